Background: an optimization exercise with open tools, aiming at small area, a short achievable clock period and few clock cycles. Do not read the settings as production practice.
RTL that was checked went through simulation tests only; none was proved equivalent to the original.
Runs are listed by start time; runs that overlapped did not see each other's results, and the first one shown may already differ from the original design.
The series may have gaps, and a smaller design here may also do less where the tests do not look.
For runs 6 to 15, 17 to 21, 23 and 25, only the layout was checked, not whether the RTL still works.

<file path="flow/constraint.sdc">
create_clock -name core_clock -period 8.0 [get_ports {clk}]
set_input_delay 1.6000 -clock core_clock [delete_from_list [all_inputs] [get_ports {clk}]]
set_output_delay 1.6000 -clock core_clock [all_outputs]
set_load 0.01 [all_outputs]
</file>
<file path="flow/design.v">
module cmri_parser (
    input  wire       clk,
    input  wire       rst,
    input  wire [7:0] node_addr,
    input  wire       in_valid,
    input  wire [7:0] in_byte,
    output wire       disp_valid,
    output wire       disp_match,
    output wire [7:0] disp_type,
    output wire       error,
    output reg  [6:0] pay_len,
    input  wire [6:0] rd_addr,
    output wire [7:0] rd_data
);
    localparam MAX_LEN = 72;
    localparam ATTN = 8'hFF;
    localparam STX  = 8'h02;
    localparam ETX  = 8'h03;
    localparam DLE  = 8'h10;
    localparam S_START      = 3'd0;
    localparam S_ATTN_NEXT  = 3'd1;
    localparam S_STX_NEXT   = 3'd2;
    localparam S_ADDR_NEXT  = 3'd3;
    localparam S_TYPE_NEXT  = 3'd4;
    localparam S_MAYBE_DATA = 3'd5;
    localparam S_DATA_NEXT  = 3'd6;
    reg [2:0] state;
    reg [7:0] dest;
    reg [7:0] mtype;
    reg [7:0] payload [0:MAX_LEN-1];
    assign rd_data = payload[rd_addr];
    assign disp_valid = in_valid & do_dispatch;
    assign disp_match = (dest == node_addr);
    assign disp_type  = mtype;
    assign error      = in_valid & do_error;
    reg       do_append;
    reg       do_dispatch;
    reg       do_error;
    reg [2:0] next_state;
    always @(*) begin
        do_append   = 1'b0;
        do_dispatch = 1'b0;
        do_error    = 1'b0;
        next_state  = state;
        case (state)
            S_START:
                if (in_byte == ATTN) next_state = S_ATTN_NEXT;
                else                 do_error   = 1'b1;
            S_ATTN_NEXT:
                if (in_byte == ATTN) next_state = S_STX_NEXT;
                else                 do_error   = 1'b1;
            S_STX_NEXT:
                if (in_byte == STX)  next_state = S_ADDR_NEXT;
                else                 do_error   = 1'b1;
            S_ADDR_NEXT:
                next_state = S_TYPE_NEXT;
            S_TYPE_NEXT:
                next_state = S_MAYBE_DATA;
            S_MAYBE_DATA:
                if (in_byte == ETX || in_byte == ATTN) begin
                    do_dispatch = 1'b1;
                    next_state  = S_START;
                end else if (in_byte == DLE) begin
                    next_state = S_DATA_NEXT;
                end else begin
                    do_append  = 1'b1;
                    next_state = S_MAYBE_DATA;
                end
            S_DATA_NEXT: begin
                do_append  = 1'b1;
                next_state = S_MAYBE_DATA;
            end
            default:
                do_error = 1'b1;
        endcase
        if (do_append && pay_len == MAX_LEN) begin
            do_append = 1'b0;
            do_error  = 1'b1;
        end
        if (do_error)
            next_state = S_START;
    end
    always @(posedge clk) begin
        if (rst) begin
            state      <= S_START;
            dest       <= 8'h00;
            mtype      <= 8'h00;
            pay_len    <= 7'd0;
        end else begin
            if (in_valid) begin
                state <= next_state;
                if ((state == S_START && in_byte == ATTN) || do_error) begin
                    dest    <= 8'h00;
                    mtype   <= 8'h00;
                    pay_len <= 7'd0;
                end
                if (state == S_ADDR_NEXT) dest  <= in_byte;
                if (state == S_TYPE_NEXT) mtype <= in_byte;
                if (do_append) pay_len <= pay_len + 7'd1;
            end
        end
    end
    always @(posedge clk) begin
        if (in_valid && do_append)
            payload[pay_len] <= in_byte;
    end
endmodule
module cmri_dispatch (
    input  wire        clk,
    input  wire        rst,
    input  wire [7:0]  node_addr,
    input  wire        disp_valid,
    input  wire [7:0]  disp_type,
    input  wire [63:0] in_lines,
    input  wire [6:0]  pay_len,
    output reg  [6:0]  rd_addr,
    input  wire [7:0]  rd_data,
    output wire        rx_ready,
    output reg         ev_valid,
    input  wire        ev_ready,
    output reg  [2:0]  ev_kind,
    output reg  [7:0]  ev_data,
    output reg         ev_bit,
    output wire [63:0] out_lines
);
    localparam N_OUT = 64;
    localparam RLEN  = 9;           
    localparam EV_TX_BYTE   = 3'd0;
    localparam EV_OUT_LINE  = 3'd1;
    localparam EV_OUT_BULK  = 3'd2;
    localparam EV_INIT_BYTE = 3'd3;
    localparam EV_INIT_END  = 3'd4;
    localparam D_IDLE     = 3'd0;
    localparam D_INIT     = 3'd1;
    localparam D_INIT_END = 3'd2;
    localparam D_TSCAN    = 3'd3;
    localparam D_TBULK    = 3'd4;
    localparam D_PTX      = 3'd5;
    localparam TX_HDR  = 2'd0;
    localparam TX_DATA = 2'd1;
    localparam TX_ETX  = 2'd2;
    reg [2:0]  dstate;
    reg [6:0]  idx;         
    reg        changed;
    reg [63:0] obank;
    reg [63:0] ibank;
    reg [1:0]  tx_phase;
    reg        esc_sent;
    assign rx_ready  = (dstate == D_IDLE);
    assign out_lines = obank;
    wire scan_bit = ({4'b0000, idx[5:3]} < pay_len) ? rd_data[idx[2:0]] : 1'b0;
    wire scan_diff = (scan_bit != obank[idx[5:0]]);
    reg  [7:0] hdr_byte;
    wire [7:0] resp_byte = (idx < 7'd8) ? ibank[idx[2:0]*8 +: 8] : 8'h00;
    wire       resp_esc  = (resp_byte == 8'h02) || (resp_byte == 8'h03) ||
                           (resp_byte == 8'h10);
    always @(*) begin
        case (idx[2:0])
            3'd0:    hdr_byte = 8'hFF;
            3'd1:    hdr_byte = 8'hFF;
            3'd2:    hdr_byte = 8'h02;
            3'd3:    hdr_byte = node_addr;
            default: hdr_byte = 8'h52;      
        endcase
    end
    always @(*) begin
        rd_addr = (dstate == D_TSCAN) ? {4'b0000, idx[5:3]} : idx;
    end
    always @(*) begin
        ev_valid = 1'b0;
        ev_kind  = EV_TX_BYTE;
        ev_data  = 8'h00;
        ev_bit   = 1'b0;
        case (dstate)
            D_INIT: begin
                ev_valid = 1'b1;
                ev_kind  = EV_INIT_BYTE;
                ev_data  = rd_data;
            end
            D_INIT_END: begin
                ev_valid = 1'b1;
                ev_kind  = EV_INIT_END;
                ev_data  = {1'b0, pay_len};
            end
            D_TSCAN: begin
                ev_valid = scan_diff;
                ev_kind  = EV_OUT_LINE;
                ev_data  = {1'b0, idx};
                ev_bit   = scan_bit;
            end
            D_TBULK: begin
                ev_valid = 1'b1;
                ev_kind  = EV_OUT_BULK;
                ev_data  = N_OUT;
            end
            D_PTX: begin
                ev_valid = 1'b1;
                ev_kind  = EV_TX_BYTE;
                case (tx_phase)
                    TX_HDR:  ev_data = hdr_byte;
                    TX_DATA: ev_data = (resp_esc && !esc_sent) ? 8'h10 : resp_byte;
                    default: ev_data = 8'h03;
                endcase
            end
            default: ;
        endcase
    end
    always @(posedge clk) begin
        if (rst) begin
            dstate   <= D_IDLE;
            idx      <= 7'd0;
            changed  <= 1'b0;
            obank    <= 64'd0;
            ibank    <= 64'd0;
            tx_phase <= TX_HDR;
            esc_sent <= 1'b0;
        end else begin
            case (dstate)
                D_IDLE:
                    if (disp_valid) begin
                        idx      <= 7'd0;
                        changed  <= 1'b0;
                        tx_phase <= TX_HDR;
                        esc_sent <= 1'b0;
                        case (disp_type)
                            8'h49: dstate <= (pay_len == 7'd0) ? D_INIT_END : D_INIT;
                            8'h54: dstate <= D_TSCAN;
                            8'h50: begin
                                ibank  <= in_lines;
                                dstate <= D_PTX;
                            end
                            default: dstate <= D_IDLE;
                        endcase
                    end
                D_INIT:
                    if (ev_ready) begin
                        idx <= idx + 7'd1;
                        if (idx + 7'd1 == pay_len)
                            dstate <= D_INIT_END;
                    end
                D_INIT_END:
                    if (ev_ready)
                        dstate <= D_IDLE;
                D_TSCAN:
                    if (!scan_diff || ev_ready) begin
                        if (scan_diff) begin
                            obank[idx[5:0]] <= scan_bit;
                            changed         <= 1'b1;
                        end
                        idx <= idx + 7'd1;
                        if (idx == N_OUT - 1)
                            dstate <= (changed || scan_diff) ? D_TBULK : D_IDLE;
                    end
                D_TBULK:
                    if (ev_ready)
                        dstate <= D_IDLE;
                D_PTX:
                    if (ev_ready) begin
                        case (tx_phase)
                            TX_HDR:
                                if (idx == 7'd4) begin
                                    idx      <= 7'd0;
                                    tx_phase <= TX_DATA;
                                end else begin
                                    idx <= idx + 7'd1;
                                end
                            TX_DATA:
                                if (resp_esc && !esc_sent) begin
                                    esc_sent <= 1'b1;
                                end else begin
                                    esc_sent <= 1'b0;
                                    if (idx == RLEN - 1)
                                        tx_phase <= TX_ETX;
                                    else
                                        idx <= idx + 7'd1;
                                end
                            default:
                                dstate <= D_IDLE;
                        endcase
                    end
                default:
                    dstate <= D_IDLE;
            endcase
        end
    end
endmodule
module cmri_counters (
    input  wire        clk,
    input  wire        rst,
    input  wire        inc_byte,
    input  wire        inc_seen,
    input  wire        inc_proc,
    input  wire        inc_error,
    output reg  [15:0] cnt_bytes,
    output reg  [15:0] cnt_frames_seen,
    output reg  [15:0] cnt_frames_proc,
    output reg  [15:0] cnt_errors
);
    always @(posedge clk) begin
        if (rst) begin
            cnt_bytes       <= 16'd0;
            cnt_frames_seen <= 16'd0;
            cnt_frames_proc <= 16'd0;
            cnt_errors      <= 16'd0;
        end else begin
            if (inc_byte)  cnt_bytes       <= cnt_bytes + 16'd1;
            if (inc_seen)  cnt_frames_seen <= cnt_frames_seen + 16'd1;
            if (inc_proc)  cnt_frames_proc <= cnt_frames_proc + 16'd1;
            if (inc_error) cnt_errors      <= cnt_errors + 16'd1;
        end
    end
endmodule
module cmri_core (
    input  wire        clk,
    input  wire        rst,
    input  wire [6:0]  local_id,
    input  wire        rx_valid,
    input  wire [7:0]  rx_data,
    output wire        rx_ready,
    input  wire [63:0] in_lines,
    output wire        ev_valid,
    input  wire        ev_ready,
    output wire [2:0]  ev_kind,
    output wire [7:0]  ev_data,
    output wire        ev_bit,
    output wire [63:0] out_lines,
    output wire [15:0] cnt_bytes,
    output wire [15:0] cnt_frames_seen,
    output wire [15:0] cnt_frames_proc,
    output wire [15:0] cnt_errors
);
    wire       disp_valid;
    wire       disp_match;
    wire [7:0] disp_type;
    wire [6:0] pay_len;
    wire [7:0] pay_rd_data;
    wire [6:0] pay_rd_addr;
    wire       byte_taken;
    wire       parse_error;
    assign byte_taken = rx_valid & rx_ready;
    cmri_parser u_parser (
        .clk        (clk),
        .rst        (rst),
        .node_addr  ({1'b0, local_id} + 8'd65),
        .in_valid   (byte_taken),
        .in_byte    (rx_data),
        .disp_valid (disp_valid),
        .disp_match (disp_match),
        .disp_type  (disp_type),
        .error      (parse_error),
        .pay_len    (pay_len),
        .rd_addr    (pay_rd_addr),
        .rd_data    (pay_rd_data)
    );
    cmri_dispatch u_dispatch (
        .clk        (clk),
        .rst        (rst),
        .node_addr  ({1'b0, local_id} + 8'd65),
        .disp_valid (disp_valid & disp_match),
        .disp_type  (disp_type),
        .in_lines   (in_lines),
        .pay_len    (pay_len),
        .rd_addr    (pay_rd_addr),
        .rd_data    (pay_rd_data),
        .rx_ready   (rx_ready),
        .ev_valid   (ev_valid),
        .ev_ready   (ev_ready),
        .ev_kind    (ev_kind),
        .ev_data    (ev_data),
        .ev_bit     (ev_bit),
        .out_lines  (out_lines)
    );
    cmri_counters u_counters (
        .clk        (clk),
        .rst        (rst),
        .inc_byte   (byte_taken),
        .inc_seen   (disp_valid),
        .inc_proc   (disp_valid & disp_match),
        .inc_error  (parse_error),
        .cnt_bytes       (cnt_bytes),
        .cnt_frames_seen (cnt_frames_seen),
        .cnt_frames_proc (cnt_frames_proc),
        .cnt_errors      (cnt_errors)
    );
endmodule
</file>
<file path="flow/config.mk">
export PLATFORM = sky130hd
export DESIGN_NAME = cmri_core
export DESIGN_NICKNAME = cmri_core
export VERILOG_FILES = /design/flow/design.v
export SDC_FILE = /design/flow/constraint.sdc
export NUM_CORES = 4
export LEC_CHECK = 0
export CAP_MARGIN = 20
export CORE_MARGIN = 2
export CORE_UTILIZATION = 40
export SETUP_SLACK_MARGIN = 0.3
export SLEW_MARGIN = 20
</file>
<file path="flow/run.sh">
#!/bin/bash
# synth_recipe.tcl (not shown) runs the flow's synth.tcl, then flattens the netlist and writes it again
# the make line also repeats each setting of config.mk as NAME=value (left out here)
make -C /OpenROAD-flow-scripts/flow DESIGN_CONFIG=/design/flow/config.mk WORK_HOME=/design/flow/orfs CLKGATE_MAP_FILE= SYNTH_SCRIPT=/design/flow/synth_recipe.tcl finish
</file>
==> results of run 1 <==
cell type report:
cell class / instances / area (µm²)
Clock buffer: 116 / 2340
Clock inverter: 40 / 439
Fill cell: 7647 / 45500
Inverter: 29 / 109
Multi-Input combinational cell: 1917 / 12300
Sequential cell: 808 / 21900
Tap cell: 1155 / 1450
Timing Repair Buffer: 299 / 2880
metrics by stage:
step	hold slack, ns	util, %	cell area, µm²
after floorplan	0.429	-	35300
after global placement	0.435	44.3	38600
after detailed placement	0.444	44.3	38600
after CTS	0.453	47.6	41400
after global routing	0.468	47.7	41500
final	0.450	47.7	41500
path summary, 6_finish.rpt:
kind | start | to | slack [ns] | cells after the start
setup / recovery | u_dispatch.dstate[2] | ev_valid | 0.51 | 13
setup reg to reg | u_dispatch.dstate[2] | u_dispatch.obank[19] | 2.88 | 13
hold / removal | u_dispatch.ibank[43] | u_dispatch.ibank[43] | 0.45 | 2
hold reg to reg | u_dispatch.ibank[43] | u_dispatch.ibank[43] | 0.45 | 2
synth_stat cells, types with 26 or more instances:
library cell / n / share of area [%]
nand3_1: 109 / 1.5
o21ai_0: 71 / 1.0
a21oi_1: 220 / 3.1
edfxtp_1: 576 / 49
nor2_1: 212 / 2.3
mux4_2: 61 / 3.9
a22oi_1: 61 / 1.3
clkbuf_1: 92 / 0.98
dfxtp_1: 232 / 13
mux2i_1: 140 / 4.0
nand2_1: 460 / 4.9
a221oi_1: 37 / 0.92
buf_2: 37 / 0.53
nor3_1: 68 / 0.97
inv_1: 26 / 0.28
and3_1: 26 / 0.46
and2_1: 43 / 0.76
xor2_1: 46 / 1.1
a211oi_1: 34 / 0.72
per-layer routing:
| metal | part of all wire [%] | wire (µm) | global-route usage, % |
|---|---|---|---|
| met1 | 41 | 44200 | 31.6 |
| met2 | 47 | 50900 | 37.7 |
| met3 | 8.9 | 9660 | 4.37 |
| met4 | 3.1 | 3300 | 7.56 |
| met5 | 0.012 | 13 | 0 |
worst max-delay path: cells and delay by family, from the launching register on:
| kind | cells | cell delay [ns] |
|---|---|---|
| and+or+nand+nor | 5 | 2.08 |
| buffers and inverters | 2 | 0.90 |
| xor gates and xnor gates | 1 | 0.21 |
| DFF | 1 | 0.61 |
| AOI/OAI and AO/OA | 5 | 1.43 |
kinds of logic after synthesis:
| family | share of synthesized area (%) |
|---|---|
| buffers and inverters | 3.03 |
| adders and majority gates | 0.603 |
| and+or+nand+nor | 13.5 |
| xor gates and xnor gates | 1.79 |
| DFF | 62.2 |
| AOI/OAI and AO/OA | 10.6 |
| muxes | 8.26 |
what timing repair did:
item | 4_1_cts | 5_1_grt
setup buffers | 6 | 0
pin swaps | 3 | 0
resized for setup | 4 | 4
cloned | 2 | 0
endpoints found under the setup margin | 1 | 1
==> flow_metrics.py, run 1 <==
metrics = {
    "status": {
        "status": "no timing/DRC/antenna violations",
    },
    "sta": {
        "hold_violations": 0,
        "rsz0062_at_grt": "false",
        "worstMarginPinSlew_ns": 1.08,
        "drv_slew": 0,
        "period_needed_ns": 7.49,
        "fmax_ghz": 0.133,
        "setup_violations": 0,
        "final.setup_skew_ns": 0.0267,
        "fin_crit_sh_pct": 93.6,
        "slew_headroom_pct": 27.8,
        "fin_ws_ns": 0.508,
        "tns_ns": 0,
    },
    "critical_path": {
        "max_stage_delay_ns": 0.71,
        "crit_arrival_ns": 5.89,
        "worst_path_max_delay_cell": "nor4b_2",
        "path_cells": "and3b_1, buf_4, nor4b_2, o221ai_1, nor4_2, nor3_1, a32o_1, or3_4, o21a_4, xnor2_2, o21ai_0, a21oi_1, clkdlybuf4s50_1",
        "startpoint_type": "flip-flop",
        "required_ns": 6.40,
        "critPathCaptureType": "output port",
        "path_class": "flip-flop to output port",
        "crit_fanout": 30,
    },
    "die": {
        "core_um2": 87000,
        "rows": 108,
        "ios": 225,
        "die_width_um": 301,
        "die_y_um": 301,
        "die_area_um2": 90500,
        "start_util_pct": 40.5,
    },
    "logic_synthesis": {
        "seq_area_frac_synth_pct": 62.2,
        "yosys_warnings": 3,
        "synth_nets": 3032,
        "ys_types": 84,
        "yosys_most_used_dff": "edfxtp_1",
        "netlist_area_um2": 35300,
        "syn_avg_cell_area_um2": 12.0,
        "ys_ff_latch": 808,
        "syn_inst": 2932,
        "ys_async_sr_fraction_pct": 0,
        "synth-edff-count": 576,
    },
    "final_layout": {
        "area_delta_synth_final_pct": 17.7,
        "final_nets": 3241,
        "layout_commonest_cell": "edfxtp_1",
        "top_register": "u_parser.payload",
        "layout_common_cells": "edfxtp_1, nand2_1, dfxtp_1",
        "largest_reg_flops": 576,
        "largestRegisters": "u_parser.payload (576), u_dispatch.ibank (64), u_dispatch.obank (64)",
        "drive_gt1_share_pct": 9.54,
        "stdcell_count": 4364,
        "num_antenna_cells": 0,
    },
    "global_routing": {
        "overflow": 0,
        "grt_pass1_wl_um": 160000,
        "antenna_found_initial": 3,
        "grt_max_degree": 104,
        "grt_pass1_vias": 25100,
        "gr-usage-all-layers_pct": 23.3,
    },
    "placed_design": {
        "gp_congestion": 0.920,
        "portBuffers": 224,
        "place_inst": 4199,
        "pre_cts_ws_ns": 0.799,
        "dp_hpwl_um": 71000,
    },
    "detailed_routing": {
        "drtIter0Drc": 3009,
        "wire_per_inst_um": 24.8,
        "drc": 0,
        "drtAntennaViolNets": 0,
        "drtPass1Iterations": 6,
        "wl_um": 108000,
        "post_drt_via_cell_ratio": 5.89,
        "via_count": 25700,
    },
    "clock_tree": {
        "clock_path_buffers": 3,
        "cts_tree": "built",
        "cts_hold_buf": 0,
        "cts_sinks": 808,
        "cts_buffers": 86,
        "clk_pin_slew_worst_paths_ns": 0.06,
        "root_buffer": "clkbuf_16",
        "clock_latency_ns": 0.64,
        "htree_levels": 3,
    },
    "worst_hold_path": {
        "hp-class": "flip-flop to flip-flop",
    },
    "run": {
        "maxCapViolations": 0,
    },
}
Testbench counts, summed over its fixed seeds: cycles 113,665.
Power of run 1 is not shown: the default activity estimate is doubtful for this run.
==> inputs of run 2 (changes only) <==
==> flow/design.v (replaced) <==
module cmri_parser (
    input  wire       clk,
    input  wire       rst,
    input  wire [7:0] node_addr,
    input  wire       in_valid,
    input  wire [7:0] in_byte,
    output wire       disp_valid,
    output wire       disp_match,
    output wire       error,
    output wire       in_payload,    
    output wire       in_maybe,      
    output reg        is_local,
    output reg        is_i,
    output reg        is_t,
    output reg        is_p,
    output reg  [6:0] pay_len,
    input  wire [6:0] rd_addr,
    output wire [7:0] rd_data,
    output wire [63:0] first8
);
    localparam MAX_LEN = 72;
    localparam ATTN = 8'hFF;
    localparam STX  = 8'h02;
    localparam ETX  = 8'h03;
    localparam DLE  = 8'h10;
    localparam S_START      = 3'd0;
    localparam S_ATTN_NEXT  = 3'd1;
    localparam S_STX_NEXT   = 3'd2;
    localparam S_ADDR_NEXT  = 3'd3;
    localparam S_TYPE_NEXT  = 3'd4;
    localparam S_MAYBE_DATA = 3'd5;
    localparam S_DATA_NEXT  = 3'd6;
    reg [2:0] state;
    reg [7:0] payload [0:MAX_LEN-1];
    assign rd_data = payload[rd_addr];
    genvar g;
    generate
        for (g = 0; g < 8; g = g + 1) begin : g_first8
            assign first8[g*8 +: 8] = payload[g];
        end
    endgenerate
    assign in_payload = (state == S_MAYBE_DATA) || (state == S_DATA_NEXT);
    assign in_maybe   = (state == S_MAYBE_DATA);
    assign disp_valid = in_valid & do_dispatch;
    assign disp_match = is_local;
    assign error      = in_valid & do_error;
    reg       do_append;
    reg       do_dispatch;
    reg       do_error;
    reg [2:0] next_state;
    always @(*) begin
        do_append   = 1'b0;
        do_dispatch = 1'b0;
        do_error    = 1'b0;
        next_state  = state;
        case (state)
            S_START:
                if (in_byte == ATTN) next_state = S_ATTN_NEXT;
                else                 do_error   = 1'b1;
            S_ATTN_NEXT:
                if (in_byte == ATTN) next_state = S_STX_NEXT;
                else                 do_error   = 1'b1;
            S_STX_NEXT:
                if (in_byte == STX)  next_state = S_ADDR_NEXT;
                else                 do_error   = 1'b1;
            S_ADDR_NEXT:
                next_state = S_TYPE_NEXT;
            S_TYPE_NEXT:
                next_state = S_MAYBE_DATA;
            S_MAYBE_DATA:
                if (in_byte == ETX || in_byte == ATTN) begin
                    do_dispatch = 1'b1;
                    next_state  = S_START;
                end else if (in_byte == DLE) begin
                    next_state = S_DATA_NEXT;
                end else begin
                    do_append  = 1'b1;
                    next_state = S_MAYBE_DATA;
                end
            S_DATA_NEXT: begin
                do_append  = 1'b1;
                next_state = S_MAYBE_DATA;
            end
            default:
                do_error = 1'b1;
        endcase
        if (do_append && pay_len == MAX_LEN) begin
            do_append = 1'b0;
            do_error  = 1'b1;
        end
        if (do_error)
            next_state = S_START;
    end
    always @(posedge clk) begin
        if (rst) begin
            state    <= S_START;
            is_local <= 1'b0;
            is_i     <= 1'b0;
            is_t     <= 1'b0;
            is_p     <= 1'b0;
            pay_len  <= 7'd0;
        end else begin
            if (in_valid) begin
                state <= next_state;
                if ((state == S_START && in_byte == ATTN) || do_error)
                    pay_len <= 7'd0;
                if (state == S_ADDR_NEXT) is_local <= (in_byte == node_addr);
                if (state == S_TYPE_NEXT) begin
                    is_i <= is_local && (in_byte == 8'h49);
                    is_t <= is_local && (in_byte == 8'h54);
                    is_p <= is_local && (in_byte == 8'h50);
                end
                if (do_append) pay_len <= pay_len + 7'd1;
            end
        end
    end
    always @(posedge clk) begin
        if (in_valid && do_append && (is_i || is_t))
            payload[pay_len] <= in_byte;
    end
endmodule
module cmri_dispatch (
    input  wire        clk,
    input  wire        rst,
    input  wire [7:0]  node_addr,
    input  wire        disp_valid,    
    input  wire        in_payload,
    input  wire        in_maybe,
    input  wire        is_i,
    input  wire        is_t,
    input  wire        is_p,
    input  wire [63:0] in_lines,
    input  wire [6:0]  pay_len,
    output wire [6:0]  rd_addr,
    input  wire [7:0]  rd_data,
    input  wire [63:0] first8,
    output wire        rx_ready,
    output reg         ev_valid,
    input  wire        ev_ready,
    output reg  [2:0]  ev_kind,
    output reg  [7:0]  ev_data,
    output reg         ev_bit,
    output wire [63:0] out_lines
);
    localparam RLEN  = 9;           
    localparam EV_TX_BYTE   = 3'd0;
    localparam EV_OUT_LINE  = 3'd1;
    localparam EV_OUT_BULK  = 3'd2;
    localparam EV_INIT_BYTE = 3'd3;
    localparam EV_INIT_END  = 3'd4;
    localparam J_NONE = 2'd0;
    localparam J_I    = 2'd1;
    localparam J_T    = 2'd2;
    localparam J_P    = 2'd3;
    localparam TX_HDR  = 2'd0;
    localparam TX_DATA = 2'd1;
    localparam TX_ETX  = 2'd2;
    reg [1:0]  a_kind;
    reg [6:0]  a_len;
    reg [1:0]  b_kind;
    reg [6:0]  b_len;
    reg [6:0]  idx;         
    reg        changed;
    reg [1:0]  tx_phase;
    reg        esc_sent;
    reg [63:0] obank;
    reg [63:0] ibank;
    assign out_lines = obank;
    assign rd_addr   = idx;
    wire b_full = (b_kind != J_NONE);
    wire buf_busy_a =
        ((a_kind == J_I) && (pay_len >= idx) && (pay_len < a_len)) ||
        ((a_kind == J_T) && (pay_len < a_len) && (pay_len < 7'd8));
    wire hold_it = in_payload && (is_i || is_t) && (b_full || buf_busy_a);
    wire hold_p  = in_maybe && is_p &&
                   (b_full || ((a_kind == J_P) && (tx_phase != TX_ETX)));
    assign rx_ready = !(hold_it || hold_p);
    wire [1:0] new_kind = is_i ? J_I : is_t ? J_T : is_p ? J_P : J_NONE;
    wire       new_job  = disp_valid && (is_i || is_t || is_p);
    wire [63:0] newpat;
    genvar g;
    generate
        for (g = 0; g < 8; g = g + 1) begin : g_pat
            assign newpat[g*8 +: 8] = (a_len > g) ? first8[g*8 +: 8] : 8'h00;
        end
    endgenerate
    wire [63:0] diff = newpat ^ obank;
    wire [7:0] bnz;
    generate
        for (g = 0; g < 8; g = g + 1) begin : g_bnz
            assign bnz[g] = |diff[g*8 +: 8];
        end
    endgenerate
    wire diff_any = |bnz;
    reg [2:0] kb;
    reg [2:0] jb;
    integer k;
    always @(*) begin
        kb = 3'd0;
        for (k = 7; k >= 0; k = k - 1)
            if (bnz[k]) kb = k;
    end
    wire [7:0] dbyte = diff[kb*8 +: 8];
    wire [7:0] nbyte = newpat[kb*8 +: 8];
    always @(*) begin
        jb = 3'd0;
        for (k = 7; k >= 0; k = k - 1)
            if (dbyte[k]) jb = k;
    end
    wire [5:0] line = {kb, jb};
    wire       nbit = nbyte[jb];
    reg  [7:0] hdr_byte;
    wire [7:0] resp_byte = (idx < 7'd8) ? ibank[idx[2:0]*8 +: 8] : 8'h00;
    wire       resp_esc  = (resp_byte == 8'h02) || (resp_byte == 8'h03) ||
                           (resp_byte == 8'h10);
    always @(*) begin
        case (idx[2:0])
            3'd0:    hdr_byte = 8'hFF;
            3'd1:    hdr_byte = 8'hFF;
            3'd2:    hdr_byte = 8'h02;
            3'd3:    hdr_byte = node_addr;
            default: hdr_byte = 8'h52;      
        endcase
    end
    reg       e_valid;
    reg [2:0] e_kind;
    reg [7:0] e_data;
    reg       e_bit;
    reg       e_last;
    always @(*) begin
        e_valid = 1'b0;
        e_kind  = EV_TX_BYTE;
        e_data  = 8'h00;
        e_bit   = 1'b0;
        e_last  = 1'b0;
        case (a_kind)
            J_I: begin
                e_valid = 1'b1;
                if (idx == a_len) begin
                    e_kind = EV_INIT_END;
                    e_data = {1'b0, a_len};
                    e_last = 1'b1;
                end else begin
                    e_kind = EV_INIT_BYTE;
                    e_data = rd_data;
                end
            end
            J_T: begin
                if (diff_any) begin
                    e_valid = 1'b1;
                    e_kind  = EV_OUT_LINE;
                    e_data  = {2'b00, line};
                    e_bit   = nbit;
                end else begin
                    e_valid = changed;
                    e_kind  = EV_OUT_BULK;
                    e_data  = 8'd64;
                    e_last  = 1'b1;
                end
            end
            J_P: begin
                e_valid = 1'b1;
                case (tx_phase)
                    TX_HDR:  e_data = hdr_byte;
                    TX_DATA: e_data = (resp_esc && !esc_sent) ? 8'h10 : resp_byte;
                    default: begin
                        e_data = 8'h03;
                        e_last = 1'b1;
                    end
                endcase
            end
            default: ;
        endcase
    end
    wire can_push = !ev_valid || ev_ready;
    wire step     = can_push && (a_kind != J_NONE);
    wire a_free   = (a_kind == J_NONE) || (step && e_last);
    always @(posedge clk) begin
        if (rst) begin
            ev_valid <= 1'b0;
            ev_kind  <= EV_TX_BYTE;
            ev_data  <= 8'h00;
            ev_bit   <= 1'b0;
        end else if (can_push) begin
            ev_valid <= e_valid;
            ev_kind  <= e_kind;
            ev_data  <= e_data;
            ev_bit   <= e_bit;
        end
    end
    always @(posedge clk) begin
        if (disp_valid && is_p)
            ibank <= in_lines;
    end
    always @(posedge clk) begin
        if (rst) begin
            a_kind   <= J_NONE;
            a_len    <= 7'd0;
            b_kind   <= J_NONE;
            b_len    <= 7'd0;
            idx      <= 7'd0;
            changed  <= 1'b0;
            tx_phase <= TX_HDR;
            esc_sent <= 1'b0;
            obank    <= 64'd0;
        end else begin
            if (a_free) begin
                idx      <= 7'd0;
                changed  <= 1'b0;
                tx_phase <= TX_HDR;
                esc_sent <= 1'b0;
                if (b_full) begin
                    a_kind <= b_kind;
                    a_len  <= b_len;
                    b_kind <= new_job ? new_kind : J_NONE;
                    b_len  <= pay_len;
                end else begin
                    a_kind <= new_job ? new_kind : J_NONE;
                    a_len  <= pay_len;
                end
            end else begin
                if (new_job) begin
                    b_kind <= new_kind;
                    b_len  <= pay_len;
                end
                if (step) begin
                    case (a_kind)
                        J_I: idx <= idx + 7'd1;
                        J_T: begin
                            obank[line] <= nbit;
                            changed     <= 1'b1;
                        end
                        J_P:
                            case (tx_phase)
                                TX_HDR:
                                    if (idx == 7'd4) begin
                                        idx      <= 7'd0;
                                        tx_phase <= TX_DATA;
                                    end else begin
                                        idx <= idx + 7'd1;
                                    end
                                TX_DATA:
                                    if (resp_esc && !esc_sent) begin
                                        esc_sent <= 1'b1;
                                    end else begin
                                        esc_sent <= 1'b0;
                                        if (idx == RLEN - 1)
                                            tx_phase <= TX_ETX;
                                        else
                                            idx <= idx + 7'd1;
                                    end
                                default: ;
                            endcase
                        default: ;
                    endcase
                end
            end
        end
    end
endmodule
module cmri_counters (
    input  wire        clk,
    input  wire        rst,
    input  wire        inc_byte,
    input  wire        inc_seen,
    input  wire        inc_proc,
    input  wire        inc_error,
    output reg  [15:0] cnt_bytes,
    output reg  [15:0] cnt_frames_seen,
    output reg  [15:0] cnt_frames_proc,
    output reg  [15:0] cnt_errors
);
    always @(posedge clk) begin
        if (rst) begin
            cnt_bytes       <= 16'd0;
            cnt_frames_seen <= 16'd0;
            cnt_frames_proc <= 16'd0;
            cnt_errors      <= 16'd0;
        end else begin
            if (inc_byte)  cnt_bytes       <= cnt_bytes + 16'd1;
            if (inc_seen)  cnt_frames_seen <= cnt_frames_seen + 16'd1;
            if (inc_proc)  cnt_frames_proc <= cnt_frames_proc + 16'd1;
            if (inc_error) cnt_errors      <= cnt_errors + 16'd1;
        end
    end
endmodule
module cmri_core (
    input  wire        clk,
    input  wire        rst,
    input  wire [6:0]  local_id,
    input  wire        rx_valid,
    input  wire [7:0]  rx_data,
    output wire        rx_ready,
    input  wire [63:0] in_lines,
    output wire        ev_valid,
    input  wire        ev_ready,
    output wire [2:0]  ev_kind,
    output wire [7:0]  ev_data,
    output wire        ev_bit,
    output wire [63:0] out_lines,
    output wire [15:0] cnt_bytes,
    output wire [15:0] cnt_frames_seen,
    output wire [15:0] cnt_frames_proc,
    output wire [15:0] cnt_errors
);
    wire       disp_valid;
    wire       disp_match;
    wire       parse_error;
    wire       in_payload;
    wire       in_maybe;
    wire       is_local;
    wire       is_i;
    wire       is_t;
    wire       is_p;
    wire [6:0] pay_len;
    wire [7:0] pay_rd_data;
    wire [6:0] pay_rd_addr;
    wire [63:0] first8;
    wire       byte_taken;
    wire [7:0] node_addr = {1'b0, local_id} + 8'd65;
    assign byte_taken = rx_valid & rx_ready;
    cmri_parser u_parser (
        .clk        (clk),
        .rst        (rst),
        .node_addr  (node_addr),
        .in_valid   (byte_taken),
        .in_byte    (rx_data),
        .disp_valid (disp_valid),
        .disp_match (disp_match),
        .error      (parse_error),
        .in_payload (in_payload),
        .in_maybe   (in_maybe),
        .is_local   (is_local),
        .is_i       (is_i),
        .is_t       (is_t),
        .is_p       (is_p),
        .pay_len    (pay_len),
        .rd_addr    (pay_rd_addr),
        .rd_data    (pay_rd_data),
        .first8     (first8)
    );
    cmri_dispatch u_dispatch (
        .clk        (clk),
        .rst        (rst),
        .node_addr  (node_addr),
        .disp_valid (disp_valid & disp_match),
        .in_payload (in_payload),
        .in_maybe   (in_maybe),
        .is_i       (is_i),
        .is_t       (is_t),
        .is_p       (is_p),
        .in_lines   (in_lines),
        .pay_len    (pay_len),
        .rd_addr    (pay_rd_addr),
        .rd_data    (pay_rd_data),
        .first8     (first8),
        .rx_ready   (rx_ready),
        .ev_valid   (ev_valid),
        .ev_ready   (ev_ready),
        .ev_kind    (ev_kind),
        .ev_data    (ev_data),
        .ev_bit     (ev_bit),
        .out_lines  (out_lines)
    );
    cmri_counters u_counters (
        .clk        (clk),
        .rst        (rst),
        .inc_byte   (byte_taken),
        .inc_seen   (disp_valid),
        .inc_proc   (disp_valid & disp_match),
        .inc_error  (parse_error),
        .cnt_bytes       (cnt_bytes),
        .cnt_frames_seen (cnt_frames_seen),
        .cnt_frames_proc (cnt_frames_proc),
        .cnt_errors      (cnt_errors)
    );
endmodule
==> run 2 against run 1 <==
Compared with the run above:
- still clean
- critical path depth is 5 higher
- die area is 9.0% higher
- sequential share of layout area is 1.5 points lower
- via count is 2.6% higher
- clock-buffer cell count is 2 lower
- core utilization is 0.56 points lower
- non-clock buffer count is 11 lower
- critical path type is now flip-flop to flip-flop
- largest cell class unchanged
==> flow_metrics.py, run 2 <==
metrics = {
    "detailed_routing": {
        "drtIter0Drc": 3245,
        "wl_um": 123000,
        "post_drt_via_cell_ratio": 6.07,
        "drtAntennaViolNets": 0,
        "drc": 0,
        "drtPass1Iterations": 6,
        "wire_per_inst_um": 28.4,
        "via_count": 26400,
    },
    "logic_synthesis": {
        "seq_area_frac_synth_pct": 59.9,
        "ys_types": 106,
        "syn_inst": 2796,
        "synth_nets": 2912,
        "synth-edff-count": 640,
        "synth_top_area_cell": "edfxtp_1",
        "synthTopCellsByCount": "edfxtp_1, nor2_1, mux4_2, dfxtp_1, nand2_1",
        "netlist_area_um2": 38500,
        "yosysMostFrequentCell": "edfxtp_1",
        "netlist_top_cells_area": "edfxtp_1, mux4_2, dfxtp_1",
        "ys_ff_latch": 831,
        "yosys_most_used_dff": "edfxtp_1",
        "ys_async_sr_fraction_pct": 0,
        "yosysTopAreaCellShare_pct": 50.0,
        "syn_avg_cell_area_um2": 13.8,
        "yosys_warnings": 3,
    },
    "global_routing": {
        "grt_max_degree": 74,
        "antenna_found_initial": 5,
        "grt_pass1_vias": 25600,
        "overflow": 0,
        "gr-usage-all-layers_pct": 24.6,
        "grt_pass1_wl_um": 178000,
    },
    "critical_path": {
        "path_cells": "or4_1, o32ai_1, a32oi_1, or3_1, nor4_2, nand2_1, a2111oi_2, a2111oi_2, a2111oi_4, o21ai_2, nand2_4, inv_2, ha_1, nand3_1, o211ai_1, nor3_1, a21oi_1, a311oi_1",
        "crit_fanout": 14,
        "path_delay_family": "simple AND/OR/NAND/NOR gates",
        "max_stage_delay_ns": 0.95,
        "crit_buf_inv": 1,
        "startpoint_type": "flip-flop",
        "path_class": "flip-flop to flip-flop",
        "worst_path_max_delay_cell": "or4_1",
        "critPathCaptureType": "flip-flop",
        "crit_arrival_ns": 7.66,
        "cp_common_cell": "a2111oi_2",
        "required_ns": 8.55,
    },
    "clock_tree": {
        "clk_pin_slew_worst_paths_ns": 0.06,
        "cts_buffers": 87,
        "htree_levels": 3,
        "cts_sinks": 831,
        "clock_path_buffers": 3,
        "cts_tree": "built",
        "cts_resized": 0,
        "cts_setup_buffers": 0,
        "root_buffer": "clkbuf_16",
        "cts_hold_buf": 0,
        "clock_latency_ns": 0.68,
    },
    "status": {
        "status": "no timing/DRC/antenna violations",
    },
    "final_layout": {
        "fin_area_um2": 44800,
        "top_register": "u_parser.payload",
        "area_delta_synth_final_pct": 16.6,
        "drive_gt1_share_pct": 15.1,
        "regArea_um2": 23100,
        "final_nets": 3125,
        "largestRegisters": "u_parser.payload (576), u_dispatch.ibank (64), u_dispatch.obank (64)",
        "layout_common_cells": "edfxtp_1, nor2_1, clkdlybuf4s50_1",
        "layout_commonest_cell": "edfxtp_1",
        "largest_reg_flops": 576,
        "multi_input_area_um2": 14400,
        "fillers": 8310,
    },
    "sta": {
        "fmax_ghz": 0.141,
        "setup_violations": 0,
        "rsz0062_at_grt": "false",
        "worstMarginPinSlew_ns": 1.20,
        "fin_crit_sh_pct": 88.9,
        "period_needed_ns": 7.11,
        "tns_ns": 0,
        "drv_slew": 0,
        "hold_violations": 0,
        "worst_hold_slack_ns": 0.463,
        "final.setup_skew_ns": 0.0321,
        "slew_headroom_pct": 19.9,
    },
    "die": {
        "die_y_um": 314,
        "ios": 225,
        "start_util_pct": 40.4,
        "die_area_um2": 98600,
        "die_width_um": 314,
        "core_um2": 95200,
        "rows": 113,
    },
    "worst_hold_path": {
        "hp-class": "flip-flop to flip-flop",
    },
    "placed_design": {
        "portBuffers": 224,
        "postPlaceCellArea_um2": 42100,
        "dp_hpwl_um": 87900,
        "gp_congestion": 0.982,
    },
    "run": {
        "maxCapViolations": 0,
    },
}
-- run 2: changes by cell type in the layout (fill, tap and decap cells not counted), moves of 38 or more --
cell	previous run	this run
a22oi_1	61	16
nor2_1	211	273
xnor2_1	24	102
mux2i_1	140	27
mux4_2	61	200
nand2_1	459	191
nand3_1	109	47
a311o_1	0	38
edfxtp_1	576	640
inv_1	26	78
a21oi_1	219	110
dfxtp_1	229	188
-- run 2: stage by stage --
stage / worst slack, ns / cells / util [%]
2_1_floorplan: 2.52 / 2796 / -
3_3_place_gp: 1.18 / 4185 / 44.2
3_5_place_dp: 1.11 / 4185 / 44.2
4_1_cts: 1.02 / 4344 / 47.1
5_1_grt: 0.610 / 4344 / 47.1
6_report: 0.892 / 4345 / 47.1
-- run 2: cell type report --
type	instances	share of cell area (%)
Clock buffer	114	5.17
Timing Repair Buffer	288	6.06
Multi-Input combinational cell	1720	32.2
Inverter	81	0.678
Antenna cell	1	0.00558
Sequential cell	831	51.4
Clock inverter	45	0.904
Tap cell	1265	3.53
-- run 2: kinds of logic (layout without fill, tap and decap cells) --
| kind of cell | count (synthesis) | count (layout) | synth area share, % |
|---|---|---|---|
| xor+xnor | 160 | 160 | 3.66 |
| simple gates | 753 | 753 | 9.55 |
| other cells | 0 | 1 | 0 |
| fa+ha+maj | 33 | 33 | 1.07 |
| buf+inv | 245 | 528 | 2.65 |
| flops | 831 | 831 | 59.9 |
| mux | 230 | 230 | 12.5 |
| compound gates | 544 | 544 | 10.6 |
-- run 2: worst paths after layout --
path	start	endpoint	slack, ns	cells past startpoint
max	u_dispatch.a_len[3]	u_dispatch.obank[36]	0.89	18
min	u_dispatch.ev_kind[2]	u_dispatch.ev_kind[2]	0.46	2
max reg2reg	u_dispatch.a_len[3]	u_dispatch.obank[36]	0.89	18
min reg2reg	u_dispatch.ev_kind[2]	u_dispatch.ev_kind[2]	0.46	2
-- run 2: per-layer routing --
layer	part of all wire, %	up-vias	GRT usage [%]
met5	0.042	-	0
met4	2.7	8	6.77
met3	7.0	207	4.20
met2	49	1160	40.8
met1	42	13600	33.4
li1	-	11400	-
-- run 2: tightest hold or removal path: cells and delay by family, from the launching register on --
kind	cells	cell delay (ns)
and+or+nand+nor	1	0.06
DFF	1	0.31
AOI/OAI and AO/OA	1	0.05
Testbench counts for the RTL of run 2, summed over its fixed seeds: cycles 41,509.
Power of run 2 is not shown: the default activity estimate is doubtful for this run.
==> inputs of run 3 (changes only) <==
--- a/flow/design.v
+++ b/flow/design.v
@@ -2,17 +2,18 @@
     input  wire       clk,
     input  wire       rst,
     input  wire [7:0] node_addr,
-    input  wire       in_valid,
+    input  wire       in_valid,      
     input  wire [7:0] in_byte,
     output wire       disp_valid,
     output wire       disp_match,
     output wire       error,
-    output wire       in_payload,    
-    output wire       in_maybe,      
-    output reg        is_local,
     output reg        is_i,
     output reg        is_t,
     output reg        is_p,
+    output wire       n_in_payload,
+    output wire       n_in_maybe,
+    output wire       n_store,
+    output wire       n_is_p,
     output reg  [6:0] pay_len,
     input  wire [6:0] rd_addr,
     output wire [7:0] rd_data,
@@ -28,9 +29,10 @@
     localparam S_STX_NEXT   = 3'd2;
     localparam S_ADDR_NEXT  = 3'd3;
     localparam S_TYPE_NEXT  = 3'd4;
-    localparam S_MAYBE_DATA = 3'd5;
-    localparam S_DATA_NEXT  = 3'd6;
+    localparam S_MAYBE_DATA = 3'd6;
+    localparam S_DATA_NEXT  = 3'd7;
     reg [2:0] state;
+    reg       is_local;
     reg [7:0] payload [0:MAX_LEN-1];
     assign rd_data = payload[rd_addr];
     genvar g;
@@ -39,8 +41,6 @@
             assign first8[g*8 +: 8] = payload[g];
         end
     endgenerate
-    assign in_payload = (state == S_MAYBE_DATA) || (state == S_DATA_NEXT);
-    assign in_maybe   = (state == S_MAYBE_DATA);
     assign disp_valid = in_valid & do_dispatch;
     assign disp_match = is_local;
     assign error      = in_valid & do_error;
@@ -91,6 +91,15 @@
         if (do_error)
             next_state = S_START;
     end
+    wire [2:0] n_state = in_valid ? next_state : state;
+    wire       take_type = in_valid && (state == S_TYPE_NEXT);
+    wire       t_i = is_local && (in_byte == 8'h49);
+    wire       t_t = is_local && (in_byte == 8'h54);
+    wire       t_p = is_local && (in_byte == 8'h50);
+    assign n_in_payload = (n_state[2:1] == 2'b11);
+    assign n_in_maybe   = (n_state == S_MAYBE_DATA);
+    assign n_store      = take_type ? (t_i || t_t) : (is_i || is_t);
+    assign n_is_p       = take_type ? t_p : is_p;
     always @(posedge clk) begin
         if (rst) begin
             state    <= S_START;
@@ -100,18 +109,18 @@
             is_p     <= 1'b0;
             pay_len  <= 7'd0;
         end else begin
+            state <= n_state;
             if (in_valid) begin
-                state <= next_state;
                 if ((state == S_START && in_byte == ATTN) || do_error)
                     pay_len <= 7'd0;
                 if (state == S_ADDR_NEXT) is_local <= (in_byte == node_addr);
-                if (state == S_TYPE_NEXT) begin
-                    is_i <= is_local && (in_byte == 8'h49);
-                    is_t <= is_local && (in_byte == 8'h54);
-                    is_p <= is_local && (in_byte == 8'h50);
-                end
                 if (do_append) pay_len <= pay_len + 7'd1;
             end
+            if (take_type) begin
+                is_i <= t_i;
+                is_t <= t_t;
+                is_p <= t_p;
+            end
         end
     end
     always @(posedge clk) begin
@@ -124,17 +133,19 @@
     input  wire        rst,
     input  wire [7:0]  node_addr,
     input  wire        disp_valid,    
-    input  wire        in_payload,
-    input  wire        in_maybe,
     input  wire        is_i,
     input  wire        is_t,
     input  wire        is_p,
+    input  wire        n_in_payload,
+    input  wire        n_in_maybe,
+    input  wire        n_store,
+    input  wire        n_is_p,
     input  wire [63:0] in_lines,
     input  wire [6:0]  pay_len,
     output wire [6:0]  rd_addr,
     input  wire [7:0]  rd_data,
     input  wire [63:0] first8,
-    output wire        rx_ready,
+    output reg         rx_ready,
     output reg         ev_valid,
     input  wire        ev_ready,
     output reg  [2:0]  ev_kind,
@@ -160,21 +171,14 @@
     reg [1:0]  b_kind;
     reg [6:0]  b_len;
     reg [6:0]  idx;         
-    reg        changed;
+    reg        t_started;
     reg [1:0]  tx_phase;
     reg        esc_sent;
+    reg [63:0] pend;        
     reg [63:0] obank;
     reg [63:0] ibank;
     assign out_lines = obank;
     assign rd_addr   = idx;
-    wire b_full = (b_kind != J_NONE);
-    wire buf_busy_a =
-        ((a_kind == J_I) && (pay_len >= idx) && (pay_len < a_len)) ||
-        ((a_kind == J_T) && (pay_len < a_len) && (pay_len < 7'd8));
-    wire hold_it = in_payload && (is_i || is_t) && (b_full || buf_busy_a);
-    wire hold_p  = in_maybe && is_p &&
-                   (b_full || ((a_kind == J_P) && (tx_phase != TX_ETX)));
-    assign rx_ready = !(hold_it || hold_p);
     wire [1:0] new_kind = is_i ? J_I : is_t ? J_T : is_p ? J_P : J_NONE;
     wire       new_job  = disp_valid && (is_i || is_t || is_p);
     wire [63:0] newpat;
@@ -184,31 +188,19 @@
             assign newpat[g*8 +: 8] = (a_len > g) ? first8[g*8 +: 8] : 8'h00;
         end
     endgenerate
-    wire [63:0] diff = newpat ^ obank;
-    wire [7:0] bnz;
-    generate
-        for (g = 0; g < 8; g = g + 1) begin : g_bnz
-            assign bnz[g] = |diff[g*8 +: 8];
-        end
-    endgenerate
-    wire diff_any = |bnz;
-    reg [2:0] kb;
-    reg [2:0] jb;
+    wire [63:0] tdiff    = newpat ^ obank;
+    wire        tdiff_any = |tdiff;
+    wire [63:0] pend_rest = pend & (pend - 64'd1);   
+    wire [63:0] lowbit    = pend ^ pend_rest;
+    wire        pend_any  = |pend;
+    reg  [5:0]  line;
     integer k;
     always @(*) begin
-        kb = 3'd0;
-        for (k = 7; k >= 0; k = k - 1)
-            if (bnz[k]) kb = k;
+        line = 6'd0;
+        for (k = 0; k < 64; k = k + 1)
+            line = line | (lowbit[k] ? k[5:0] : 6'd0);
     end
-    wire [7:0] dbyte = diff[kb*8 +: 8];
-    wire [7:0] nbyte = newpat[kb*8 +: 8];
-    always @(*) begin
-        jb = 3'd0;
-        for (k = 7; k >= 0; k = k - 1)
-            if (dbyte[k]) jb = k;
-    end
-    wire [5:0] line = {kb, jb};
-    wire       nbit = nbyte[jb];
+    wire nbit = |(lowbit & obank);
     reg  [7:0] hdr_byte;
     wire [7:0] resp_byte = (idx < 7'd8) ? ibank[idx[2:0]*8 +: 8] : 8'h00;
     wire       resp_esc  = (resp_byte == 8'h02) || (resp_byte == 8'h03) ||
@@ -246,13 +238,15 @@
                 end
             end
             J_T: begin
-                if (diff_any) begin
+                if (!t_started) begin
+                    e_last = !tdiff_any;
+                end else if (pend_any) begin
                     e_valid = 1'b1;
                     e_kind  = EV_OUT_LINE;
                     e_data  = {2'b00, line};
                     e_bit   = nbit;
                 end else begin
-                    e_valid = changed;
+                    e_valid = 1'b1;
                     e_kind  = EV_OUT_BULK;
                     e_data  = 8'd64;
                     e_last  = 1'b1;
@@ -275,6 +269,26 @@
     wire can_push = !ev_valid || ev_ready;
     wire step     = can_push && (a_kind != J_NONE);
     wire a_free   = (a_kind == J_NONE) || (step && e_last);
+    wire b_full   = (b_kind != J_NONE);
+    wire [1:0] n_a_kind = !a_free ? a_kind :
+                          b_full  ? b_kind :
+                          new_job ? new_kind : J_NONE;
+    wire [1:0] n_b_kind = (!a_free || b_full) ? (new_job ? new_kind :
+                                                 (a_free ? J_NONE : b_kind))
+                                              : J_NONE;
+    wire p_to_etx = (tx_phase == TX_DATA) && (idx == RLEN - 1) &&
+                    !(resp_esc && !esc_sent);
+    wire n_t_started = !a_free && (t_started || (a_kind == J_T && step));
+    wire n_p_busy    = a_free ? (n_a_kind == J_P)
+                              : ((a_kind == J_P) && (tx_phase != TX_ETX) &&
+                                 !(step && p_to_etx));
+    wire n_iconf     = a_free ? (n_a_kind == J_I)
+                              : ((a_kind == J_I) && ({1'b0, pay_len} + 8'd1 >= {1'b0, idx}) &&
+                                 (pay_len < a_len));
+    wire n_b_full    = (n_b_kind != J_NONE);
+    wire n_hold_it   = n_in_payload && n_store &&
+                       (n_b_full || n_iconf || ((n_a_kind == J_T) && !n_t_started));
+    wire n_hold_p    = n_in_maybe && n_is_p && (n_b_full || n_p_busy);
     always @(posedge clk) begin
         if (rst) begin
             ev_valid <= 1'b0;
@@ -294,69 +308,70 @@
     end
     always @(posedge clk) begin
         if (rst) begin
-            a_kind   <= J_NONE;
-            a_len    <= 7'd0;
-            b_kind   <= J_NONE;
-            b_len    <= 7'd0;
-            idx      <= 7'd0;
-            changed  <= 1'b0;
-            tx_phase <= TX_HDR;
-            esc_sent <= 1'b0;
-            obank    <= 64'd0;
+            rx_ready <= 1'b1;
+        end else begin
+            rx_ready <= !(n_hold_it || n_hold_p);
+        end
+    end
+    always @(posedge clk) begin
+        if (rst) begin
+            a_kind    <= J_NONE;
+            a_len     <= 7'd0;
+            b_kind    <= J_NONE;
+            b_len     <= 7'd0;
+            idx       <= 7'd0;
+            t_started <= 1'b0;
+            tx_phase  <= TX_HDR;
+            esc_sent  <= 1'b0;
+            obank     <= 64'd0;
         end else begin
+            a_kind    <= n_a_kind;
+            b_kind    <= n_b_kind;
+            t_started <= n_t_started;
             if (a_free) begin
                 idx      <= 7'd0;
-                changed  <= 1'b0;
                 tx_phase <= TX_HDR;
                 esc_sent <= 1'b0;
-                if (b_full) begin
-                    a_kind <= b_kind;
-                    a_len  <= b_len;
-                    b_kind <= new_job ? new_kind : J_NONE;
-                    b_len  <= pay_len;
-                end else begin
-                    a_kind <= new_job ? new_kind : J_NONE;
-                    a_len  <= pay_len;
-                end
-            end else begin
-                if (new_job) begin
-                    b_kind <= new_kind;
-                    b_len  <= pay_len;
-                end
-                if (step) begin
-                    case (a_kind)
-                        J_I: idx <= idx + 7'd1;
-                        J_T: begin
-                            obank[line] <= nbit;
-                            changed     <= 1'b1;
-                        end
-                        J_P:
-                            case (tx_phase)
-                                TX_HDR:
-                                    if (idx == 7'd4) begin
-                                        idx      <= 7'd0;
-                                        tx_phase <= TX_DATA;
-                                    end else begin
+                a_len    <= b_full ? b_len : pay_len;
+            end
+            if (new_job && (!a_free || b_full))
+                b_len <= pay_len;
+            if (step && !a_free) begin
+                case (a_kind)
+                    J_I: idx <= idx + 7'd1;
+                    J_T:
+                        if (!t_started)
+                            obank <= newpat;
+                    J_P:
+                        case (tx_phase)
+                            TX_HDR:
+                                if (idx == 7'd4) begin
+                                    idx      <= 7'd0;
+                                    tx_phase <= TX_DATA;
+                                end else begin
+                                    idx <= idx + 7'd1;
+                                end
+                            TX_DATA:
+                                if (resp_esc && !esc_sent) begin
+                                    esc_sent <= 1'b1;
+                                end else begin
+                                    esc_sent <= 1'b0;
+                                    if (idx == RLEN - 1)
+                                        tx_phase <= TX_ETX;
+                                    else
                                         idx <= idx + 7'd1;
-                                    end
-                                TX_DATA:
-                                    if (resp_esc && !esc_sent) begin
-                                        esc_sent <= 1'b1;
-                                    end else begin
-                                        esc_sent <= 1'b0;
-                                        if (idx == RLEN - 1)
-                                            tx_phase <= TX_ETX;
-                                        else
-                                            idx <= idx + 7'd1;
-                                    end
-                                default: ;
-                            endcase
-                        default: ;
-                    endcase
-                end
+                                end
+                            default: ;
+                        endcase
+                    default: ;
+                endcase
             end
         end
     end
+    always @(posedge clk) begin
+        if (step && a_kind == J_T)
+            pend <= t_started ? pend_rest : tdiff;
+    end
 endmodule
 module cmri_counters (
     input  wire        clk,
@@ -406,61 +421,67 @@
     wire       disp_valid;
     wire       disp_match;
     wire       parse_error;
-    wire       in_payload;
-    wire       in_maybe;
-    wire       is_local;
     wire       is_i;
     wire       is_t;
     wire       is_p;
+    wire       n_in_payload;
+    wire       n_in_maybe;
+    wire       n_store;
+    wire       n_is_p;
     wire [6:0] pay_len;
     wire [7:0] pay_rd_data;
     wire [6:0] pay_rd_addr;
     wire [63:0] first8;
     wire       byte_taken;
-    wire [7:0] node_addr = {1'b0, local_id} + 8'd65;
+    reg  [7:0] node_addr;
+    always @(posedge clk)
+        node_addr <= {1'b0, local_id} + 8'd65;
     assign byte_taken = rx_valid & rx_ready;
     cmri_parser u_parser (
-        .clk        (clk),
-        .rst        (rst),
-        .node_addr  (node_addr),
-        .in_valid   (byte_taken),
-        .in_byte    (rx_data),
-        .disp_valid (disp_valid),
-        .disp_match (disp_match),
-        .error      (parse_error),
-        .in_payload (in_payload),
-        .in_maybe   (in_maybe),
-        .is_local   (is_local),
-        .is_i       (is_i),
-        .is_t       (is_t),
-        .is_p       (is_p),
-        .pay_len    (pay_len),
-        .rd_addr    (pay_rd_addr),
-        .rd_data    (pay_rd_data),
-        .first8     (first8)
+        .clk          (clk),
+        .rst          (rst),
+        .node_addr    (node_addr),
+        .in_valid     (byte_taken),
+        .in_byte      (rx_data),
+        .disp_valid   (disp_valid),
+        .disp_match   (disp_match),
+        .error        (parse_error),
+        .is_i         (is_i),
+        .is_t         (is_t),
+        .is_p         (is_p),
+        .n_in_payload (n_in_payload),
+        .n_in_maybe   (n_in_maybe),
+        .n_store      (n_store),
+        .n_is_p       (n_is_p),
+        .pay_len      (pay_len),
+        .rd_addr      (pay_rd_addr),
+        .rd_data      (pay_rd_data),
+        .first8       (first8)
     );
     cmri_dispatch u_dispatch (
-        .clk        (clk),
-        .rst        (rst),
-        .node_addr  (node_addr),
-        .disp_valid (disp_valid & disp_match),
-        .in_payload (in_payload),
-        .in_maybe   (in_maybe),
-        .is_i       (is_i),
-        .is_t       (is_t),
-        .is_p       (is_p),
-        .in_lines   (in_lines),
-        .pay_len    (pay_len),
-        .rd_addr    (pay_rd_addr),
-        .rd_data    (pay_rd_data),
-        .first8     (first8),
-        .rx_ready   (rx_ready),
-        .ev_valid   (ev_valid),
-        .ev_ready   (ev_ready),
-        .ev_kind    (ev_kind),
-        .ev_data    (ev_data),
-        .ev_bit     (ev_bit),
-        .out_lines  (out_lines)
+        .clk          (clk),
+        .rst          (rst),
+        .node_addr    (node_addr),
+        .disp_valid   (disp_valid & disp_match),
+        .is_i         (is_i),
+        .is_t         (is_t),
+        .is_p         (is_p),
+        .n_in_payload (n_in_payload),
+        .n_in_maybe   (n_in_maybe),
+        .n_store      (n_store),
+        .n_is_p       (n_is_p),
+        .in_lines     (in_lines),
+        .pay_len      (pay_len),
+        .rd_addr      (pay_rd_addr),
+        .rd_data      (pay_rd_data),
+        .first8       (first8),
+        .rx_ready     (rx_ready),
+        .ev_valid     (ev_valid),
+        .ev_ready     (ev_ready),
+        .ev_kind      (ev_kind),
+        .ev_data      (ev_data),
+        .ev_bit       (ev_bit),
+        .out_lines    (out_lines)
     );
     cmri_counters u_counters (
         .clk        (clk),
--- a/flow/config.mk
+++ b/flow/config.mk
@@ -5,8 +5,9 @@
 export SDC_FILE = /design/flow/constraint.sdc
 export NUM_CORES = 4
 export LEC_CHECK = 0
+export ABC_CLOCK_PERIOD_IN_PS = 3000
 export CAP_MARGIN = 20
 export CORE_MARGIN = 2
 export CORE_UTILIZATION = 40
-export SETUP_SLACK_MARGIN = 0.3
+export SETUP_SLACK_MARGIN = 4.5
 export SLEW_MARGIN = 20
==> run 3 against run 2 <==
Compared with the run above:
- via count rose by 7.9%
- critical endpoint is now u_dispatch.obank[12]
- hold slack got worse by 0.0030 ns
- global-route usage is 1.0 points lower
- register-to-register slack better by 3.6 ns
- largest cell class unchanged
- synthesized area up 6.9%
==> flow_metrics.py, run 3 <==
metrics = {
    "global_routing": {
        "overflow": 0,
        "grt_use_met2_pct": 36.7,
        "gr-usage-all-layers_pct": 23.6,
        "busiest_layer": "met2",
        "use_met1_pct": 33.7,
        "grt_pass1_wl_um": 186000,
        "grt_max_degree": 79,
        "antenna_found_initial": 1,
        "grtUsageMet3_pct": 3.71,
        "grt_pass1_vias": 26800,
    },
    "detailed_routing": {
        "wire_per_inst_um": 27.0,
        "drtAntennaViolNets": 0,
        "via_count": 28500,
        "post_drt_via_cell_ratio": 5.90,
        "drc": 0,
        "wl_um": 130000,
        "drtIter0Drc": 3678,
        "drtPass1Iterations": 8,
    },
    "sta": {
        "tns_ns": 0,
        "slew_headroom_pct": 27.5,
        "drv_slew": 0,
        "hold_violations": 0,
        "rsz0062_at_grt": "true",
        "period_needed_ns": 3.49,
        "final.setup_skew_ns": 0.0433,
        "fmax_ghz": 0.287,
        "setup_violations": 0,
        "worstMarginPinSlew_ns": 1.06,
        "fin_crit_sh_pct": 43.6,
    },
    "final_layout": {
        "layout_commonest_cell": "edfxtp_1",
        "multi_input_area_um2": 16400,
        "num_antenna_cells": 0,
        "largest_reg_flops": 576,
        "fillers": 8764,
        "drive_gt1_share_pct": 21.9,
        "final_nets": 3491,
        "layout_common_cells": "edfxtp_1, nand2_1, nor2_1",
        "area_delta_synth_final_pct": 22.8,
        "regArea_um2": 25000,
        "top_register": "u_parser.payload",
    },
    "clock_tree": {
        "clock_path_buffers": 3,
        "cts_tree": "built",
        "root_buffer": "clkbuf_16",
        "cts_sinks": 897,
        "clock_latency_ns": 0.70,
        "cts_hold_buf": 0,
        "cts_buffers": 91,
        "clk_pin_slew_worst_paths_ns": 0.06,
        "htree_levels": 3,
    },
    "critical_path": {
        "critPathCaptureType": "flip-flop",
        "timing.rr.end": "u_dispatch.ev_data[1]",
        "cp-startpoint": "ev_ready",
        "timing.rr.start": "u_dispatch.pend[6]",
        "endpoint": "u_dispatch.obank[12]",
        "reg2regPathDepth": 8,
        "ff2ff_setup_slack_ns": 4.51,
        "startpoint_type": "input port",
        "crit_arrival_ns": 4.07,
        "crit_fanout": 20,
        "required_ns": 8.58,
        "path_class": "input port to flip-flop",
    },
    "logic_synthesis": {
        "synthTopCellsByCount": "edfxtp_1, nor2_1, nand2_1, mux4_2, dfxtp_1",
        "synth-edff-count": 704,
        "ys_ff_latch": 897,
        "synth_top_area_cell": "edfxtp_1",
        "yosys_warnings": 4,
        "seq_area_frac_synth_pct": 60.8,
        "netlist_top_cells_area": "edfxtp_1, mux4_2, dfxtp_1",
        "syn_inst": 3089,
        "ys_async_sr_fraction_pct": 0,
        "ys_types": 86,
        "yosysMostFrequentCell": "edfxtp_1",
        "synth_nets": 3202,
        "syn_avg_cell_area_um2": 13.3,
        "yosysTopAreaCellShare_pct": 51.4,
        "netlist_area_um2": 41100,
        "yosys_most_used_dff": "edfxtp_1",
    },
    "status": {
        "status": "no timing/DRC/antenna violations",
    },
    "die": {
        "die_y_um": 325,
        "rows": 117,
        "core_um2": 102000,
        "ios": 225,
        "start_util_pct": 40.3,
        "die_width_um": 325,
        "die_area_um2": 105000,
    },
    "worst_hold_path": {
        "hp-class": "flip-flop to flip-flop",
    },
    "placed_design": {
        "dp_hpwl_um": 83500,
        "gp_congestion": 0.968,
        "portBuffers": 224,
    },
    "run": {
        "maxCapViolations": 0,
    },
}
==> run 3: cell count changes after synthesis, sizes merged, moves of 30 or more <==
cell / change
nor2: +72
o31ai: -47
o22ai: +32
mux2: +72
inv: +30
edfxtp: +64
nand3: +45
a311o: -37
nand2: +75
==> run 3: how the worst min path moves through the flow <==
stage                          startpoint                    end  slack, ns  cells past startpoint
CTS                 u_dispatch.ev_kind[0]  u_dispatch.ev_kind[0]       0.46                      2
detailed placement  u_dispatch.ev_kind[1]  u_dispatch.ev_kind[1]       0.45                      2
global placement    u_dispatch.ev_kind[2]  u_dispatch.ev_kind[2]       0.45                      2
global route        u_dispatch.ev_kind[0]  u_dispatch.ev_kind[0]       0.48                      2
finish              u_dispatch.ev_kind[2]  u_dispatch.ev_kind[2]       0.46                      2
floorplan             u_dispatch.b_len[5]    u_dispatch.a_len[5]       0.46                      2
==> run 3: timing repair <==
| item | CTS | global route |
|---|---|---|
| setup buffers | 34 | 38 |
| cloned | 7 | 9 |
| endpoints found under the setup margin | 774 | 531 |
| resized for setup | 177 | 130 |
| pin swaps | 18 | 23 |
==> run 3: metrics by stage <==
| stage | hold slack (ns) | setup WS [ns] | cells | instance area [µm²] | utilization, % |
|---|---|---|---|---|---|
| after floorplan | 0.458 | 4.32 | 3089 | 41300 | - |
| after global placement | 0.445 | 2.76 | 4565 | 44900 | 44.0 |
| after detailed placement | 0.449 | 2.62 | 4565 | 44900 | 44.0 |
| after CTS | 0.459 | 4.45 | 4777 | 49400 | 48.5 |
| after global routing | 0.475 | 4.43 | 4824 | 50500 | 49.5 |
| final | 0.460 | 4.51 | 4824 | 50500 | 49.5 |
==> run 3: cells by family after synthesis <==
| kind of cell | count (synthesis) | synth area share [%] |
|---|---|---|
| simple gates | 997 | 11.7 |
| flops | 897 | 60.8 |
| compound gates | 441 | 7.10 |
| mux | 288 | 13.1 |
| buf+inv | 259 | 2.50 |
| xor+xnor | 177 | 3.77 |
| fa+ha+maj | 30 | 0.913 |
==> run 3: critical path: stages <==
cell,delay (ns)
clkdlybuf4s50_1,0.43
nor2b_2,0.18
buf_12,0.19
nor2_2,0.07
nand2_2,0.14
nor2_1,0.11
o21ai_2,0.14
o41ai_4,0.11
a31oi_4,0.28
buf_6,0.21
clkbuf_16,0.19
mux2_4,0.30
nor2_1,0.08
==> run 3: routing by layer <==
metal / vias to the layer above / part of all wire (%)
met2: 1328 / 46
met4: 2 / 3.8
met5: - / 0.011
li1: 12500 / -
met1: 14400 / 42
met3: 253 / 7.5
==> run 3: final cells by class <==
type                            instances  share of cell area, %
Sequential cell                       897                   49.6
Multi-Input combinational cell       1933                   32.5
Timing Repair Buffer                  344                   7.35
Clock buffer                          123                   5.14
Tap cell                             1368                   3.39
Clock inverter                         48                   1.24
Inverter                              111                  0.845
Testbench counts for the RTL of run 3, summed over its fixed seeds: cycles 40,267.
Power of run 3 is not shown: the default activity estimate is doubtful for this run.
==> inputs of run 4 (changes only) <==
--- a/flow/config.mk
+++ b/flow/config.mk
@@ -5,7 +5,6 @@
 export SDC_FILE = /design/flow/constraint.sdc
 export NUM_CORES = 4
 export LEC_CHECK = 0
-export ABC_CLOCK_PERIOD_IN_PS = 3000
 export CAP_MARGIN = 20
 export CORE_MARGIN = 2
 export CORE_UTILIZATION = 40
==> run 4 against run 3 <==
Compared with the run above:
- still clean on timing, DRC and antenna
- synthesized area is the same
- register-to-register slack barely moved
- die area stayed put
- critical path type unchanged
==> flow_metrics.py, run 4 <==
metrics = {
    "detailed_routing": {
        "via_count": 28500,
        "drtAntennaViolNets": 0,
        "wl_um": 130000,
        "drtPass1Iterations": 8,
        "wire_per_inst_um": 27.0,
        "drtIter0Drc": 3678,
        "post_drt_via_cell_ratio": 5.90,
        "drc": 0,
    },
    "logic_synthesis": {
        "synth_nets": 3202,
        "syn_avg_cell_area_um2": 13.3,
        "netlist_area_um2": 41100,
        "ys_types": 86,
        "yosys_most_used_dff": "edfxtp_1",
        "seq_area_frac_synth_pct": 60.8,
        "yosysTopAreaCellShare_pct": 51.4,
        "netlist_top_cells_area": "edfxtp_1, mux4_2, dfxtp_1",
        "synthTopCellsByCount": "edfxtp_1, nor2_1, nand2_1, mux4_2, dfxtp_1",
        "yosys_warnings": 4,
        "syn_inst": 3089,
        "synth_top_area_cell": "edfxtp_1",
        "ys_async_sr_fraction_pct": 0,
        "ys_ff_latch": 897,
        "synth-edff-count": 704,
        "yosysMostFrequentCell": "edfxtp_1",
    },
    "sta": {
        "rsz0062_at_grt": "true",
        "fin_ws_ns": 4.51,
        "tns_ns": 0,
        "hold_violations": 0,
        "setup_violations": 0,
        "fin_crit_sh_pct": 43.6,
        "worstMarginPinSlew_ns": 1.06,
        "slew_headroom_pct": 27.5,
        "final.setup_skew_ns": 0.0433,
        "worst_hold_slack_ns": 0.460,
        "fmax_ghz": 0.287,
        "drv_slew": 0,
        "period_needed_ns": 3.49,
    },
    "clock_tree": {
        "clock_latency_ns": 0.70,
        "cts_sinks": 897,
        "htree_levels": 3,
        "cts_tree": "built",
        "clk_pin_slew_worst_paths_ns": 0.06,
        "clock_path_buffers": 3,
        "root_buffer": "clkbuf_16",
        "cts_buffers": 91,
    },
    "final_layout": {
        "final_nets": 3491,
        "top_register": "u_parser.payload",
        "fillers": 8764,
        "drive_gt1_share_pct": 21.9,
        "largest_reg_flops": 576,
        "num_antenna_cells": 0,
        "final_core_util_pct": 49.5,
        "area_delta_synth_final_pct": 22.8,
        "layout_commonest_cell": "edfxtp_1",
        "layout_common_cells": "edfxtp_1, nand2_1, nor2_1",
    },
    "placed_design": {
        "gp_congestion": 0.968,
        "dp_hpwl_um": 83500,
        "portBuffers": 224,
        "pre_cts_ws_ns": 2.62,
    },
    "critical_path": {
        "startpoint_type": "input port",
        "path_class": "input port to flip-flop",
        "crit_arrival_ns": 4.07,
        "required_ns": 8.58,
        "ff2ff_setup_slack_ns": 4.51,
        "crit_fanout": 20,
        "reg2regPathDepth": 8,
        "critPathCaptureType": "flip-flop",
    },
    "die": {
        "die_width_um": 325,
        "rows": 117,
        "die_area_um2": 105000,
        "start_util_pct": 40.3,
        "ios": 225,
        "core_um2": 102000,
        "die_y_um": 325,
    },
    "global_routing": {
        "grt_max_degree": 79,
        "grt_pass1_vias": 26800,
        "antenna_found_initial": 1,
        "gr-usage-all-layers_pct": 23.6,
        "overflow": 0,
        "grt_pass1_wl_um": 186000,
    },
    "run": {
        "maxCapViolations": 0,
    },
    "status": {
        "status": "no timing/DRC/antenna violations",
    },
    "worst_hold_path": {
        "hold-path-cell-count": 2,
        "hp-class": "flip-flop to flip-flop",
    },
}
run 4: cell counts in the layout (fill, tap and decap cells not counted):
No cell type changed its count.
run 4: through the flow:
step,instances,area (µm²)
floorplan,3089,41300
global placement,4565,44900
detailed placement,4565,44900
CTS,4777,49400
global route,4824,50500
finish,4824,50500
run 4: critical path, cell delays in order:
cell and delay, ns:
clkdlybuf4s50_1 0.43, nor2b_2 0.18, buf_12 0.19, nor2_2 0.07, nand2_2 0.14, nor2_1 0.11
o21ai_2 0.14, o41ai_4 0.11, a31oi_4 0.28, buf_6 0.21, clkbuf_16 0.19, mux2_4 0.30
nor2_1 0.08
run 4: what timing repair did:
| item | CTS | global route |
|---|---|---|
| setup buffers | 34 | 38 |
| gates resized for setup | 177 | 130 |
| endpoints found under the setup margin | 774 | 531 |
| cloned | 7 | 9 |
| hold buffers | 0 | 0 |
| pin swaps | 18 | 23 |
run 4: layout make-up:
| cell class | count | area, µm² | area share [%] |
|---|---|---|---|
| clock inverters | 48 | 628 | 1.24 |
| flip-flops and latches | 897 | 25000 | 49.6 |
| well taps | 1368 | 1710 | 3.39 |
| inverters | 111 | 427 | 0.845 |
| multi-input cells | 1933 | 16400 | 32.5 |
| clock buffers | 123 | 2590 | 5.14 |
| repair buffers | 344 | 3710 | 7.35 |
run 4: worst paths after layout:
path	from	end
worst max-delay path	ev_ready	u_dispatch.obank[12]
worst min-delay path	u_dispatch.ev_kind[2]	u_dispatch.ev_kind[2]
worst max register to register	u_dispatch.pend[6]	u_dispatch.ev_data[1]
worst min register to register	u_dispatch.ev_kind[2]	u_dispatch.ev_kind[2]
run 4: layer usage:
| metal | GRT usage, % | part of all wire (%) | wire (µm) |
|---|---|---|---|
| met1 | 33.7 | 42 | 55000 |
| met2 | 36.7 | 46 | 60500 |
| met3 | 3.71 | 7.5 | 9760 |
| met4 | 8.06 | 3.8 | 4900 |
| met5 | 0 | 0.011 | 14 |
run 4: kinds of logic after synthesis:
group                    after synthesis  share of synthesized area [%]
AO/OA/AOI/OAI                        441                           7.10
XOR/XNOR                             177                           3.77
adder cells (fa/ha/maj)               30                          0.913
buffers and inverters                259                           2.50
flip-flops                           897                           60.8
multiplexers                         288                           13.1
AND/OR/NAND/NOR                      997                           11.7
Power of run 4 is not shown: the default activity estimate is doubtful for this run.
==> inputs of run 5 (changes only) <==
==> flow/flow/run.sh (new file) <==
#!/bin/bash
# The standard layout, with plain buffers on the ports instead of the
# default delay-cell choice.
set -euo pipefail
bash standard.sh finish 'BUFFER_PORTS_ARGS=-buffer_cell sky130_fd_sc_hd__buf_2' > make_finish.log 2>&1
==> flow/standard.sh (new file) <==
#!/bin/bash
# synth_recipe.tcl (not shown) runs the flow's synth.tcl, then flattens the netlist and writes it again
# the make line also repeats each setting of config.mk as NAME=value (left out here)
make -C /OpenROAD-flow-scripts/flow DESIGN_CONFIG=/design/flow/config.mk WORK_HOME=/design/flow/orfs CLKGATE_MAP_FILE= SYNTH_SCRIPT=/design/flow/synth_recipe.tcl "${@:-finish}"
removed: flow/run.sh
==> run 5 against run 4 <==
Compared with the run above:
- register-to-register slack worse by 0.18 ns
- highest routed layer is now met4
- critical endpoint is now u_dispatch.ev_data[4]
- clock skew grew 0.0090 ns
- hold slack got worse by 0.0013 ns
- critical path type is now flip-flop to flip-flop
- worst setup slack worse by 0.18 ns
==> flow_metrics.py, run 5 <==
metrics = {
    "placed_design": {
        "gp_congestion": 0.956,
        "portBuffers": 224,
        "postPlaceCellArea_um2": 43800,
        "dp_hpwl_um": 81800,
    },
    "global_routing": {
        "grtUsageMet3_pct": 3.44,
        "grt_pass1_vias": 26400,
        "busiest_layer": "met2",
        "grt_use_met2_pct": 35.0,
        "gr-usage-all-layers_pct": 22.4,
        "use_met1_pct": 32.2,
        "grt_pass1_wl_um": 178000,
        "grt_max_degree": 109,
        "overflow": 0,
        "antenna_found_initial": 1,
    },
    "worst_hold_path": {
        "hold-path-cell-count": 2,
        "hp-class": "flip-flop to flip-flop",
    },
    "final_layout": {
        "final_nets": 3466,
        "fin_area_um2": 48900,
        "largest_reg_flops": 576,
        "drive_gt1_share_pct": 26.7,
        "top_register": "u_parser.payload",
        "area_delta_synth_final_pct": 19.0,
        "layout_commonest_cell": "edfxtp_1",
        "layout_common_cells": "edfxtp_1, nor2_1, nand2_1",
        "fillers": 8883,
        "regArea_um2": 25000,
        "multi_input_area_um2": 16200,
    },
    "logic_synthesis": {
        "netlist_top_cells_area": "edfxtp_1, mux4_2, dfxtp_1",
        "yosys_warnings": 4,
        "yosysTopAreaCellShare_pct": 51.4,
        "seq_area_frac_synth_pct": 60.8,
        "netlist_area_um2": 41100,
        "yosysMostFrequentCell": "edfxtp_1",
        "synth-edff-count": 704,
        "syn_avg_cell_area_um2": 13.3,
        "ys_ff_latch": 897,
        "syn_inst": 3089,
        "synthTopCellsByCount": "edfxtp_1, nor2_1, nand2_1, mux4_2, dfxtp_1",
        "synth_top_area_cell": "edfxtp_1",
        "ys_async_sr_fraction_pct": 0,
        "yosys_most_used_dff": "edfxtp_1",
        "synth_nets": 3202,
        "ys_types": 86,
    },
    "critical_path": {
        "path_class": "flip-flop to flip-flop",
        "crit_arrival_ns": 4.21,
        "critPathCaptureType": "flip-flop",
        "required_ns": 8.54,
        "cp_common_cell": "nand2b_1",
        "path_delay_family": "compound AO/OA/AOI/OAI gates",
        "reg2regPathDepth": 8,
        "max_stage_delay_ns": 1.00,
        "worst_path_max_delay_cell": "a2111oi_0",
        "path_cells": "nor4_1, nand2b_1, nand2b_1, nor4b_4, a2111oi_0, nand3b_1, o31ai_2, a21oi_1",
        "crit_fanout": 7,
        "startpoint_type": "flip-flop",
        "crit_buf_inv": 0,
        "cp.depth": 8,
    },
    "status": {
        "status": "no timing/DRC/antenna violations",
    },
    "sta": {
        "period_needed_ns": 3.67,
        "drv_slew": 0,
        "hold_violations": 0,
        "slew_headroom_pct": 22.5,
        "fmax_ghz": 0.273,
        "rsz0062_at_grt": "true",
        "worstMarginPinSlew_ns": 1.13,
        "final.setup_skew_ns": 0.0523,
        "setup_violations": 0,
        "fin_crit_sh_pct": 45.8,
        "tns_ns": 0,
    },
    "clock_tree": {
        "cts_buffers": 94,
        "cts_hold_buf": 0,
        "cts_tree": "built",
        "clock_path_buffers": 3,
        "htree_levels": 3,
        "clock_latency_ns": 0.69,
        "clk_pin_slew_worst_paths_ns": 0.07,
        "root_buffer": "clkbuf_16",
        "cts_sinks": 897,
    },
    "detailed_routing": {
        "drtAntennaViolNets": 0,
        "wl_um": 123000,
        "drtPass1Iterations": 6,
        "post_drt_via_cell_ratio": 5.86,
        "drtIter0Drc": 3464,
        "wire_per_inst_um": 25.6,
        "via_count": 28100,
        "drc": 0,
    },
    "die": {
        "die_width_um": 325,
        "die_y_um": 325,
        "ios": 225,
        "start_util_pct": 40.3,
        "core_um2": 102000,
        "die_area_um2": 105000,
        "rows": 117,
    },
    "run": {
        "maxCapViolations": 0,
    },
}
==> run 5: routing by layer <==
metal | up-vias | share of wire [%]
met4 | 0 | 3.2
li1 | 12400 | -
met2 | 1355 | 47
met5 | - | 0
met3 | 207 | 7.2
met1 | 14100 | 43
==> run 5: repair_timing <==
item / 4_1_cts / 5_1_grt
pin swaps: 18 / 16
endpoints found under the setup margin: 782 / 461
setup buffers: 35 / 16
gates cloned: 2 / 7
gates resized for setup: 181 / 77
==> run 5: cell type report <==
type	count	area share, %
antenna	1	0.00512
clock buffer	120	5.24
clock inverter	54	1.45
inverter	111	0.862
multi-input combinational	1934	33.1
sequential	897	51.2
tap	1368	3.50
timing repair buffer	315	4.69
==> run 5: metrics by stage <==
stage | cells | utilization [%] | hold slack [ns] | setup slack, ns
detailed placement | 4565 | 43.0 | 0.451 | 2.43
floorplan | 3089 | - | 0.458 | 4.32
global route | 4800 | 48.0 | 0.492 | 4.39
finish | 4800 | 48.0 | 0.458 | 4.33
global placement | 4565 | 43.0 | 0.441 | 2.51
CTS | 4776 | 47.4 | 0.463 | 4.35
==> run 5: cells by family (layout without fill, tap and decap cells) <==
logic type,after synthesis,count (layout),synth area share [%]
simple gates,997,998,11.7
flops,897,897,60.8
compound gates,441,441,7.10
mux,288,288,13.1
buf+inv,259,600,2.50
xor+xnor,177,177,3.77
fa+ha+maj,30,30,0.913
other cells,0,1,0
==> run 5: tightest hold or removal path: stages (launching register included) <==
cell     delay [ns]
dfxtp_1        0.31
nand2_1        0.05
a21oi_1        0.05
==> run 5: worst paths after layout <==
path | start | end | slack, ns
hold / removal | u_dispatch.ev_kind[1] | u_dispatch.ev_kind[1] | 0.46
setup reg to reg | u_dispatch.pend[39] | u_dispatch.ev_data[4] | 4.33
setup / recovery | u_dispatch.pend[39] | u_dispatch.ev_data[4] | 4.33
hold reg to reg | u_dispatch.ev_kind[1] | u_dispatch.ev_kind[1] | 0.46
Power of run 5 is not shown: the default activity estimate is doubtful for this run.
==> inputs of run 6 (changes only) <==
--- a/flow/design.v
+++ b/flow/design.v
@@ -4,6 +4,8 @@
     input  wire [7:0] node_addr,
     input  wire       in_valid,      
     input  wire [7:0] in_byte,
+    input  wire       p_sample,
+    input  wire [63:0] in_lines,
     output wire       disp_valid,
     output wire       disp_match,
     output wire       error,
@@ -33,7 +35,7 @@
     localparam S_DATA_NEXT  = 3'd7;
     reg [2:0] state;
     reg       is_local;
-    reg [7:0] payload [0:MAX_LEN-1];
+    reg  [7:0] payload [0:MAX_LEN-1];
     assign rd_data = payload[rd_addr];
     genvar g;
     generate
@@ -123,9 +125,13 @@
             end
         end
     end
+    integer w;
     always @(posedge clk) begin
         if (in_valid && do_append && (is_i || is_t))
             payload[pay_len] <= in_byte;
+        if (p_sample)
+            for (w = 0; w < 8; w = w + 1)
+                payload[64 + w] <= in_lines[w*8 +: 8];
     end
 endmodule
 module cmri_dispatch (
@@ -140,9 +146,9 @@
     input  wire        n_in_maybe,
     input  wire        n_store,
     input  wire        n_is_p,
-    input  wire [63:0] in_lines,
     input  wire [6:0]  pay_len,
     output wire [6:0]  rd_addr,
+    output wire        p_sample,      
     input  wire [7:0]  rd_data,
     input  wire [63:0] first8,
     output reg         rx_ready,
@@ -153,7 +159,6 @@
     output reg         ev_bit,
     output wire [63:0] out_lines
 );
-    localparam RLEN  = 9;           
     localparam EV_TX_BYTE   = 3'd0;
     localparam EV_OUT_LINE  = 3'd1;
     localparam EV_OUT_BULK  = 3'd2;
@@ -163,50 +168,70 @@
     localparam J_I    = 2'd1;
     localparam J_T    = 2'd2;
     localparam J_P    = 2'd3;
-    localparam TX_HDR  = 2'd0;
-    localparam TX_DATA = 2'd1;
-    localparam TX_ETX  = 2'd2;
+    localparam T_START = 2'd0;
+    localparam T_PRIME = 2'd1;
+    localparam T_EMIT  = 2'd2;
+    localparam T_BULK  = 2'd3;
+    localparam P_HDR   = 2'd0;
+    localparam P_DATA  = 2'd1;
+    localparam P_ETX   = 2'd2;
     reg [1:0]  a_kind;
     reg [6:0]  a_len;
     reg [1:0]  b_kind;
     reg [6:0]  b_len;
+    reg [1:0]  ph;
     reg [6:0]  idx;         
-    reg        t_started;
-    reg [1:0]  tx_phase;
+    reg [2:0]  hcnt;        
     reg        esc_sent;
-    reg [63:0] pend;        
+    reg [7:0]  pbyte;       
+    reg        pesc;        
+    reg [63:0] rest;        
+    reg [5:0]  cur_line;    
+    reg        cur_nbit;    
     reg [63:0] obank;
-    reg [63:0] ibank;
     assign out_lines = obank;
     assign rd_addr   = idx;
     wire [1:0] new_kind = is_i ? J_I : is_t ? J_T : is_p ? J_P : J_NONE;
     wire       new_job  = disp_valid && (is_i || is_t || is_p);
     wire [63:0] newpat;
-    genvar g;
+    genvar g, l;
     generate
         for (g = 0; g < 8; g = g + 1) begin : g_pat
             assign newpat[g*8 +: 8] = (a_len > g) ? first8[g*8 +: 8] : 8'h00;
         end
     endgenerate
-    wire [63:0] tdiff    = newpat ^ obank;
+    wire [63:0] tdiff     = newpat ^ obank;
     wire        tdiff_any = |tdiff;
-    wire [63:0] pend_rest = pend & (pend - 64'd1);   
-    wire [63:0] lowbit    = pend ^ pend_rest;
-    wire        pend_any  = |pend;
-    reg  [5:0]  line;
-    integer k;
-    always @(*) begin
-        line = 6'd0;
-        for (k = 0; k < 64; k = k + 1)
-            line = line | (lowbit[k] ? k[5:0] : 6'd0);
-    end
-    wire nbit = |(lowbit & obank);
+    wire [63:0] rest_next = rest & (rest - 64'd1);   
+    wire        rest_any  = |rest;
+    wire [63:0] pv [0:6];
+    wire [63:0] pd [0:6];
+    wire [5:0]  pi [0:6][0:63];
+    assign pv[0] = rest;
+    assign pd[0] = obank;
+    generate
+        for (g = 0; g < 64; g = g + 1) begin : g_p0
+            assign pi[0][g] = 6'd0;
+        end
+        for (l = 1; l <= 6; l = l + 1) begin : g_pl
+            for (g = 0; g < (64 >> l); g = g + 1) begin : g_pn
+                wire lo = pv[l-1][2*g];
+                assign pv[l][g] = lo | pv[l-1][2*g+1];
+                assign pd[l][g] = lo ? pd[l-1][2*g] : pd[l-1][2*g+1];
+                assign pi[l][g] = lo ? pi[l-1][2*g] : (pi[l-1][2*g+1] | (6'd1 << (l-1)));
+            end
+            for (g = (64 >> l); g < 64; g = g + 1) begin : g_pz
+                assign pv[l][g] = 1'b0;
+                assign pd[l][g] = 1'b0;
+                assign pi[l][g] = 6'd0;
+            end
+        end
+    endgenerate
+    wire [5:0] low_line = pi[6][0];
+    wire       low_nbit = pd[6][0];
     reg  [7:0] hdr_byte;
-    wire [7:0] resp_byte = (idx < 7'd8) ? ibank[idx[2:0]*8 +: 8] : 8'h00;
-    wire       resp_esc  = (resp_byte == 8'h02) || (resp_byte == 8'h03) ||
-                           (resp_byte == 8'h10);
     always @(*) begin
-        case (idx[2:0])
+        case (hcnt)
             3'd0:    hdr_byte = 8'hFF;
             3'd1:    hdr_byte = 8'hFF;
             3'd2:    hdr_byte = 8'h02;
@@ -214,6 +239,10 @@
             default: hdr_byte = 8'h52;      
         endcase
     end
+    wire [7:0] nxt_byte = (idx == 7'd72) ? 8'h00 : rd_data;
+    wire       nxt_esc  = (nxt_byte == 8'h02) || (nxt_byte == 8'h03) ||
+                          (nxt_byte == 8'h10);
+    wire       send_dle = pesc && !esc_sent;
     reg       e_valid;
     reg [2:0] e_kind;
     reg [7:0] e_data;
@@ -237,26 +266,28 @@
                     e_data = rd_data;
                 end
             end
-            J_T: begin
-                if (!t_started) begin
-                    e_last = !tdiff_any;
-                end else if (pend_any) begin
-                    e_valid = 1'b1;
-                    e_kind  = EV_OUT_LINE;
-                    e_data  = {2'b00, line};
-                    e_bit   = nbit;
-                end else begin
-                    e_valid = 1'b1;
-                    e_kind  = EV_OUT_BULK;
-                    e_data  = 8'd64;
-                    e_last  = 1'b1;
-                end
-            end
+            J_T:
+                case (ph)
+                    T_START: e_last = !tdiff_any;
+                    T_PRIME: ;
+                    T_EMIT: begin
+                        e_valid = 1'b1;
+                        e_kind  = EV_OUT_LINE;
+                        e_data  = {2'b00, cur_line};
+                        e_bit   = cur_nbit;
+                    end
+                    default: begin
+                        e_valid = 1'b1;
+                        e_kind  = EV_OUT_BULK;
+                        e_data  = 8'd64;
+                        e_last  = 1'b1;
+                    end
+                endcase
             J_P: begin
                 e_valid = 1'b1;
-                case (tx_phase)
-                    TX_HDR:  e_data = hdr_byte;
-                    TX_DATA: e_data = (resp_esc && !esc_sent) ? 8'h10 : resp_byte;
+                case (ph)
+                    P_HDR:   e_data = hdr_byte;
+                    P_DATA:  e_data = send_dle ? 8'h10 : pbyte;
                     default: begin
                         e_data = 8'h03;
                         e_last = 1'b1;
@@ -276,19 +307,24 @@
     wire [1:0] n_b_kind = (!a_free || b_full) ? (new_job ? new_kind :
                                                  (a_free ? J_NONE : b_kind))
                                               : J_NONE;
-    wire p_to_etx = (tx_phase == TX_DATA) && (idx == RLEN - 1) &&
-                    !(resp_esc && !esc_sent);
-    wire n_t_started = !a_free && (t_started || (a_kind == J_T && step));
+    wire p_to_etx = (ph == P_DATA) && (idx == 7'd73) && !send_dle;
+    wire n_t_unstarted = a_free ? (n_a_kind == J_T)
+                                : ((a_kind == J_T) && (ph == T_START) && !step);
     wire n_p_busy    = a_free ? (n_a_kind == J_P)
-                              : ((a_kind == J_P) && (tx_phase != TX_ETX) &&
+                              : ((a_kind == J_P) && (ph != P_ETX) &&
                                  !(step && p_to_etx));
     wire n_iconf     = a_free ? (n_a_kind == J_I)
                               : ((a_kind == J_I) && ({1'b0, pay_len} + 8'd1 >= {1'b0, idx}) &&
                                  (pay_len < a_len));
     wire n_b_full    = (n_b_kind != J_NONE);
+    wire n_p_hi      = n_p_busy || (n_b_kind == J_P);
+    wire n_i_hi      = ((n_a_kind == J_I) || (n_b_kind == J_I)) &&
+                       ((a_len > 7'd64) || (b_len > 7'd64) || (pay_len > 7'd64));
     wire n_hold_it   = n_in_payload && n_store &&
-                       (n_b_full || n_iconf || ((n_a_kind == J_T) && !n_t_started));
-    wire n_hold_p    = n_in_maybe && n_is_p && (n_b_full || n_p_busy);
+                       (n_b_full || n_iconf || n_t_unstarted ||
+                        (n_p_hi && (pay_len >= 7'd63)));
+    wire n_hold_p    = n_in_maybe && n_is_p && (n_b_full || n_p_busy || n_i_hi);
+    assign p_sample = disp_valid && is_p;
     always @(posedge clk) begin
         if (rst) begin
             ev_valid <= 1'b0;
@@ -303,61 +339,62 @@
         end
     end
     always @(posedge clk) begin
-        if (disp_valid && is_p)
-            ibank <= in_lines;
-    end
-    always @(posedge clk) begin
-        if (rst) begin
+        if (rst)
             rx_ready <= 1'b1;
-        end else begin
+        else
             rx_ready <= !(n_hold_it || n_hold_p);
-        end
     end
     always @(posedge clk) begin
         if (rst) begin
-            a_kind    <= J_NONE;
-            a_len     <= 7'd0;
-            b_kind    <= J_NONE;
-            b_len     <= 7'd0;
-            idx       <= 7'd0;
-            t_started <= 1'b0;
-            tx_phase  <= TX_HDR;
-            esc_sent  <= 1'b0;
-            obank     <= 64'd0;
+            a_kind   <= J_NONE;
+            a_len    <= 7'd0;
+            b_kind   <= J_NONE;
+            b_len    <= 7'd0;
+            ph       <= 2'd0;
+            idx      <= 7'd0;
+            hcnt     <= 3'd0;
+            esc_sent <= 1'b0;
+            obank    <= 64'd0;
         end else begin
-            a_kind    <= n_a_kind;
-            b_kind    <= n_b_kind;
-            t_started <= n_t_started;
+            a_kind <= n_a_kind;
+            b_kind <= n_b_kind;
+            if (new_job && (!a_free || b_full))
+                b_len <= pay_len;
             if (a_free) begin
-                idx      <= 7'd0;
-                tx_phase <= TX_HDR;
+                ph       <= 2'd0;
+                idx      <= (n_a_kind == J_P) ? 7'd64 : 7'd0;
+                hcnt     <= 3'd0;
                 esc_sent <= 1'b0;
                 a_len    <= b_full ? b_len : pay_len;
-            end
-            if (new_job && (!a_free || b_full))
-                b_len <= pay_len;
-            if (step && !a_free) begin
+            end else if (step) begin
                 case (a_kind)
                     J_I: idx <= idx + 7'd1;
                     J_T:
-                        if (!t_started)
-                            obank <= newpat;
+                        case (ph)
+                            T_START: begin
+                                obank <= newpat;
+                                ph    <= T_PRIME;
+                            end
+                            T_PRIME: ph <= T_EMIT;
+                            T_EMIT:  if (!rest_any) ph <= T_BULK;
+                            default: ;
+                        endcase
                     J_P:
-                        case (tx_phase)
-                            TX_HDR:
-                                if (idx == 7'd4) begin
-                                    idx      <= 7'd0;
-                                    tx_phase <= TX_DATA;
-                                end else begin
+                        case (ph)
+                            P_HDR: begin
+                                hcnt <= hcnt + 3'd1;
+                                if (hcnt == 3'd4) begin
+                                    ph  <= P_DATA;
                                     idx <= idx + 7'd1;
                                 end
-                            TX_DATA:
-                                if (resp_esc && !esc_sent) begin
+                            end
+                            P_DATA:
+                                if (send_dle) begin
                                     esc_sent <= 1'b1;
                                 end else begin
                                     esc_sent <= 1'b0;
-                                    if (idx == RLEN - 1)
-                                        tx_phase <= TX_ETX;
+                                    if (idx == 7'd73)
+                                        ph <= P_ETX;
                                     else
                                         idx <= idx + 7'd1;
                                 end
@@ -369,8 +406,20 @@
         end
     end
     always @(posedge clk) begin
-        if (step && a_kind == J_T)
-            pend <= t_started ? pend_rest : tdiff;
+        if (step && a_kind == J_T) begin
+            if (ph == T_START)
+                rest <= tdiff;
+            else begin
+                rest     <= rest_next;
+                cur_line <= low_line;
+                cur_nbit <= low_nbit;
+            end
+        end
+        if (step && a_kind == J_P &&
+            ((ph == P_HDR && hcnt == 3'd4) || (ph == P_DATA && !send_dle))) begin
+            pbyte <= nxt_byte;
+            pesc  <= nxt_esc;
+        end
     end
 endmodule
 module cmri_counters (
@@ -433,6 +482,7 @@
     wire [6:0] pay_rd_addr;
     wire [63:0] first8;
     wire       byte_taken;
+    wire       p_sample;
     reg  [7:0] node_addr;
     always @(posedge clk)
         node_addr <= {1'b0, local_id} + 8'd65;
@@ -443,6 +493,8 @@
         .node_addr    (node_addr),
         .in_valid     (byte_taken),
         .in_byte      (rx_data),
+        .p_sample     (p_sample),
+        .in_lines     (in_lines),
         .disp_valid   (disp_valid),
         .disp_match   (disp_match),
         .error        (parse_error),
@@ -470,9 +522,9 @@
         .n_in_maybe   (n_in_maybe),
         .n_store      (n_store),
         .n_is_p       (n_is_p),
-        .in_lines     (in_lines),
         .pay_len      (pay_len),
         .rd_addr      (pay_rd_addr),
+        .p_sample     (p_sample),
         .rd_data      (pay_rd_data),
         .first8       (first8),
         .rx_ready     (rx_ready),
==> run 6 against run 5 <==
Compared with the run above:
- global-route usage increased by 0.42 points
- still clean on timing, DRC and antenna
- clock-buffer cell count decreased by 3
- worst setup slack improved by 0.15 ns
- highest routed layer is now met5
- synthesized area decreased by 3.0%
==> flow_metrics.py, run 6 <==
metrics = {
    "placed_design": {
        "pre_cts_ws_ns": 2.36,
        "gp_congestion": 0.904,
        "dp_hpwl_um": 76800,
        "portBuffers": 224,
    },
    "logic_synthesis": {
        "netlist_top_cells_area": "edfxtp_1, dfxtp_1, mux4_2",
        "netlist_area_um2": 39900,
        "synth-edff-count": 656,
        "syn_avg_cell_area_um2": 12.5,
        "yosys_warnings": 4,
        "synth_nets": 3314,
        "yosysTopAreaCellShare_pct": 49.4,
        "ys_async_sr_fraction_pct": 0,
        "syn_inst": 3192,
        "synth_top_area_cell": "edfxtp_1",
        "yosys_most_used_dff": "edfxtp_1",
        "seq_area_frac_synth_pct": 59.5,
        "ys_types": 88,
        "synthTopCellsByCount": "edfxtp_1, nand2_1, nor2_1, dfxtp_1, mux4_2",
        "ys_ff_latch": 858,
        "yosysMostFrequentCell": "edfxtp_1",
    },
    "critical_path": {
        "path_cells": "o21ai_1, and2_1, o32ai_2, nand4_1, nor4_4, nand3_4, buf_12, nand2_8, mux2_1, a31oi_1",
        "startpoint_type": "flip-flop",
        "worst_path_max_delay_cell": "dfxtp_1",
        "required_ns": 8.60,
        "crit_fanout": 18,
        "reg2regPathDepth": 10,
        "critPathCaptureType": "flip-flop",
        "max_stage_delay_ns": 0.77,
        "crit_arrival_ns": 4.12,
        "path_class": "flip-flop to flip-flop",
    },
    "final_layout": {
        "num_antenna_cells": 0,
        "drive_gt1_share_pct": 23.4,
        "largestRegisters": "u_parser.payload (576), u_dispatch.obank (64), u_dispatch.rest (64)",
        "layout_commonest_cell": "edfxtp_1",
        "layout_common_cells": "edfxtp_1, nand2_1, nor2_1, buf_2, dfxtp_1",
        "final_nets": 3588,
        "area_delta_synth_final_pct": 19.0,
        "top_register": "u_parser.payload",
        "largest_reg_flops": 576,
    },
    "clock_tree": {
        "htree_levels": 3,
        "clk_pin_slew_worst_paths_ns": 0.06,
        "clock_path_buffers": 3,
        "root_buffer": "clkbuf_16",
        "cts_buffers": 92,
        "cts_sinks": 858,
        "clock_latency_ns": 0.68,
        "cts_tree": "built",
    },
    "detailed_routing": {
        "drtAntennaViolNets": 0,
        "drtIter0Drc": 3146,
        "drc": 0,
        "wire_per_inst_um": 25.3,
        "wl_um": 122000,
        "post_drt_via_cell_ratio": 5.85,
        "via_count": 28200,
        "drtPass1Iterations": 5,
    },
    "sta": {
        "tns_ns": 0,
        "fin_crit_sh_pct": 44.0,
        "final.setup_skew_ns": 0.0303,
        "setup_violations": 0,
        "fmax_ghz": 0.284,
        "worstMarginPinSlew_ns": 1.05,
        "period_needed_ns": 3.52,
        "slew_headroom_pct": 30.0,
        "rsz0062_at_grt": "true",
        "hold_violations": 0,
        "fin_ws_ns": 4.48,
        "drv_slew": 0,
    },
    "die": {
        "start_util_pct": 40.5,
        "ios": 225,
        "die_width_um": 320,
        "rows": 115,
        "core_um2": 98600,
        "die_area_um2": 102000,
        "die_y_um": 320,
    },
    "global_routing": {
        "overflow": 0,
        "grt_pass1_vias": 26600,
        "gr-usage-all-layers_pct": 22.9,
        "grt_max_degree": 98,
        "antenna_found_initial": 1,
        "grt_pass1_wl_um": 177000,
    },
    "worst_hold_path": {
        "hp-class": "flip-flop to flip-flop",
        "hold-path-cell-count": 2,
    },
    "run": {
        "maxCapViolations": 0,
    },
    "status": {
        "status": "no timing/DRC/antenna violations",
    },
}
-- run 6: cell count changes after synthesis, sizes merged, moves of 20 or more --
| cell | delta |
|---|---|
| nand3 | -35 |
| nor3 | -20 |
| o21ai | +70 |
| nand2 | +226 |
| edfxtp | -48 |
| nor2 | -62 |
| mux2i | +26 |
| o22ai | -34 |
| inv | -37 |
| nand4 | +38 |
| mux2 | -58 |
| a21oi | +57 |
-- run 6: cells by family after synthesis --
| group | synth area share (%) |
|---|---|
| buffers and inverters | 2.53 |
| flip-flops | 59.5 |
| AO/OA/AOI/OAI | 8.46 |
| multiplexers | 11.5 |
| XOR/XNOR | 3.89 |
| AND/OR/NAND/NOR | 12.9 |
| adder cells (fa/ha/maj) | 1.22 |
-- run 6: layout make-up --
cell class | count | area, µm²
clock buffer | 117 | 2480
clock inverter | 53 | 594
fill | 8628 | 51100
inverter | 73 | 274
multi-input combinational | 2105 | 16100
sequential | 858 | 23800
tap | 1287 | 1610
timing repair buffer | 336 | 2620
-- run 6: path summary, 6_finish.rpt --
check | slack, ns | to | from
setup / recovery | 4.48 | u_dispatch.rx_ready | u_dispatch.a_len[0]
hold / removal | 0.46 | u_dispatch.ev_bit | u_dispatch.ev_bit
setup reg to reg | 4.48 | u_dispatch.rx_ready | u_dispatch.a_len[0]
hold reg to reg | 0.46 | u_dispatch.ev_bit | u_dispatch.ev_bit
-- run 6: worst max-delay path: cells and delay by family (launching register included) --
kind,cells,cell delay [ns]
multiplexers,1,0.34
flip-flops,1,0.77
AND/OR/NAND/NOR,5,1.46
buffers and inverters,1,0.18
AO/OA/AOI/OAI,3,0.68
-- run 6: through the flow --
stage	hold WS (ns)	utilization [%]	std cells	area, µm²
floorplan	0.439	-	3192	40100
global placement	0.439	43.0	4569	42300
finish	0.458	48.1	4829	47400
global route	0.482	48.1	4829	47400
CTS	0.461	47.4	4784	46700
detailed placement	0.447	43.0	4570	42400
-- run 6: what timing repair did --
action                                  4_1_cts  5_1_grt
endpoints found under the hold margin         0        0
endpoints found under the setup margin      792      516
setup buffers                                33       36
resized for setup                           165       63
pin swaps                                    16       18
hold buffers                                  0        0
cloned                                       11        9
-- run 6: routing by layer --
layer	track usage, %	vias up	wire (µm)
met2	36.6	1202	58200
li1	-	12600	-
met4	7.40	2	3840
met1	31.8	14200	50900
met3	3.71	184	8970
met5	0	-	13
Power of run 6 is not shown: the default activity estimate is doubtful for this run.
==> inputs of run 7 (changes only) <==
==> flow/run.sh (new file) <==
#!/bin/bash
# synth_recipe.tcl (not shown) runs the flow's synth.tcl, then flattens the netlist and writes it again
# the make line also repeats each setting of config.mk as NAME=value (left out here)
make -C /OpenROAD-flow-scripts/flow DESIGN_CONFIG=/design/flow/config.mk WORK_HOME=/design/flow/orfs CLKGATE_MAP_FILE= SYNTH_SCRIPT=/design/flow/synth_recipe.tcl finish
removed: flow/flow/run.sh
removed: flow/standard.sh
==> run 7 against run 6 <==
Compared with the run above:
- cell count fell by 0.54%
- clock skew rose by 0.0041 ns
- global-route usage rose by 0.16 points
- synthesized area did not move
- synthesized cell count did not move
- core utilization rose by 0.73 points
- flip-flop and latch count did not move
- largest cell class unchanged
- critical endpoint is now u_parser.payload[45][6]
==> flow_metrics.py, run 7 <==
metrics = {
    "global_routing": {
        "grt_use_met2_pct": 37.6,
        "overflow": 0,
        "antenna_found_initial": 5,
        "grtUsageMet3_pct": 3.30,
        "grt_max_degree": 101,
        "use_met1_pct": 31.9,
        "grt_pass1_vias": 26600,
        "gr-usage-all-layers_pct": 23.0,
        "busiest_layer": "met2",
        "grt_pass1_wl_um": 177000,
    },
    "sta": {
        "tns_ns": 0,
        "drv_slew": 0,
        "period_needed_ns": 3.51,
        "rsz0062_at_grt": "true",
        "setup_violations": 0,
        "worstMarginPinSlew_ns": 1.11,
        "fin_crit_sh_pct": 43.9,
        "fmax_ghz": 0.285,
        "slew_headroom_pct": 26.1,
        "hold_violations": 0,
        "final.setup_skew_ns": 0.0343,
    },
    "worst_hold_path": {
        "hp-class": "flip-flop to flip-flop",
    },
    "die": {
        "die_area_um2": 102000,
        "die_y_um": 320,
        "core_um2": 98600,
        "ios": 225,
        "start_util_pct": 40.5,
        "rows": 115,
        "die_width_um": 320,
    },
    "critical_path": {
        "ff2ff_setup_slack_ns": 4.52,
        "required_ns": 8.35,
        "path_cells": "clkbuf_4, nand4_1, or3_4, a41oi_4, or3_4, nor2_4, nand4_1, buf_6, buf_4, nor2_4, buf_12",
        "path_delay_family": "simple AND/OR/NAND/NOR gates",
        "worst_path_max_delay_cell": "or3_4",
        "startpoint_type": "input port",
        "path_class": "input port to flip-flop",
        "critPathCaptureType": "flip-flop",
        "crit_buf_inv": 4,
        "crit_fanout": 8,
        "max_stage_delay_ns": 0.46,
        "crit_arrival_ns": 3.86,
    },
    "logic_synthesis": {
        "yosys_most_used_dff": "edfxtp_1",
        "netlist_top_cells_area": "edfxtp_1, dfxtp_1, mux4_2",
        "ys_ff_latch": 858,
        "ys_types": 88,
        "seq_area_frac_synth_pct": 59.5,
        "syn_inst": 3192,
        "synthMuxAreaShare_pct": 11.5,
        "synth_comb_area_leader": "simple AND/OR/NAND/NOR gates",
        "synth_top_area_cell": "edfxtp_1",
        "yosysTopAreaCellShare_pct": 49.4,
        "yosys.area_share.adder_pct": 1.22,
        "synthTopCellsByCount": "edfxtp_1, nand2_1, nor2_1, dfxtp_1, mux4_2",
        "yosys_warnings": 4,
        "netlist_area_um2": 39900,
        "yosysMostFrequentCell": "edfxtp_1",
        "synth_xor_area_share_pct": 3.89,
        "synth-simple-area-share_pct": 12.9,
        "synth-edff-count": 656,
        "synth_compound_gate_area_share_pct": 8.46,
        "synth_nets": 3314,
        "syn_avg_cell_area_um2": 12.5,
        "ys_async_sr_fraction_pct": 0,
    },
    "detailed_routing": {
        "drc": 0,
        "wl_um": 121000,
        "post_drt_via_cell_ratio": 5.85,
        "drtAntennaViolNets": 0,
        "via_count": 28100,
        "drtPass1Iterations": 5,
        "wire_per_inst_um": 25.1,
        "drtIter0Drc": 3052,
    },
    "final_layout": {
        "top_register": "u_parser.payload",
        "largestRegisters": "u_parser.payload (576), u_dispatch.obank (64), u_dispatch.rest (64)",
        "final_nets": 3560,
        "largest_reg_flops": 576,
        "drive_gt1_share_pct": 16.8,
        "layout_commonest_cell": "edfxtp_1",
        "area_delta_synth_final_pct": 20.8,
        "layout_common_cells": "edfxtp_1, nand2_1, nor2_1, clkdlybuf4s50_1, dfxtp_1",
        "fillers": 8525,
    },
    "clock_tree": {
        "htree_levels": 3,
        "clock_latency_ns": 0.66,
        "cts_tree": "built",
        "clock_path_buffers": 3,
        "clk_pin_slew_worst_paths_ns": 0.06,
        "cts_buffers": 92,
        "cts_sinks": 858,
        "root_buffer": "clkbuf_16",
    },
    "placed_design": {
        "portBuffers": 224,
        "gp_congestion": 0.893,
        "dp_hpwl_um": 77400,
    },
    "run": {
        "maxCapViolations": 0,
    },
    "status": {
        "status": "no timing/DRC/antenna violations",
    },
}
[run 7: cell counts after synthesis]
No cell type changed its count.
[run 7: final timing paths]
kind,from,endpoint,depth (start not counted)
worst max register to register,u_dispatch.a_len[6],u_dispatch.rx_ready,12
worst min register to register,u_dispatch.ev_kind[1],u_dispatch.ev_kind[1],2
worst max-delay path,rx_data[5],u_parser.payload[45][6],11
worst min-delay path,u_dispatch.ev_kind[1],u_dispatch.ev_kind[1],2
[run 7: final cells by class]
type	instances	area [µm²]	share of cell area, %
Timing Repair Buffer	309	3320	6.89
Inverter	73	274	0.569
Clock inverter	61	573	1.19
Clock buffer	110	2450	5.09
Tap cell	1287	1610	3.34
Sequential cell	858	23800	49.3
Antenna cell	1	2.50	0.00520
Multi-Input combinational cell	2104	16200	33.6
[run 7: routing by layer]
| metal | wire length [µm] | vias to the layer above |
|---|---|---|
| met1 | 50300 | 14100 |
| met3 | 8420 | 210 |
| li1 | - | 12600 |
| met4 | 3640 | 6 |
| met5 | 42 | - |
| met2 | 58200 | 1217 |
[run 7: logic make-up (layout without fill, tap and decap cells)]
kind of cell             after synthesis  count (layout)
buffers and inverters                237             553
other                                  0               1
AO/OA/AOI/OAI                        536             536
AND/OR/NAND/NOR                     1108            1115
flip-flops                           858             858
multiplexers                         237             237
adder cells (fa/ha/maj)               39              39
XOR/XNOR                             177             177
[run 7: timing repair]
action,CTS,global route
setup buffers,36,11
gates cloned,13,3
setup endpoints to repair,805,668
hold buffers,0,0
pin swaps,26,7
resized for setup,176,30
[run 7: through the flow]
step	setup WS [ns]	util [%]	hold WS, ns	area [µm²]	cells
finish	4.49	48.9	0.461	48200	4803
global route	4.45	48.9	0.482	48200	4803
CTS	4.50	48.5	0.464	47800	4788
detailed placement	2.07	44.1	0.451	43400	4568
global placement	2.17	44.1	0.446	43400	4568
floorplan	3.99	-	0.439	40100	3192
[run 7: worst min-delay path, stage by stage (launching register included)]
cell and delay [ns]:
dfxtp_1 0.31, nand2_1 0.05, a21oi_1 0.05
Power of run 7 is not shown: the default activity estimate is doubtful for this run.
==> inputs of run 8 (changes only) <==
--- a/flow/design.v
+++ b/flow/design.v
@@ -5,6 +5,7 @@
     input  wire       in_valid,      
     input  wire [7:0] in_byte,
     input  wire       p_sample,
+    input  wire       p_region,
     input  wire [63:0] in_lines,
     output wire       disp_valid,
     output wire       disp_match,
@@ -129,9 +130,12 @@
     always @(posedge clk) begin
         if (in_valid && do_append && (is_i || is_t))
             payload[pay_len] <= in_byte;
-        if (p_sample)
+        if (p_sample && !p_region)
             for (w = 0; w < 8; w = w + 1)
                 payload[64 + w] <= in_lines[w*8 +: 8];
+        if (p_sample && p_region)
+            for (w = 0; w < 8; w = w + 1)
+                payload[56 + w] <= in_lines[w*8 +: 8];
     end
 endmodule
 module cmri_dispatch (
@@ -149,6 +153,7 @@
     input  wire [6:0]  pay_len,
     output wire [6:0]  rd_addr,
     output wire        p_sample,      
+    output wire        p_region,
     input  wire [7:0]  rd_data,
     input  wire [63:0] first8,
     output reg         rx_ready,
@@ -177,11 +182,16 @@
     localparam P_ETX   = 2'd2;
     reg [1:0]  a_kind;
     reg [6:0]  a_len;
+    reg        a_reg;       
     reg [1:0]  b_kind;
     reg [6:0]  b_len;
+    reg        b_reg;
+    reg [1:0]  c_kind;
+    reg [6:0]  c_len;
+    reg        c_reg;
     reg [1:0]  ph;
     reg [6:0]  idx;         
-    reg [2:0]  hcnt;        
+    reg [3:0]  hcnt;        
     reg        esc_sent;
     reg [7:0]  pbyte;       
     reg        pesc;        
@@ -189,6 +199,7 @@
     reg [5:0]  cur_line;    
     reg        cur_nbit;    
     reg [63:0] obank;
+    reg [7:0]  a_th;        
     assign out_lines = obank;
     assign rd_addr   = idx;
     wire [1:0] new_kind = is_i ? J_I : is_t ? J_T : is_p ? J_P : J_NONE;
@@ -197,11 +208,10 @@
     genvar g, l;
     generate
         for (g = 0; g < 8; g = g + 1) begin : g_pat
-            assign newpat[g*8 +: 8] = (a_len > g) ? first8[g*8 +: 8] : 8'h00;
+            assign newpat[g*8 +: 8] = a_th[g] ? first8[g*8 +: 8] : 8'h00;
         end
     endgenerate
     wire [63:0] tdiff     = newpat ^ obank;
-    wire        tdiff_any = |tdiff;
     wire [63:0] rest_next = rest & (rest - 64'd1);   
     wire        rest_any  = |rest;
     wire [63:0] pv [0:6];
@@ -231,7 +241,7 @@
     wire       low_nbit = pd[6][0];
     reg  [7:0] hdr_byte;
     always @(*) begin
-        case (hcnt)
+        case (hcnt[2:0])
             3'd0:    hdr_byte = 8'hFF;
             3'd1:    hdr_byte = 8'hFF;
             3'd2:    hdr_byte = 8'h02;
@@ -239,7 +249,8 @@
             default: hdr_byte = 8'h52;      
         endcase
     end
-    wire [7:0] nxt_byte = (idx == 7'd72) ? 8'h00 : rd_data;
+    wire       nxt_zero = (ph == P_DATA) && (hcnt == 4'd7);
+    wire [7:0] nxt_byte = nxt_zero ? 8'h00 : rd_data;
     wire       nxt_esc  = (nxt_byte == 8'h02) || (nxt_byte == 8'h03) ||
                           (nxt_byte == 8'h10);
     wire       send_dle = pesc && !esc_sent;
@@ -268,8 +279,8 @@
             end
             J_T:
                 case (ph)
-                    T_START: e_last = !tdiff_any;
-                    T_PRIME: ;
+                    T_START: ;
+                    T_PRIME: e_last = !rest_any;
                     T_EMIT: begin
                         e_valid = 1'b1;
                         e_kind  = EV_OUT_LINE;
@@ -301,29 +312,67 @@
     wire step     = can_push && (a_kind != J_NONE);
     wire a_free   = (a_kind == J_NONE) || (step && e_last);
     wire b_full   = (b_kind != J_NONE);
-    wire [1:0] n_a_kind = !a_free ? a_kind :
-                          b_full  ? b_kind :
-                          new_job ? new_kind : J_NONE;
-    wire [1:0] n_b_kind = (!a_free || b_full) ? (new_job ? new_kind :
-                                                 (a_free ? J_NONE : b_kind))
-                                              : J_NONE;
-    wire p_to_etx = (ph == P_DATA) && (idx == 7'd73) && !send_dle;
+    wire c_full   = (c_kind != J_NONE);
+    wire p_to_etx = (ph == P_DATA) && (hcnt == 4'd8) && !send_dle;
+    wire a_p_busy = (a_kind == J_P) && (ph != P_ETX);
+    wire used0 = (a_p_busy && !a_reg) || (b_kind == J_P && !b_reg) ||
+                 (c_kind == J_P && !c_reg);
+    wire new_reg = used0;
+    assign p_region = new_reg;
+    wire [1:0] new_k = new_job ? new_kind : J_NONE;
+    reg  [1:0] n_a_kind, n_b_kind, n_c_kind;
+    reg  [6:0] n_a_len,  n_b_len,  n_c_len;
+    reg        n_a_reg,  n_b_reg,  n_c_reg;
+    always @(*) begin
+        n_a_kind = a_kind; n_a_len = a_len; n_a_reg = a_reg;
+        n_b_kind = b_kind; n_b_len = b_len; n_b_reg = b_reg;
+        n_c_kind = c_kind; n_c_len = c_len; n_c_reg = c_reg;
+        if (a_free) begin
+            if (b_full) begin
+                n_a_kind = b_kind; n_a_len = b_len; n_a_reg = b_reg;
+                if (c_full) begin
+                    n_b_kind = c_kind; n_b_len = c_len; n_b_reg = c_reg;
+                    n_c_kind = new_k;  n_c_len = pay_len; n_c_reg = new_reg;
+                end else begin
+                    n_b_kind = new_k;  n_b_len = pay_len; n_b_reg = new_reg;
+                    n_c_kind = J_NONE;
+                end
+            end else begin
+                n_a_kind = new_k;  n_a_len = pay_len; n_a_reg = new_reg;
+                n_b_kind = J_NONE;
+                n_c_kind = J_NONE;
+            end
+        end else if (new_job) begin
+            if (!b_full) begin
+                n_b_kind = new_kind; n_b_len = pay_len; n_b_reg = new_reg;
+            end else begin
+                n_c_kind = new_kind; n_c_len = pay_len; n_c_reg = new_reg;
+            end
+        end
+    end
     wire n_t_unstarted = a_free ? (n_a_kind == J_T)
                                 : ((a_kind == J_T) && (ph == T_START) && !step);
     wire n_p_busy    = a_free ? (n_a_kind == J_P)
-                              : ((a_kind == J_P) && (ph != P_ETX) &&
-                                 !(step && p_to_etx));
+                              : (a_p_busy && !(step && p_to_etx));
     wire n_iconf     = a_free ? (n_a_kind == J_I)
                               : ((a_kind == J_I) && ({1'b0, pay_len} + 8'd1 >= {1'b0, idx}) &&
                                  (pay_len < a_len));
-    wire n_b_full    = (n_b_kind != J_NONE);
-    wire n_p_hi      = n_p_busy || (n_b_kind == J_P);
-    wire n_i_hi      = ((n_a_kind == J_I) || (n_b_kind == J_I)) &&
-                       ((a_len > 7'd64) || (b_len > 7'd64) || (pay_len > 7'd64));
+    wire n_b_buf     = (n_b_kind == J_I) || (n_b_kind == J_T);
+    wire n_c_buf     = (n_c_kind == J_I) || (n_c_kind == J_T);
+    wire n_c_full    = (n_c_kind != J_NONE);
+    wire n_b_p       = (n_b_kind == J_P);
+    wire n_c_p       = (n_c_kind == J_P);
+    wire n_used0     = (n_p_busy && !n_a_reg) || (n_b_p && !n_b_reg) || (n_c_p && !n_c_reg);
+    wire n_used1     = (n_p_busy &&  n_a_reg) || (n_b_p &&  n_b_reg) || (n_c_p &&  n_c_reg);
+    wire n_any_p     = n_p_busy || n_b_p || n_c_p;
+    wire n_any_i     = (n_a_kind == J_I) || (n_b_kind == J_I) || (n_c_kind == J_I);
+    wire n_i_hi      = n_any_i && ((a_len > 7'd56) || (b_len > 7'd56) ||
+                                   (c_len > 7'd56) || (pay_len > 7'd56));
     wire n_hold_it   = n_in_payload && n_store &&
-                       (n_b_full || n_iconf || n_t_unstarted ||
-                        (n_p_hi && (pay_len >= 7'd63)));
-    wire n_hold_p    = n_in_maybe && n_is_p && (n_b_full || n_p_busy || n_i_hi);
+                       (n_c_full || n_b_buf || n_c_buf || n_iconf || n_t_unstarted ||
+                        (n_any_p && (pay_len >= 7'd55)));
+    wire n_hold_p    = n_in_maybe && n_is_p &&
+                       (n_c_full || (n_used0 && n_used1) || n_i_hi);
     assign p_sample = disp_valid && is_p;
     always @(posedge clk) begin
         if (rst) begin
@@ -348,24 +397,35 @@
         if (rst) begin
             a_kind   <= J_NONE;
             a_len    <= 7'd0;
+            a_reg    <= 1'b0;
             b_kind   <= J_NONE;
             b_len    <= 7'd0;
+            b_reg    <= 1'b0;
+            c_kind   <= J_NONE;
+            c_len    <= 7'd0;
+            c_reg    <= 1'b0;
             ph       <= 2'd0;
             idx      <= 7'd0;
-            hcnt     <= 3'd0;
+            hcnt     <= 4'd0;
             esc_sent <= 1'b0;
             obank    <= 64'd0;
         end else begin
             a_kind <= n_a_kind;
             b_kind <= n_b_kind;
-            if (new_job && (!a_free || b_full))
-                b_len <= pay_len;
+            c_kind <= n_c_kind;
+            a_len  <= n_a_len;
+            b_len  <= n_b_len;
+            c_len  <= n_c_len;
+            a_reg  <= n_a_reg;
+            b_reg  <= n_b_reg;
+            c_reg  <= n_c_reg;
             if (a_free) begin
+                a_th     <= {n_a_len > 7'd7, n_a_len > 7'd6, n_a_len > 7'd5, n_a_len > 7'd4,
+                             n_a_len > 7'd3, n_a_len > 7'd2, n_a_len > 7'd1, n_a_len > 7'd0};
                 ph       <= 2'd0;
-                idx      <= (n_a_kind == J_P) ? 7'd64 : 7'd0;
-                hcnt     <= 3'd0;
+                idx      <= (n_a_kind != J_P) ? 7'd0 : n_a_reg ? 7'd56 : 7'd64;
+                hcnt     <= 4'd0;
                 esc_sent <= 1'b0;
-                a_len    <= b_full ? b_len : pay_len;
             end else if (step) begin
                 case (a_kind)
                     J_I: idx <= idx + 7'd1;
@@ -382,10 +442,12 @@
                     J_P:
                         case (ph)
                             P_HDR: begin
-                                hcnt <= hcnt + 3'd1;
-                                if (hcnt == 3'd4) begin
-                                    ph  <= P_DATA;
-                                    idx <= idx + 7'd1;
+                                if (hcnt == 4'd4) begin
+                                    ph   <= P_DATA;
+                                    hcnt <= 4'd0;
+                                    idx  <= idx + 7'd1;
+                                end else begin
+                                    hcnt <= hcnt + 4'd1;
                                 end
                             end
                             P_DATA:
@@ -393,10 +455,10 @@
                                     esc_sent <= 1'b1;
                                 end else begin
                                     esc_sent <= 1'b0;
-                                    if (idx == 7'd73)
+                                    if (hcnt == 4'd8)
                                         ph <= P_ETX;
-                                    else
-                                        idx <= idx + 7'd1;
+                                    hcnt <= hcnt + 4'd1;
+                                    idx  <= idx + 7'd1;
                                 end
                             default: ;
                         endcase
@@ -416,7 +478,7 @@
             end
         end
         if (step && a_kind == J_P &&
-            ((ph == P_HDR && hcnt == 3'd4) || (ph == P_DATA && !send_dle))) begin
+            ((ph == P_HDR && hcnt == 4'd4) || (ph == P_DATA && !send_dle))) begin
             pbyte <= nxt_byte;
             pesc  <= nxt_esc;
         end
@@ -483,6 +545,7 @@
     wire [63:0] first8;
     wire       byte_taken;
     wire       p_sample;
+    wire       p_region;
     reg  [7:0] node_addr;
     always @(posedge clk)
         node_addr <= {1'b0, local_id} + 8'd65;
@@ -494,6 +557,7 @@
         .in_valid     (byte_taken),
         .in_byte      (rx_data),
         .p_sample     (p_sample),
+        .p_region     (p_region),
         .in_lines     (in_lines),
         .disp_valid   (disp_valid),
         .disp_match   (disp_match),
@@ -525,6 +589,7 @@
         .pay_len      (pay_len),
         .rd_addr      (pay_rd_addr),
         .p_sample     (p_sample),
+        .p_region     (p_region),
         .rd_data      (pay_rd_data),
         .first8       (first8),
         .rx_ready     (rx_ready),
==> flow/flow/run.sh (new file) <==
#!/bin/bash
# The standard layout, with plain buffers on the ports instead of the
# default delay-cell choice.
set -euo pipefail
bash standard.sh finish 'BUFFER_PORTS_ARGS=-buffer_cell sky130_fd_sc_hd__buf_2' > make_finish.log 2>&1
==> flow/standard.sh (new file) <==
#!/bin/bash
# synth_recipe.tcl (not shown) runs the flow's synth.tcl, then flattens the netlist and writes it again
# the make line also repeats each setting of config.mk as NAME=value (left out here)
make -C /OpenROAD-flow-scripts/flow DESIGN_CONFIG=/design/flow/config.mk WORK_HOME=/design/flow/orfs CLKGATE_MAP_FILE= SYNTH_SCRIPT=/design/flow/synth_recipe.tcl "${@:-finish}"
removed: flow/run.sh
==> run 8 against run 7 <==
Compared with the run above:
- non-clock buffer count rose by 46
- global-route usage decreased by 0.75 points
- routed wire length fell by 1.5%
- critical path depth rose by 6
- core utilization decreased by 0.54 points
- register-to-register slack worse by 0.39 ns
- clock skew up 0.013 ns
- die area increased by 0.71%
- synthesized cell count grew 3.1%
- cell count rose by 2.7%
- synthesized area up 0.72%
- clock-buffer cell count increased by 13
==> flow_metrics.py, run 8 <==
metrics = {
    "detailed_routing": {
        "drtAntennaViolNets": 0,
        "drtIter0Drc": 2849,
        "dr.max_layer_used": "met5",
        "met2_length_um": 58700,
        "drc": 0,
        "post_drt_via_cell_ratio": 5.62,
        "wire_per_inst_um": 24.1,
        "drtPass1Iterations": 6,
        "route.met3.wl_um": 7690,
        "wl_met1_um": 49000,
        "wl_um": 119000,
        "via_count": 27700,
    },
    "global_routing": {
        "grt_pass1_vias": 26300,
        "gr-usage-all-layers_pct": 22.3,
        "antenna_found_initial": 1,
        "grt_pass1_wl_um": 173000,
        "overflow": 0,
        "grt_max_degree": 106,
    },
    "die": {
        "start_util_pct": 40.2,
        "rows": 116,
        "die_area_um2": 103000,
        "die_width_um": 321,
        "core_um2": 99900,
        "ios": 225,
        "die_y_um": 321,
    },
    "logic_synthesis": {
        "synth_nets": 3416,
        "yosys_warnings": 4,
        "synth_top_area_cell": "edfxtp_1",
        "ys_types": 88,
        "netlist_area_um2": 40200,
        "yosys_most_used_dff": "edfxtp_1",
        "ys_ff_latch": 879,
        "yosysTopAreaCellShare_pct": 49.6,
        "ys_async_sr_fraction_pct": 0,
        "netlist_top_cells_area": "edfxtp_1, dfxtp_1, mux4_2",
        "syn_avg_cell_area_um2": 12.2,
        "syn_inst": 3292,
        "synth-edff-count": 664,
        "yosysMostFrequentCell": "edfxtp_1",
        "synthTopCellsByCount": "edfxtp_1, nand2_1, nor2_1, dfxtp_1, a21oi_1",
        "seq_area_frac_synth_pct": 60.4,
    },
    "final_layout": {
        "fillers": 8738,
        "drive_gt1_share_pct": 23.7,
        "top_register": "u_parser.payload",
        "layout_commonest_cell": "edfxtp_1",
        "largestRegisters": "u_parser.payload (576), u_dispatch.obank (64), u_dispatch.rest (64)",
        "multi_input_area_um2": 16100,
        "num_antenna_cells": 0,
        "final_nets": 3686,
        "largest_reg_flops": 576,
        "layout_common_cells": "edfxtp_1, nand2_1, buf_2",
        "area_delta_synth_final_pct": 20.2,
        "regArea_um2": 24300,
    },
    "worst_hold_path": {
        "hp-class": "flip-flop to flip-flop",
    },
    "sta": {
        "rsz0062_at_grt": "true",
        "drv_slew": 0,
        "hold_violations": 0,
        "period_needed_ns": 3.96,
        "fmax_ghz": 0.252,
        "slew_headroom_pct": 24.0,
        "fin_crit_sh_pct": 49.5,
        "setup_violations": 0,
        "worstMarginPinSlew_ns": 1.14,
        "tns_ns": 0,
        "final.setup_skew_ns": 0.0471,
    },
    "critical_path": {
        "crit_arrival_ns": 4.55,
        "startpoint_type": "input port",
        "max_stage_delay_ns": 0.33,
        "crit_buf_inv": 2,
        "path_delay_family": "compound AO/OA/AOI/OAI gates",
        "cp_common_cell": "o21ai_1",
        "worst_path_max_delay_cell": "o21a_1",
        "critPathCaptureType": "flip-flop",
        "required_ns": 8.59,
        "crit_fanout": 26,
        "path_class": "input port to flip-flop",
        "path_cells": "buf_2, nor2b_4, nor2_2, a31oi_2, o21a_1, nand2_8, nand2_1, o21ai_1, o32ai_2, inv_1, ha_2, a2111oi_4, a311o_1, o311ai_1, o21ai_1, nand3_1, o31ai_2",
    },
    "clock_tree": {
        "htree_levels": 3,
        "cts_sinks": 879,
        "clock_path_buffers": 3,
        "cts_tree": "built",
        "root_buffer": "clkbuf_16",
        "clock_latency_ns": 0.68,
        "clk_pin_slew_worst_paths_ns": 0.06,
        "cts_buffers": 95,
    },
    "placed_design": {
        "portBuffers": 224,
        "dp_hpwl_um": 76400,
        "gp_congestion": 0.887,
    },
    "status": {
        "status": "no timing/DRC/antenna violations",
    },
    "run": {
        "maxCapViolations": 0,
    },
}
==> run 8: cell types whose count changed in the layout (fill, tap and decap cells not counted), moves of 34 or more <==
cell / change
a31oi_1: -34
nand2_1: +149
nand4_1: -50
nand3_1: +69
clkdlybuf4s50_1: -215
buf_2: +209
==> run 8: cell type report <==
cell class,instances,share of cell area [%]
well taps,1298,3.37
clock buffers,123,5.38
inverters,57,0.443
multi-input cells,2174,33.3
flip-flops and latches,879,50.3
repair buffers,355,6.30
clock inverters,49,0.983
==> run 8: stage by stage <==
stage / instances / utilization, % / hold slack (ns) / setup WS [ns] / instance area, µm²
floorplan: 3292 / - / 0.464 / 3.59 / 41100
global placement: 4662 / 43.3 / 0.439 / 2.51 / 43200
detailed placement: 4662 / 43.3 / 0.445 / 2.45 / 43200
CTS: 4887 / 47.5 / 0.454 / 4.06 / 47400
global route: 4935 / 48.3 / 0.484 / 3.81 / 48300
finish: 4935 / 48.3 / 0.451 / 4.04 / 48300
==> run 8: metal layers <==
metal | GRT usage [%] | vias to the layer above
met5 | 0 | -
met4 | 6.88 | 2
met3 | 3.03 | 194
met2 | 37.7 | 1090
met1 | 29.8 | 13700
li1 | - | 12700
==> run 8: path summary, 6_finish.rpt <==
check | slack [ns] | end | start | cells past startpoint
setup / recovery | 4.04 | u_dispatch.rx_ready | ev_ready | 17
hold / removal | 0.45 | u_dispatch.ev_kind[1] | u_dispatch.ev_kind[1] | 2
setup reg to reg | 4.13 | u_dispatch.rx_ready | u_dispatch.rest[57] | 15
hold reg to reg | 0.45 | u_dispatch.ev_kind[1] | u_dispatch.ev_kind[1] | 2
==> run 8: cells by family after synthesis <==
kind of cell | after synthesis | synth area share (%)
xor gates and xnor gates | 144 | 3.14
and+or+nand+nor | 1237 | 13.7
buffers and inverters | 243 | 2.54
DFF | 879 | 60.4
muxes | 227 | 11.2
AOI/OAI and AO/OA | 521 | 7.80
adders and majority gates | 41 | 1.28
==> run 8: tightest hold or removal path, stage by stage (launching register included) <==
cell and delay, ns:
dfxtp_1 0.31, nand2_1 0.05, a21oi_1 0.05
==> run 8: what timing repair did <==
item	in CTS	in global routing
hold buffers	0	0
resized for setup	78	47
setup endpoints to repair	884	701
pin swaps	35	29
cloned	7	8
setup buffers	46	40
Power of run 8 is not shown: the default activity estimate is doubtful for this run.
==> inputs of run 9 (changes only) <==
==> flow/run.sh (new file) <==
#!/bin/bash
# synth_recipe.tcl (not shown) runs the flow's synth.tcl, then flattens the netlist and writes it again
# the make line also repeats each setting of config.mk as NAME=value (left out here)
make -C /OpenROAD-flow-scripts/flow DESIGN_CONFIG=/design/flow/config.mk WORK_HOME=/design/flow/orfs CLKGATE_MAP_FILE= SYNTH_SCRIPT=/design/flow/synth_recipe.tcl finish
removed: flow/flow/run.sh
removed: flow/standard.sh
==> run 9 against run 8 <==
Compared with the run above:
- critical path depth unchanged
- still clean on timing, DRC and antenna
- largest cell class unchanged
- clock skew rose by 0.0072 ns
- cell count shrank 0.77%
- highest routed layer is now met4
- via count shrank 1.4%
- fmax decreased by 0.88%
- hold slack improved by 0.0078 ns
- global-route usage down 0.13 points
- flip-flop and latch count stayed put
- sequential share of layout area decreased by 0.45 points
==> flow_metrics.py, run 9 <==
metrics = {
    "status": {
        "status": "no timing/DRC/antenna violations",
    },
    "logic_synthesis": {
        "yosysTopAreaCellShare_pct": 49.6,
        "netlist_top_cells_area": "edfxtp_1, dfxtp_1, mux4_2",
        "syn_avg_cell_area_um2": 12.2,
        "ys_types": 88,
        "synth_top_area_cell": "edfxtp_1",
        "yosys_warnings": 4,
        "yosysMostFrequentCell": "edfxtp_1",
        "ys_async_sr_fraction_pct": 0,
        "seq_area_frac_synth_pct": 60.4,
        "synth-edff-count": 664,
        "netlist_area_um2": 40200,
        "yosys_most_used_dff": "edfxtp_1",
        "synthTopCellsByCount": "edfxtp_1, nand2_1, nor2_1, dfxtp_1, a21oi_1",
        "ys_ff_latch": 879,
        "syn_inst": 3292,
        "synth_nets": 3416,
    },
    "run": {
        "maxCapViolations": 0,
    },
    "critical_path": {
        "startpoint_type": "input port",
        "path_class": "input port to flip-flop",
        "crit_arrival_ns": 4.55,
        "critPathCaptureType": "flip-flop",
        "required_ns": 8.55,
        "crit_fanout": 20,
    },
    "sta": {
        "tns_ns": 0,
        "worstMarginPinSlew_ns": 1.08,
        "period_needed_ns": 4.00,
        "worst_hold_slack_ns": 0.459,
        "setup_violations": 0,
        "hold_violations": 0,
        "rsz0062_at_grt": "true",
        "final.setup_skew_ns": 0.0544,
        "fin_crit_sh_pct": 50.0,
        "fmax_ghz": 0.250,
        "drv_slew": 0,
        "slew_headroom_pct": 28.1,
    },
    "die": {
        "ios": 225,
        "start_util_pct": 40.2,
        "core_um2": 99900,
        "die_y_um": 321,
        "die_area_um2": 103000,
        "rows": 116,
        "die_width_um": 321,
    },
    "placed_design": {
        "dp_hpwl_um": 75900,
        "gp_congestion": 0.891,
        "postPlaceCellArea_um2": 44300,
        "portBuffers": 224,
    },
    "clock_tree": {
        "cts_tree": "built",
        "clock_path_buffers": 3,
        "cts_buffers": 93,
        "clk_pin_slew_worst_paths_ns": 0.06,
        "htree_levels": 3,
        "clock_latency_ns": 0.68,
        "root_buffer": "clkbuf_16",
        "cts_hold_buf": 0,
        "cts_sinks": 879,
    },
    "global_routing": {
        "overflow": 0,
        "grt_pass1_wl_um": 171000,
        "grt_use_met2_pct": 37.6,
        "busiest_layer": "met2",
        "antenna_found_initial": 0,
        "gr-usage-all-layers_pct": 22.1,
        "grt_pass1_vias": 26300,
        "grt_max_degree": 85,
        "grtUsageMet3_pct": 3.03,
        "use_met1_pct": 29.8,
    },
    "final_layout": {
        "top_register": "u_parser.payload",
        "final_nets": 3644,
        "largestRegisters": "u_parser.payload (576), u_dispatch.obank (64), u_dispatch.rest (64)",
        "layout_commonest_cell": "edfxtp_1",
        "fin_area_um2": 48700,
        "largest_reg_flops": 576,
        "area_delta_synth_final_pct": 21.3,
        "num_antenna_cells": 0,
        "drive_gt1_share_pct": 16.9,
        "layout_common_cells": "edfxtp_1, nand2_1, clkdlybuf4s50_1",
        "final_core_util_pct": 48.8,
    },
    "detailed_routing": {
        "drc": 0,
        "drtIter0Drc": 3228,
        "post_drt_via_cell_ratio": 5.58,
        "wire_per_inst_um": 23.7,
        "drtAntennaViolNets": 0,
        "drtPass1Iterations": 6,
        "via_count": 27300,
        "wl_um": 116000,
    },
    "worst_hold_path": {
        "hp-class": "flip-flop to flip-flop",
    },
}
==> run 9: cell types whose count changed in the layout (fill, tap and decap cells not counted), sizes merged, moves of 2 or more <==
cell           delta
clkinvlp          +8
dlygate4sd2       +2
clkdlybuf4s50   +213
buf             -250
bufinv            +6
bufbuf            -2
clkinv           -11
and2              -2
clkbuf            -2
==> run 9: worst paths after layout <==
path | cells after the start | slack [ns] | endpoint | from
setup reg to reg | 15 | 4.08 | u_dispatch.rx_ready | u_dispatch.rest[10]
hold / removal | 2 | 0.46 | u_dispatch.ev_kind[1] | u_dispatch.ev_kind[1]
setup / recovery | 17 | 4.00 | u_dispatch.rx_ready | rx_data[7]
hold reg to reg | 2 | 0.46 | u_dispatch.ev_kind[1] | u_dispatch.ev_kind[1]
==> run 9: repair_timing <==
item / 4_1_cts / 5_1_grt
setup buffers: 41 / 11
resized for setup: 83 / 22
gates cloned: 6 / 3
endpoints found under the setup margin: 887 / 778
pin swaps: 26 / 8
==> run 9: kinds of logic (layout without fill, tap and decap cells) <==
| family | after synthesis | after routing | share of synthesized area [%] |
|---|---|---|---|
| AOI/OAI and AO/OA | 521 | 521 | 7.80 |
| xor gates and xnor gates | 144 | 144 | 3.14 |
| adders and majority gates | 41 | 41 | 1.28 |
| buffers and inverters | 243 | 547 | 2.54 |
| DFF | 879 | 879 | 60.4 |
| muxes | 227 | 227 | 11.2 |
| and+or+nand+nor | 1237 | 1240 | 13.7 |
==> run 9: worst max-delay path: stages <==
cell	delay, ns
buf_8	0.14
nor4b_4	0.30
and3_4	0.24
nor2_4	0.05
nor4b_4	0.25
and2_4	0.21
a21oi_1	0.06
o221a_2	0.26
a31oi_4	0.21
inv_2	0.08
ha_4	0.18
a2111oi_4	0.19
a311o_1	0.16
o311ai_1	0.09
o21ai_1	0.21
nand3_1	0.12
o31ai_2	0.19
==> run 9: metrics by stage <==
step | instances | setup WS [ns]
final | 4897 | 4.00
after floorplan | 3292 | 3.59
after CTS | 4882 | 4.06
after global placement | 4661 | 2.18
after detailed placement | 4661 | 2.10
after global routing | 4897 | 3.81
==> run 9: area by class of cell <==
class                      count  area, µm²
timing repair buffer         316       3310
inverter                      57        214
sequential                   879      24300
multi-input combinational   2173      16000
fill                        8744      51200
clock inverter                51        692
clock buffer                 123       2570
tap                         1298       1620
==> run 9: routing by layer <==
metal | wire length [µm] | part of all wire, % | up-vias
met3 | 6520 | 5.6 | 158
met1 | 48900 | 42 | 13600
met4 | 2910 | 2.5 | 0
li1 | - | - | 12600
met2 | 57900 | 50 | 897
met5 | 0 | 0 | -
Power of run 9 is not shown: the default activity estimate is doubtful for this run.
==> inputs of run 10 (changes only) <==
--- a/flow/design.v
+++ b/flow/design.v
@@ -20,7 +20,11 @@
     output reg  [6:0] pay_len,
     input  wire [6:0] rd_addr,
     output wire [7:0] rd_data,
-    output wire [63:0] first8
+    output wire [63:0] first8,       
+    output wire [63:0] first8_hi,    
+    input  wire       sel_pick,
+    output reg        f_sel,
+    output wire       n_f_sel
 );
     localparam MAX_LEN = 72;
     localparam ATTN = 8'hFF;
@@ -41,7 +45,8 @@
     genvar g;
     generate
         for (g = 0; g < 8; g = g + 1) begin : g_first8
-            assign first8[g*8 +: 8] = payload[g];
+            assign first8[g*8 +: 8]    = payload[g];
+            assign first8_hi[g*8 +: 8] = payload[32 + g];
         end
     endgenerate
     assign disp_valid = in_valid & do_dispatch;
@@ -103,6 +108,8 @@
     assign n_in_maybe   = (n_state == S_MAYBE_DATA);
     assign n_store      = take_type ? (t_i || t_t) : (is_i || is_t);
     assign n_is_p       = take_type ? t_p : is_p;
+    assign n_f_sel      = take_type ? sel_pick : f_sel;
+    wire [6:0] wr_addr  = {pay_len[6], pay_len[5] ^ (f_sel & ~pay_len[6]), pay_len[4:0]};
     always @(posedge clk) begin
         if (rst) begin
             state    <= S_START;
@@ -110,6 +117,7 @@
             is_i     <= 1'b0;
             is_t     <= 1'b0;
             is_p     <= 1'b0;
+            f_sel    <= 1'b0;
             pay_len  <= 7'd0;
         end else begin
             state <= n_state;
@@ -120,6 +128,7 @@
                 if (do_append) pay_len <= pay_len + 7'd1;
             end
             if (take_type) begin
+                f_sel <= sel_pick;
                 is_i <= t_i;
                 is_t <= t_t;
                 is_p <= t_p;
@@ -129,7 +138,7 @@
     integer w;
     always @(posedge clk) begin
         if (in_valid && do_append && (is_i || is_t))
-            payload[pay_len] <= in_byte;
+            payload[wr_addr] <= in_byte;
         if (p_sample && !p_region)
             for (w = 0; w < 8; w = w + 1)
                 payload[64 + w] <= in_lines[w*8 +: 8];
@@ -154,6 +163,10 @@
     output wire [6:0]  rd_addr,
     output wire        p_sample,      
     output wire        p_region,
+    input  wire [63:0] first8_hi,
+    output wire        sel_pick,      
+    input  wire        f_sel,         
+    input  wire        n_f_sel,
     input  wire [7:0]  rd_data,
     input  wire [63:0] first8,
     output reg         rx_ready,
@@ -201,14 +214,16 @@
     reg [63:0] obank;
     reg [7:0]  a_th;        
     assign out_lines = obank;
-    assign rd_addr   = idx;
+    reg        a_flip;      
+    assign rd_addr   = {idx[6], idx[5] ^ (a_flip & ~idx[6]), idx[4:0]};
     wire [1:0] new_kind = is_i ? J_I : is_t ? J_T : is_p ? J_P : J_NONE;
     wire       new_job  = disp_valid && (is_i || is_t || is_p);
     wire [63:0] newpat;
     genvar g, l;
     generate
         for (g = 0; g < 8; g = g + 1) begin : g_pat
-            assign newpat[g*8 +: 8] = a_th[g] ? first8[g*8 +: 8] : 8'h00;
+            assign newpat[g*8 +: 8] = !a_th[g] ? 8'h00 :
+                                      a_reg ? first8_hi[g*8 +: 8] : first8[g*8 +: 8];
         end
     endgenerate
     wire [63:0] tdiff     = newpat ^ obank;
@@ -315,10 +330,27 @@
     wire c_full   = (c_kind != J_NONE);
     wire p_to_etx = (ph == P_DATA) && (hcnt == 4'd8) && !send_dle;
     wire a_p_busy = (a_kind == J_P) && (ph != P_ETX);
+    wire a_hold = (a_kind == J_I) || (a_kind == J_T && ph == T_START);
+    wire b_hold = (b_kind == J_I) || (b_kind == J_T);
+    wire c_hold = (c_kind == J_I) || (c_kind == J_T);
+    wire a_wide = (a_kind == J_I) && (a_len > 7'd32);
+    wire b_wide = (b_kind == J_I) && (b_len > 7'd32);
+    wire c_wide = (c_kind == J_I) && (c_len > 7'd32);
+    wire occ0 = (a_hold && (!a_reg || a_wide)) || (b_hold && (!b_reg || b_wide)) ||
+                (c_hold && (!c_reg || c_wide));
+    assign sel_pick = occ0;
     wire used0 = (a_p_busy && !a_reg) || (b_kind == J_P && !b_reg) ||
                  (c_kind == J_P && !c_reg);
-    wire new_reg = used0;
-    assign p_region = new_reg;
+    wire used1 = (a_p_busy &&  a_reg) || (b_kind == J_P &&  b_reg) ||
+                 (c_kind == J_P &&  c_reg);
+    wire r0_blk = (a_kind == J_I && a_len > 7'd64) || (b_kind == J_I && b_len > 7'd64) ||
+                  (c_kind == J_I && c_len > 7'd64);
+    wire r1_blk = (a_kind == J_I && (a_reg ? a_len > 7'd24 : a_len > 7'd56)) ||
+                  (b_kind == J_I && (b_reg ? b_len > 7'd24 : b_len > 7'd56)) ||
+                  (c_kind == J_I && (c_reg ? c_len > 7'd24 : c_len > 7'd56));
+    wire r0_free = !used0 && !r0_blk;
+    assign p_region = !r0_free;
+    wire new_reg = is_p ? p_region : f_sel;
     wire [1:0] new_k = new_job ? new_kind : J_NONE;
     reg  [1:0] n_a_kind, n_b_kind, n_c_kind;
     reg  [6:0] n_a_len,  n_b_len,  n_c_len;
@@ -350,29 +382,44 @@
             end
         end
     end
-    wire n_t_unstarted = a_free ? (n_a_kind == J_T)
-                                : ((a_kind == J_T) && (ph == T_START) && !step);
-    wire n_p_busy    = a_free ? (n_a_kind == J_P)
-                              : (a_p_busy && !(step && p_to_etx));
-    wire n_iconf     = a_free ? (n_a_kind == J_I)
-                              : ((a_kind == J_I) && ({1'b0, pay_len} + 8'd1 >= {1'b0, idx}) &&
-                                 (pay_len < a_len));
-    wire n_b_buf     = (n_b_kind == J_I) || (n_b_kind == J_T);
-    wire n_c_buf     = (n_c_kind == J_I) || (n_c_kind == J_T);
-    wire n_c_full    = (n_c_kind != J_NONE);
-    wire n_b_p       = (n_b_kind == J_P);
-    wire n_c_p       = (n_c_kind == J_P);
-    wire n_used0     = (n_p_busy && !n_a_reg) || (n_b_p && !n_b_reg) || (n_c_p && !n_c_reg);
-    wire n_used1     = (n_p_busy &&  n_a_reg) || (n_b_p &&  n_b_reg) || (n_c_p &&  n_c_reg);
-    wire n_any_p     = n_p_busy || n_b_p || n_c_p;
-    wire n_any_i     = (n_a_kind == J_I) || (n_b_kind == J_I) || (n_c_kind == J_I);
-    wire n_i_hi      = n_any_i && ((a_len > 7'd56) || (b_len > 7'd56) ||
-                                   (c_len > 7'd56) || (pay_len > 7'd56));
-    wire n_hold_it   = n_in_payload && n_store &&
-                       (n_c_full || n_b_buf || n_c_buf || n_iconf || n_t_unstarted ||
-                        (n_any_p && (pay_len >= 7'd55)));
-    wire n_hold_p    = n_in_maybe && n_is_p &&
-                       (n_c_full || (n_used0 && n_used1) || n_i_hi);
+    wire s_free = (a_kind == J_NONE) || e_last;    
+    wire       s_a_hold  = s_free ? b_hold : (a_kind == J_I);
+    wire       s_a_wide  = s_free ? b_wide : a_wide;
+    wire       s_a_reg   = s_free ? b_reg  : a_reg;
+    wire [1:0] s_a_kind  = s_free ? b_kind : a_kind;
+    wire [6:0] s_a_len   = s_free ? b_len  : a_len;
+    wire       s_a_pbusy = s_free ? (b_kind == J_P) : (a_p_busy && !p_to_etx);
+    wire       s_b_hold  = s_free ? c_hold : b_hold;
+    wire       s_b_wide  = s_free ? c_wide : b_wide;
+    wire       s_b_reg   = s_free ? c_reg  : b_reg;
+    wire [1:0] s_b_kind  = s_free ? c_kind : b_kind;
+    wire [6:0] s_b_len   = s_free ? c_len  : b_len;
+    wire       s_c_hold  = !s_free && c_hold;
+    wire [1:0] s_c_kind  = s_free ? J_NONE : c_kind;
+    wire h0_it0, h0_it1, h0_p, h1_it0, h1_it1, h1_p;
+    cmri_hold u_hold0 (
+        .a_hold (a_hold),   .a_wide (a_wide),   .a_reg (a_reg),   .a_kind (a_kind),
+        .a_len  (a_len),    .a_pbusy (a_p_busy),
+        .b_hold (b_hold),   .b_wide (b_wide),   .b_reg (b_reg),   .b_kind (b_kind),
+        .b_len  (b_len),
+        .c_hold (c_hold),   .c_wide (c_wide),   .c_reg (c_reg),   .c_kind (c_kind),
+        .c_len  (c_len),
+        .pay_len (pay_len),
+        .hold_it0 (h0_it0), .hold_it1 (h0_it1), .hold_p (h0_p)
+    );
+    cmri_hold u_hold1 (
+        .a_hold (s_a_hold), .a_wide (s_a_wide), .a_reg (s_a_reg), .a_kind (s_a_kind),
+        .a_len  (s_a_len),  .a_pbusy (s_a_pbusy),
+        .b_hold (s_b_hold), .b_wide (s_b_wide), .b_reg (s_b_reg), .b_kind (s_b_kind),
+        .b_len  (s_b_len),
+        .c_hold (s_c_hold), .c_wide (c_wide),   .c_reg (c_reg),   .c_kind (s_c_kind),
+        .c_len  (c_len),
+        .pay_len (pay_len),
+        .hold_it0 (h1_it0), .hold_it1 (h1_it1), .hold_p (h1_p)
+    );
+    wire n_hold_it = n_in_payload && n_store &&
+                     (can_push ? (n_f_sel ? h1_it1 : h1_it0) : (n_f_sel ? h0_it1 : h0_it0));
+    wire n_hold_p  = n_in_maybe && n_is_p && (can_push ? h1_p : h0_p);
     assign p_sample = disp_valid && is_p;
     always @(posedge clk) begin
         if (rst) begin
@@ -420,6 +467,7 @@
             b_reg  <= n_b_reg;
             c_reg  <= n_c_reg;
             if (a_free) begin
+                a_flip   <= (n_a_kind == J_I) && n_a_reg;
                 a_th     <= {n_a_len > 7'd7, n_a_len > 7'd6, n_a_len > 7'd5, n_a_len > 7'd4,
                              n_a_len > 7'd3, n_a_len > 7'd2, n_a_len > 7'd1, n_a_len > 7'd0};
                 ph       <= 2'd0;
@@ -484,6 +532,55 @@
         end
     end
 endmodule
+module cmri_hold (
+    input  wire       a_hold,
+    input  wire       a_wide,
+    input  wire       a_reg,
+    input  wire [1:0] a_kind,
+    input  wire [6:0] a_len,
+    input  wire       a_pbusy,
+    input  wire       b_hold,
+    input  wire       b_wide,
+    input  wire       b_reg,
+    input  wire [1:0] b_kind,
+    input  wire [6:0] b_len,
+    input  wire       c_hold,
+    input  wire       c_wide,
+    input  wire       c_reg,
+    input  wire [1:0] c_kind,
+    input  wire [6:0] c_len,
+    input  wire [6:0] pay_len,
+    output wire       hold_it0,
+    output wire       hold_it1,
+    output wire       hold_p
+);
+    localparam J_NONE = 2'd0;
+    localparam J_I    = 2'd1;
+    localparam J_P    = 2'd3;
+    wire occ0 = (a_hold && (!a_reg || a_wide)) || (b_hold && (!b_reg || b_wide)) ||
+                (c_hold && (!c_reg || c_wide));
+    wire occ1 = (a_hold && ( a_reg || a_wide)) || (b_hold && ( b_reg || b_wide)) ||
+                (c_hold && ( c_reg || c_wide));
+    wire b_p = (b_kind == J_P);
+    wire c_p = (c_kind == J_P);
+    wire used0 = (a_pbusy && !a_reg) || (b_p && !b_reg) || (c_p && !c_reg);
+    wire used1 = (a_pbusy &&  a_reg) || (b_p &&  b_reg) || (c_p &&  c_reg);
+    wire r0_blk = (a_kind == J_I && a_len > 7'd64) || (b_kind == J_I && b_len > 7'd64) ||
+                  (c_kind == J_I && c_len > 7'd64);
+    wire r1_blk = (a_kind == J_I && (a_reg ? a_len > 7'd24 : a_len > 7'd56)) ||
+                  (b_kind == J_I && (b_reg ? b_len > 7'd24 : b_len > 7'd56)) ||
+                  (c_kind == J_I && (c_reg ? c_len > 7'd24 : c_len > 7'd56));
+    wire c_full = (c_kind != J_NONE);
+    wire w_low  = (pay_len <= 7'd31);
+    wire w_high = (pay_len >= 7'd31) && (pay_len <= 7'd63);
+    wire w_r0   = (pay_len >= 7'd63);
+    wire w_r1_0 = (pay_len >= 7'd55) && (pay_len <= 7'd63);
+    wire w_r1_1 = (pay_len >= 7'd23) && (pay_len <= 7'd31);
+    wire w_any  = c_full || (w_r0 && (used0 || r0_blk));
+    assign hold_it0 = w_any || (w_low && occ0) || (w_high && occ1) || (w_r1_0 && used1);
+    assign hold_it1 = w_any || (w_low && occ1) || (w_high && occ0) || (w_r1_1 && used1);
+    assign hold_p   = c_full || ((used0 || r0_blk) && (used1 || r1_blk));
+endmodule
 module cmri_counters (
     input  wire        clk,
     input  wire        rst,
@@ -543,6 +640,10 @@
     wire [7:0] pay_rd_data;
     wire [6:0] pay_rd_addr;
     wire [63:0] first8;
+    wire [63:0] first8_hi;
+    wire       sel_pick;
+    wire       f_sel;
+    wire       n_f_sel;
     wire       byte_taken;
     wire       p_sample;
     wire       p_region;
@@ -572,7 +673,11 @@
         .pay_len      (pay_len),
         .rd_addr      (pay_rd_addr),
         .rd_data      (pay_rd_data),
-        .first8       (first8)
+        .first8       (first8),
+        .first8_hi    (first8_hi),
+        .sel_pick     (sel_pick),
+        .f_sel        (f_sel),
+        .n_f_sel      (n_f_sel)
     );
     cmri_dispatch u_dispatch (
         .clk          (clk),
@@ -592,6 +697,10 @@
         .p_region     (p_region),
         .rd_data      (pay_rd_data),
         .first8       (first8),
+        .first8_hi    (first8_hi),
+        .sel_pick     (sel_pick),
+        .f_sel        (f_sel),
+        .n_f_sel      (n_f_sel),
         .rx_ready     (rx_ready),
         .ev_valid     (ev_valid),
         .ev_ready     (ev_ready),
==> flow/flow/run.sh (new file) <==
#!/bin/bash
# The standard layout, with plain buffers on the ports instead of the
# default delay-cell choice.
set -euo pipefail
bash standard.sh finish 'BUFFER_PORTS_ARGS=-buffer_cell sky130_fd_sc_hd__buf_2' > make_finish.log 2>&1
==> flow/standard.sh (new file) <==
#!/bin/bash
# synth_recipe.tcl (not shown) runs the flow's synth.tcl, then flattens the netlist and writes it again
# the make line also repeats each setting of config.mk as NAME=value (left out here)
make -C /OpenROAD-flow-scripts/flow DESIGN_CONFIG=/design/flow/config.mk WORK_HOME=/design/flow/orfs CLKGATE_MAP_FILE= SYNTH_SCRIPT=/design/flow/synth_recipe.tcl "${@:-finish}"
removed: flow/run.sh
==> run 10 against run 9 <==
Compared with the run above:
- die area grew 2.2%
- final area grew 1.3%
- critical path depth shrank 5
- largest cell class unchanged
- clock-buffer cell count is the same
- fmax grew 12%
- core utilization shrank 0.28 points
- critical path type unchanged
- register-to-register slack gained 0.50 ns
- synthesized area grew 2.2%
- cell count grew 3.3%
- first-iteration DRC count shrank 5.0%
==> flow_metrics.py, run 10 <==
metrics = {
    "status": {
        "status": "no timing/DRC/antenna violations",
    },
    "die": {
        "die_y_um": 324,
        "start_util_pct": 40.3,
        "rows": 117,
        "die_width_um": 324,
        "core_um2": 102000,
        "die_area_um2": 105000,
        "ios": 225,
    },
    "global_routing": {
        "gr-usage-all-layers_pct": 23.0,
        "grt_pass1_vias": 27300,
        "grt_pass1_wl_um": 183000,
        "antenna_found_initial": 4,
        "overflow": 0,
        "grt_max_degree": 95,
    },
    "worst_hold_path": {
        "hold-path-cell-count": 2,
        "hp-class": "flip-flop to flip-flop",
        "holdPathEnd": "u_dispatch.ev_kind[2]",
        "hp-start": "u_dispatch.ev_kind[2]",
    },
    "critical_path": {
        "path_class": "input port to flip-flop",
        "ff2ff_setup_slack_ns": 4.58,
        "required_ns": 8.39,
        "max_stage_delay_ns": 0.50,
        "crit_arrival_ns": 3.94,
        "timing.rr.end": "u_dispatch.a_th[5]",
        "crit_fanout": 8,
        "worst_path_max_delay_cell": "or4b_4",
        "reg2regPathDepth": 11,
        "timing.rr.start": "u_dispatch.rest[38]",
        "critPathCaptureType": "flip-flop",
        "startpoint_type": "input port",
        "path_cells": "buf_8, buf_12, or4b_4, nor4_4, buf_4, o21a_4, and3_4, nand2_4, or2_4, buf_8, o21ai_4, buf_12",
    },
    "sta": {
        "slew_headroom_pct": 23.5,
        "final.setup_skew_ns": 0.0310,
        "setup_violations": 0,
        "tns_ns": 0,
        "fin_crit_sh_pct": 44.4,
        "worstMarginPinSlew_ns": 1.13,
        "period_needed_ns": 3.55,
        "fmax_ghz": 0.281,
        "hold_violations": 0,
        "rsz0062_at_grt": "true",
        "drv_slew": 0,
    },
    "final_layout": {
        "area_delta_synth_final_pct": 20.2,
        "layout_common_cells": "edfxtp_1, nor2_1, nand2_1",
        "top_register": "u_parser.payload",
        "final_nets": 3729,
        "largest_reg_flops": 576,
        "layout_commonest_cell": "edfxtp_1",
        "drive_gt1_share_pct": 26.3,
        "largestRegisters": "u_parser.payload (576), u_dispatch.obank (64), u_dispatch.rest (64)",
    },
    "detailed_routing": {
        "drc": 0,
        "via_count": 28800,
        "drtPass1Iterations": 6,
        "wl_um": 125000,
        "wire_per_inst_um": 24.6,
        "drtIter0Drc": 3067,
        "post_drt_via_cell_ratio": 5.70,
        "drtAntennaViolNets": 0,
    },
    "logic_synthesis": {
        "synthTopCellsByCount": "edfxtp_1, nor2_1, nand2_1, o21ai_0, dfxtp_1",
        "syn_inst": 3339,
        "netlist_top_cells_area": "edfxtp_1, dfxtp_1, mux4_2",
        "yosys_warnings": 4,
        "ys_types": 84,
        "ys_async_sr_fraction_pct": 0,
        "synth_top_area_cell": "edfxtp_1",
        "synth_nets": 3452,
        "seq_area_frac_synth_pct": 58.9,
        "yosysTopAreaCellShare_pct": 48.7,
        "yosysMostFrequentCell": "edfxtp_1",
        "synth-edff-count": 665,
        "netlist_area_um2": 41000,
        "ys_ff_latch": 874,
        "yosys_most_used_dff": "edfxtp_1",
        "syn_avg_cell_area_um2": 12.3,
    },
    "run": {
        "maxCapViolations": 0,
    },
    "clock_tree": {
        "clock_path_buffers": 3,
        "cts_sinks": 874,
        "root_buffer": "clkbuf_16",
        "clk_pin_slew_worst_paths_ns": 0.06,
        "cts_hold_buf": 0,
        "cts_buffers": 92,
        "cts_tree": "built",
        "clock_latency_ns": 0.69,
        "htree_levels": 3,
    },
    "placed_design": {
        "dp_hpwl_um": 82800,
        "portBuffers": 224,
        "gp_congestion": 0.916,
    },
}
[run 10: cell types whose count changed in the layout (fill, tap and decap cells not counted), moves of 57 or more]
cell,before,now
inv_1,54,128
a21o_1,6,75
clkdlybuf4s50_1,213,0
nor2_1,200,328
o21ai_0,134,196
nand3_1,121,49
nand2_1,627,283
mux2_2,8,65
buf_2,2,218
[run 10: per-stage QoR]
| step | setup WS [ns] | cell area, µm² | hold WS [ns] | util, % | instances |
|---|---|---|---|---|---|
| after floorplan | 3.80 | 41600 | 0.461 | - | 3339 |
| after global placement | 2.13 | 43800 | 0.439 | 43.1 | 4756 |
| after detailed placement | 2.07 | 43800 | 0.443 | 43.1 | 4756 |
| after CTS | 4.45 | 48600 | 0.455 | 47.8 | 5019 |
| after global routing | 4.39 | 49300 | 0.483 | 48.5 | 5059 |
| final | 4.45 | 49300 | 0.451 | 48.5 | 5060 |
[run 10: worst max-delay path: cells and delay by family]
| family | cells | cell delay [ns] |
|---|---|---|
| AOI/OAI and AO/OA | 2 | 0.21 |
| buffers and inverters | 5 | 0.73 |
| and+or+nand+nor | 5 | 1.39 |
[run 10: how the worst max path moves through the flow]
stage	startpoint	to	slack, ns	cells after the start
after floorplan	rx_data[6]	u_parser.payload[56][0]	3.80	10
after global placement	rx_data[5]	u_parser.payload[1][0]	2.13	9
after detailed placement	rx_data[5]	u_parser.payload[1][3]	2.07	9
after CTS	rx_data[5]	u_parser.payload[60][5]	4.45	11
after global routing	rx_data[6]	u_dispatch.b_kind[1]	4.39	17
final	rx_data[6]	u_parser.payload[57][4]	4.45	12
[run 10: cell families after synthesis]
kind of cell	after synthesis	synth area share (%)
multiplexers	292	12.7
AND/OR/NAND/NOR	1014	11.4
flip-flops	874	58.9
adder cells (fa/ha/maj)	33	0.988
XOR/XNOR	129	2.75
buffers and inverters	334	3.20
AO/OA/AOI/OAI	663	10.1
[run 10: timing repair]
action	CTS	global route
gates resized for setup	146	59
setup buffers	85	37
gates cloned	9	2
pin swaps	58	40
setup endpoints to repair	884	754
[run 10: layout make-up]
| cell class | count | area (µm²) |
|---|---|---|
| flip-flops and latches | 874 | 24200 |
| clock inverters | 46 | 458 |
| multi-input cells | 2136 | 16800 |
| repair buffers | 382 | 3110 |
| well taps | 1368 | 1710 |
| diodes | 1 | 2.50 |
| fillers | 8901 | 52400 |
| clock buffers | 123 | 2590 |
| inverters | 130 | 489 |
[run 10: layer usage]
layer | global-route usage, % | wire length [µm]
met1 | 31.5 | 51400
met2 | 37.6 | 60000
met3 | 4.04 | 9360
met4 | 6.61 | 3800
met5 | 0 | 24
Power of run 10 is not shown: the default activity estimate is doubtful for this run.
==> inputs of run 11 (changes only) <==
--- a/flow/design.v
+++ b/flow/design.v
@@ -41,7 +41,14 @@
     reg [2:0] state;
     reg       is_local;
     reg  [7:0] payload [0:MAX_LEN-1];
-    assign rd_data = payload[rd_addr];
+    reg [7:0] rd_or;
+    integer r;
+    always @(*) begin
+        rd_or = 8'h00;
+        for (r = 0; r < MAX_LEN; r = r + 1)
+            rd_or = rd_or | (payload[r] & {8{rd_addr == r}});
+    end
+    assign rd_data = rd_or;
     genvar g;
     generate
         for (g = 0; g < 8; g = g + 1) begin : g_first8
@@ -187,9 +194,9 @@
     localparam J_T    = 2'd2;
     localparam J_P    = 2'd3;
     localparam T_START = 2'd0;
-    localparam T_PRIME = 2'd1;
-    localparam T_EMIT  = 2'd2;
-    localparam T_BULK  = 2'd3;
+    localparam T_EMIT  = 2'd1;
+    localparam T_BULK  = 2'd2;
+    localparam T_END   = 2'd3;
     localparam P_HDR   = 2'd0;
     localparam P_DATA  = 2'd1;
     localparam P_ETX   = 2'd2;
@@ -208,9 +215,9 @@
     reg        esc_sent;
     reg [7:0]  pbyte;       
     reg        pesc;        
-    reg [63:0] rest;        
-    reg [5:0]  cur_line;    
-    reg        cur_nbit;    
+    reg [2:0]  kb;          
+    reg [7:0]  tm;          
+    reg [7:0]  nbyte;       
     reg [63:0] obank;
     reg [7:0]  a_th;        
     assign out_lines = obank;
@@ -227,33 +234,31 @@
         end
     endgenerate
     wire [63:0] tdiff     = newpat ^ obank;
-    wire [63:0] rest_next = rest & (rest - 64'd1);   
-    wire        rest_any  = |rest;
-    wire [63:0] pv [0:6];
-    wire [63:0] pd [0:6];
-    wire [5:0]  pi [0:6][0:63];
-    assign pv[0] = rest;
-    assign pd[0] = obank;
+    wire [7:0] bnz;
     generate
-        for (g = 0; g < 64; g = g + 1) begin : g_p0
-            assign pi[0][g] = 6'd0;
-        end
-        for (l = 1; l <= 6; l = l + 1) begin : g_pl
-            for (g = 0; g < (64 >> l); g = g + 1) begin : g_pn
-                wire lo = pv[l-1][2*g];
-                assign pv[l][g] = lo | pv[l-1][2*g+1];
-                assign pd[l][g] = lo ? pd[l-1][2*g] : pd[l-1][2*g+1];
-                assign pi[l][g] = lo ? pi[l-1][2*g] : (pi[l-1][2*g+1] | (6'd1 << (l-1)));
-            end
-            for (g = (64 >> l); g < 64; g = g + 1) begin : g_pz
-                assign pv[l][g] = 1'b0;
-                assign pd[l][g] = 1'b0;
-                assign pi[l][g] = 6'd0;
-            end
+        for (g = 0; g < 8; g = g + 1) begin : g_bnz
+            assign bnz[g] = |tdiff[g*8 +: 8];
         end
     endgenerate
-    wire [5:0] low_line = pi[6][0];
-    wire       low_nbit = pd[6][0];
+    wire       bnz_any = |bnz;
+    reg  [2:0] kb_next;
+    integer k;
+    always @(*) begin
+        kb_next = 3'd0;
+        for (k = 7; k >= 0; k = k - 1)
+            if (bnz[k]) kb_next = k;
+    end
+    wire [7:0] tm_next = tdiff[kb_next*8 +: 8];
+    wire [7:0] nb_next = newpat[kb_next*8 +: 8];
+    reg  [2:0] jb;
+    always @(*) begin
+        jb = 3'd0;
+        for (k = 7; k >= 0; k = k - 1)
+            if (tm[k]) jb = k;
+    end
+    wire [7:0] tm_rest = tm & (tm - 8'd1);       
+    wire       tm_last = ~|tm_rest;
+    wire       t_pick  = (ph == T_START) || (ph == T_EMIT && tm_last);
     reg  [7:0] hdr_byte;
     always @(*) begin
         case (hcnt[2:0])
@@ -295,19 +300,19 @@
             J_T:
                 case (ph)
                     T_START: ;
-                    T_PRIME: e_last = !rest_any;
                     T_EMIT: begin
                         e_valid = 1'b1;
                         e_kind  = EV_OUT_LINE;
-                        e_data  = {2'b00, cur_line};
-                        e_bit   = cur_nbit;
+                        e_data  = {2'b00, kb, jb};
+                        e_bit   = nbyte[jb];
                     end
-                    default: begin
+                    T_BULK: begin
                         e_valid = 1'b1;
                         e_kind  = EV_OUT_BULK;
                         e_data  = 8'd64;
                         e_last  = 1'b1;
                     end
+                    default: e_last = 1'b1;
                 endcase
             J_P: begin
                 e_valid = 1'b1;
@@ -330,7 +335,7 @@
     wire c_full   = (c_kind != J_NONE);
     wire p_to_etx = (ph == P_DATA) && (hcnt == 4'd8) && !send_dle;
     wire a_p_busy = (a_kind == J_P) && (ph != P_ETX);
-    wire a_hold = (a_kind == J_I) || (a_kind == J_T && ph == T_START);
+    wire a_hold = (a_kind == J_I) || (a_kind == J_T);
     wire b_hold = (b_kind == J_I) || (b_kind == J_T);
     wire c_hold = (c_kind == J_I) || (c_kind == J_T);
     wire a_wide = (a_kind == J_I) && (a_len > 7'd32);
@@ -383,7 +388,7 @@
         end
     end
     wire s_free = (a_kind == J_NONE) || e_last;    
-    wire       s_a_hold  = s_free ? b_hold : (a_kind == J_I);
+    wire       s_a_hold  = s_free ? b_hold : a_hold;
     wire       s_a_wide  = s_free ? b_wide : a_wide;
     wire       s_a_reg   = s_free ? b_reg  : a_reg;
     wire [1:0] s_a_kind  = s_free ? b_kind : a_kind;
@@ -477,16 +482,15 @@
             end else if (step) begin
                 case (a_kind)
                     J_I: idx <= idx + 7'd1;
-                    J_T:
+                    J_T: begin
                         case (ph)
-                            T_START: begin
-                                obank <= newpat;
-                                ph    <= T_PRIME;
-                            end
-                            T_PRIME: ph <= T_EMIT;
-                            T_EMIT:  if (!rest_any) ph <= T_BULK;
+                            T_START: ph <= bnz_any ? T_EMIT : T_END;
+                            T_EMIT:  if (tm_last && !bnz_any) ph <= T_BULK;
                             default: ;
                         endcase
+                        if (t_pick && bnz_any)
+                            obank[kb_next*8 +: 8] <= nb_next;
+                    end
                     J_P:
                         case (ph)
                             P_HDR: begin
@@ -517,13 +521,12 @@
     end
     always @(posedge clk) begin
         if (step && a_kind == J_T) begin
-            if (ph == T_START)
-                rest <= tdiff;
-            else begin
-                rest     <= rest_next;
-                cur_line <= low_line;
-                cur_nbit <= low_nbit;
-            end
+            if (t_pick) begin
+                kb    <= kb_next;
+                tm    <= tm_next;
+                nbyte <= nb_next;
+            end else
+                tm    <= tm_rest;
         end
         if (step && a_kind == J_P &&
             ((ph == P_HDR && hcnt == 4'd4) || (ph == P_DATA && !send_dle))) begin
==> run 11 against run 10 <==
Compared with the run above:
- largest cell class unchanged
- register-to-register slack worse by 0.63 ns
- sequential share of layout area is 3.8 points lower
- global-route usage is 8.9 points higher
- highest routed layer unchanged
==> flow_metrics.py, run 11 <==
metrics = {
    "status": {
        "status": "no timing/DRC/antenna violations",
    },
    "final_layout": {
        "layout_commonest_cell": "edfxtp_1",
        "final_core_util_pct": 52.5,
        "layout_common_cells": "edfxtp_1, nand2_1, buf_2",
        "final_nets": 3932,
        "largestRegisters": "u_parser.payload (576), u_dispatch.obank (64)",
        "area_delta_synth_final_pct": 29.9,
        "largest_reg_flops": 576,
        "fillers": 8139,
        "drive_gt1_share_pct": 29.4,
        "top_register": "u_parser.payload",
    },
    "die": {
        "start_util_pct": 40.4,
        "rows": 113,
        "die_area_um2": 98800,
        "die_y_um": 314,
        "die_width_um": 314,
        "ios": 225,
        "core_um2": 95300,
    },
    "logic_synthesis": {
        "syn_avg_cell_area_um2": 11.4,
        "yosys_most_used_dff": "edfxtp_1",
        "synth-edff-count": 613,
        "yosysTopAreaCellShare_pct": 47.8,
        "yosys.area_share.adder_pct": 1.29,
        "synth-simple-area-share_pct": 15.4,
        "synth_comb_area_leader": "simple AND/OR/NAND/NOR gates",
        "netlist_area_um2": 38500,
        "synth_xor_area_share_pct": 2.11,
        "synth_top_area_cell": "edfxtp_1",
        "ys_ff_latch": 822,
        "ys_types": 96,
        "netlist_top_cells_area": "edfxtp_1, dfxtp_1, nand2_1",
        "synth_nets": 3493,
        "seq_area_frac_synth_pct": 58.6,
        "yosysMostFrequentCell": "edfxtp_1",
        "synthMuxAreaShare_pct": 4.59,
        "synth_compound_gate_area_share_pct": 15.2,
        "synthTopCellsByCount": "edfxtp_1, nand2_1, nor2_1, dfxtp_1, clkbuf_1",
        "yosys_warnings": 4,
        "ys_async_sr_fraction_pct": 0,
        "syn_inst": 3372,
    },
    "placed_design": {
        "dp_hpwl_um": 108000,
        "gp_congestion": 0.988,
        "pre_cts_ws_ns": 2.78,
        "portBuffers": 224,
    },
    "sta": {
        "period_needed_ns": 4.05,
        "slew_headroom_pct": 27.8,
        "fin_crit_sh_pct": 50.6,
        "tns_ns": 0,
        "fin_ws_ns": 3.95,
        "hold_violations": 0,
        "rsz0062_at_grt": "true",
        "setup_violations": 0,
        "drv_slew": 0,
        "fmax_ghz": 0.247,
        "final.setup_skew_ns": 0.0320,
        "worstMarginPinSlew_ns": 1.08,
    },
    "clock_tree": {
        "cts_sinks": 822,
        "cts_hold_buf": 0,
        "root_buffer": "clkbuf_16",
        "clock_latency_ns": 0.68,
        "cts_tree": "built",
        "clk_pin_slew_worst_paths_ns": 0.06,
        "clock_path_buffers": 3,
        "htree_levels": 3,
        "cts_buffers": 90,
    },
    "critical_path": {
        "critPathCaptureType": "flip-flop",
        "path_class": "flip-flop to flip-flop",
        "crit_arrival_ns": 4.67,
        "startpoint_type": "flip-flop",
        "crit_fanout": 8,
        "required_ns": 8.62,
    },
    "detailed_routing": {
        "wire_per_inst_um": 31.7,
        "post_drt_via_cell_ratio": 6.42,
        "drtAntennaViolNets": 0,
        "via_count": 33100,
        "drc": 0,
        "drtIter0Drc": 5019,
        "drtPass1Iterations": 8,
        "wl_um": 163000,
    },
    "global_routing": {
        "grt_pass1_wl_um": 227000,
        "grt_pass1_vias": 30600,
        "grt_max_degree": 76,
        "antenna_found_initial": 1,
        "overflow": 0,
        "gr-usage-all-layers_pct": 31.9,
    },
    "worst_hold_path": {
        "hp-class": "flip-flop to flip-flop",
    },
    "run": {
        "maxCapViolations": 0,
    },
}
## run 11: cells by family (layout without fill, tap and decap cells)
family | Yosys count | count (layout)
AO/OA/AOI/OAI | 795 | 797
AND/OR/NAND/NOR | 1241 | 1243
flip-flops | 822 | 822
buffers and inverters | 249 | 759
other | 0 | 2
multiplexers | 132 | 132
XOR/XNOR | 93 | 93
adder cells (fa/ha/maj) | 40 | 40
## run 11: per-layer routing
layer / global-route usage, % / share of wire, %
met3: 9.03 / 13
met5: 0 / 0.0055
met4: 18.2 / 6.9
met2: 47.7 / 43
met1: 41.7 / 37
## run 11: layout make-up
| class | count | area [µm²] | area share (%) |
|---|---|---|---|
| Tap cell | 1265 | 1580 | 3.16 |
| Multi-Input combinational cell | 2305 | 17400 | 34.8 |
| Sequential cell | 822 | 22600 | 45.2 |
| Timing Repair Buffer | 546 | 5280 | 10.5 |
| Inverter | 44 | 198 | 0.395 |
| Clock inverter | 49 | 453 | 0.905 |
| Timing Repair inverter | 2 | 31.3 | 0.0625 |
| Antenna cell | 2 | 5.00 | 0.0100 |
| Clock buffer | 118 | 2470 | 4.94 |
## run 11: what timing repair did
item                                    CTS  global route
gates resized for setup                 290           148
gates cloned                             17             3
endpoints found under the setup margin  864           767
setup buffers                           181            67
pin swaps                               188           110
## run 11: worst paths after layout
path | startpoint | to | slack [ns] | cells after the start
max | u_dispatch.a_reg | u_dispatch.obank[62] | 3.95 | 20
min | u_dispatch.ev_data[0] | u_dispatch.ev_data[0] | 0.45 | 2
max reg2reg | u_dispatch.a_reg | u_dispatch.obank[62] | 3.95 | 20
min reg2reg | u_dispatch.ev_data[0] | u_dispatch.ev_data[0] | 0.45 | 2
## run 11: worst max-delay path, stage by stage, from the launching register on
cell,delay [ns]
dfxtp_4,0.35
buf_12,0.15
buf_12,0.14
buf_6,0.13
mux2_4,0.32
nor3b_1,0.19
nor4b_2,0.29
nand4_1,0.28
buf_4,0.26
nor3_4,0.17
nand3b_1,0.13
buf_4,0.16
buf_4,0.14
ha_4,0.16
ha_4,0.22
nor3_4,0.18
buf_6,0.15
buf_6,0.10
nand2_4,0.05
nor2_4,0.24
a22o_1,0.17
## run 11: stage by stage
stage | cell area (µm²) | hold slack, ns | instances
after global placement | 42000 | 0.442 | 4716
after global routing | 50000 | 0.466 | 5151
final | 50000 | 0.454 | 5153
after detailed placement | 42000 | 0.449 | 4716
after CTS | 48600 | 0.457 | 5081
after floorplan | 39900 | 0.464 | 3372
Power of run 11 is not shown: the default activity estimate is doubtful for this run.
==> inputs of run 12 (changes only) <==
==> flow/run.sh (new file) <==
#!/bin/bash
# synth_recipe.tcl (not shown) runs the flow's synth.tcl, then flattens the netlist and writes it again
# the make line also repeats each setting of config.mk as NAME=value (left out here)
make -C /OpenROAD-flow-scripts/flow DESIGN_CONFIG=/design/flow/config.mk WORK_HOME=/design/flow/orfs CLKGATE_MAP_FILE= SYNTH_SCRIPT=/design/flow/synth_recipe.tcl finish
removed: flow/flow/run.sh
removed: flow/standard.sh
==> run 12 against run 11 <==
Compared with the run above:
- clock skew rose by 0.0034 ns
- routed wire length fell by 0.61%
- worst setup slack improved by 0.11 ns
- clock-buffer cell count fell by 9
- flip-flop and latch count did not move
- synthesized area did not move
- first-iteration DRC count rose by 3.0%
- register-to-register slack improved by 0.11 ns
- fmax rose by 2.7%
==> flow_metrics.py, run 12 <==
metrics = {
    "die": {
        "die_area_um2": 98800,
        "rows": 113,
        "ios": 225,
        "die_y_um": 314,
        "start_util_pct": 40.4,
        "die_width_um": 314,
        "core_um2": 95300,
    },
    "detailed_routing": {
        "drtIter0Drc": 5168,
        "post_drt_via_cell_ratio": 6.34,
        "via_count": 32600,
        "wire_per_inst_um": 31.5,
        "wl_um": 162000,
        "drtAntennaViolNets": 0,
        "drtPass1Iterations": 8,
        "drc": 0,
    },
    "clock_tree": {
        "cts_buffers": 87,
        "cts_sinks": 822,
        "root_buffer": "clkbuf_16",
        "clock_latency_ns": 0.68,
        "clk_pin_slew_worst_paths_ns": 0.06,
        "htree_levels": 3,
        "clock_path_buffers": 3,
        "cts_hold_buf": 0,
        "cts_tree": "built",
    },
    "logic_synthesis": {
        "ys_async_sr_fraction_pct": 0,
        "ys_types": 96,
        "syn_avg_cell_area_um2": 11.4,
        "yosys_warnings": 4,
        "netlist_top_cells_area": "edfxtp_1, dfxtp_1, nand2_1",
        "yosysTopAreaCellShare_pct": 47.8,
        "netlist_area_um2": 38500,
        "syn_inst": 3372,
        "yosysMostFrequentCell": "edfxtp_1",
        "synth_top_area_cell": "edfxtp_1",
        "synth_nets": 3493,
        "ys_ff_latch": 822,
        "yosys_most_used_dff": "edfxtp_1",
        "seq_area_frac_synth_pct": 58.6,
        "synth-edff-count": 613,
        "synthTopCellsByCount": "edfxtp_1, nand2_1, nor2_1, dfxtp_1, clkbuf_1",
    },
    "final_layout": {
        "final_core_util_pct": 53.6,
        "top_register": "u_parser.payload",
        "largest_reg_flops": 576,
        "drive_gt1_share_pct": 24.0,
        "final_nets": 3931,
        "area_delta_synth_final_pct": 32.6,
        "num_antenna_cells": 0,
        "layout_common_cells": "edfxtp_1, nand2_1, clkdlybuf4s50_1",
        "largestRegisters": "u_parser.payload (576), u_dispatch.obank (64)",
        "layout_commonest_cell": "edfxtp_1",
    },
    "sta": {
        "fin_crit_sh_pct": 49.3,
        "hold_violations": 0,
        "setup_violations": 0,
        "worst_hold_slack_ns": 0.457,
        "drv_slew": 0,
        "rsz0062_at_grt": "true",
        "fmax_ghz": 0.254,
        "fin_ws_ns": 4.06,
        "final.setup_skew_ns": 0.0354,
        "period_needed_ns": 3.94,
        "tns_ns": 0,
        "slew_headroom_pct": 30.5,
        "worstMarginPinSlew_ns": 1.02,
    },
    "status": {
        "status": "no timing/DRC/antenna violations",
    },
    "global_routing": {
        "grt_pass1_vias": 30300,
        "grt_max_degree": 79,
        "antenna_found_initial": 3,
        "gr-usage-all-layers_pct": 31.6,
        "grt_pass1_wl_um": 225000,
        "overflow": 0,
    },
    "critical_path": {
        "crit_fanout": 12,
        "crit_arrival_ns": 4.55,
        "timing.rr.start": "u_dispatch.a_th[6]",
        "timing.rr.end": "u_dispatch.obank[23]",
        "required_ns": 8.61,
        "critPathCaptureType": "flip-flop",
        "reg2regPathDepth": 14,
        "path_class": "flip-flop to flip-flop",
        "startpoint_type": "flip-flop",
        "ff2ff_setup_slack_ns": 4.06,
    },
    "worst_hold_path": {
        "hold-path-cell-count": 2,
        "holdPathEnd": "u_dispatch.ev_data[5]",
        "hp-class": "flip-flop to flip-flop",
        "hp-start": "u_dispatch.ev_data[5]",
    },
    "placed_design": {
        "gp_congestion": 0.991,
        "portBuffers": 224,
        "pre_cts_ws_ns": 2.30,
        "dp_hpwl_um": 107000,
    },
    "run": {
        "maxCapViolations": 0,
    },
}
==> run 12: cell count changes in the layout (fill, tap and decap cells not counted), sizes merged <==
cell,previous run,this run
bufinv,7,17
clkinvlp,4,6
bufbuf,8,7
nand3,85,86
or2,9,8
a21oi,120,118
buf,535,326
clkbuf,121,113
clkdlybuf4s50,0,215
clkinv,35,24
diode,2,0
==> run 12: stage by stage <==
step,area [µm²],instances
3_5_place_dp,43100,4724
3_3_place_gp,43100,4724
2_1_floorplan,39900,3372
4_1_cts,49700,5072
5_1_grt,51100,5147
6_report,51100,5147
==> run 12: worst max-delay path by stage <==
stage | start | end | slack, ns | cells past startpoint
CTS | u_dispatch.a_reg | u_dispatch.obank[53] | 4.05 | 16
global route | u_dispatch.a_reg | u_dispatch.obank[22] | 3.87 | 18
finish | u_dispatch.a_th[6] | u_dispatch.obank[23] | 4.06 | 14
global placement | u_dispatch.a_reg | u_dispatch.tm[1] | 2.44 | 13
detailed placement | u_dispatch.a_reg | u_dispatch.tm[1] | 2.30 | 13
floorplan | rx_data[2] | u_parser.payload[59][0] | 4.01 | 9
==> run 12: timing repair <==
action / CTS / global route
setup buffers: 177 / 70
resized for setup: 278 / 154
endpoints found under the hold margin: 0 / 0
setup endpoints to repair: 856 / 708
gates cloned: 10 / 5
pin swaps: 168 / 121
==> run 12: critical path, cell delays in order (launching register included) <==
cell and delay, ns:
edfxtp_1 0.69, inv_1 0.23, nor3b_1 0.49, nor4b_2 0.13
and2_1 0.18, a311o_1 0.36, a21o_4 0.26, ha_4 0.17
ha_4 0.16, ha_4 0.24, nor3_4 0.21, buf_6 0.14
nand3_4 0.10, nor3_4 0.33, a22o_1 0.18
==> run 12: layout make-up <==
| cell class | count | area, µm² |
|---|---|---|
| clock inverters | 52 | 742 |
| fillers | 8040 | 44200 |
| clock buffers | 109 | 2420 |
| flip-flops and latches | 822 | 22600 |
| well taps | 1265 | 1580 |
| repair buffers | 552 | 6360 |
| multi-input cells | 2303 | 17200 |
| inverters | 44 | 195 |
==> run 12: metal layers <==
metal / global-route usage [%] / wire [µm] / part of all wire, % / up-vias
met1: 41.9 / 61200 / 38 / 16000
met5: 0 / 8 / 0.0049 / -
li1: - / - / - / 13800
met4: 16.9 / 9970 / 6.1 / 2
met2: 47.0 / 70100 / 43 / 2423
met3: 8.77 / 20900 / 13 / 486
==> run 12: logic make-up (layout without fill, tap and decap cells) <==
kind of cell	after synthesis	in the layout	share of synthesized area, %
fa+ha+maj	40	40	1.29
xor+xnor	93	93	2.11
compound gates	795	795	15.2
mux	132	132	4.59
buf+inv	249	757	2.76
simple gates	1241	1243	15.4
flops	822	822	58.6
Power of run 12 is not shown: the default activity estimate is doubtful for this run.
==> inputs of run 13 (changes only) <==
--- a/flow/design.v
+++ b/flow/design.v
@@ -142,10 +142,18 @@
             end
         end
     end
+    reg       w_go;
+    reg [6:0] w_addr;
+    reg [7:0] w_byte;
+    always @(posedge clk) begin
+        w_go   <= in_valid && do_append && (is_i || is_t);
+        w_addr <= wr_addr;
+        w_byte <= in_byte;
+    end
     integer w;
     always @(posedge clk) begin
-        if (in_valid && do_append && (is_i || is_t))
-            payload[wr_addr] <= in_byte;
+        if (w_go)
+            payload[w_addr] <= w_byte;
         if (p_sample && !p_region)
             for (w = 0; w < 8; w = w + 1)
                 payload[64 + w] <= in_lines[w*8 +: 8];
==> flow/flow/run.sh (new file) <==
#!/bin/bash
# The standard layout, with plain buffers on the ports instead of the
# default delay-cell choice, and a clock tree without dummy loads.
set -euo pipefail
bash standard.sh finish 'BUFFER_PORTS_ARGS=-buffer_cell sky130_fd_sc_hd__buf_2' \
  'CTS_ARGS=-sink_clustering_enable -repair_clock_nets -dont_use_dummy_load' > make_finish.log 2>&1
==> flow/standard.sh (new file) <==
#!/bin/bash
# synth_recipe.tcl (not shown) runs the flow's synth.tcl, then flattens the netlist and writes it again
# the make line also repeats each setting of config.mk as NAME=value (left out here)
make -C /OpenROAD-flow-scripts/flow DESIGN_CONFIG=/design/flow/config.mk WORK_HOME=/design/flow/orfs CLKGATE_MAP_FILE= SYNTH_SCRIPT=/design/flow/synth_recipe.tcl "${@:-finish}"
removed: flow/run.sh
==> run 13 against run 12 <==
Compared with the run above:
- still clean on timing, DRC and antenna
- routed wire length rose by 5.7%
- cell count fell by 1.1%
- die area is 2.0% higher
- fmax grew 0.91%
- via count is 4.4% higher
- non-clock buffer count is 42 lower
- clock skew grew 0.035 ns
- critical path depth up 3
- critical endpoint is now u_dispatch.obank[53]
- highest routed layer unchanged
==> flow_metrics.py, run 13 <==
metrics = {
    "logic_synthesis": {
        "yosys_warnings": 4,
        "yosysMostFrequentCell": "edfxtp_1",
        "netlist_top_cells_area": "edfxtp_1, dfxtp_1, nor2_1",
        "seq_area_frac_synth_pct": 58.3,
        "ys_types": 94,
        "synth-edff-count": 613,
        "synth_top_area_cell": "edfxtp_1",
        "synth_nets": 3555,
        "syn_inst": 3434,
        "ys_ff_latch": 838,
        "yosys_most_used_dff": "edfxtp_1",
        "netlist_area_um2": 39300,
        "ys_async_sr_fraction_pct": 0,
        "yosysTopAreaCellShare_pct": 46.8,
        "synthTopCellsByCount": "edfxtp_1, nor2_1, dfxtp_1, nand2_1, clkbuf_1",
        "syn_avg_cell_area_um2": 11.4,
    },
    "placed_design": {
        "portBuffers": 224,
        "place_inst": 4780,
        "dp_hpwl_um": 110000,
        "gp_congestion": 1.02,
    },
    "clock_tree": {
        "cts_sinks": 838,
        "cts_tree": "built",
        "clk_pin_slew_worst_paths_ns": 0.06,
        "cts_buffers": 90,
        "htree_levels": 3,
        "cts_hold_buf": 0,
        "clock_path_buffers": 3,
        "clock_latency_ns": 0.69,
        "root_buffer": "clkbuf_16",
    },
    "run": {
        "maxCapViolations": 0,
    },
    "detailed_routing": {
        "wl_um": 172000,
        "post_drt_via_cell_ratio": 6.69,
        "drtIter0Drc": 5759,
        "drtAntennaViolNets": 0,
        "drc": 0,
        "drtPass1Iterations": 8,
        "wire_per_inst_um": 33.7,
        "via_count": 34100,
    },
    "die": {
        "ios": 225,
        "start_util_pct": 40.5,
        "die_y_um": 317,
        "die_width_um": 317,
        "die_area_um2": 101000,
        "core_um2": 97000,
        "rows": 114,
    },
    "critical_path": {
        "startpoint_type": "flip-flop",
        "crit_fanout": 12,
        "ff2ff_setup_slack_ns": 4.10,
        "reg2regPathDepth": 17,
        "required_ns": 8.55,
        "path_class": "flip-flop to flip-flop",
        "timing.rr.start": "u_dispatch.a_th[4]",
        "timing.rr.end": "u_dispatch.obank[53]",
        "crit_arrival_ns": 4.46,
        "critPathCaptureType": "flip-flop",
    },
    "final_layout": {
        "regArea_um2": 22900,
        "final_nets": 3936,
        "largestRegisters": "u_parser.payload (576), u_dispatch.obank (64)",
        "fillers": 8399,
        "stdcell_count": 5092,
        "area_delta_synth_final_pct": 26.6,
        "largest_reg_flops": 576,
        "multi_input_area_um2": 18200,
        "top_register": "u_parser.payload",
        "layout_common_cells": "edfxtp_1, nor2_1, buf_2",
        "layout_commonest_cell": "edfxtp_1",
        "drive_gt1_share_pct": 28.7,
    },
    "sta": {
        "hold_violations": 0,
        "period_needed_ns": 3.90,
        "fmax_ghz": 0.256,
        "worst_hold_slack_ns": 0.487,
        "rsz0062_at_grt": "true",
        "drv_slew": 0,
        "final.setup_skew_ns": 0.0700,
        "worstMarginPinSlew_ns": 1.23,
        "fin_crit_sh_pct": 48.8,
        "setup_violations": 0,
        "slew_headroom_pct": 17.6,
        "tns_ns": 0,
    },
    "worst_hold_path": {
        "hp-start": "u_counters.cnt_bytes[1]",
        "holdPathEnd": "u_counters.cnt_bytes[1]",
        "hold-path-cell-count": 2,
        "hp-class": "flip-flop to flip-flop",
    },
    "global_routing": {
        "overflow": 0,
        "busiest_layer": "met2",
        "gr-usage-all-layers_pct": 32.4,
        "grt_pass1_wl_um": 236000,
        "grt_max_degree": 83,
        "grtUsageMet3_pct": 9.25,
        "grt_use_met2_pct": 47.1,
        "antenna_found_initial": 6,
        "grt_pass1_vias": 31200,
        "use_met1_pct": 43.5,
    },
    "status": {
        "status": "no timing/DRC/antenna violations",
    },
}
-- run 13: changes by cell type after synthesis, sizes merged, moves of 37 or more --
cell,change
a22o,-65
a21o,+127
o2bb2ai,+64
mux2i,+37
o21ai,+38
nand2,-291
-- run 13: cell type report --
cell class / instances / area share (%)
antenna: 3 / 0.0151
clock buffer: 90 / 4.53
inverter: 67 / 0.586
multi-input combinational: 2306 / 36.7
sequential: 838 / 46.1
tap: 1276 / 3.21
timing repair buffer: 510 / 8.86
timing repair inverter: 2 / 0.0252
-- run 13: repair_timing --
item,CTS,global route
setup buffers,136,55
pin swaps,131,103
endpoints found under the hold margin,0,0
gates cloned,22,5
resized for setup,379,211
endpoints found under the setup margin,337,190
-- run 13: logic make-up (layout without fill, tap and decap cells) --
group,after synthesis,after routing,synth area share (%)
xor gates and xnor gates,77,77,1.72
DFF,838,838,58.3
other,0,3,0
AOI/OAI and AO/OA,983,984,18.1
and+or+nand+nor,1061,1064,13.8
muxes,140,140,3.87
buffers and inverters,294,669,2.96
adders and majority gates,41,41,1.29
-- run 13: per-layer routing --
metal | wire [µm] | vias up
met5 | 40 | -
met4 | 12600 | 4
met3 | 22600 | 664
met2 | 71900 | 2708
met1 | 64400 | 16700
li1 | - | 14000
-- run 13: stage by stage --
step           area (µm²)  worst slack [ns]  utilization (%)
5_1_grt             49700              3.99             51.3
6_report            49700              4.10             51.3
3_5_place_dp        42400              2.52             43.7
4_1_cts             48100              4.27             49.6
3_3_place_gp        42400              2.61             43.7
2_1_floorplan       40100              4.09                -
-- run 13: worst max-delay path: stages, from the launching register on --
cell and delay, ns:
edfxtp_1 0.48, clkinvlp_2 0.52, nor3_1 0.63, nor4_4 0.09, and4_4 0.20, buf_4 0.13, nand4bb_4 0.11, nor3b_4 0.25
buf_12 0.17, inv_6 0.07, ha_4 0.18, ha_4 0.22, nor3_4 0.18, nand2_2 0.11, clkinv_4 0.12, buf_12 0.12
nand2_8 0.08, o2bb2ai_1 0.15
-- run 13: worst max-delay path by stage --
stage	startpoint	endpoint	depth (start not counted)
final	u_dispatch.a_th[4]	u_dispatch.obank[53]	17
after global routing	u_dispatch.a_reg	u_dispatch.obank[58]	20
after CTS	u_dispatch.a_reg	u_dispatch.obank[44]	20
after detailed placement	u_dispatch.a_reg	u_dispatch.obank[38]	14
after global placement	u_dispatch.a_reg	u_dispatch.obank[33]	14
after floorplan	rx_data[2]	u_dispatch.idx[3]	11
Power of run 13 is not shown: the default activity estimate is doubtful for this run.
==> inputs of run 14 (changes only) <==
==> flow/flow/run.sh (replaced) <==
#!/bin/bash
# The standard layout, with plain buffers on the ports instead of the
# default delay-cell choice.
set -euo pipefail
bash standard.sh finish 'BUFFER_PORTS_ARGS=-buffer_cell sky130_fd_sc_hd__buf_2' > make_finish.log 2>&1
==> run 14 against run 13 <==
Compared with the run above:
- worst setup slack better by 0.11 ns
- still clean
- fmax up 2.8%
- flip-flop and latch count unchanged
- critical endpoint is now u_dispatch.obank[35]
- clock skew down 0.031 ns
- synthesized area unchanged
- first-iteration DRC count up 0.50%
==> flow_metrics.py, run 14 <==
metrics = {
    "final_layout": {
        "drive_gt1_share_pct": 27.3,
        "layout_common_cells": "edfxtp_1, nor2_1, buf_2",
        "stdcell_count": 5132,
        "largestRegisters": "u_parser.payload (576), u_dispatch.obank (64)",
        "largest_reg_flops": 576,
        "final_nets": 3906,
        "fin_area_um2": 49500,
        "area_delta_synth_final_pct": 25.9,
        "layout_commonest_cell": "edfxtp_1",
        "top_register": "u_parser.payload",
    },
    "clock_tree": {
        "root_buffer": "clkbuf_16",
        "htree_levels": 3,
        "clock_latency_ns": 0.70,
        "clock_path_buffers": 3,
        "cts_sinks": 838,
        "cts_tree": "built",
        "cts_buffers": 90,
        "cts_hold_buf": 0,
        "clk_pin_slew_worst_paths_ns": 0.06,
    },
    "logic_synthesis": {
        "synth_compound_gate_area_share_pct": 18.1,
        "netlist_top_cells_area": "edfxtp_1, dfxtp_1, nor2_1",
        "synth_top_area_cell": "edfxtp_1",
        "synth-edff-count": 613,
        "ys_types": 94,
        "synth_comb_area_leader": "compound AO/OA/AOI/OAI gates",
        "synth_nets": 3555,
        "yosys_most_used_dff": "edfxtp_1",
        "synthMuxAreaShare_pct": 3.87,
        "ys_async_sr_fraction_pct": 0,
        "synth-simple-area-share_pct": 13.8,
        "syn_avg_cell_area_um2": 11.4,
        "yosysMostFrequentCell": "edfxtp_1",
        "yosysTopAreaCellShare_pct": 46.8,
        "netlist_area_um2": 39300,
        "synth_xor_area_share_pct": 1.72,
        "yosys_warnings": 4,
        "ys_ff_latch": 838,
        "synthTopCellsByCount": "edfxtp_1, nor2_1, dfxtp_1, nand2_1, clkbuf_1",
        "seq_area_frac_synth_pct": 58.3,
        "yosys.area_share.adder_pct": 1.29,
        "syn_inst": 3434,
    },
    "sta": {
        "slew_headroom_pct": 12.6,
        "tns_ns": 0,
        "worst_hold_slack_ns": 0.488,
        "rsz0062_at_grt": "true",
        "final.setup_skew_ns": 0.0388,
        "fmax_ghz": 0.263,
        "hold_violations": 0,
        "drv_slew": 0,
        "worstMarginPinSlew_ns": 1.30,
        "fin_crit_sh_pct": 47.5,
        "period_needed_ns": 3.80,
        "setup_violations": 0,
    },
    "die": {
        "die_area_um2": 101000,
        "ios": 225,
        "die_y_um": 317,
        "core_um2": 97000,
        "die_width_um": 317,
        "start_util_pct": 40.5,
        "rows": 114,
    },
    "critical_path": {
        "path_class": "flip-flop to flip-flop",
        "crit_fanout": 8,
        "required_ns": 8.62,
        "startpoint_type": "flip-flop",
        "critPathCaptureType": "flip-flop",
        "crit_arrival_ns": 4.42,
    },
    "detailed_routing": {
        "drtPass1Iterations": 8,
        "wire_per_inst_um": 33.0,
        "post_drt_via_cell_ratio": 6.61,
        "drc": 0,
        "wl_um": 169000,
        "drtIter0Drc": 5788,
        "via_count": 33900,
        "drtAntennaViolNets": 0,
    },
    "placed_design": {
        "portBuffers": 224,
        "gp_congestion": 1.02,
        "dp_hpwl_um": 110000,
        "postPlaceCellArea_um2": 42400,
        "place_inst": 4780,
    },
    "global_routing": {
        "overflow": 0,
        "grt_pass1_vias": 31100,
        "grt_max_degree": 83,
        "grt_pass1_wl_um": 234000,
        "antenna_found_initial": 4,
        "gr-usage-all-layers_pct": 32.1,
    },
    "worst_hold_path": {
        "hp-class": "flip-flop to flip-flop",
    },
    "status": {
        "status": "no timing/DRC/antenna violations",
    },
    "run": {
        "maxCapViolations": 0,
    },
}
==> run 14: path summary, 6_finish.rpt <==
kind,startpoint,endpoint,slack [ns],depth (start not counted)
worst max register to register,u_dispatch.a_th[5],u_dispatch.obank[35],4.20,16
worst min register to register,u_dispatch.ev_bit,u_dispatch.ev_bit,0.49,2
worst max-delay path,u_dispatch.a_th[5],u_dispatch.obank[35],4.20,16
worst min-delay path,u_dispatch.ev_bit,u_dispatch.ev_bit,0.49,2
==> run 14: cells by family (layout without fill, tap and decap cells) <==
family                   after synthesis  after routing
flip-flops                           838            838
AO/OA/AOI/OAI                        983            984
XOR/XNOR                              77             77
adder cells (fa/ha/maj)               41             41
other                                  0              2
AND/OR/NAND/NOR                     1061           1063
buffers and inverters                294            711
multiplexers                         140            140
==> run 14: per-stage QoR <==
| stage | util [%] | setup slack, ns |
|---|---|---|
| after floorplan | - | 4.09 |
| after global placement | 43.7 | 2.61 |
| after detailed placement | 43.7 | 2.52 |
| after CTS | 49.7 | 4.31 |
| after global routing | 51.0 | 4.09 |
| final | 51.0 | 4.20 |
==> run 14: critical path, stage by stage, from the launching register on <==
cell and delay, ns:
edfxtp_1 0.59, clkinvlp_4 0.31, o21ai_1 0.28, nand4_1 0.27, nor4_4 0.38, buf_4 0.16
buf_4 0.10, nand4bb_4 0.12, nor3b_4 0.19, buf_12 0.15, inv_12 0.09, ha_4 0.15
buf_4 0.13, inv_1 0.05, ha_1 0.21, a41oi_4 0.41, o2bb2ai_1 0.16
==> run 14: cell type report <==
type	instances	area (µm²)
fill	8470	47500
sequential	838	22900
timing repair inverter	3	20.0
clock buffer	126	2520
clock inverter	35	309
multi-input combinational	2305	17800
timing repair buffer	480	3980
inverter	67	307
antenna	2	5.00
tap	1276	1600
==> run 14: routing by layer <==
layer	GRT usage [%]	share of wire [%]
met3	8.66	13
met2	46.8	42
met1	43.4	38
met4	17.6	6.9
met5	0	0.14
==> run 14: repair_timing <==
| item | CTS | global route |
|---|---|---|
| setup endpoints to repair | 336 | 296 |
| gates cloned | 17 | 6 |
| gates resized for setup | 335 | 174 |
| pin swaps | 112 | 104 |
| setup buffers | 122 | 43 |
Power of run 14 is not shown: the default activity estimate is doubtful for this run.
==> inputs of run 15 (changes only) <==
--- a/flow/design.v
+++ b/flow/design.v
@@ -201,13 +201,14 @@
     localparam J_I    = 2'd1;
     localparam J_T    = 2'd2;
     localparam J_P    = 2'd3;
-    localparam T_START = 2'd0;
-    localparam T_EMIT  = 2'd1;
-    localparam T_BULK  = 2'd2;
-    localparam T_END   = 2'd3;
-    localparam P_HDR   = 2'd0;
-    localparam P_DATA  = 2'd1;
-    localparam P_ETX   = 2'd2;
+    localparam T_START = 3'd0;
+    localparam T_PICK  = 3'd1;
+    localparam T_EMIT  = 3'd2;
+    localparam T_BULK  = 3'd3;
+    localparam T_END   = 3'd4;
+    localparam P_HDR   = 3'd0;
+    localparam P_DATA  = 3'd1;
+    localparam P_ETX   = 3'd2;
     reg [1:0]  a_kind;
     reg [6:0]  a_len;
     reg        a_reg;       
@@ -217,12 +218,11 @@
     reg [1:0]  c_kind;
     reg [6:0]  c_len;
     reg        c_reg;
-    reg [1:0]  ph;
+    reg [2:0]  ph;
     reg [6:0]  idx;         
     reg [3:0]  hcnt;        
     reg        esc_sent;
     reg [7:0]  pbyte;       
-    reg        pesc;        
     reg [2:0]  kb;          
     reg [7:0]  tm;          
     reg [7:0]  nbyte;       
@@ -248,13 +248,14 @@
             assign bnz[g] = |tdiff[g*8 +: 8];
         end
     endgenerate
-    wire       bnz_any = |bnz;
+    reg  [7:0] bnz_r;
+    wire       bnz_any = |bnz_r;
     reg  [2:0] kb_next;
     integer k;
     always @(*) begin
         kb_next = 3'd0;
         for (k = 7; k >= 0; k = k - 1)
-            if (bnz[k]) kb_next = k;
+            if (bnz_r[k]) kb_next = k;
     end
     wire [7:0] tm_next = tdiff[kb_next*8 +: 8];
     wire [7:0] nb_next = newpat[kb_next*8 +: 8];
@@ -266,7 +267,7 @@
     end
     wire [7:0] tm_rest = tm & (tm - 8'd1);       
     wire       tm_last = ~|tm_rest;
-    wire       t_pick  = (ph == T_START) || (ph == T_EMIT && tm_last);
+    wire       t_pick  = (ph == T_PICK) || (ph == T_EMIT && tm_last && bnz_any);
     reg  [7:0] hdr_byte;
     always @(*) begin
         case (hcnt[2:0])
@@ -279,8 +280,7 @@
     end
     wire       nxt_zero = (ph == P_DATA) && (hcnt == 4'd7);
     wire [7:0] nxt_byte = nxt_zero ? 8'h00 : rd_data;
-    wire       nxt_esc  = (nxt_byte == 8'h02) || (nxt_byte == 8'h03) ||
-                          (nxt_byte == 8'h10);
+    wire       pesc     = (pbyte == 8'h02) || (pbyte == 8'h03) || (pbyte == 8'h10);
     wire       send_dle = pesc && !esc_sent;
     reg       e_valid;
     reg [2:0] e_kind;
@@ -308,6 +308,7 @@
             J_T:
                 case (ph)
                     T_START: ;
+                    T_PICK: ;
                     T_EMIT: begin
                         e_valid = 1'b1;
                         e_kind  = EV_OUT_LINE;
@@ -464,7 +465,7 @@
             c_kind   <= J_NONE;
             c_len    <= 7'd0;
             c_reg    <= 1'b0;
-            ph       <= 2'd0;
+            ph       <= 3'd0;
             idx      <= 7'd0;
             hcnt     <= 4'd0;
             esc_sent <= 1'b0;
@@ -483,7 +484,7 @@
                 a_flip   <= (n_a_kind == J_I) && n_a_reg;
                 a_th     <= {n_a_len > 7'd7, n_a_len > 7'd6, n_a_len > 7'd5, n_a_len > 7'd4,
                              n_a_len > 7'd3, n_a_len > 7'd2, n_a_len > 7'd1, n_a_len > 7'd0};
-                ph       <= 2'd0;
+                ph       <= 3'd0;
                 idx      <= (n_a_kind != J_P) ? 7'd0 : n_a_reg ? 7'd56 : 7'd64;
                 hcnt     <= 4'd0;
                 esc_sent <= 1'b0;
@@ -492,11 +493,12 @@
                     J_I: idx <= idx + 7'd1;
                     J_T: begin
                         case (ph)
-                            T_START: ph <= bnz_any ? T_EMIT : T_END;
+                            T_START: ph <= (|bnz) ? T_PICK : T_END;
+                            T_PICK:  ph <= T_EMIT;
                             T_EMIT:  if (tm_last && !bnz_any) ph <= T_BULK;
                             default: ;
                         endcase
-                        if (t_pick && bnz_any)
+                        if (t_pick)
                             obank[kb_next*8 +: 8] <= nb_next;
                     end
                     J_P:
@@ -529,7 +531,10 @@
     end
     always @(posedge clk) begin
         if (step && a_kind == J_T) begin
+            if (ph == T_START)
+                bnz_r <= bnz;
             if (t_pick) begin
+                bnz_r[kb_next] <= 1'b0;
                 kb    <= kb_next;
                 tm    <= tm_next;
                 nbyte <= nb_next;
@@ -539,7 +544,6 @@
         if (step && a_kind == J_P &&
             ((ph == P_HDR && hcnt == 4'd4) || (ph == P_DATA && !send_dle))) begin
             pbyte <= nxt_byte;
-            pesc  <= nxt_esc;
         end
     end
 endmodule
==> flow/flow/run.sh (replaced) <==
#!/bin/bash
# The standard layout, with plain buffers on the ports instead of the
# default delay-cell choice, and a clock tree without dummy loads.
set -euo pipefail
bash standard.sh finish 'BUFFER_PORTS_ARGS=-buffer_cell sky130_fd_sc_hd__buf_2' \
  'CTS_ARGS=-sink_clustering_enable -repair_clock_nets -dont_use_dummy_load' > make_finish.log 2>&1
==> run 15 against run 14 <==
Compared with the run above:
- fmax up 3.6%
- final area down 9.0%
- synthesized cell count up 0.93%
- via count down 7.1%
- core utilization down 4.4 points
- synthesized area down 1.1%
- critical path type unchanged
- cell count down 3.3%
- global-route usage down 3.1 points
==> flow_metrics.py, run 15 <==
metrics = {
    "worst_hold_path": {
        "hp-class": "flip-flop to flip-flop",
    },
    "sta": {
        "tns_ns": 0,
        "worst_hold_slack_ns": 0.451,
        "fin_ws_ns": 4.34,
        "hold_violations": 0,
        "final.setup_skew_ns": 0.0786,
        "fmax_ghz": 0.273,
        "period_needed_ns": 3.66,
        "rsz0062_at_grt": "true",
        "setup_violations": 0,
        "slew_headroom_pct": 20.0,
        "fin_crit_sh_pct": 45.8,
        "worstMarginPinSlew_ns": 1.20,
        "drv_slew": 0,
    },
    "logic_synthesis": {
        "ys_async_sr_fraction_pct": 0,
        "ys_ff_latch": 846,
        "syn_inst": 3466,
        "synth-edff-count": 620,
        "yosys_most_used_dff": "edfxtp_1",
        "yosysMostFrequentCell": "edfxtp_1",
        "seq_area_frac_synth_pct": 59.5,
        "synth_top_area_cell": "edfxtp_1",
        "synthTopCellsByCount": "edfxtp_1, nand2_1, nor2_1, dfxtp_1, clkbuf_1",
        "netlist_area_um2": 38900,
        "netlist_top_cells_area": "edfxtp_1, dfxtp_1, nand2_1",
        "ys_types": 98,
        "yosysTopAreaCellShare_pct": 47.9,
        "synth_nets": 3582,
        "syn_avg_cell_area_um2": 11.2,
        "yosys_warnings": 4,
    },
    "die": {
        "die_area_um2": 99700,
        "core_um2": 96600,
        "die_width_um": 316,
        "die_y_um": 316,
        "rows": 114,
        "start_util_pct": 40.3,
        "ios": 225,
    },
    "detailed_routing": {
        "wire_per_inst_um": 30.1,
        "post_drt_via_cell_ratio": 6.35,
        "drtIter0Drc": 4891,
        "drtPass1Iterations": 7,
        "via_count": 31500,
        "wl_um": 149000,
        "drc": 0,
        "drtAntennaViolNets": 0,
    },
    "placed_design": {
        "place_inst": 4825,
        "pre_cts_ws_ns": 3.03,
        "gp_congestion": 0.975,
        "portBuffers": 224,
        "dp_hpwl_um": 105000,
    },
    "critical_path": {
        "worst_path_max_delay_cell": "a222oi_1",
        "path_class": "flip-flop to flip-flop",
        "startpoint_type": "flip-flop",
        "path_delay_family": "compound AO/OA/AOI/OAI gates",
        "crit_buf_inv": 3,
        "max_stage_delay_ns": 0.89,
        "path_cells": "inv_1, ha_4, and3b_2, buf_12, a222oi_1, o22ai_1, or3_4, nor4_4, buf_6, o21ai_0, a22o_1",
        "required_ns": 8.53,
        "crit_arrival_ns": 4.20,
        "critPathCaptureType": "flip-flop",
        "crit_fanout": 19,
    },
    "final_layout": {
        "drive_gt1_share_pct": 18.7,
        "largest_reg_flops": 576,
        "area_delta_synth_final_pct": 15.8,
        "largestRegisters": "u_parser.payload (576), u_dispatch.obank (64)",
        "final_nets": 3805,
        "top_register": "u_parser.payload",
        "fillers": 8814,
        "layout_commonest_cell": "edfxtp_1",
        "stdcell_count": 4965,
        "layout_common_cells": "edfxtp_1, nand2_1, nor2_1",
    },
    "global_routing": {
        "gr-usage-all-layers_pct": 29.0,
        "grt_pass1_vias": 28700,
        "grt_pass1_wl_um": 209000,
        "overflow": 0,
        "grt_max_degree": 80,
        "antenna_found_initial": 4,
    },
    "clock_tree": {
        "clock_path_buffers": 3,
        "clk_pin_slew_worst_paths_ns": 0.06,
        "root_buffer": "clkbuf_16",
        "cts_buffers": 88,
        "clock_latency_ns": 0.67,
        "cts_tree": "built",
        "htree_levels": 3,
        "cts_sinks": 846,
    },
    "status": {
        "status": "no timing/DRC/antenna violations",
    },
    "run": {
        "maxCapViolations": 0,
    },
}
==> run 15: changes by cell type in the layout (fill, tap and decap cells not counted), moves of 28 or more <==
| cell | change |
|---|---|
| a21boi_0 | -29 |
| a21o_1 | -134 |
| a22o_1 | +28 |
| buf_4 | -87 |
| nand2_1 | +275 |
| o2bb2ai_2 | -40 |
| xnor2_1 | +35 |
==> run 15: worst paths after layout <==
path / from / endpoint / slack, ns / cells after the start
worst min register to register: u_dispatch.ev_kind[2] / u_dispatch.ev_kind[2] / 0.45 / 2
worst min-delay path: u_dispatch.ev_kind[2] / u_dispatch.ev_kind[2] / 0.45 / 2
worst max register to register: u_dispatch.idx[0] / u_dispatch.ev_data[2] / 4.34 / 11
worst max-delay path: u_dispatch.idx[0] / u_dispatch.ev_data[2] / 4.34 / 11
==> run 15: worst reg2reg max path, cell delays in order (launching register included) <==
cell and delay (ns):
dfxtp_4 0.39, inv_1 0.11, ha_4 0.24, and3b_2 0.25, buf_12 0.18, a222oi_1 0.90
o22ai_1 0.30, or3_4 0.41, nor4_4 0.28, buf_6 0.17, o21ai_0 0.10, a22o_1 0.23
==> run 15: cells by family after synthesis <==
| group | share of synthesized area [%] |
|---|---|
| and+or+nand+nor | 15.0 |
| DFF | 59.5 |
| AOI/OAI and AO/OA | 14.4 |
| buffers and inverters | 2.91 |
| muxes | 4.17 |
| xor gates and xnor gates | 2.81 |
| adders and majority gates | 1.19 |
==> run 15: repair_timing <==
action | CTS | global route
pin swaps | 12 | 12
cloned | 3 | 3
setup buffers | 12 | 31
endpoints found under the setup margin | 347 | 360
hold buffers | 0 | 0
gates resized for setup | 94 | 67
==> run 15: stage by stage <==
stage / utilization, % / instance area [µm²]
2_1_floorplan: - / 39100
3_3_place_gp: 43.0 / 41500
3_5_place_dp: 43.1 / 41600
4_1_cts: 45.9 / 44400
5_1_grt: 46.6 / 45000
6_report: 46.6 / 45000
==> run 15: cell type report <==
| cell class | count | area, µm² | area share [%] |
|---|---|---|---|
| repair buffers | 342 | 2270 | 5.05 |
| well taps | 1276 | 1600 | 3.55 |
| multi-input cells | 2343 | 15500 | 34.5 |
| flip-flops and latches | 846 | 23200 | 51.4 |
| inverters | 67 | 255 | 0.567 |
| diodes | 2 | 5.00 | 0.0111 |
| repair inverters | 1 | 5.00 | 0.0111 |
| clock buffers | 88 | 2200 | 4.89 |
==> run 15: layer usage <==
layer  track usage (%)  wire length, µm  vias up
li1                  -                -    13500
met1              40.4            58800    15400
met2              42.3            63800     2204
met3              6.52            17500      404
met4              15.3             9120        2
met5                 0               14        -
Power of run 15 is not shown: the default activity estimate is doubtful for this run.
==> inputs of run 16 (changes only) <==
--- a/flow/design.v
+++ b/flow/design.v
@@ -41,14 +41,7 @@
     reg [2:0] state;
     reg       is_local;
     reg  [7:0] payload [0:MAX_LEN-1];
-    reg [7:0] rd_or;
-    integer r;
-    always @(*) begin
-        rd_or = 8'h00;
-        for (r = 0; r < MAX_LEN; r = r + 1)
-            rd_or = rd_or | (payload[r] & {8{rd_addr == r}});
-    end
-    assign rd_data = rd_or;
+    assign rd_data = payload[rd_addr];
     genvar g;
     generate
         for (g = 0; g < 8; g = g + 1) begin : g_first8
==> run 16 against run 15 <==
Compared with the run above:
- register-to-register slack better by 0.23 ns
- clock skew down 0.0037 ns
- critical path depth down 2
- non-clock buffer count down 51
- largest cell class unchanged
- cell count down 6.3%
==> flow_metrics.py, run 16 <==
metrics = {
    "clock_tree": {
        "clock_latency_ns": 0.67,
        "clock_path_buffers": 3,
        "cts_tree": "built",
        "root_buffer": "clkbuf_16",
        "cts_sinks": 846,
        "cts_buffers": 91,
        "clk_pin_slew_worst_paths_ns": 0.06,
        "htree_levels": 3,
    },
    "detailed_routing": {
        "wl_um": 121000,
        "drtAntennaViolNets": 0,
        "wire_per_inst_um": 26.0,
        "drtPass1Iterations": 8,
        "drc": 0,
        "post_drt_via_cell_ratio": 5.91,
        "drtIter0Drc": 3156,
        "via_count": 27500,
    },
    "logic_synthesis": {
        "netlist_area_um2": 39900,
        "syn_inst": 3173,
        "synthTopCellsByCount": "edfxtp_1, nand2_1, nor2_1, dfxtp_1, mux4_2",
        "synth_top_area_cell": "edfxtp_1",
        "syn_avg_cell_area_um2": 12.6,
        "yosys_most_used_dff": "edfxtp_1",
        "ys_ff_latch": 846,
        "ys_async_sr_fraction_pct": 0,
        "ys_types": 99,
        "yosysTopAreaCellShare_pct": 46.7,
        "yosysMostFrequentCell": "edfxtp_1",
        "synth_nets": 3287,
        "netlist_top_cells_area": "edfxtp_1, dfxtp_1, mux4_2",
        "seq_area_frac_synth_pct": 58.1,
        "yosys_warnings": 4,
        "synth-edff-count": 620,
    },
    "sta": {
        "rsz0062_at_grt": "true",
        "fin_crit_sh_pct": 43.2,
        "hold_violations": 0,
        "fmax_ghz": 0.289,
        "tns_ns": 0,
        "slew_headroom_pct": 27.9,
        "worstMarginPinSlew_ns": 1.08,
        "drv_slew": 0,
        "final.setup_skew_ns": 0.0749,
        "period_needed_ns": 3.46,
        "setup_violations": 0,
        "fin_ws_ns": 4.54,
    },
    "critical_path": {
        "crit_fanout": 16,
        "max_stage_delay_ns": 0.47,
        "crit_arrival_ns": 3.98,
        "critPathCaptureType": "flip-flop",
        "path_class": "input port to flip-flop",
        "worst_path_max_delay_cell": "and3_2",
        "timing.rr.end": "u_dispatch.ph[0]",
        "timing.rr.start": "u_dispatch.a_reg",
        "required_ns": 8.52,
        "ff2ff_setup_slack_ns": 4.57,
        "reg2regPathDepth": 9,
        "path_cells": "buf_2, nor4_4, nand4_2, and2_1, nor4_4, buf_4, and3_2, nand2_1, nand2_1",
        "startpoint_type": "input port",
    },
    "worst_hold_path": {
        "hp-start": "u_dispatch.ev_kind[1]",
        "holdPathEnd": "u_dispatch.ev_kind[1]",
        "hold-path-cell-count": 2,
        "hp-class": "flip-flop to flip-flop",
    },
    "global_routing": {
        "overflow": 0,
        "grt_pass1_vias": 26500,
        "grt_pass1_wl_um": 176000,
        "grt_max_degree": 80,
        "gr-usage-all-layers_pct": 23.1,
        "antenna_found_initial": 1,
    },
    "status": {
        "status": "no timing/DRC/antenna violations",
    },
    "run": {
        "maxCapViolations": 0,
    },
    "die": {
        "start_util_pct": 40.4,
        "die_area_um2": 102000,
        "ios": 225,
        "rows": 115,
        "die_width_um": 320,
        "die_y_um": 320,
        "core_um2": 98600,
    },
    "final_layout": {
        "final_nets": 3481,
        "num_antenna_cells": 0,
        "layout_commonest_cell": "edfxtp_1",
        "largest_reg_flops": 576,
        "top_register": "u_parser.payload",
        "area_delta_synth_final_pct": 13.5,
        "largestRegisters": "u_parser.payload (576), u_dispatch.obank (64)",
        "stdcell_count": 4652,
        "drive_gt1_share_pct": 20.9,
        "layout_common_cells": "edfxtp_1, nand2_1, nor2_1",
    },
    "placed_design": {
        "place_inst": 4527,
        "dp_hpwl_um": 79900,
        "portBuffers": 224,
        "gp_congestion": 0.936,
        "pre_cts_ws_ns": 3.35,
    },
}
[run 16: changes by cell type after synthesis, sizes merged, moves of 26 or more]
cell	previous run	this run
mux4	11	196
a22oi	139	61
o21ai	154	78
a22o	73	0
nand3	118	80
nor2	274	307
xor2	57	88
a222oi	31	1
nand2	499	471
a31oi	46	20
[run 16: logic make-up after synthesis]
kind of cell / Yosys count / synth area share [%]
multiplexers: 343 / 15.0
adder cells (fa/ha/maj): 34 / 1.05
XOR/XNOR: 131 / 2.88
AND/OR/NAND/NOR: 1164 / 13.4
AO/OA/AOI/OAI: 409 / 6.86
flip-flops: 846 / 58.1
buffers and inverters: 246 / 2.69
[run 16: cell type report]
cell class              count  area (µm²)
fillers                  8872       53300
repair buffers            291        1920
multi-input cells        2084       16000
flip-flops and latches    846       23200
well taps                1287        1610
clock buffers              91        2280
inverters                  52         205
repair inverters            1        5.00
[run 16: how the worst max path moves through the flow]
| stage | startpoint | end | slack [ns] | depth (start not counted) |
|---|---|---|---|---|
| after global routing | rx_data[2] | u_parser.payload[63][7] | 4.44 | 10 |
| after floorplan | rx_data[7] | u_parser.payload[56][3] | 4.39 | 8 |
| after detailed placement | rx_data[2] | u_parser.payload[64][7] | 3.35 | 8 |
| after CTS | rx_data[2] | u_parser.payload[58][4] | 4.19 | 7 |
| after global placement | rx_data[2] | u_parser.payload[68][7] | 3.38 | 8 |
| final | rx_data[2] | u_parser.payload[68][4] | 4.54 | 9 |
[run 16: timing repair]
action / 4_1_cts / 5_1_grt
resized for setup: 26 / 37
pin swaps: 1 / 3
setup buffers: 9 / 16
setup endpoints to repair: 328 / 284
hold buffers: 0 / 0
gates cloned: 5 / 4
[run 16: critical path: cells and delay by family]
kind | cells | cell delay [ns]
buffers and inverters | 2 | 0.38
AND/OR/NAND/NOR | 7 | 1.97
[run 16: routing by layer]
layer | up-vias | track usage, % | wire [µm]
met3 | 222 | 3.65 | 9070
li1 | 12200 | - | -
met2 | 1193 | 36.6 | 56600
met5 | - | 0 | 0
met1 | 13900 | 32.2 | 51100
met4 | 0 | 8.33 | 4260
[run 16: per-stage QoR]
step	area, µm²	util, %	hold WS (ns)
floorplan	40100	-	0.350
global placement	42300	42.9	0.445
detailed placement	42300	42.9	0.456
CTS	44900	45.5	0.464
global route	45200	45.9	0.489
finish	45200	45.9	0.459
Testbench counts for the RTL of run 16, summed over its fixed seeds: cycles 38,073.
Power of run 16 is not shown: the default activity estimate is doubtful for this run.
==> inputs of run 17 (changes only) <==
--- a/flow/design.v
+++ b/flow/design.v
@@ -390,7 +390,16 @@
         end
     end
     wire s_free = (a_kind == J_NONE) || e_last;    
-    wire       s_a_hold  = s_free ? b_hold : a_hold;
+    wire       a_tfl     = (a_kind == J_T) && (ph != T_START);
+    reg  [2:0] a_tmax;
+    always @(*) begin
+        a_tmax = 3'd0;
+        for (k = 0; k < 8; k = k + 1)
+            if (bnz_r[k]) a_tmax = k;
+    end
+    wire       a_hold_f  = (a_kind == J_I) || (a_kind == J_T && ph == T_START);
+    wire       s_a_hold  = s_free ? b_hold : a_hold_f;
+    wire       s_a_tfl   = !s_free && a_tfl;
     wire       s_a_wide  = s_free ? b_wide : a_wide;
     wire       s_a_reg   = s_free ? b_reg  : a_reg;
     wire [1:0] s_a_kind  = s_free ? b_kind : a_kind;
@@ -405,7 +414,8 @@
     wire [1:0] s_c_kind  = s_free ? J_NONE : c_kind;
     wire h0_it0, h0_it1, h0_p, h1_it0, h1_it1, h1_p;
     cmri_hold u_hold0 (
-        .a_hold (a_hold),   .a_wide (a_wide),   .a_reg (a_reg),   .a_kind (a_kind),
+        .a_hold (a_hold_f), .a_wide (a_wide),   .a_reg (a_reg),   .a_kind (a_kind),
+        .a_tfl  (a_tfl),    .a_tmax (a_tmax),   .a_tneed (bnz_any),
         .a_len  (a_len),    .a_pbusy (a_p_busy),
         .b_hold (b_hold),   .b_wide (b_wide),   .b_reg (b_reg),   .b_kind (b_kind),
         .b_len  (b_len),
@@ -416,6 +426,7 @@
     );
     cmri_hold u_hold1 (
         .a_hold (s_a_hold), .a_wide (s_a_wide), .a_reg (s_a_reg), .a_kind (s_a_kind),
+        .a_tfl  (s_a_tfl),  .a_tmax (a_tmax),   .a_tneed (bnz_any),
         .a_len  (s_a_len),  .a_pbusy (s_a_pbusy),
         .b_hold (s_b_hold), .b_wide (s_b_wide), .b_reg (s_b_reg), .b_kind (s_b_kind),
         .b_len  (s_b_len),
@@ -542,6 +553,9 @@
 endmodule
 module cmri_hold (
     input  wire       a_hold,
+    input  wire       a_tfl,       
+    input  wire [2:0] a_tmax,      
+    input  wire       a_tneed,     
     input  wire       a_wide,
     input  wire       a_reg,
     input  wire [1:0] a_kind,
@@ -585,8 +599,12 @@
     wire w_r1_0 = (pay_len >= 7'd55) && (pay_len <= 7'd63);
     wire w_r1_1 = (pay_len >= 7'd23) && (pay_len <= 7'd31);
     wire w_any  = c_full || (w_r0 && (used0 || r0_blk));
-    assign hold_it0 = w_any || (w_low && occ0) || (w_high && occ1) || (w_r1_0 && used1);
-    assign hold_it1 = w_any || (w_low && occ1) || (w_high && occ0) || (w_r1_1 && used1);
+    wire t_low  = a_tfl && a_tneed && (pay_len <= {4'd0, a_tmax});
+    wire t_high = a_tfl && a_tneed && (pay_len >= 7'd31) && (pay_len <= {4'd4, a_tmax});
+    assign hold_it0 = w_any || (w_low && occ0) || (w_high && occ1) || (w_r1_0 && used1) ||
+                      (t_low && !a_reg) || (t_high && a_reg);
+    assign hold_it1 = w_any || (w_low && occ1) || (w_high && occ0) || (w_r1_1 && used1) ||
+                      (t_low &&  a_reg) || (t_high && !a_reg);
     assign hold_p   = c_full || ((used0 || r0_blk) && (used1 || r1_blk));
 endmodule
 module cmri_counters (
--- a/flow/config.mk
+++ b/flow/config.mk
@@ -10,3 +10,4 @@
 export CORE_UTILIZATION = 40
 export SETUP_SLACK_MARGIN = 4.5
 export SLEW_MARGIN = 20
+export TNS_END_PERCENT = 10
==> run 17 against run 16 <==
Compared with the run above:
- worst setup slack worse by 0.20 ns
- critical path depth is 1 lower
- still clean
- core utilization is 0.16 points lower
- final area is 0.66% higher
- global-route usage is 0.72 points higher
- largest cell class unchanged
- clock-buffer cell count stayed put
==> flow_metrics.py, run 17 <==
metrics = {
    "global_routing": {
        "grt_max_degree": 69,
        "grt_pass1_wl_um": 180000,
        "gr-usage-all-layers_pct": 23.8,
        "antenna_found_initial": 2,
        "grt_pass1_vias": 26500,
        "overflow": 0,
    },
    "detailed_routing": {
        "post_drt_via_cell_ratio": 5.97,
        "wire_per_inst_um": 26.6,
        "drtPass1Iterations": 6,
        "drc": 0,
        "drtIter0Drc": 3479,
        "via_count": 28400,
        "drtAntennaViolNets": 0,
        "wl_um": 126000,
    },
    "die": {
        "die_area_um2": 103000,
        "die_width_um": 320,
        "die_y_um": 320,
        "rows": 116,
        "start_util_pct": 40.2,
        "ios": 225,
        "core_um2": 99600,
    },
    "logic_synthesis": {
        "synth_top_area_cell": "edfxtp_1",
        "synthTopCellsByCount": "edfxtp_1, nand2_1, nor2_1, dfxtp_1, mux4_2",
        "syn_avg_cell_area_um2": 12.3,
        "seq_area_frac_synth_pct": 57.8,
        "ys_ff_latch": 846,
        "synth-edff-count": 620,
        "netlist_top_cells_area": "edfxtp_1, dfxtp_1, mux4_2",
        "ys_async_sr_fraction_pct": 0,
        "syn_inst": 3253,
        "synth_nets": 3368,
        "yosys_warnings": 4,
        "ys_types": 96,
        "netlist_area_um2": 40000,
        "yosysTopAreaCellShare_pct": 46.5,
        "yosysMostFrequentCell": "edfxtp_1",
        "yosys_most_used_dff": "edfxtp_1",
    },
    "clock_tree": {
        "clock_path_buffers": 3,
        "root_buffer": "clkbuf_16",
        "clk_pin_slew_worst_paths_ns": 0.05,
        "htree_levels": 3,
        "cts_buffers": 91,
        "cts_sinks": 846,
        "clock_latency_ns": 0.67,
        "cts_tree": "built",
    },
    "sta": {
        "final.setup_skew_ns": 0.0828,
        "drv_slew": 0,
        "tns_ns": 0,
        "hold_violations": 0,
        "setup_violations": 0,
        "period_needed_ns": 3.66,
        "rsz0062_at_grt": "true",
        "worstMarginPinSlew_ns": 1.15,
        "fin_crit_sh_pct": 45.7,
        "slew_headroom_pct": 23.2,
        "fmax_ghz": 0.274,
    },
    "critical_path": {
        "max_stage_delay_ns": 0.54,
        "crit_arrival_ns": 3.94,
        "path_delay_family": "simple AND/OR/NAND/NOR gates",
        "critPathCaptureType": "flip-flop",
        "path_cells": "buf_6, nor4_4, or4b_4, a211oi_4, buf_8, nand2_1, or2_4, o21ai_4",
        "path_class": "input port to flip-flop",
        "required_ns": 8.28,
        "crit_fanout": 8,
        "crit_buf_inv": 2,
        "worst_path_max_delay_cell": "or4b_4",
        "startpoint_type": "input port",
    },
    "placed_design": {
        "dp_hpwl_um": 85900,
        "portBuffers": 224,
        "place_inst": 4619,
        "postPlaceCellArea_um2": 42500,
        "gp_congestion": 0.997,
    },
    "final_layout": {
        "num_antenna_cells": 0,
        "layout_common_cells": "edfxtp_1, nand2_1, nor2_1",
        "area_delta_synth_final_pct": 13.8,
        "multi_input_area_um2": 16300,
        "final_nets": 3568,
        "layout_commonest_cell": "edfxtp_1",
        "largest_reg_flops": 576,
        "regArea_um2": 23200,
        "top_register": "u_parser.payload",
        "largestRegisters": "u_parser.payload (576), u_dispatch.obank (64)",
        "drive_gt1_share_pct": 21.4,
        "stdcell_count": 4749,
        "fin_area_um2": 45500,
        "fillers": 9050,
    },
    "status": {
        "status": "no timing/DRC/antenna violations",
    },
    "worst_hold_path": {
        "hp-class": "flip-flop to flip-flop",
    },
    "run": {
        "maxCapViolations": 0,
    },
}
-- run 17: changes by cell type in the layout (fill, tap and decap cells not counted), sizes merged, moves of 12 or more --
cell    delta
a22o      +29
nand3b    +13
mux4      -12
nor4      +19
a22oi     -59
o211ai    +21
o21ai     +37
nand2b    +15
nor2b     -12
xor2      -28
or3       +29
xnor2     +15
-- run 17: final cells by class --
type / count / area share (%)
Clock buffer: 91 / 5.00
Inverter: 58 / 0.495
Multi-Input combinational cell: 2160 / 35.8
Sequential cell: 846 / 50.9
Tap cell: 1298 / 3.57
Timing Repair Buffer: 296 / 4.21
-- run 17: kinds of logic after synthesis --
group	after synthesis	share of synthesized area (%)
DFF	846	57.8
buffers and inverters	249	2.54
muxes	316	13.8
xor gates and xnor gates	118	2.58
AOI/OAI and AO/OA	471	7.96
adders and majority gates	37	1.13
and+or+nand+nor	1216	14.1
-- run 17: metrics by stage --
| stage | util, % | hold slack (ns) | setup WS [ns] |
|---|---|---|---|
| after global routing | 45.7 | 0.495 | 4.28 |
| after global placement | 42.6 | 0.442 | 3.25 |
| after detailed placement | 42.6 | 0.453 | 3.21 |
| final | 45.7 | 0.466 | 4.34 |
| after floorplan | - | 0.350 | 4.19 |
| after CTS | 45.2 | 0.461 | 4.29 |
-- run 17: path summary, 6_finish.rpt --
path	from	endpoint	slack [ns]	depth (start not counted)
max	rx_data[4]	u_parser.payload[58][5]	4.34	8
min	u_dispatch.ev_kind[1]	u_dispatch.ev_kind[1]	0.47	2
max reg2reg	u_dispatch.a_reg	u_dispatch.ph[0]	4.42	9
min reg2reg	u_dispatch.ev_kind[1]	u_dispatch.ev_kind[1]	0.47	2
-- run 17: worst min-delay path, cell delays in order (launching register included) --
cell and delay (ns):
dfxtp_1 0.31, nand2_1 0.06, a21oi_1 0.05
-- run 17: what timing repair did --
item,CTS,global route
setup endpoints to repair,394,399
setup buffers,4,29
cloned,4,2
resized for setup,42,50
hold buffers,0,0
pin swaps,3,13
-- run 17: layer usage --
metal,wire [µm],GRT usage (%),share of wire (%),vias to the layer above
met5,0,0,0,-
li1,-,-,-,12600
met1,53200,33.2,42,14200
met2,58700,38.0,47,1303
met4,4880,8.19,3.9,0
met3,9350,3.53,7.4,245
Power of run 17 is not shown: the default activity estimate is doubtful for this run.
==> inputs of run 18 (changes only) <==
--- a/flow/design.v
+++ b/flow/design.v
@@ -4,7 +4,7 @@
     input  wire [7:0] node_addr,
     input  wire       in_valid,      
     input  wire [7:0] in_byte,
-    input  wire       p_sample,
+    input  wire       p_ok,          
     input  wire       p_region,
     input  wire [63:0] in_lines,
     output wire       disp_valid,
@@ -143,14 +143,15 @@
         w_addr <= wr_addr;
         w_byte <= in_byte;
     end
+    wire p_wr = (state == S_MAYBE_DATA) && is_p && p_ok;
     integer w;
     always @(posedge clk) begin
         if (w_go)
             payload[w_addr] <= w_byte;
-        if (p_sample && !p_region)
+        if (p_wr && !p_region)
             for (w = 0; w < 8; w = w + 1)
                 payload[64 + w] <= in_lines[w*8 +: 8];
-        if (p_sample && p_region)
+        if (p_wr && p_region)
             for (w = 0; w < 8; w = w + 1)
                 payload[56 + w] <= in_lines[w*8 +: 8];
     end
@@ -169,8 +170,7 @@
     input  wire        n_is_p,
     input  wire [6:0]  pay_len,
     output wire [6:0]  rd_addr,
-    output wire        p_sample,      
-    output wire        p_region,
+    output wire        p_region,      
     input  wire [63:0] first8_hi,
     output wire        sel_pick,      
     input  wire        f_sel,         
@@ -227,7 +227,7 @@
     wire [1:0] new_kind = is_i ? J_I : is_t ? J_T : is_p ? J_P : J_NONE;
     wire       new_job  = disp_valid && (is_i || is_t || is_p);
     wire [63:0] newpat;
-    genvar g, l;
+    genvar g;
     generate
         for (g = 0; g < 8; g = g + 1) begin : g_pat
             assign newpat[g*8 +: 8] = !a_th[g] ? 8'h00 :
@@ -337,7 +337,8 @@
     wire c_full   = (c_kind != J_NONE);
     wire p_to_etx = (ph == P_DATA) && (hcnt == 4'd8) && !send_dle;
     wire a_p_busy = (a_kind == J_P) && (ph != P_ETX);
-    wire a_hold = (a_kind == J_I) || (a_kind == J_T);
+    wire a_hold   = (a_kind == J_I) || (a_kind == J_T);
+    wire a_hold_f = (a_kind == J_I) || (a_kind == J_T && ph == T_START);
     wire b_hold = (b_kind == J_I) || (b_kind == J_T);
     wire c_hold = (c_kind == J_I) || (c_kind == J_T);
     wire a_wide = (a_kind == J_I) && (a_len > 7'd32);
@@ -345,7 +346,9 @@
     wire c_wide = (c_kind == J_I) && (c_len > 7'd32);
     wire occ0 = (a_hold && (!a_reg || a_wide)) || (b_hold && (!b_reg || b_wide)) ||
                 (c_hold && (!c_reg || c_wide));
-    assign sel_pick = occ0;
+    wire occ1 = (a_hold && ( a_reg || a_wide)) || (b_hold && ( b_reg || b_wide)) ||
+                (c_hold && ( c_reg || c_wide));
+    assign sel_pick = !occ0 ? 1'b0 : !occ1 ? 1'b1 : a_hold ? a_reg : b_reg;
     wire used0 = (a_p_busy && !a_reg) || (b_kind == J_P && !b_reg) ||
                  (c_kind == J_P && !c_reg);
     wire used1 = (a_p_busy &&  a_reg) || (b_kind == J_P &&  b_reg) ||
@@ -397,7 +400,6 @@
         for (k = 0; k < 8; k = k + 1)
             if (bnz_r[k]) a_tmax = k;
     end
-    wire       a_hold_f  = (a_kind == J_I) || (a_kind == J_T && ph == T_START);
     wire       s_a_hold  = s_free ? b_hold : a_hold_f;
     wire       s_a_tfl   = !s_free && a_tfl;
     wire       s_a_wide  = s_free ? b_wide : a_wide;
@@ -438,7 +440,6 @@
     wire n_hold_it = n_in_payload && n_store &&
                      (can_push ? (n_f_sel ? h1_it1 : h1_it0) : (n_f_sel ? h0_it1 : h0_it0));
     wire n_hold_p  = n_in_maybe && n_is_p && (can_push ? h1_p : h0_p);
-    assign p_sample = disp_valid && is_p;
     always @(posedge clk) begin
         if (rst) begin
             ev_valid <= 1'b0;
@@ -671,7 +672,6 @@
     wire       f_sel;
     wire       n_f_sel;
     wire       byte_taken;
-    wire       p_sample;
     wire       p_region;
     reg  [7:0] node_addr;
     always @(posedge clk)
@@ -683,7 +683,7 @@
         .node_addr    (node_addr),
         .in_valid     (byte_taken),
         .in_byte      (rx_data),
-        .p_sample     (p_sample),
+        .p_ok         (rx_ready),
         .p_region     (p_region),
         .in_lines     (in_lines),
         .disp_valid   (disp_valid),
@@ -719,7 +719,6 @@
         .n_is_p       (n_is_p),
         .pay_len      (pay_len),
         .rd_addr      (pay_rd_addr),
-        .p_sample     (p_sample),
         .p_region     (p_region),
         .rd_data      (pay_rd_data),
         .first8       (first8),
--- a/flow/config.mk
+++ b/flow/config.mk
@@ -10,4 +10,3 @@
 export CORE_UTILIZATION = 40
 export SETUP_SLACK_MARGIN = 4.5
 export SLEW_MARGIN = 20
-export TNS_END_PERCENT = 10
==> run 18 against run 17 <==
Compared with the run above:
- still clean on timing, DRC and antenna
- synthesized cell count decreased by 5.6%
- non-clock buffer count increased by 25
- fmax increased by 2.4%
- final area decreased by 0.50%
- clock-buffer cell count decreased by 3
- critical path depth increased by 2
- sequential share of layout area increased by 0.25 points
- clock skew decreased by 0.030 ns
- worst setup slack improved by 0.087 ns
- hold slack improved by 0.0056 ns
- die area decreased by 0.66%
- critical path type unchanged
==> flow_metrics.py, run 18 <==
metrics = {
    "sta": {
        "fmax_ghz": 0.280,
        "slew_headroom_pct": 17.9,
        "fin_crit_sh_pct": 44.6,
        "rsz0062_at_grt": "true",
        "period_needed_ns": 3.57,
        "hold_violations": 0,
        "worstMarginPinSlew_ns": 1.23,
        "drv_slew": 0,
        "setup_violations": 0,
        "tns_ns": 0,
        "final.setup_skew_ns": 0.0529,
    },
    "global_routing": {
        "grt_max_degree": 65,
        "antenna_found_initial": 16,
        "grt_pass1_vias": 26200,
        "gr-usage-all-layers_pct": 23.5,
        "overflow": 0,
        "grt_pass1_wl_um": 179000,
    },
    "logic_synthesis": {
        "syn_avg_cell_area_um2": 12.9,
        "syn_inst": 3070,
        "netlist_top_cells_area": "edfxtp_1, dfxtp_1, mux4_2",
        "yosysTopAreaCellShare_pct": 46.8,
        "netlist_area_um2": 39800,
        "synth_top_area_cell": "edfxtp_1",
        "yosys_most_used_dff": "edfxtp_1",
        "synth-edff-count": 620,
        "yosys_warnings": 4,
        "synthTopCellsByCount": "edfxtp_1, nand2_1, nor2_1, dfxtp_1, mux4_2",
        "synth_nets": 3186,
        "yosysMostFrequentCell": "edfxtp_1",
        "ys_types": 89,
        "ys_ff_latch": 846,
        "ys_async_sr_fraction_pct": 0,
        "seq_area_frac_synth_pct": 58.2,
    },
    "final_layout": {
        "drive_gt1_share_pct": 23.2,
        "fin_area_um2": 45300,
        "largestRegisters": "u_parser.payload (576), u_dispatch.obank (64)",
        "fillers": 8794,
        "top_register": "u_parser.payload",
        "largest_reg_flops": 576,
        "final_nets": 3401,
        "layout_common_cells": "edfxtp_1, nand2_1, nor2_1",
        "layout_commonest_cell": "edfxtp_1",
        "area_delta_synth_final_pct": 13.9,
    },
    "detailed_routing": {
        "drtAntennaViolNets": 0,
        "wl_um": 123000,
        "route.met3.wl_um": 9650,
        "drtPass1Iterations": 5,
        "drc": 0,
        "drtIter0Drc": 2925,
        "wl_met1_um": 51000,
        "dr.max_layer_used": "met5",
        "wire_per_inst_um": 26.8,
        "via_count": 27400,
        "met2_length_um": 57400,
        "post_drt_via_cell_ratio": 6.00,
    },
    "die": {
        "ios": 225,
        "core_um2": 98400,
        "die_area_um2": 102000,
        "rows": 115,
        "die_width_um": 319,
        "die_y_um": 319,
        "start_util_pct": 40.4,
    },
    "clock_tree": {
        "cts_hold_buf": 0,
        "clock_latency_ns": 0.66,
        "root_buffer": "clkbuf_16",
        "clk_pin_slew_worst_paths_ns": 0.06,
        "cts_buffers": 88,
        "cts_sinks": 846,
        "cts_tree": "built",
        "htree_levels": 3,
        "clock_path_buffers": 3,
    },
    "critical_path": {
        "critPathCaptureType": "flip-flop",
        "crit_fanout": 7,
        "path_class": "input port to flip-flop",
        "startpoint_type": "input port",
        "required_ns": 8.54,
        "crit_arrival_ns": 4.11,
        "ff2ff_setup_slack_ns": 4.59,
    },
    "run": {
        "maxCapViolations": 0,
    },
    "placed_design": {
        "postPlaceCellArea_um2": 42200,
        "gp_congestion": 0.993,
        "dp_hpwl_um": 84500,
        "portBuffers": 224,
    },
    "status": {
        "status": "no timing/DRC/antenna violations",
    },
    "worst_hold_path": {
        "hp-class": "flip-flop to flip-flop",
    },
}
[run 18: changes by cell type after synthesis, moves of 24 or more]
cell | previous run | this run
xor2_1 | 60 | 105
nor3_1 | 66 | 40
nand2_1 | 469 | 274
o21ai_0 | 100 | 125
o211ai_1 | 33 | 9
nor2_1 | 314 | 258
a21o_1 | 7 | 141
mux2_2 | 43 | 69
or3_1 | 49 | 20
a22o_1 | 29 | 3
[run 18: path summary, 6_finish.rpt]
path / from / end / cells after the start
max: rx_data[4] / u_dispatch.idx[4] / 10
min: u_dispatch.ev_kind[0] / u_dispatch.ev_kind[0] / 2
max reg2reg: u_dispatch.idx[1] / u_dispatch.pbyte[6] / 6
min reg2reg: u_dispatch.ev_kind[0] / u_dispatch.ev_kind[0] / 2
[run 18: cells by family after synthesis]
| family | after synthesis | synth area share (%) |
|---|---|---|
| buffers and inverters | 244 | 2.45 |
| AOI/OAI and AO/OA | 561 | 9.67 |
| and+or+nand+nor | 893 | 10.6 |
| DFF | 846 | 58.2 |
| xor gates and xnor gates | 141 | 3.11 |
| adders and majority gates | 37 | 1.14 |
| muxes | 348 | 14.8 |
[run 18: per-layer routing]
| metal | GRT usage [%] | up-vias |
|---|---|---|
| met3 | 4.41 | 252 |
| met4 | 8.20 | 18 |
| met2 | 37.5 | 1207 |
| met5 | 0 | - |
| li1 | - | 12100 |
| met1 | 32.3 | 13900 |
[run 18: timing repair]
| action | 4_1_cts | 5_1_grt |
|---|---|---|
| setup endpoints to repair | 429 | 192 |
| gates resized for setup | 47 | 54 |
| gates cloned | 3 | 0 |
| pin swaps | 11 | 21 |
| setup buffers | 22 | 18 |
[run 18: through the flow]
step	std cells	hold WS (ns)	util [%]	setup WS, ns
floorplan	3070	0.370	-	4.06
global placement	4438	0.461	42.9	3.13
detailed placement	4439	0.466	42.9	3.04
CTS	4552	0.479	45.7	4.45
global route	4573	0.506	46.0	4.39
finish	4575	0.472	46.0	4.43
[run 18: final cells by class]
class | instances | area [µm²] | area share [%]
sequential | 846 | 23200 | 51.1
tap | 1287 | 1610 | 3.55
inverter | 48 | 194 | 0.428
clock buffer | 88 | 2200 | 4.86
antenna | 5 | 12.5 | 0.0276
multi-input combinational | 1980 | 16000 | 35.3
timing repair buffer | 321 | 2100 | 4.64
[run 18: critical path, cell delays in order]
cell and delay [ns]:
buf_8 0.10, or4_4 0.54, or4b_4 0.56, a211oi_4 0.25
buf_12 0.17, a31oi_4 0.08, or2_4 0.28, nor3_4 0.24
a21oi_1 0.07, nor4_1 0.21
Power of run 18 is not shown: the default activity estimate is doubtful for this run.
==> inputs of run 19 (changes only) <==
--- a/flow/config.mk
+++ b/flow/config.mk
@@ -7,6 +7,6 @@
 export LEC_CHECK = 0
 export CAP_MARGIN = 20
 export CORE_MARGIN = 2
-export CORE_UTILIZATION = 40
+export CORE_UTILIZATION = 55
 export SETUP_SLACK_MARGIN = 4.5
 export SLEW_MARGIN = 20
==> run 19 against run 18 <==
Compared with the run above:
- hold slack improved by 0.0019 ns
- clock skew rose by 0.031 ns
- final area fell by 0.86%
- core utilization rose by 17 points
- highest routed layer unchanged
- still clean
- flip-flop and latch count did not move
- cell count fell by 7.5%
- fmax fell by 2.6%
- largest cell class unchanged
- synthesized cell count did not move
- synthesized area did not move
- critical path type unchanged
==> flow_metrics.py, run 19 <==
metrics = {
    "status": {
        "status": "no timing/DRC/antenna violations",
    },
    "critical_path": {
        "crit_fanout": 7,
        "path_class": "input port to flip-flop",
        "startpoint_type": "input port",
        "critPathCaptureType": "flip-flop",
        "crit_arrival_ns": 4.21,
        "required_ns": 8.54,
        "reg2regPathDepth": 14,
    },
    "clock_tree": {
        "root_buffer": "clkbuf_16",
        "htree_levels": 3,
        "cts_tree": "built",
        "cts_hold_buf": 0,
        "clock_path_buffers": 3,
        "clk_pin_slew_worst_paths_ns": 0.06,
        "cts_sinks": 846,
        "clock_latency_ns": 0.68,
        "cts_buffers": 88,
    },
    "detailed_routing": {
        "drtPass1Iterations": 5,
        "drtAntennaViolNets": 0,
        "wire_per_inst_um": 29.3,
        "drtIter0Drc": 3248,
        "via_count": 27800,
        "post_drt_via_cell_ratio": 6.56,
        "drc": 0,
        "wl_um": 124000,
    },
    "die": {
        "die_width_um": 273,
        "rows": 98,
        "core_um2": 71500,
        "ios": 225,
        "die_area_um2": 74400,
        "start_util_pct": 55.6,
        "die_y_um": 273,
    },
    "sta": {
        "setup_violations": 0,
        "fmax_ghz": 0.273,
        "drv_slew": 0,
        "rsz0062_at_grt": "true",
        "final.setup_skew_ns": 0.0841,
        "hold_violations": 0,
        "worstMarginPinSlew_ns": 1.17,
        "tns_ns": 0,
        "slew_headroom_pct": 21.5,
        "fin_crit_sh_pct": 45.8,
        "period_needed_ns": 3.66,
    },
    "logic_synthesis": {
        "seq_area_frac_synth_pct": 58.2,
        "yosysTopAreaCellShare_pct": 46.8,
        "yosysMostFrequentCell": "edfxtp_1",
        "netlist_top_cells_area": "edfxtp_1, dfxtp_1, mux4_2",
        "synth_nets": 3186,
        "netlist_area_um2": 39800,
        "syn_avg_cell_area_um2": 12.9,
        "synthTopCellsByCount": "edfxtp_1, nand2_1, nor2_1, dfxtp_1, mux4_2",
        "ys_ff_latch": 846,
        "ys_types": 89,
        "syn_inst": 3070,
        "ys_async_sr_fraction_pct": 0,
        "yosys_most_used_dff": "edfxtp_1",
        "synth-edff-count": 620,
        "synth_top_area_cell": "edfxtp_1",
        "yosys_warnings": 4,
    },
    "final_layout": {
        "layout_common_cells": "edfxtp_1, nand2_1, nor2_1",
        "layout_commonest_cell": "edfxtp_1",
        "area_delta_synth_final_pct": 13.0,
        "num_antenna_cells": 0,
        "drive_gt1_share_pct": 23.5,
        "final_nets": 3400,
        "largest_reg_flops": 576,
        "largestRegisters": "u_parser.payload (576), u_dispatch.obank (64)",
        "top_register": "u_parser.payload",
    },
    "global_routing": {
        "grt_pass1_vias": 26800,
        "gr-usage-all-layers_pct": 32.7,
        "antenna_found_initial": 1,
        "grt_max_degree": 79,
        "grt_pass1_wl_um": 179000,
        "overflow": 0,
    },
    "placed_design": {
        "gp_congestion": 0.951,
        "portBuffers": 224,
        "dp_hpwl_um": 85800,
    },
    "worst_hold_path": {
        "hp-class": "flip-flop to flip-flop",
        "hold-path-cell-count": 2,
    },
    "run": {
        "maxCapViolations": 0,
    },
}
[run 19: cell counts after synthesis]
No cell type changed its count.
[run 19: repair_timing]
| item | CTS | global route |
|---|---|---|
| endpoints found under the setup margin | 314 | 145 |
| gates resized for setup | 56 | 45 |
| setup buffers | 24 | 15 |
| cloned | 2 | 2 |
| pin swaps | 11 | 19 |
[run 19: cell families after synthesis]
group,Yosys count,share of synthesized area [%]
fa+ha+maj,37,1.14
buf+inv,244,2.45
mux,348,14.8
simple gates,893,10.6
compound gates,561,9.67
xor+xnor,141,3.11
flops,846,58.2
[run 19: area by class of cell]
class / instances / area, µm²
sequential: 846 / 23200
multi-input combinational: 1980 / 16000
inverter: 48 / 194
tap: 950 / 1190
clock buffer: 88 / 2200
fill: 5507 / 26600
timing repair buffer: 320 / 2140
[run 19: per-layer routing]
layer	wire length (µm)	up-vias	track usage [%]
met5	16	-	0
met3	9260	229	4.38
met4	4350	2	10.9
met2	59200	1328	52.5
li1	-	12100	-
met1	51400	14100	46.5
[run 19: per-stage QoR]
step / cells / instance area [µm²] / setup WS, ns / utilization [%] / hold WS (ns)
6_report: 4232 / 44900 / 4.34 / 62.8 / 0.474
5_1_grt: 4232 / 44900 / 4.30 / 62.8 / 0.497
4_1_cts: 4215 / 44500 / 4.36 / 62.3 / 0.474
3_5_place_dp: 4101 / 41800 / 2.91 / 58.5 / 0.465
3_3_place_gp: 4100 / 41800 / 3.09 / 58.4 / 0.468
2_1_floorplan: 3070 / 39800 / 4.06 / - / 0.370
[run 19: worst paths after layout]
path / startpoint / slack (ns) / end
max reg2reg: u_dispatch.bnz_r[4] / 4.54 / u_dispatch.obank[19]
max: rx_data[4] / 4.34 / u_counters.cnt_frames_proc[15]
min: u_dispatch.ev_bit / 0.47 / u_dispatch.ev_bit
min reg2reg: u_dispatch.ev_bit / 0.47 / u_dispatch.ev_bit
[run 19: worst max-delay path: stages]
cell and delay, ns:
buf_8 0.10, or4_4 0.54, or4b_4 0.55, a211oi_4 0.26
buf_12 0.17, buf_4 0.12, buf_4 0.10, and4_4 0.25
nand2_2 0.07, or3_1 0.31, a21oi_1 0.13
Power of run 19 is not shown: the default activity estimate is doubtful for this run.
==> inputs of run 20 (changes only) <==
--- a/flow/design.v
+++ b/flow/design.v
@@ -4,7 +4,7 @@
     input  wire [7:0] node_addr,
     input  wire       in_valid,      
     input  wire [7:0] in_byte,
-    input  wire       p_ok,          
+    input  wire       p_sample,
     input  wire       p_region,
     input  wire [63:0] in_lines,
     output wire       disp_valid,
@@ -143,15 +143,14 @@
         w_addr <= wr_addr;
         w_byte <= in_byte;
     end
-    wire p_wr = (state == S_MAYBE_DATA) && is_p && p_ok;
     integer w;
     always @(posedge clk) begin
         if (w_go)
             payload[w_addr] <= w_byte;
-        if (p_wr && !p_region)
+        if (p_sample && !p_region)
             for (w = 0; w < 8; w = w + 1)
                 payload[64 + w] <= in_lines[w*8 +: 8];
-        if (p_wr && p_region)
+        if (p_sample && p_region)
             for (w = 0; w < 8; w = w + 1)
                 payload[56 + w] <= in_lines[w*8 +: 8];
     end
@@ -170,7 +169,8 @@
     input  wire        n_is_p,
     input  wire [6:0]  pay_len,
     output wire [6:0]  rd_addr,
-    output wire        p_region,      
+    output wire        p_sample,      
+    output wire        p_region,
     input  wire [63:0] first8_hi,
     output wire        sel_pick,      
     input  wire        f_sel,         
@@ -440,6 +440,7 @@
     wire n_hold_it = n_in_payload && n_store &&
                      (can_push ? (n_f_sel ? h1_it1 : h1_it0) : (n_f_sel ? h0_it1 : h0_it0));
     wire n_hold_p  = n_in_maybe && n_is_p && (can_push ? h1_p : h0_p);
+    assign p_sample = disp_valid && is_p;
     always @(posedge clk) begin
         if (rst) begin
             ev_valid <= 1'b0;
@@ -672,6 +673,7 @@
     wire       f_sel;
     wire       n_f_sel;
     wire       byte_taken;
+    wire       p_sample;
     wire       p_region;
     reg  [7:0] node_addr;
     always @(posedge clk)
@@ -683,7 +685,7 @@
         .node_addr    (node_addr),
         .in_valid     (byte_taken),
         .in_byte      (rx_data),
-        .p_ok         (rx_ready),
+        .p_sample     (p_sample),
         .p_region     (p_region),
         .in_lines     (in_lines),
         .disp_valid   (disp_valid),
@@ -719,6 +721,7 @@
         .n_is_p       (n_is_p),
         .pay_len      (pay_len),
         .rd_addr      (pay_rd_addr),
+        .p_sample     (p_sample),
         .p_region     (p_region),
         .rd_data      (pay_rd_data),
         .first8       (first8),
--- a/flow/config.mk
+++ b/flow/config.mk
@@ -7,6 +7,6 @@
 export LEC_CHECK = 0
 export CAP_MARGIN = 20
 export CORE_MARGIN = 2
-export CORE_UTILIZATION = 55
+export CORE_UTILIZATION = 40
 export SETUP_SLACK_MARGIN = 4.5
 export SLEW_MARGIN = 20
==> run 20 against run 19 <==
Compared with the run above:
- via count rose by 2.7%
- die area rose by 38%
- first-iteration DRC count rose by 4.4%
- synthesized area rose by 1.1%
- clock-buffer cell count rose by 1
- synthesized cell count rose by 6.2%
- sequential share of layout area fell by 1.0 points
- cell count rose by 12%
- critical path depth fell by 1
- register-to-register slack got worse by 0.09 ns
- hold slack got worse by 0.019 ns
- critical path type is now flip-flop to flip-flop
==> flow_metrics.py, run 20 <==
metrics = {
    "placed_design": {
        "portBuffers": 224,
        "gp_congestion": 0.975,
        "dp_hpwl_um": 86100,
    },
    "logic_synthesis": {
        "syn_avg_cell_area_um2": 12.3,
        "synthTopCellsByCount": "edfxtp_1, nand2_1, nor2_1, dfxtp_1, mux4_2",
        "ys_ff_latch": 846,
        "synth_nets": 3375,
        "netlist_top_cells_area": "edfxtp_1, dfxtp_1, mux4_2",
        "seq_area_frac_synth_pct": 57.6,
        "syn_inst": 3259,
        "yosys_most_used_dff": "edfxtp_1",
        "yosys_warnings": 4,
        "netlist_area_um2": 40200,
        "yosysMostFrequentCell": "edfxtp_1",
        "synth_top_area_cell": "edfxtp_1",
        "ys_async_sr_fraction_pct": 0,
        "ys_types": 84,
        "synth-edff-count": 620,
        "yosysTopAreaCellShare_pct": 46.3,
    },
    "global_routing": {
        "antenna_found_initial": 4,
        "overflow": 0,
        "grt_pass1_vias": 26600,
        "grt_max_degree": 65,
        "grt_use_met2_pct": 36.9,
        "grt_pass1_wl_um": 181000,
        "busiest_layer": "met2",
        "use_met1_pct": 34.5,
        "gr-usage-all-layers_pct": 23.7,
        "grtUsageMet3_pct": 3.45,
    },
    "critical_path": {
        "critPathCaptureType": "flip-flop",
        "crit_arrival_ns": 4.08,
        "required_ns": 8.53,
        "timing.rr.start": "u_dispatch.bnz_r[1]",
        "path_cells": "buf_4, nor4_4, buf_4, nand2_8, clkinv_1, buf_4, nor2_1, o311ai_0, nand2_1, a22o_1",
        "crit_fanout": 38,
        "path_delay_family": "compound AO/OA/AOI/OAI gates",
        "reg2regPathDepth": 10,
        "startpoint_type": "flip-flop",
        "worst_path_max_delay_cell": "o311ai_0",
        "max_stage_delay_ns": 0.79,
        "timing.rr.end": "u_dispatch.obank[4]",
        "path_class": "flip-flop to flip-flop",
        "crit_buf_inv": 4,
        "ff2ff_setup_slack_ns": 4.45,
        "cp_common_cell": "buf_4",
    },
    "final_layout": {
        "largestRegisters": "u_parser.payload (576), u_dispatch.obank (64)",
        "area_delta_synth_final_pct": 14.1,
        "layout_commonest_cell": "edfxtp_1",
        "final_nets": 3574,
        "fillers": 8973,
        "layout_common_cells": "edfxtp_1, nand2_1, nor2_1",
        "drive_gt1_share_pct": 22.2,
        "top_register": "u_parser.payload",
        "largest_reg_flops": 576,
    },
    "detailed_routing": {
        "via_count": 28500,
        "drtPass1Iterations": 6,
        "wl_um": 126000,
        "drc": 0,
        "post_drt_via_cell_ratio": 6.00,
        "drtAntennaViolNets": 0,
        "drtIter0Drc": 3391,
        "wire_per_inst_um": 26.4,
    },
    "die": {
        "ios": 225,
        "start_util_pct": 40.2,
        "die_area_um2": 103000,
        "core_um2": 99900,
        "die_y_um": 321,
        "die_width_um": 321,
        "rows": 116,
    },
    "sta": {
        "worstMarginPinSlew_ns": 1.07,
        "drv_slew": 0,
        "final.setup_skew_ns": 0.0556,
        "setup_violations": 0,
        "hold_violations": 0,
        "tns_ns": 0,
        "rsz0062_at_grt": "true",
        "fin_crit_sh_pct": 44.4,
        "period_needed_ns": 3.55,
        "slew_headroom_pct": 28.6,
        "fmax_ghz": 0.282,
    },
    "run": {
        "maxCapViolations": 0,
    },
    "clock_tree": {
        "clock_latency_ns": 0.67,
        "cts_buffers": 89,
        "cts_tree": "built",
        "clk_pin_slew_worst_paths_ns": 0.06,
        "htree_levels": 3,
        "cts_hold_buf": 0,
        "root_buffer": "clkbuf_16",
        "cts_sinks": 846,
        "clock_path_buffers": 3,
    },
    "worst_hold_path": {
        "holdPathEnd": "u_dispatch.ev_data[0]",
        "hp-start": "u_dispatch.ev_data[0]",
        "hp-class": "flip-flop to flip-flop",
        "hold-path-cell-count": 2,
    },
    "status": {
        "status": "no timing/DRC/antenna violations",
    },
}
-- run 20: cell count changes after synthesis, sizes merged, moves of 15 or more --
cell     delta
a21boi     +18
a21o      -129
and2       -19
and3       +15
buf        +20
clkbuf     -21
mux2i      -21
nand2     +219
nand3      -20
nor2       +79
o21ai      -50
o2bb2ai    -16
o311ai     +20
xor2       -24
-- run 20: cell families after synthesis --
family	synth area share [%]
compound gates	7.94
xor+xnor	2.77
fa+ha+maj	1.13
buf+inv	2.59
flops	57.6
mux	14.1
simple gates	13.8
-- run 20: timing repair --
action                     CTS  global route
hold endpoints to repair     0             0
setup endpoints to repair  357           300
setup buffers               16            19
gates resized for setup     47            37
pin swaps                    2             4
cloned                       1             4
-- run 20: metrics by stage --
| step | std cells | setup WS (ns) | hold WS (ns) | cell area (µm²) | utilization (%) |
|---|---|---|---|---|---|
| final | 4756 | 4.45 | 0.455 | 45800 | 45.9 |
| after CTS | 4731 | 4.47 | 0.456 | 45400 | 45.5 |
| after global placement | 4625 | 3.26 | 0.443 | 42700 | 42.8 |
| after global routing | 4754 | 4.46 | 0.482 | 45800 | 45.9 |
| after detailed placement | 4625 | 3.25 | 0.444 | 42700 | 42.8 |
| after floorplan | 3259 | 4.41 | 0.354 | 40600 | - |
-- run 20: worst max path at each step --
stage                               to                 from  cells after the start  slack, ns
2_1_floorplan  u_parser.payload[65][0]           rx_data[7]                      7       4.41
3_3_place_gp      u_dispatch.c_kind[0]           rx_data[3]                      9       3.26
3_5_place_dp      u_dispatch.c_kind[0]           rx_data[3]                      9       3.25
4_1_cts           u_dispatch.obank[54]  u_dispatch.bnz_r[0]                     10       4.47
5_1_grt            u_dispatch.obank[4]  u_dispatch.bnz_r[1]                     10       4.46
6_report           u_dispatch.obank[4]  u_dispatch.bnz_r[1]                     10       4.45
-- run 20: cell type report --
class                      count  area (µm²)  area share [%]
timing repair buffer         301        2020            4.41
antenna                        2        5.00          0.0109
tap                         1298        1620            3.54
multi-input combinational   2166       16600            36.2
sequential                   846       23200            50.5
inverter                      53         208           0.453
clock buffer                  89        2230            4.86
timing repair inverter         1        5.00          0.0109
-- run 20: routing by layer --
layer	vias to the layer above	wire length, µm
met5	-	0
li1	12600	-
met4	0	3740
met2	1374	57300
met1	14300	54500
met3	208	10300
-- run 20: worst min-delay path, delay by kind of cell, from the launching register on --
kind	cells	cell delay, ns
flip-flops	1	0.32
AO/OA/AOI/OAI	1	0.05
AND/OR/NAND/NOR	1	0.04
Power of run 20 is not shown: the default activity estimate is doubtful for this run.
==> inputs of run 21 (changes only) <==
--- a/flow/design.v
+++ b/flow/design.v
@@ -4,7 +4,7 @@
     input  wire [7:0] node_addr,
     input  wire       in_valid,      
     input  wire [7:0] in_byte,
-    input  wire       p_sample,
+    input  wire       p_ok,          
     input  wire       p_region,
     input  wire [63:0] in_lines,
     output wire       disp_valid,
@@ -143,14 +143,15 @@
         w_addr <= wr_addr;
         w_byte <= in_byte;
     end
+    wire p_wr = (state == S_MAYBE_DATA) && is_p && p_ok;
     integer w;
     always @(posedge clk) begin
         if (w_go)
             payload[w_addr] <= w_byte;
-        if (p_sample && !p_region)
+        if (p_wr && !p_region)
             for (w = 0; w < 8; w = w + 1)
                 payload[64 + w] <= in_lines[w*8 +: 8];
-        if (p_sample && p_region)
+        if (p_wr && p_region)
             for (w = 0; w < 8; w = w + 1)
                 payload[56 + w] <= in_lines[w*8 +: 8];
     end
@@ -169,8 +170,7 @@
     input  wire        n_is_p,
     input  wire [6:0]  pay_len,
     output wire [6:0]  rd_addr,
-    output wire        p_sample,      
-    output wire        p_region,
+    output wire        p_region,      
     input  wire [63:0] first8_hi,
     output wire        sel_pick,      
     input  wire        f_sel,         
@@ -361,7 +361,17 @@
     wire r0_free = !used0 && !r0_blk;
     assign p_region = !r0_free;
     wire new_reg = is_p ? p_region : f_sel;
-    wire [1:0] new_k = new_job ? new_kind : J_NONE;
+    reg        j_v;
+    reg [1:0]  j_kind;
+    reg [6:0]  j_len;
+    reg        j_reg;
+    always @(posedge clk) begin
+        j_v    <= !rst && new_job;
+        j_kind <= new_kind;
+        j_len  <= pay_len;
+        j_reg  <= new_reg;
+    end
+    wire [1:0] new_k = j_v ? j_kind : J_NONE;
     reg  [1:0] n_a_kind, n_b_kind, n_c_kind;
     reg  [6:0] n_a_len,  n_b_len,  n_c_len;
     reg        n_a_reg,  n_b_reg,  n_c_reg;
@@ -374,21 +384,21 @@
                 n_a_kind = b_kind; n_a_len = b_len; n_a_reg = b_reg;
                 if (c_full) begin
                     n_b_kind = c_kind; n_b_len = c_len; n_b_reg = c_reg;
-                    n_c_kind = new_k;  n_c_len = pay_len; n_c_reg = new_reg;
+                    n_c_kind = new_k;  n_c_len = j_len; n_c_reg = j_reg;
                 end else begin
-                    n_b_kind = new_k;  n_b_len = pay_len; n_b_reg = new_reg;
+                    n_b_kind = new_k;  n_b_len = j_len; n_b_reg = j_reg;
                     n_c_kind = J_NONE;
                 end
             end else begin
-                n_a_kind = new_k;  n_a_len = pay_len; n_a_reg = new_reg;
+                n_a_kind = new_k;  n_a_len = j_len; n_a_reg = j_reg;
                 n_b_kind = J_NONE;
                 n_c_kind = J_NONE;
             end
-        end else if (new_job) begin
+        end else if (j_v) begin
             if (!b_full) begin
-                n_b_kind = new_kind; n_b_len = pay_len; n_b_reg = new_reg;
+                n_b_kind = j_kind; n_b_len = j_len; n_b_reg = j_reg;
             end else begin
-                n_c_kind = new_kind; n_c_len = pay_len; n_c_reg = new_reg;
+                n_c_kind = j_kind; n_c_len = j_len; n_c_reg = j_reg;
             end
         end
     end
@@ -440,7 +450,6 @@
     wire n_hold_it = n_in_payload && n_store &&
                      (can_push ? (n_f_sel ? h1_it1 : h1_it0) : (n_f_sel ? h0_it1 : h0_it0));
     wire n_hold_p  = n_in_maybe && n_is_p && (can_push ? h1_p : h0_p);
-    assign p_sample = disp_valid && is_p;
     always @(posedge clk) begin
         if (rst) begin
             ev_valid <= 1'b0;
@@ -621,18 +630,12 @@
     output reg  [15:0] cnt_frames_proc,
     output reg  [15:0] cnt_errors
 );
+    wire [15:0] keep = {16{!rst}};
     always @(posedge clk) begin
-        if (rst) begin
-            cnt_bytes       <= 16'd0;
-            cnt_frames_seen <= 16'd0;
-            cnt_frames_proc <= 16'd0;
-            cnt_errors      <= 16'd0;
-        end else begin
-            if (inc_byte)  cnt_bytes       <= cnt_bytes + 16'd1;
-            if (inc_seen)  cnt_frames_seen <= cnt_frames_seen + 16'd1;
-            if (inc_proc)  cnt_frames_proc <= cnt_frames_proc + 16'd1;
-            if (inc_error) cnt_errors      <= cnt_errors + 16'd1;
-        end
+        if (rst || inc_byte)  cnt_bytes       <= (cnt_bytes + 16'd1) & keep;
+        if (rst || inc_seen)  cnt_frames_seen <= (cnt_frames_seen + 16'd1) & keep;
+        if (rst || inc_proc)  cnt_frames_proc <= (cnt_frames_proc + 16'd1) & keep;
+        if (rst || inc_error) cnt_errors      <= (cnt_errors + 16'd1) & keep;
     end
 endmodule
 module cmri_core (
@@ -673,7 +676,6 @@
     wire       f_sel;
     wire       n_f_sel;
     wire       byte_taken;
-    wire       p_sample;
     wire       p_region;
     reg  [7:0] node_addr;
     always @(posedge clk)
@@ -685,7 +687,7 @@
         .node_addr    (node_addr),
         .in_valid     (byte_taken),
         .in_byte      (rx_data),
-        .p_sample     (p_sample),
+        .p_ok         (rx_ready),
         .p_region     (p_region),
         .in_lines     (in_lines),
         .disp_valid   (disp_valid),
@@ -721,7 +723,6 @@
         .n_is_p       (n_is_p),
         .pay_len      (pay_len),
         .rd_addr      (pay_rd_addr),
-        .p_sample     (p_sample),
         .p_region     (p_region),
         .rd_data      (pay_rd_data),
         .first8       (first8),
==> run 21 against run 20 <==
Compared with the run above:
- critical path depth shrank 1
- largest cell class unchanged
- synthesized area grew 0.45%
- worst setup slack gained 0.12 ns
- fmax grew 3.5%
- hold slack lost 0.0068 ns
- cell count shrank 4.4%
==> flow_metrics.py, run 21 <==
metrics = {
    "status": {
        "status": "no timing/DRC/antenna violations",
    },
    "final_layout": {
        "drive_gt1_share_pct": 21.8,
        "final_nets": 3370,
        "top_register": "u_parser.payload",
        "num_antenna_cells": 0,
        "layout_common_cells": "edfxtp_1, nor2_1, nand2_1",
        "final_core_util_pct": 45.3,
        "largest_reg_flops": 576,
        "fin_area_um2": 45300,
        "largestRegisters": "u_parser.payload (576), u_dispatch.obank (64)",
        "area_delta_synth_final_pct": 12.4,
        "layout_commonest_cell": "edfxtp_1",
    },
    "critical_path": {
        "required_ns": 8.50,
        "crit_arrival_ns": 3.93,
        "path_class": "flip-flop to flip-flop",
        "startpoint_type": "flip-flop",
        "critPathCaptureType": "flip-flop",
        "crit_fanout": 16,
    },
    "logic_synthesis": {
        "synthTopCellsByCount": "edfxtp_1, nor2_1, nand2_1, mux4_2, dfxtp_1",
        "yosysTopAreaCellShare_pct": 50.9,
        "seq_area_frac_synth_pct": 59.2,
        "netlist_area_um2": 40400,
        "syn_inst": 3066,
        "ys_types": 91,
        "ys_ff_latch": 851,
        "ys_async_sr_fraction_pct": 0,
        "synth_top_area_cell": "edfxtp_1",
        "synth_nets": 3183,
        "syn_avg_cell_area_um2": 13.2,
        "yosysMostFrequentCell": "edfxtp_1",
        "synth-edff-count": 684,
        "yosys_most_used_dff": "edfxtp_1",
        "netlist_top_cells_area": "edfxtp_1, mux4_2, dfxtp_1",
        "yosys_warnings": 4,
    },
    "placed_design": {
        "gp_congestion": 0.951,
        "portBuffers": 224,
        "postPlaceCellArea_um2": 42600,
        "dp_hpwl_um": 82400,
    },
    "sta": {
        "fin_crit_sh_pct": 42.9,
        "slew_headroom_pct": 25.3,
        "final.setup_skew_ns": 0.0794,
        "hold_violations": 0,
        "period_needed_ns": 3.43,
        "drv_slew": 0,
        "fmax_ghz": 0.292,
        "worst_hold_slack_ns": 0.448,
        "setup_violations": 0,
        "worstMarginPinSlew_ns": 1.12,
        "rsz0062_at_grt": "true",
        "tns_ns": 0,
    },
    "die": {
        "die_y_um": 322,
        "ios": 225,
        "rows": 116,
        "core_um2": 100000,
        "start_util_pct": 40.4,
        "die_width_um": 322,
        "die_area_um2": 103000,
    },
    "global_routing": {
        "grt_pass1_vias": 26200,
        "overflow": 0,
        "grt_max_degree": 67,
        "antenna_found_initial": 6,
        "grt_pass1_wl_um": 176000,
        "gr-usage-all-layers_pct": 22.8,
    },
    "detailed_routing": {
        "wl_met1_um": 50300,
        "route.met3.wl_um": 9660,
        "drtPass1Iterations": 6,
        "met2_length_um": 56700,
        "wire_per_inst_um": 26.3,
        "drc": 0,
        "post_drt_via_cell_ratio": 5.94,
        "via_count": 27000,
        "wl_um": 120000,
        "dr.max_layer_used": "met5",
        "drtIter0Drc": 3026,
        "drtAntennaViolNets": 0,
    },
    "clock_tree": {
        "clock_path_buffers": 3,
        "root_buffer": "clkbuf_16",
        "clock_latency_ns": 0.67,
        "cts_tree": "built",
        "clk_pin_slew_worst_paths_ns": 0.05,
        "cts_sinks": 851,
        "cts_buffers": 93,
        "cts_hold_buf": 0,
        "htree_levels": 3,
    },
    "worst_hold_path": {
        "hp-class": "flip-flop to flip-flop",
    },
    "run": {
        "maxCapViolations": 0,
    },
}
==> run 21: what timing repair did <==
item	in CTS	in global routing
cloned	1	0
setup endpoints to repair	102	87
setup buffers	6	4
endpoints found under the hold margin	0	0
pin swaps	0	2
resized for setup	21	31
==> run 21: layer usage <==
layer | global-route usage, % | vias to the layer above
li1 | - | 12100
met1 | 31.8 | 13600
met2 | 36.6 | 1149
met3 | 4.51 | 197
met4 | 6.01 | 8
met5 | 0 | -
==> run 21: kinds of logic after synthesis <==
family	share of synthesized area (%)
and+or+nand+nor	11.1
DFF	59.2
AOI/OAI and AO/OA	10.3
muxes	12.9
buffers and inverters	2.67
xor gates and xnor gates	2.80
adders and majority gates	1.13
==> run 21: through the flow <==
stage               std cells  setup slack [ns]
floorplan                3066              4.41
global placement         4445              3.62
detailed placement       4445              3.61
CTS                      4545              4.50
global route             4549              4.48
finish                   4549              4.57
==> run 21: final cells by class <==
type,instances,area [µm²]
repair buffers,281,1710
inverters,50,188
fillers,9010,54700
multi-input cells,1976,15600
well taps,1298,1620
clock buffers,93,2330
flip-flops and latches,851,23900
==> run 21: worst paths after layout <==
path                            start  slack [ns]  cells after the start                      end
setup / recovery     u_dispatch.ph[2]        4.57                      9  u_parser.payload[63][2]
hold / removal    u_parser.pay_len[0]        0.45                      0      u_dispatch.j_len[0]
setup reg to reg     u_dispatch.ph[2]        4.57                      9  u_parser.payload[63][2]
hold reg to reg   u_parser.pay_len[0]        0.45                      0      u_dispatch.j_len[0]
==> run 21: worst max-delay path: stages (launching register included) <==
cell	delay, ns
dfxtp_1	0.44
or3b_1	0.50
nand2_1	0.13
o221ai_1	0.13
a21oi_1	0.14
o211ai_1	0.41
buf_4	0.34
nand2b_1	0.54
and2_1	0.52
a21o_1	0.14
Power of run 21 is not shown: the default activity estimate is doubtful for this run.
==> inputs of run 22 (changes only) <==
--- a/flow/design.v
+++ b/flow/design.v
@@ -630,12 +630,18 @@
     output reg  [15:0] cnt_frames_proc,
     output reg  [15:0] cnt_errors
 );
-    wire [15:0] keep = {16{!rst}};
     always @(posedge clk) begin
-        if (rst || inc_byte)  cnt_bytes       <= (cnt_bytes + 16'd1) & keep;
-        if (rst || inc_seen)  cnt_frames_seen <= (cnt_frames_seen + 16'd1) & keep;
-        if (rst || inc_proc)  cnt_frames_proc <= (cnt_frames_proc + 16'd1) & keep;
-        if (rst || inc_error) cnt_errors      <= (cnt_errors + 16'd1) & keep;
+        if (rst) begin
+            cnt_bytes       <= 16'd0;
+            cnt_frames_seen <= 16'd0;
+            cnt_frames_proc <= 16'd0;
+            cnt_errors      <= 16'd0;
+        end else begin
+            if (inc_byte)  cnt_bytes       <= cnt_bytes + 16'd1;
+            if (inc_seen)  cnt_frames_seen <= cnt_frames_seen + 16'd1;
+            if (inc_proc)  cnt_frames_proc <= cnt_frames_proc + 16'd1;
+            if (inc_error) cnt_errors      <= cnt_errors + 16'd1;
+        end
     end
 endmodule
 module cmri_core (
==> run 22 against run 21 <==
Compared with the run above:
- core utilization is 0.22 points higher
- critical path type unchanged
- routed wire length is 1.5% lower
- worst setup slack better by 0.032 ns
- flip-flop and latch count stayed put
- still clean on timing, DRC and antenna
- first-iteration DRC count is 3.2% higher
- synthesized cell count hardly changed
- fmax is 0.93% higher
- critical endpoint is now u_dispatch.tm[2]
==> flow_metrics.py, run 22 <==
metrics = {
    "logic_synthesis": {
        "ys_types": 79,
        "ys_async_sr_fraction_pct": 0,
        "netlist_area_um2": 39700,
        "seq_area_frac_synth_pct": 58.6,
        "yosys_most_used_dff": "edfxtp_1",
        "syn_inst": 3069,
        "yosysMostFrequentCell": "edfxtp_1",
        "ys_ff_latch": 851,
        "netlist_top_cells_area": "edfxtp_1, dfxtp_1, mux4_2",
        "synth_nets": 3185,
        "syn_avg_cell_area_um2": 12.9,
        "synth_top_area_cell": "edfxtp_1",
        "synthTopCellsByCount": "edfxtp_1, nor2_1, nand2_1, dfxtp_1, mux4_2",
        "yosys_warnings": 4,
        "yosysTopAreaCellShare_pct": 46.9,
        "synth-edff-count": 620,
    },
    "final_layout": {
        "layout_commonest_cell": "edfxtp_1",
        "layout_common_cells": "edfxtp_1, nor2_1, nand2_1",
        "final_core_util_pct": 45.6,
        "top_register": "u_parser.payload",
        "fin_area_um2": 44800,
        "drive_gt1_share_pct": 21.8,
        "final_nets": 3368,
        "largest_reg_flops": 576,
        "area_delta_synth_final_pct": 13.0,
        "largestRegisters": "u_parser.payload (576), u_dispatch.obank (64)",
        "num_antenna_cells": 0,
    },
    "detailed_routing": {
        "drc": 0,
        "post_drt_via_cell_ratio": 5.91,
        "drtIter0Drc": 3123,
        "via_count": 26800,
        "wire_per_inst_um": 26.0,
        "wl_um": 118000,
        "drtPass1Iterations": 6,
        "drtAntennaViolNets": 0,
    },
    "critical_path": {
        "critPathCaptureType": "flip-flop",
        "cp-startpoint": "u_dispatch.a_reg",
        "path_class": "flip-flop to flip-flop",
        "timing.rr.end": "u_dispatch.tm[2]",
        "ff2ff_setup_slack_ns": 4.60,
        "endpoint": "u_dispatch.tm[2]",
        "required_ns": 8.34,
        "reg2regPathDepth": 8,
        "crit_arrival_ns": 3.74,
        "startpoint_type": "flip-flop",
        "crit_fanout": 64,
        "timing.rr.start": "u_dispatch.a_reg",
    },
    "clock_tree": {
        "cts_sinks": 851,
        "cts_tree": "built",
        "clock_path_buffers": 3,
        "root_buffer": "clkbuf_16",
        "clock_latency_ns": 0.66,
        "clk_pin_slew_worst_paths_ns": 0.06,
        "cts_buffers": 93,
        "cts_hold_buf": 0,
        "htree_levels": 3,
    },
    "sta": {
        "slew_headroom_pct": 26.2,
        "fmax_ghz": 0.294,
        "final.setup_skew_ns": 0.0489,
        "worstMarginPinSlew_ns": 1.10,
        "worst_hold_slack_ns": 0.454,
        "hold_violations": 0,
        "fin_crit_sh_pct": 42.5,
        "rsz0062_at_grt": "true",
        "drv_slew": 0,
        "tns_ns": 0,
        "period_needed_ns": 3.40,
        "setup_violations": 0,
    },
    "die": {
        "die_width_um": 319,
        "rows": 115,
        "start_util_pct": 40.3,
        "core_um2": 98400,
        "die_y_um": 319,
        "ios": 225,
        "die_area_um2": 102000,
    },
    "global_routing": {
        "antenna_found_initial": 0,
        "overflow": 0,
        "grt_pass1_vias": 25400,
        "grt_max_degree": 78,
        "gr-usage-all-layers_pct": 22.6,
        "grt_pass1_wl_um": 173000,
    },
    "worst_hold_path": {
        "hp-class": "flip-flop to flip-flop",
    },
    "status": {
        "status": "no timing/DRC/antenna violations",
    },
    "placed_design": {
        "portBuffers": 224,
        "gp_congestion": 0.965,
        "dp_hpwl_um": 79900,
        "postPlaceCellArea_um2": 42000,
    },
    "run": {
        "maxCapViolations": 0,
    },
}
[run 22: cell families after synthesis]
kind of cell | synth area share [%]
and+or+nand+nor | 10.7
DFF | 58.6
AOI/OAI and AO/OA | 9.49
muxes | 14.4
buffers and inverters | 2.59
xor gates and xnor gates | 3.16
adders and majority gates | 1.09
[run 22: cell type report]
type	instances	area, µm²
clock buffer	93	2330
fill	8838	53600
timing repair buffer	283	1740
multi-input combinational	1972	15700
inverter	51	196
sequential	851	23300
tap	1287	1610
[run 22: worst min-delay path by stage]
stage / from / to / slack, ns / cells past startpoint
global placement: u_dispatch.ev_bit / u_dispatch.ev_bit / 0.44 / 2
global route: u_parser.pay_len[0] / u_dispatch.j_len[0] / 0.46 / 0
floorplan: u_parser.pay_len[5] / u_dispatch.j_len[5] / 0.33 / 0
CTS: u_parser.pay_len[0] / u_dispatch.j_len[0] / 0.45 / 0
detailed placement: u_parser.pay_len[0] / u_dispatch.j_len[0] / 0.45 / 0
finish: u_dispatch.ev_kind[2] / u_dispatch.ev_kind[2] / 0.45 / 2
[run 22: worst max-delay path, cell delays in order, from the launching register on]
cell and delay, ns:
dfxtp_2 0.54, buf_12 0.37, mux2_2 0.43, nand2_1 0.16
xor2_1 0.22, nand2_1 0.08, and3_1 0.22, o311ai_0 0.85
o31ai_1 0.17
[run 22: metal layers]
metal	wire, µm	vias up	global-route usage (%)
met5	0	-	0
met2	55500	1162	36.2
li1	-	12000	-
met3	8470	181	3.27
met4	3480	0	6.71
met1	50500	13500	32.0
[run 22: per-stage QoR]
stage,setup slack [ns],std cells
2_1_floorplan,4.45,3069
3_3_place_gp,3.49,4422
3_5_place_dp,3.44,4422
4_1_cts,4.53,4526
5_1_grt,4.49,4537
6_report,4.60,4537
[run 22: what timing repair did]
action	4_1_cts	5_1_grt
gates resized for setup	31	24
cloned	2	2
setup buffers	9	9
pin swaps	4	4
endpoints found under the setup margin	116	88
Testbench counts for the RTL of run 22, summed over its fixed seeds: cycles 37,517.
Power of run 22 is not shown: the default activity estimate is doubtful for this run.
==> inputs of run 23 (changes only) <==
--- a/flow/design.v
+++ b/flow/design.v
@@ -170,7 +170,7 @@
     input  wire        n_is_p,
     input  wire [6:0]  pay_len,
     output wire [6:0]  rd_addr,
-    output wire        p_region,      
+    output reg         p_region,      
     input  wire [63:0] first8_hi,
     output wire        sel_pick,      
     input  wire        f_sel,         
@@ -358,8 +358,6 @@
     wire r1_blk = (a_kind == J_I && (a_reg ? a_len > 7'd24 : a_len > 7'd56)) ||
                   (b_kind == J_I && (b_reg ? b_len > 7'd24 : b_len > 7'd56)) ||
                   (c_kind == J_I && (c_reg ? c_len > 7'd24 : c_len > 7'd56));
-    wire r0_free = !used0 && !r0_blk;
-    assign p_region = !r0_free;
     wire new_reg = is_p ? p_region : f_sel;
     reg        j_v;
     reg [1:0]  j_kind;
@@ -424,7 +422,7 @@
     wire [6:0] s_b_len   = s_free ? c_len  : b_len;
     wire       s_c_hold  = !s_free && c_hold;
     wire [1:0] s_c_kind  = s_free ? J_NONE : c_kind;
-    wire h0_it0, h0_it1, h0_p, h1_it0, h1_it1, h1_p;
+    wire h0_it0, h0_it1, h0_p, h0_r0f, h1_it0, h1_it1, h1_p, h1_r0f;
     cmri_hold u_hold0 (
         .a_hold (a_hold_f), .a_wide (a_wide),   .a_reg (a_reg),   .a_kind (a_kind),
         .a_tfl  (a_tfl),    .a_tmax (a_tmax),   .a_tneed (bnz_any),
@@ -434,7 +432,7 @@
         .c_hold (c_hold),   .c_wide (c_wide),   .c_reg (c_reg),   .c_kind (c_kind),
         .c_len  (c_len),
         .pay_len (pay_len),
-        .hold_it0 (h0_it0), .hold_it1 (h0_it1), .hold_p (h0_p)
+        .hold_it0 (h0_it0), .hold_it1 (h0_it1), .hold_p (h0_p), .r0_free (h0_r0f)
     );
     cmri_hold u_hold1 (
         .a_hold (s_a_hold), .a_wide (s_a_wide), .a_reg (s_a_reg), .a_kind (s_a_kind),
@@ -445,7 +443,7 @@
         .c_hold (s_c_hold), .c_wide (c_wide),   .c_reg (c_reg),   .c_kind (s_c_kind),
         .c_len  (c_len),
         .pay_len (pay_len),
-        .hold_it0 (h1_it0), .hold_it1 (h1_it1), .hold_p (h1_p)
+        .hold_it0 (h1_it0), .hold_it1 (h1_it1), .hold_p (h1_p), .r0_free (h1_r0f)
     );
     wire n_hold_it = n_in_payload && n_store &&
                      (can_push ? (n_f_sel ? h1_it1 : h1_it0) : (n_f_sel ? h0_it1 : h0_it0));
@@ -468,6 +466,7 @@
             rx_ready <= 1'b1;
         else
             rx_ready <= !(n_hold_it || n_hold_p);
+        p_region <= !(can_push ? h1_r0f : h0_r0f);
     end
     always @(posedge clk) begin
         if (rst) begin
@@ -585,7 +584,8 @@
     input  wire [6:0] pay_len,
     output wire       hold_it0,
     output wire       hold_it1,
-    output wire       hold_p
+    output wire       hold_p,
+    output wire       r0_free
 );
     localparam J_NONE = 2'd0;
     localparam J_I    = 2'd1;
@@ -617,6 +617,7 @@
     assign hold_it1 = w_any || (w_low && occ1) || (w_high && occ0) || (w_r1_1 && used1) ||
                       (t_low &&  a_reg) || (t_high && !a_reg);
     assign hold_p   = c_full || ((used0 || r0_blk) && (used1 || r1_blk));
+    assign r0_free  = !used0 && !r0_blk;
 endmodule
 module cmri_counters (
     input  wire        clk,
@@ -630,18 +631,12 @@
     output reg  [15:0] cnt_frames_proc,
     output reg  [15:0] cnt_errors
 );
+    wire [15:0] keep = {16{!rst}};
     always @(posedge clk) begin
-        if (rst) begin
-            cnt_bytes       <= 16'd0;
-            cnt_frames_seen <= 16'd0;
-            cnt_frames_proc <= 16'd0;
-            cnt_errors      <= 16'd0;
-        end else begin
-            if (inc_byte)  cnt_bytes       <= cnt_bytes + 16'd1;
-            if (inc_seen)  cnt_frames_seen <= cnt_frames_seen + 16'd1;
-            if (inc_proc)  cnt_frames_proc <= cnt_frames_proc + 16'd1;
-            if (inc_error) cnt_errors      <= cnt_errors + 16'd1;
-        end
+        if (rst || inc_byte)  cnt_bytes       <= (cnt_bytes + 16'd1) & keep;
+        if (rst || inc_seen)  cnt_frames_seen <= (cnt_frames_seen + 16'd1) & keep;
+        if (rst || inc_proc)  cnt_frames_proc <= (cnt_frames_proc + 16'd1) & keep;
+        if (rst || inc_error) cnt_errors      <= (cnt_errors + 16'd1) & keep;
     end
 endmodule
 module cmri_core (
==> run 23 against run 22 <==
Compared with the run above:
- still clean on timing, DRC and antenna
- via count increased by 2.1%
- critical path depth increased by 3
- cell count increased by 1.3%
- synthesized area increased by 2.1%
- register-to-register slack improved by 0.02 ns
- flip-flop and latch count increased by 1
- clock-buffer cell count unchanged
- hold slack got worse by 0.030 ns
- core utilization increased by 0.13 points
- final area increased by 2.2%
- clock skew increased by 0.015 ns
- critical path type unchanged
- highest routed layer is now met5
==> flow_metrics.py, run 23 <==
metrics = {
    "die": {
        "ios": 225,
        "start_util_pct": 40.4,
        "die_y_um": 322,
        "core_um2": 100000,
        "rows": 116,
        "die_area_um2": 104000,
        "die_width_um": 322,
    },
    "sta": {
        "hold_violations": 0,
        "fmax_ghz": 0.296,
        "rsz0062_at_grt": "false",
        "slew_headroom_pct": 26.7,
        "worstMarginPinSlew_ns": 1.10,
        "final.setup_skew_ns": 0.0637,
        "tns_ns": 0,
        "fin_crit_sh_pct": 42.2,
        "drv_slew": 0,
        "setup_violations": 0,
        "period_needed_ns": 3.38,
    },
    "logic_synthesis": {
        "synth_top_area_cell": "edfxtp_1",
        "synth_nets": 3162,
        "syn_inst": 3046,
        "yosys_most_used_dff": "edfxtp_1",
        "yosysTopAreaCellShare_pct": 50.7,
        "syn_avg_cell_area_um2": 13.3,
        "seq_area_frac_synth_pct": 59.0,
        "yosysMostFrequentCell": "edfxtp_1",
        "yosys_warnings": 4,
        "ys_ff_latch": 852,
        "ys_async_sr_fraction_pct": 0,
        "synthTopCellsByCount": "edfxtp_1, nor2_1, mux4_2, nand2_1, dfxtp_1",
        "ys_types": 87,
        "synth-edff-count": 684,
        "netlist_top_cells_area": "edfxtp_1, mux4_2, dfxtp_1",
        "netlist_area_um2": 40500,
    },
    "global_routing": {
        "grt_pass1_wl_um": 177000,
        "grt_pass1_vias": 26300,
        "grt_max_degree": 80,
        "gr-usage-all-layers_pct": 23.1,
        "antenna_found_initial": 5,
        "overflow": 0,
    },
    "final_layout": {
        "drive_gt1_share_pct": 21.8,
        "fin_area_um2": 45800,
        "top_register": "u_parser.payload",
        "layout_commonest_cell": "edfxtp_1",
        "largest_reg_flops": 576,
        "final_nets": 3353,
        "stdcell_count": 4596,
        "largestRegisters": "u_parser.payload (576), u_dispatch.obank (64)",
        "layout_common_cells": "edfxtp_1, nor2_1, buf_2",
        "final_core_util_pct": 45.7,
        "area_delta_synth_final_pct": 13.0,
    },
    "critical_path": {
        "ff2ff_setup_slack_ns": 4.62,
        "timing.rr.start": "u_dispatch.bnz_r[6]",
        "reg2regPathDepth": 11,
        "path_class": "flip-flop to flip-flop",
        "timing.rr.end": "u_dispatch.obank[5]",
        "startpoint_type": "flip-flop",
        "critPathCaptureType": "flip-flop",
        "crit_arrival_ns": 3.85,
        "required_ns": 8.47,
        "crit_fanout": 37,
    },
    "clock_tree": {
        "cts_hold_buf": 0,
        "root_buffer": "clkbuf_16",
        "clk_pin_slew_worst_paths_ns": 0.06,
        "clock_path_buffers": 3,
        "cts_tree": "built",
        "clock_latency_ns": 0.67,
        "cts_sinks": 852,
        "cts_buffers": 93,
        "htree_levels": 3,
    },
    "detailed_routing": {
        "via_count": 27400,
        "drc": 0,
        "wl_um": 122000,
        "drtIter0Drc": 3311,
        "drtPass1Iterations": 6,
        "post_drt_via_cell_ratio": 5.95,
        "drtAntennaViolNets": 0,
        "wire_per_inst_um": 26.6,
    },
    "worst_hold_path": {
        "hp-class": "flip-flop to flip-flop",
        "hold-path-cell-count": 0,
        "holdPathEnd": "u_dispatch.j_len[0]",
        "hp-start": "u_parser.pay_len[0]",
    },
    "placed_design": {
        "place_inst": 4477,
        "dp_hpwl_um": 83700,
        "postPlaceCellArea_um2": 43000,
        "gp_congestion": 0.983,
        "portBuffers": 224,
    },
    "run": {
        "maxCapViolations": 0,
    },
    "status": {
        "status": "no timing/DRC/antenna violations",
    },
}
run 23: final cells by class:
class                   instances  area (µm²)
diodes                          4        10.0
inverters                      56         214
multi-input cells            1944       15800
repair buffers                290        1830
well taps                    1357        1700
fillers                      8928       54500
clock buffers                  93        2330
flip-flops and latches        852       23900
run 23: logic make-up after synthesis:
kind of cell | synth area share [%]
xor+xnor | 2.51
compound gates | 11.3
simple gates | 10.5
flops | 59.0
buf+inv | 2.54
fa+ha+maj | 1.14
mux | 13.1
run 23: metal layers:
layer | track usage [%] | share of wire (%) | vias to the layer above
met5 | 0 | 0.0065 | -
met4 | 6.83 | 2.8 | 2
met3 | 3.79 | 8.3 | 196
met2 | 37.6 | 48 | 1146
met1 | 31.8 | 41 | 13800
li1 | - | - | 12200
run 23: through the flow:
stage	hold slack [ns]	setup WS, ns
floorplan	0.342	4.47
global placement	0.432	3.81
detailed placement	0.423	3.80
CTS	0.431	4.51
global route	0.449	4.48
finish	0.423	4.62
run 23: critical path: stages, from the launching register on:
cell	delay, ns
edfxtp_1	0.46
nand2b_1	0.19
a21oi_1	0.23
o21a_2	0.22
o21ai_4	0.08
buf_6	0.23
ha_2	0.21
ha_1	0.32
or3_1	0.47
or4_4	0.64
nand2_1	0.10
a21oi_1	0.06
run 23: how the worst max path moves through the flow:
| stage | start | to | slack [ns] | cells past startpoint |
|---|---|---|---|---|
| 2_1_floorplan | rx_data[5] | u_dispatch.rx_ready | 4.47 | 8 |
| 3_3_place_gp | ev_ready | u_dispatch.c_len[0] | 3.81 | 8 |
| 3_5_place_dp | ev_ready | u_dispatch.c_len[2] | 3.80 | 8 |
| 4_1_cts | u_dispatch.ph[0] | u_dispatch.idx[3] | 4.51 | 8 |
| 5_1_grt | u_dispatch.bnz_r[7] | u_dispatch.obank[36] | 4.48 | 13 |
| 6_report | u_dispatch.bnz_r[6] | u_dispatch.obank[5] | 4.62 | 11 |
run 23: repair_timing:
item,4_1_cts,5_1_grt
endpoints found under the setup margin,131,101
pin swaps,2,3
gates resized for setup,23,24
setup buffers,8,11
cloned,2,1
Power of run 23 is not shown: the default activity estimate is doubtful for this run.
==> inputs of run 24 (changes only) <==
--- a/flow/design.v
+++ b/flow/design.v
@@ -631,12 +631,18 @@
     output reg  [15:0] cnt_frames_proc,
     output reg  [15:0] cnt_errors
 );
-    wire [15:0] keep = {16{!rst}};
     always @(posedge clk) begin
-        if (rst || inc_byte)  cnt_bytes       <= (cnt_bytes + 16'd1) & keep;
-        if (rst || inc_seen)  cnt_frames_seen <= (cnt_frames_seen + 16'd1) & keep;
-        if (rst || inc_proc)  cnt_frames_proc <= (cnt_frames_proc + 16'd1) & keep;
-        if (rst || inc_error) cnt_errors      <= (cnt_errors + 16'd1) & keep;
+        if (rst) begin
+            cnt_bytes       <= 16'd0;
+            cnt_frames_seen <= 16'd0;
+            cnt_frames_proc <= 16'd0;
+            cnt_errors      <= 16'd0;
+        end else begin
+            if (inc_byte)  cnt_bytes       <= cnt_bytes + 16'd1;
+            if (inc_seen)  cnt_frames_seen <= cnt_frames_seen + 16'd1;
+            if (inc_proc)  cnt_frames_proc <= cnt_frames_proc + 16'd1;
+            if (inc_error) cnt_errors      <= cnt_errors + 16'd1;
+        end
     end
 endmodule
 module cmri_core (
--- a/flow/config.mk
+++ b/flow/config.mk
@@ -8,5 +8,6 @@
 export CAP_MARGIN = 20
 export CORE_MARGIN = 2
 export CORE_UTILIZATION = 40
+export CTS_BUF_LIST = sky130_fd_sc_hd__clkbuf_8
 export SETUP_SLACK_MARGIN = 4.5
 export SLEW_MARGIN = 20
==> run 24 against run 23 <==
Compared with the run above:
- core utilization down 0.23 points
- die area decreased by 1.9%
- critical path depth down 5
- register-to-register slack worse by 0.05 ns
- routed wire length decreased by 2.2%
- synthesized cell count rose by 1.6%
- cell count fell by 0.76%
- hold slack better by 0.026 ns
- synthesized area shrank 1.9%
- largest cell class unchanged
==> flow_metrics.py, run 24 <==
metrics = {
    "logic_synthesis": {
        "ys_types": 89,
        "seq_area_frac_synth_pct": 58.5,
        "synth_top_area_cell": "edfxtp_1",
        "yosys_warnings": 4,
        "ys_async_sr_fraction_pct": 0,
        "netlist_area_um2": 39800,
        "yosys_most_used_dff": "edfxtp_1",
        "yosysTopAreaCellShare_pct": 46.8,
        "syn_inst": 3095,
        "synth_nets": 3210,
        "syn_avg_cell_area_um2": 12.8,
        "synthTopCellsByCount": "edfxtp_1, nor2_1, nand2_1, dfxtp_1, mux4_2",
        "netlist_top_cells_area": "edfxtp_1, dfxtp_1, mux4_2",
        "synth-edff-count": 620,
        "ys_ff_latch": 852,
        "yosysMostFrequentCell": "edfxtp_1",
    },
    "sta": {
        "hold_violations": 0,
        "worstMarginPinSlew_ns": 1.12,
        "fmax_ghz": 0.291,
        "fin_crit_sh_pct": 42.9,
        "final.setup_skew_ns": 0.0660,
        "rsz0062_at_grt": "true",
        "tns_ns": 0,
        "drv_slew": 0,
        "slew_headroom_pct": 25.2,
        "setup_violations": 0,
        "period_needed_ns": 3.43,
    },
    "die": {
        "core_um2": 98400,
        "die_y_um": 319,
        "die_area_um2": 102000,
        "die_width_um": 319,
        "start_util_pct": 40.4,
        "ios": 225,
        "rows": 115,
    },
    "detailed_routing": {
        "drtPass1Iterations": 6,
        "via_count": 27000,
        "wire_per_inst_um": 26.2,
        "drtIter0Drc": 3043,
        "drc": 0,
        "post_drt_via_cell_ratio": 5.93,
        "drtAntennaViolNets": 0,
        "wl_um": 120000,
    },
    "clock_tree": {
        "clock_path_buffers": 3,
        "cts_sinks": 852,
        "clock_latency_ns": 0.68,
        "htree_levels": 3,
        "clk_pin_slew_worst_paths_ns": 0.06,
        "cts_buffers": 89,
        "cts_hold_buf": 0,
        "root_buffer": "clkbuf_16",
        "cts_tree": "built",
    },
    "global_routing": {
        "grt_max_degree": 82,
        "overflow": 0,
        "grt_pass1_wl_um": 174000,
        "gr-usage-all-layers_pct": 22.8,
        "antenna_found_initial": 5,
        "grt_pass1_vias": 26000,
    },
    "placed_design": {
        "dp_hpwl_um": 82100,
        "gp_congestion": 0.972,
        "portBuffers": 224,
    },
    "final_layout": {
        "layout_commonest_cell": "edfxtp_1",
        "fillers": 8903,
        "final_nets": 3389,
        "layout_common_cells": "edfxtp_1, nor2_1, nand2_1",
        "top_register": "u_parser.payload",
        "largestRegisters": "u_parser.payload (576), u_dispatch.obank (64)",
        "drive_gt1_share_pct": 21.6,
        "area_delta_synth_final_pct": 12.5,
        "largest_reg_flops": 576,
    },
    "worst_hold_path": {
        "hp-class": "flip-flop to flip-flop",
    },
    "critical_path": {
        "crit_fanout": 51,
        "startpoint_type": "flip-flop",
        "crit_arrival_ns": 3.79,
        "path_class": "flip-flop to flip-flop",
        "critPathCaptureType": "flip-flop",
        "required_ns": 8.36,
    },
    "run": {
        "maxCapViolations": 0,
    },
    "status": {
        "status": "no timing/DRC/antenna violations",
    },
}
==> run 24: changes by cell type after synthesis, moves of 17 or more <==
cell      before  now
xnor2_1       46   24
a211oi_1      37   19
xor2_1        70  112
nand3_1       74   95
a21oi_1       96  115
nor2b_1       34   17
edfxtp_1     684  620
dfxtp_1      168  232
nand2_1      182  268
nand3b_1      21    4
a22o_1        43   26
o211ai_1      37   17
==> run 24: logic make-up (layout without fill, tap and decap cells) <==
logic type	after synthesis	after routing	share of synthesized area, %
XOR/XNOR	136	136	3.00
AND/OR/NAND/NOR	935	936	10.9
multiplexers	305	305	13.8
AO/OA/AOI/OAI	576	576	10.0
other	0	2	0
flip-flops	852	852	58.5
adder cells (fa/ha/maj)	36	36	1.11
buffers and inverters	255	431	2.73
==> run 24: path summary, 6_finish.rpt <==
check | end | depth (start not counted) | slack, ns | startpoint
min | u_dispatch.ev_kind[2] | 2 | 0.45 | u_dispatch.ev_kind[2]
min reg2reg | u_dispatch.ev_kind[2] | 2 | 0.45 | u_dispatch.ev_kind[2]
max | u_dispatch.pbyte[4] | 6 | 4.57 | u_dispatch.idx[0]
max reg2reg | u_dispatch.pbyte[4] | 6 | 4.57 | u_dispatch.idx[0]
==> run 24: what timing repair did <==
action                                  in CTS  in global routing
setup buffers                                1                  6
cloned                                       2                  2
endpoints found under the setup margin      85                100
endpoints found under the hold margin        0                  0
pin swaps                                    1                  2
resized for setup                           17                 36
==> run 24: final cells by class <==
cell class | instances | area (µm²) | area share (%)
flip-flops and latches | 852 | 23300 | 52.1
multi-input cells | 1989 | 15600 | 34.9
clock buffers | 89 | 2230 | 4.98
repair buffers | 284 | 1780 | 3.98
well taps | 1287 | 1610 | 3.60
inverters | 58 | 220 | 0.492
diodes | 2 | 5.00 | 0.0112
==> run 24: critical path, stage by stage (launching register included) <==
cell	delay, ns
dfxtp_4	0.47
buf_16	0.40
mux4_2	0.67
mux4_2	0.51
mux4_2	0.46
o21ai_1	0.52
nor2_1	0.08
==> run 24: per-layer routing <==
layer / vias up / track usage [%] / wire, µm
met5: - / 0 / 42
met4: 6 / 6.93 / 3440
met3: 206 / 3.44 / 8610
li1: 12100 / - / -
met1: 13700 / 31.7 / 50600
met2: 1080 / 36.9 / 56900
==> run 24: metrics by stage <==
stage | utilization, % | worst slack [ns] | std cells | hold WS, ns | instance area, µm²
after floorplan | - | 4.48 | 3095 | 0.329 | 39800
after global placement | 42.8 | 3.80 | 4459 | 0.443 | 42100
after detailed placement | 42.8 | 3.78 | 4459 | 0.445 | 42100
after CTS | 45.2 | 4.50 | 4551 | 0.452 | 44500
after global routing | 45.5 | 4.46 | 4559 | 0.475 | 44700
final | 45.5 | 4.57 | 4561 | 0.449 | 44700
Testbench counts for the RTL of run 24, summed over its fixed seeds: cycles 37,517.
Power of run 24 is not shown: the default activity estimate is doubtful for this run.
==> inputs of run 25 (changes only) <==
--- a/flow/design.v
+++ b/flow/design.v
@@ -223,7 +223,10 @@
     reg [7:0]  a_th;        
     assign out_lines = obank;
     reg        a_flip;      
-    assign rd_addr   = {idx[6], idx[5] ^ (a_flip & ~idx[6]), idx[4:0]};
+    reg [6:0]  ra;
+    assign rd_addr   = ra;
+    wire [6:0] ra_inc = (a_flip && ra == 7'd63) ? 7'd0  :
+                        (a_flip && ra == 7'd31) ? 7'd64 : ra + 7'd1;
     wire [1:0] new_kind = is_i ? J_I : is_t ? J_T : is_p ? J_P : J_NONE;
     wire       new_job  = disp_valid && (is_i || is_t || is_p);
     wire [63:0] newpat;
@@ -481,6 +484,7 @@
             c_reg    <= 1'b0;
             ph       <= 3'd0;
             idx      <= 7'd0;
+            ra       <= 7'd0;
             hcnt     <= 4'd0;
             esc_sent <= 1'b0;
             obank    <= 64'd0;
@@ -500,11 +504,16 @@
                              n_a_len > 7'd3, n_a_len > 7'd2, n_a_len > 7'd1, n_a_len > 7'd0};
                 ph       <= 3'd0;
                 idx      <= (n_a_kind != J_P) ? 7'd0 : n_a_reg ? 7'd56 : 7'd64;
+                ra       <= (n_a_kind == J_P) ? (n_a_reg ? 7'd56 : 7'd64) :
+                            (n_a_kind == J_I && n_a_reg) ? 7'd32 : 7'd0;
                 hcnt     <= 4'd0;
                 esc_sent <= 1'b0;
             end else if (step) begin
                 case (a_kind)
-                    J_I: idx <= idx + 7'd1;
+                    J_I: begin
+                        idx <= idx + 7'd1;
+                        ra  <= ra_inc;
+                    end
                     J_T: begin
                         case (ph)
                             T_START: ph <= (|bnz) ? T_PICK : T_END;
@@ -522,6 +531,7 @@
                                     ph   <= P_DATA;
                                     hcnt <= 4'd0;
                                     idx  <= idx + 7'd1;
+                                    ra   <= ra_inc;
                                 end else begin
                                     hcnt <= hcnt + 4'd1;
                                 end
@@ -535,6 +545,7 @@
                                         ph <= P_ETX;
                                     hcnt <= hcnt + 4'd1;
                                     idx  <= idx + 7'd1;
+                                    ra   <= ra_inc;
                                 end
                             default: ;
                         endcase
--- a/flow/config.mk
+++ b/flow/config.mk
@@ -8,6 +8,5 @@
 export CAP_MARGIN = 20
 export CORE_MARGIN = 2
 export CORE_UTILIZATION = 40
-export CTS_BUF_LIST = sky130_fd_sc_hd__clkbuf_8
 export SETUP_SLACK_MARGIN = 4.5
 export SLEW_MARGIN = 20
==> run 25 against run 24 <==
Compared with the run above:
- highest routed layer is now met4
- synthesized area rose by 2.6%
- critical endpoint is now u_dispatch.tm[0]
- flip-flop and latch count grew 14
- largest cell class unchanged
- die area is 2.6% higher
- synthesized cell count rose by 4.1%
- still clean
- clock-buffer cell count rose by 2
- final area increased by 3.0%
- sequential share of layout area shrank 0.90 points
- worst setup slack worse by 0.022 ns
- first-iteration DRC count increased by 10%
==> flow_metrics.py, run 25 <==
metrics = {
    "run": {
        "maxCapViolations": 0,
    },
    "logic_synthesis": {
        "yosysMostFrequentCell": "edfxtp_1",
        "synthTopCellsByCount": "edfxtp_1, nor2_1, dfxtp_1, nand2_1, mux4_2",
        "seq_area_frac_synth_pct": 57.7,
        "yosysTopAreaCellShare_pct": 45.6,
        "synth_nets": 3339,
        "synth-simple-area-share_pct": 12.0,
        "synth_comb_area_leader": "multiplexers",
        "yosys_most_used_dff": "edfxtp_1",
        "synth_compound_gate_area_share_pct": 10.3,
        "ys_ff_latch": 866,
        "syn_inst": 3222,
        "synthMuxAreaShare_pct": 13.4,
        "netlist_top_cells_area": "edfxtp_1, dfxtp_1, mux4_2",
        "syn_avg_cell_area_um2": 12.7,
        "synth-edff-count": 620,
        "synth_xor_area_share_pct": 2.66,
        "synth_top_area_cell": "edfxtp_1",
        "yosys.area_share.adder_pct": 1.14,
        "ys_async_sr_fraction_pct": 0,
        "yosys_warnings": 4,
        "netlist_area_um2": 40800,
        "ys_types": 87,
    },
    "die": {
        "core_um2": 101000,
        "die_area_um2": 105000,
        "die_y_um": 323,
        "ios": 225,
        "start_util_pct": 40.2,
        "rows": 117,
        "die_width_um": 323,
    },
    "detailed_routing": {
        "drtIter0Drc": 3358,
        "wl_um": 126000,
        "drtAntennaViolNets": 0,
        "drc": 0,
        "post_drt_via_cell_ratio": 5.95,
        "drtPass1Iterations": 9,
        "wire_per_inst_um": 26.4,
        "via_count": 28400,
    },
    "clock_tree": {
        "cts_hold_buf": 0,
        "cts_tree": "built",
        "htree_levels": 3,
        "cts_sinks": 866,
        "clock_latency_ns": 0.69,
        "clock_path_buffers": 3,
        "clk_pin_slew_worst_paths_ns": 0.06,
        "root_buffer": "clkbuf_16",
        "cts_buffers": 91,
    },
    "global_routing": {
        "busiest_layer": "met2",
        "grtUsageMet3_pct": 3.70,
        "grt_use_met2_pct": 36.4,
        "gr-usage-all-layers_pct": 23.4,
        "antenna_found_initial": 3,
        "use_met1_pct": 33.6,
        "grt_max_degree": 126,
        "grt_pass1_wl_um": 181000,
        "grt_pass1_vias": 26800,
        "overflow": 0,
    },
    "sta": {
        "slew_headroom_pct": 19.1,
        "rsz0062_at_grt": "false",
        "setup_violations": 0,
        "hold_violations": 0,
        "worstMarginPinSlew_ns": 1.21,
        "final.setup_skew_ns": 0.0727,
        "fin_crit_sh_pct": 43.2,
        "drv_slew": 0,
        "tns_ns": 0,
        "fmax_ghz": 0.290,
        "period_needed_ns": 3.45,
    },
    "final_layout": {
        "layout_common_cells": "edfxtp_1, nor2_1, dfxtp_1",
        "drive_gt1_share_pct": 20.9,
        "largest_reg_flops": 576,
        "num_antenna_cells": 0,
        "layout_commonest_cell": "edfxtp_1",
        "top_register": "u_parser.payload",
        "area_delta_synth_final_pct": 12.9,
        "final_nets": 3521,
        "largestRegisters": "u_parser.payload (576), u_dispatch.obank (64)",
    },
    "critical_path": {
        "cp-startpoint": "u_dispatch.bnz_r[7]",
        "timing.rr.end": "u_dispatch.tm[0]",
        "crit_fanout": 46,
        "reg2regPathDepth": 10,
        "required_ns": 8.48,
        "startpoint_type": "flip-flop",
        "endpoint": "u_dispatch.tm[0]",
        "path_class": "flip-flop to flip-flop",
        "timing.rr.start": "u_dispatch.bnz_r[7]",
        "ff2ff_setup_slack_ns": 4.55,
        "critPathCaptureType": "flip-flop",
        "crit_arrival_ns": 3.94,
    },
    "placed_design": {
        "dp_hpwl_um": 86600,
        "gp_congestion": 0.988,
        "portBuffers": 224,
    },
    "worst_hold_path": {
        "hp-class": "flip-flop to flip-flop",
    },
    "status": {
        "status": "no timing/DRC/antenna violations",
    },
}
run 25: cell types whose count changed after synthesis, sizes merged, moves of 15 or more:
cell / delta
clkbuf: +25
inv: +15
nand2: -63
nand3b: +53
nand4: -16
nor4: +18
o21ai: +52
xnor2: +45
xor2: -57
run 25: worst min path at each step:
stage                   startpoint             endpoint  slack [ns]  cells past startpoint
2_1_floorplan  u_parser.pay_len[6]  u_dispatch.j_len[6]        0.33                      0
3_3_place_gp   u_parser.pay_len[4]  u_dispatch.j_len[4]        0.44                      0
3_5_place_dp   u_parser.pay_len[4]  u_dispatch.j_len[4]        0.43                      0
4_1_cts        u_parser.pay_len[4]  u_dispatch.j_len[4]        0.44                      0
5_1_grt        u_parser.pay_len[4]  u_dispatch.j_len[4]        0.48                      0
6_report       u_parser.pay_len[4]  u_dispatch.j_len[4]        0.44                      0
run 25: final cells by class:
cell class,instances,area (µm²)
Sequential cell,866,23600
Tap cell,1368,1710
Fill cell,9136,55400
Multi-Input combinational cell,2074,16300
Inverter,71,269
Clock buffer,91,2280
Timing Repair Buffer,300,1920
run 25: critical path: stages, from the launching register on:
cell	delay [ns]
edfxtp_1	0.46
nor2b_1	0.18
o21ai_1	0.26
a21oi_4	0.17
o21ai_4	0.20
buf_6	0.26
inv_1	0.14
buf_4	0.32
and3_1	0.21
o311ai_0	0.75
o211a_1	0.32
run 25: per-stage QoR:
stage               hold slack [ns]  utilization [%]  setup WS [ns]  cells  instance area [µm²]
global placement              0.436             42.6           3.81   4648                43300
detailed placement            0.427             42.6           3.79   4649                43300
global route                  0.485             45.4           4.50   4770                46100
floorplan                     0.329                -           4.44   3222                40900
finish                        0.442             45.4           4.55   4770                46100
CTS                           0.436             45.1           4.51   4757                45800
run 25: kinds of logic (layout without fill, tap and decap cells):
group	count (synthesis)	count (layout)
XOR/XNOR	124	124
adder cells (fa/ha/maj)	38	38
multiplexers	307	307
AND/OR/NAND/NOR	981	981
AO/OA/AOI/OAI	624	624
buffers and inverters	282	462
flip-flops	866	866
run 25: layer usage:
metal / wire length [µm] / part of all wire, % / vias to the layer above
li1: - / - / 12600
met1: 53400 / 42 / 14200
met2: 57600 / 46 / 1339
met3: 10400 / 8.2 / 229
met4: 4460 / 3.5 / 0
met5: 0 / 0 / -
run 25: repair_timing:
action | CTS | global route
gates cloned | 1 | 3
pin swaps | 3 | 3
endpoints found under the setup margin | 105 | 131
setup buffers | 16 | 9
gates resized for setup | 23 | 15
Power of run 25 is not shown: the default activity estimate is doubtful for this run.
==> inputs of run 26 (changes only) <==
--- a/flow/design.v
+++ b/flow/design.v
@@ -223,10 +223,7 @@
     reg [7:0]  a_th;        
     assign out_lines = obank;
     reg        a_flip;      
-    reg [6:0]  ra;
-    assign rd_addr   = ra;
-    wire [6:0] ra_inc = (a_flip && ra == 7'd63) ? 7'd0  :
-                        (a_flip && ra == 7'd31) ? 7'd64 : ra + 7'd1;
+    assign rd_addr   = {idx[6], idx[5] ^ (a_flip & ~idx[6]), idx[4:0]};
     wire [1:0] new_kind = is_i ? J_I : is_t ? J_T : is_p ? J_P : J_NONE;
     wire       new_job  = disp_valid && (is_i || is_t || is_p);
     wire [63:0] newpat;
@@ -484,7 +481,6 @@
             c_reg    <= 1'b0;
             ph       <= 3'd0;
             idx      <= 7'd0;
-            ra       <= 7'd0;
             hcnt     <= 4'd0;
             esc_sent <= 1'b0;
             obank    <= 64'd0;
@@ -504,16 +500,11 @@
                              n_a_len > 7'd3, n_a_len > 7'd2, n_a_len > 7'd1, n_a_len > 7'd0};
                 ph       <= 3'd0;
                 idx      <= (n_a_kind != J_P) ? 7'd0 : n_a_reg ? 7'd56 : 7'd64;
-                ra       <= (n_a_kind == J_P) ? (n_a_reg ? 7'd56 : 7'd64) :
-                            (n_a_kind == J_I && n_a_reg) ? 7'd32 : 7'd0;
                 hcnt     <= 4'd0;
                 esc_sent <= 1'b0;
             end else if (step) begin
                 case (a_kind)
-                    J_I: begin
-                        idx <= idx + 7'd1;
-                        ra  <= ra_inc;
-                    end
+                    J_I: idx <= idx + 7'd1;
                     J_T: begin
                         case (ph)
                             T_START: ph <= (|bnz) ? T_PICK : T_END;
@@ -531,7 +522,6 @@
                                     ph   <= P_DATA;
                                     hcnt <= 4'd0;
                                     idx  <= idx + 7'd1;
-                                    ra   <= ra_inc;
                                 end else begin
                                     hcnt <= hcnt + 4'd1;
                                 end
@@ -545,7 +535,6 @@
                                         ph <= P_ETX;
                                     hcnt <= hcnt + 4'd1;
                                     idx  <= idx + 7'd1;
-                                    ra   <= ra_inc;
                                 end
                             default: ;
                         endcase
==> flow/flow/run.sh (replaced) <==
#!/bin/bash
# The standard layout, with plain buffers on the ports instead of the
# default delay-cell choice, and a clock tree of clkbuf_8 cells without
# dummy loads.
set -euo pipefail
bash standard.sh finish 'BUFFER_PORTS_ARGS=-buffer_cell sky130_fd_sc_hd__buf_2' \
  'CTS_ARGS=-sink_clustering_enable -repair_clock_nets -dont_use_dummy_load -buf_list sky130_fd_sc_hd__clkbuf_8' > make_finish.log 2>&1
==> run 26 against run 25 <==
Compared with the run above:
- still clean
- non-clock buffer count is 21 lower
- via count decreased by 4.3%
- worst setup slack worse by 0.027 ns
- fmax fell by 0.79%
==> flow_metrics.py, run 26 <==
metrics = {
    "final_layout": {
        "fin_area_um2": 44300,
        "top_register": "u_parser.payload",
        "layout_commonest_cell": "edfxtp_1",
        "final_nets": 3435,
        "area_delta_synth_final_pct": 11.4,
        "multi_input_area_um2": 15600,
        "layout_common_cells": "edfxtp_1, nor2_1, nand2_1",
        "fillers": 8951,
        "regArea_um2": 23300,
        "largestRegisters": "u_parser.payload (576), u_dispatch.obank (64)",
        "drive_gt1_share_pct": 22.6,
        "largest_reg_flops": 576,
    },
    "worst_hold_path": {
        "hp-class": "flip-flop to flip-flop",
        "hold-path-cell-count": 2,
    },
    "placed_design": {
        "dp_hpwl_um": 82100,
        "pre_cts_ws_ns": 3.78,
        "postPlaceCellArea_um2": 42100,
        "gp_congestion": 0.972,
        "portBuffers": 224,
    },
    "logic_synthesis": {
        "synth_top_area_cell": "edfxtp_1",
        "yosysTopAreaCellShare_pct": 46.8,
        "synth-edff-count": 620,
        "syn_inst": 3095,
        "netlist_top_cells_area": "edfxtp_1, dfxtp_1, mux4_2",
        "yosys_warnings": 4,
        "yosys.area_share.adder_pct": 1.11,
        "ys_types": 89,
        "seq_area_frac_synth_pct": 58.5,
        "ys_ff_latch": 852,
        "synth_nets": 3210,
        "syn_avg_cell_area_um2": 12.8,
        "ys_async_sr_fraction_pct": 0,
        "synth-simple-area-share_pct": 10.9,
        "synthTopCellsByCount": "edfxtp_1, nor2_1, nand2_1, dfxtp_1, mux4_2",
        "synth_comb_area_leader": "multiplexers",
        "yosys_most_used_dff": "edfxtp_1",
        "synth_compound_gate_area_share_pct": 10.0,
        "netlist_area_um2": 39800,
        "synthMuxAreaShare_pct": 13.8,
        "synth_xor_area_share_pct": 3.00,
        "yosysMostFrequentCell": "edfxtp_1",
    },
    "critical_path": {
        "crit_buf_inv": 1,
        "reg2regPathDepth": 6,
        "path_class": "flip-flop to flip-flop",
        "cp_common_cell": "mux4_2",
        "critPathCaptureType": "flip-flop",
        "path_delay_family": "multiplexers",
        "crit_arrival_ns": 4.02,
        "startpoint_type": "flip-flop",
        "cp.depth": 6,
        "worst_path_max_delay_cell": "mux4_2",
        "required_ns": 8.54,
        "path_cells": "bufbuf_16, mux4_2, mux4_2, mux4_2, o21ai_1, nor2_1",
        "crit_fanout": 51,
        "max_stage_delay_ns": 0.64,
    },
    "detailed_routing": {
        "wl_um": 119000,
        "post_drt_via_cell_ratio": 5.90,
        "via_count": 27200,
        "drtPass1Iterations": 5,
        "drc": 0,
        "wire_per_inst_um": 25.8,
        "drtAntennaViolNets": 0,
        "drtIter0Drc": 3012,
    },
    "die": {
        "ios": 225,
        "die_area_um2": 102000,
        "rows": 115,
        "core_um2": 98400,
        "start_util_pct": 40.4,
        "die_width_um": 319,
        "die_y_um": 319,
    },
    "global_routing": {
        "overflow": 0,
        "grt_pass1_wl_um": 175000,
        "grt_pass1_vias": 26300,
        "grt_max_degree": 82,
        "antenna_found_initial": 4,
        "gr-usage-all-layers_pct": 23.0,
    },
    "clock_tree": {
        "cts_sinks": 852,
        "cts_buffers": 141,
        "cts_hold_buf": 0,
        "root_buffer": "clkbuf_8",
        "clk_pin_slew_worst_paths_ns": 0.06,
        "clock_path_buffers": 3,
        "cts_tree": "built",
        "clock_latency_ns": 0.83,
        "htree_levels": 4,
    },
    "sta": {
        "fmax_ghz": 0.287,
        "rsz0062_at_grt": "true",
        "tns_ns": 0,
        "fin_ws_ns": 4.52,
        "slew_headroom_pct": 26.9,
        "setup_violations": 0,
        "drv_slew": 0,
        "fin_crit_sh_pct": 43.5,
        "period_needed_ns": 3.48,
        "worstMarginPinSlew_ns": 1.09,
        "hold_violations": 0,
        "final.setup_skew_ns": 0.0856,
    },
    "status": {
        "status": "no timing/DRC/antenna violations",
    },
    "run": {
        "maxCapViolations": 0,
    },
}
-- run 26: cell count changes after synthesis, sizes merged, moves of 15 or more --
cell	change
nor4	-18
nand3b	-53
clkbuf	-25
inv	-15
xor2	+57
o21ai	-52
nand4	+16
nand2	+63
xnor2	-45
-- run 26: worst min-delay path, delay by kind of cell (launching register included) --
family | cells | cell delay [ns]
DFF | 1 | 0.30
and+or+nand+nor | 1 | 0.05
AOI/OAI and AO/OA | 1 | 0.05
-- run 26: kinds of logic after synthesis --
logic type,Yosys count
DFF,852
and+or+nand+nor,935
muxes,305
buffers and inverters,255
xor gates and xnor gates,136
AOI/OAI and AO/OA,576
adders and majority gates,36
-- run 26: area by class of cell --
| class | instances | share of cell area, % |
|---|---|---|
| multi-input cells | 1988 | 35.1 |
| clock buffers | 141 | 4.38 |
| well taps | 1287 | 3.63 |
| inverters | 58 | 0.497 |
| flip-flops and latches | 852 | 52.6 |
| repair buffers | 279 | 3.76 |
| diodes | 2 | 0.0113 |
-- run 26: worst paths after layout --
path | slack (ns) | end | start
max | 4.52 | u_dispatch.pbyte[4] | u_dispatch.idx[0]
max reg2reg | 4.52 | u_dispatch.pbyte[4] | u_dispatch.idx[0]
min | 0.45 | u_dispatch.ev_kind[2] | u_dispatch.ev_kind[2]
min reg2reg | 0.45 | u_dispatch.ev_kind[2] | u_dispatch.ev_kind[2]
-- run 26: stage by stage --
stage / util, % / cells / hold WS [ns]
2_1_floorplan: - / 3095 / 0.329
3_3_place_gp: 42.8 / 4459 / 0.443
3_5_place_dp: 42.8 / 4459 / 0.445
4_1_cts: 44.9 / 4602 / 0.452
5_1_grt: 45.0 / 4606 / 0.475
6_report: 45.0 / 4607 / 0.449
-- run 26: routing by layer --
layer | routed length, µm | share of wire (%) | global-route usage (%) | vias to the layer above
met3 | 8180 | 6.9 | 3.90 | 237
met5 | 8 | 0.0067 | 0 | -
met2 | 56200 | 47 | 36.7 | 1135
met4 | 3790 | 3.2 | 7.94 | 2
met1 | 50700 | 43 | 31.8 | 13700
li1 | - | - | - | 12100
-- run 26: timing repair --
item,in CTS,in global routing
setup buffers,1,2
gates cloned,1,0
pin swaps,0,2
setup endpoints to repair,80,99
gates resized for setup,16,24
Testbench counts for the RTL of run 26, summed over its fixed seeds: cycles 37,517.
Power of run 26 is not shown: the default activity estimate is doubtful for this run.
==> inputs of run 27 (changes only) <==
==> flow/flow/run.sh (replaced) <==
#!/bin/bash
# The standard layout, with plain buffers on the ports instead of the
# default delay-cell choice, and a clock tree without dummy loads.
set -euo pipefail
bash standard.sh finish 'BUFFER_PORTS_ARGS=-buffer_cell sky130_fd_sc_hd__buf_2' \
  'CTS_ARGS=-sink_clustering_enable -repair_clock_nets -dont_use_dummy_load' > make_finish.log 2>&1
==> run 27 against run 26 <==
Compared with the run above:
- flip-flop and latch count unchanged
- via count down 0.51%
- routed wire length increased by 0.54%
- worst setup slack gained 0.050 ns
- register-to-register slack better by 0.05 ns
- synthesized cell count unchanged
- clock skew shrank 0.020 ns
- synthesized area did not move
- non-clock buffer count is 5 higher
- clock-buffer cell count decreased by 52
- critical path depth unchanged
- die area did not move
- critical path type unchanged
- largest cell class unchanged
==> flow_metrics.py, run 27 <==
metrics = {
    "status": {
        "status": "no timing/DRC/antenna violations",
    },
    "sta": {
        "worstMarginPinSlew_ns": 1.12,
        "setup_violations": 0,
        "final.setup_skew_ns": 0.0660,
        "drv_slew": 0,
        "rsz0062_at_grt": "true",
        "fin_crit_sh_pct": 42.9,
        "fmax_ghz": 0.291,
        "period_needed_ns": 3.43,
        "tns_ns": 0,
        "slew_headroom_pct": 25.2,
        "hold_violations": 0,
    },
    "final_layout": {
        "largest_reg_flops": 576,
        "final_nets": 3389,
        "fillers": 8903,
        "area_delta_synth_final_pct": 12.5,
        "layout_commonest_cell": "edfxtp_1",
        "drive_gt1_share_pct": 21.6,
        "top_register": "u_parser.payload",
        "largestRegisters": "u_parser.payload (576), u_dispatch.obank (64)",
        "layout_common_cells": "edfxtp_1, nor2_1, nand2_1",
    },
    "logic_synthesis": {
        "synth_top_area_cell": "edfxtp_1",
        "netlist_top_cells_area": "edfxtp_1, dfxtp_1, mux4_2",
        "synth_nets": 3210,
        "synth-edff-count": 620,
        "yosys_warnings": 4,
        "yosysMostFrequentCell": "edfxtp_1",
        "ys_ff_latch": 852,
        "synthTopCellsByCount": "edfxtp_1, nor2_1, nand2_1, dfxtp_1, mux4_2",
        "yosysTopAreaCellShare_pct": 46.8,
        "ys_async_sr_fraction_pct": 0,
        "netlist_area_um2": 39800,
        "syn_avg_cell_area_um2": 12.8,
        "yosys_most_used_dff": "edfxtp_1",
        "syn_inst": 3095,
        "seq_area_frac_synth_pct": 58.5,
        "ys_types": 89,
    },
    "clock_tree": {
        "clock_latency_ns": 0.68,
        "cts_sinks": 852,
        "htree_levels": 3,
        "cts_buffers": 89,
        "clk_pin_slew_worst_paths_ns": 0.06,
        "cts_tree": "built",
        "root_buffer": "clkbuf_16",
        "clock_path_buffers": 3,
    },
    "critical_path": {
        "crit_fanout": 51,
        "critPathCaptureType": "flip-flop",
        "path_class": "flip-flop to flip-flop",
        "reg2regPathDepth": 6,
        "crit_arrival_ns": 3.79,
        "startpoint_type": "flip-flop",
        "required_ns": 8.36,
        "ff2ff_setup_slack_ns": 4.57,
        "cp-startpoint": "u_dispatch.idx[0]",
        "timing.rr.start": "u_dispatch.idx[0]",
    },
    "die": {
        "die_area_um2": 102000,
        "die_width_um": 319,
        "core_um2": 98400,
        "ios": 225,
        "die_y_um": 319,
        "start_util_pct": 40.4,
        "rows": 115,
    },
    "detailed_routing": {
        "drtAntennaViolNets": 0,
        "wl_um": 120000,
        "wire_per_inst_um": 26.2,
        "post_drt_via_cell_ratio": 5.93,
        "drtPass1Iterations": 6,
        "drc": 0,
        "via_count": 27000,
        "drtIter0Drc": 3043,
    },
    "worst_hold_path": {
        "hp-class": "flip-flop to flip-flop",
        "hp-start": "u_dispatch.ev_kind[2]",
        "hold-path-cell-count": 2,
    },
    "global_routing": {
        "gr-usage-all-layers_pct": 22.8,
        "grt_pass1_wl_um": 174000,
        "grt_max_degree": 82,
        "antenna_found_initial": 5,
        "overflow": 0,
        "grt_pass1_vias": 26000,
    },
    "placed_design": {
        "dp_hpwl_um": 82100,
        "gp_congestion": 0.972,
        "portBuffers": 224,
    },
    "run": {
        "maxCapViolations": 0,
    },
}
run 27: per-stage QoR:
stage	setup slack, ns	hold slack [ns]	util (%)	instance area [µm²]	instances
floorplan	4.48	0.329	-	39800	3095
global placement	3.80	0.443	42.8	42100	4459
detailed placement	3.78	0.445	42.8	42100	4459
CTS	4.50	0.452	45.2	44500	4551
global route	4.46	0.475	45.5	44700	4559
finish	4.57	0.449	45.5	44700	4561
run 27: timing repair:
item                                    CTS  global route
endpoints found under the setup margin   85           100
resized for setup                        17            36
setup buffers                             1             6
pin swaps                                 1             2
hold buffers                              0             0
cloned                                    2             2
endpoints found under the hold margin     0             0
run 27: cell type report:
class	count	area [µm²]	share of cell area, %
sequential	852	23300	52.1
clock buffer	89	2230	4.98
tap	1287	1610	3.60
antenna	2	5.00	0.0112
inverter	58	220	0.492
multi-input combinational	1989	15600	34.9
timing repair buffer	284	1780	3.98
run 27: path summary, 6_finish.rpt:
path	to
worst max register to register	u_dispatch.pbyte[4]
worst max-delay path	u_dispatch.pbyte[4]
worst min register to register	u_dispatch.ev_kind[2]
worst min-delay path	u_dispatch.ev_kind[2]
run 27: critical path, cell delays in order (launching register included):
cell and delay (ns):
dfxtp_4 0.47, buf_16 0.40, mux4_2 0.67, mux4_2 0.51, mux4_2 0.46, o21ai_1 0.52
nor2_1 0.08
run 27: kinds of logic (layout without fill, tap and decap cells):
family | Yosys count | in the layout | share of synthesized area (%)
muxes | 305 | 305 | 13.8
adders and majority gates | 36 | 36 | 1.11
xor gates and xnor gates | 136 | 136 | 3.00
other | 0 | 2 | 0
buffers and inverters | 255 | 431 | 2.73
AOI/OAI and AO/OA | 576 | 576 | 10.0
and+or+nand+nor | 935 | 936 | 10.9
DFF | 852 | 852 | 58.5
run 27: layer usage:
metal,global-route usage (%),vias to the layer above,wire (µm)
met5,0,-,42
met4,6.93,6,3440
met3,3.44,206,8610
met2,36.9,1080,56900
met1,31.7,13700,50600
li1,-,12100,-
Power of run 27 is not shown: the default activity estimate is doubtful for this run.
==> inputs of run 28 (changes only) <==
--- a/flow/config.mk
+++ b/flow/config.mk
@@ -8,5 +8,5 @@
 export CAP_MARGIN = 20
 export CORE_MARGIN = 2
 export CORE_UTILIZATION = 40
-export SETUP_SLACK_MARGIN = 4.5
+export SETUP_SLACK_MARGIN = 4.6
 export SLEW_MARGIN = 20
==> run 28 against run 27 <==
Compared with the run above:
- still clean on timing, DRC and antenna
- final area rose by 0.71%
- clock-buffer cell count rose by 1
- die area did not move
- hold slack barely moved
- routed wire length rose by 1.1%
- clock skew rose by 0.0045 ns
- highest routed layer unchanged
==> flow_metrics.py, run 28 <==
metrics = {
    "worst_hold_path": {
        "hp-class": "flip-flop to flip-flop",
        "holdPathEnd": "u_dispatch.ev_kind[2]",
        "hp-start": "u_dispatch.ev_kind[2]",
        "hold-path-cell-count": 2,
    },
    "final_layout": {
        "final_nets": 3403,
        "layout_common_cells": "edfxtp_1, nor2_1, nand2_1",
        "layout_commonest_cell": "edfxtp_1",
        "area_delta_synth_final_pct": 13.3,
        "largest_reg_flops": 576,
        "drive_gt1_share_pct": 22.6,
        "top_register": "u_parser.payload",
        "largestRegisters": "u_parser.payload (576), u_dispatch.obank (64)",
    },
    "sta": {
        "final.setup_skew_ns": 0.0706,
        "tns_ns": 0,
        "period_needed_ns": 3.43,
        "setup_violations": 0,
        "rsz0062_at_grt": "true",
        "fin_crit_sh_pct": 42.8,
        "slew_headroom_pct": 21.9,
        "drv_slew": 0,
        "hold_violations": 0,
        "worstMarginPinSlew_ns": 1.17,
        "fmax_ghz": 0.292,
    },
    "die": {
        "die_y_um": 319,
        "die_area_um2": 102000,
        "core_um2": 98400,
        "ios": 225,
        "start_util_pct": 40.4,
        "rows": 115,
        "die_width_um": 319,
    },
    "clock_tree": {
        "clock_path_buffers": 3,
        "clk_pin_slew_worst_paths_ns": 0.06,
        "clock_latency_ns": 0.66,
        "root_buffer": "clkbuf_16",
        "cts_buffers": 90,
        "cts_sinks": 852,
        "cts_hold_buf": 0,
        "cts_tree": "built",
        "htree_levels": 3,
    },
    "critical_path": {
        "crit_arrival_ns": 3.94,
        "crit_fanout": 18,
        "path_class": "flip-flop to flip-flop",
        "path_cells": "buf_4, clkbuf_16, mux4_2, mux4_2, mux4_2, o21ai_1, o22ai_1, a22o_1",
        "critPathCaptureType": "flip-flop",
        "max_stage_delay_ns": 0.53,
        "timing.rr.start": "u_dispatch.idx[0]",
        "ff2ff_setup_slack_ns": 4.57,
        "required_ns": 8.52,
        "worst_path_max_delay_cell": "mux4_2",
        "cp_common_cell": "mux4_2",
        "reg2regPathDepth": 8,
        "startpoint_type": "flip-flop",
        "timing.rr.end": "u_dispatch.ev_data[7]",
    },
    "detailed_routing": {
        "drtPass1Iterations": 5,
        "via_count": 27400,
        "drtIter0Drc": 3354,
        "wl_um": 121000,
        "drc": 0,
        "drtAntennaViolNets": 0,
        "wire_per_inst_um": 26.4,
        "post_drt_via_cell_ratio": 5.99,
    },
    "logic_synthesis": {
        "yosysMostFrequentCell": "edfxtp_1",
        "syn_inst": 3095,
        "synth-edff-count": 620,
        "netlist_area_um2": 39800,
        "ys_async_sr_fraction_pct": 0,
        "yosys_most_used_dff": "edfxtp_1",
        "synthTopCellsByCount": "edfxtp_1, nor2_1, nand2_1, dfxtp_1, mux4_2",
        "synth_nets": 3210,
        "ys_types": 89,
        "synth_top_area_cell": "edfxtp_1",
        "ys_ff_latch": 852,
        "yosysTopAreaCellShare_pct": 46.8,
        "seq_area_frac_synth_pct": 58.5,
        "syn_avg_cell_area_um2": 12.8,
        "netlist_top_cells_area": "edfxtp_1, dfxtp_1, mux4_2",
        "yosys_warnings": 4,
    },
    "placed_design": {
        "portBuffers": 224,
        "dp_hpwl_um": 81800,
        "gp_congestion": 0.926,
    },
    "global_routing": {
        "grt_pass1_wl_um": 176000,
        "overflow": 0,
        "gr-usage-all-layers_pct": 23.1,
        "antenna_found_initial": 3,
        "grt_max_degree": 76,
        "grt_pass1_vias": 26200,
    },
    "status": {
        "status": "no timing/DRC/antenna violations",
    },
    "run": {
        "maxCapViolations": 0,
    },
}
[run 28: metal layers]
metal | vias to the layer above | GRT usage [%] | share of wire [%]
met5 | - | 0 | 0.032
met4 | 6 | 6.75 | 2.6
met3 | 197 | 4.14 | 8.1
met2 | 1264 | 37.2 | 48
met1 | 13900 | 32.1 | 42
li1 | 12100 | - | -
[run 28: metrics by stage]
| stage | cell area [µm²] | hold slack [ns] | utilization (%) | setup WS [ns] | instances |
|---|---|---|---|---|---|
| detailed placement | 42200 | 0.446 | 42.9 | 3.78 | 4458 |
| global placement | 42200 | 0.441 | 42.9 | 3.79 | 4458 |
| global route | 45100 | 0.475 | 45.8 | 4.54 | 4573 |
| CTS | 44800 | 0.453 | 45.5 | 4.53 | 4563 |
| finish | 45100 | 0.449 | 45.8 | 4.57 | 4574 |
| floorplan | 39900 | 0.329 | - | 4.49 | 3095 |
[run 28: kinds of logic (layout without fill, tap and decap cells)]
family          count (synthesis)  count (layout)  share of synthesized area (%)
xor+xnor                      136             136                           3.00
other cells                     0               1                              0
buf+inv                       255             445                           2.73
mux                           305             305                           13.8
fa+ha+maj                      36              36                           1.11
flops                         852             852                           58.5
simple gates                  935             936                           10.9
compound gates                576             576                           10.0
[run 28: worst max path at each step]
stage,from,endpoint,slack [ns],depth (start not counted)
finish,u_dispatch.idx[0],u_dispatch.ev_data[7],4.57,8
CTS,u_dispatch.idx[0],u_dispatch.ev_data[6],4.53,8
global placement,ev_ready,u_dispatch.obank[57],3.79,8
floorplan,rx_data[5],u_counters.cnt_errors[10],4.49,10
detailed placement,ev_ready,u_dispatch.obank[61],3.78,8
global route,rx_data[6],u_dispatch.rx_ready,4.54,10
[run 28: worst max-delay path, delay by kind of cell (launching register included)]
family	cells	cell delay, ns
buffers and inverters	2	0.42
muxes	3	1.54
AOI/OAI and AO/OA	3	0.85
DFF	1	0.47
[run 28: repair_timing]
item,4_1_cts,5_1_grt
endpoints found under the setup margin,140,118
setup buffers,11,6
cloned,4,4
pin swaps,4,4
gates resized for setup,26,42
[run 28: cell type report]
cell class | instances | area [µm²]
repair buffers | 297 | 1980
diodes | 1 | 2.50
flip-flops and latches | 852 | 23300
inverters | 58 | 220
fillers | 8931 | 53400
multi-input cells | 1989 | 15700
well taps | 1287 | 1610
clock buffers | 90 | 2250
Power of run 28 is not shown: the default activity estimate is doubtful for this run.

[port drivers added, routing unchanged]
How much do the figures lean on ideal ports? The routed layouts below were timed once more, with nothing changed but the port constraints.
Step 1 sets driving cells, clkbuf_16 on the clock port and buf_2 on the other inputs (assumed; they add their load-dependent delay and slew).
Step 2, shift: input delay + t, output delay - t, t = (earliest + latest rising clock arrival at the registers) / 2. This alone moves slack from input paths to output paths.
Slacks: no drivers / after step 1 / after step 2; pairs: no drivers / after step 1.
run	t (ns)	slack for setup (ns)	worst data-port slew with drivers (ns)
run 1	0.692	0.508 / 0.447 / 1.139	0.07
run 2	0.732	0.892 / 0.892 / 0.892	0.12
run 3	0.744	4.510 / 4.464 / 3.785	0.08
run 4	0.744	4.510 / 4.464 / 3.785	0.08
run 5	0.734	4.332 / 4.332 / 3.810	0.07
run 6	0.730	4.480 / 4.454 / 3.725	0.28
run 7	0.720	4.490 / 4.471 / 3.806	0.12
run 8	0.735	4.039 / 3.966 / 3.231	0.34
run 9	0.732	4.004 / 4.020 / 3.288	0.11
run 10	0.737	4.447 / 4.442 / 3.705	0.14
run 11	0.739	3.953 / 3.953 / 3.733	0.09
run 12	0.738	4.060 / 4.060 / 3.583	0.08
run 13	0.725	4.095 / 4.095 / 3.667	0.07
run 14	0.750	4.203 / 4.203 / 3.709	0.06
run 15	0.704	4.335 / 4.335 / 3.784	0.07
run 16	0.704	4.540 / 4.567 / 3.870	0.06
run 17	0.704	4.345 / 4.371 / 3.667	0.06
run 18	0.713	4.432 / 4.459 / 3.746	0.10
run 19	0.703	4.336 / 4.359 / 3.656	0.07
run 20	0.711	4.450 / 4.450 / 3.848	0.05
run 21	0.714	4.570 / 4.570 / 3.998	0.07
run 22	0.709	4.602 / 4.602 / 4.006	0.06
run 23	0.721	4.622 / 4.622 / 3.981	0.14
run 24	0.714	4.569 / 4.569 / 4.002	0.09
run 25	0.727	4.547 / 4.547 / 4.020	0.06
run 26	0.846	4.519 / 4.519 / 3.815	0.08
run 27	0.714	4.569 / 4.569 / 4.002	0.09
run 28	0.707	4.575 / 4.575 / 4.068	0.09
After both steps every run listed still meets setup and hold. For run 8, which loses most, drivers alone change the setup slack by -0.073 ns; drivers and shift together by -0.808 ns.
